This is an optimization exercise on Yosys and OpenROAD, whose aim is small area, a short achievable clock period and few clock cycles per item, not a production implementation.
Where RTL was checked, it was by simulation tests only, not by an equivalence proof against the original.
Order is by start time. A run may have started before the one above it ended, and the first run may already hold edits.
Some runs may be left out. An edit can pass the tests and still lose a function that they never use.
Only the layout flow was run in runs 2, 3, 9 and 10; the RTL was not checked for function there.
Power is estimated from default activity; no workload was simulated.

==> flow/config.mk <==
export PLATFORM = sky130hd
export DESIGN_NAME = vpb_adpcm
export DESIGN_NICKNAME = vpb_adpcm
export VERILOG_FILES = /design/flow/design.v
export SDC_FILE = /design/flow/constraint.sdc
export NUM_CORES = 4
export LEC_CHECK = 0
export CAP_MARGIN = 20
export CORE_MARGIN = 2
export CORE_UTILIZATION = 40
export PLACE_DENSITY = 0.6
export SLEW_MARGIN = 20
==> flow/constraint.sdc <==
create_clock -name core_clock -period 15.0 [get_ports {clk}]
set_input_delay 3.0000 -clock core_clock [delete_from_list [all_inputs] [get_ports {clk}]]
set_output_delay 3.0000 -clock core_clock [all_outputs]
set_load 0.01 [all_outputs]
==> flow/design.v <==
module vpb_adpcm (
    input  wire               clk,
    input  wire               rst,
    input  wire               start,
    output wire               busy,
    input  wire        [15:0] count,
    input  wire       [255:0] coefs,      
    input  wire         [7:0] ps_in,
    input  wire signed [15:0] yn1_in,
    input  wire signed [15:0] yn2_in,
    input  wire               in_valid,
    output wire               in_ready,
    input  wire         [7:0] in_byte,
    output wire               out_valid,
    input  wire               out_ready,
    output wire signed [15:0] out_sample,
    output wire               done,
    output wire         [7:0] ps_out,
    output wire signed [15:0] yn1_out,
    output wire signed [15:0] yn2_out
);
    reg               running;
    reg        [15:0] left;        
    reg        [15:0] out_left;    
    reg       [255:0] coef_r;      
    reg         [7:0] ps;
    reg signed [15:0] yn1, yn2;
    reg               hdr_next;    
    reg         [2:0] db_cnt;      
    reg               have_byte;
    reg         [7:0] byte_r;
    reg               lo_next;     
    reg               out_v;
    reg signed [15:0] out_d;
    reg               done_r;
    wire accept   = start && !running;
    wire out_fire = out_v && out_ready;
    wire emit      = running && have_byte && (!out_v || out_ready);
    wire byte_last = lo_next || (left == 16'd1);
    wire byte_free = !have_byte || (emit && byte_last);
    wire hdr_now   = hdr_next || (have_byte && db_cnt == 3'd6);
    assign in_ready = running && byte_free && (have_byte ? (left > 16'd1) : (left != 16'd0));
    wire in_fire  = in_valid && in_ready;
    wire        [3:0] nib   = lo_next ? byte_r[3:0] : byte_r[7:4];
    wire signed [3:0] n     = nib;
    wire        [3:0] scale = ps[3:0];
    wire        [2:0] ci    = ps[6:4];
    wire signed [15:0] c1   = coef_r[{ci, 1'b0} * 16 +: 16];
    wire signed [15:0] c2   = coef_r[{ci, 1'b1} * 16 +: 16];
    wire signed [32:0] term_n = $signed({{29{n[3]}}, n}) <<< (scale + 5'd11);
    wire signed [32:0] sum    = term_n + c1 * yn1 + c2 * yn2 + 33'sd1024;
    wire signed [32:0] q      = sum >>> 11;
    wire signed [15:0] smp    = (q > 33'sd32767)  ? 16'sh7FFF :
                                (q < -33'sd32768) ? 16'sh8000 :
                                                    q[15:0];
    always @(posedge clk) begin
        if (rst) begin
            running <= 1'b0;
            out_v   <= 1'b0;
            done_r  <= 1'b0;
        end else begin
            done_r <= 1'b0;
            if (accept) begin
                coef_r    <= coefs;
                ps        <= ps_in;
                yn1       <= yn1_in;
                yn2       <= yn2_in;
                left      <= count;
                out_left  <= count;
                hdr_next  <= 1'b1;
                db_cnt    <= 3'd0;
                have_byte <= 1'b0;
                if (count == 16'd0)
                    done_r  <= 1'b1;
                else
                    running <= 1'b1;
            end
            if (emit) begin
                out_d <= smp;
                yn2   <= yn1;
                yn1   <= smp;
                left  <= left - 16'd1;
                if (byte_last) begin
                    have_byte <= 1'b0;
                    if (db_cnt == 3'd6) begin
                        db_cnt   <= 3'd0;
                        hdr_next <= 1'b1;
                    end else begin
                        db_cnt <= db_cnt + 3'd1;
                    end
                end else begin
                    lo_next <= 1'b1;
                end
            end
            if (in_fire) begin
                if (hdr_now) begin
                    ps       <= in_byte;
                    hdr_next <= 1'b0;
                end else begin
                    byte_r    <= in_byte;
                    have_byte <= 1'b1;
                    lo_next   <= 1'b0;
                end
            end
            if (emit)
                out_v <= 1'b1;
            else if (out_fire)
                out_v <= 1'b0;
            if (out_fire) begin
                out_left <= out_left - 16'd1;
                if (out_left == 16'd1) begin
                    running <= 1'b0;
                    done_r  <= 1'b1;
                end
            end
        end
    end
    assign busy       = running;
    assign out_valid  = out_v;
    assign out_sample = out_d;
    assign done       = done_r;
    assign ps_out     = ps;
    assign yn1_out    = yn1;
    assign yn2_out    = yn2;
endmodule
==> flow/run.sh <==
#!/bin/bash
# synth_recipe.tcl (not shown) runs the flow's synth.tcl, then flattens the netlist and writes it again
# the make line also repeats each setting of config.mk as NAME=value (left out here)
make -C /OpenROAD-flow-scripts/flow DESIGN_CONFIG=/design/flow/config.mk WORK_HOME=/design/flow/orfs CLKGATE_MAP_FILE= SYNTH_SCRIPT=/design/flow/synth_recipe.tcl finish
==> impl_metrics.ini, run 1 <==
[synthesis]
yosysWarnings = 1
yosys.area.top_type = fa_1
yosys.area_share.simple_pct = 11.6
synth-main-ff-cell = edfxtp_1
synth_comb_area_leader = adder cells
syn_avg_cell_area_um2 = 11.4
synth_edf_count = 358
synth_seq_cells = 361
netlist_area_um2 = 36800
ys_types = 79
synthAdderAreaFrac_pct = 39.4
synthXorXnorAreaFrac_pct = 1.68
synth_seq_area_share_pct = 29.4
synth_top_area_share_pct = 34.7
synthMuxAreaShare_pct = 5.35
synth_compound_area_share_pct = 4.08
synth-async-reset-ratio_pct = 0
synth_top_cells_by_count = inv_1, fa_1, edfxtp_1
synth.area.top_cells = fa_1, edfxtp_1, inv_1
yosysMostFrequentCell = inv_1
syn_inst = 3225

[cts]
cts.clk_slew.worst_paths_ns = 0.06
clk_path_buf_depth = 3
hold_buffers = 0
cts_tree = built
numCtsBuffers = 42
post_cts_buffers = 0
cts_sinks = 361
clock-root-buffer = clkbuf_16
cts_resized = 0
cts-htree-levels = 2
clock_latency_ns = 0.62

[place]
dp_slack_ns = 4.16
place_area_um2 = 42000
portBuffers = 384
dp_hpwl_um = 82800
dpl.cell_count = 4717
gp_congestion = 0.907

[worst_setup_path]
worst-setup-path-type = reg2reg
crit_required_ns = 15.33
arrival_ns = 11.36
crit_path_frequent_cell = fa_1
crit_fanout = 15
start_kind = flip-flop
crit_path_end_kind = flip-flop
slowest_stage = xnor2_1
slowest_delay_ns = 0.71

[routing]
routed_wirelength_um = 103000
drt_iter0_markers = 1472
drc = 0
via_per_inst = 5.06
routedWlPerCell_um = 21.5
final_antenna_net_count = 0
dr.pass1.iters = 6
vias = 24300

[sta]
period_share_pct = 73.5
post-route-min-period_ns = 11.02
drv_slew = 0
tightest_slew_ns = 1.16
setup-tns-final_ns = 0
hold_viol = 0
rsz0062_at_grt = no
clock_skew_ns = 0.0472
fmax_mhz = 90.7
worst_slack_ns = 3.98
slew_headroom_pct = 22.7
setup_viol = 0

[cells_and_area]
area_growth_syn_to_layout_pct = 17.7
fin_cells = 4799
stdcell_area_um2 = 43300
nets = 4676
drive_gt1_share_pct = 5.99

[floorplan]
die_x_um = 307
die_h_um = 307
ios = 385
die_area_um2 = 94300
initial_core_util_pct = 40.2
num_rows = 111
design.core.area_um2 = 91400

[global_route]
antenna_found_initial = 12
grt_pass1_wl_um = 160000
grt_max_degree = 197
grt_pass1_vias = 26700
grt_usage_pct = 22.7
gr-total-overflow = 0

[run]
drv_cap = 0

[min_path]
holdCritPathClass = reg2reg

[run_status]
status = finished clean
logic make-up after synthesis:
family | Yosys count
AOI/OAI and AO/OA | 235
xor gates and xnor gates | 69
adders and majority gates | 776
buffers and inverters | 815
DFF | 361
muxes | 113
other | 2
and+or+nand+nor | 854
worst max-delay path, delay by kind of cell (launching register included):
family | cells | cell delay [ns]
flops | 1 | 0.60
xor+xnor | 1 | 0.71
fa+ha+maj | 10 | 4.80
buf+inv | 7 | 0.45
compound gates | 7 | 2.18
simple gates | 7 | 2.05
routing by layer:
layer  up-vias  global-route usage (%)  part of all wire (%)
met5         -                       0                 0.012
met1     12600                    26.9                    37
met4         2                    9.81                   4.7
met3       177                    3.93                   5.4
li1      10900                       -                     -
met2       668                    40.6                    53
per-stage QoR:
step,util (%),hold slack (ns)
floorplan,-,0.539
global placement,45.9,0.562
detailed placement,45.9,0.570
CTS,47.3,0.593
global route,47.3,0.638
finish,47.3,0.583
worst paths after layout:
kind,start,endpoint,slack [ns],depth (start not counted)
setup / recovery,ps[0]$_DFFE_PN_,out_d[12]$_DFFE_PP_,3.98,32
setup reg to reg,ps[0]$_DFFE_PN_,out_d[12]$_DFFE_PP_,3.98,32
hold / removal,out_v$_SDFFE_PP0P_,out_v$_SDFFE_PP0P_,0.58,2
hold reg to reg,out_v$_SDFFE_PP0P_,out_v$_SDFFE_PP0P_,0.58,2
area by class of cell:
type / instances / area (µm²)
antenna: 9 / 22.5
clock buffer: 49 / 1080
multi-input combinational: 2051 / 22900
clock inverter: 24 / 195
fill: 8433 / 48100
timing repair buffer: 425 / 4160
inverter: 694 / 2610
sequential: 361 / 10800
tap: 1186 / 1480
flip-flops by register name, summed over array words and instances (netlist names):
signal and cells:
byte_r 8, coef_r 256, db_cnt 3, done_r 1, have_byte 1, hdr_next 1
left 16, lo_next 1, out_d 16, out_left 16, out_v 1, ps 8
running 1, yn1 16, yn2 16
layout by cell type, fill, tap and decap left out, types with 19 or more instances in the layout:
| master | count |
|---|---|
| nand3_1 | 21 |
| clkbuf_16 | 42 |
| xor2_1 | 22 |
| clkdlybuf4s50_1 | 384 |
| nor2b_1 | 103 |
| xnor2_1 | 46 |
| mux2_2 | 24 |
| buf_4 | 40 |
| nor2_1 | 93 |
| and3_1 | 19 |
| nand2_1 | 336 |
| o21ai_0 | 66 |
| and2_1 | 156 |
| edfxtp_1 | 358 |
| a21oi_1 | 69 |
| mux4_2 | 64 |
| nand2b_1 | 46 |
| ha_1 | 139 |
| fa_1 | 637 |
| inv_1 | 693 |
| mux2i_1 | 24 |
Testbench counts, summed over its fixed seeds: cycles 41,520, samples 38,080.
Power of run 1 is not shown: default switching activity piles up to over one toggle a cycle in this logic, so the estimate is an artifact.
==> run 2: changes to the inputs <==
==> flow/design.v (replaced) <==
module vpb_adpcm (
    input  wire               clk,
    input  wire               rst,
    input  wire               start,
    output wire               busy,
    input  wire        [15:0] count,
    input  wire       [255:0] coefs,      
    input  wire         [7:0] ps_in,
    input  wire signed [15:0] yn1_in,
    input  wire signed [15:0] yn2_in,
    input  wire               in_valid,
    output wire               in_ready,
    input  wire         [7:0] in_byte,
    output wire               out_valid,
    input  wire               out_ready,
    output wire signed [15:0] out_sample,
    output wire               done,
    output wire         [7:0] ps_out,
    output wire signed [15:0] yn1_out,
    output wire signed [15:0] yn2_out
);
    function [23:0] booth_enc(input [15:0] c);
        integer i;
        reg b2, b1, b0;
        begin
            for (i = 0; i < 8; i = i + 1) begin
                b2 = c[2*i+1];
                b1 = c[2*i];
                b0 = (i == 0) ? 1'b0 : c[2*i-1];
                booth_enc[i]      = b1 ^ b0;
                booth_enc[8 + i]  = (b2 & ~b1 & ~b0) | (~b2 & b1 & b0);
                booth_enc[16 + i] = b2 & ~(b1 & b0);
            end
        end
    endfunction
    function [32:0] booth_row(input [23:0] e, input [15:0] y, input integer i);
        reg [16:0] m;
        integer j;
        begin
            for (j = 0; j < 17; j = j + 1)
                m[j] = (e[i] & y[(j == 16) ? 15 : j]) |
                       (e[8 + i] & ((j == 0) ? 1'b0 : y[j - 1]));
            m = m ^ {17{e[16 + i]}};
            booth_row = {16'd0, ~m[16], m[15:0]} << (2 * i);
        end
    endfunction
    localparam [32:0] KROW = ~33'h055550000 + 33'd1;    
    reg               running;
    reg       [255:0] coef_r;
    reg        [15:0] a_left;      
    reg         [2:0] pos;         
    reg         [7:0] hn;          
    reg               hn_v;
    reg         [7:0] cur, nxt;    
    reg               cur_v, nxt_v;
    reg         [7:0] ps_a;        
    reg               fl;          
    reg         [3:0] j;           
    reg        [23:0] c2_e;
    reg        [32:0] p;           
    reg        [23:0] c1_e;
    reg               pv, p_last;
    reg        [15:0] y1, y2;      
    reg               of_p, of_n;  
    reg               ov, o_last;
    reg               done_r;
    wire [15:0] y1c = of_p ? 16'h7fff : of_n ? 16'h8000 : y1;
    wire accept   = start && !running;
    wire hdr_in   = (pos == 3'd0);
    assign in_ready = running && (hdr_in ? !hn_v : !nxt_v);
    wire in_fire  = in_valid && in_ready;
    wire out_fire = ov && out_ready;
    wire a_rdy = running && fl && cur_v && (a_left != 16'd0);
    wire bf    = pv && (!ov || out_ready) && (a_rdy || p_last);
    wire af    = a_rdy && (!pv || bf);
    wire fend  = (j == 4'd13);
    wire fload = hn_v && (!fl || (af && fend));
    wire        [3:0] nib   = j[0] ? cur[3:0] : cur[7:4];
    wire        [3:0] scale = ps_a[3:0];
    wire       [32:0] term  = $signed({{29{nib[3]}}, nib}) <<< (scale + 5'd11);
    wire       [15:0] c1sel = coef_r[{ps_a[6:4], 1'b0} * 16 +: 16];
    wire       [15:0] c2sel = coef_r[{hn[6:4], 1'b1} * 16 +: 16];
    wire       [23:0] c1_n  = booth_enc(c1sel);
    wire [32:0] a_sum = booth_row(c2_e, y1c, 0) + booth_row(c2_e, y1c, 1) +
                        booth_row(c2_e, y1c, 2) + booth_row(c2_e, y1c, 3) +
                        booth_row(c2_e, y1c, 4) + booth_row(c2_e, y1c, 5) +
                        booth_row(c2_e, y1c, 6) + booth_row(c2_e, y1c, 7) +
                        {18'd0, c2_e[23], 1'b0, c2_e[22], 1'b0, c2_e[21], 1'b0, c2_e[20], 1'b0,
                         c2_e[19], 1'b0, c2_e[18], 1'b0, c2_e[17], 1'b0, c2_e[16]} +
                        {18'd0, c1_n[23], 14'd0} +
                        term + (KROW + KROW + 33'd1024);
    wire [32:0] b_sum = booth_row(c1_e, y1c, 0) + booth_row(c1_e, y1c, 1) +
                        booth_row(c1_e, y1c, 2) + booth_row(c1_e, y1c, 3) +
                        booth_row(c1_e, y1c, 4) + booth_row(c1_e, y1c, 5) +
                        booth_row(c1_e, y1c, 6) + booth_row(c1_e, y1c, 7) +
                        {20'd0, c1_e[22], 1'b0, c1_e[21], 1'b0, c1_e[20], 1'b0,
                         c1_e[19], 1'b0, c1_e[18], 1'b0, c1_e[17], 1'b0, c1_e[16]} +
                        p;
    wire b_ovf = !(&b_sum[32:26] || !(|b_sum[32:26]));
    always @(posedge clk) begin
        if (rst) begin
            running <= 1'b0;
            pv      <= 1'b0;
            ov      <= 1'b0;
            done_r  <= 1'b0;
        end else begin
            done_r <= 1'b0;
            if (accept) begin
                coef_r <= coefs;
                a_left <= count;
                pos    <= 3'd0;
                hn_v   <= 1'b0;
                cur_v  <= 1'b0;
                nxt_v  <= 1'b0;
                fl     <= 1'b0;
                j      <= 4'd0;
                ps_a   <= ps_in;
                of_p   <= 1'b0;
                of_n   <= 1'b0;
                if (count == 16'd0) begin
                    y1     <= yn1_in;
                    y2     <= yn2_in;
                    done_r <= 1'b1;
                end else begin
                    y1      <= yn2_in;
                    y2      <= yn1_in;
                    running <= 1'b1;
                end
            end
            if (in_fire) begin
                pos <= pos + 3'd1;
                if (hdr_in) begin
                    hn   <= in_byte;
                    hn_v <= 1'b1;
                end
            end
            if (af && j[0]) begin
                if (nxt_v) begin
                    cur <= nxt;
                    if (in_fire && !hdr_in) nxt <= in_byte;
                    else nxt_v <= 1'b0;
                end else begin
                    if (in_fire && !hdr_in) cur <= in_byte;
                    else cur_v <= 1'b0;
                end
            end else if (in_fire && !hdr_in) begin
                if (cur_v) begin
                    nxt   <= in_byte;
                    nxt_v <= 1'b1;
                end else begin
                    cur   <= in_byte;
                    cur_v <= 1'b1;
                end
            end
            if (fload) begin
                ps_a <= hn;
                c2_e <= booth_enc(c2sel);
                fl   <= 1'b1;
                hn_v <= 1'b0;
            end else if (af && fend) begin
                fl <= 1'b0;
            end
            if (af) begin
                j      <= fend ? 4'd0 : j + 4'd1;
                a_left <= a_left - 16'd1;
                p      <= a_sum;
                c1_e   <= c1_n;
                pv     <= 1'b1;
                p_last <= (a_left == 16'd1);
                if (!pv) begin
                    y1 <= y2;
                    y2 <= y1c;
                end
            end else if (bf) begin
                pv <= 1'b0;
            end
            if (bf) begin
                y1     <= b_sum[26:11];
                of_p   <= b_ovf && !b_sum[32];
                of_n   <= b_ovf && b_sum[32];
                y2     <= y1c;
                ov     <= 1'b1;
                o_last <= p_last;
            end else if (out_fire) begin
                ov <= 1'b0;
            end
            if (out_fire && o_last) begin
                running <= 1'b0;
                done_r  <= 1'b1;
            end
        end
    end
    assign busy       = running;
    assign out_valid  = ov;
    assign out_sample = y1c;
    assign done       = done_r;
    assign ps_out     = ps_a;
    assign yn1_out    = y1c;
    assign yn2_out    = y2;
endmodule
==> run 2 against run 1 <==
  * Synthesized cell count is 14% lower
  * Cell area is 9.8% lower
  * Fmax is 42% higher
  * Final cell count is 14% lower
  * Die area is 11% lower
  * Count of clock-buffer cells in the layout is 9 higher
  * Clock skew is 0.020 ns lower
  * Synthesized area is 11% lower
  * Global-route usage is 1.2 points lower
  * Utilization is 0.96 points higher
==> impl_metrics.ini, run 2 <==
[place]
gp_congestion = 0.862
portBuffers = 384
dp_hpwl_um = 68100
dp_slack_ns = 7.26

[routing]
routedWlPerCell_um = 22.3
routed_wirelength_um = 91900
highest_layer = met4
detailroute.wirelength.met2_um = 45800
drc = 0
vias = 22700
dr.pass1.iters = 6
wl_met1_um = 37800
via_per_inst = 5.51
drt_iter0_markers = 1502
wl_met3_um = 6100
final_antenna_net_count = 0

[cts]
hold_buffers = 0
cts-htree-levels = 2
clock-root-buffer = clkbuf_16
cts.clk_slew.worst_paths_ns = 0.06
cts_sinks = 436
cts_tree = built
clock_latency_ns = 0.61
clk_path_buf_depth = 3
cts_resized = 0
post_cts_buffers = 0
numCtsBuffers = 49

[cells_and_area]
regMostFlops = coef_r
nets = 3770
drive_gt1_share_pct = 8.12
area_growth_syn_to_layout_pct = 19.2
top_regs = coef_r (256), p (33)
mostFrequentLayoutCell = edfxtp_1
num_antenna_cells = 0
final_cell_mix = edfxtp_1, clkdlybuf4s50_1, inv_1
largest_reg_flops = 256
post-route-util_pct = 48.3

[synthesis]
syn_avg_cell_area_um2 = 11.9
yosysWarnings = 1
synth.area.top_cells = edfxtp_1, fa_1, ha_1
synthAdderAreaFrac_pct = 21.5
synth-async-reset-ratio_pct = 0
yosys.area_share.simple_pct = 4.47
synth_edf_count = 432
synth_comb_area_leader = adder cells
ys_types = 65
netlist_area_um2 = 32800
synth_compound_area_share_pct = 11.8
synth_top_area_share_pct = 39.6
synth_top_cells_by_count = edfxtp_1, inv_1, xnor2_1
synthMuxAreaShare_pct = 7.23
synth_seq_cells = 436
synthXorXnorAreaFrac_pct = 9.12
yosys.area.top_type = edfxtp_1
syn_inst = 2761
synth_seq_area_share_pct = 39.9
yosysMostFrequentCell = edfxtp_1
synth-main-ff-cell = edfxtp_1

[floorplan]
die_area_um2 = 84200
die_h_um = 290
initial_core_util_pct = 40.5
ios = 385
design.core.area_um2 = 80800
num_rows = 104
die_x_um = 290

[worst_setup_path]
start_kind = flip-flop
arrival_ns = 8.10
crit_required_ns = 15.34
worst-setup-path-type = reg2reg
crit_path_end_kind = flip-flop
r2r-start = ps_a[0]$_DFFE_PP_
worstRegToRegCells = 26
reg2reg_slack_ns = 7.25
r2r_end = p[31]$_DFFE_PP_
crit_fanout = 11

[global_route]
grt_max_degree = 177
grt_pass1_wl_um = 141000
grt_pass1_vias = 23800
grt_usage_pct = 21.5
gr-total-overflow = 0
antenna_found_initial = 1

[sta]
clock_skew_ns = 0.0268
worst_slack_ns = 7.25
hold_viol = 0
period_share_pct = 51.7
fin_hold_ws_ns = 0.454
slew_headroom_pct = 21.0
tightest_slew_ns = 1.19
rsz0062_at_grt = no
post-route-min-period_ns = 7.75
fmax_mhz = 129
setup-tns-final_ns = 0
drv_slew = 0
setup_viol = 0

[min_path]
min_delay_worst_endpoint = o_last$_DFFE_PP_
holdCritPathClass = reg2reg
hold_start = p_last$_DFFE_PP_
whs_path_depth = 0

[run_status]
status = finished clean

[run]
drv_cap = 0
run 2: per-layer routing:
metal | vias up | GRT usage, %
li1 | 10300 | -
met1 | 11400 | 27.4
met2 | 807 | 37.5
met3 | 124 | 3.81
met4 | 0 | 5.87
met5 | - | 0
run 2: cell type report:
cell class | instances | area [µm²]
well taps | 1060 | 1330
clock inverters | 30 | 359
flip-flops and latches | 436 | 13100
multi-input cells | 1818 | 17800
repair buffers | 424 | 4160
fillers | 7107 | 41800
inverters | 289 | 1080
clock buffers | 58 | 1260
run 2: kinds of logic after synthesis:
group,count (synthesis)
buffers and inverters,509
other,1
multiplexers,152
XOR/XNOR,341
flip-flops,436
adder cells (fa/ha/maj),427
AND/OR/NAND/NOR,322
AO/OA/AOI/OAI,573
run 2: critical path: stages, from the launching register on:
cell and delay (ns):
edfxtp_1 0.51, inv_1 0.17, ha_1 0.24, xor2_1 0.60, nand2_1 0.19, o21ai_0 0.15, a22oi_1 0.20, nor3_1 0.60
fa_1 0.53, inv_1 0.08, fa_1 0.41, inv_1 0.08, fa_1 0.41, ha_1 0.29, ha_1 0.27, ha_1 0.22
fa_1 0.45, a21o_1 0.17, a21oi_1 0.26, o21bai_1 0.10, a21o_1 0.23, a41o_1 0.33, a311o_1 0.38, a31oi_1 0.26
o21ai_1 0.10, a21oi_1 0.17, xnor2_1 0.08
run 2: worst max path at each step:
stage                 startpoint                  end  slack, ns  cells past startpoint
6_report       ps_a[0]$_DFFE_PP_      p[31]$_DFFE_PP_       7.25                     26
5_1_grt        ps_a[0]$_DFFE_PP_      p[31]$_DFFE_PP_       6.71                     26
4_1_cts        ps_a[0]$_DFFE_PP_      p[31]$_DFFE_PP_       7.20                     26
3_5_place_dp   ps_a[0]$_DFFE_PP_      p[31]$_DFFE_PP_       7.26                     26
3_3_place_gp   ps_a[0]$_DFFE_PP_      p[31]$_DFFE_PP_       7.49                     26
2_1_floorplan                rst  coef_r[0]$_DFFE_PP_       0.11                      3
run 2: per-stage QoR:
stage	area, µm²	cells
2_1_floorplan	32800	2763
3_3_place_gp	37400	4027
3_5_place_dp	37400	4027
4_1_cts	39000	4115
5_1_grt	39000	4115
6_report	39000	4115
Power of run 2 is not shown: the default activity estimate is doubtful for this run.
==> run 3: changes to the inputs <==
--- a/flow/design.v
+++ b/flow/design.v
@@ -64,5 +64,6 @@
     reg               of_p, of_n;  
+    reg               keep;        
     reg               ov, o_last;
     reg               done_r;
-    wire [15:0] y1c = of_p ? 16'h7fff : of_n ? 16'h8000 : y1;
+    wire [15:0] y1c = {(y1[15] & keep) | of_n, (y1[14:0] & {15{keep}}) | {15{of_p}}};
     wire accept   = start && !running;
@@ -76,6 +77,7 @@
     wire fend  = (j == 4'd13);
-    wire fload = hn_v && (!fl || (af && fend));
+    wire fload = running && hn_v && (!fl || (af && fend));
     wire        [3:0] nib   = j[0] ? cur[3:0] : cur[7:4];
     wire        [3:0] scale = ps_a[3:0];
-    wire       [32:0] term  = $signed({{29{nib[3]}}, nib}) <<< (scale + 5'd11);
+    wire signed [18:0] tsh  = $signed({{15{nib[3]}}, nib}) <<< scale;
+    wire       [32:0] term  = {{3{tsh[18]}}, tsh, 11'd0};
     wire       [15:0] c1sel = coef_r[{ps_a[6:4], 1'b0} * 16 +: 16];
@@ -90,3 +92,3 @@
                         {18'd0, c1_n[23], 14'd0} +
-                        term + (KROW + KROW + 33'd1024);
+                        term + (KROW + KROW + 33'd1024 + 33'h004000000);
     wire [32:0] b_sum = booth_row(c1_e, y1c, 0) + booth_row(c1_e, y1c, 1) +
@@ -98,3 +100,3 @@
                         p;
-    wire b_ovf = !(&b_sum[32:26] || !(|b_sum[32:26]));
+    wire b_ovf = |b_sum[32:27];
     always @(posedge clk) begin
@@ -119,2 +121,3 @@
                 of_n   <= 1'b0;
+                keep   <= 1'b1;
                 if (count == 16'd0) begin
@@ -177,5 +180,6 @@
             if (bf) begin
-                y1     <= b_sum[26:11];
+                y1     <= {~b_sum[26], b_sum[25:11]};
                 of_p   <= b_ovf && !b_sum[32];
                 of_n   <= b_ovf && b_sum[32];
+                keep   <= !b_ovf;
                 y2     <= y1c;
==> flow/flow/run.sh (new file) <==
#!/bin/bash
set -euo pipefail
cat >> config.mk <<'EOC'
export SETUP_SLACK_MARGIN = 10
export BUFFER_PORTS_ARGS = -buffer_cell sky130_fd_sc_hd__buf_1
EOC
bash standard.sh > orfs_make.log 2>&1
==> flow/standard.sh (new file) <==
#!/bin/bash
# synth_recipe.tcl (not shown) runs the flow's synth.tcl, then flattens the netlist and writes it again
# the make line also repeats each setting of config.mk as NAME=value (left out here)
make -C /OpenROAD-flow-scripts/flow DESIGN_CONFIG=/design/flow/config.mk WORK_HOME=/design/flow/orfs CLKGATE_MAP_FILE= SYNTH_SCRIPT=/design/flow/synth_recipe.tcl "${@:-finish}"
--- a/flow/config.mk
+++ b/flow/config.mk
@@ -12 +12,3 @@
 export SLEW_MARGIN = 20
+export SETUP_SLACK_MARGIN = 10
+export BUFFER_PORTS_ARGS = -buffer_cell sky130_fd_sc_hd__buf_1
removed: flow/run.sh
==> run 3 against run 2 <==
  * Still clean
  * Hold slack better by 0.040 ns
  * Global-route usage grew 0.29 points
  * Sequential share of layout area fell by 0.48 points
  * First-iteration DRC count up 28%
  * Synthesized area fell by 0.47%
  * Count of clock-buffer cells in the layout decreased by 1
  * Setup slack improved by 1.2 ns
  * Final cell count rose by 2.7%
  * Critical endpoint is now p[32]$_DFFE_PP_
  * Largest cell class unchanged
  * Highest routed layer unchanged
==> impl_metrics.ini, run 3 <==
[run_status]
status = finished clean

[routing]
drt_iter0_markers = 1923
dr.pass1.iters = 5
via_per_inst = 5.52
final_antenna_net_count = 0
routedWlPerCell_um = 22.0
vias = 23400
routed_wirelength_um = 93000
drc = 0

[synthesis]
synth_top_area_share_pct = 39.9
syn_inst = 2730
synth_seq_cells = 437
synth-main-ff-cell = edfxtp_1
netlist_area_um2 = 32600
ys_types = 80
yosysWarnings = 1
synth.area.top_cells = edfxtp_1, fa_1, ha_1
synth_seq_area_share_pct = 40.1
synth_edf_count = 433
synth-async-reset-ratio_pct = 0
synth_top_cells_by_count = edfxtp_1, inv_1, a22oi_1
syn_avg_cell_area_um2 = 11.9
yosys.area.top_type = edfxtp_1
yosysMostFrequentCell = edfxtp_1

[cells_and_area]
top_regs = coef_r (256), p (33)
nets = 3870
largest_reg_flops = 256
drive_gt1_share_pct = 20.1
n_fill_cell = 7126
mostFrequentLayoutCell = edfxtp_1
num_antenna_cells = 0
area_growth_syn_to_layout_pct = 21.7
regMostFlops = coef_r
final_cell_mix = edfxtp_1, buf_1, inv_1

[worst_setup_path]
slowest_stage = fa_2
reg2reg_slack_ns = 8.45
path_buf_inv = 3
path_cells = buf_12, mux4_2, mux2i_2, inv_2, ha_4, or2_4, fa_2, fa_2, inv_2, fa_2, fa_2, ha_4, ha_4, and3_4, a22oi_2, o41ai_4, a221o_1, a211oi_4, o21bai_2, a221oi_4, o311a_1, xnor2_1
crit_fanout = 6
endpoint = p[32]$_DFFE_PP_
worst-setup-path-type = reg2reg
slowest_delay_ns = 0.56
crit_required_ns = 15.36
crit_start = ps_a[4]$_DFFE_PP_
start_kind = flip-flop
crit_path_end_kind = flip-flop
worstRegToRegCells = 22
crit_family = adder cells
path_depth = 22
crit_path_frequent_cell = fa_2
r2r-start = ps_a[4]$_DFFE_PP_
r2r_end = p[32]$_DFFE_PP_
arrival_ns = 6.91

[place]
gp_congestion = 0.867
dp_hpwl_um = 63200
portBuffers = 384

[sta]
post-route-min-period_ns = 6.55
setup_viol = 0
drv_slew = 0
clock_skew_ns = 0.0700
fmax_mhz = 153
setup-tns-final_ns = 0
hold_viol = 0
rsz0062_at_grt = yes
tightest_slew_ns = 1.16
slew_headroom_pct = 22.6
period_share_pct = 43.7

[cts]
cts-htree-levels = 2
clock-root-buffer = clkbuf_16
cts_sinks = 437
clock_latency_ns = 0.63
clk_path_buf_depth = 3
cts.clk_slew.worst_paths_ns = 0.06
numCtsBuffers = 48
cts_tree = built

[floorplan]
die_h_um = 289
ios = 385
die_area_um2 = 83800
die_x_um = 289
initial_core_util_pct = 40.5
design.core.area_um2 = 80500
num_rows = 104

[global_route]
antenna_found_initial = 0
gr-total-overflow = 0
grt_pass1_vias = 24700
grt_usage_pct = 21.8
grt_pass1_wl_um = 140000
grt_max_degree = 185

[min_path]
holdCritPathClass = reg2reg

[run]
drv_cap = 0
[run 3: cell types whose count changed after synthesis, sizes merged, moves of 5 or more]
cell,change
a21oi,-6
a31oi,-6
buf,+32
clkbuf,-29
fa,-10
inv,+12
nand2,-17
nand3,+10
nor2,+11
nor2b,-5
or2,-5
xnor2,-39
xor2,+20
[run 3: repair_timing]
item	in CTS	in global routing
cloned	12	1
gates resized for setup	203	94
pin swaps	100	91
setup buffers	98	27
setup endpoints to repair	253	188
hold buffers	0	0
[run 3: stage by stage]
step / setup slack, ns / instances / instance area, µm² / hold WS (ns) / util [%]
after floorplan: 7.47 / 2730 / 33300 / 0.453 / -
after global placement: 7.76 / 3999 / 35200 / 0.504 / 43.7
after detailed placement: 7.63 / 4000 / 35200 / 0.516 / 43.8
after CTS: 8.47 / 4200 / 39000 / 0.496 / 48.4
after global routing: 8.26 / 4228 / 39700 / 0.518 / 49.3
final: 8.45 / 4228 / 39700 / 0.494 / 49.3
[run 3: routing by layer]
metal / share of wire (%) / global-route usage, %
met1: 40 / 28.4
met4: 3.3 / 7.60
met5: 0 / 0
met2: 49 / 36.4
met3: 6.9 / 3.95
[run 3: cell families after synthesis]
logic type / Yosys count / synth area share, %
adders and majority gates: 417 / 21.0
xor gates and xnor gates: 322 / 8.65
DFF: 437 / 40.1
buffers and inverters: 522 / 6.40
muxes: 155 / 7.42
AOI/OAI and AO/OA: 554 / 11.8
and+or+nand+nor: 323 / 4.64
[run 3: worst min-delay path by stage]
stage	slack, ns	cells after the start	to	from
6_report	0.49	1	cur[0]$_DFFE_PP_	nxt[0]$_DFFE_PP_
4_1_cts	0.50	1	cur[0]$_DFFE_PP_	nxt[0]$_DFFE_PP_
2_1_floorplan	0.45	1	running$_SDFFE_PP0P_	o_last$_DFFE_PP_
3_5_place_dp	0.52	1	running$_SDFFE_PP0P_	o_last$_DFFE_PP_
5_1_grt	0.52	1	cur[4]$_DFFE_PP_	nxt[4]$_DFFE_PP_
3_3_place_gp	0.50	0	o_last$_DFFE_PP_	p_last$_DFFE_PP_
[run 3: final cells by class]
cell class / instances / area (µm²) / share of cell area, %
clock buffer: 57 / 1250 / 3.16
clock inverter: 33 / 472 / 1.19
inverter: 299 / 1130 / 2.84
multi-input combinational: 1774 / 18900 / 47.6
sequential: 437 / 13100 / 33.0
tap: 1060 / 1330 / 3.34
timing repair buffer: 568 / 3540 / 8.92
Power of run 3 is not shown: the default activity estimate is doubtful for this run.
==> run 4: changes to the inputs <==
--- a/flow/design.v
+++ b/flow/design.v
@@ -35,14 +35,2 @@
     endfunction
-    function [32:0] booth_row(input [23:0] e, input [15:0] y, input integer i);
-        reg [16:0] m;
-        integer j;
-        begin
-            for (j = 0; j < 17; j = j + 1)
-                m[j] = (e[i] & y[(j == 16) ? 15 : j]) |
-                       (e[8 + i] & ((j == 0) ? 1'b0 : y[j - 1]));
-            m = m ^ {17{e[16 + i]}};
-            booth_row = {16'd0, ~m[16], m[15:0]} << (2 * i);
-        end
-    endfunction
-    localparam [32:0] KROW = ~33'h055550000 + 33'd1;    
     reg               running;
@@ -85,17 +73,820 @@
     wire       [23:0] c1_n  = booth_enc(c1sel);
-    wire [32:0] a_sum = booth_row(c2_e, y1c, 0) + booth_row(c2_e, y1c, 1) +
-                        booth_row(c2_e, y1c, 2) + booth_row(c2_e, y1c, 3) +
-                        booth_row(c2_e, y1c, 4) + booth_row(c2_e, y1c, 5) +
-                        booth_row(c2_e, y1c, 6) + booth_row(c2_e, y1c, 7) +
-                        {18'd0, c2_e[23], 1'b0, c2_e[22], 1'b0, c2_e[21], 1'b0, c2_e[20], 1'b0,
-                         c2_e[19], 1'b0, c2_e[18], 1'b0, c2_e[17], 1'b0, c2_e[16]} +
-                        {18'd0, c1_n[23], 14'd0} +
-                        term + (KROW + KROW + 33'd1024 + 33'h004000000);
-    wire [32:0] b_sum = booth_row(c1_e, y1c, 0) + booth_row(c1_e, y1c, 1) +
-                        booth_row(c1_e, y1c, 2) + booth_row(c1_e, y1c, 3) +
-                        booth_row(c1_e, y1c, 4) + booth_row(c1_e, y1c, 5) +
-                        booth_row(c1_e, y1c, 6) + booth_row(c1_e, y1c, 7) +
-                        {20'd0, c1_e[22], 1'b0, c1_e[21], 1'b0, c1_e[20], 1'b0,
-                         c1_e[19], 1'b0, c1_e[18], 1'b0, c1_e[17], 1'b0, c1_e[16]} +
-                        p;
+    wire tb_pp0_0 = (((c1_e[0] & y1c[0])) ^ c1_e[16]);
+    wire tb_pp0_1 = (((c1_e[0] & y1c[1]) | (c1_e[8] & y1c[0])) ^ c1_e[16]);
+    wire tb_pp0_2 = (((c1_e[0] & y1c[2]) | (c1_e[8] & y1c[1])) ^ c1_e[16]);
+    wire tb_pp0_3 = (((c1_e[0] & y1c[3]) | (c1_e[8] & y1c[2])) ^ c1_e[16]);
+    wire tb_pp0_4 = (((c1_e[0] & y1c[4]) | (c1_e[8] & y1c[3])) ^ c1_e[16]);
+    wire tb_pp0_5 = (((c1_e[0] & y1c[5]) | (c1_e[8] & y1c[4])) ^ c1_e[16]);
+    wire tb_pp0_6 = (((c1_e[0] & y1c[6]) | (c1_e[8] & y1c[5])) ^ c1_e[16]);
+    wire tb_pp0_7 = (((c1_e[0] & y1c[7]) | (c1_e[8] & y1c[6])) ^ c1_e[16]);
+    wire tb_pp0_8 = (((c1_e[0] & y1c[8]) | (c1_e[8] & y1c[7])) ^ c1_e[16]);
+    wire tb_pp0_9 = (((c1_e[0] & y1c[9]) | (c1_e[8] & y1c[8])) ^ c1_e[16]);
+    wire tb_pp0_10 = (((c1_e[0] & y1c[10]) | (c1_e[8] & y1c[9])) ^ c1_e[16]);
+    wire tb_pp0_11 = (((c1_e[0] & y1c[11]) | (c1_e[8] & y1c[10])) ^ c1_e[16]);
+    wire tb_pp0_12 = (((c1_e[0] & y1c[12]) | (c1_e[8] & y1c[11])) ^ c1_e[16]);
+    wire tb_pp0_13 = (((c1_e[0] & y1c[13]) | (c1_e[8] & y1c[12])) ^ c1_e[16]);
+    wire tb_pp0_14 = (((c1_e[0] & y1c[14]) | (c1_e[8] & y1c[13])) ^ c1_e[16]);
+    wire tb_pp0_15 = (((c1_e[0] & y1c[15]) | (c1_e[8] & y1c[14])) ^ c1_e[16]);
+    wire tb_pp0_16 = ~(((c1_e[0] & y1c[15]) | (c1_e[8] & y1c[15])) ^ c1_e[16]);
+    wire tb_pp1_0 = (((c1_e[1] & y1c[0])) ^ c1_e[17]);
+    wire tb_pp1_1 = (((c1_e[1] & y1c[1]) | (c1_e[9] & y1c[0])) ^ c1_e[17]);
+    wire tb_pp1_2 = (((c1_e[1] & y1c[2]) | (c1_e[9] & y1c[1])) ^ c1_e[17]);
+    wire tb_pp1_3 = (((c1_e[1] & y1c[3]) | (c1_e[9] & y1c[2])) ^ c1_e[17]);
+    wire tb_pp1_4 = (((c1_e[1] & y1c[4]) | (c1_e[9] & y1c[3])) ^ c1_e[17]);
+    wire tb_pp1_5 = (((c1_e[1] & y1c[5]) | (c1_e[9] & y1c[4])) ^ c1_e[17]);
+    wire tb_pp1_6 = (((c1_e[1] & y1c[6]) | (c1_e[9] & y1c[5])) ^ c1_e[17]);
+    wire tb_pp1_7 = (((c1_e[1] & y1c[7]) | (c1_e[9] & y1c[6])) ^ c1_e[17]);
+    wire tb_pp1_8 = (((c1_e[1] & y1c[8]) | (c1_e[9] & y1c[7])) ^ c1_e[17]);
+    wire tb_pp1_9 = (((c1_e[1] & y1c[9]) | (c1_e[9] & y1c[8])) ^ c1_e[17]);
+    wire tb_pp1_10 = (((c1_e[1] & y1c[10]) | (c1_e[9] & y1c[9])) ^ c1_e[17]);
+    wire tb_pp1_11 = (((c1_e[1] & y1c[11]) | (c1_e[9] & y1c[10])) ^ c1_e[17]);
+    wire tb_pp1_12 = (((c1_e[1] & y1c[12]) | (c1_e[9] & y1c[11])) ^ c1_e[17]);
+    wire tb_pp1_13 = (((c1_e[1] & y1c[13]) | (c1_e[9] & y1c[12])) ^ c1_e[17]);
+    wire tb_pp1_14 = (((c1_e[1] & y1c[14]) | (c1_e[9] & y1c[13])) ^ c1_e[17]);
+    wire tb_pp1_15 = (((c1_e[1] & y1c[15]) | (c1_e[9] & y1c[14])) ^ c1_e[17]);
+    wire tb_pp1_16 = ~(((c1_e[1] & y1c[15]) | (c1_e[9] & y1c[15])) ^ c1_e[17]);
+    wire tb_pp2_0 = (((c1_e[2] & y1c[0])) ^ c1_e[18]);
+    wire tb_pp2_1 = (((c1_e[2] & y1c[1]) | (c1_e[10] & y1c[0])) ^ c1_e[18]);
+    wire tb_pp2_2 = (((c1_e[2] & y1c[2]) | (c1_e[10] & y1c[1])) ^ c1_e[18]);
+    wire tb_pp2_3 = (((c1_e[2] & y1c[3]) | (c1_e[10] & y1c[2])) ^ c1_e[18]);
+    wire tb_pp2_4 = (((c1_e[2] & y1c[4]) | (c1_e[10] & y1c[3])) ^ c1_e[18]);
+    wire tb_pp2_5 = (((c1_e[2] & y1c[5]) | (c1_e[10] & y1c[4])) ^ c1_e[18]);
+    wire tb_pp2_6 = (((c1_e[2] & y1c[6]) | (c1_e[10] & y1c[5])) ^ c1_e[18]);
+    wire tb_pp2_7 = (((c1_e[2] & y1c[7]) | (c1_e[10] & y1c[6])) ^ c1_e[18]);
+    wire tb_pp2_8 = (((c1_e[2] & y1c[8]) | (c1_e[10] & y1c[7])) ^ c1_e[18]);
+    wire tb_pp2_9 = (((c1_e[2] & y1c[9]) | (c1_e[10] & y1c[8])) ^ c1_e[18]);
+    wire tb_pp2_10 = (((c1_e[2] & y1c[10]) | (c1_e[10] & y1c[9])) ^ c1_e[18]);
+    wire tb_pp2_11 = (((c1_e[2] & y1c[11]) | (c1_e[10] & y1c[10])) ^ c1_e[18]);
+    wire tb_pp2_12 = (((c1_e[2] & y1c[12]) | (c1_e[10] & y1c[11])) ^ c1_e[18]);
+    wire tb_pp2_13 = (((c1_e[2] & y1c[13]) | (c1_e[10] & y1c[12])) ^ c1_e[18]);
+    wire tb_pp2_14 = (((c1_e[2] & y1c[14]) | (c1_e[10] & y1c[13])) ^ c1_e[18]);
+    wire tb_pp2_15 = (((c1_e[2] & y1c[15]) | (c1_e[10] & y1c[14])) ^ c1_e[18]);
+    wire tb_pp2_16 = ~(((c1_e[2] & y1c[15]) | (c1_e[10] & y1c[15])) ^ c1_e[18]);
+    wire tb_pp3_0 = (((c1_e[3] & y1c[0])) ^ c1_e[19]);
+    wire tb_pp3_1 = (((c1_e[3] & y1c[1]) | (c1_e[11] & y1c[0])) ^ c1_e[19]);
+    wire tb_pp3_2 = (((c1_e[3] & y1c[2]) | (c1_e[11] & y1c[1])) ^ c1_e[19]);
+    wire tb_pp3_3 = (((c1_e[3] & y1c[3]) | (c1_e[11] & y1c[2])) ^ c1_e[19]);
+    wire tb_pp3_4 = (((c1_e[3] & y1c[4]) | (c1_e[11] & y1c[3])) ^ c1_e[19]);
+    wire tb_pp3_5 = (((c1_e[3] & y1c[5]) | (c1_e[11] & y1c[4])) ^ c1_e[19]);
+    wire tb_pp3_6 = (((c1_e[3] & y1c[6]) | (c1_e[11] & y1c[5])) ^ c1_e[19]);
+    wire tb_pp3_7 = (((c1_e[3] & y1c[7]) | (c1_e[11] & y1c[6])) ^ c1_e[19]);
+    wire tb_pp3_8 = (((c1_e[3] & y1c[8]) | (c1_e[11] & y1c[7])) ^ c1_e[19]);
+    wire tb_pp3_9 = (((c1_e[3] & y1c[9]) | (c1_e[11] & y1c[8])) ^ c1_e[19]);
+    wire tb_pp3_10 = (((c1_e[3] & y1c[10]) | (c1_e[11] & y1c[9])) ^ c1_e[19]);
+    wire tb_pp3_11 = (((c1_e[3] & y1c[11]) | (c1_e[11] & y1c[10])) ^ c1_e[19]);
+    wire tb_pp3_12 = (((c1_e[3] & y1c[12]) | (c1_e[11] & y1c[11])) ^ c1_e[19]);
+    wire tb_pp3_13 = (((c1_e[3] & y1c[13]) | (c1_e[11] & y1c[12])) ^ c1_e[19]);
+    wire tb_pp3_14 = (((c1_e[3] & y1c[14]) | (c1_e[11] & y1c[13])) ^ c1_e[19]);
+    wire tb_pp3_15 = (((c1_e[3] & y1c[15]) | (c1_e[11] & y1c[14])) ^ c1_e[19]);
+    wire tb_pp3_16 = ~(((c1_e[3] & y1c[15]) | (c1_e[11] & y1c[15])) ^ c1_e[19]);
+    wire tb_pp4_0 = (((c1_e[4] & y1c[0])) ^ c1_e[20]);
+    wire tb_pp4_1 = (((c1_e[4] & y1c[1]) | (c1_e[12] & y1c[0])) ^ c1_e[20]);
+    wire tb_pp4_2 = (((c1_e[4] & y1c[2]) | (c1_e[12] & y1c[1])) ^ c1_e[20]);
+    wire tb_pp4_3 = (((c1_e[4] & y1c[3]) | (c1_e[12] & y1c[2])) ^ c1_e[20]);
+    wire tb_pp4_4 = (((c1_e[4] & y1c[4]) | (c1_e[12] & y1c[3])) ^ c1_e[20]);
+    wire tb_pp4_5 = (((c1_e[4] & y1c[5]) | (c1_e[12] & y1c[4])) ^ c1_e[20]);
+    wire tb_pp4_6 = (((c1_e[4] & y1c[6]) | (c1_e[12] & y1c[5])) ^ c1_e[20]);
+    wire tb_pp4_7 = (((c1_e[4] & y1c[7]) | (c1_e[12] & y1c[6])) ^ c1_e[20]);
+    wire tb_pp4_8 = (((c1_e[4] & y1c[8]) | (c1_e[12] & y1c[7])) ^ c1_e[20]);
+    wire tb_pp4_9 = (((c1_e[4] & y1c[9]) | (c1_e[12] & y1c[8])) ^ c1_e[20]);
+    wire tb_pp4_10 = (((c1_e[4] & y1c[10]) | (c1_e[12] & y1c[9])) ^ c1_e[20]);
+    wire tb_pp4_11 = (((c1_e[4] & y1c[11]) | (c1_e[12] & y1c[10])) ^ c1_e[20]);
+    wire tb_pp4_12 = (((c1_e[4] & y1c[12]) | (c1_e[12] & y1c[11])) ^ c1_e[20]);
+    wire tb_pp4_13 = (((c1_e[4] & y1c[13]) | (c1_e[12] & y1c[12])) ^ c1_e[20]);
+    wire tb_pp4_14 = (((c1_e[4] & y1c[14]) | (c1_e[12] & y1c[13])) ^ c1_e[20]);
+    wire tb_pp4_15 = (((c1_e[4] & y1c[15]) | (c1_e[12] & y1c[14])) ^ c1_e[20]);
+    wire tb_pp4_16 = ~(((c1_e[4] & y1c[15]) | (c1_e[12] & y1c[15])) ^ c1_e[20]);
+    wire tb_pp5_0 = (((c1_e[5] & y1c[0])) ^ c1_e[21]);
+    wire tb_pp5_1 = (((c1_e[5] & y1c[1]) | (c1_e[13] & y1c[0])) ^ c1_e[21]);
+    wire tb_pp5_2 = (((c1_e[5] & y1c[2]) | (c1_e[13] & y1c[1])) ^ c1_e[21]);
+    wire tb_pp5_3 = (((c1_e[5] & y1c[3]) | (c1_e[13] & y1c[2])) ^ c1_e[21]);
+    wire tb_pp5_4 = (((c1_e[5] & y1c[4]) | (c1_e[13] & y1c[3])) ^ c1_e[21]);
+    wire tb_pp5_5 = (((c1_e[5] & y1c[5]) | (c1_e[13] & y1c[4])) ^ c1_e[21]);
+    wire tb_pp5_6 = (((c1_e[5] & y1c[6]) | (c1_e[13] & y1c[5])) ^ c1_e[21]);
+    wire tb_pp5_7 = (((c1_e[5] & y1c[7]) | (c1_e[13] & y1c[6])) ^ c1_e[21]);
+    wire tb_pp5_8 = (((c1_e[5] & y1c[8]) | (c1_e[13] & y1c[7])) ^ c1_e[21]);
+    wire tb_pp5_9 = (((c1_e[5] & y1c[9]) | (c1_e[13] & y1c[8])) ^ c1_e[21]);
+    wire tb_pp5_10 = (((c1_e[5] & y1c[10]) | (c1_e[13] & y1c[9])) ^ c1_e[21]);
+    wire tb_pp5_11 = (((c1_e[5] & y1c[11]) | (c1_e[13] & y1c[10])) ^ c1_e[21]);
+    wire tb_pp5_12 = (((c1_e[5] & y1c[12]) | (c1_e[13] & y1c[11])) ^ c1_e[21]);
+    wire tb_pp5_13 = (((c1_e[5] & y1c[13]) | (c1_e[13] & y1c[12])) ^ c1_e[21]);
+    wire tb_pp5_14 = (((c1_e[5] & y1c[14]) | (c1_e[13] & y1c[13])) ^ c1_e[21]);
+    wire tb_pp5_15 = (((c1_e[5] & y1c[15]) | (c1_e[13] & y1c[14])) ^ c1_e[21]);
+    wire tb_pp5_16 = ~(((c1_e[5] & y1c[15]) | (c1_e[13] & y1c[15])) ^ c1_e[21]);
+    wire tb_pp6_0 = (((c1_e[6] & y1c[0])) ^ c1_e[22]);
+    wire tb_pp6_1 = (((c1_e[6] & y1c[1]) | (c1_e[14] & y1c[0])) ^ c1_e[22]);
+    wire tb_pp6_2 = (((c1_e[6] & y1c[2]) | (c1_e[14] & y1c[1])) ^ c1_e[22]);
+    wire tb_pp6_3 = (((c1_e[6] & y1c[3]) | (c1_e[14] & y1c[2])) ^ c1_e[22]);
+    wire tb_pp6_4 = (((c1_e[6] & y1c[4]) | (c1_e[14] & y1c[3])) ^ c1_e[22]);
+    wire tb_pp6_5 = (((c1_e[6] & y1c[5]) | (c1_e[14] & y1c[4])) ^ c1_e[22]);
+    wire tb_pp6_6 = (((c1_e[6] & y1c[6]) | (c1_e[14] & y1c[5])) ^ c1_e[22]);
+    wire tb_pp6_7 = (((c1_e[6] & y1c[7]) | (c1_e[14] & y1c[6])) ^ c1_e[22]);
+    wire tb_pp6_8 = (((c1_e[6] & y1c[8]) | (c1_e[14] & y1c[7])) ^ c1_e[22]);
+    wire tb_pp6_9 = (((c1_e[6] & y1c[9]) | (c1_e[14] & y1c[8])) ^ c1_e[22]);
+    wire tb_pp6_10 = (((c1_e[6] & y1c[10]) | (c1_e[14] & y1c[9])) ^ c1_e[22]);
+    wire tb_pp6_11 = (((c1_e[6] & y1c[11]) | (c1_e[14] & y1c[10])) ^ c1_e[22]);
+    wire tb_pp6_12 = (((c1_e[6] & y1c[12]) | (c1_e[14] & y1c[11])) ^ c1_e[22]);
+    wire tb_pp6_13 = (((c1_e[6] & y1c[13]) | (c1_e[14] & y1c[12])) ^ c1_e[22]);
+    wire tb_pp6_14 = (((c1_e[6] & y1c[14]) | (c1_e[14] & y1c[13])) ^ c1_e[22]);
+    wire tb_pp6_15 = (((c1_e[6] & y1c[15]) | (c1_e[14] & y1c[14])) ^ c1_e[22]);
+    wire tb_pp6_16 = ~(((c1_e[6] & y1c[15]) | (c1_e[14] & y1c[15])) ^ c1_e[22]);
+    wire tb_pp7_0 = (((c1_e[7] & y1c[0])) ^ c1_e[23]);
+    wire tb_pp7_1 = (((c1_e[7] & y1c[1]) | (c1_e[15] & y1c[0])) ^ c1_e[23]);
+    wire tb_pp7_2 = (((c1_e[7] & y1c[2]) | (c1_e[15] & y1c[1])) ^ c1_e[23]);
+    wire tb_pp7_3 = (((c1_e[7] & y1c[3]) | (c1_e[15] & y1c[2])) ^ c1_e[23]);
+    wire tb_pp7_4 = (((c1_e[7] & y1c[4]) | (c1_e[15] & y1c[3])) ^ c1_e[23]);
+    wire tb_pp7_5 = (((c1_e[7] & y1c[5]) | (c1_e[15] & y1c[4])) ^ c1_e[23]);
+    wire tb_pp7_6 = (((c1_e[7] & y1c[6]) | (c1_e[15] & y1c[5])) ^ c1_e[23]);
+    wire tb_pp7_7 = (((c1_e[7] & y1c[7]) | (c1_e[15] & y1c[6])) ^ c1_e[23]);
+    wire tb_pp7_8 = (((c1_e[7] & y1c[8]) | (c1_e[15] & y1c[7])) ^ c1_e[23]);
+    wire tb_pp7_9 = (((c1_e[7] & y1c[9]) | (c1_e[15] & y1c[8])) ^ c1_e[23]);
+    wire tb_pp7_10 = (((c1_e[7] & y1c[10]) | (c1_e[15] & y1c[9])) ^ c1_e[23]);
+    wire tb_pp7_11 = (((c1_e[7] & y1c[11]) | (c1_e[15] & y1c[10])) ^ c1_e[23]);
+    wire tb_pp7_12 = (((c1_e[7] & y1c[12]) | (c1_e[15] & y1c[11])) ^ c1_e[23]);
+    wire tb_pp7_13 = (((c1_e[7] & y1c[13]) | (c1_e[15] & y1c[12])) ^ c1_e[23]);
+    wire tb_pp7_14 = (((c1_e[7] & y1c[14]) | (c1_e[15] & y1c[13])) ^ c1_e[23]);
+    wire tb_pp7_15 = (((c1_e[7] & y1c[15]) | (c1_e[15] & y1c[14])) ^ c1_e[23]);
+    wire tb_pp7_16 = ~(((c1_e[7] & y1c[15]) | (c1_e[15] & y1c[15])) ^ c1_e[23]);
+    wire tb_s0 = c1_e[20] ^ p[8];
+    wire tb_c0 = c1_e[20] & p[8];
+    wire tb_s1 = p[9] ^ tb_pp0_9;
+    wire tb_c1 = p[9] & tb_pp0_9;
+    wire tb_s2 = c1_e[21] ^ p[10] ^ tb_pp0_10;
+    wire tb_c2 = (c1_e[21] & p[10]) | (c1_e[21] & tb_pp0_10) | (p[10] & tb_pp0_10);
+    wire tb_s3 = tb_pp1_8 ^ tb_pp2_6;
+    wire tb_c3 = tb_pp1_8 & tb_pp2_6;
+    wire tb_s4 = p[11] ^ tb_pp0_11 ^ tb_pp1_9;
+    wire tb_c4 = (p[11] & tb_pp0_11) | (p[11] & tb_pp1_9) | (tb_pp0_11 & tb_pp1_9);
+    wire tb_s5 = tb_pp2_7 ^ tb_pp3_5;
+    wire tb_c5 = tb_pp2_7 & tb_pp3_5;
+    wire tb_s6 = c1_e[22] ^ p[12] ^ tb_pp0_12;
+    wire tb_c6 = (c1_e[22] & p[12]) | (c1_e[22] & tb_pp0_12) | (p[12] & tb_pp0_12);
+    wire tb_s7 = tb_pp1_10 ^ tb_pp2_8 ^ tb_pp3_6;
+    wire tb_c7 = (tb_pp1_10 & tb_pp2_8) | (tb_pp1_10 & tb_pp3_6) | (tb_pp2_8 & tb_pp3_6);
+    wire tb_s8 = tb_pp4_4 ^ tb_pp5_2;
+    wire tb_c8 = tb_pp4_4 & tb_pp5_2;
+    wire tb_s9 = p[13] ^ tb_pp0_13 ^ tb_pp1_11;
+    wire tb_c9 = (p[13] & tb_pp0_13) | (p[13] & tb_pp1_11) | (tb_pp0_13 & tb_pp1_11);
+    wire tb_s10 = tb_pp2_9 ^ tb_pp3_7 ^ tb_pp4_5;
+    wire tb_c10 = (tb_pp2_9 & tb_pp3_7) | (tb_pp2_9 & tb_pp4_5) | (tb_pp3_7 & tb_pp4_5);
+    wire tb_s11 = tb_pp5_3 ^ tb_pp6_1;
+    wire tb_c11 = tb_pp5_3 & tb_pp6_1;
+    wire tb_s12 = p[14] ^ tb_pp0_14 ^ tb_pp1_12;
+    wire tb_c12 = (p[14] & tb_pp0_14) | (p[14] & tb_pp1_12) | (tb_pp0_14 & tb_pp1_12);
+    wire tb_s13 = tb_pp2_10 ^ tb_pp3_8 ^ tb_pp4_6;
+    wire tb_c13 = (tb_pp2_10 & tb_pp3_8) | (tb_pp2_10 & tb_pp4_6) | (tb_pp3_8 & tb_pp4_6);
+    wire tb_s14 = tb_pp5_4 ^ tb_pp6_2 ^ tb_pp7_0;
+    wire tb_c14 = (tb_pp5_4 & tb_pp6_2) | (tb_pp5_4 & tb_pp7_0) | (tb_pp6_2 & tb_pp7_0);
+    wire tb_s15 = p[15] ^ tb_pp0_15 ^ tb_pp1_13;
+    wire tb_c15 = (p[15] & tb_pp0_15) | (p[15] & tb_pp1_13) | (tb_pp0_15 & tb_pp1_13);
+    wire tb_s16 = tb_pp2_11 ^ tb_pp3_9 ^ tb_pp4_7;
+    wire tb_c16 = (tb_pp2_11 & tb_pp3_9) | (tb_pp2_11 & tb_pp4_7) | (tb_pp3_9 & tb_pp4_7);
+    wire tb_s17 = tb_pp5_5 ^ tb_pp6_3 ^ tb_pp7_1;
+    wire tb_c17 = (tb_pp5_5 & tb_pp6_3) | (tb_pp5_5 & tb_pp7_1) | (tb_pp6_3 & tb_pp7_1);
+    wire tb_s18 = p[16] ^ tb_pp0_16 ^ tb_pp1_14;
+    wire tb_c18 = (p[16] & tb_pp0_16) | (p[16] & tb_pp1_14) | (tb_pp0_16 & tb_pp1_14);
+    wire tb_s19 = tb_pp2_12 ^ tb_pp3_10 ^ tb_pp4_8;
+    wire tb_c19 = (tb_pp2_12 & tb_pp3_10) | (tb_pp2_12 & tb_pp4_8) | (tb_pp3_10 & tb_pp4_8);
+    wire tb_s20 = tb_pp5_6 ^ tb_pp6_4 ^ tb_pp7_2;
+    wire tb_c20 = (tb_pp5_6 & tb_pp6_4) | (tb_pp5_6 & tb_pp7_2) | (tb_pp6_4 & tb_pp7_2);
+    wire tb_s21 = p[17] ^ tb_pp1_15 ^ tb_pp2_13;
+    wire tb_c21 = (p[17] & tb_pp1_15) | (p[17] & tb_pp2_13) | (tb_pp1_15 & tb_pp2_13);
+    wire tb_s22 = tb_pp3_11 ^ tb_pp4_9 ^ tb_pp5_7;
+    wire tb_c22 = (tb_pp3_11 & tb_pp4_9) | (tb_pp3_11 & tb_pp5_7) | (tb_pp4_9 & tb_pp5_7);
+    wire tb_s23 = tb_pp6_5 ^ tb_pp7_3;
+    wire tb_c23 = tb_pp6_5 & tb_pp7_3;
+    wire tb_s24 = p[18] ^ tb_pp1_16 ^ tb_pp2_14;
+    wire tb_c24 = (p[18] & tb_pp1_16) | (p[18] & tb_pp2_14) | (tb_pp1_16 & tb_pp2_14);
+    wire tb_s25 = tb_pp3_12 ^ tb_pp4_10 ^ tb_pp5_8;
+    wire tb_c25 = (tb_pp3_12 & tb_pp4_10) | (tb_pp3_12 & tb_pp5_8) | (tb_pp4_10 & tb_pp5_8);
+    wire tb_s26 = tb_pp6_6 ^ tb_pp7_4;
+    wire tb_c26 = tb_pp6_6 & tb_pp7_4;
+    wire tb_s27 = p[19] ^ tb_pp2_15 ^ tb_pp3_13;
+    wire tb_c27 = (p[19] & tb_pp2_15) | (p[19] & tb_pp3_13) | (tb_pp2_15 & tb_pp3_13);
+    wire tb_s28 = tb_pp4_11 ^ tb_pp5_9 ^ tb_pp6_7;
+    wire tb_c28 = (tb_pp4_11 & tb_pp5_9) | (tb_pp4_11 & tb_pp6_7) | (tb_pp5_9 & tb_pp6_7);
+    wire tb_s29 = p[20] ^ tb_pp2_16 ^ tb_pp3_14;
+    wire tb_c29 = (p[20] & tb_pp2_16) | (p[20] & tb_pp3_14) | (tb_pp2_16 & tb_pp3_14);
+    wire tb_s30 = tb_pp4_12 ^ tb_pp5_10;
+    wire tb_c30 = tb_pp4_12 & tb_pp5_10;
+    wire tb_s31 = p[21] ^ tb_pp3_15 ^ tb_pp4_13;
+    wire tb_c31 = (p[21] & tb_pp3_15) | (p[21] & tb_pp4_13) | (tb_pp3_15 & tb_pp4_13);
+    wire tb_s32 = p[22] ^ tb_pp3_16;
+    wire tb_c32 = p[22] & tb_pp3_16;
+    wire tb_s33 = c1_e[18] ^ p[4];
+    wire tb_c33 = c1_e[18] & p[4];
+    wire tb_s34 = p[5] ^ tb_pp0_5;
+    wire tb_c34 = p[5] & tb_pp0_5;
+    wire tb_s35 = c1_e[19] ^ p[6] ^ tb_pp0_6;
+    wire tb_c35 = (c1_e[19] & p[6]) | (c1_e[19] & tb_pp0_6) | (p[6] & tb_pp0_6);
+    wire tb_s36 = tb_pp1_4 ^ tb_pp2_2;
+    wire tb_c36 = tb_pp1_4 & tb_pp2_2;
+    wire tb_s37 = p[7] ^ tb_pp0_7 ^ tb_pp1_5;
+    wire tb_c37 = (p[7] & tb_pp0_7) | (p[7] & tb_pp1_5) | (tb_pp0_7 & tb_pp1_5);
+    wire tb_s38 = tb_pp2_3 ^ tb_pp3_1;
+    wire tb_c38 = tb_pp2_3 & tb_pp3_1;
+    wire tb_s39 = tb_s0 ^ tb_pp0_8 ^ tb_pp1_6;
+    wire tb_c39 = (tb_s0 & tb_pp0_8) | (tb_s0 & tb_pp1_6) | (tb_pp0_8 & tb_pp1_6);
+    wire tb_s40 = tb_pp2_4 ^ tb_pp3_2 ^ tb_pp4_0;
+    wire tb_c40 = (tb_pp2_4 & tb_pp3_2) | (tb_pp2_4 & tb_pp4_0) | (tb_pp3_2 & tb_pp4_0);
+    wire tb_s41 = tb_c0 ^ tb_pp1_7 ^ tb_pp2_5;
+    wire tb_c41 = (tb_c0 & tb_pp1_7) | (tb_c0 & tb_pp2_5) | (tb_pp1_7 & tb_pp2_5);
+    wire tb_s42 = tb_pp3_3 ^ tb_pp4_1 ^ tb_s1;
+    wire tb_c42 = (tb_pp3_3 & tb_pp4_1) | (tb_pp3_3 & tb_s1) | (tb_pp4_1 & tb_s1);
+    wire tb_s43 = tb_pp3_4 ^ tb_pp4_2 ^ tb_pp5_0;
+    wire tb_c43 = (tb_pp3_4 & tb_pp4_2) | (tb_pp3_4 & tb_pp5_0) | (tb_pp4_2 & tb_pp5_0);
+    wire tb_s44 = tb_c1 ^ tb_s3 ^ tb_s2;
+    wire tb_c44 = (tb_c1 & tb_s3) | (tb_c1 & tb_s2) | (tb_s3 & tb_s2);
+    wire tb_s45 = tb_pp4_3 ^ tb_pp5_1 ^ tb_c3;
+    wire tb_c45 = (tb_pp4_3 & tb_pp5_1) | (tb_pp4_3 & tb_c3) | (tb_pp5_1 & tb_c3);
+    wire tb_s46 = tb_s5 ^ tb_c2 ^ tb_s4;
+    wire tb_c46 = (tb_s5 & tb_c2) | (tb_s5 & tb_s4) | (tb_c2 & tb_s4);
+    wire tb_s47 = tb_pp6_0 ^ tb_c5 ^ tb_s8;
+    wire tb_c47 = (tb_pp6_0 & tb_c5) | (tb_pp6_0 & tb_s8) | (tb_c5 & tb_s8);
+    wire tb_s48 = tb_c4 ^ tb_s6 ^ tb_s7;
+    wire tb_c48 = (tb_c4 & tb_s6) | (tb_c4 & tb_s7) | (tb_s6 & tb_s7);
+    wire tb_s49 = tb_c8 ^ tb_s11 ^ tb_c6;
+    wire tb_c49 = (tb_c8 & tb_s11) | (tb_c8 & tb_c6) | (tb_s11 & tb_c6);
+    wire tb_s50 = tb_c7 ^ tb_s9 ^ tb_s10;
+    wire tb_c50 = (tb_c7 & tb_s9) | (tb_c7 & tb_s10) | (tb_s9 & tb_s10);
+    wire tb_s51 = tb_c11 ^ tb_c9 ^ tb_c10;
+    wire tb_c51 = (tb_c11 & tb_c9) | (tb_c11 & tb_c10) | (tb_c9 & tb_c10);
+    wire tb_s52 = tb_s12 ^ tb_s13 ^ tb_s14;
+    wire tb_c52 = (tb_s12 & tb_s13) | (tb_s12 & tb_s14) | (tb_s13 & tb_s14);
+    wire tb_s53 = tb_c12 ^ tb_c13 ^ tb_c14;
+    wire tb_c53 = (tb_c12 & tb_c13) | (tb_c12 & tb_c14) | (tb_c13 & tb_c14);
+    wire tb_s54 = tb_s15 ^ tb_s16 ^ tb_s17;
+    wire tb_c54 = (tb_s15 & tb_s16) | (tb_s15 & tb_s17) | (tb_s16 & tb_s17);
+    wire tb_s55 = tb_c15 ^ tb_c16 ^ tb_c17;
+    wire tb_c55 = (tb_c15 & tb_c16) | (tb_c15 & tb_c17) | (tb_c16 & tb_c17);
+    wire tb_s56 = tb_s18 ^ tb_s19 ^ tb_s20;
+    wire tb_c56 = (tb_s18 & tb_s19) | (tb_s18 & tb_s20) | (tb_s19 & tb_s20);
+    wire tb_s57 = tb_s23 ^ tb_c18 ^ tb_c19;
+    wire tb_c57 = (tb_s23 & tb_c18) | (tb_s23 & tb_c19) | (tb_c18 & tb_c19);
+    wire tb_s58 = tb_c20 ^ tb_s21 ^ tb_s22;
+    wire tb_c58 = (tb_c20 & tb_s21) | (tb_c20 & tb_s22) | (tb_s21 & tb_s22);
+    wire tb_s59 = tb_c23 ^ tb_s26 ^ tb_c21;
+    wire tb_c59 = (tb_c23 & tb_s26) | (tb_c23 & tb_c21) | (tb_s26 & tb_c21);
+    wire tb_s60 = tb_c22 ^ tb_s24 ^ tb_s25;
+    wire tb_c60 = (tb_c22 & tb_s24) | (tb_c22 & tb_s25) | (tb_s24 & tb_s25);
+    wire tb_s61 = tb_pp7_5 ^ tb_c26 ^ tb_c24;
+    wire tb_c61 = (tb_pp7_5 & tb_c26) | (tb_pp7_5 & tb_c24) | (tb_c26 & tb_c24);
+    wire tb_s62 = tb_c25 ^ tb_s27 ^ tb_s28;
+    wire tb_c62 = (tb_c25 & tb_s27) | (tb_c25 & tb_s28) | (tb_s27 & tb_s28);
+    wire tb_s63 = tb_pp6_8 ^ tb_pp7_6 ^ tb_s30;
+    wire tb_c63 = (tb_pp6_8 & tb_pp7_6) | (tb_pp6_8 & tb_s30) | (tb_pp7_6 & tb_s30);
+    wire tb_s64 = tb_c27 ^ tb_c28 ^ tb_s29;
+    wire tb_c64 = (tb_c27 & tb_c28) | (tb_c27 & tb_s29) | (tb_c28 & tb_s29);
+    wire tb_s65 = tb_pp5_11 ^ tb_pp6_9 ^ tb_pp7_7;
+    wire tb_c65 = (tb_pp5_11 & tb_pp6_9) | (tb_pp5_11 & tb_pp7_7) | (tb_pp6_9 & tb_pp7_7);
+    wire tb_s66 = tb_c30 ^ tb_c29 ^ tb_s31;
+    wire tb_c66 = (tb_c30 & tb_c29) | (tb_c30 & tb_s31) | (tb_c29 & tb_s31);
+    wire tb_s67 = tb_pp4_14 ^ tb_pp5_12 ^ tb_pp6_10;
+    wire tb_c67 = (tb_pp4_14 & tb_pp5_12) | (tb_pp4_14 & tb_pp6_10) | (tb_pp5_12 & tb_pp6_10);
+    wire tb_s68 = tb_pp7_8 ^ tb_s32 ^ tb_c31;
+    wire tb_c68 = (tb_pp7_8 & tb_s32) | (tb_pp7_8 & tb_c31) | (tb_s32 & tb_c31);
+    wire tb_s69 = p[23] ^ tb_pp4_15 ^ tb_pp5_13;
+    wire tb_c69 = (p[23] & tb_pp4_15) | (p[23] & tb_pp5_13) | (tb_pp4_15 & tb_pp5_13);
+    wire tb_s70 = tb_pp6_11 ^ tb_pp7_9 ^ tb_c32;
+    wire tb_c70 = (tb_pp6_11 & tb_pp7_9) | (tb_pp6_11 & tb_c32) | (tb_pp7_9 & tb_c32);
+    wire tb_s71 = p[24] ^ tb_pp4_16 ^ tb_pp5_14;
+    wire tb_c71 = (p[24] & tb_pp4_16) | (p[24] & tb_pp5_14) | (tb_pp4_16 & tb_pp5_14);
+    wire tb_s72 = tb_pp6_12 ^ tb_pp7_10;
+    wire tb_c72 = tb_pp6_12 & tb_pp7_10;
+    wire tb_s73 = p[25] ^ tb_pp5_15 ^ tb_pp6_13;
+    wire tb_c73 = (p[25] & tb_pp5_15) | (p[25] & tb_pp6_13) | (tb_pp5_15 & tb_pp6_13);
+    wire tb_s74 = p[26] ^ tb_pp5_16;
+    wire tb_c74 = p[26] & tb_pp5_16;
+    wire tb_s75 = c1_e[17] ^ p[2];
+    wire tb_c75 = c1_e[17] & p[2];
+    wire tb_s76 = p[3] ^ tb_pp0_3;
+    wire tb_c76 = p[3] & tb_pp0_3;
+    wire tb_s77 = tb_s33 ^ tb_pp0_4 ^ tb_pp1_2;
+    wire tb_c77 = (tb_s33 & tb_pp0_4) | (tb_s33 & tb_pp1_2) | (tb_pp0_4 & tb_pp1_2);
+    wire tb_s78 = tb_c33 ^ tb_pp1_3 ^ tb_pp2_1;
+    wire tb_c78 = (tb_c33 & tb_pp1_3) | (tb_c33 & tb_pp2_1) | (tb_pp1_3 & tb_pp2_1);
+    wire tb_s79 = tb_pp3_0 ^ tb_c34 ^ tb_s36;
+    wire tb_c79 = (tb_pp3_0 & tb_c34) | (tb_pp3_0 & tb_s36) | (tb_c34 & tb_s36);
+    wire tb_s80 = tb_c36 ^ tb_s38 ^ tb_c35;
+    wire tb_c80 = (tb_c36 & tb_s38) | (tb_c36 & tb_c35) | (tb_s38 & tb_c35);
+    wire tb_s81 = tb_c38 ^ tb_c37 ^ tb_s39;
+    wire tb_c81 = (tb_c38 & tb_c37) | (tb_c38 & tb_s39) | (tb_c37 & tb_s39);
+    wire tb_s82 = tb_c39 ^ tb_c40 ^ tb_s41;
+    wire tb_c82 = (tb_c39 & tb_c40) | (tb_c39 & tb_s41) | (tb_c40 & tb_s41);
+    wire tb_s83 = tb_c41 ^ tb_s43 ^ tb_c42;
+    wire tb_c83 = (tb_c41 & tb_s43) | (tb_c41 & tb_c42) | (tb_s43 & tb_c42);
+    wire tb_s84 = tb_c43 ^ tb_s45 ^ tb_c44;
+    wire tb_c84 = (tb_c43 & tb_s45) | (tb_c43 & tb_c44) | (tb_s45 & tb_c44);
+    wire tb_s85 = tb_c45 ^ tb_s47 ^ tb_c46;
+    wire tb_c85 = (tb_c45 & tb_s47) | (tb_c45 & tb_c46) | (tb_s47 & tb_c46);
+    wire tb_s86 = tb_c47 ^ tb_c48 ^ tb_s49;
+    wire tb_c86 = (tb_c47 & tb_c48) | (tb_c47 & tb_s49) | (tb_c48 & tb_s49);
+    wire tb_s87 = tb_c49 ^ tb_c50 ^ tb_s51;
+    wire tb_c87 = (tb_c49 & tb_c50) | (tb_c49 & tb_s51) | (tb_c50 & tb_s51);
+    wire tb_s88 = tb_c51 ^ tb_c52 ^ tb_s53;
+    wire tb_c88 = (tb_c51 & tb_c52) | (tb_c51 & tb_s53) | (tb_c52 & tb_s53);
+    wire tb_s89 = tb_c53 ^ tb_c54 ^ tb_s55;
+    wire tb_c89 = (tb_c53 & tb_c54) | (tb_c53 & tb_s55) | (tb_c54 & tb_s55);
+    wire tb_s90 = tb_c55 ^ tb_c56 ^ tb_s57;
+    wire tb_c90 = (tb_c55 & tb_c56) | (tb_c55 & tb_s57) | (tb_c56 & tb_s57);
+    wire tb_s91 = tb_c57 ^ tb_c58 ^ tb_s59;
+    wire tb_c91 = (tb_c57 & tb_c58) | (tb_c57 & tb_s59) | (tb_c58 & tb_s59);
+    wire tb_s92 = tb_c59 ^ tb_c60 ^ tb_s61;
+    wire tb_c92 = (tb_c59 & tb_c60) | (tb_c59 & tb_s61) | (tb_c60 & tb_s61);
+    wire tb_s93 = tb_s63 ^ tb_c61 ^ tb_c62;
+    wire tb_c93 = (tb_s63 & tb_c61) | (tb_s63 & tb_c62) | (tb_c61 & tb_c62);
+    wire tb_s94 = tb_s65 ^ tb_c63 ^ tb_c64;
+    wire tb_c94 = (tb_s65 & tb_c63) | (tb_s65 & tb_c64) | (tb_c63 & tb_c64);
+    wire tb_s95 = tb_c65 ^ tb_s67 ^ tb_c66;
+    wire tb_c95 = (tb_c65 & tb_s67) | (tb_c65 & tb_c66) | (tb_s67 & tb_c66);
+    wire tb_s96 = tb_c67 ^ tb_s69 ^ tb_s70;
+    wire tb_c96 = (tb_c67 & tb_s69) | (tb_c67 & tb_s70) | (tb_s69 & tb_s70);
+    wire tb_s97 = tb_s72 ^ tb_c69 ^ tb_s71;
+    wire tb_c97 = (tb_s72 & tb_c69) | (tb_s72 & tb_s71) | (tb_c69 & tb_s71);
+    wire tb_s98 = tb_pp7_11 ^ tb_c72 ^ tb_c71;
+    wire tb_c98 = (tb_pp7_11 & tb_c72) | (tb_pp7_11 & tb_c71) | (tb_c72 & tb_c71);
+    wire tb_s99 = tb_pp6_14 ^ tb_pp7_12 ^ tb_s74;
+    wire tb_c99 = (tb_pp6_14 & tb_pp7_12) | (tb_pp6_14 & tb_s74) | (tb_pp7_12 & tb_s74);
+    wire tb_s100 = p[27] ^ tb_pp6_15 ^ tb_pp7_13;
+    wire tb_c100 = (p[27] & tb_pp6_15) | (p[27] & tb_pp7_13) | (tb_pp6_15 & tb_pp7_13);
+    wire tb_s101 = p[28] ^ tb_pp6_16;
+    wire tb_c101 = p[28] & tb_pp6_16;
+    wire tb_s102 = c1_e[16] ^ p[0];
+    wire tb_c102 = c1_e[16] & p[0];
+    wire tb_s103 = p[1] ^ tb_pp0_1;
+    wire tb_c103 = p[1] & tb_pp0_1;
+    wire tb_s104 = tb_s75 ^ tb_pp0_2 ^ tb_pp1_0;
+    wire tb_c104 = (tb_s75 & tb_pp0_2) | (tb_s75 & tb_pp1_0) | (tb_pp0_2 & tb_pp1_0);
+    wire tb_s105 = tb_c75 ^ tb_pp1_1 ^ tb_s76;
+    wire tb_c105 = (tb_c75 & tb_pp1_1) | (tb_c75 & tb_s76) | (tb_pp1_1 & tb_s76);
+    wire tb_s106 = tb_pp2_0 ^ tb_c76 ^ tb_s77;
+    wire tb_c106 = (tb_pp2_0 & tb_c76) | (tb_pp2_0 & tb_s77) | (tb_c76 & tb_s77);
+    wire tb_s107 = tb_s34 ^ tb_c77 ^ tb_s78;
+    wire tb_c107 = (tb_s34 & tb_c77) | (tb_s34 & tb_s78) | (tb_c77 & tb_s78);
+    wire tb_s108 = tb_c78 ^ tb_s35 ^ tb_s79;
+    wire tb_c108 = (tb_c78 & tb_s35) | (tb_c78 & tb_s79) | (tb_s35 & tb_s79);
+    wire tb_s109 = tb_s37 ^ tb_c79 ^ tb_s80;
+    wire tb_c109 = (tb_s37 & tb_c79) | (tb_s37 & tb_s80) | (tb_c79 & tb_s80);
+    wire tb_s110 = tb_s40 ^ tb_c80 ^ tb_s81;
+    wire tb_c110 = (tb_s40 & tb_c80) | (tb_s40 & tb_s81) | (tb_c80 & tb_s81);
+    wire tb_s111 = tb_s42 ^ tb_c81 ^ tb_s82;
+    wire tb_c111 = (tb_s42 & tb_c81) | (tb_s42 & tb_s82) | (tb_c81 & tb_s82);
+    wire tb_s112 = tb_c82 ^ tb_s44 ^ tb_s83;
+    wire tb_c112 = (tb_c82 & tb_s44) | (tb_c82 & tb_s83) | (tb_s44 & tb_s83);
+    wire tb_s113 = tb_s46 ^ tb_c83 ^ tb_s84;
+    wire tb_c113 = (tb_s46 & tb_c83) | (tb_s46 & tb_s84) | (tb_c83 & tb_s84);
+    wire tb_s114 = tb_s48 ^ tb_c84 ^ tb_s85;
+    wire tb_c114 = (tb_s48 & tb_c84) | (tb_s48 & tb_s85) | (tb_c84 & tb_s85);
+    wire tb_s115 = tb_s50 ^ tb_c85 ^ tb_s86;
+    wire tb_c115 = (tb_s50 & tb_c85) | (tb_s50 & tb_s86) | (tb_c85 & tb_s86);
+    wire tb_s116 = tb_s52 ^ tb_c86 ^ tb_s87;
+    wire tb_c116 = (tb_s52 & tb_c86) | (tb_s52 & tb_s87) | (tb_c86 & tb_s87);
+    wire tb_s117 = tb_s54 ^ tb_c87 ^ tb_s88;
+    wire tb_c117 = (tb_s54 & tb_c87) | (tb_s54 & tb_s88) | (tb_c87 & tb_s88);
+    wire tb_s118 = tb_s56 ^ tb_c88 ^ tb_s89;
+    wire tb_c118 = (tb_s56 & tb_c88) | (tb_s56 & tb_s89) | (tb_c88 & tb_s89);
+    wire tb_s119 = tb_s58 ^ tb_c89 ^ tb_s90;
+    wire tb_c119 = (tb_s58 & tb_c89) | (tb_s58 & tb_s90) | (tb_c89 & tb_s90);
+    wire tb_s120 = tb_s60 ^ tb_c90 ^ tb_s91;
+    wire tb_c120 = (tb_s60 & tb_c90) | (tb_s60 & tb_s91) | (tb_c90 & tb_s91);
+    wire tb_s121 = tb_s62 ^ tb_c91 ^ tb_s92;
+    wire tb_c121 = (tb_s62 & tb_c91) | (tb_s62 & tb_s92) | (tb_c91 & tb_s92);
+    wire tb_s122 = tb_s64 ^ tb_c92 ^ tb_s93;
+    wire tb_c122 = (tb_s64 & tb_c92) | (tb_s64 & tb_s93) | (tb_c92 & tb_s93);
+    wire tb_s123 = tb_s66 ^ tb_c93 ^ tb_s94;
+    wire tb_c123 = (tb_s66 & tb_c93) | (tb_s66 & tb_s94) | (tb_c93 & tb_s94);
+    wire tb_s124 = tb_s68 ^ tb_c94 ^ tb_s95;
+    wire tb_c124 = (tb_s68 & tb_c94) | (tb_s68 & tb_s95) | (tb_c94 & tb_s95);
+    wire tb_s125 = tb_c68 ^ tb_s96 ^ tb_c95;
+    wire tb_c125 = (tb_c68 & tb_s96) | (tb_c68 & tb_c95) | (tb_s96 & tb_c95);
+    wire tb_s126 = tb_c70 ^ tb_s97 ^ tb_c96;
+    wire tb_c126 = (tb_c70 & tb_s97) | (tb_c70 & tb_c96) | (tb_s97 & tb_c96);
+    wire tb_s127 = tb_s73 ^ tb_c97 ^ tb_s98;
+    wire tb_c127 = (tb_s73 & tb_c97) | (tb_s73 & tb_s98) | (tb_c97 & tb_s98);
+    wire tb_s128 = tb_c73 ^ tb_s99 ^ tb_c98;
+    wire tb_c128 = (tb_c73 & tb_s99) | (tb_c73 & tb_c98) | (tb_s99 & tb_c98);
+    wire tb_s129 = tb_c74 ^ tb_s100 ^ tb_c99;
+    wire tb_c129 = (tb_c74 & tb_s100) | (tb_c74 & tb_c99) | (tb_s100 & tb_c99);
+    wire tb_s130 = tb_pp7_14 ^ tb_s101 ^ tb_c100;
+    wire tb_c130 = (tb_pp7_14 & tb_s101) | (tb_pp7_14 & tb_c100) | (tb_s101 & tb_c100);
+    wire tb_s131 = p[29] ^ tb_pp7_15 ^ tb_c101;
+    wire tb_c131 = (p[29] & tb_pp7_15) | (p[29] & tb_c101) | (tb_pp7_15 & tb_c101);
+    wire tb_s132 = p[30] ^ tb_pp7_16;
+    wire tb_c132 = p[30] & tb_pp7_16;
+    wire [32:0] tb_x = {p[32], tb_c132, tb_c131, tb_c130, tb_c129, tb_c128, tb_c127, tb_c126, tb_c125, tb_c124, tb_c123, tb_c122, tb_c121, tb_c120, tb_c119, tb_c118, tb_c117, tb_c116, tb_c115, tb_c114, tb_c113, tb_c112, tb_c111, tb_c110, tb_c109, tb_c108, tb_c107, tb_c106, tb_c105, tb_c104, tb_c103, tb_c102, tb_s102};
+    wire [32:0] tb_y = {1'b0, p[31], tb_s132, tb_s131, tb_s130, tb_s129, tb_s128, tb_s127, tb_s126, tb_s125, tb_s124, tb_s123, tb_s122, tb_s121, tb_s120, tb_s119, tb_s118, tb_s117, tb_s116, tb_s115, tb_s114, tb_s113, tb_s112, tb_s111, tb_s110, tb_s109, tb_s108, tb_s107, tb_s106, tb_s105, tb_s104, tb_s103, tb_pp0_0};
+    wire [32:0] b_sum = tb_x + tb_y;
+    wire ta_pp0_0 = (((c2_e[0] & y1c[0])) ^ c2_e[16]);
+    wire ta_pp0_1 = (((c2_e[0] & y1c[1]) | (c2_e[8] & y1c[0])) ^ c2_e[16]);
+    wire ta_pp0_2 = (((c2_e[0] & y1c[2]) | (c2_e[8] & y1c[1])) ^ c2_e[16]);
+    wire ta_pp0_3 = (((c2_e[0] & y1c[3]) | (c2_e[8] & y1c[2])) ^ c2_e[16]);
+    wire ta_pp0_4 = (((c2_e[0] & y1c[4]) | (c2_e[8] & y1c[3])) ^ c2_e[16]);
+    wire ta_pp0_5 = (((c2_e[0] & y1c[5]) | (c2_e[8] & y1c[4])) ^ c2_e[16]);
+    wire ta_pp0_6 = (((c2_e[0] & y1c[6]) | (c2_e[8] & y1c[5])) ^ c2_e[16]);
+    wire ta_pp0_7 = (((c2_e[0] & y1c[7]) | (c2_e[8] & y1c[6])) ^ c2_e[16]);
+    wire ta_pp0_8 = (((c2_e[0] & y1c[8]) | (c2_e[8] & y1c[7])) ^ c2_e[16]);
+    wire ta_pp0_9 = (((c2_e[0] & y1c[9]) | (c2_e[8] & y1c[8])) ^ c2_e[16]);
+    wire ta_pp0_10 = (((c2_e[0] & y1c[10]) | (c2_e[8] & y1c[9])) ^ c2_e[16]);
+    wire ta_pp0_11 = (((c2_e[0] & y1c[11]) | (c2_e[8] & y1c[10])) ^ c2_e[16]);
+    wire ta_pp0_12 = (((c2_e[0] & y1c[12]) | (c2_e[8] & y1c[11])) ^ c2_e[16]);
+    wire ta_pp0_13 = (((c2_e[0] & y1c[13]) | (c2_e[8] & y1c[12])) ^ c2_e[16]);
+    wire ta_pp0_14 = (((c2_e[0] & y1c[14]) | (c2_e[8] & y1c[13])) ^ c2_e[16]);
+    wire ta_pp0_15 = (((c2_e[0] & y1c[15]) | (c2_e[8] & y1c[14])) ^ c2_e[16]);
+    wire ta_pp0_16 = ~(((c2_e[0] & y1c[15]) | (c2_e[8] & y1c[15])) ^ c2_e[16]);
+    wire ta_pp1_0 = (((c2_e[1] & y1c[0])) ^ c2_e[17]);
+    wire ta_pp1_1 = (((c2_e[1] & y1c[1]) | (c2_e[9] & y1c[0])) ^ c2_e[17]);
+    wire ta_pp1_2 = (((c2_e[1] & y1c[2]) | (c2_e[9] & y1c[1])) ^ c2_e[17]);
+    wire ta_pp1_3 = (((c2_e[1] & y1c[3]) | (c2_e[9] & y1c[2])) ^ c2_e[17]);
+    wire ta_pp1_4 = (((c2_e[1] & y1c[4]) | (c2_e[9] & y1c[3])) ^ c2_e[17]);
+    wire ta_pp1_5 = (((c2_e[1] & y1c[5]) | (c2_e[9] & y1c[4])) ^ c2_e[17]);
+    wire ta_pp1_6 = (((c2_e[1] & y1c[6]) | (c2_e[9] & y1c[5])) ^ c2_e[17]);
+    wire ta_pp1_7 = (((c2_e[1] & y1c[7]) | (c2_e[9] & y1c[6])) ^ c2_e[17]);
+    wire ta_pp1_8 = (((c2_e[1] & y1c[8]) | (c2_e[9] & y1c[7])) ^ c2_e[17]);
+    wire ta_pp1_9 = (((c2_e[1] & y1c[9]) | (c2_e[9] & y1c[8])) ^ c2_e[17]);
+    wire ta_pp1_10 = (((c2_e[1] & y1c[10]) | (c2_e[9] & y1c[9])) ^ c2_e[17]);
+    wire ta_pp1_11 = (((c2_e[1] & y1c[11]) | (c2_e[9] & y1c[10])) ^ c2_e[17]);
+    wire ta_pp1_12 = (((c2_e[1] & y1c[12]) | (c2_e[9] & y1c[11])) ^ c2_e[17]);
+    wire ta_pp1_13 = (((c2_e[1] & y1c[13]) | (c2_e[9] & y1c[12])) ^ c2_e[17]);
+    wire ta_pp1_14 = (((c2_e[1] & y1c[14]) | (c2_e[9] & y1c[13])) ^ c2_e[17]);
+    wire ta_pp1_15 = (((c2_e[1] & y1c[15]) | (c2_e[9] & y1c[14])) ^ c2_e[17]);
+    wire ta_pp1_16 = ~(((c2_e[1] & y1c[15]) | (c2_e[9] & y1c[15])) ^ c2_e[17]);
+    wire ta_pp2_0 = (((c2_e[2] & y1c[0])) ^ c2_e[18]);
+    wire ta_pp2_1 = (((c2_e[2] & y1c[1]) | (c2_e[10] & y1c[0])) ^ c2_e[18]);
+    wire ta_pp2_2 = (((c2_e[2] & y1c[2]) | (c2_e[10] & y1c[1])) ^ c2_e[18]);
+    wire ta_pp2_3 = (((c2_e[2] & y1c[3]) | (c2_e[10] & y1c[2])) ^ c2_e[18]);
+    wire ta_pp2_4 = (((c2_e[2] & y1c[4]) | (c2_e[10] & y1c[3])) ^ c2_e[18]);
+    wire ta_pp2_5 = (((c2_e[2] & y1c[5]) | (c2_e[10] & y1c[4])) ^ c2_e[18]);
+    wire ta_pp2_6 = (((c2_e[2] & y1c[6]) | (c2_e[10] & y1c[5])) ^ c2_e[18]);
+    wire ta_pp2_7 = (((c2_e[2] & y1c[7]) | (c2_e[10] & y1c[6])) ^ c2_e[18]);
+    wire ta_pp2_8 = (((c2_e[2] & y1c[8]) | (c2_e[10] & y1c[7])) ^ c2_e[18]);
+    wire ta_pp2_9 = (((c2_e[2] & y1c[9]) | (c2_e[10] & y1c[8])) ^ c2_e[18]);
+    wire ta_pp2_10 = (((c2_e[2] & y1c[10]) | (c2_e[10] & y1c[9])) ^ c2_e[18]);
+    wire ta_pp2_11 = (((c2_e[2] & y1c[11]) | (c2_e[10] & y1c[10])) ^ c2_e[18]);
+    wire ta_pp2_12 = (((c2_e[2] & y1c[12]) | (c2_e[10] & y1c[11])) ^ c2_e[18]);
+    wire ta_pp2_13 = (((c2_e[2] & y1c[13]) | (c2_e[10] & y1c[12])) ^ c2_e[18]);
+    wire ta_pp2_14 = (((c2_e[2] & y1c[14]) | (c2_e[10] & y1c[13])) ^ c2_e[18]);
+    wire ta_pp2_15 = (((c2_e[2] & y1c[15]) | (c2_e[10] & y1c[14])) ^ c2_e[18]);
+    wire ta_pp2_16 = ~(((c2_e[2] & y1c[15]) | (c2_e[10] & y1c[15])) ^ c2_e[18]);
+    wire ta_pp3_0 = (((c2_e[3] & y1c[0])) ^ c2_e[19]);
+    wire ta_pp3_1 = (((c2_e[3] & y1c[1]) | (c2_e[11] & y1c[0])) ^ c2_e[19]);
+    wire ta_pp3_2 = (((c2_e[3] & y1c[2]) | (c2_e[11] & y1c[1])) ^ c2_e[19]);
+    wire ta_pp3_3 = (((c2_e[3] & y1c[3]) | (c2_e[11] & y1c[2])) ^ c2_e[19]);
+    wire ta_pp3_4 = (((c2_e[3] & y1c[4]) | (c2_e[11] & y1c[3])) ^ c2_e[19]);
+    wire ta_pp3_5 = (((c2_e[3] & y1c[5]) | (c2_e[11] & y1c[4])) ^ c2_e[19]);
+    wire ta_pp3_6 = (((c2_e[3] & y1c[6]) | (c2_e[11] & y1c[5])) ^ c2_e[19]);
+    wire ta_pp3_7 = (((c2_e[3] & y1c[7]) | (c2_e[11] & y1c[6])) ^ c2_e[19]);
+    wire ta_pp3_8 = (((c2_e[3] & y1c[8]) | (c2_e[11] & y1c[7])) ^ c2_e[19]);
+    wire ta_pp3_9 = (((c2_e[3] & y1c[9]) | (c2_e[11] & y1c[8])) ^ c2_e[19]);
+    wire ta_pp3_10 = (((c2_e[3] & y1c[10]) | (c2_e[11] & y1c[9])) ^ c2_e[19]);
+    wire ta_pp3_11 = (((c2_e[3] & y1c[11]) | (c2_e[11] & y1c[10])) ^ c2_e[19]);
+    wire ta_pp3_12 = (((c2_e[3] & y1c[12]) | (c2_e[11] & y1c[11])) ^ c2_e[19]);
+    wire ta_pp3_13 = (((c2_e[3] & y1c[13]) | (c2_e[11] & y1c[12])) ^ c2_e[19]);
+    wire ta_pp3_14 = (((c2_e[3] & y1c[14]) | (c2_e[11] & y1c[13])) ^ c2_e[19]);
+    wire ta_pp3_15 = (((c2_e[3] & y1c[15]) | (c2_e[11] & y1c[14])) ^ c2_e[19]);
+    wire ta_pp3_16 = ~(((c2_e[3] & y1c[15]) | (c2_e[11] & y1c[15])) ^ c2_e[19]);
+    wire ta_pp4_0 = (((c2_e[4] & y1c[0])) ^ c2_e[20]);
+    wire ta_pp4_1 = (((c2_e[4] & y1c[1]) | (c2_e[12] & y1c[0])) ^ c2_e[20]);
+    wire ta_pp4_2 = (((c2_e[4] & y1c[2]) | (c2_e[12] & y1c[1])) ^ c2_e[20]);
+    wire ta_pp4_3 = (((c2_e[4] & y1c[3]) | (c2_e[12] & y1c[2])) ^ c2_e[20]);
+    wire ta_pp4_4 = (((c2_e[4] & y1c[4]) | (c2_e[12] & y1c[3])) ^ c2_e[20]);
+    wire ta_pp4_5 = (((c2_e[4] & y1c[5]) | (c2_e[12] & y1c[4])) ^ c2_e[20]);
+    wire ta_pp4_6 = (((c2_e[4] & y1c[6]) | (c2_e[12] & y1c[5])) ^ c2_e[20]);
+    wire ta_pp4_7 = (((c2_e[4] & y1c[7]) | (c2_e[12] & y1c[6])) ^ c2_e[20]);
+    wire ta_pp4_8 = (((c2_e[4] & y1c[8]) | (c2_e[12] & y1c[7])) ^ c2_e[20]);
+    wire ta_pp4_9 = (((c2_e[4] & y1c[9]) | (c2_e[12] & y1c[8])) ^ c2_e[20]);
+    wire ta_pp4_10 = (((c2_e[4] & y1c[10]) | (c2_e[12] & y1c[9])) ^ c2_e[20]);
+    wire ta_pp4_11 = (((c2_e[4] & y1c[11]) | (c2_e[12] & y1c[10])) ^ c2_e[20]);
+    wire ta_pp4_12 = (((c2_e[4] & y1c[12]) | (c2_e[12] & y1c[11])) ^ c2_e[20]);
+    wire ta_pp4_13 = (((c2_e[4] & y1c[13]) | (c2_e[12] & y1c[12])) ^ c2_e[20]);
+    wire ta_pp4_14 = (((c2_e[4] & y1c[14]) | (c2_e[12] & y1c[13])) ^ c2_e[20]);
+    wire ta_pp4_15 = (((c2_e[4] & y1c[15]) | (c2_e[12] & y1c[14])) ^ c2_e[20]);
+    wire ta_pp4_16 = ~(((c2_e[4] & y1c[15]) | (c2_e[12] & y1c[15])) ^ c2_e[20]);
+    wire ta_pp5_0 = (((c2_e[5] & y1c[0])) ^ c2_e[21]);
+    wire ta_pp5_1 = (((c2_e[5] & y1c[1]) | (c2_e[13] & y1c[0])) ^ c2_e[21]);
+    wire ta_pp5_2 = (((c2_e[5] & y1c[2]) | (c2_e[13] & y1c[1])) ^ c2_e[21]);
+    wire ta_pp5_3 = (((c2_e[5] & y1c[3]) | (c2_e[13] & y1c[2])) ^ c2_e[21]);
+    wire ta_pp5_4 = (((c2_e[5] & y1c[4]) | (c2_e[13] & y1c[3])) ^ c2_e[21]);
+    wire ta_pp5_5 = (((c2_e[5] & y1c[5]) | (c2_e[13] & y1c[4])) ^ c2_e[21]);
+    wire ta_pp5_6 = (((c2_e[5] & y1c[6]) | (c2_e[13] & y1c[5])) ^ c2_e[21]);
+    wire ta_pp5_7 = (((c2_e[5] & y1c[7]) | (c2_e[13] & y1c[6])) ^ c2_e[21]);
+    wire ta_pp5_8 = (((c2_e[5] & y1c[8]) | (c2_e[13] & y1c[7])) ^ c2_e[21]);
+    wire ta_pp5_9 = (((c2_e[5] & y1c[9]) | (c2_e[13] & y1c[8])) ^ c2_e[21]);
+    wire ta_pp5_10 = (((c2_e[5] & y1c[10]) | (c2_e[13] & y1c[9])) ^ c2_e[21]);
+    wire ta_pp5_11 = (((c2_e[5] & y1c[11]) | (c2_e[13] & y1c[10])) ^ c2_e[21]);
+    wire ta_pp5_12 = (((c2_e[5] & y1c[12]) | (c2_e[13] & y1c[11])) ^ c2_e[21]);
+    wire ta_pp5_13 = (((c2_e[5] & y1c[13]) | (c2_e[13] & y1c[12])) ^ c2_e[21]);
+    wire ta_pp5_14 = (((c2_e[5] & y1c[14]) | (c2_e[13] & y1c[13])) ^ c2_e[21]);
+    wire ta_pp5_15 = (((c2_e[5] & y1c[15]) | (c2_e[13] & y1c[14])) ^ c2_e[21]);
+    wire ta_pp5_16 = ~(((c2_e[5] & y1c[15]) | (c2_e[13] & y1c[15])) ^ c2_e[21]);
+    wire ta_pp6_0 = (((c2_e[6] & y1c[0])) ^ c2_e[22]);
+    wire ta_pp6_1 = (((c2_e[6] & y1c[1]) | (c2_e[14] & y1c[0])) ^ c2_e[22]);
+    wire ta_pp6_2 = (((c2_e[6] & y1c[2]) | (c2_e[14] & y1c[1])) ^ c2_e[22]);
+    wire ta_pp6_3 = (((c2_e[6] & y1c[3]) | (c2_e[14] & y1c[2])) ^ c2_e[22]);
+    wire ta_pp6_4 = (((c2_e[6] & y1c[4]) | (c2_e[14] & y1c[3])) ^ c2_e[22]);
+    wire ta_pp6_5 = (((c2_e[6] & y1c[5]) | (c2_e[14] & y1c[4])) ^ c2_e[22]);
+    wire ta_pp6_6 = (((c2_e[6] & y1c[6]) | (c2_e[14] & y1c[5])) ^ c2_e[22]);
+    wire ta_pp6_7 = (((c2_e[6] & y1c[7]) | (c2_e[14] & y1c[6])) ^ c2_e[22]);
+    wire ta_pp6_8 = (((c2_e[6] & y1c[8]) | (c2_e[14] & y1c[7])) ^ c2_e[22]);
+    wire ta_pp6_9 = (((c2_e[6] & y1c[9]) | (c2_e[14] & y1c[8])) ^ c2_e[22]);
+    wire ta_pp6_10 = (((c2_e[6] & y1c[10]) | (c2_e[14] & y1c[9])) ^ c2_e[22]);
+    wire ta_pp6_11 = (((c2_e[6] & y1c[11]) | (c2_e[14] & y1c[10])) ^ c2_e[22]);
+    wire ta_pp6_12 = (((c2_e[6] & y1c[12]) | (c2_e[14] & y1c[11])) ^ c2_e[22]);
+    wire ta_pp6_13 = (((c2_e[6] & y1c[13]) | (c2_e[14] & y1c[12])) ^ c2_e[22]);
+    wire ta_pp6_14 = (((c2_e[6] & y1c[14]) | (c2_e[14] & y1c[13])) ^ c2_e[22]);
+    wire ta_pp6_15 = (((c2_e[6] & y1c[15]) | (c2_e[14] & y1c[14])) ^ c2_e[22]);
+    wire ta_pp6_16 = ~(((c2_e[6] & y1c[15]) | (c2_e[14] & y1c[15])) ^ c2_e[22]);
+    wire ta_pp7_0 = (((c2_e[7] & y1c[0])) ^ c2_e[23]);
+    wire ta_pp7_1 = (((c2_e[7] & y1c[1]) | (c2_e[15] & y1c[0])) ^ c2_e[23]);
+    wire ta_pp7_2 = (((c2_e[7] & y1c[2]) | (c2_e[15] & y1c[1])) ^ c2_e[23]);
+    wire ta_pp7_3 = (((c2_e[7] & y1c[3]) | (c2_e[15] & y1c[2])) ^ c2_e[23]);
+    wire ta_pp7_4 = (((c2_e[7] & y1c[4]) | (c2_e[15] & y1c[3])) ^ c2_e[23]);
+    wire ta_pp7_5 = (((c2_e[7] & y1c[5]) | (c2_e[15] & y1c[4])) ^ c2_e[23]);
+    wire ta_pp7_6 = (((c2_e[7] & y1c[6]) | (c2_e[15] & y1c[5])) ^ c2_e[23]);
+    wire ta_pp7_7 = (((c2_e[7] & y1c[7]) | (c2_e[15] & y1c[6])) ^ c2_e[23]);
+    wire ta_pp7_8 = (((c2_e[7] & y1c[8]) | (c2_e[15] & y1c[7])) ^ c2_e[23]);
+    wire ta_pp7_9 = (((c2_e[7] & y1c[9]) | (c2_e[15] & y1c[8])) ^ c2_e[23]);
+    wire ta_pp7_10 = (((c2_e[7] & y1c[10]) | (c2_e[15] & y1c[9])) ^ c2_e[23]);
+    wire ta_pp7_11 = (((c2_e[7] & y1c[11]) | (c2_e[15] & y1c[10])) ^ c2_e[23]);
+    wire ta_pp7_12 = (((c2_e[7] & y1c[12]) | (c2_e[15] & y1c[11])) ^ c2_e[23]);
+    wire ta_pp7_13 = (((c2_e[7] & y1c[13]) | (c2_e[15] & y1c[12])) ^ c2_e[23]);
+    wire ta_pp7_14 = (((c2_e[7] & y1c[14]) | (c2_e[15] & y1c[13])) ^ c2_e[23]);
+    wire ta_pp7_15 = (((c2_e[7] & y1c[15]) | (c2_e[15] & y1c[14])) ^ c2_e[23]);
+    wire ta_pp7_16 = ~(((c2_e[7] & y1c[15]) | (c2_e[15] & y1c[15])) ^ c2_e[23]);
+    wire ta_s0 = c2_e[23] ^ term[14] ^ c1_n[23];
+    wire ta_c0 = (c2_e[23] & term[14]) | (c2_e[23] & c1_n[23]) | (term[14] & c1_n[23]);
+    wire ta_s1 = term[15] ^ ta_pp0_15;
+    wire ta_c1 = term[15] & ta_pp0_15;
+    wire ta_s2 = term[16] ^ ta_pp0_16;
+    wire ta_c2 = term[16] & ta_pp0_16;
+    wire ta_s3 = 1'b1 ^ term[17];
+    wire ta_c3 = 1'b1 & term[17];
+    wire ta_s4 = 1'b1 ^ term[18];
+    wire ta_c4 = 1'b1 & term[18];
+    wire ta_s5 = 1'b1 ^ c2_e[21] ^ ta_pp0_10;
+    wire ta_c5 = (1'b1 & c2_e[21]) | (1'b1 & ta_pp0_10) | (c2_e[21] & ta_pp0_10);
+    wire ta_s6 = term[11] ^ ta_pp0_11 ^ ta_pp1_9;
+    wire ta_c6 = (term[11] & ta_pp0_11) | (term[11] & ta_pp1_9) | (ta_pp0_11 & ta_pp1_9);
+    wire ta_s7 = c2_e[22] ^ term[12] ^ ta_pp0_12;
+    wire ta_c7 = (c2_e[22] & term[12]) | (c2_e[22] & ta_pp0_12) | (term[12] & ta_pp0_12);
+    wire ta_s8 = ta_pp1_10 ^ ta_pp2_8 ^ ta_pp3_6;
+    wire ta_c8 = (ta_pp1_10 & ta_pp2_8) | (ta_pp1_10 & ta_pp3_6) | (ta_pp2_8 & ta_pp3_6);
+    wire ta_s9 = term[13] ^ ta_pp0_13 ^ ta_pp1_11;
+    wire ta_c9 = (term[13] & ta_pp0_13) | (term[13] & ta_pp1_11) | (ta_pp0_13 & ta_pp1_11);
+    wire ta_s10 = ta_pp2_9 ^ ta_pp3_7 ^ ta_pp4_5;
+    wire ta_c10 = (ta_pp2_9 & ta_pp3_7) | (ta_pp2_9 & ta_pp4_5) | (ta_pp3_7 & ta_pp4_5);
+    wire ta_s11 = ta_pp0_14 ^ ta_pp1_12 ^ ta_pp2_10;
+    wire ta_c11 = (ta_pp0_14 & ta_pp1_12) | (ta_pp0_14 & ta_pp2_10) | (ta_pp1_12 & ta_pp2_10);
+    wire ta_s12 = ta_pp3_8 ^ ta_pp4_6 ^ ta_pp5_4;
+    wire ta_c12 = (ta_pp3_8 & ta_pp4_6) | (ta_pp3_8 & ta_pp5_4) | (ta_pp4_6 & ta_pp5_4);
+    wire ta_s13 = ta_pp6_2 ^ ta_pp7_0;
+    wire ta_c13 = ta_pp6_2 & ta_pp7_0;
+    wire ta_s14 = ta_pp1_13 ^ ta_pp2_11 ^ ta_pp3_9;
+    wire ta_c14 = (ta_pp1_13 & ta_pp2_11) | (ta_pp1_13 & ta_pp3_9) | (ta_pp2_11 & ta_pp3_9);
+    wire ta_s15 = ta_pp4_7 ^ ta_pp5_5 ^ ta_pp6_3;
+    wire ta_c15 = (ta_pp4_7 & ta_pp5_5) | (ta_pp4_7 & ta_pp6_3) | (ta_pp5_5 & ta_pp6_3);
+    wire ta_s16 = ta_pp7_1 ^ ta_s1 ^ ta_c0;
+    wire ta_c16 = (ta_pp7_1 & ta_s1) | (ta_pp7_1 & ta_c0) | (ta_s1 & ta_c0);
+    wire ta_s17 = ta_pp1_14 ^ ta_pp2_12 ^ ta_pp3_10;
+    wire ta_c17 = (ta_pp1_14 & ta_pp2_12) | (ta_pp1_14 & ta_pp3_10) | (ta_pp2_12 & ta_pp3_10);
+    wire ta_s18 = ta_pp4_8 ^ ta_pp5_6 ^ ta_pp6_4;
+    wire ta_c18 = (ta_pp4_8 & ta_pp5_6) | (ta_pp4_8 & ta_pp6_4) | (ta_pp5_6 & ta_pp6_4);
+    wire ta_s19 = ta_pp7_2 ^ ta_c1 ^ ta_s2;
+    wire ta_c19 = (ta_pp7_2 & ta_c1) | (ta_pp7_2 & ta_s2) | (ta_c1 & ta_s2);
+    wire ta_s20 = ta_pp1_15 ^ ta_pp2_13 ^ ta_pp3_11;
+    wire ta_c20 = (ta_pp1_15 & ta_pp2_13) | (ta_pp1_15 & ta_pp3_11) | (ta_pp2_13 & ta_pp3_11);
+    wire ta_s21 = ta_pp4_9 ^ ta_pp5_7 ^ ta_pp6_5;
+    wire ta_c21 = (ta_pp4_9 & ta_pp5_7) | (ta_pp4_9 & ta_pp6_5) | (ta_pp5_7 & ta_pp6_5);
+    wire ta_s22 = ta_pp7_3 ^ ta_s3 ^ ta_c2;
+    wire ta_c22 = (ta_pp7_3 & ta_s3) | (ta_pp7_3 & ta_c2) | (ta_s3 & ta_c2);
+    wire ta_s23 = ta_c3 ^ ta_pp1_16 ^ ta_pp2_14;
+    wire ta_c23 = (ta_c3 & ta_pp1_16) | (ta_c3 & ta_pp2_14) | (ta_pp1_16 & ta_pp2_14);
+    wire ta_s24 = ta_pp3_12 ^ ta_pp4_10 ^ ta_pp5_8;
+    wire ta_c24 = (ta_pp3_12 & ta_pp4_10) | (ta_pp3_12 & ta_pp5_8) | (ta_pp4_10 & ta_pp5_8);
+    wire ta_s25 = ta_pp6_6 ^ ta_pp7_4 ^ ta_s4;
+    wire ta_c25 = (ta_pp6_6 & ta_pp7_4) | (ta_pp6_6 & ta_s4) | (ta_pp7_4 & ta_s4);
+    wire ta_s26 = term[19] ^ ta_c4 ^ ta_pp2_15;
+    wire ta_c26 = (term[19] & ta_c4) | (term[19] & ta_pp2_15) | (ta_c4 & ta_pp2_15);
+    wire ta_s27 = ta_pp3_13 ^ ta_pp4_11 ^ ta_pp5_9;
+    wire ta_c27 = (ta_pp3_13 & ta_pp4_11) | (ta_pp3_13 & ta_pp5_9) | (ta_pp4_11 & ta_pp5_9);
+    wire ta_s28 = ta_pp6_7 ^ ta_pp7_5;
+    wire ta_c28 = ta_pp6_7 & ta_pp7_5;
+    wire ta_s29 = 1'b1 ^ term[20] ^ ta_pp2_16;
+    wire ta_c29 = (1'b1 & term[20]) | (1'b1 & ta_pp2_16) | (term[20] & ta_pp2_16);
+    wire ta_s30 = ta_pp3_14 ^ ta_pp4_12 ^ ta_pp5_10;
+    wire ta_c30 = (ta_pp3_14 & ta_pp4_12) | (ta_pp3_14 & ta_pp5_10) | (ta_pp4_12 & ta_pp5_10);
+    wire ta_s31 = ta_pp6_8 ^ ta_pp7_6;
+    wire ta_c31 = ta_pp6_8 & ta_pp7_6;
+    wire ta_s32 = term[21] ^ ta_pp3_15 ^ ta_pp4_13;
+    wire ta_c32 = (term[21] & ta_pp3_15) | (term[21] & ta_pp4_13) | (ta_pp3_15 & ta_pp4_13);
+    wire ta_s33 = ta_pp5_11 ^ ta_pp6_9;
+    wire ta_c33 = ta_pp5_11 & ta_pp6_9;
+    wire ta_s34 = 1'b1 ^ term[22] ^ ta_pp3_16;
+    wire ta_c34 = (1'b1 & term[22]) | (1'b1 & ta_pp3_16) | (term[22] & ta_pp3_16);
+    wire ta_s35 = ta_pp4_14 ^ ta_pp5_12;
+    wire ta_c35 = ta_pp4_14 & ta_pp5_12;
+    wire ta_s36 = term[23] ^ ta_pp4_15;
+    wire ta_c36 = term[23] & ta_pp4_15;
+    wire ta_s37 = 1'b1 ^ term[24];
+    wire ta_c37 = 1'b1 & term[24];
+    wire ta_s38 = c2_e[19] ^ ta_pp0_6;
+    wire ta_c38 = c2_e[19] & ta_pp0_6;
+    wire ta_s39 = ta_pp0_7 ^ ta_pp1_5;
+    wire ta_c39 = ta_pp0_7 & ta_pp1_5;
+    wire ta_s40 = c2_e[20] ^ ta_pp0_8 ^ ta_pp1_6;
+    wire ta_c40 = (c2_e[20] & ta_pp0_8) | (c2_e[20] & ta_pp1_6) | (ta_pp0_8 & ta_pp1_6);
+    wire ta_s41 = ta_pp2_4 ^ ta_pp3_2;
+    wire ta_c41 = ta_pp2_4 & ta_pp3_2;
+    wire ta_s42 = ta_pp0_9 ^ ta_pp1_7 ^ ta_pp2_5;
+    wire ta_c42 = (ta_pp0_9 & ta_pp1_7) | (ta_pp0_9 & ta_pp2_5) | (ta_pp1_7 & ta_pp2_5);
+    wire ta_s43 = ta_pp3_3 ^ ta_pp4_1;
+    wire ta_c43 = ta_pp3_3 & ta_pp4_1;
+    wire ta_s44 = ta_pp1_8 ^ ta_pp2_6 ^ ta_pp3_4;
+    wire ta_c44 = (ta_pp1_8 & ta_pp2_6) | (ta_pp1_8 & ta_pp3_4) | (ta_pp2_6 & ta_pp3_4);
+    wire ta_s45 = ta_pp4_2 ^ ta_pp5_0 ^ ta_s5;
+    wire ta_c45 = (ta_pp4_2 & ta_pp5_0) | (ta_pp4_2 & ta_s5) | (ta_pp5_0 & ta_s5);
+    wire ta_s46 = ta_pp2_7 ^ ta_pp3_5 ^ ta_pp4_3;
+    wire ta_c46 = (ta_pp2_7 & ta_pp3_5) | (ta_pp2_7 & ta_pp4_3) | (ta_pp3_5 & ta_pp4_3);
+    wire ta_s47 = ta_pp5_1 ^ ta_c5 ^ ta_s6;
+    wire ta_c47 = (ta_pp5_1 & ta_c5) | (ta_pp5_1 & ta_s6) | (ta_c5 & ta_s6);
+    wire ta_s48 = ta_pp4_4 ^ ta_pp5_2 ^ ta_pp6_0;
+    wire ta_c48 = (ta_pp4_4 & ta_pp5_2) | (ta_pp4_4 & ta_pp6_0) | (ta_pp5_2 & ta_pp6_0);
+    wire ta_s49 = ta_c6 ^ ta_s7 ^ ta_s8;
+    wire ta_c49 = (ta_c6 & ta_s7) | (ta_c6 & ta_s8) | (ta_s7 & ta_s8);
+    wire ta_s50 = ta_pp5_3 ^ ta_pp6_1 ^ ta_c7;
+    wire ta_c50 = (ta_pp5_3 & ta_pp6_1) | (ta_pp5_3 & ta_c7) | (ta_pp6_1 & ta_c7);
+    wire ta_s51 = ta_c8 ^ ta_s9 ^ ta_s10;
+    wire ta_c51 = (ta_c8 & ta_s9) | (ta_c8 & ta_s10) | (ta_s9 & ta_s10);
+    wire ta_s52 = ta_s13 ^ ta_c9 ^ ta_c10;
+    wire ta_c52 = (ta_s13 & ta_c9) | (ta_s13 & ta_c10) | (ta_c9 & ta_c10);
+    wire ta_s53 = ta_s0 ^ ta_s11 ^ ta_s12;
+    wire ta_c53 = (ta_s0 & ta_s11) | (ta_s0 & ta_s12) | (ta_s11 & ta_s12);
+    wire ta_s54 = ta_c13 ^ ta_c11 ^ ta_c12;
+    wire ta_c54 = (ta_c13 & ta_c11) | (ta_c13 & ta_c12) | (ta_c11 & ta_c12);
+    wire ta_s55 = ta_s14 ^ ta_s15 ^ ta_s16;
+    wire ta_c55 = (ta_s14 & ta_s15) | (ta_s14 & ta_s16) | (ta_s15 & ta_s16);
+    wire ta_s56 = ta_c14 ^ ta_c15 ^ ta_s17;
+    wire ta_c56 = (ta_c14 & ta_c15) | (ta_c14 & ta_s17) | (ta_c15 & ta_s17);
+    wire ta_s57 = ta_s18 ^ ta_s19 ^ ta_c16;
+    wire ta_c57 = (ta_s18 & ta_s19) | (ta_s18 & ta_c16) | (ta_s19 & ta_c16);
+    wire ta_s58 = ta_c17 ^ ta_c18 ^ ta_s20;
+    wire ta_c58 = (ta_c17 & ta_c18) | (ta_c17 & ta_s20) | (ta_c18 & ta_s20);
+    wire ta_s59 = ta_s21 ^ ta_c19 ^ ta_s22;
+    wire ta_c59 = (ta_s21 & ta_c19) | (ta_s21 & ta_s22) | (ta_c19 & ta_s22);
+    wire ta_s60 = ta_c20 ^ ta_c21 ^ ta_s23;
+    wire ta_c60 = (ta_c20 & ta_c21) | (ta_c20 & ta_s23) | (ta_c21 & ta_s23);
+    wire ta_s61 = ta_s24 ^ ta_s25 ^ ta_c22;
+    wire ta_c61 = (ta_s24 & ta_s25) | (ta_s24 & ta_c22) | (ta_s25 & ta_c22);
+    wire ta_s62 = ta_s28 ^ ta_c23 ^ ta_c24;
+    wire ta_c62 = (ta_s28 & ta_c23) | (ta_s28 & ta_c24) | (ta_c23 & ta_c24);
+    wire ta_s63 = ta_c25 ^ ta_s26 ^ ta_s27;
+    wire ta_c63 = (ta_c25 & ta_s26) | (ta_c25 & ta_s27) | (ta_s26 & ta_s27);
+    wire ta_s64 = ta_c28 ^ ta_s31 ^ ta_c26;
+    wire ta_c64 = (ta_c28 & ta_s31) | (ta_c28 & ta_c26) | (ta_s31 & ta_c26);
+    wire ta_s65 = ta_c27 ^ ta_s29 ^ ta_s30;
+    wire ta_c65 = (ta_c27 & ta_s29) | (ta_c27 & ta_s30) | (ta_s29 & ta_s30);
+    wire ta_s66 = ta_pp7_7 ^ ta_c31 ^ ta_s33;
+    wire ta_c66 = (ta_pp7_7 & ta_c31) | (ta_pp7_7 & ta_s33) | (ta_c31 & ta_s33);
+    wire ta_s67 = ta_c29 ^ ta_c30 ^ ta_s32;
+    wire ta_c67 = (ta_c29 & ta_c30) | (ta_c29 & ta_s32) | (ta_c30 & ta_s32);
+    wire ta_s68 = ta_pp6_10 ^ ta_pp7_8 ^ ta_c33;
+    wire ta_c68 = (ta_pp6_10 & ta_pp7_8) | (ta_pp6_10 & ta_c33) | (ta_pp7_8 & ta_c33);
+    wire ta_s69 = ta_s35 ^ ta_c32 ^ ta_s34;
+    wire ta_c69 = (ta_s35 & ta_c32) | (ta_s35 & ta_s34) | (ta_c32 & ta_s34);
+    wire ta_s70 = ta_pp5_13 ^ ta_pp6_11 ^ ta_pp7_9;
+    wire ta_c70 = (ta_pp5_13 & ta_pp6_11) | (ta_pp5_13 & ta_pp7_9) | (ta_pp6_11 & ta_pp7_9);
+    wire ta_s71 = ta_c35 ^ ta_s36 ^ ta_c34;
+    wire ta_c71 = (ta_c35 & ta_s36) | (ta_c35 & ta_c34) | (ta_s36 & ta_c34);
+    wire ta_s72 = ta_pp4_16 ^ ta_pp5_14 ^ ta_pp6_12;
+    wire ta_c72 = (ta_pp4_16 & ta_pp5_14) | (ta_pp4_16 & ta_pp6_12) | (ta_pp5_14 & ta_pp6_12);
+    wire ta_s73 = ta_pp7_10 ^ ta_s37 ^ ta_c36;
+    wire ta_c73 = (ta_pp7_10 & ta_s37) | (ta_pp7_10 & ta_c36) | (ta_s37 & ta_c36);
+    wire ta_s74 = term[25] ^ ta_c37 ^ ta_pp5_15;
+    wire ta_c74 = (term[25] & ta_c37) | (term[25] & ta_pp5_15) | (ta_c37 & ta_pp5_15);
+    wire ta_s75 = ta_pp6_13 ^ ta_pp7_11;
+    wire ta_c75 = ta_pp6_13 & ta_pp7_11;
+    wire ta_s76 = term[26] ^ ta_pp5_16 ^ ta_pp6_14;
+    wire ta_c76 = (term[26] & ta_pp5_16) | (term[26] & ta_pp6_14) | (ta_pp5_16 & ta_pp6_14);
+    wire ta_s77 = 1'b1 ^ term[27];
+    wire ta_c77 = 1'b1 & term[27];
+    wire ta_s78 = 1'b1 ^ term[28];
+    wire ta_c78 = 1'b1 & term[28];
+    wire ta_s79 = c2_e[18] ^ ta_pp0_4;
+    wire ta_c79 = c2_e[18] & ta_pp0_4;
+    wire ta_s80 = ta_pp0_5 ^ ta_pp1_3;
+    wire ta_c80 = ta_pp0_5 & ta_pp1_3;
+    wire ta_s81 = ta_pp1_4 ^ ta_pp2_2 ^ ta_pp3_0;
+    wire ta_c81 = (ta_pp1_4 & ta_pp2_2) | (ta_pp1_4 & ta_pp3_0) | (ta_pp2_2 & ta_pp3_0);
+    wire ta_s82 = ta_pp2_3 ^ ta_pp3_1 ^ ta_c38;
+    wire ta_c82 = (ta_pp2_3 & ta_pp3_1) | (ta_pp2_3 & ta_c38) | (ta_pp3_1 & ta_c38);
+    wire ta_s83 = ta_pp4_0 ^ ta_c39 ^ ta_s41;
+    wire ta_c83 = (ta_pp4_0 & ta_c39) | (ta_pp4_0 & ta_s41) | (ta_c39 & ta_s41);
+    wire ta_s84 = ta_c41 ^ ta_s43 ^ ta_c40;
+    wire ta_c84 = (ta_c41 & ta_s43) | (ta_c41 & ta_c40) | (ta_s43 & ta_c40);
+    wire ta_s85 = ta_c43 ^ ta_c42 ^ ta_s44;
+    wire ta_c85 = (ta_c43 & ta_c42) | (ta_c43 & ta_s44) | (ta_c42 & ta_s44);
+    wire ta_s86 = ta_c44 ^ ta_s46 ^ ta_c45;
+    wire ta_c86 = (ta_c44 & ta_s46) | (ta_c44 & ta_c45) | (ta_s46 & ta_c45);
+    wire ta_s87 = ta_c46 ^ ta_s48 ^ ta_c47;
+    wire ta_c87 = (ta_c46 & ta_s48) | (ta_c46 & ta_c47) | (ta_s48 & ta_c47);
+    wire ta_s88 = ta_c48 ^ ta_c49 ^ ta_s50;
+    wire ta_c88 = (ta_c48 & ta_c49) | (ta_c48 & ta_s50) | (ta_c49 & ta_s50);
+    wire ta_s89 = ta_c50 ^ ta_c51 ^ ta_s52;
+    wire ta_c89 = (ta_c50 & ta_c51) | (ta_c50 & ta_s52) | (ta_c51 & ta_s52);
+    wire ta_s90 = ta_c52 ^ ta_c53 ^ ta_s54;
+    wire ta_c90 = (ta_c52 & ta_c53) | (ta_c52 & ta_s54) | (ta_c53 & ta_s54);
+    wire ta_s91 = ta_c54 ^ ta_s56 ^ ta_c55;
+    wire ta_c91 = (ta_c54 & ta_s56) | (ta_c54 & ta_c55) | (ta_s56 & ta_c55);
+    wire ta_s92 = ta_c56 ^ ta_s58 ^ ta_s59;
+    wire ta_c92 = (ta_c56 & ta_s58) | (ta_c56 & ta_s59) | (ta_s58 & ta_s59);
+    wire ta_s93 = ta_c58 ^ ta_s60 ^ ta_c59;
+    wire ta_c93 = (ta_c58 & ta_s60) | (ta_c58 & ta_c59) | (ta_s60 & ta_c59);
+    wire ta_s94 = ta_c60 ^ ta_s62 ^ ta_s63;
+    wire ta_c94 = (ta_c60 & ta_s62) | (ta_c60 & ta_s63) | (ta_s62 & ta_s63);
+    wire ta_s95 = ta_c62 ^ ta_c63 ^ ta_s64;
+    wire ta_c95 = (ta_c62 & ta_c63) | (ta_c62 & ta_s64) | (ta_c63 & ta_s64);
+    wire ta_s96 = ta_s66 ^ ta_c64 ^ ta_c65;
+    wire ta_c96 = (ta_s66 & ta_c64) | (ta_s66 & ta_c65) | (ta_c64 & ta_c65);
+    wire ta_s97 = ta_c66 ^ ta_s68 ^ ta_c67;
+    wire ta_c97 = (ta_c66 & ta_s68) | (ta_c66 & ta_c67) | (ta_s68 & ta_c67);
+    wire ta_s98 = ta_s70 ^ ta_c68 ^ ta_c69;
+    wire ta_c98 = (ta_s70 & ta_c68) | (ta_s70 & ta_c69) | (ta_c68 & ta_c69);
+    wire ta_s99 = ta_c70 ^ ta_s72 ^ ta_s73;
+    wire ta_c99 = (ta_c70 & ta_s72) | (ta_c70 & ta_s73) | (ta_s72 & ta_s73);
+    wire ta_s100 = ta_s75 ^ ta_c72 ^ ta_s74;
+    wire ta_c100 = (ta_s75 & ta_c72) | (ta_s75 & ta_s74) | (ta_c72 & ta_s74);
+    wire ta_s101 = ta_pp7_12 ^ ta_c75 ^ ta_c74;
+    wire ta_c101 = (ta_pp7_12 & ta_c75) | (ta_pp7_12 & ta_c74) | (ta_c75 & ta_c74);
+    wire ta_s102 = ta_pp6_15 ^ ta_pp7_13 ^ ta_s77;
+    wire ta_c102 = (ta_pp6_15 & ta_pp7_13) | (ta_pp6_15 & ta_s77) | (ta_pp7_13 & ta_s77);
+    wire ta_s103 = ta_c77 ^ ta_pp6_16 ^ ta_pp7_14;
+    wire ta_c103 = (ta_c77 & ta_pp6_16) | (ta_c77 & ta_pp7_14) | (ta_pp6_16 & ta_pp7_14);
+    wire ta_s104 = term[29] ^ ta_c78;
+    wire ta_c104 = term[29] & ta_c78;
+    wire ta_s105 = 1'b1 ^ term[30];
+    wire ta_c105 = 1'b1 & term[30];
+    wire ta_s106 = c2_e[17] ^ ta_pp0_2;
+    wire ta_c106 = c2_e[17] & ta_pp0_2;
+    wire ta_s107 = ta_pp0_3 ^ ta_pp1_1;
+    wire ta_c107 = ta_pp0_3 & ta_pp1_1;
+    wire ta_s108 = ta_pp1_2 ^ ta_pp2_0 ^ ta_s79;
+    wire ta_c108 = (ta_pp1_2 & ta_pp2_0) | (ta_pp1_2 & ta_s79) | (ta_pp2_0 & ta_s79);
+    wire ta_s109 = ta_pp2_1 ^ ta_c79 ^ ta_s80;
+    wire ta_c109 = (ta_pp2_1 & ta_c79) | (ta_pp2_1 & ta_s80) | (ta_c79 & ta_s80);
+    wire ta_s110 = ta_c80 ^ ta_s38 ^ ta_s81;
+    wire ta_c110 = (ta_c80 & ta_s38) | (ta_c80 & ta_s81) | (ta_s38 & ta_s81);
+    wire ta_s111 = ta_s39 ^ ta_c81 ^ ta_s82;
+    wire ta_c111 = (ta_s39 & ta_c81) | (ta_s39 & ta_s82) | (ta_c81 & ta_s82);
+    wire ta_s112 = ta_s40 ^ ta_c82 ^ ta_s83;
+    wire ta_c112 = (ta_s40 & ta_c82) | (ta_s40 & ta_s83) | (ta_c82 & ta_s83);
+    wire ta_s113 = ta_s42 ^ ta_c83 ^ ta_s84;
+    wire ta_c113 = (ta_s42 & ta_c83) | (ta_s42 & ta_s84) | (ta_c83 & ta_s84);
+    wire ta_s114 = ta_c84 ^ ta_s85 ^ ta_s45;
+    wire ta_c114 = (ta_c84 & ta_s85) | (ta_c84 & ta_s45) | (ta_s85 & ta_s45);
+    wire ta_s115 = ta_c85 ^ ta_s47 ^ ta_s86;
+    wire ta_c115 = (ta_c85 & ta_s47) | (ta_c85 & ta_s86) | (ta_s47 & ta_s86);
+    wire ta_s116 = ta_s49 ^ ta_c86 ^ ta_s87;
+    wire ta_c116 = (ta_s49 & ta_c86) | (ta_s49 & ta_s87) | (ta_c86 & ta_s87);
+    wire ta_s117 = ta_s51 ^ ta_c87 ^ ta_s88;
+    wire ta_c117 = (ta_s51 & ta_c87) | (ta_s51 & ta_s88) | (ta_c87 & ta_s88);
+    wire ta_s118 = ta_s53 ^ ta_c88 ^ ta_s89;
+    wire ta_c118 = (ta_s53 & ta_c88) | (ta_s53 & ta_s89) | (ta_c88 & ta_s89);
+    wire ta_s119 = ta_s55 ^ ta_c89 ^ ta_s90;
+    wire ta_c119 = (ta_s55 & ta_c89) | (ta_s55 & ta_s90) | (ta_c89 & ta_s90);
+    wire ta_s120 = ta_s57 ^ ta_c90 ^ ta_s91;
+    wire ta_c120 = (ta_s57 & ta_c90) | (ta_s57 & ta_s91) | (ta_c90 & ta_s91);
+    wire ta_s121 = ta_c57 ^ ta_s92 ^ ta_c91;
+    wire ta_c121 = (ta_c57 & ta_s92) | (ta_c57 & ta_c91) | (ta_s92 & ta_c91);
+    wire ta_s122 = ta_s61 ^ ta_c92 ^ ta_s93;
+    wire ta_c122 = (ta_s61 & ta_c92) | (ta_s61 & ta_s93) | (ta_c92 & ta_s93);
+    wire ta_s123 = ta_c61 ^ ta_s94 ^ ta_c93;
+    wire ta_c123 = (ta_c61 & ta_s94) | (ta_c61 & ta_c93) | (ta_s94 & ta_c93);
+    wire ta_s124 = ta_s65 ^ ta_c94 ^ ta_s95;
+    wire ta_c124 = (ta_s65 & ta_c94) | (ta_s65 & ta_s95) | (ta_c94 & ta_s95);
+    wire ta_s125 = ta_s67 ^ ta_c95 ^ ta_s96;
+    wire ta_c125 = (ta_s67 & ta_c95) | (ta_s67 & ta_s96) | (ta_c95 & ta_s96);
+    wire ta_s126 = ta_s69 ^ ta_c96 ^ ta_s97;
+    wire ta_c126 = (ta_s69 & ta_c96) | (ta_s69 & ta_s97) | (ta_c96 & ta_s97);
+    wire ta_s127 = ta_s71 ^ ta_c97 ^ ta_s98;
+    wire ta_c127 = (ta_s71 & ta_c97) | (ta_s71 & ta_s98) | (ta_c97 & ta_s98);
+    wire ta_s128 = ta_c71 ^ ta_s99 ^ ta_c98;
+    wire ta_c128 = (ta_c71 & ta_s99) | (ta_c71 & ta_c98) | (ta_s99 & ta_c98);
+    wire ta_s129 = ta_c73 ^ ta_s100 ^ ta_c99;
+    wire ta_c129 = (ta_c73 & ta_s100) | (ta_c73 & ta_c99) | (ta_s100 & ta_c99);
+    wire ta_s130 = ta_s76 ^ ta_c100 ^ ta_s101;
+    wire ta_c130 = (ta_s76 & ta_c100) | (ta_s76 & ta_s101) | (ta_c100 & ta_s101);
+    wire ta_s131 = ta_c76 ^ ta_s102 ^ ta_c101;
+    wire ta_c131 = (ta_c76 & ta_s102) | (ta_c76 & ta_c101) | (ta_s102 & ta_c101);
+    wire ta_s132 = ta_s78 ^ ta_c102 ^ ta_s103;
+    wire ta_c132 = (ta_s78 & ta_c102) | (ta_s78 & ta_s103) | (ta_c102 & ta_s103);
+    wire ta_s133 = ta_pp7_15 ^ ta_s104 ^ ta_c103;
+    wire ta_c133 = (ta_pp7_15 & ta_s104) | (ta_pp7_15 & ta_c103) | (ta_s104 & ta_c103);
+    wire ta_s134 = ta_pp7_16 ^ ta_s105 ^ ta_c104;
+    wire ta_c134 = (ta_pp7_16 & ta_s105) | (ta_pp7_16 & ta_c104) | (ta_s105 & ta_c104);
+    wire ta_s135 = term[31] ^ ta_c105;
+    wire ta_c135 = term[31] & ta_c105;
+    wire ta_s136 = 1'b1 ^ term[32];
+    wire ta_c136 = 1'b1 & term[32];
+    wire [32:0] ta_x = {ta_c135, ta_c134, ta_c133, ta_c132, ta_c131, ta_c130, ta_c129, ta_c128, ta_c127, ta_c126, ta_c125, ta_c124, ta_c123, ta_c122, ta_c121, ta_c120, ta_c119, ta_c118, ta_c117, ta_c116, ta_c115, ta_c114, ta_c113, ta_c112, ta_c111, ta_c110, ta_c109, ta_c108, ta_c107, ta_c106, ta_s106, ta_pp0_1, c2_e[16]};
+    wire [32:0] ta_y = {ta_s136, ta_s135, ta_s134, ta_s133, ta_s132, ta_s131, ta_s130, ta_s129, ta_s128, ta_s127, ta_s126, ta_s125, ta_s124, ta_s123, ta_s122, ta_s121, ta_s120, ta_s119, ta_s118, ta_s117, ta_s116, ta_s115, ta_s114, ta_s113, ta_s112, ta_s111, ta_s110, ta_s109, ta_s108, ta_s107, ta_pp1_0, 1'b0, ta_pp0_0};
+    wire [32:0] a_sum = ta_x + ta_y;
     wire b_ovf = |b_sum[32:27];
==> run 4 against run 3 <==
  * Synthesized cell count is 1.1% lower
  * Synthesized area is 2.3% lower
  * First-iteration DRC count is 15% higher
  * Flip-flop and latch count stayed put
  * Critical endpoint is now keep$_SDFFCE_PN1P_
  * Still clean on timing, DRC and antenna
  * Global-route usage is 0.30 points higher
  * Final cell count is 2.0% lower
  * Highest routed layer unchanged
  * Fmax is 11% higher
==> impl_metrics.ini, run 4 <==
[synthesis]
synth-main-ff-cell = edfxtp_1
syn_inst = 2699
synth.area.top_cells = edfxtp_1, fa_1, xnor2_1
synth_edf_count = 433
netlist_area_um2 = 31800
synth_top_area_share_pct = 40.8
yosysWarnings = 1
synth_top_cells_by_count = edfxtp_1, inv_1, a22oi_1
ys_types = 70
synth_seq_cells = 437
yosysMostFrequentCell = edfxtp_1
yosys.area.top_type = edfxtp_1
syn_avg_cell_area_um2 = 11.8
synth_seq_area_share_pct = 41.1
synth-async-reset-ratio_pct = 0

[global_route]
grtUsageMet1_pct = 29.2
gr-total-overflow = 0
antenna_found_initial = 0
grt_max_degree = 96
met2_usage_pct = 36.5
grt-busiest-layer = met2
grt_pass1_vias = 23700
grt_usage_pct = 22.1
grt_pass1_wl_um = 140000
met3_usage_pct = 3.95

[sta]
setup-tns-final_ns = 0
tightest_slew_ns = 1.18
rsz0062_at_grt = yes
drv_slew = 0
slew_headroom_pct = 21.1
setup_viol = 0
fmax_mhz = 170
period_share_pct = 39.2
clock_skew_ns = 0.0411
post-route-min-period_ns = 5.88
hold_viol = 0
fin_hold_ws_ns = 0.461

[worst_setup_path]
slowest_delay_ns = 0.55
crit_fanout = 15
path_buf_inv = 8
slowest_stage = fa_1
crit_family = adder cells
crit_path_end_kind = flip-flop
crit_required_ns = 15.34
start_kind = flip-flop
worst-setup-path-type = reg2reg
arrival_ns = 6.22

[cts]
cts_tree = built
clock-root-buffer = clkbuf_16
cts.clk_slew.worst_paths_ns = 0.06
cts_sinks = 437
numCtsBuffers = 50
cts-htree-levels = 2
clock_latency_ns = 0.62
clk_path_buf_depth = 3

[routing]
routed_wirelength_um = 92700
dr.pass1.iters = 6
via_per_inst = 5.52
drt_iter0_markers = 2219
routedWlPerCell_um = 22.4
vias = 22900
final_antenna_net_count = 0
drc = 0

[cells_and_area]
regArea_um2 = 13100
mostFrequentLayoutCell = edfxtp_1
num_antenna_cells = 0
drive_gt1_share_pct = 17.5
regMostFlops = coef_r
area_growth_syn_to_layout_pct = 20.1
nets = 3728
largest_reg_flops = 256
final_cell_mix = edfxtp_1, buf_1, inv_1
n_fill_cell = 7110
stdcell_area_um2 = 38200
multi_input_area_um2 = 18000
top_regs = coef_r (256), p (33)

[run]
drv_cap = 0

[floorplan]
num_rows = 103
die_area_um2 = 81900
initial_core_util_pct = 40.4
die_h_um = 286
ios = 385
die_x_um = 286
design.core.area_um2 = 78900

[run_status]
status = finished clean

[place]
gp_congestion = 0.882
dp_hpwl_um = 61200
portBuffers = 384
place_area_um2 = 34400

[min_path]
holdCritPathClass = reg2reg
[run 4: cell types whose count changed after synthesis, sizes merged, moves of 4 or more]
cell    before  now
a31oi        7   13
a211o        0    5
ha         202  126
fa         215  219
a21o        44   60
nor2       120  125
clkbuf     152  178
buf         71   47
o21ai       74   79
xor2        82  113
xnor2      240  217
inv        299  292
[run 4: per-stage QoR]
stage	util, %	worst slack [ns]	cells
global placement	43.6	8.39	3949
finish	48.5	9.12	4144
detailed placement	43.6	8.30	3949
CTS	47.6	9.18	4101
floorplan	-	7.47	2699
global route	48.5	8.97	4144
[run 4: timing repair]
| item | in CTS | in global routing |
|---|---|---|
| gates resized for setup | 167 | 80 |
| endpoints found under the setup margin | 254 | 147 |
| hold buffers | 0 | 0 |
| setup buffers | 51 | 41 |
| hold endpoints to repair | 0 | 0 |
| cloned | 13 | 1 |
| pin swaps | 44 | 32 |
[run 4: cell families (layout without fill, tap and decap cells)]
group           after synthesis  after routing  share of synthesized area, %
compound gates              580            581                          12.4
buf+inv                     517            911                          6.39
flops                       437            437                          41.1
fa+ha+maj                   345            345                          18.7
simple gates                334            334                          4.79
xor+xnor                    330            330                          9.08
mux                         156            156                          7.55
[run 4: cell type report]
| class | count | area share (%) |
|---|---|---|
| tap | 1050 | 3.44 |
| sequential | 437 | 34.2 |
| timing repair buffer | 531 | 8.33 |
| inverter | 292 | 2.89 |
| clock inverter | 21 | 0.615 |
| clock buffer | 67 | 3.44 |
| multi-input combinational | 1746 | 47.1 |
[run 4: final timing paths]
| check | startpoint | to | slack, ns | depth (start not counted) |
|---|---|---|---|---|
| min reg2reg | p_last$_DFFE_PP_ | o_last$_DFFE_PP_ | 0.46 | 0 |
| min | p_last$_DFFE_PP_ | o_last$_DFFE_PP_ | 0.46 | 0 |
| max reg2reg | of_p$_SDFFCE_PN0P_ | keep$_SDFFCE_PN1P_ | 9.12 | 25 |
| max | of_p$_SDFFCE_PN0P_ | keep$_SDFFCE_PN1P_ | 9.12 | 25 |
[run 4: metal layers]
metal | vias up | part of all wire (%)
met1 | 11400 | 41
met5 | - | 0
met4 | 0 | 3.5
met3 | 203 | 7.8
met2 | 1017 | 48
li1 | 10300 | -
[run 4: worst register-to-register path, stage by stage (launching register included)]
cell and delay, ns:
edfxtp_1 0.50, buf_6 0.18, buf_16 0.12, a21o_4 0.21, buf_12 0.17, a22oi_2 0.14, xnor2_1 0.10, ha_1 0.29
inv_1 0.06, fa_1 0.52, inv_1 0.06, fa_1 0.55, inv_1 0.06, fa_1 0.49, inv_2 0.05, ha_4 0.25
a21o_1 0.20, a21oi_2 0.16, nand2_1 0.07, a211o_1 0.27, o21ai_4 0.24, o31ai_4 0.09, a221oi_2 0.34, mux2i_1 0.28
buf_4 0.14, o41ai_2 0.06
Testbench counts for the RTL of run 4, summed over its fixed seeds: cycles 39,048, samples 38,080.
Power of run 4 is not shown: the default activity estimate is doubtful for this run.
==> run 5: changes to the inputs <==
==> flow/design.v (replaced) <==
module vpb_adpcm (
    input  wire               clk,
    input  wire               rst,
    input  wire               start,
    output wire               busy,
    input  wire        [15:0] count,
    input  wire       [255:0] coefs,      
    input  wire         [7:0] ps_in,
    input  wire signed [15:0] yn1_in,
    input  wire signed [15:0] yn2_in,
    input  wire               in_valid,
    output wire               in_ready,
    input  wire         [7:0] in_byte,
    output wire               out_valid,
    input  wire               out_ready,
    output wire signed [15:0] out_sample,
    output wire               done,
    output wire         [7:0] ps_out,
    output wire signed [15:0] yn1_out,
    output wire signed [15:0] yn2_out
);
    function [23:0] booth_enc(input [15:0] c);
        integer i;
        reg b2, b1, b0;
        begin
            for (i = 0; i < 8; i = i + 1) begin
                b2 = c[2*i+1];
                b1 = c[2*i];
                b0 = (i == 0) ? 1'b0 : c[2*i-1];
                booth_enc[i]      = b1 ^ b0;
                booth_enc[8 + i]  = (b2 & ~b1 & ~b0) | (~b2 & b1 & b0);
                booth_enc[16 + i] = b2 & ~(b1 & b0);
            end
        end
    endfunction
    reg               running;
    reg       [255:0] coef_r;
    reg        [15:0] a_left;      
    reg         [2:0] pos;         
    reg         [7:0] hn;          
    reg               hn_v;
    reg         [7:0] cur, nxt;    
    reg               cur_v, nxt_v;
    reg         [7:0] ps_a;        
    reg               fl;          
    reg         [3:0] j;           
    reg        [15:0] c2_r;
    wire       [23:0] c2_e = booth_enc(c2_r);
    reg        [32:0] p;           
    reg         [6:0] pc;
    reg        [15:0] c1_r;
    wire       [23:0] c1_e = booth_enc(c1_r);
    reg               pv, p_last;
    reg        [15:0] y1, y2;      
    reg               of_p, of_n;  
    reg               keep;        
    reg               ov, o_last;
    reg               done_r;
    wire [15:0] y1c = {(y1[15] & keep) | of_n, (y1[14:0] & {15{keep}}) | {15{of_p}}};
    wire accept   = start && !running;
    wire hdr_in   = (pos == 3'd0);
    assign in_ready = running && (hdr_in ? !hn_v : !nxt_v);
    wire in_fire  = in_valid && in_ready;
    wire out_fire = ov && out_ready;
    wire a_rdy = running && fl && cur_v && (a_left != 16'd0);
    wire bf    = pv && (!ov || out_ready) && (a_rdy || p_last);
    wire af    = a_rdy && (!pv || bf);
    wire fend  = (j == 4'd13);
    wire fload = running && hn_v && (!fl || (af && fend));
    wire        [3:0] nib   = j[0] ? cur[3:0] : cur[7:4];
    wire        [3:0] scale = ps_a[3:0];
    wire signed [18:0] tsh  = $signed({{15{nib[3]}}, nib}) <<< scale;
    wire       [32:0] term  = {{3{tsh[18]}}, tsh, 11'd0};
    wire       [15:0] c1sel = coef_r[{ps_a[6:4], 1'b0} * 16 +: 16];
    wire       [15:0] c2sel = coef_r[{hn[6:4], 1'b1} * 16 +: 16];
    wire       [23:0] c1_n  = booth_enc(c1sel);
    wire tb_pp0_0 = (((c1_e[0] & y1c[0])) ^ c1_e[16]);
    wire tb_pp0_1 = (((c1_e[0] & y1c[1]) | (c1_e[8] & y1c[0])) ^ c1_e[16]);
    wire tb_pp0_2 = (((c1_e[0] & y1c[2]) | (c1_e[8] & y1c[1])) ^ c1_e[16]);
    wire tb_pp0_3 = (((c1_e[0] & y1c[3]) | (c1_e[8] & y1c[2])) ^ c1_e[16]);
    wire tb_pp0_4 = (((c1_e[0] & y1c[4]) | (c1_e[8] & y1c[3])) ^ c1_e[16]);
    wire tb_pp0_5 = (((c1_e[0] & y1c[5]) | (c1_e[8] & y1c[4])) ^ c1_e[16]);
    wire tb_pp0_6 = (((c1_e[0] & y1c[6]) | (c1_e[8] & y1c[5])) ^ c1_e[16]);
    wire tb_pp0_7 = (((c1_e[0] & y1c[7]) | (c1_e[8] & y1c[6])) ^ c1_e[16]);
    wire tb_pp0_8 = (((c1_e[0] & y1c[8]) | (c1_e[8] & y1c[7])) ^ c1_e[16]);
    wire tb_pp0_9 = (((c1_e[0] & y1c[9]) | (c1_e[8] & y1c[8])) ^ c1_e[16]);
    wire tb_pp0_10 = (((c1_e[0] & y1c[10]) | (c1_e[8] & y1c[9])) ^ c1_e[16]);
    wire tb_pp0_11 = (((c1_e[0] & y1c[11]) | (c1_e[8] & y1c[10])) ^ c1_e[16]);
    wire tb_pp0_12 = (((c1_e[0] & y1c[12]) | (c1_e[8] & y1c[11])) ^ c1_e[16]);
    wire tb_pp0_13 = (((c1_e[0] & y1c[13]) | (c1_e[8] & y1c[12])) ^ c1_e[16]);
    wire tb_pp0_14 = (((c1_e[0] & y1c[14]) | (c1_e[8] & y1c[13])) ^ c1_e[16]);
    wire tb_pp0_15 = (((c1_e[0] & y1c[15]) | (c1_e[8] & y1c[14])) ^ c1_e[16]);
    wire tb_pp0_16 = ~(((c1_e[0] & y1c[15]) | (c1_e[8] & y1c[15])) ^ c1_e[16]);
    wire tb_pp1_0 = (((c1_e[1] & y1c[0])) ^ c1_e[17]);
    wire tb_pp1_1 = (((c1_e[1] & y1c[1]) | (c1_e[9] & y1c[0])) ^ c1_e[17]);
    wire tb_pp1_2 = (((c1_e[1] & y1c[2]) | (c1_e[9] & y1c[1])) ^ c1_e[17]);
    wire tb_pp1_3 = (((c1_e[1] & y1c[3]) | (c1_e[9] & y1c[2])) ^ c1_e[17]);
    wire tb_pp1_4 = (((c1_e[1] & y1c[4]) | (c1_e[9] & y1c[3])) ^ c1_e[17]);
    wire tb_pp1_5 = (((c1_e[1] & y1c[5]) | (c1_e[9] & y1c[4])) ^ c1_e[17]);
    wire tb_pp1_6 = (((c1_e[1] & y1c[6]) | (c1_e[9] & y1c[5])) ^ c1_e[17]);
    wire tb_pp1_7 = (((c1_e[1] & y1c[7]) | (c1_e[9] & y1c[6])) ^ c1_e[17]);
    wire tb_pp1_8 = (((c1_e[1] & y1c[8]) | (c1_e[9] & y1c[7])) ^ c1_e[17]);
    wire tb_pp1_9 = (((c1_e[1] & y1c[9]) | (c1_e[9] & y1c[8])) ^ c1_e[17]);
    wire tb_pp1_10 = (((c1_e[1] & y1c[10]) | (c1_e[9] & y1c[9])) ^ c1_e[17]);
    wire tb_pp1_11 = (((c1_e[1] & y1c[11]) | (c1_e[9] & y1c[10])) ^ c1_e[17]);
    wire tb_pp1_12 = (((c1_e[1] & y1c[12]) | (c1_e[9] & y1c[11])) ^ c1_e[17]);
    wire tb_pp1_13 = (((c1_e[1] & y1c[13]) | (c1_e[9] & y1c[12])) ^ c1_e[17]);
    wire tb_pp1_14 = (((c1_e[1] & y1c[14]) | (c1_e[9] & y1c[13])) ^ c1_e[17]);
    wire tb_pp1_15 = (((c1_e[1] & y1c[15]) | (c1_e[9] & y1c[14])) ^ c1_e[17]);
    wire tb_pp1_16 = ~(((c1_e[1] & y1c[15]) | (c1_e[9] & y1c[15])) ^ c1_e[17]);
    wire tb_pp2_0 = (((c1_e[2] & y1c[0])) ^ c1_e[18]);
    wire tb_pp2_1 = (((c1_e[2] & y1c[1]) | (c1_e[10] & y1c[0])) ^ c1_e[18]);
    wire tb_pp2_2 = (((c1_e[2] & y1c[2]) | (c1_e[10] & y1c[1])) ^ c1_e[18]);
    wire tb_pp2_3 = (((c1_e[2] & y1c[3]) | (c1_e[10] & y1c[2])) ^ c1_e[18]);
    wire tb_pp2_4 = (((c1_e[2] & y1c[4]) | (c1_e[10] & y1c[3])) ^ c1_e[18]);
    wire tb_pp2_5 = (((c1_e[2] & y1c[5]) | (c1_e[10] & y1c[4])) ^ c1_e[18]);
    wire tb_pp2_6 = (((c1_e[2] & y1c[6]) | (c1_e[10] & y1c[5])) ^ c1_e[18]);
    wire tb_pp2_7 = (((c1_e[2] & y1c[7]) | (c1_e[10] & y1c[6])) ^ c1_e[18]);
    wire tb_pp2_8 = (((c1_e[2] & y1c[8]) | (c1_e[10] & y1c[7])) ^ c1_e[18]);
    wire tb_pp2_9 = (((c1_e[2] & y1c[9]) | (c1_e[10] & y1c[8])) ^ c1_e[18]);
    wire tb_pp2_10 = (((c1_e[2] & y1c[10]) | (c1_e[10] & y1c[9])) ^ c1_e[18]);
    wire tb_pp2_11 = (((c1_e[2] & y1c[11]) | (c1_e[10] & y1c[10])) ^ c1_e[18]);
    wire tb_pp2_12 = (((c1_e[2] & y1c[12]) | (c1_e[10] & y1c[11])) ^ c1_e[18]);
    wire tb_pp2_13 = (((c1_e[2] & y1c[13]) | (c1_e[10] & y1c[12])) ^ c1_e[18]);
    wire tb_pp2_14 = (((c1_e[2] & y1c[14]) | (c1_e[10] & y1c[13])) ^ c1_e[18]);
    wire tb_pp2_15 = (((c1_e[2] & y1c[15]) | (c1_e[10] & y1c[14])) ^ c1_e[18]);
    wire tb_pp2_16 = ~(((c1_e[2] & y1c[15]) | (c1_e[10] & y1c[15])) ^ c1_e[18]);
    wire tb_pp3_0 = (((c1_e[3] & y1c[0])) ^ c1_e[19]);
    wire tb_pp3_1 = (((c1_e[3] & y1c[1]) | (c1_e[11] & y1c[0])) ^ c1_e[19]);
    wire tb_pp3_2 = (((c1_e[3] & y1c[2]) | (c1_e[11] & y1c[1])) ^ c1_e[19]);
    wire tb_pp3_3 = (((c1_e[3] & y1c[3]) | (c1_e[11] & y1c[2])) ^ c1_e[19]);
    wire tb_pp3_4 = (((c1_e[3] & y1c[4]) | (c1_e[11] & y1c[3])) ^ c1_e[19]);
    wire tb_pp3_5 = (((c1_e[3] & y1c[5]) | (c1_e[11] & y1c[4])) ^ c1_e[19]);
    wire tb_pp3_6 = (((c1_e[3] & y1c[6]) | (c1_e[11] & y1c[5])) ^ c1_e[19]);
    wire tb_pp3_7 = (((c1_e[3] & y1c[7]) | (c1_e[11] & y1c[6])) ^ c1_e[19]);
    wire tb_pp3_8 = (((c1_e[3] & y1c[8]) | (c1_e[11] & y1c[7])) ^ c1_e[19]);
    wire tb_pp3_9 = (((c1_e[3] & y1c[9]) | (c1_e[11] & y1c[8])) ^ c1_e[19]);
    wire tb_pp3_10 = (((c1_e[3] & y1c[10]) | (c1_e[11] & y1c[9])) ^ c1_e[19]);
    wire tb_pp3_11 = (((c1_e[3] & y1c[11]) | (c1_e[11] & y1c[10])) ^ c1_e[19]);
    wire tb_pp3_12 = (((c1_e[3] & y1c[12]) | (c1_e[11] & y1c[11])) ^ c1_e[19]);
    wire tb_pp3_13 = (((c1_e[3] & y1c[13]) | (c1_e[11] & y1c[12])) ^ c1_e[19]);
    wire tb_pp3_14 = (((c1_e[3] & y1c[14]) | (c1_e[11] & y1c[13])) ^ c1_e[19]);
    wire tb_pp3_15 = (((c1_e[3] & y1c[15]) | (c1_e[11] & y1c[14])) ^ c1_e[19]);
    wire tb_pp3_16 = ~(((c1_e[3] & y1c[15]) | (c1_e[11] & y1c[15])) ^ c1_e[19]);
    wire tb_pp4_0 = (((c1_e[4] & y1c[0])) ^ c1_e[20]);
    wire tb_pp4_1 = (((c1_e[4] & y1c[1]) | (c1_e[12] & y1c[0])) ^ c1_e[20]);
    wire tb_pp4_2 = (((c1_e[4] & y1c[2]) | (c1_e[12] & y1c[1])) ^ c1_e[20]);
    wire tb_pp4_3 = (((c1_e[4] & y1c[3]) | (c1_e[12] & y1c[2])) ^ c1_e[20]);
    wire tb_pp4_4 = (((c1_e[4] & y1c[4]) | (c1_e[12] & y1c[3])) ^ c1_e[20]);
    wire tb_pp4_5 = (((c1_e[4] & y1c[5]) | (c1_e[12] & y1c[4])) ^ c1_e[20]);
    wire tb_pp4_6 = (((c1_e[4] & y1c[6]) | (c1_e[12] & y1c[5])) ^ c1_e[20]);
    wire tb_pp4_7 = (((c1_e[4] & y1c[7]) | (c1_e[12] & y1c[6])) ^ c1_e[20]);
    wire tb_pp4_8 = (((c1_e[4] & y1c[8]) | (c1_e[12] & y1c[7])) ^ c1_e[20]);
    wire tb_pp4_9 = (((c1_e[4] & y1c[9]) | (c1_e[12] & y1c[8])) ^ c1_e[20]);
    wire tb_pp4_10 = (((c1_e[4] & y1c[10]) | (c1_e[12] & y1c[9])) ^ c1_e[20]);
    wire tb_pp4_11 = (((c1_e[4] & y1c[11]) | (c1_e[12] & y1c[10])) ^ c1_e[20]);
    wire tb_pp4_12 = (((c1_e[4] & y1c[12]) | (c1_e[12] & y1c[11])) ^ c1_e[20]);
    wire tb_pp4_13 = (((c1_e[4] & y1c[13]) | (c1_e[12] & y1c[12])) ^ c1_e[20]);
    wire tb_pp4_14 = (((c1_e[4] & y1c[14]) | (c1_e[12] & y1c[13])) ^ c1_e[20]);
    wire tb_pp4_15 = (((c1_e[4] & y1c[15]) | (c1_e[12] & y1c[14])) ^ c1_e[20]);
    wire tb_pp4_16 = ~(((c1_e[4] & y1c[15]) | (c1_e[12] & y1c[15])) ^ c1_e[20]);
    wire tb_pp5_0 = (((c1_e[5] & y1c[0])) ^ c1_e[21]);
    wire tb_pp5_1 = (((c1_e[5] & y1c[1]) | (c1_e[13] & y1c[0])) ^ c1_e[21]);
    wire tb_pp5_2 = (((c1_e[5] & y1c[2]) | (c1_e[13] & y1c[1])) ^ c1_e[21]);
    wire tb_pp5_3 = (((c1_e[5] & y1c[3]) | (c1_e[13] & y1c[2])) ^ c1_e[21]);
    wire tb_pp5_4 = (((c1_e[5] & y1c[4]) | (c1_e[13] & y1c[3])) ^ c1_e[21]);
    wire tb_pp5_5 = (((c1_e[5] & y1c[5]) | (c1_e[13] & y1c[4])) ^ c1_e[21]);
    wire tb_pp5_6 = (((c1_e[5] & y1c[6]) | (c1_e[13] & y1c[5])) ^ c1_e[21]);
    wire tb_pp5_7 = (((c1_e[5] & y1c[7]) | (c1_e[13] & y1c[6])) ^ c1_e[21]);
    wire tb_pp5_8 = (((c1_e[5] & y1c[8]) | (c1_e[13] & y1c[7])) ^ c1_e[21]);
    wire tb_pp5_9 = (((c1_e[5] & y1c[9]) | (c1_e[13] & y1c[8])) ^ c1_e[21]);
    wire tb_pp5_10 = (((c1_e[5] & y1c[10]) | (c1_e[13] & y1c[9])) ^ c1_e[21]);
    wire tb_pp5_11 = (((c1_e[5] & y1c[11]) | (c1_e[13] & y1c[10])) ^ c1_e[21]);
    wire tb_pp5_12 = (((c1_e[5] & y1c[12]) | (c1_e[13] & y1c[11])) ^ c1_e[21]);
    wire tb_pp5_13 = (((c1_e[5] & y1c[13]) | (c1_e[13] & y1c[12])) ^ c1_e[21]);
    wire tb_pp5_14 = (((c1_e[5] & y1c[14]) | (c1_e[13] & y1c[13])) ^ c1_e[21]);
    wire tb_pp5_15 = (((c1_e[5] & y1c[15]) | (c1_e[13] & y1c[14])) ^ c1_e[21]);
    wire tb_pp5_16 = ~(((c1_e[5] & y1c[15]) | (c1_e[13] & y1c[15])) ^ c1_e[21]);
    wire tb_pp6_0 = (((c1_e[6] & y1c[0])) ^ c1_e[22]);
    wire tb_pp6_1 = (((c1_e[6] & y1c[1]) | (c1_e[14] & y1c[0])) ^ c1_e[22]);
    wire tb_pp6_2 = (((c1_e[6] & y1c[2]) | (c1_e[14] & y1c[1])) ^ c1_e[22]);
    wire tb_pp6_3 = (((c1_e[6] & y1c[3]) | (c1_e[14] & y1c[2])) ^ c1_e[22]);
    wire tb_pp6_4 = (((c1_e[6] & y1c[4]) | (c1_e[14] & y1c[3])) ^ c1_e[22]);
    wire tb_pp6_5 = (((c1_e[6] & y1c[5]) | (c1_e[14] & y1c[4])) ^ c1_e[22]);
    wire tb_pp6_6 = (((c1_e[6] & y1c[6]) | (c1_e[14] & y1c[5])) ^ c1_e[22]);
    wire tb_pp6_7 = (((c1_e[6] & y1c[7]) | (c1_e[14] & y1c[6])) ^ c1_e[22]);
    wire tb_pp6_8 = (((c1_e[6] & y1c[8]) | (c1_e[14] & y1c[7])) ^ c1_e[22]);
    wire tb_pp6_9 = (((c1_e[6] & y1c[9]) | (c1_e[14] & y1c[8])) ^ c1_e[22]);
    wire tb_pp6_10 = (((c1_e[6] & y1c[10]) | (c1_e[14] & y1c[9])) ^ c1_e[22]);
    wire tb_pp6_11 = (((c1_e[6] & y1c[11]) | (c1_e[14] & y1c[10])) ^ c1_e[22]);
    wire tb_pp6_12 = (((c1_e[6] & y1c[12]) | (c1_e[14] & y1c[11])) ^ c1_e[22]);
    wire tb_pp6_13 = (((c1_e[6] & y1c[13]) | (c1_e[14] & y1c[12])) ^ c1_e[22]);
    wire tb_pp6_14 = (((c1_e[6] & y1c[14]) | (c1_e[14] & y1c[13])) ^ c1_e[22]);
    wire tb_pp6_15 = (((c1_e[6] & y1c[15]) | (c1_e[14] & y1c[14])) ^ c1_e[22]);
    wire tb_pp6_16 = ~(((c1_e[6] & y1c[15]) | (c1_e[14] & y1c[15])) ^ c1_e[22]);
    wire tb_pp7_0 = (((c1_e[7] & y1c[0])) ^ c1_e[23]);
    wire tb_pp7_1 = (((c1_e[7] & y1c[1]) | (c1_e[15] & y1c[0])) ^ c1_e[23]);
    wire tb_pp7_2 = (((c1_e[7] & y1c[2]) | (c1_e[15] & y1c[1])) ^ c1_e[23]);
    wire tb_pp7_3 = (((c1_e[7] & y1c[3]) | (c1_e[15] & y1c[2])) ^ c1_e[23]);
    wire tb_pp7_4 = (((c1_e[7] & y1c[4]) | (c1_e[15] & y1c[3])) ^ c1_e[23]);
    wire tb_pp7_5 = (((c1_e[7] & y1c[5]) | (c1_e[15] & y1c[4])) ^ c1_e[23]);
    wire tb_pp7_6 = (((c1_e[7] & y1c[6]) | (c1_e[15] & y1c[5])) ^ c1_e[23]);
    wire tb_pp7_7 = (((c1_e[7] & y1c[7]) | (c1_e[15] & y1c[6])) ^ c1_e[23]);
    wire tb_pp7_8 = (((c1_e[7] & y1c[8]) | (c1_e[15] & y1c[7])) ^ c1_e[23]);
    wire tb_pp7_9 = (((c1_e[7] & y1c[9]) | (c1_e[15] & y1c[8])) ^ c1_e[23]);
    wire tb_pp7_10 = (((c1_e[7] & y1c[10]) | (c1_e[15] & y1c[9])) ^ c1_e[23]);
    wire tb_pp7_11 = (((c1_e[7] & y1c[11]) | (c1_e[15] & y1c[10])) ^ c1_e[23]);
    wire tb_pp7_12 = (((c1_e[7] & y1c[12]) | (c1_e[15] & y1c[11])) ^ c1_e[23]);
    wire tb_pp7_13 = (((c1_e[7] & y1c[13]) | (c1_e[15] & y1c[12])) ^ c1_e[23]);
    wire tb_pp7_14 = (((c1_e[7] & y1c[14]) | (c1_e[15] & y1c[13])) ^ c1_e[23]);
    wire tb_pp7_15 = (((c1_e[7] & y1c[15]) | (c1_e[15] & y1c[14])) ^ c1_e[23]);
    wire tb_pp7_16 = ~(((c1_e[7] & y1c[15]) | (c1_e[15] & y1c[15])) ^ c1_e[23]);
    wire tb_s0 = p[8] ^ pc[1];
    wire tb_c0 = p[8] & pc[1];
    wire tb_s1 = p[9] ^ tb_pp0_9;
    wire tb_c1 = p[9] & tb_pp0_9;
    wire tb_s2 = p[10] ^ tb_pp0_10 ^ tb_pp1_8;
    wire tb_c2 = (p[10] & tb_pp0_10) | (p[10] & tb_pp1_8) | (tb_pp0_10 & tb_pp1_8);
    wire tb_s3 = p[11] ^ tb_pp0_11 ^ tb_pp1_9;
    wire tb_c3 = (p[11] & tb_pp0_11) | (p[11] & tb_pp1_9) | (tb_pp0_11 & tb_pp1_9);
    wire tb_s4 = p[12] ^ pc[2] ^ tb_pp0_12;
    wire tb_c4 = (p[12] & pc[2]) | (p[12] & tb_pp0_12) | (pc[2] & tb_pp0_12);
    wire tb_s5 = tb_pp1_10 ^ tb_pp2_8 ^ tb_pp3_6;
    wire tb_c5 = (tb_pp1_10 & tb_pp2_8) | (tb_pp1_10 & tb_pp3_6) | (tb_pp2_8 & tb_pp3_6);
    wire tb_s6 = p[13] ^ tb_pp0_13 ^ tb_pp1_11;
    wire tb_c6 = (p[13] & tb_pp0_13) | (p[13] & tb_pp1_11) | (tb_pp0_13 & tb_pp1_11);
    wire tb_s7 = tb_pp2_9 ^ tb_pp3_7 ^ tb_pp4_5;
    wire tb_c7 = (tb_pp2_9 & tb_pp3_7) | (tb_pp2_9 & tb_pp4_5) | (tb_pp3_7 & tb_pp4_5);
    wire tb_s8 = p[14] ^ tb_pp0_14 ^ tb_pp1_12;
    wire tb_c8 = (p[14] & tb_pp0_14) | (p[14] & tb_pp1_12) | (tb_pp0_14 & tb_pp1_12);
    wire tb_s9 = tb_pp2_10 ^ tb_pp3_8 ^ tb_pp4_6;
    wire tb_c9 = (tb_pp2_10 & tb_pp3_8) | (tb_pp2_10 & tb_pp4_6) | (tb_pp3_8 & tb_pp4_6);
    wire tb_s10 = tb_pp5_4 ^ tb_pp6_2;
    wire tb_c10 = tb_pp5_4 & tb_pp6_2;
    wire tb_s11 = p[15] ^ tb_pp0_15 ^ tb_pp1_13;
    wire tb_c11 = (p[15] & tb_pp0_15) | (p[15] & tb_pp1_13) | (tb_pp0_15 & tb_pp1_13);
    wire tb_s12 = tb_pp2_11 ^ tb_pp3_9 ^ tb_pp4_7;
    wire tb_c12 = (tb_pp2_11 & tb_pp3_9) | (tb_pp2_11 & tb_pp4_7) | (tb_pp3_9 & tb_pp4_7);
    wire tb_s13 = tb_pp5_5 ^ tb_pp6_3 ^ tb_pp7_1;
    wire tb_c13 = (tb_pp5_5 & tb_pp6_3) | (tb_pp5_5 & tb_pp7_1) | (tb_pp6_3 & tb_pp7_1);
    wire tb_s14 = p[16] ^ tb_pp0_16 ^ tb_pp1_14;
    wire tb_c14 = (p[16] & tb_pp0_16) | (p[16] & tb_pp1_14) | (tb_pp0_16 & tb_pp1_14);
    wire tb_s15 = tb_pp2_12 ^ tb_pp3_10 ^ tb_pp4_8;
    wire tb_c15 = (tb_pp2_12 & tb_pp3_10) | (tb_pp2_12 & tb_pp4_8) | (tb_pp3_10 & tb_pp4_8);
    wire tb_s16 = tb_pp5_6 ^ tb_pp6_4 ^ tb_pp7_2;
    wire tb_c16 = (tb_pp5_6 & tb_pp6_4) | (tb_pp5_6 & tb_pp7_2) | (tb_pp6_4 & tb_pp7_2);
    wire tb_s17 = p[17] ^ pc[3] ^ tb_pp1_15;
    wire tb_c17 = (p[17] & pc[3]) | (p[17] & tb_pp1_15) | (pc[3] & tb_pp1_15);
    wire tb_s18 = tb_pp2_13 ^ tb_pp3_11 ^ tb_pp4_9;
    wire tb_c18 = (tb_pp2_13 & tb_pp3_11) | (tb_pp2_13 & tb_pp4_9) | (tb_pp3_11 & tb_pp4_9);
    wire tb_s19 = tb_pp5_7 ^ tb_pp6_5 ^ tb_pp7_3;
    wire tb_c19 = (tb_pp5_7 & tb_pp6_5) | (tb_pp5_7 & tb_pp7_3) | (tb_pp6_5 & tb_pp7_3);
    wire tb_s20 = p[18] ^ tb_pp1_16 ^ tb_pp2_14;
    wire tb_c20 = (p[18] & tb_pp1_16) | (p[18] & tb_pp2_14) | (tb_pp1_16 & tb_pp2_14);
    wire tb_s21 = tb_pp3_12 ^ tb_pp4_10 ^ tb_pp5_8;
    wire tb_c21 = (tb_pp3_12 & tb_pp4_10) | (tb_pp3_12 & tb_pp5_8) | (tb_pp4_10 & tb_pp5_8);
    wire tb_s22 = tb_pp6_6 ^ tb_pp7_4;
    wire tb_c22 = tb_pp6_6 & tb_pp7_4;
    wire tb_s23 = p[19] ^ tb_pp2_15 ^ tb_pp3_13;
    wire tb_c23 = (p[19] & tb_pp2_15) | (p[19] & tb_pp3_13) | (tb_pp2_15 & tb_pp3_13);
    wire tb_s24 = tb_pp4_11 ^ tb_pp5_9 ^ tb_pp6_7;
    wire tb_c24 = (tb_pp4_11 & tb_pp5_9) | (tb_pp4_11 & tb_pp6_7) | (tb_pp5_9 & tb_pp6_7);
    wire tb_s25 = p[20] ^ tb_pp2_16 ^ tb_pp3_14;
    wire tb_c25 = (p[20] & tb_pp2_16) | (p[20] & tb_pp3_14) | (tb_pp2_16 & tb_pp3_14);
    wire tb_s26 = tb_pp4_12 ^ tb_pp5_10;
    wire tb_c26 = tb_pp4_12 & tb_pp5_10;
    wire tb_s27 = p[21] ^ pc[4] ^ tb_pp3_15;
    wire tb_c27 = (p[21] & pc[4]) | (p[21] & tb_pp3_15) | (pc[4] & tb_pp3_15);
    wire tb_s28 = tb_pp4_13 ^ tb_pp5_11;
    wire tb_c28 = tb_pp4_13 & tb_pp5_11;
    wire tb_s29 = p[22] ^ tb_pp3_16 ^ tb_pp4_14;
    wire tb_c29 = (p[22] & tb_pp3_16) | (p[22] & tb_pp4_14) | (tb_pp3_16 & tb_pp4_14);
    wire tb_s30 = p[4] ^ pc[0];
    wire tb_c30 = p[4] & pc[0];
    wire tb_s31 = p[5] ^ tb_pp0_5;
    wire tb_c31 = p[5] & tb_pp0_5;
    wire tb_s32 = p[6] ^ tb_pp0_6 ^ tb_pp1_4;
    wire tb_c32 = (p[6] & tb_pp0_6) | (p[6] & tb_pp1_4) | (tb_pp0_6 & tb_pp1_4);
    wire tb_s33 = p[7] ^ tb_pp0_7 ^ tb_pp1_5;
    wire tb_c33 = (p[7] & tb_pp0_7) | (p[7] & tb_pp1_5) | (tb_pp0_7 & tb_pp1_5);
    wire tb_s34 = tb_s0 ^ tb_pp0_8 ^ tb_pp1_6;
    wire tb_c34 = (tb_s0 & tb_pp0_8) | (tb_s0 & tb_pp1_6) | (tb_pp0_8 & tb_pp1_6);
    wire tb_s35 = tb_pp2_4 ^ tb_pp3_2;
    wire tb_c35 = tb_pp2_4 & tb_pp3_2;
    wire tb_s36 = tb_c0 ^ tb_pp1_7 ^ tb_pp2_5;
    wire tb_c36 = (tb_c0 & tb_pp1_7) | (tb_c0 & tb_pp2_5) | (tb_pp1_7 & tb_pp2_5);
    wire tb_s37 = tb_pp3_3 ^ tb_pp4_1 ^ tb_s1;
    wire tb_c37 = (tb_pp3_3 & tb_pp4_1) | (tb_pp3_3 & tb_s1) | (tb_pp4_1 & tb_s1);
    wire tb_s38 = tb_pp2_6 ^ tb_pp3_4 ^ tb_pp4_2;
    wire tb_c38 = (tb_pp2_6 & tb_pp3_4) | (tb_pp2_6 & tb_pp4_2) | (tb_pp3_4 & tb_pp4_2);
    wire tb_s39 = tb_pp5_0 ^ tb_c1 ^ tb_s2;
    wire tb_c39 = (tb_pp5_0 & tb_c1) | (tb_pp5_0 & tb_s2) | (tb_c1 & tb_s2);
    wire tb_s40 = tb_pp2_7 ^ tb_pp3_5 ^ tb_pp4_3;
    wire tb_c40 = (tb_pp2_7 & tb_pp3_5) | (tb_pp2_7 & tb_pp4_3) | (tb_pp3_5 & tb_pp4_3);
    wire tb_s41 = tb_pp5_1 ^ tb_c2 ^ tb_s3;
    wire tb_c41 = (tb_pp5_1 & tb_c2) | (tb_pp5_1 & tb_s3) | (tb_c2 & tb_s3);
    wire tb_s42 = tb_pp4_4 ^ tb_pp5_2 ^ tb_pp6_0;
    wire tb_c42 = (tb_pp4_4 & tb_pp5_2) | (tb_pp4_4 & tb_pp6_0) | (tb_pp5_2 & tb_pp6_0);
    wire tb_s43 = tb_c3 ^ tb_s4 ^ tb_s5;
    wire tb_c43 = (tb_c3 & tb_s4) | (tb_c3 & tb_s5) | (tb_s4 & tb_s5);
    wire tb_s44 = tb_pp5_3 ^ tb_pp6_1 ^ tb_c4;
    wire tb_c44 = (tb_pp5_3 & tb_pp6_1) | (tb_pp5_3 & tb_c4) | (tb_pp6_1 & tb_c4);
    wire tb_s45 = tb_c5 ^ tb_s6 ^ tb_s7;
    wire tb_c45 = (tb_c5 & tb_s6) | (tb_c5 & tb_s7) | (tb_s6 & tb_s7);
    wire tb_s46 = tb_pp7_0 ^ tb_s10 ^ tb_c6;
    wire tb_c46 = (tb_pp7_0 & tb_s10) | (tb_pp7_0 & tb_c6) | (tb_s10 & tb_c6);
    wire tb_s47 = tb_c7 ^ tb_s8 ^ tb_s9;
    wire tb_c47 = (tb_c7 & tb_s8) | (tb_c7 & tb_s9) | (tb_s8 & tb_s9);
    wire tb_s48 = tb_c10 ^ tb_c8 ^ tb_c9;
    wire tb_c48 = (tb_c10 & tb_c8) | (tb_c10 & tb_c9) | (tb_c8 & tb_c9);
    wire tb_s49 = tb_s11 ^ tb_s12 ^ tb_s13;
    wire tb_c49 = (tb_s11 & tb_s12) | (tb_s11 & tb_s13) | (tb_s12 & tb_s13);
    wire tb_s50 = tb_c11 ^ tb_c12 ^ tb_c13;
    wire tb_c50 = (tb_c11 & tb_c12) | (tb_c11 & tb_c13) | (tb_c12 & tb_c13);
    wire tb_s51 = tb_s14 ^ tb_s15 ^ tb_s16;
    wire tb_c51 = (tb_s14 & tb_s15) | (tb_s14 & tb_s16) | (tb_s15 & tb_s16);
    wire tb_s52 = tb_c14 ^ tb_c15 ^ tb_c16;
    wire tb_c52 = (tb_c14 & tb_c15) | (tb_c14 & tb_c16) | (tb_c15 & tb_c16);
    wire tb_s53 = tb_s17 ^ tb_s18 ^ tb_s19;
    wire tb_c53 = (tb_s17 & tb_s18) | (tb_s17 & tb_s19) | (tb_s18 & tb_s19);
    wire tb_s54 = tb_s22 ^ tb_c17 ^ tb_c18;
    wire tb_c54 = (tb_s22 & tb_c17) | (tb_s22 & tb_c18) | (tb_c17 & tb_c18);
    wire tb_s55 = tb_c19 ^ tb_s20 ^ tb_s21;
    wire tb_c55 = (tb_c19 & tb_s20) | (tb_c19 & tb_s21) | (tb_s20 & tb_s21);
    wire tb_s56 = tb_pp7_5 ^ tb_c22 ^ tb_c20;
    wire tb_c56 = (tb_pp7_5 & tb_c22) | (tb_pp7_5 & tb_c20) | (tb_c22 & tb_c20);
    wire tb_s57 = tb_c21 ^ tb_s23 ^ tb_s24;
    wire tb_c57 = (tb_c21 & tb_s23) | (tb_c21 & tb_s24) | (tb_s23 & tb_s24);
    wire tb_s58 = tb_pp6_8 ^ tb_pp7_6 ^ tb_s26;
    wire tb_c58 = (tb_pp6_8 & tb_pp7_6) | (tb_pp6_8 & tb_s26) | (tb_pp7_6 & tb_s26);
    wire tb_s59 = tb_c23 ^ tb_c24 ^ tb_s25;
    wire tb_c59 = (tb_c23 & tb_c24) | (tb_c23 & tb_s25) | (tb_c24 & tb_s25);
    wire tb_s60 = tb_pp6_9 ^ tb_pp7_7 ^ tb_c26;
    wire tb_c60 = (tb_pp6_9 & tb_pp7_7) | (tb_pp6_9 & tb_c26) | (tb_pp7_7 & tb_c26);
    wire tb_s61 = tb_s28 ^ tb_c25 ^ tb_s27;
    wire tb_c61 = (tb_s28 & tb_c25) | (tb_s28 & tb_s27) | (tb_c25 & tb_s27);
    wire tb_s62 = tb_pp5_12 ^ tb_pp6_10 ^ tb_pp7_8;
    wire tb_c62 = (tb_pp5_12 & tb_pp6_10) | (tb_pp5_12 & tb_pp7_8) | (tb_pp6_10 & tb_pp7_8);
    wire tb_s63 = tb_c28 ^ tb_c27 ^ tb_s29;
    wire tb_c63 = (tb_c28 & tb_c27) | (tb_c28 & tb_s29) | (tb_c27 & tb_s29);
    wire tb_s64 = p[23] ^ tb_pp4_15 ^ tb_pp5_13;
    wire tb_c64 = (p[23] & tb_pp4_15) | (p[23] & tb_pp5_13) | (tb_pp4_15 & tb_pp5_13);
    wire tb_s65 = tb_pp6_11 ^ tb_pp7_9 ^ tb_c29;
    wire tb_c65 = (tb_pp6_11 & tb_pp7_9) | (tb_pp6_11 & tb_c29) | (tb_pp7_9 & tb_c29);
    wire tb_s66 = p[24] ^ tb_pp4_16 ^ tb_pp5_14;
    wire tb_c66 = (p[24] & tb_pp4_16) | (p[24] & tb_pp5_14) | (tb_pp4_16 & tb_pp5_14);
    wire tb_s67 = tb_pp6_12 ^ tb_pp7_10;
    wire tb_c67 = tb_pp6_12 & tb_pp7_10;
    wire tb_s68 = p[25] ^ pc[5] ^ tb_pp5_15;
    wire tb_c68 = (p[25] & pc[5]) | (p[25] & tb_pp5_15) | (pc[5] & tb_pp5_15);
    wire tb_s69 = tb_pp6_13 ^ tb_pp7_11;
    wire tb_c69 = tb_pp6_13 & tb_pp7_11;
    wire tb_s70 = p[26] ^ tb_pp5_16 ^ tb_pp6_14;
    wire tb_c70 = (p[26] & tb_pp5_16) | (p[26] & tb_pp6_14) | (tb_pp5_16 & tb_pp6_14);
    wire tb_s71 = tb_s30 ^ tb_pp0_4;
    wire tb_c71 = tb_s30 & tb_pp0_4;
    wire tb_s72 = tb_c30 ^ tb_pp1_3 ^ tb_pp2_1;
    wire tb_c72 = (tb_c30 & tb_pp1_3) | (tb_c30 & tb_pp2_1) | (tb_pp1_3 & tb_pp2_1);
    wire tb_s73 = tb_pp2_2 ^ tb_pp3_0 ^ tb_c31;
    wire tb_c73 = (tb_pp2_2 & tb_pp3_0) | (tb_pp2_2 & tb_c31) | (tb_pp3_0 & tb_c31);
    wire tb_s74 = tb_pp2_3 ^ tb_pp3_1 ^ tb_c32;
    wire tb_c74 = (tb_pp2_3 & tb_pp3_1) | (tb_pp2_3 & tb_c32) | (tb_pp3_1 & tb_c32);
    wire tb_s75 = tb_pp4_0 ^ tb_s35 ^ tb_c33;
    wire tb_c75 = (tb_pp4_0 & tb_s35) | (tb_pp4_0 & tb_c33) | (tb_s35 & tb_c33);
    wire tb_s76 = tb_c35 ^ tb_c34 ^ tb_s36;
    wire tb_c76 = (tb_c35 & tb_c34) | (tb_c35 & tb_s36) | (tb_c34 & tb_s36);
    wire tb_s77 = tb_c36 ^ tb_s38 ^ tb_c37;
    wire tb_c77 = (tb_c36 & tb_s38) | (tb_c36 & tb_c37) | (tb_s38 & tb_c37);
    wire tb_s78 = tb_c38 ^ tb_s40 ^ tb_c39;
    wire tb_c78 = (tb_c38 & tb_s40) | (tb_c38 & tb_c39) | (tb_s40 & tb_c39);
    wire tb_s79 = tb_c40 ^ tb_s42 ^ tb_c41;
    wire tb_c79 = (tb_c40 & tb_s42) | (tb_c40 & tb_c41) | (tb_s42 & tb_c41);
    wire tb_s80 = tb_c42 ^ tb_c43 ^ tb_s44;
    wire tb_c80 = (tb_c42 & tb_c43) | (tb_c42 & tb_s44) | (tb_c43 & tb_s44);
    wire tb_s81 = tb_c44 ^ tb_c45 ^ tb_s46;
    wire tb_c81 = (tb_c44 & tb_c45) | (tb_c44 & tb_s46) | (tb_c45 & tb_s46);
    wire tb_s82 = tb_c46 ^ tb_c47 ^ tb_s48;
    wire tb_c82 = (tb_c46 & tb_c47) | (tb_c46 & tb_s48) | (tb_c47 & tb_s48);
    wire tb_s83 = tb_c48 ^ tb_c49 ^ tb_s50;
    wire tb_c83 = (tb_c48 & tb_c49) | (tb_c48 & tb_s50) | (tb_c49 & tb_s50);
    wire tb_s84 = tb_c50 ^ tb_c51 ^ tb_s52;
    wire tb_c84 = (tb_c50 & tb_c51) | (tb_c50 & tb_s52) | (tb_c51 & tb_s52);
    wire tb_s85 = tb_c52 ^ tb_c53 ^ tb_s54;
    wire tb_c85 = (tb_c52 & tb_c53) | (tb_c52 & tb_s54) | (tb_c53 & tb_s54);
    wire tb_s86 = tb_c54 ^ tb_c55 ^ tb_s56;
    wire tb_c86 = (tb_c54 & tb_c55) | (tb_c54 & tb_s56) | (tb_c55 & tb_s56);
    wire tb_s87 = tb_s58 ^ tb_c56 ^ tb_c57;
    wire tb_c87 = (tb_s58 & tb_c56) | (tb_s58 & tb_c57) | (tb_c56 & tb_c57);
    wire tb_s88 = tb_c58 ^ tb_s60 ^ tb_c59;
    wire tb_c88 = (tb_c58 & tb_s60) | (tb_c58 & tb_c59) | (tb_s60 & tb_c59);
    wire tb_s89 = tb_s62 ^ tb_c60 ^ tb_c61;
    wire tb_c89 = (tb_s62 & tb_c60) | (tb_s62 & tb_c61) | (tb_c60 & tb_c61);
    wire tb_s90 = tb_c62 ^ tb_s64 ^ tb_c63;
    wire tb_c90 = (tb_c62 & tb_s64) | (tb_c62 & tb_c63) | (tb_s64 & tb_c63);
    wire tb_s91 = tb_s67 ^ tb_c64 ^ tb_s66;
    wire tb_c91 = (tb_s67 & tb_c64) | (tb_s67 & tb_s66) | (tb_c64 & tb_s66);
    wire tb_s92 = tb_c67 ^ tb_s69 ^ tb_c66;
    wire tb_c92 = (tb_c67 & tb_s69) | (tb_c67 & tb_c66) | (tb_s69 & tb_c66);
    wire tb_s93 = tb_pp7_12 ^ tb_c69 ^ tb_c68;
    wire tb_c93 = (tb_pp7_12 & tb_c69) | (tb_pp7_12 & tb_c68) | (tb_c69 & tb_c68);
    wire tb_s94 = p[27] ^ tb_pp6_15 ^ tb_pp7_13;
    wire tb_c94 = (p[27] & tb_pp6_15) | (p[27] & tb_pp7_13) | (tb_pp6_15 & tb_pp7_13);
    wire tb_s95 = p[28] ^ tb_pp6_16;
    wire tb_c95 = p[28] & tb_pp6_16;
    wire tb_s96 = p[29] ^ pc[6];
    wire tb_c96 = p[29] & pc[6];
    wire tb_s97 = p[2] ^ tb_pp0_2;
    wire tb_c97 = p[2] & tb_pp0_2;
    wire tb_s98 = p[3] ^ tb_pp0_3 ^ tb_pp1_1;
    wire tb_c98 = (p[3] & tb_pp0_3) | (p[3] & tb_pp1_1) | (tb_pp0_3 & tb_pp1_1);
    wire tb_s99 = tb_pp1_2 ^ tb_pp2_0 ^ tb_s71;
    wire tb_c99 = (tb_pp1_2 & tb_pp2_0) | (tb_pp1_2 & tb_s71) | (tb_pp2_0 & tb_s71);
    wire tb_s100 = tb_c71 ^ tb_s31 ^ tb_s72;
    wire tb_c100 = (tb_c71 & tb_s31) | (tb_c71 & tb_s72) | (tb_s31 & tb_s72);
    wire tb_s101 = tb_c72 ^ tb_s32 ^ tb_s73;
    wire tb_c101 = (tb_c72 & tb_s32) | (tb_c72 & tb_s73) | (tb_s32 & tb_s73);
    wire tb_s102 = tb_s33 ^ tb_c73 ^ tb_s74;
    wire tb_c102 = (tb_s33 & tb_c73) | (tb_s33 & tb_s74) | (tb_c73 & tb_s74);
    wire tb_s103 = tb_s34 ^ tb_c74 ^ tb_s75;
    wire tb_c103 = (tb_s34 & tb_c74) | (tb_s34 & tb_s75) | (tb_c74 & tb_s75);
    wire tb_s104 = tb_s37 ^ tb_c75 ^ tb_s76;
    wire tb_c104 = (tb_s37 & tb_c75) | (tb_s37 & tb_s76) | (tb_c75 & tb_s76);
    wire tb_s105 = tb_c76 ^ tb_s39 ^ tb_s77;
    wire tb_c105 = (tb_c76 & tb_s39) | (tb_c76 & tb_s77) | (tb_s39 & tb_s77);
    wire tb_s106 = tb_s41 ^ tb_c77 ^ tb_s78;
    wire tb_c106 = (tb_s41 & tb_c77) | (tb_s41 & tb_s78) | (tb_c77 & tb_s78);
    wire tb_s107 = tb_s43 ^ tb_c78 ^ tb_s79;
    wire tb_c107 = (tb_s43 & tb_c78) | (tb_s43 & tb_s79) | (tb_c78 & tb_s79);
    wire tb_s108 = tb_s45 ^ tb_c79 ^ tb_s80;
    wire tb_c108 = (tb_s45 & tb_c79) | (tb_s45 & tb_s80) | (tb_c79 & tb_s80);
    wire tb_s109 = tb_s47 ^ tb_c80 ^ tb_s81;
    wire tb_c109 = (tb_s47 & tb_c80) | (tb_s47 & tb_s81) | (tb_c80 & tb_s81);
    wire tb_s110 = tb_s49 ^ tb_c81 ^ tb_s82;
    wire tb_c110 = (tb_s49 & tb_c81) | (tb_s49 & tb_s82) | (tb_c81 & tb_s82);
    wire tb_s111 = tb_s51 ^ tb_c82 ^ tb_s83;
    wire tb_c111 = (tb_s51 & tb_c82) | (tb_s51 & tb_s83) | (tb_c82 & tb_s83);
    wire tb_s112 = tb_s53 ^ tb_c83 ^ tb_s84;
    wire tb_c112 = (tb_s53 & tb_c83) | (tb_s53 & tb_s84) | (tb_c83 & tb_s84);
    wire tb_s113 = tb_s55 ^ tb_c84 ^ tb_s85;
    wire tb_c113 = (tb_s55 & tb_c84) | (tb_s55 & tb_s85) | (tb_c84 & tb_s85);
    wire tb_s114 = tb_s57 ^ tb_c85 ^ tb_s86;
    wire tb_c114 = (tb_s57 & tb_c85) | (tb_s57 & tb_s86) | (tb_c85 & tb_s86);
    wire tb_s115 = tb_s59 ^ tb_c86 ^ tb_s87;
    wire tb_c115 = (tb_s59 & tb_c86) | (tb_s59 & tb_s87) | (tb_c86 & tb_s87);
    wire tb_s116 = tb_s61 ^ tb_c87 ^ tb_s88;
    wire tb_c116 = (tb_s61 & tb_c87) | (tb_s61 & tb_s88) | (tb_c87 & tb_s88);
    wire tb_s117 = tb_s63 ^ tb_c88 ^ tb_s89;
    wire tb_c117 = (tb_s63 & tb_c88) | (tb_s63 & tb_s89) | (tb_c88 & tb_s89);
    wire tb_s118 = tb_s65 ^ tb_c89 ^ tb_s90;
    wire tb_c118 = (tb_s65 & tb_c89) | (tb_s65 & tb_s90) | (tb_c89 & tb_s90);
    wire tb_s119 = tb_c65 ^ tb_s91 ^ tb_c90;
    wire tb_c119 = (tb_c65 & tb_s91) | (tb_c65 & tb_c90) | (tb_s91 & tb_c90);
    wire tb_s120 = tb_s68 ^ tb_c91 ^ tb_s92;
    wire tb_c120 = (tb_s68 & tb_c91) | (tb_s68 & tb_s92) | (tb_c91 & tb_s92);
    wire tb_s121 = tb_s70 ^ tb_c92 ^ tb_s93;
    wire tb_c121 = (tb_s70 & tb_c92) | (tb_s70 & tb_s93) | (tb_c92 & tb_s93);
    wire tb_s122 = tb_c70 ^ tb_s94 ^ tb_c93;
    wire tb_c122 = (tb_c70 & tb_s94) | (tb_c70 & tb_c93) | (tb_s94 & tb_c93);
    wire tb_s123 = tb_pp7_14 ^ tb_s95 ^ tb_c94;
    wire tb_c123 = (tb_pp7_14 & tb_s95) | (tb_pp7_14 & tb_c94) | (tb_s95 & tb_c94);
    wire tb_s124 = tb_s96 ^ tb_pp7_15 ^ tb_c95;
    wire tb_c124 = (tb_s96 & tb_pp7_15) | (tb_s96 & tb_c95) | (tb_pp7_15 & tb_c95);
    wire tb_s125 = p[30] ^ tb_c96 ^ tb_pp7_16;
    wire tb_c125 = (p[30] & tb_c96) | (p[30] & tb_pp7_16) | (tb_c96 & tb_pp7_16);
    wire [32:0] tb_x = {p[32], tb_c125, tb_c124, tb_c123, tb_c122, tb_c121, tb_c120, tb_c119, tb_c118, tb_c117, tb_c116, tb_c115, tb_c114, tb_c113, tb_c112, tb_c111, tb_c110, tb_c109, tb_c108, tb_c107, tb_c106, tb_c105, tb_c104, tb_c103, tb_c102, tb_c101, tb_c100, tb_c99, tb_c98, tb_c97, tb_s97, p[1], p[0]};
    wire [32:0] tb_y = {1'b0, p[31], tb_s125, tb_s124, tb_s123, tb_s122, tb_s121, tb_s120, tb_s119, tb_s118, tb_s117, tb_s116, tb_s115, tb_s114, tb_s113, tb_s112, tb_s111, tb_s110, tb_s109, tb_s108, tb_s107, tb_s106, tb_s105, tb_s104, tb_s103, tb_s102, tb_s101, tb_s100, tb_s99, tb_s98, tb_pp1_0, tb_pp0_1, tb_pp0_0};
    wire [27:0] b_sum = tb_x[26:0] + tb_y[26:0];
    wire        b_c27 = b_sum[27];
    wire ta_pp0_0 = (((c2_e[0] & y1c[0])) ^ c2_e[16]);
    wire ta_pp0_1 = (((c2_e[0] & y1c[1]) | (c2_e[8] & y1c[0])) ^ c2_e[16]);
    wire ta_pp0_2 = (((c2_e[0] & y1c[2]) | (c2_e[8] & y1c[1])) ^ c2_e[16]);
    wire ta_pp0_3 = (((c2_e[0] & y1c[3]) | (c2_e[8] & y1c[2])) ^ c2_e[16]);
    wire ta_pp0_4 = (((c2_e[0] & y1c[4]) | (c2_e[8] & y1c[3])) ^ c2_e[16]);
    wire ta_pp0_5 = (((c2_e[0] & y1c[5]) | (c2_e[8] & y1c[4])) ^ c2_e[16]);
    wire ta_pp0_6 = (((c2_e[0] & y1c[6]) | (c2_e[8] & y1c[5])) ^ c2_e[16]);
    wire ta_pp0_7 = (((c2_e[0] & y1c[7]) | (c2_e[8] & y1c[6])) ^ c2_e[16]);
    wire ta_pp0_8 = (((c2_e[0] & y1c[8]) | (c2_e[8] & y1c[7])) ^ c2_e[16]);
    wire ta_pp0_9 = (((c2_e[0] & y1c[9]) | (c2_e[8] & y1c[8])) ^ c2_e[16]);
    wire ta_pp0_10 = (((c2_e[0] & y1c[10]) | (c2_e[8] & y1c[9])) ^ c2_e[16]);
    wire ta_pp0_11 = (((c2_e[0] & y1c[11]) | (c2_e[8] & y1c[10])) ^ c2_e[16]);
    wire ta_pp0_12 = (((c2_e[0] & y1c[12]) | (c2_e[8] & y1c[11])) ^ c2_e[16]);
    wire ta_pp0_13 = (((c2_e[0] & y1c[13]) | (c2_e[8] & y1c[12])) ^ c2_e[16]);
    wire ta_pp0_14 = (((c2_e[0] & y1c[14]) | (c2_e[8] & y1c[13])) ^ c2_e[16]);
    wire ta_pp0_15 = (((c2_e[0] & y1c[15]) | (c2_e[8] & y1c[14])) ^ c2_e[16]);
    wire ta_pp0_16 = ~(((c2_e[0] & y1c[15]) | (c2_e[8] & y1c[15])) ^ c2_e[16]);
    wire ta_pp1_0 = (((c2_e[1] & y1c[0])) ^ c2_e[17]);
    wire ta_pp1_1 = (((c2_e[1] & y1c[1]) | (c2_e[9] & y1c[0])) ^ c2_e[17]);
    wire ta_pp1_2 = (((c2_e[1] & y1c[2]) | (c2_e[9] & y1c[1])) ^ c2_e[17]);
    wire ta_pp1_3 = (((c2_e[1] & y1c[3]) | (c2_e[9] & y1c[2])) ^ c2_e[17]);
    wire ta_pp1_4 = (((c2_e[1] & y1c[4]) | (c2_e[9] & y1c[3])) ^ c2_e[17]);
    wire ta_pp1_5 = (((c2_e[1] & y1c[5]) | (c2_e[9] & y1c[4])) ^ c2_e[17]);
    wire ta_pp1_6 = (((c2_e[1] & y1c[6]) | (c2_e[9] & y1c[5])) ^ c2_e[17]);
    wire ta_pp1_7 = (((c2_e[1] & y1c[7]) | (c2_e[9] & y1c[6])) ^ c2_e[17]);
    wire ta_pp1_8 = (((c2_e[1] & y1c[8]) | (c2_e[9] & y1c[7])) ^ c2_e[17]);
    wire ta_pp1_9 = (((c2_e[1] & y1c[9]) | (c2_e[9] & y1c[8])) ^ c2_e[17]);
    wire ta_pp1_10 = (((c2_e[1] & y1c[10]) | (c2_e[9] & y1c[9])) ^ c2_e[17]);
    wire ta_pp1_11 = (((c2_e[1] & y1c[11]) | (c2_e[9] & y1c[10])) ^ c2_e[17]);
    wire ta_pp1_12 = (((c2_e[1] & y1c[12]) | (c2_e[9] & y1c[11])) ^ c2_e[17]);
    wire ta_pp1_13 = (((c2_e[1] & y1c[13]) | (c2_e[9] & y1c[12])) ^ c2_e[17]);
    wire ta_pp1_14 = (((c2_e[1] & y1c[14]) | (c2_e[9] & y1c[13])) ^ c2_e[17]);
    wire ta_pp1_15 = (((c2_e[1] & y1c[15]) | (c2_e[9] & y1c[14])) ^ c2_e[17]);
    wire ta_pp1_16 = ~(((c2_e[1] & y1c[15]) | (c2_e[9] & y1c[15])) ^ c2_e[17]);
    wire ta_pp2_0 = (((c2_e[2] & y1c[0])) ^ c2_e[18]);
    wire ta_pp2_1 = (((c2_e[2] & y1c[1]) | (c2_e[10] & y1c[0])) ^ c2_e[18]);
    wire ta_pp2_2 = (((c2_e[2] & y1c[2]) | (c2_e[10] & y1c[1])) ^ c2_e[18]);
    wire ta_pp2_3 = (((c2_e[2] & y1c[3]) | (c2_e[10] & y1c[2])) ^ c2_e[18]);
    wire ta_pp2_4 = (((c2_e[2] & y1c[4]) | (c2_e[10] & y1c[3])) ^ c2_e[18]);
    wire ta_pp2_5 = (((c2_e[2] & y1c[5]) | (c2_e[10] & y1c[4])) ^ c2_e[18]);
    wire ta_pp2_6 = (((c2_e[2] & y1c[6]) | (c2_e[10] & y1c[5])) ^ c2_e[18]);
    wire ta_pp2_7 = (((c2_e[2] & y1c[7]) | (c2_e[10] & y1c[6])) ^ c2_e[18]);
    wire ta_pp2_8 = (((c2_e[2] & y1c[8]) | (c2_e[10] & y1c[7])) ^ c2_e[18]);
    wire ta_pp2_9 = (((c2_e[2] & y1c[9]) | (c2_e[10] & y1c[8])) ^ c2_e[18]);
    wire ta_pp2_10 = (((c2_e[2] & y1c[10]) | (c2_e[10] & y1c[9])) ^ c2_e[18]);
    wire ta_pp2_11 = (((c2_e[2] & y1c[11]) | (c2_e[10] & y1c[10])) ^ c2_e[18]);
    wire ta_pp2_12 = (((c2_e[2] & y1c[12]) | (c2_e[10] & y1c[11])) ^ c2_e[18]);
    wire ta_pp2_13 = (((c2_e[2] & y1c[13]) | (c2_e[10] & y1c[12])) ^ c2_e[18]);
    wire ta_pp2_14 = (((c2_e[2] & y1c[14]) | (c2_e[10] & y1c[13])) ^ c2_e[18]);
    wire ta_pp2_15 = (((c2_e[2] & y1c[15]) | (c2_e[10] & y1c[14])) ^ c2_e[18]);
    wire ta_pp2_16 = ~(((c2_e[2] & y1c[15]) | (c2_e[10] & y1c[15])) ^ c2_e[18]);
    wire ta_pp3_0 = (((c2_e[3] & y1c[0])) ^ c2_e[19]);
    wire ta_pp3_1 = (((c2_e[3] & y1c[1]) | (c2_e[11] & y1c[0])) ^ c2_e[19]);
    wire ta_pp3_2 = (((c2_e[3] & y1c[2]) | (c2_e[11] & y1c[1])) ^ c2_e[19]);
    wire ta_pp3_3 = (((c2_e[3] & y1c[3]) | (c2_e[11] & y1c[2])) ^ c2_e[19]);
    wire ta_pp3_4 = (((c2_e[3] & y1c[4]) | (c2_e[11] & y1c[3])) ^ c2_e[19]);
    wire ta_pp3_5 = (((c2_e[3] & y1c[5]) | (c2_e[11] & y1c[4])) ^ c2_e[19]);
    wire ta_pp3_6 = (((c2_e[3] & y1c[6]) | (c2_e[11] & y1c[5])) ^ c2_e[19]);
    wire ta_pp3_7 = (((c2_e[3] & y1c[7]) | (c2_e[11] & y1c[6])) ^ c2_e[19]);
    wire ta_pp3_8 = (((c2_e[3] & y1c[8]) | (c2_e[11] & y1c[7])) ^ c2_e[19]);
    wire ta_pp3_9 = (((c2_e[3] & y1c[9]) | (c2_e[11] & y1c[8])) ^ c2_e[19]);
    wire ta_pp3_10 = (((c2_e[3] & y1c[10]) | (c2_e[11] & y1c[9])) ^ c2_e[19]);
    wire ta_pp3_11 = (((c2_e[3] & y1c[11]) | (c2_e[11] & y1c[10])) ^ c2_e[19]);
    wire ta_pp3_12 = (((c2_e[3] & y1c[12]) | (c2_e[11] & y1c[11])) ^ c2_e[19]);
    wire ta_pp3_13 = (((c2_e[3] & y1c[13]) | (c2_e[11] & y1c[12])) ^ c2_e[19]);
    wire ta_pp3_14 = (((c2_e[3] & y1c[14]) | (c2_e[11] & y1c[13])) ^ c2_e[19]);
    wire ta_pp3_15 = (((c2_e[3] & y1c[15]) | (c2_e[11] & y1c[14])) ^ c2_e[19]);
    wire ta_pp3_16 = ~(((c2_e[3] & y1c[15]) | (c2_e[11] & y1c[15])) ^ c2_e[19]);
    wire ta_pp4_0 = (((c2_e[4] & y1c[0])) ^ c2_e[20]);
    wire ta_pp4_1 = (((c2_e[4] & y1c[1]) | (c2_e[12] & y1c[0])) ^ c2_e[20]);
    wire ta_pp4_2 = (((c2_e[4] & y1c[2]) | (c2_e[12] & y1c[1])) ^ c2_e[20]);
    wire ta_pp4_3 = (((c2_e[4] & y1c[3]) | (c2_e[12] & y1c[2])) ^ c2_e[20]);
    wire ta_pp4_4 = (((c2_e[4] & y1c[4]) | (c2_e[12] & y1c[3])) ^ c2_e[20]);
    wire ta_pp4_5 = (((c2_e[4] & y1c[5]) | (c2_e[12] & y1c[4])) ^ c2_e[20]);
    wire ta_pp4_6 = (((c2_e[4] & y1c[6]) | (c2_e[12] & y1c[5])) ^ c2_e[20]);
    wire ta_pp4_7 = (((c2_e[4] & y1c[7]) | (c2_e[12] & y1c[6])) ^ c2_e[20]);
    wire ta_pp4_8 = (((c2_e[4] & y1c[8]) | (c2_e[12] & y1c[7])) ^ c2_e[20]);
    wire ta_pp4_9 = (((c2_e[4] & y1c[9]) | (c2_e[12] & y1c[8])) ^ c2_e[20]);
    wire ta_pp4_10 = (((c2_e[4] & y1c[10]) | (c2_e[12] & y1c[9])) ^ c2_e[20]);
    wire ta_pp4_11 = (((c2_e[4] & y1c[11]) | (c2_e[12] & y1c[10])) ^ c2_e[20]);
    wire ta_pp4_12 = (((c2_e[4] & y1c[12]) | (c2_e[12] & y1c[11])) ^ c2_e[20]);
    wire ta_pp4_13 = (((c2_e[4] & y1c[13]) | (c2_e[12] & y1c[12])) ^ c2_e[20]);
    wire ta_pp4_14 = (((c2_e[4] & y1c[14]) | (c2_e[12] & y1c[13])) ^ c2_e[20]);
    wire ta_pp4_15 = (((c2_e[4] & y1c[15]) | (c2_e[12] & y1c[14])) ^ c2_e[20]);
    wire ta_pp4_16 = ~(((c2_e[4] & y1c[15]) | (c2_e[12] & y1c[15])) ^ c2_e[20]);
    wire ta_pp5_0 = (((c2_e[5] & y1c[0])) ^ c2_e[21]);
    wire ta_pp5_1 = (((c2_e[5] & y1c[1]) | (c2_e[13] & y1c[0])) ^ c2_e[21]);
    wire ta_pp5_2 = (((c2_e[5] & y1c[2]) | (c2_e[13] & y1c[1])) ^ c2_e[21]);
    wire ta_pp5_3 = (((c2_e[5] & y1c[3]) | (c2_e[13] & y1c[2])) ^ c2_e[21]);
    wire ta_pp5_4 = (((c2_e[5] & y1c[4]) | (c2_e[13] & y1c[3])) ^ c2_e[21]);
    wire ta_pp5_5 = (((c2_e[5] & y1c[5]) | (c2_e[13] & y1c[4])) ^ c2_e[21]);
    wire ta_pp5_6 = (((c2_e[5] & y1c[6]) | (c2_e[13] & y1c[5])) ^ c2_e[21]);
    wire ta_pp5_7 = (((c2_e[5] & y1c[7]) | (c2_e[13] & y1c[6])) ^ c2_e[21]);
    wire ta_pp5_8 = (((c2_e[5] & y1c[8]) | (c2_e[13] & y1c[7])) ^ c2_e[21]);
    wire ta_pp5_9 = (((c2_e[5] & y1c[9]) | (c2_e[13] & y1c[8])) ^ c2_e[21]);
    wire ta_pp5_10 = (((c2_e[5] & y1c[10]) | (c2_e[13] & y1c[9])) ^ c2_e[21]);
    wire ta_pp5_11 = (((c2_e[5] & y1c[11]) | (c2_e[13] & y1c[10])) ^ c2_e[21]);
    wire ta_pp5_12 = (((c2_e[5] & y1c[12]) | (c2_e[13] & y1c[11])) ^ c2_e[21]);
    wire ta_pp5_13 = (((c2_e[5] & y1c[13]) | (c2_e[13] & y1c[12])) ^ c2_e[21]);
    wire ta_pp5_14 = (((c2_e[5] & y1c[14]) | (c2_e[13] & y1c[13])) ^ c2_e[21]);
    wire ta_pp5_15 = (((c2_e[5] & y1c[15]) | (c2_e[13] & y1c[14])) ^ c2_e[21]);
    wire ta_pp5_16 = ~(((c2_e[5] & y1c[15]) | (c2_e[13] & y1c[15])) ^ c2_e[21]);
    wire ta_pp6_0 = (((c2_e[6] & y1c[0])) ^ c2_e[22]);
    wire ta_pp6_1 = (((c2_e[6] & y1c[1]) | (c2_e[14] & y1c[0])) ^ c2_e[22]);
    wire ta_pp6_2 = (((c2_e[6] & y1c[2]) | (c2_e[14] & y1c[1])) ^ c2_e[22]);
    wire ta_pp6_3 = (((c2_e[6] & y1c[3]) | (c2_e[14] & y1c[2])) ^ c2_e[22]);
    wire ta_pp6_4 = (((c2_e[6] & y1c[4]) | (c2_e[14] & y1c[3])) ^ c2_e[22]);
    wire ta_pp6_5 = (((c2_e[6] & y1c[5]) | (c2_e[14] & y1c[4])) ^ c2_e[22]);
    wire ta_pp6_6 = (((c2_e[6] & y1c[6]) | (c2_e[14] & y1c[5])) ^ c2_e[22]);
    wire ta_pp6_7 = (((c2_e[6] & y1c[7]) | (c2_e[14] & y1c[6])) ^ c2_e[22]);
    wire ta_pp6_8 = (((c2_e[6] & y1c[8]) | (c2_e[14] & y1c[7])) ^ c2_e[22]);
    wire ta_pp6_9 = (((c2_e[6] & y1c[9]) | (c2_e[14] & y1c[8])) ^ c2_e[22]);
    wire ta_pp6_10 = (((c2_e[6] & y1c[10]) | (c2_e[14] & y1c[9])) ^ c2_e[22]);
    wire ta_pp6_11 = (((c2_e[6] & y1c[11]) | (c2_e[14] & y1c[10])) ^ c2_e[22]);
    wire ta_pp6_12 = (((c2_e[6] & y1c[12]) | (c2_e[14] & y1c[11])) ^ c2_e[22]);
    wire ta_pp6_13 = (((c2_e[6] & y1c[13]) | (c2_e[14] & y1c[12])) ^ c2_e[22]);
    wire ta_pp6_14 = (((c2_e[6] & y1c[14]) | (c2_e[14] & y1c[13])) ^ c2_e[22]);
    wire ta_pp6_15 = (((c2_e[6] & y1c[15]) | (c2_e[14] & y1c[14])) ^ c2_e[22]);
    wire ta_pp6_16 = ~(((c2_e[6] & y1c[15]) | (c2_e[14] & y1c[15])) ^ c2_e[22]);
    wire ta_pp7_0 = (((c2_e[7] & y1c[0])) ^ c2_e[23]);
    wire ta_pp7_1 = (((c2_e[7] & y1c[1]) | (c2_e[15] & y1c[0])) ^ c2_e[23]);
    wire ta_pp7_2 = (((c2_e[7] & y1c[2]) | (c2_e[15] & y1c[1])) ^ c2_e[23]);
    wire ta_pp7_3 = (((c2_e[7] & y1c[3]) | (c2_e[15] & y1c[2])) ^ c2_e[23]);
    wire ta_pp7_4 = (((c2_e[7] & y1c[4]) | (c2_e[15] & y1c[3])) ^ c2_e[23]);
    wire ta_pp7_5 = (((c2_e[7] & y1c[5]) | (c2_e[15] & y1c[4])) ^ c2_e[23]);
    wire ta_pp7_6 = (((c2_e[7] & y1c[6]) | (c2_e[15] & y1c[5])) ^ c2_e[23]);
    wire ta_pp7_7 = (((c2_e[7] & y1c[7]) | (c2_e[15] & y1c[6])) ^ c2_e[23]);
    wire ta_pp7_8 = (((c2_e[7] & y1c[8]) | (c2_e[15] & y1c[7])) ^ c2_e[23]);
    wire ta_pp7_9 = (((c2_e[7] & y1c[9]) | (c2_e[15] & y1c[8])) ^ c2_e[23]);
    wire ta_pp7_10 = (((c2_e[7] & y1c[10]) | (c2_e[15] & y1c[9])) ^ c2_e[23]);
    wire ta_pp7_11 = (((c2_e[7] & y1c[11]) | (c2_e[15] & y1c[10])) ^ c2_e[23]);
    wire ta_pp7_12 = (((c2_e[7] & y1c[12]) | (c2_e[15] & y1c[11])) ^ c2_e[23]);
    wire ta_pp7_13 = (((c2_e[7] & y1c[13]) | (c2_e[15] & y1c[12])) ^ c2_e[23]);
    wire ta_pp7_14 = (((c2_e[7] & y1c[14]) | (c2_e[15] & y1c[13])) ^ c2_e[23]);
    wire ta_pp7_15 = (((c2_e[7] & y1c[15]) | (c2_e[15] & y1c[14])) ^ c2_e[23]);
    wire ta_pp7_16 = ~(((c2_e[7] & y1c[15]) | (c2_e[15] & y1c[15])) ^ c2_e[23]);
    wire ta_s0 = c2_e[22] ^ term[12];
    wire ta_c0 = c2_e[22] & term[12];
    wire ta_s1 = c2_e[23] ^ term[14] ^ c1_n[23];
    wire ta_c1 = (c2_e[23] & term[14]) | (c2_e[23] & c1_n[23]) | (term[14] & c1_n[23]);
    wire ta_s2 = term[15] ^ ta_pp0_15;
    wire ta_c2 = term[15] & ta_pp0_15;
    wire ta_s3 = term[16] ^ ta_pp0_16;
    wire ta_c3 = term[16] & ta_pp0_16;
    wire ta_s4 = 1'b1 ^ term[17];
    wire ta_c4 = 1'b1 & term[17];
    wire ta_s5 = 1'b1 ^ term[18];
    wire ta_c5 = 1'b1 & term[18];
    wire ta_s6 = c2_e[20] ^ c1_n[20];
    wire ta_c6 = c2_e[20] & c1_n[20];
    wire ta_s7 = 1'b1 ^ c2_e[21] ^ c1_n[21];
    wire ta_c7 = (1'b1 & c2_e[21]) | (1'b1 & c1_n[21]) | (c2_e[21] & c1_n[21]);
    wire ta_s8 = ta_pp0_10 ^ ta_pp1_8;
    wire ta_c8 = ta_pp0_10 & ta_pp1_8;
    wire ta_s9 = term[11] ^ ta_pp0_11 ^ ta_pp1_9;
    wire ta_c9 = (term[11] & ta_pp0_11) | (term[11] & ta_pp1_9) | (ta_pp0_11 & ta_pp1_9);
    wire ta_s10 = ta_pp2_7 ^ ta_pp3_5;
    wire ta_c10 = ta_pp2_7 & ta_pp3_5;
    wire ta_s11 = c1_n[22] ^ ta_pp0_12 ^ ta_pp1_10;
    wire ta_c11 = (c1_n[22] & ta_pp0_12) | (c1_n[22] & ta_pp1_10) | (ta_pp0_12 & ta_pp1_10);
    wire ta_s12 = ta_pp2_8 ^ ta_pp3_6 ^ ta_pp4_4;
    wire ta_c12 = (ta_pp2_8 & ta_pp3_6) | (ta_pp2_8 & ta_pp4_4) | (ta_pp3_6 & ta_pp4_4);
    wire ta_s13 = ta_pp5_2 ^ ta_pp6_0;
    wire ta_c13 = ta_pp5_2 & ta_pp6_0;
    wire ta_s14 = term[13] ^ ta_c0 ^ ta_pp0_13;
    wire ta_c14 = (term[13] & ta_c0) | (term[13] & ta_pp0_13) | (ta_c0 & ta_pp0_13);
    wire ta_s15 = ta_pp1_11 ^ ta_pp2_9 ^ ta_pp3_7;
    wire ta_c15 = (ta_pp1_11 & ta_pp2_9) | (ta_pp1_11 & ta_pp3_7) | (ta_pp2_9 & ta_pp3_7);
    wire ta_s16 = ta_pp4_5 ^ ta_pp5_3 ^ ta_pp6_1;
    wire ta_c16 = (ta_pp4_5 & ta_pp5_3) | (ta_pp4_5 & ta_pp6_1) | (ta_pp5_3 & ta_pp6_1);
    wire ta_s17 = ta_pp0_14 ^ ta_pp1_12 ^ ta_pp2_10;
    wire ta_c17 = (ta_pp0_14 & ta_pp1_12) | (ta_pp0_14 & ta_pp2_10) | (ta_pp1_12 & ta_pp2_10);
    wire ta_s18 = ta_pp3_8 ^ ta_pp4_6 ^ ta_pp5_4;
    wire ta_c18 = (ta_pp3_8 & ta_pp4_6) | (ta_pp3_8 & ta_pp5_4) | (ta_pp4_6 & ta_pp5_4);
    wire ta_s19 = ta_pp6_2 ^ ta_pp7_0 ^ ta_s1;
    wire ta_c19 = (ta_pp6_2 & ta_pp7_0) | (ta_pp6_2 & ta_s1) | (ta_pp7_0 & ta_s1);
    wire ta_s20 = ta_pp1_13 ^ ta_pp2_11 ^ ta_pp3_9;
    wire ta_c20 = (ta_pp1_13 & ta_pp2_11) | (ta_pp1_13 & ta_pp3_9) | (ta_pp2_11 & ta_pp3_9);
    wire ta_s21 = ta_pp4_7 ^ ta_pp5_5 ^ ta_pp6_3;
    wire ta_c21 = (ta_pp4_7 & ta_pp5_5) | (ta_pp4_7 & ta_pp6_3) | (ta_pp5_5 & ta_pp6_3);
    wire ta_s22 = ta_pp7_1 ^ ta_s2 ^ ta_c1;
    wire ta_c22 = (ta_pp7_1 & ta_s2) | (ta_pp7_1 & ta_c1) | (ta_s2 & ta_c1);
    wire ta_s23 = ta_pp1_14 ^ ta_pp2_12 ^ ta_pp3_10;
    wire ta_c23 = (ta_pp1_14 & ta_pp2_12) | (ta_pp1_14 & ta_pp3_10) | (ta_pp2_12 & ta_pp3_10);
    wire ta_s24 = ta_pp4_8 ^ ta_pp5_6 ^ ta_pp6_4;
    wire ta_c24 = (ta_pp4_8 & ta_pp5_6) | (ta_pp4_8 & ta_pp6_4) | (ta_pp5_6 & ta_pp6_4);
    wire ta_s25 = ta_pp7_2 ^ ta_c2 ^ ta_s3;
    wire ta_c25 = (ta_pp7_2 & ta_c2) | (ta_pp7_2 & ta_s3) | (ta_c2 & ta_s3);
    wire ta_s26 = ta_pp1_15 ^ ta_pp2_13 ^ ta_pp3_11;
    wire ta_c26 = (ta_pp1_15 & ta_pp2_13) | (ta_pp1_15 & ta_pp3_11) | (ta_pp2_13 & ta_pp3_11);
    wire ta_s27 = ta_pp4_9 ^ ta_pp5_7 ^ ta_pp6_5;
    wire ta_c27 = (ta_pp4_9 & ta_pp5_7) | (ta_pp4_9 & ta_pp6_5) | (ta_pp5_7 & ta_pp6_5);
    wire ta_s28 = ta_pp7_3 ^ ta_s4 ^ ta_c3;
    wire ta_c28 = (ta_pp7_3 & ta_s4) | (ta_pp7_3 & ta_c3) | (ta_s4 & ta_c3);
    wire ta_s29 = ta_c4 ^ ta_pp1_16 ^ ta_pp2_14;
    wire ta_c29 = (ta_c4 & ta_pp1_16) | (ta_c4 & ta_pp2_14) | (ta_pp1_16 & ta_pp2_14);
    wire ta_s30 = ta_pp3_12 ^ ta_pp4_10 ^ ta_pp5_8;
    wire ta_c30 = (ta_pp3_12 & ta_pp4_10) | (ta_pp3_12 & ta_pp5_8) | (ta_pp4_10 & ta_pp5_8);
    wire ta_s31 = ta_pp6_6 ^ ta_pp7_4 ^ ta_s5;
    wire ta_c31 = (ta_pp6_6 & ta_pp7_4) | (ta_pp6_6 & ta_s5) | (ta_pp7_4 & ta_s5);
    wire ta_s32 = term[19] ^ ta_c5 ^ ta_pp2_15;
    wire ta_c32 = (term[19] & ta_c5) | (term[19] & ta_pp2_15) | (ta_c5 & ta_pp2_15);
    wire ta_s33 = ta_pp3_13 ^ ta_pp4_11 ^ ta_pp5_9;
    wire ta_c33 = (ta_pp3_13 & ta_pp4_11) | (ta_pp3_13 & ta_pp5_9) | (ta_pp4_11 & ta_pp5_9);
    wire ta_s34 = ta_pp6_7 ^ ta_pp7_5;
    wire ta_c34 = ta_pp6_7 & ta_pp7_5;
    wire ta_s35 = 1'b1 ^ term[20] ^ ta_pp2_16;
    wire ta_c35 = (1'b1 & term[20]) | (1'b1 & ta_pp2_16) | (term[20] & ta_pp2_16);
    wire ta_s36 = ta_pp3_14 ^ ta_pp4_12 ^ ta_pp5_10;
    wire ta_c36 = (ta_pp3_14 & ta_pp4_12) | (ta_pp3_14 & ta_pp5_10) | (ta_pp4_12 & ta_pp5_10);
    wire ta_s37 = ta_pp6_8 ^ ta_pp7_6;
    wire ta_c37 = ta_pp6_8 & ta_pp7_6;
    wire ta_s38 = term[21] ^ ta_pp3_15 ^ ta_pp4_13;
    wire ta_c38 = (term[21] & ta_pp3_15) | (term[21] & ta_pp4_13) | (ta_pp3_15 & ta_pp4_13);
    wire ta_s39 = ta_pp5_11 ^ ta_pp6_9;
    wire ta_c39 = ta_pp5_11 & ta_pp6_9;
    wire ta_s40 = 1'b1 ^ term[22] ^ ta_pp3_16;
    wire ta_c40 = (1'b1 & term[22]) | (1'b1 & ta_pp3_16) | (term[22] & ta_pp3_16);
    wire ta_s41 = ta_pp4_14 ^ ta_pp5_12;
    wire ta_c41 = ta_pp4_14 & ta_pp5_12;
    wire ta_s42 = term[23] ^ ta_pp4_15;
    wire ta_c42 = term[23] & ta_pp4_15;
    wire ta_s43 = 1'b1 ^ term[24];
    wire ta_c43 = 1'b1 & term[24];
    wire ta_s44 = c2_e[18] ^ c1_n[18];
    wire ta_c44 = c2_e[18] & c1_n[18];
    wire ta_s45 = c2_e[19] ^ c1_n[19] ^ ta_pp0_6;
    wire ta_c45 = (c2_e[19] & c1_n[19]) | (c2_e[19] & ta_pp0_6) | (c1_n[19] & ta_pp0_6);
    wire ta_s46 = ta_pp0_7 ^ ta_pp1_5;
    wire ta_c46 = ta_pp0_7 & ta_pp1_5;
    wire ta_s47 = ta_pp0_8 ^ ta_pp1_6 ^ ta_pp2_4;
    wire ta_c47 = (ta_pp0_8 & ta_pp1_6) | (ta_pp0_8 & ta_pp2_4) | (ta_pp1_6 & ta_pp2_4);
    wire ta_s48 = ta_pp3_2 ^ ta_pp4_0;
    wire ta_c48 = ta_pp3_2 & ta_pp4_0;
    wire ta_s49 = ta_pp0_9 ^ ta_pp1_7 ^ ta_pp2_5;
    wire ta_c49 = (ta_pp0_9 & ta_pp1_7) | (ta_pp0_9 & ta_pp2_5) | (ta_pp1_7 & ta_pp2_5);
    wire ta_s50 = ta_pp3_3 ^ ta_pp4_1 ^ ta_c6;
    wire ta_c50 = (ta_pp3_3 & ta_pp4_1) | (ta_pp3_3 & ta_c6) | (ta_pp4_1 & ta_c6);
    wire ta_s51 = ta_pp2_6 ^ ta_pp3_4 ^ ta_pp4_2;
    wire ta_c51 = (ta_pp2_6 & ta_pp3_4) | (ta_pp2_6 & ta_pp4_2) | (ta_pp3_4 & ta_pp4_2);
    wire ta_s52 = ta_pp5_0 ^ ta_s8 ^ ta_s7;
    wire ta_c52 = (ta_pp5_0 & ta_s8) | (ta_pp5_0 & ta_s7) | (ta_s8 & ta_s7);
    wire ta_s53 = ta_pp4_3 ^ ta_pp5_1 ^ ta_c8;
    wire ta_c53 = (ta_pp4_3 & ta_pp5_1) | (ta_pp4_3 & ta_c8) | (ta_pp5_1 & ta_c8);
    wire ta_s54 = ta_s10 ^ ta_c7 ^ ta_s9;
    wire ta_c54 = (ta_s10 & ta_c7) | (ta_s10 & ta_s9) | (ta_c7 & ta_s9);
    wire ta_s55 = ta_s0 ^ ta_c10 ^ ta_s13;
    wire ta_c55 = (ta_s0 & ta_c10) | (ta_s0 & ta_s13) | (ta_c10 & ta_s13);
    wire ta_s56 = ta_c9 ^ ta_s11 ^ ta_s12;
    wire ta_c56 = (ta_c9 & ta_s11) | (ta_c9 & ta_s12) | (ta_s11 & ta_s12);
    wire ta_s57 = ta_c13 ^ ta_c11 ^ ta_c12;
    wire ta_c57 = (ta_c13 & ta_c11) | (ta_c13 & ta_c12) | (ta_c11 & ta_c12);
    wire ta_s58 = ta_s14 ^ ta_s15 ^ ta_s16;
    wire ta_c58 = (ta_s14 & ta_s15) | (ta_s14 & ta_s16) | (ta_s15 & ta_s16);
    wire ta_s59 = ta_c14 ^ ta_c15 ^ ta_c16;
    wire ta_c59 = (ta_c14 & ta_c15) | (ta_c14 & ta_c16) | (ta_c15 & ta_c16);
    wire ta_s60 = ta_s17 ^ ta_s18 ^ ta_s19;
    wire ta_c60 = (ta_s17 & ta_s18) | (ta_s17 & ta_s19) | (ta_s18 & ta_s19);
    wire ta_s61 = ta_c17 ^ ta_c18 ^ ta_s20;
    wire ta_c61 = (ta_c17 & ta_c18) | (ta_c17 & ta_s20) | (ta_c18 & ta_s20);
    wire ta_s62 = ta_s21 ^ ta_c19 ^ ta_s22;
    wire ta_c62 = (ta_s21 & ta_c19) | (ta_s21 & ta_s22) | (ta_c19 & ta_s22);
    wire ta_s63 = ta_c20 ^ ta_c21 ^ ta_s23;
    wire ta_c63 = (ta_c20 & ta_c21) | (ta_c20 & ta_s23) | (ta_c21 & ta_s23);
    wire ta_s64 = ta_s24 ^ ta_s25 ^ ta_c22;
    wire ta_c64 = (ta_s24 & ta_s25) | (ta_s24 & ta_c22) | (ta_s25 & ta_c22);
    wire ta_s65 = ta_c23 ^ ta_c24 ^ ta_s26;
    wire ta_c65 = (ta_c23 & ta_c24) | (ta_c23 & ta_s26) | (ta_c24 & ta_s26);
    wire ta_s66 = ta_s27 ^ ta_c25 ^ ta_s28;
    wire ta_c66 = (ta_s27 & ta_c25) | (ta_s27 & ta_s28) | (ta_c25 & ta_s28);
    wire ta_s67 = ta_c26 ^ ta_c27 ^ ta_s29;
    wire ta_c67 = (ta_c26 & ta_c27) | (ta_c26 & ta_s29) | (ta_c27 & ta_s29);
    wire ta_s68 = ta_s30 ^ ta_s31 ^ ta_c28;
    wire ta_c68 = (ta_s30 & ta_s31) | (ta_s30 & ta_c28) | (ta_s31 & ta_c28);
    wire ta_s69 = ta_s34 ^ ta_c29 ^ ta_c30;
    wire ta_c69 = (ta_s34 & ta_c29) | (ta_s34 & ta_c30) | (ta_c29 & ta_c30);
    wire ta_s70 = ta_c31 ^ ta_s32 ^ ta_s33;
    wire ta_c70 = (ta_c31 & ta_s32) | (ta_c31 & ta_s33) | (ta_s32 & ta_s33);
    wire ta_s71 = ta_c34 ^ ta_s37 ^ ta_c32;
    wire ta_c71 = (ta_c34 & ta_s37) | (ta_c34 & ta_c32) | (ta_s37 & ta_c32);
    wire ta_s72 = ta_c33 ^ ta_s35 ^ ta_s36;
    wire ta_c72 = (ta_c33 & ta_s35) | (ta_c33 & ta_s36) | (ta_s35 & ta_s36);
    wire ta_s73 = ta_pp7_7 ^ ta_c37 ^ ta_s39;
    wire ta_c73 = (ta_pp7_7 & ta_c37) | (ta_pp7_7 & ta_s39) | (ta_c37 & ta_s39);
    wire ta_s74 = ta_c35 ^ ta_c36 ^ ta_s38;
    wire ta_c74 = (ta_c35 & ta_c36) | (ta_c35 & ta_s38) | (ta_c36 & ta_s38);
    wire ta_s75 = ta_pp6_10 ^ ta_pp7_8 ^ ta_c39;
    wire ta_c75 = (ta_pp6_10 & ta_pp7_8) | (ta_pp6_10 & ta_c39) | (ta_pp7_8 & ta_c39);
    wire ta_s76 = ta_s41 ^ ta_c38 ^ ta_s40;
    wire ta_c76 = (ta_s41 & ta_c38) | (ta_s41 & ta_s40) | (ta_c38 & ta_s40);
    wire ta_s77 = ta_pp5_13 ^ ta_pp6_11 ^ ta_pp7_9;
    wire ta_c77 = (ta_pp5_13 & ta_pp6_11) | (ta_pp5_13 & ta_pp7_9) | (ta_pp6_11 & ta_pp7_9);
    wire ta_s78 = ta_c41 ^ ta_s42 ^ ta_c40;
    wire ta_c78 = (ta_c41 & ta_s42) | (ta_c41 & ta_c40) | (ta_s42 & ta_c40);
    wire ta_s79 = ta_pp4_16 ^ ta_pp5_14 ^ ta_pp6_12;
    wire ta_c79 = (ta_pp4_16 & ta_pp5_14) | (ta_pp4_16 & ta_pp6_12) | (ta_pp5_14 & ta_pp6_12);
    wire ta_s80 = ta_pp7_10 ^ ta_s43 ^ ta_c42;
    wire ta_c80 = (ta_pp7_10 & ta_s43) | (ta_pp7_10 & ta_c42) | (ta_s43 & ta_c42);
    wire ta_s81 = term[25] ^ ta_c43 ^ ta_pp5_15;
    wire ta_c81 = (term[25] & ta_c43) | (term[25] & ta_pp5_15) | (ta_c43 & ta_pp5_15);
    wire ta_s82 = ta_pp6_13 ^ ta_pp7_11;
    wire ta_c82 = ta_pp6_13 & ta_pp7_11;
    wire ta_s83 = term[26] ^ ta_pp5_16 ^ ta_pp6_14;
    wire ta_c83 = (term[26] & ta_pp5_16) | (term[26] & ta_pp6_14) | (ta_pp5_16 & ta_pp6_14);
    wire ta_s84 = 1'b1 ^ term[27];
    wire ta_c84 = 1'b1 & term[27];
    wire ta_s85 = 1'b1 ^ term[28];
    wire ta_c85 = 1'b1 & term[28];
    wire ta_s86 = c2_e[17] ^ c1_n[17];
    wire ta_c86 = c2_e[17] & c1_n[17];
    wire ta_s87 = ta_pp0_4 ^ ta_pp1_2;
    wire ta_c87 = ta_pp0_4 & ta_pp1_2;
    wire ta_s88 = ta_pp0_5 ^ ta_pp1_3 ^ ta_pp2_1;
    wire ta_c88 = (ta_pp0_5 & ta_pp1_3) | (ta_pp0_5 & ta_pp2_1) | (ta_pp1_3 & ta_pp2_1);
    wire ta_s89 = ta_pp1_4 ^ ta_pp2_2 ^ ta_pp3_0;
    wire ta_c89 = (ta_pp1_4 & ta_pp2_2) | (ta_pp1_4 & ta_pp3_0) | (ta_pp2_2 & ta_pp3_0);
    wire ta_s90 = ta_pp2_3 ^ ta_pp3_1 ^ ta_s46;
    wire ta_c90 = (ta_pp2_3 & ta_pp3_1) | (ta_pp2_3 & ta_s46) | (ta_pp3_1 & ta_s46);
    wire ta_s91 = ta_c46 ^ ta_s6 ^ ta_s48;
    wire ta_c91 = (ta_c46 & ta_s6) | (ta_c46 & ta_s48) | (ta_s6 & ta_s48);
    wire ta_s92 = ta_c48 ^ ta_c47 ^ ta_s49;
    wire ta_c92 = (ta_c48 & ta_c47) | (ta_c48 & ta_s49) | (ta_c47 & ta_s49);
    wire ta_s93 = ta_c49 ^ ta_s51 ^ ta_c50;
    wire ta_c93 = (ta_c49 & ta_s51) | (ta_c49 & ta_c50) | (ta_s51 & ta_c50);
    wire ta_s94 = ta_c51 ^ ta_s53 ^ ta_c52;
    wire ta_c94 = (ta_c51 & ta_s53) | (ta_c51 & ta_c52) | (ta_s53 & ta_c52);
    wire ta_s95 = ta_c53 ^ ta_s55 ^ ta_c54;
    wire ta_c95 = (ta_c53 & ta_s55) | (ta_c53 & ta_c54) | (ta_s55 & ta_c54);
    wire ta_s96 = ta_c55 ^ ta_c56 ^ ta_s57;
    wire ta_c96 = (ta_c55 & ta_c56) | (ta_c55 & ta_s57) | (ta_c56 & ta_s57);
    wire ta_s97 = ta_c57 ^ ta_c58 ^ ta_s59;
    wire ta_c97 = (ta_c57 & ta_c58) | (ta_c57 & ta_s59) | (ta_c58 & ta_s59);
    wire ta_s98 = ta_c59 ^ ta_s61 ^ ta_s62;
    wire ta_c98 = (ta_c59 & ta_s61) | (ta_c59 & ta_s62) | (ta_s61 & ta_s62);
    wire ta_s99 = ta_c61 ^ ta_s63 ^ ta_c62;
    wire ta_c99 = (ta_c61 & ta_s63) | (ta_c61 & ta_c62) | (ta_s63 & ta_c62);
    wire ta_s100 = ta_c63 ^ ta_s65 ^ ta_s66;
    wire ta_c100 = (ta_c63 & ta_s65) | (ta_c63 & ta_s66) | (ta_s65 & ta_s66);
    wire ta_s101 = ta_c65 ^ ta_s67 ^ ta_c66;
    wire ta_c101 = (ta_c65 & ta_s67) | (ta_c65 & ta_c66) | (ta_s67 & ta_c66);
    wire ta_s102 = ta_c67 ^ ta_s69 ^ ta_s70;
    wire ta_c102 = (ta_c67 & ta_s69) | (ta_c67 & ta_s70) | (ta_s69 & ta_s70);
    wire ta_s103 = ta_c69 ^ ta_c70 ^ ta_s71;
    wire ta_c103 = (ta_c69 & ta_c70) | (ta_c69 & ta_s71) | (ta_c70 & ta_s71);
    wire ta_s104 = ta_s73 ^ ta_c71 ^ ta_c72;
    wire ta_c104 = (ta_s73 & ta_c71) | (ta_s73 & ta_c72) | (ta_c71 & ta_c72);
    wire ta_s105 = ta_c73 ^ ta_s75 ^ ta_c74;
    wire ta_c105 = (ta_c73 & ta_s75) | (ta_c73 & ta_c74) | (ta_s75 & ta_c74);
    wire ta_s106 = ta_s77 ^ ta_c75 ^ ta_c76;
    wire ta_c106 = (ta_s77 & ta_c75) | (ta_s77 & ta_c76) | (ta_c75 & ta_c76);
    wire ta_s107 = ta_c77 ^ ta_s79 ^ ta_s80;
    wire ta_c107 = (ta_c77 & ta_s79) | (ta_c77 & ta_s80) | (ta_s79 & ta_s80);
    wire ta_s108 = ta_s82 ^ ta_c79 ^ ta_s81;
    wire ta_c108 = (ta_s82 & ta_c79) | (ta_s82 & ta_s81) | (ta_c79 & ta_s81);
    wire ta_s109 = ta_pp7_12 ^ ta_c82 ^ ta_c81;
    wire ta_c109 = (ta_pp7_12 & ta_c82) | (ta_pp7_12 & ta_c81) | (ta_c82 & ta_c81);
    wire ta_s110 = ta_pp6_15 ^ ta_pp7_13 ^ ta_s84;
    wire ta_c110 = (ta_pp6_15 & ta_pp7_13) | (ta_pp6_15 & ta_s84) | (ta_pp7_13 & ta_s84);
    wire ta_s111 = ta_c84 ^ ta_pp6_16 ^ ta_pp7_14;
    wire ta_c111 = (ta_c84 & ta_pp6_16) | (ta_c84 & ta_pp7_14) | (ta_pp6_16 & ta_pp7_14);
    wire ta_s112 = term[29] ^ ta_c85;
    wire ta_c112 = term[29] & ta_c85;
    wire ta_s113 = 1'b1 ^ term[30];
    wire ta_c113 = 1'b1 & term[30];
    wire ta_s114 = c2_e[16] ^ c1_n[16];
    wire ta_c114 = c2_e[16] & c1_n[16];
    wire ta_s115 = ta_pp0_2 ^ ta_pp1_0;
    wire ta_c115 = ta_pp0_2 & ta_pp1_0;
    wire ta_s116 = ta_pp0_3 ^ ta_pp1_1 ^ ta_c86;
    wire ta_c116 = (ta_pp0_3 & ta_pp1_1) | (ta_pp0_3 & ta_c86) | (ta_pp1_1 & ta_c86);
    wire ta_s117 = ta_pp2_0 ^ ta_s44 ^ ta_s87;
    wire ta_c117 = (ta_pp2_0 & ta_s44) | (ta_pp2_0 & ta_s87) | (ta_s44 & ta_s87);
    wire ta_s118 = ta_c44 ^ ta_c87 ^ ta_s88;
    wire ta_c118 = (ta_c44 & ta_c87) | (ta_c44 & ta_s88) | (ta_c87 & ta_s88);
    wire ta_s119 = ta_c88 ^ ta_s89 ^ ta_s45;
    wire ta_c119 = (ta_c88 & ta_s89) | (ta_c88 & ta_s45) | (ta_s89 & ta_s45);
    wire ta_s120 = ta_c89 ^ ta_c45 ^ ta_s90;
    wire ta_c120 = (ta_c89 & ta_c45) | (ta_c89 & ta_s90) | (ta_c45 & ta_s90);
    wire ta_s121 = ta_s47 ^ ta_c90 ^ ta_s91;
    wire ta_c121 = (ta_s47 & ta_c90) | (ta_s47 & ta_s91) | (ta_c90 & ta_s91);
    wire ta_s122 = ta_s50 ^ ta_c91 ^ ta_s92;
    wire ta_c122 = (ta_s50 & ta_c91) | (ta_s50 & ta_s92) | (ta_c91 & ta_s92);
    wire ta_s123 = ta_c92 ^ ta_s52 ^ ta_s93;
    wire ta_c123 = (ta_c92 & ta_s52) | (ta_c92 & ta_s93) | (ta_s52 & ta_s93);
    wire ta_s124 = ta_s54 ^ ta_c93 ^ ta_s94;
    wire ta_c124 = (ta_s54 & ta_c93) | (ta_s54 & ta_s94) | (ta_c93 & ta_s94);
    wire ta_s125 = ta_s56 ^ ta_c94 ^ ta_s95;
    wire ta_c125 = (ta_s56 & ta_c94) | (ta_s56 & ta_s95) | (ta_c94 & ta_s95);
    wire ta_s126 = ta_s58 ^ ta_c95 ^ ta_s96;
    wire ta_c126 = (ta_s58 & ta_c95) | (ta_s58 & ta_s96) | (ta_c95 & ta_s96);
    wire ta_s127 = ta_c96 ^ ta_s97 ^ ta_s60;
    wire ta_c127 = (ta_c96 & ta_s97) | (ta_c96 & ta_s60) | (ta_s97 & ta_s60);
    wire ta_s128 = ta_c97 ^ ta_c60 ^ ta_s98;
    wire ta_c128 = (ta_c97 & ta_c60) | (ta_c97 & ta_s98) | (ta_c60 & ta_s98);
    wire ta_s129 = ta_s64 ^ ta_c98 ^ ta_s99;
    wire ta_c129 = (ta_s64 & ta_c98) | (ta_s64 & ta_s99) | (ta_c98 & ta_s99);
    wire ta_s130 = ta_c64 ^ ta_s100 ^ ta_c99;
    wire ta_c130 = (ta_c64 & ta_s100) | (ta_c64 & ta_c99) | (ta_s100 & ta_c99);
    wire ta_s131 = ta_s68 ^ ta_c100 ^ ta_s101;
    wire ta_c131 = (ta_s68 & ta_c100) | (ta_s68 & ta_s101) | (ta_c100 & ta_s101);
    wire ta_s132 = ta_c68 ^ ta_s102 ^ ta_c101;
    wire ta_c132 = (ta_c68 & ta_s102) | (ta_c68 & ta_c101) | (ta_s102 & ta_c101);
    wire ta_s133 = ta_s72 ^ ta_c102 ^ ta_s103;
    wire ta_c133 = (ta_s72 & ta_c102) | (ta_s72 & ta_s103) | (ta_c102 & ta_s103);
    wire ta_s134 = ta_s74 ^ ta_c103 ^ ta_s104;
    wire ta_c134 = (ta_s74 & ta_c103) | (ta_s74 & ta_s104) | (ta_c103 & ta_s104);
    wire ta_s135 = ta_s76 ^ ta_c104 ^ ta_s105;
    wire ta_c135 = (ta_s76 & ta_c104) | (ta_s76 & ta_s105) | (ta_c104 & ta_s105);
    wire ta_s136 = ta_s78 ^ ta_c105 ^ ta_s106;
    wire ta_c136 = (ta_s78 & ta_c105) | (ta_s78 & ta_s106) | (ta_c105 & ta_s106);
    wire ta_s137 = ta_c78 ^ ta_s107 ^ ta_c106;
    wire ta_c137 = (ta_c78 & ta_s107) | (ta_c78 & ta_c106) | (ta_s107 & ta_c106);
    wire ta_s138 = ta_c80 ^ ta_s108 ^ ta_c107;
    wire ta_c138 = (ta_c80 & ta_s108) | (ta_c80 & ta_c107) | (ta_s108 & ta_c107);
    wire ta_s139 = ta_s83 ^ ta_c108 ^ ta_s109;
    wire ta_c139 = (ta_s83 & ta_c108) | (ta_s83 & ta_s109) | (ta_c108 & ta_s109);
    wire ta_s140 = ta_c83 ^ ta_s110 ^ ta_c109;
    wire ta_c140 = (ta_c83 & ta_s110) | (ta_c83 & ta_c109) | (ta_s110 & ta_c109);
    wire ta_s141 = ta_s85 ^ ta_c110 ^ ta_s111;
    wire ta_c141 = (ta_s85 & ta_c110) | (ta_s85 & ta_s111) | (ta_c110 & ta_s111);
    wire ta_s142 = ta_pp7_15 ^ ta_s112 ^ ta_c111;
    wire ta_c142 = (ta_pp7_15 & ta_s112) | (ta_pp7_15 & ta_c111) | (ta_s112 & ta_c111);
    wire ta_s143 = ta_pp7_16 ^ ta_s113 ^ ta_c112;
    wire ta_c143 = (ta_pp7_16 & ta_s113) | (ta_pp7_16 & ta_c112) | (ta_s113 & ta_c112);
    wire ta_s144 = term[31] ^ ta_c113;
    wire ta_c144 = term[31] & ta_c113;
    wire ta_s145 = 1'b1 ^ term[32];
    wire ta_c145 = 1'b1 & term[32];
    wire [32:0] ta_x = {ta_c144, ta_c143, ta_c142, ta_c141, ta_c140, ta_c139, ta_c138, ta_c137, ta_c136, ta_c135, ta_c134, ta_c133, ta_c132, ta_c131, ta_c130, ta_c129, ta_c128, ta_c127, ta_c126, ta_c125, ta_c124, ta_c123, ta_c122, ta_c121, ta_c120, ta_c119, ta_c118, ta_c117, ta_c116, ta_c115, ta_s115, ta_c114, ta_s114};
    wire [32:0] ta_y = {ta_s145, ta_s144, ta_s143, ta_s142, ta_s141, ta_s140, ta_s139, ta_s138, ta_s137, ta_s136, ta_s135, ta_s134, ta_s133, ta_s132, ta_s131, ta_s130, ta_s129, ta_s128, ta_s127, ta_s126, ta_s125, ta_s124, ta_s123, ta_s122, ta_s121, ta_s120, ta_s119, ta_s118, ta_s117, ta_s116, ta_s86, ta_pp0_1, ta_pp0_0};
    wire [4:0] a_blk0 = ta_x[3:0] + ta_y[3:0];
    wire [4:0] a_blk1 = ta_x[7:4] + ta_y[7:4];
    wire [4:0] a_blk2 = ta_x[11:8] + ta_y[11:8];
    wire [5:0] a_blk3 = ta_x[16:12] + ta_y[16:12];
    wire [4:0] a_blk4 = ta_x[20:17] + ta_y[20:17];
    wire [4:0] a_blk5 = ta_x[24:21] + ta_y[24:21];
    wire [4:0] a_blk6 = ta_x[28:25] + ta_y[28:25];
    wire [4:0] a_blk7 = ta_x[32:29] + ta_y[32:29];
    wire [32:0] a_sum = {a_blk7[3:0], a_blk6[3:0], a_blk5[3:0], a_blk4[3:0], a_blk3[4:0], a_blk2[3:0], a_blk1[3:0], a_blk0[3:0]};
    wire [6:0] a_cry = {a_blk6[4], a_blk5[4], a_blk4[4], a_blk3[5], a_blk2[4], a_blk1[4], a_blk0[4]};
    wire  [5:0] bh0   = tb_x[32:27] + tb_y[32:27];
    wire  [5:0] bh1   = bh0 + 6'd1;
    wire        b_ovf = b_c27 ? (bh1 != 6'd0) : (bh0 != 6'd0);
    wire        b_neg = b_c27 ? bh1[5] : bh0[5];
    always @(posedge clk) begin
        if (rst) begin
            running <= 1'b0;
            pv      <= 1'b0;
            ov      <= 1'b0;
            done_r  <= 1'b0;
        end else begin
            done_r <= 1'b0;
            if (accept) begin
                coef_r <= coefs;
                a_left <= count;
                pos    <= 3'd0;
                hn_v   <= 1'b0;
                cur_v  <= 1'b0;
                nxt_v  <= 1'b0;
                fl     <= 1'b0;
                j      <= 4'd0;
                ps_a   <= ps_in;
                of_p   <= 1'b0;
                of_n   <= 1'b0;
                keep   <= 1'b1;
                if (count == 16'd0) begin
                    y1     <= yn1_in;
                    y2     <= yn2_in;
                    done_r <= 1'b1;
                end else begin
                    y1      <= yn2_in;
                    y2      <= yn1_in;
                    running <= 1'b1;
                end
            end
            if (in_fire) begin
                pos <= pos + 3'd1;
                if (hdr_in) begin
                    hn   <= in_byte;
                    hn_v <= 1'b1;
                end
            end
            if (af && j[0]) begin
                if (nxt_v) begin
                    cur <= nxt;
                    if (in_fire && !hdr_in) nxt <= in_byte;
                    else nxt_v <= 1'b0;
                end else begin
                    if (in_fire && !hdr_in) cur <= in_byte;
                    else cur_v <= 1'b0;
                end
            end else if (in_fire && !hdr_in) begin
                if (cur_v) begin
                    nxt   <= in_byte;
                    nxt_v <= 1'b1;
                end else begin
                    cur   <= in_byte;
                    cur_v <= 1'b1;
                end
            end
            if (fload) begin
                ps_a <= hn;
                c2_r <= c2sel;
                fl   <= 1'b1;
                hn_v <= 1'b0;
            end else if (af && fend) begin
                fl <= 1'b0;
            end
            if (af) begin
                j      <= fend ? 4'd0 : j + 4'd1;
                a_left <= a_left - 16'd1;
                p      <= a_sum;
                pc     <= a_cry;
                c1_r   <= c1sel;
                pv     <= 1'b1;
                p_last <= (a_left == 16'd1);
                if (!pv) begin
                    y1 <= y2;
                    y2 <= y1c;
                end
            end else if (bf) begin
                pv <= 1'b0;
            end
            if (bf) begin
                y1     <= {~b_sum[26], b_sum[25:11]};
                of_p   <= b_ovf && !b_neg;
                of_n   <= b_ovf && b_neg;
                keep   <= !b_ovf;
                y2     <= y1c;
                ov     <= 1'b1;
                o_last <= p_last;
            end else if (out_fire) begin
                ov <= 1'b0;
            end
            if (out_fire && o_last) begin
                running <= 1'b0;
                done_r  <= 1'b1;
            end
        end
    end
    assign busy       = running;
    assign out_valid  = ov;
    assign out_sample = y1c;
    assign done       = done_r;
    assign ps_out     = ps_a;
    assign yn1_out    = y1c;
    assign yn2_out    = y2;
endmodule
--- a/flow/flow/run.sh
+++ b/flow/flow/run.sh
@@ -5,2 +5,3 @@
 export BUFFER_PORTS_ARGS = -buffer_cell sky130_fd_sc_hd__buf_1
+export CTS_ARGS = -sink_clustering_enable -repair_clock_nets -buf_list sky130_fd_sc_hd__clkbuf_4 -dont_use_dummy_load
 EOC
--- a/flow/config.mk
+++ b/flow/config.mk
@@ -14 +14,2 @@
 export BUFFER_PORTS_ARGS = -buffer_cell sky130_fd_sc_hd__buf_1
+export CTS_ARGS = -sink_clustering_enable -repair_clock_nets -buf_list sky130_fd_sc_hd__clkbuf_4 -dont_use_dummy_load
==> run 5 against run 4 <==
  * Clock skew is 0.088 ns higher
  * Routed wire length grew 3.0%
  * Setup slack better by 0.49 ns
  * Flip-flop and latch count fell by 9
  * Critical path depth shrank 3
  * Final cell count rose by 2.1%
  * Global-route usage is 1.2 points higher
  * Hold slack improved by 0.015 ns
  * Register-to-register slack better by 0.49 ns
==> impl_metrics.ini, run 5 <==
[global_route]
grt_max_degree = 186
grt_pass1_wl_um = 145000
antenna_found_initial = 6
grt_pass1_vias = 24600
grt_usage_pct = 23.3
gr-total-overflow = 0

[routing]
drt_iter0_markers = 2149
routedWlPerCell_um = 22.6
routed_wirelength_um = 95500
final_antenna_net_count = 0
dr.pass1.iters = 8
vias = 23400
drc = 0
via_per_inst = 5.53

[cells_and_area]
nets = 3868
final_cell_mix = edfxtp_1, buf_1, inv_1
mostFrequentLayoutCell = edfxtp_1
top_regs = coef_r (256), p (33)
area_growth_syn_to_layout_pct = 22.8
regMostFlops = coef_r
drive_gt1_share_pct = 24.9
post-route-util_pct = 49.7
largest_reg_flops = 256

[place]
gp_congestion = 0.905
dp_hpwl_um = 61800
portBuffers = 384

[synthesis]
ys_types = 77
synth_top_cells_by_count = edfxtp_1, inv_1, fa_1
synth_seq_cells = 428
yosysWarnings = 1
synth_seq_area_share_pct = 40.9
syn_avg_cell_area_um2 = 11.9
yosysMostFrequentCell = edfxtp_1
yosys.area.top_type = edfxtp_1
synth-async-reset-ratio_pct = 0
synth-main-ff-cell = edfxtp_1
syn_inst = 2643
netlist_area_um2 = 31400
synth_top_area_share_pct = 40.6
synth_edf_count = 424
synth.area.top_cells = edfxtp_1, fa_1, a22oi_1

[sta]
period_share_pct = 35.9
clock_skew_ns = 0.129
setup_viol = 0
setup-tns-final_ns = 0
post-route-min-period_ns = 5.39
drv_slew = 0
slew_headroom_pct = 20.5
hold_viol = 0
rsz0062_at_grt = yes
fmax_mhz = 186
fin_hold_ws_ns = 0.475
tightest_slew_ns = 1.19

[floorplan]
die_h_um = 284
design.core.area_um2 = 77500
num_rows = 102
die_x_um = 284
die_area_um2 = 80600
ios = 385
initial_core_util_pct = 40.5

[worst_setup_path]
crit_path_end_kind = flip-flop
arrival_ns = 5.97
start_kind = flip-flop
crit_required_ns = 15.58
worst-setup-path-type = reg2reg
crit_fanout = 7

[cts]
cts_sinks = 428
clock_latency_ns = 0.93
clk_path_buf_depth = 3
clock-root-buffer = clkbuf_4
cts-htree-levels = 3
cts.clk_slew.worst_paths_ns = 0.06
cts_tree = built
hold_buffers = 0
numCtsBuffers = 112

[pwr]
power.leakage_nw = 14.7
p_total_mw = 5.94
peakVddDrop_v = 0.000201
p_per_area_nw_per_um2 = 154

[run_status]
status = finished clean

[min_path]
holdCritPathClass = reg2reg

[run]
drv_cap = 0
-- run 5: cell types whose count changed after synthesis, sizes merged, moves of 23 or more --
cell,previous run,this run
o21ai,79,131
a21o,60,32
a21oi,115,86
nand2,89,160
a22oi,242,219
nor2,125,79
xnor2,217,149
-- run 5: cells by family (layout without fill, tap and decap cells) --
| group | count (synthesis) | after routing | synth area share, % |
|---|---|---|---|
| flip-flops | 428 | 428 | 40.9 |
| buffers and inverters | 492 | 1034 | 6.15 |
| AND/OR/NAND/NOR | 360 | 360 | 5.37 |
| adder cells (fa/ha/maj) | 356 | 356 | 19.8 |
| multiplexers | 152 | 152 | 7.73 |
| other | 0 | 6 | 0 |
| XOR/XNOR | 281 | 281 | 7.85 |
| AO/OA/AOI/OAI | 574 | 574 | 12.2 |
-- run 5: worst max-delay path, cell delays in order (launching register included) --
cell and delay [ns]:
edfxtp_1 0.45, buf_6 0.16, buf_16 0.14, a21oi_4 0.14, buf_12 0.16, buf_4 0.14, buf_4 0.14, nand2_1 0.05
o21ai_0 0.08, nand2_1 0.06, o21ai_0 0.12, ha_1 0.30, fa_2 0.35, fa_1 0.54, fa_1 0.46, ha_4 0.34
and4_4 0.27, and4_4 0.27, o21ai_2 0.10, and2_4 0.23, a2111o_1 0.42, a21oi_2 0.15, nor3_2 0.05
-- run 5: routing by layer --
| metal | wire, µm | track usage, % | up-vias | part of all wire [%] |
|---|---|---|---|---|
| met5 | 13 | 0 | - | 0.014 |
| met4 | 3050 | 8.32 | 2 | 3.2 |
| met3 | 9740 | 7.07 | 229 | 10 |
| met2 | 44500 | 37.2 | 1234 | 47 |
| met1 | 38100 | 29.9 | 11500 | 40 |
| li1 | - | - | 10400 | - |
-- run 5: path summary, 6_finish.rpt --
path / start / to / slack [ns] / cells after the start
worst max-delay path: of_p$_SDFFCE_PN0P_ / y1[10]$_DFFE_PN_ / 9.61 / 22
worst min-delay path: o_last$_DFFE_PP_ / running$_SDFFE_PP0P_ / 0.48 / 1
worst max register to register: of_p$_SDFFCE_PN0P_ / y1[10]$_DFFE_PN_ / 9.61 / 22
worst min register to register: o_last$_DFFE_PP_ / running$_SDFFE_PP0P_ / 0.48 / 1
-- run 5: where the power goes --
group | internal [mW] | leakage (nW) | switching (mW)
Clock | 0.334 | 0.515 | 0.430
Combinational | 1.73 | 10.2 | 1.97
Sequential | 1.45 | 3.96 | 0.0282
Total | 3.52 | 14.7 | 2.42
-- run 5: what timing repair did --
action | 4_1_cts | 5_1_grt
resized for setup | 239 | 166
pin swaps | 59 | 80
cloned | 23 | 0
endpoints found under the setup margin | 76 | 71
setup buffers | 135 | 47
-- run 5: cell type report --
| cell class | count | area [µm²] |
|---|---|---|
| fillers | 6797 | 38900 |
| multi-input cells | 1723 | 18200 |
| flip-flops and latches | 428 | 12800 |
| repair buffers | 623 | 4040 |
| well taps | 1040 | 1300 |
| inverters | 282 | 1180 |
| clock buffers | 112 | 841 |
| repair inverters | 17 | 120 |
| diodes | 6 | 15.0 |
-- run 5: stage by stage --
stage	area, µm²	std cells	setup slack [ns]
after detailed placement	34100	3908	8.59
after global routing	38500	4229	9.48
final	38500	4231	9.61
after CTS	37400	4178	9.65
after floorplan	32200	2643	7.52
after global placement	34100	3908	8.66
Testbench counts for the RTL of run 5, summed over its fixed seeds: cycles 39,048, samples 38,080.
==> run 6: changes to the inputs <==
--- a/flow/flow/run.sh
+++ b/flow/flow/run.sh
@@ -4,2 +4,3 @@
 export SETUP_SLACK_MARGIN = 10
+export GPL_TIMING_DRIVEN = 1
 export BUFFER_PORTS_ARGS = -buffer_cell sky130_fd_sc_hd__buf_1
--- a/flow/config.mk
+++ b/flow/config.mk
@@ -13,2 +13,3 @@
 export SETUP_SLACK_MARGIN = 10
+export GPL_TIMING_DRIVEN = 1
 export BUFFER_PORTS_ARGS = -buffer_cell sky130_fd_sc_hd__buf_1
==> run 6 against run 5 <==
  * Hold slack unchanged
  * First-iteration DRC count unchanged
  * Register-to-register slack about the same
  * Setup slack unchanged
  * Routed wire length unchanged
  * Sequential share of layout area unchanged
  * Sequential power about the same
  * Power unchanged
  * Fmax unchanged
  * Critical endpoint unchanged
==> impl_metrics.ini, run 6 <==
[cts]
clock-root-buffer = clkbuf_4
clock_latency_ns = 0.93
hold_buffers = 0
numCtsBuffers = 112
clk_path_buf_depth = 3
cts_sinks = 428
cts_tree = built
cts.clk_slew.worst_paths_ns = 0.06
cts-htree-levels = 3

[worst_setup_path]
worstRegToRegCells = 22
r2r_end = y1[10]$_DFFE_PN_
worst-setup-path-type = reg2reg
reg2reg_slack_ns = 9.61
arrival_ns = 5.97
start_kind = flip-flop
r2r-start = of_p$_SDFFCE_PN0P_
slowest_stage = fa_1
path_buf_inv = 5
path_cells = buf_6, buf_16, a21oi_4, buf_12, buf_4, buf_4, nand2_1, o21ai_0, nand2_1, o21ai_0, ha_1, fa_2, fa_1, fa_1, ha_4, and4_4, and4_4, o21ai_2, and2_4, a2111o_1, a21oi_2, nor3_2
crit_required_ns = 15.58
crit_family = adder cells
crit_path_end_kind = flip-flop
crit_fanout = 7
slowest_delay_ns = 0.54
path_depth = 22

[routing]
routed_wirelength_um = 95500
drc = 0
dr.pass1.iters = 8
routedWlPerCell_um = 22.6
via_per_inst = 5.53
final_antenna_net_count = 0
drt_iter0_markers = 2149
vias = 23400

[synthesis]
netlist_area_um2 = 31400
yosysWarnings = 1
yosys.area.top_type = edfxtp_1
synth_edf_count = 424
yosysMostFrequentCell = edfxtp_1
synth.area.top_cells = edfxtp_1, fa_1, a22oi_1
synth_top_area_share_pct = 40.6
synth_seq_cells = 428
synth_seq_area_share_pct = 40.9
synth_top_cells_by_count = edfxtp_1, inv_1, fa_1
synth-main-ff-cell = edfxtp_1
syn_avg_cell_area_um2 = 11.9
syn_inst = 2643
ys_types = 77
synth-async-reset-ratio_pct = 0

[floorplan]
die_h_um = 284
design.core.area_um2 = 77500
num_rows = 102
die_area_um2 = 80600
ios = 385
initial_core_util_pct = 40.5
die_x_um = 284

[sta]
hold_viol = 0
post-route-min-period_ns = 5.39
slew_headroom_pct = 20.5
fin_hold_ws_ns = 0.475
fmax_mhz = 186
setup-tns-final_ns = 0
clock_skew_ns = 0.129
period_share_pct = 35.9
setup_viol = 0
drv_slew = 0
tightest_slew_ns = 1.19
rsz0062_at_grt = yes
worst_slack_ns = 9.61

[cells_and_area]
drive_gt1_share_pct = 24.9
top_regs = coef_r (256), p (33)
post-route-util_pct = 49.7
fin_cells = 4231
largest_reg_flops = 256
final_cell_mix = edfxtp_1, buf_1, inv_1
nets = 3868
area_growth_syn_to_layout_pct = 22.8
stdcell_area_um2 = 38500
regMostFlops = coef_r
mostFrequentLayoutCell = edfxtp_1

[place]
portBuffers = 384
dpl.cell_count = 3908
dp_hpwl_um = 61800
place_area_um2 = 34100
gp_congestion = 0.905
dp_slack_ns = 8.59

[global_route]
grt_pass1_vias = 24600
grt_max_degree = 186
grt_pass1_wl_um = 145000
gr-total-overflow = 0
grt_usage_pct = 23.3
antenna_found_initial = 6

[pwr]
peakVddDrop_v = 0.000201
p_total_mw = 5.94
power.leakage_nw = 14.7
p_per_area_nw_per_um2 = 154

[min_path]
holdCritPathClass = reg2reg
whs_path_depth = 1
min_delay_worst_endpoint = running$_SDFFE_PP0P_
hold_start = o_last$_DFFE_PP_

[run_status]
status = finished clean

[run]
drv_cap = 0
[run 6: cell counts after synthesis]
No cell type changed its count.
[run 6: power breakdown]
| part | switching (mW) | total (mW) | internal (mW) |
|---|---|---|---|
| Clock | 0.430 | 0.764 | 0.334 |
| Combinational | 1.97 | 3.70 | 1.73 |
| Sequential | 0.0282 | 1.48 | 1.45 |
| Total | 2.42 | 5.94 | 3.52 |
[run 6: repair_timing]
action / in CTS / in global routing
endpoints found under the setup margin: 76 / 71
pin swaps: 59 / 80
resized for setup: 239 / 166
setup buffers: 135 / 47
gates cloned: 23 / 0
[run 6: cell type report]
| class | instances | area [µm²] |
|---|---|---|
| fill | 6797 | 38900 |
| inverter | 282 | 1180 |
| clock buffer | 112 | 841 |
| timing repair buffer | 623 | 4040 |
| multi-input combinational | 1723 | 18200 |
| tap | 1040 | 1300 |
| antenna | 6 | 15.0 |
| timing repair inverter | 17 | 120 |
| sequential | 428 | 12800 |
[run 6: cell families (layout without fill, tap and decap cells)]
| family | count (synthesis) | in the layout | synth area share (%) |
|---|---|---|---|
| buffers and inverters | 492 | 1034 | 6.15 |
| AO/OA/AOI/OAI | 574 | 574 | 12.2 |
| XOR/XNOR | 281 | 281 | 7.85 |
| other | 0 | 6 | 0 |
| adder cells (fa/ha/maj) | 356 | 356 | 19.8 |
| AND/OR/NAND/NOR | 360 | 360 | 5.37 |
| flip-flops | 428 | 428 | 40.9 |
| multiplexers | 152 | 152 | 7.73 |
[run 6: worst register-to-register path, cell delays in order, from the launching register on]
cell and delay [ns]:
edfxtp_1 0.45, buf_6 0.16, buf_16 0.14, a21oi_4 0.14, buf_12 0.16, buf_4 0.14, buf_4 0.14, nand2_1 0.05
o21ai_0 0.08, nand2_1 0.06, o21ai_0 0.12, ha_1 0.30, fa_2 0.35, fa_1 0.54, fa_1 0.46, ha_4 0.34
and4_4 0.27, and4_4 0.27, o21ai_2 0.10, and2_4 0.23, a2111o_1 0.42, a21oi_2 0.15, nor3_2 0.05
[run 6: how the worst max path moves through the flow]
stage	slack, ns	startpoint	to
after floorplan	7.52	rst	coef_r[0]$_DFFE_PP_
after global placement	8.66	of_p$_SDFFCE_PN0P_	y1[12]$_DFFE_PN_
after detailed placement	8.59	of_p$_SDFFCE_PN0P_	y1[13]$_DFFE_PN_
after CTS	9.65	keep$_SDFFCE_PN1P_	y1[12]$_DFFE_PN_
after global routing	9.48	of_p$_SDFFCE_PN0P_	y1[15]$_DFFE_PN_
final	9.61	of_p$_SDFFCE_PN0P_	y1[10]$_DFFE_PN_
[run 6: layer usage]
layer  track usage (%)  wire length [µm]  up-vias  share of wire [%]
li1                  -                 -    10400                  -
met1              29.9             38100    11500                 40
met2              37.2             44500     1234                 47
met3              7.07              9740      229                 10
met4              8.32              3050        2                3.2
met5                 0                13        -              0.014
==> run 7: changes to the inputs <==
--- a/flow/flow/run.sh
+++ b/flow/flow/run.sh
@@ -3,4 +3,3 @@
 cat >> config.mk <<'EOC'
-export SETUP_SLACK_MARGIN = 10
-export GPL_TIMING_DRIVEN = 1
+export SETUP_SLACK_MARGIN = 11
 export BUFFER_PORTS_ARGS = -buffer_cell sky130_fd_sc_hd__buf_1
--- a/flow/config.mk
+++ b/flow/config.mk
@@ -12,4 +12,3 @@
 export SLEW_MARGIN = 20
-export SETUP_SLACK_MARGIN = 10
-export GPL_TIMING_DRIVEN = 1
+export SETUP_SLACK_MARGIN = 11
 export BUFFER_PORTS_ARGS = -buffer_cell sky130_fd_sc_hd__buf_1
==> run 7 against run 6 <==
  * Still clean on timing, DRC and antenna
  * Utilization fell by 0.14 points
  * Synthesized cell count unchanged
  * Count of clock-buffer cells in the layout grew 2
  * Clock skew grew 0.011 ns
  * Clock power increased by 0.9%
  * Cell area fell by 0.28%
  * Critical endpoint is now of_p$_SDFFCE_PN0P_
  * Largest power group unchanged
==> impl_metrics.ini, run 7 <==
[worst_setup_path]
reg2reg_slack_ns = 9.64
arrival_ns = 5.90
crit_path_end_kind = flip-flop
start_kind = flip-flop
crit_fanout = 16
crit_required_ns = 15.55
worst-setup-path-type = reg2reg

[floorplan]
die_x_um = 284
die_h_um = 284
design.core.area_um2 = 77500
initial_core_util_pct = 40.5
die_area_um2 = 80600
ios = 385
num_rows = 102

[cts]
clock_latency_ns = 0.92
cts_sinks = 428
hold_buffers = 0
cts.clk_slew.worst_paths_ns = 0.05
cts-htree-levels = 3
cts_tree = built
clk_path_buf_depth = 3
clock-root-buffer = clkbuf_4
numCtsBuffers = 114

[pwr]
p_sw_share_pct = 40.4
combPwrFrac_pct = 60.6
power.switching_mw = 2.31
clkPwrFrac_pct = 13.5
p_per_area_nw_per_um2 = 149
p_total_mw = 5.72
intPower_mw = 3.41
power.leakage_nw = 14.6
p_seq_share_pct = 25.9
peakVddDrop_v = 0.000224

[sta]
tightest_slew_ns = 0.900
setup_viol = 0
fin_hold_ws_ns = 0.375
hold_viol = 0
post-route-min-period_ns = 5.36
drv_slew = 0
slew_headroom_pct = 40.0
fmax_mhz = 187
clock_skew_ns = 0.140
period_share_pct = 35.7
rsz0062_at_grt = yes
setup-tns-final_ns = 0

[synthesis]
yosysMostFrequentCell = edfxtp_1
synthMuxAreaShare_pct = 7.73
synth_top_area_share_pct = 40.6
synth_compound_area_share_pct = 12.2
synth.area.top_cells = edfxtp_1, fa_1, a22oi_1
synth_seq_area_share_pct = 40.9
synthXorXnorAreaFrac_pct = 7.85
synth_comb_area_leader = adder cells
ys_types = 77
synth-main-ff-cell = edfxtp_1
synth_top_cells_by_count = edfxtp_1, inv_1, fa_1
synthAdderAreaFrac_pct = 19.8
yosysWarnings = 1
netlist_area_um2 = 31400
synth_edf_count = 424
syn_inst = 2643
synth_seq_cells = 428
syn_avg_cell_area_um2 = 11.9
synth-async-reset-ratio_pct = 0
yosys.area.top_type = edfxtp_1
yosys.area_share.simple_pct = 5.37

[global_route]
grt_max_degree = 79
grt_usage_pct = 23.5
gr-total-overflow = 0
grt_pass1_wl_um = 145000
antenna_found_initial = 8
grt_pass1_vias = 24800

[routing]
routedWlPerCell_um = 22.9
drc = 0
via_per_inst = 5.57
dr.pass1.iters = 5
final_antenna_net_count = 0
drt_iter0_markers = 1808
routed_wirelength_um = 96700
vias = 23500

[cells_and_area]
area_growth_syn_to_layout_pct = 22.5
mostFrequentLayoutCell = edfxtp_1
drive_gt1_share_pct = 26.2
fin_cells = 4222
top_regs = coef_r (256), p (33)
final_cell_mix = edfxtp_1, buf_1, inv_1
nets = 3858
largest_reg_flops = 256
regMostFlops = coef_r

[min_path]
holdCritPathClass = reg2reg

[place]
dp_hpwl_um = 64200
gp_congestion = 0.864
dpl.cell_count = 3900
portBuffers = 384

[run_status]
status = finished clean

[run]
drv_cap = 0
-- run 7: cell counts after synthesis --
No cell type changed its count.
-- run 7: metal layers --
layer,global-route usage [%],up-vias,part of all wire [%]
met5,0,-,0.011
met4,12.1,2,5.0
met3,4.78,249,7.5
met2,39.5,1104,49
met1,28.7,11700,38
li1,-,10400,-
-- run 7: final cells by class --
class | count | area [µm²]
diodes | 7 | 17.5
clock buffers | 114 | 856
fillers | 6906 | 39100
inverters | 282 | 1180
multi-input cells | 1724 | 18400
flip-flops and latches | 428 | 12800
well taps | 1040 | 1300
repair buffers | 612 | 3700
repair inverters | 15 | 109
-- run 7: path summary, 6_finish.rpt --
kind                       from                   end  cells after the start
max reg2reg  keep$_SDFFCE_PN1P_    of_p$_SDFFCE_PN0P_                     20
min reg2reg    o_last$_DFFE_PP_  running$_SDFFE_PP0P_                      1
min            o_last$_DFFE_PP_  running$_SDFFE_PP0P_                      1
max          keep$_SDFFCE_PN1P_    of_p$_SDFFCE_PN0P_                     20
-- run 7: timing repair --
action / CTS / global route
setup endpoints to repair: 459 / 322
setup buffers: 135 / 44
resized for setup: 245 / 97
pin swaps: 57 / 36
cloned: 19 / 3
-- run 7: critical path, stage by stage (launching register included) --
cell and delay [ns]:
edfxtp_1 0.40, buf_12 0.20, a21oi_4 0.27, inv_8 0.13, a22oi_2 0.21, xnor2_1 0.10, fa_1 0.50, inv_1 0.05
fa_1 0.37, inv_1 0.08, fa_1 0.43, fa_1 0.55, ha_4 0.25, a21oi_1 0.13, o21ai_1 0.13, a22o_4 0.30
a41oi_4 0.25, a311oi_4 0.15, buf_4 0.16, nor4_2 0.24, nor3b_1 0.09
-- run 7: per-stage QoR --
step                      utilization (%)  area (µm²)  worst slack (ns)
after floorplan                         -       33000              7.52
after global placement               44.5       34500              8.47
after detailed placement             44.5       34500              8.29
after CTS                            48.6       37600              9.57
after global routing                 49.6       38400              9.52
final                                49.6       38400              9.64
-- run 7: cells by family (layout without fill, tap and decap cells) --
logic type,after synthesis,in the layout
flops,428,428
mux,152,152
simple gates,360,361
buf+inv,492,1023
xor+xnor,281,281
fa+ha+maj,356,356
other cells,0,7
compound gates,574,574
-- run 7: power by group through the flow --
stage                     sequential [mW]  combinational, mW  clock, mW
final                                1.48               3.46      0.771
after global routing                 1.48               3.80      0.857
after CTS                            1.48               3.23      0.807
after detailed placement             1.51               2.85          0
after global placement               1.51               2.79          0
after floorplan                      1.50               2.28          0
==> run 8: changes to the inputs <==
--- a/flow/config.mk
+++ b/flow/config.mk
@@ -7,2 +7,3 @@
 export LEC_CHECK = 0
+export ABC_AREA = 1
 export CAP_MARGIN = 20
==> run 8 against run 7 <==
  * Flip-flop and latch count did not move
  * Sequential power barely moved
  * Critical path depth rose by 9
  * Routed wire length rose by 12%
  * Count of clock-buffer cells in the layout fell by 2
  * Register-to-register slack got worse by 0.06 ns
  * Non-clock buffer count rose by 133
  * Largest power group unchanged
  * Setup slack got worse by 0.059 ns
  * Hold slack improved by 0.023 ns
  * Utilization rose by 2.9 points
  * Final cell count rose by 17%
  * Still clean on timing, DRC and antenna
==> impl_metrics.ini, run 8 <==
[worst_setup_path]
crit_path_end_kind = flip-flop
path_buf_inv = 15
slowest_stage = fa_1
start_kind = flip-flop
crit_path_frequent_cell = buf_6
crit_family = buffers and inverters
crit_required_ns = 15.55
worst-setup-path-type = reg2reg
slowest_delay_ns = 0.55
reg2reg_slack_ns = 9.58
r2r_end = keep$_SDFFCE_PN1P_
crit_fanout = 8
worstRegToRegCells = 29
arrival_ns = 5.97
r2r-start = keep$_SDFFCE_PN1P_

[min_path]
hold_start = p_last$_DFFE_PP_
holdCritPathClass = reg2reg
min_delay_worst_endpoint = o_last$_DFFE_PP_
whs_path_depth = 0

[synthesis]
synth_seq_cells = 428
synth.area.top_cells = edfxtp_1, fa_1, xor2_1
yosysWarnings = 1
synth_top_area_share_pct = 40.3
synth_top_cells_by_count = edfxtp_1, inv_1, nand2_1
synth_edf_count = 424
yosysMostFrequentCell = edfxtp_1
ys_types = 54
synth_seq_area_share_pct = 40.5
syn_inst = 3190
yosys.area.top_type = edfxtp_1
netlist_area_um2 = 31600
synth-main-ff-cell = edfxtp_1
synth-async-reset-ratio_pct = 0
syn_avg_cell_area_um2 = 9.91

[pwr]
p_per_area_nw_per_um2 = 162
power.leakage_nw = 16.2
peakVddDrop_v = 0.000217
p_total_mw = 6.71

[place]
dpl.cell_count = 4483
portBuffers = 384
dp_hpwl_um = 66900
gp_congestion = 0.902

[cts]
clock_latency_ns = 0.88
cts-htree-levels = 3
clk_path_buf_depth = 3
numCtsBuffers = 112
clock-root-buffer = clkbuf_4
cts_sinks = 428
cts.clk_slew.worst_paths_ns = 0.06
cts_tree = built

[floorplan]
num_rows = 103
design.core.area_um2 = 78600
die_area_um2 = 81300
die_h_um = 285
ios = 385
die_x_um = 285
initial_core_util_pct = 40.2

[cells_and_area]
nets = 4555
fin_cells = 4930
top_regs = coef_r (256), p (33)
largest_reg_flops = 256
area_growth_syn_to_layout_pct = 30.5
post-route-util_pct = 52.5
final_cell_mix = edfxtp_1, buf_1, inv_1
drive_gt1_share_pct = 25.9
regMostFlops = coef_r
mostFrequentLayoutCell = edfxtp_1

[routing]
dr.pass1.iters = 8
routed_wirelength_um = 108000
via_per_inst = 5.49
routedWlPerCell_um = 21.9
vias = 27000
final_antenna_net_count = 0
drc = 0
drt_iter0_markers = 2397

[sta]
clock_skew_ns = 0.151
slew_headroom_pct = 32.4
period_share_pct = 36.1
setup-tns-final_ns = 0
post-route-min-period_ns = 5.42
fin_hold_ws_ns = 0.398
setup_viol = 0
fmax_mhz = 185
hold_viol = 0
drv_slew = 0
rsz0062_at_grt = yes
tightest_slew_ns = 1.01

[global_route]
grt_pass1_vias = 26700
grt_pass1_wl_um = 158000
grt_max_degree = 67
grt-busiest-layer = met2
grtUsageMet1_pct = 32.5
met3_usage_pct = 5.02
grt_usage_pct = 25.4
antenna_found_initial = 9
met2_usage_pct = 42.1
gr-total-overflow = 0

[run]
drv_cap = 0

[run_status]
status = finished clean
[run 8: layer usage]
metal | part of all wire [%] | wire length (µm)
met5 | 0.042 | 45
met3 | 8.5 | 9230
met2 | 47 | 51000
met1 | 39 | 42300
met4 | 5.0 | 5450
[run 8: kinds of logic (layout without fill, tap and decap cells)]
logic type	count (synthesis)	count (layout)	share of synthesized area [%]
and+or+nand+nor	826	830	11.2
AOI/OAI and AO/OA	681	682	12.7
buffers and inverters	597	1274	7.59
DFF	428	428	40.5
adders and majority gates	356	356	19.6
xor gates and xnor gates	299	299	8.28
muxes	3	3	0.0950
other	0	8	0
[run 8: worst register-to-register path, delay by kind of cell (launching register included)]
kind / cells / cell delay, ns
flops: 1 / 0.43
compound gates: 3 / 0.51
simple gates: 6 / 0.63
xor+xnor: 1 / 0.19
fa+ha+maj: 4 / 1.55
buf+inv: 15 / 1.82
[run 8: timing repair]
item	4_1_cts	5_1_grt
endpoints found under the hold margin	0	0
gates cloned	31	3
setup buffers	222	71
pin swaps	110	173
hold buffers	0	0
endpoints found under the setup margin	526	221
resized for setup	473	291
[run 8: stage by stage]
stage / setup WS (ns) / cell area [µm²]
after detailed placement: 8.75 / 34400
after global placement: 8.73 / 34400
final: 9.58 / 41300
after global routing: 9.46 / 41300
after floorplan: 6.49 / 32400
after CTS: 9.77 / 39700
[run 8: worst max path at each step]
stage | from | end | cells after the start
floorplan | start | a_left[0]$_DFFE_PP_ | 6
global placement | keep$_SDFFCE_PN1P_ | y1[10]$_DFFE_PN_ | 18
detailed placement | keep$_SDFFCE_PN1P_ | y1[10]$_DFFE_PN_ | 18
CTS | keep$_SDFFCE_PN1P_ | yn1_out[15] | 6
global route | keep$_SDFFCE_PN1P_ | keep$_SDFFCE_PN1P_ | 29
finish | keep$_SDFFCE_PN1P_ | keep$_SDFFCE_PN1P_ | 29
[run 8: power breakdown]
| group | internal [mW] | leakage [nW] | switching, mW |
|---|---|---|---|
| Clock | 0.334 | 0.515 | 0.432 |
| Sequential | 1.46 | 3.97 | 0.0285 |
| Combinational | 1.95 | 11.8 | 2.50 |
| Total | 3.75 | 16.2 | 2.96 |
[run 8: area by class of cell]
type | instances | area [µm²]
timing repair inverter | 3 | 20.0
timing repair buffer | 745 | 6010
tap | 1050 | 1310
antenna | 8 | 20.0
fill | 6932 | 37300
multi-input combinational | 2170 | 18500
inverter | 414 | 1700
clock buffer | 112 | 841
sequential | 428 | 12800
==> run 9: changes to the inputs <==
--- a/flow/design.v
+++ b/flow/design.v
@@ -56,2 +56,4 @@
     reg               keep;        
+    reg        [15:0] y1_sn;
+    reg               keep_sn, of_p_sn, of_n_sn;
     reg               ov, o_last;
@@ -912,2 +914,20 @@
     wire        b_neg = b_c27 ? bh1[5] : bh0[5];
+    wire        a_first = af && !pv;    
+    wire [15:0] y1_nx   = bf      ? {~b_sum[26], b_sum[25:11]} :
+                          a_first ? y2 :
+                          accept  ? ((count == 16'd0) ? yn1_in : yn2_in) :
+                                    ~y1_sn;
+    wire        keep_nx = bf ? !b_ovf           : accept ? 1'b1 : ~keep_sn;
+    wire        of_p_nx = bf ? (b_ovf && !b_neg) : accept ? 1'b0 : ~of_p_sn;
+    wire        of_n_nx = bf ? (b_ovf && b_neg)  : accept ? 1'b0 : ~of_n_sn;
+    always @(posedge clk) begin
+        y1      <= y1_nx;
+        y1_sn   <= ~y1_nx;
+        keep    <= keep_nx;
+        keep_sn <= ~keep_nx;
+        of_p    <= of_p_nx;
+        of_p_sn <= ~of_p_nx;
+        of_n    <= of_n_nx;
+        of_n_sn <= ~of_n_nx;
+    end
     always @(posedge clk) begin
@@ -930,7 +950,3 @@
                 ps_a   <= ps_in;
-                of_p   <= 1'b0;
-                of_n   <= 1'b0;
-                keep   <= 1'b1;
                 if (count == 16'd0) begin
-                    y1     <= yn1_in;
                     y2     <= yn2_in;
@@ -938,3 +954,2 @@
                 end else begin
-                    y1      <= yn2_in;
                     y2      <= yn1_in;
@@ -985,3 +1000,2 @@
                 if (!pv) begin
-                    y1 <= y2;
                     y2 <= y1c;
@@ -992,6 +1006,2 @@
             if (bf) begin
-                y1     <= {~b_sum[26], b_sum[25:11]};
-                of_p   <= b_ovf && !b_neg;
-                of_n   <= b_ovf && b_neg;
-                keep   <= !b_ovf;
                 y2     <= y1c;
--- a/flow/config.mk
+++ b/flow/config.mk
@@ -7,3 +7,2 @@
 export LEC_CHECK = 0
-export ABC_AREA = 1
 export CAP_MARGIN = 20
==> run 9 against run 8 <==
  * Critical path type is now reg2out
  * Critical path depth shrank 23
  * Die area grew 0.76%
  * Register-to-register slack gained 0.08 ns
  * Highest routed layer is now met4
  * Critical endpoint is now yn1_out[3]
  * Final cell count shrank 12%
  * Sequential share of layout area grew 0.91 points
  * Count of clock-buffer cells in the layout grew 7
  * Synthesized area grew 0.76%
==> impl_metrics.ini, run 9 <==
[floorplan]
die_area_um2 = 81900
num_rows = 103
design.core.area_um2 = 78900
die_h_um = 286
ios = 385
die_x_um = 286
initial_core_util_pct = 40.4

[synthesis]
synth.area.top_cells = edfxtp_1, fa_1, a22oi_1
synth_seq_cells = 447
synth-async-reset-ratio_pct = 0
synth_top_area_share_pct = 38.2
synth_edf_count = 405
yosysMostFrequentCell = edfxtp_1
synth_seq_area_share_pct = 40.8
yosys.area.top_type = edfxtp_1
ys_types = 77
syn_avg_cell_area_um2 = 11.9
synth_top_cells_by_count = edfxtp_1, inv_1, fa_1
netlist_area_um2 = 31900
synth-main-ff-cell = edfxtp_1
yosysWarnings = 1
syn_inst = 2688

[min_path]
hold_start = pv$_SDFFE_PP0P_
holdCritPathClass = reg2reg
min_delay_worst_endpoint = ov$_SDFFE_PP0P_
whs_path_depth = 2

[sta]
drv_slew = 0
post-route-min-period_ns = 5.33
rsz0062_at_grt = yes
setup_viol = 0
hold_viol = 0
clock_skew_ns = 0.170
slew_headroom_pct = 30.2
setup-tns-final_ns = 0
tightest_slew_ns = 1.04
period_share_pct = 35.6
fmax_mhz = 188

[global_route]
met2_usage_pct = 37.9
met3_usage_pct = 5.42
grt_usage_pct = 23.7
grt_pass1_wl_um = 148000
antenna_found_initial = 1
grt_max_degree = 92
grt-busiest-layer = met2
grt_pass1_vias = 24900
gr-total-overflow = 0
grtUsageMet1_pct = 31.4

[worst_setup_path]
r2r-start = keep$_DFF_P_
worst-setup-path-type = reg2out
reg2reg_slack_ns = 9.67
arrival_ns = 2.33
slowest_stage = dfxtp_4
worstRegToRegCells = 21
start_kind = flip-flop
slowest_delay_ns = 0.37
r2r_end = y1[14]$_DFF_P_
crit_fanout = 16
crit_path_end_kind = output port
path_cells = buf_12, a21oi_4, clkinvlp_4, buf_4, buf_8, buf_2
crit_required_ns = 12.00

[run]
drv_cap = 0

[cts]
clock_latency_ns = 0.97
clock-root-buffer = clkbuf_4
cts.clk_slew.worst_paths_ns = 0.06
clk_path_buf_depth = 3
cts_sinks = 447
cts-htree-levels = 3
numCtsBuffers = 119
cts_tree = built
hold_buffers = 0

[cells_and_area]
regMostFlops = coef_r
top_regs = coef_r (256), p (33)
nets = 3993
final_cell_mix = edfxtp_1, buf_1, inv_1
area_growth_syn_to_layout_pct = 27.7
drive_gt1_share_pct = 31.6
largest_reg_flops = 256
mostFrequentLayoutCell = edfxtp_1

[routing]
drt_iter0_markers = 2168
vias = 23800
routed_wirelength_um = 98200
routedWlPerCell_um = 22.5
final_antenna_net_count = 0
drc = 0
dr.pass1.iters = 7
via_per_inst = 5.46

[place]
gp_congestion = 0.928
dp_hpwl_um = 62000
portBuffers = 384

[run_status]
status = finished clean
[run 9: logic make-up after synthesis]
family                   share of synthesized area [%]
XOR/XNOR                                          7.89
multiplexers                                      8.33
AND/OR/NAND/NOR                                   5.28
flip-flops                                        40.8
AO/OA/AOI/OAI                                     12.1
adder cells (fa/ha/maj)                           19.5
buffers and inverters                             6.15
[run 9: layout make-up]
class                      count  area (µm²)
sequential                   447       13000
timing repair inverter        13        96.3
tap                         1050        1310
fill                        6791       38200
multi-input combinational   1747       19000
timing repair buffer         697        5110
inverter                     287        1230
antenna                        2        5.00
clock buffer                 119         893
[run 9: metal layers]
layer / part of all wire (%) / wire length (µm)
met5: 0 / 0
met3: 8.6 / 8400
met1: 42 / 40900
met2: 47 / 46000
met4: 3.0 / 2940
[run 9: timing repair]
| item | CTS | global route |
|---|---|---|
| pin swaps | 121 | 114 |
| gates cloned | 29 | 3 |
| setup buffers | 183 | 59 |
| gates resized for setup | 407 | 137 |
| endpoints found under the setup margin | 419 | 301 |
[run 9: how the worst max path moves through the flow]
stage                               end  cells after the start  slack [ns]          from
finish                       yn1_out[3]                      6        9.67  keep$_DFF_P_
floorplan           a_left[0]$_DFFE_PP_                      6        6.75         start
global placement         y1[14]$_DFF_P_                     19        9.19  keep$_DFF_P_
CTS                          yn1_out[3]                      5        9.68  keep$_DFF_P_
detailed placement    y1_sn[13]$_DFF_P_                     19        9.10  keep$_DFF_P_
global route          y1_sn[13]$_DFF_P_                     23        9.55  keep$_DFF_P_
[run 9: critical path, delay by kind of cell (launching register included)]
family / cells / cell delay [ns]
buffers and inverters: 5 / 0.83
AOI/OAI and AO/OA: 1 / 0.27
DFF: 1 / 0.37
[run 9: stage by stage]
stage               util (%)  hold slack (ns)  worst slack [ns]  area (µm²)  std cells
detailed placement      44.4            0.502              9.10       35000       3967
CTS                     50.3            0.506              9.68       39700       4298
global route            51.6            0.538              9.55       40700       4361
global placement        44.4            0.468              9.19       35000       3967
finish                  51.6            0.506              9.67       40700       4362
floorplan                  -            0.447              6.75       33400       2688
Power of run 9 is not shown: default switching activity piles up to over one toggle a cycle in this logic, so the estimate is an artifact.
==> run 10: changes to the inputs <==
--- a/flow/design.v
+++ b/flow/design.v
@@ -56,4 +56,4 @@
     reg               keep;        
-    reg        [15:0] y1_sn;
-    reg               keep_sn, of_p_sn, of_n_sn;
+    reg        [15:0] y1n;         
+    reg               ovf_a, ofpn_a, ofnn_a;   
     reg               ov, o_last;
@@ -61,2 +61,3 @@
     wire [15:0] y1c = {(y1[15] & keep) | of_n, (y1[14:0] & {15{keep}}) | {15{of_p}}};
+    wire [15:0] y1ca = ~{(y1n[15] | ovf_a) & ofnn_a, (y1n[14:0] | {15{ovf_a}}) & {15{ofpn_a}}};
     wire accept   = start && !running;
@@ -470,138 +471,138 @@
     wire        b_c27 = b_sum[27];
-    wire ta_pp0_0 = (((c2_e[0] & y1c[0])) ^ c2_e[16]);
-    wire ta_pp0_1 = (((c2_e[0] & y1c[1]) | (c2_e[8] & y1c[0])) ^ c2_e[16]);
-    wire ta_pp0_2 = (((c2_e[0] & y1c[2]) | (c2_e[8] & y1c[1])) ^ c2_e[16]);
-    wire ta_pp0_3 = (((c2_e[0] & y1c[3]) | (c2_e[8] & y1c[2])) ^ c2_e[16]);
-    wire ta_pp0_4 = (((c2_e[0] & y1c[4]) | (c2_e[8] & y1c[3])) ^ c2_e[16]);
-    wire ta_pp0_5 = (((c2_e[0] & y1c[5]) | (c2_e[8] & y1c[4])) ^ c2_e[16]);
-    wire ta_pp0_6 = (((c2_e[0] & y1c[6]) | (c2_e[8] & y1c[5])) ^ c2_e[16]);
-    wire ta_pp0_7 = (((c2_e[0] & y1c[7]) | (c2_e[8] & y1c[6])) ^ c2_e[16]);
-    wire ta_pp0_8 = (((c2_e[0] & y1c[8]) | (c2_e[8] & y1c[7])) ^ c2_e[16]);
-    wire ta_pp0_9 = (((c2_e[0] & y1c[9]) | (c2_e[8] & y1c[8])) ^ c2_e[16]);
-    wire ta_pp0_10 = (((c2_e[0] & y1c[10]) | (c2_e[8] & y1c[9])) ^ c2_e[16]);
-    wire ta_pp0_11 = (((c2_e[0] & y1c[11]) | (c2_e[8] & y1c[10])) ^ c2_e[16]);
-    wire ta_pp0_12 = (((c2_e[0] & y1c[12]) | (c2_e[8] & y1c[11])) ^ c2_e[16]);
-    wire ta_pp0_13 = (((c2_e[0] & y1c[13]) | (c2_e[8] & y1c[12])) ^ c2_e[16]);
-    wire ta_pp0_14 = (((c2_e[0] & y1c[14]) | (c2_e[8] & y1c[13])) ^ c2_e[16]);
-    wire ta_pp0_15 = (((c2_e[0] & y1c[15]) | (c2_e[8] & y1c[14])) ^ c2_e[16]);
-    wire ta_pp0_16 = ~(((c2_e[0] & y1c[15]) | (c2_e[8] & y1c[15])) ^ c2_e[16]);
-    wire ta_pp1_0 = (((c2_e[1] & y1c[0])) ^ c2_e[17]);
-    wire ta_pp1_1 = (((c2_e[1] & y1c[1]) | (c2_e[9] & y1c[0])) ^ c2_e[17]);
-    wire ta_pp1_2 = (((c2_e[1] & y1c[2]) | (c2_e[9] & y1c[1])) ^ c2_e[17]);
-    wire ta_pp1_3 = (((c2_e[1] & y1c[3]) | (c2_e[9] & y1c[2])) ^ c2_e[17]);
-    wire ta_pp1_4 = (((c2_e[1] & y1c[4]) | (c2_e[9] & y1c[3])) ^ c2_e[17]);
-    wire ta_pp1_5 = (((c2_e[1] & y1c[5]) | (c2_e[9] & y1c[4])) ^ c2_e[17]);
-    wire ta_pp1_6 = (((c2_e[1] & y1c[6]) | (c2_e[9] & y1c[5])) ^ c2_e[17]);
-    wire ta_pp1_7 = (((c2_e[1] & y1c[7]) | (c2_e[9] & y1c[6])) ^ c2_e[17]);
-    wire ta_pp1_8 = (((c2_e[1] & y1c[8]) | (c2_e[9] & y1c[7])) ^ c2_e[17]);
-    wire ta_pp1_9 = (((c2_e[1] & y1c[9]) | (c2_e[9] & y1c[8])) ^ c2_e[17]);
-    wire ta_pp1_10 = (((c2_e[1] & y1c[10]) | (c2_e[9] & y1c[9])) ^ c2_e[17]);
-    wire ta_pp1_11 = (((c2_e[1] & y1c[11]) | (c2_e[9] & y1c[10])) ^ c2_e[17]);
-    wire ta_pp1_12 = (((c2_e[1] & y1c[12]) | (c2_e[9] & y1c[11])) ^ c2_e[17]);
-    wire ta_pp1_13 = (((c2_e[1] & y1c[13]) | (c2_e[9] & y1c[12])) ^ c2_e[17]);
-    wire ta_pp1_14 = (((c2_e[1] & y1c[14]) | (c2_e[9] & y1c[13])) ^ c2_e[17]);
-    wire ta_pp1_15 = (((c2_e[1] & y1c[15]) | (c2_e[9] & y1c[14])) ^ c2_e[17]);
-    wire ta_pp1_16 = ~(((c2_e[1] & y1c[15]) | (c2_e[9] & y1c[15])) ^ c2_e[17]);
-    wire ta_pp2_0 = (((c2_e[2] & y1c[0])) ^ c2_e[18]);
-    wire ta_pp2_1 = (((c2_e[2] & y1c[1]) | (c2_e[10] & y1c[0])) ^ c2_e[18]);
-    wire ta_pp2_2 = (((c2_e[2] & y1c[2]) | (c2_e[10] & y1c[1])) ^ c2_e[18]);
-    wire ta_pp2_3 = (((c2_e[2] & y1c[3]) | (c2_e[10] & y1c[2])) ^ c2_e[18]);
-    wire ta_pp2_4 = (((c2_e[2] & y1c[4]) | (c2_e[10] & y1c[3])) ^ c2_e[18]);
-    wire ta_pp2_5 = (((c2_e[2] & y1c[5]) | (c2_e[10] & y1c[4])) ^ c2_e[18]);
-    wire ta_pp2_6 = (((c2_e[2] & y1c[6]) | (c2_e[10] & y1c[5])) ^ c2_e[18]);
-    wire ta_pp2_7 = (((c2_e[2] & y1c[7]) | (c2_e[10] & y1c[6])) ^ c2_e[18]);
-    wire ta_pp2_8 = (((c2_e[2] & y1c[8]) | (c2_e[10] & y1c[7])) ^ c2_e[18]);
-    wire ta_pp2_9 = (((c2_e[2] & y1c[9]) | (c2_e[10] & y1c[8])) ^ c2_e[18]);
-    wire ta_pp2_10 = (((c2_e[2] & y1c[10]) | (c2_e[10] & y1c[9])) ^ c2_e[18]);
-    wire ta_pp2_11 = (((c2_e[2] & y1c[11]) | (c2_e[10] & y1c[10])) ^ c2_e[18]);
-    wire ta_pp2_12 = (((c2_e[2] & y1c[12]) | (c2_e[10] & y1c[11])) ^ c2_e[18]);
-    wire ta_pp2_13 = (((c2_e[2] & y1c[13]) | (c2_e[10] & y1c[12])) ^ c2_e[18]);
-    wire ta_pp2_14 = (((c2_e[2] & y1c[14]) | (c2_e[10] & y1c[13])) ^ c2_e[18]);
-    wire ta_pp2_15 = (((c2_e[2] & y1c[15]) | (c2_e[10] & y1c[14])) ^ c2_e[18]);
-    wire ta_pp2_16 = ~(((c2_e[2] & y1c[15]) | (c2_e[10] & y1c[15])) ^ c2_e[18]);
-    wire ta_pp3_0 = (((c2_e[3] & y1c[0])) ^ c2_e[19]);
-    wire ta_pp3_1 = (((c2_e[3] & y1c[1]) | (c2_e[11] & y1c[0])) ^ c2_e[19]);
-    wire ta_pp3_2 = (((c2_e[3] & y1c[2]) | (c2_e[11] & y1c[1])) ^ c2_e[19]);
-    wire ta_pp3_3 = (((c2_e[3] & y1c[3]) | (c2_e[11] & y1c[2])) ^ c2_e[19]);
-    wire ta_pp3_4 = (((c2_e[3] & y1c[4]) | (c2_e[11] & y1c[3])) ^ c2_e[19]);
-    wire ta_pp3_5 = (((c2_e[3] & y1c[5]) | (c2_e[11] & y1c[4])) ^ c2_e[19]);
-    wire ta_pp3_6 = (((c2_e[3] & y1c[6]) | (c2_e[11] & y1c[5])) ^ c2_e[19]);
-    wire ta_pp3_7 = (((c2_e[3] & y1c[7]) | (c2_e[11] & y1c[6])) ^ c2_e[19]);
-    wire ta_pp3_8 = (((c2_e[3] & y1c[8]) | (c2_e[11] & y1c[7])) ^ c2_e[19]);
-    wire ta_pp3_9 = (((c2_e[3] & y1c[9]) | (c2_e[11] & y1c[8])) ^ c2_e[19]);
-    wire ta_pp3_10 = (((c2_e[3] & y1c[10]) | (c2_e[11] & y1c[9])) ^ c2_e[19]);
-    wire ta_pp3_11 = (((c2_e[3] & y1c[11]) | (c2_e[11] & y1c[10])) ^ c2_e[19]);
-    wire ta_pp3_12 = (((c2_e[3] & y1c[12]) | (c2_e[11] & y1c[11])) ^ c2_e[19]);
-    wire ta_pp3_13 = (((c2_e[3] & y1c[13]) | (c2_e[11] & y1c[12])) ^ c2_e[19]);
-    wire ta_pp3_14 = (((c2_e[3] & y1c[14]) | (c2_e[11] & y1c[13])) ^ c2_e[19]);
-    wire ta_pp3_15 = (((c2_e[3] & y1c[15]) | (c2_e[11] & y1c[14])) ^ c2_e[19]);
-    wire ta_pp3_16 = ~(((c2_e[3] & y1c[15]) | (c2_e[11] & y1c[15])) ^ c2_e[19]);
-    wire ta_pp4_0 = (((c2_e[4] & y1c[0])) ^ c2_e[20]);
-    wire ta_pp4_1 = (((c2_e[4] & y1c[1]) | (c2_e[12] & y1c[0])) ^ c2_e[20]);
-    wire ta_pp4_2 = (((c2_e[4] & y1c[2]) | (c2_e[12] & y1c[1])) ^ c2_e[20]);
-    wire ta_pp4_3 = (((c2_e[4] & y1c[3]) | (c2_e[12] & y1c[2])) ^ c2_e[20]);
-    wire ta_pp4_4 = (((c2_e[4] & y1c[4]) | (c2_e[12] & y1c[3])) ^ c2_e[20]);
-    wire ta_pp4_5 = (((c2_e[4] & y1c[5]) | (c2_e[12] & y1c[4])) ^ c2_e[20]);
-    wire ta_pp4_6 = (((c2_e[4] & y1c[6]) | (c2_e[12] & y1c[5])) ^ c2_e[20]);
-    wire ta_pp4_7 = (((c2_e[4] & y1c[7]) | (c2_e[12] & y1c[6])) ^ c2_e[20]);
-    wire ta_pp4_8 = (((c2_e[4] & y1c[8]) | (c2_e[12] & y1c[7])) ^ c2_e[20]);
-    wire ta_pp4_9 = (((c2_e[4] & y1c[9]) | (c2_e[12] & y1c[8])) ^ c2_e[20]);
-    wire ta_pp4_10 = (((c2_e[4] & y1c[10]) | (c2_e[12] & y1c[9])) ^ c2_e[20]);
-    wire ta_pp4_11 = (((c2_e[4] & y1c[11]) | (c2_e[12] & y1c[10])) ^ c2_e[20]);
-    wire ta_pp4_12 = (((c2_e[4] & y1c[12]) | (c2_e[12] & y1c[11])) ^ c2_e[20]);
-    wire ta_pp4_13 = (((c2_e[4] & y1c[13]) | (c2_e[12] & y1c[12])) ^ c2_e[20]);
-    wire ta_pp4_14 = (((c2_e[4] & y1c[14]) | (c2_e[12] & y1c[13])) ^ c2_e[20]);
-    wire ta_pp4_15 = (((c2_e[4] & y1c[15]) | (c2_e[12] & y1c[14])) ^ c2_e[20]);
-    wire ta_pp4_16 = ~(((c2_e[4] & y1c[15]) | (c2_e[12] & y1c[15])) ^ c2_e[20]);
-    wire ta_pp5_0 = (((c2_e[5] & y1c[0])) ^ c2_e[21]);
-    wire ta_pp5_1 = (((c2_e[5] & y1c[1]) | (c2_e[13] & y1c[0])) ^ c2_e[21]);
-    wire ta_pp5_2 = (((c2_e[5] & y1c[2]) | (c2_e[13] & y1c[1])) ^ c2_e[21]);
-    wire ta_pp5_3 = (((c2_e[5] & y1c[3]) | (c2_e[13] & y1c[2])) ^ c2_e[21]);
-    wire ta_pp5_4 = (((c2_e[5] & y1c[4]) | (c2_e[13] & y1c[3])) ^ c2_e[21]);
-    wire ta_pp5_5 = (((c2_e[5] & y1c[5]) | (c2_e[13] & y1c[4])) ^ c2_e[21]);
-    wire ta_pp5_6 = (((c2_e[5] & y1c[6]) | (c2_e[13] & y1c[5])) ^ c2_e[21]);
-    wire ta_pp5_7 = (((c2_e[5] & y1c[7]) | (c2_e[13] & y1c[6])) ^ c2_e[21]);
-    wire ta_pp5_8 = (((c2_e[5] & y1c[8]) | (c2_e[13] & y1c[7])) ^ c2_e[21]);
-    wire ta_pp5_9 = (((c2_e[5] & y1c[9]) | (c2_e[13] & y1c[8])) ^ c2_e[21]);
-    wire ta_pp5_10 = (((c2_e[5] & y1c[10]) | (c2_e[13] & y1c[9])) ^ c2_e[21]);
-    wire ta_pp5_11 = (((c2_e[5] & y1c[11]) | (c2_e[13] & y1c[10])) ^ c2_e[21]);
-    wire ta_pp5_12 = (((c2_e[5] & y1c[12]) | (c2_e[13] & y1c[11])) ^ c2_e[21]);
-    wire ta_pp5_13 = (((c2_e[5] & y1c[13]) | (c2_e[13] & y1c[12])) ^ c2_e[21]);
-    wire ta_pp5_14 = (((c2_e[5] & y1c[14]) | (c2_e[13] & y1c[13])) ^ c2_e[21]);
-    wire ta_pp5_15 = (((c2_e[5] & y1c[15]) | (c2_e[13] & y1c[14])) ^ c2_e[21]);
-    wire ta_pp5_16 = ~(((c2_e[5] & y1c[15]) | (c2_e[13] & y1c[15])) ^ c2_e[21]);
-    wire ta_pp6_0 = (((c2_e[6] & y1c[0])) ^ c2_e[22]);
-    wire ta_pp6_1 = (((c2_e[6] & y1c[1]) | (c2_e[14] & y1c[0])) ^ c2_e[22]);
-    wire ta_pp6_2 = (((c2_e[6] & y1c[2]) | (c2_e[14] & y1c[1])) ^ c2_e[22]);
-    wire ta_pp6_3 = (((c2_e[6] & y1c[3]) | (c2_e[14] & y1c[2])) ^ c2_e[22]);
-    wire ta_pp6_4 = (((c2_e[6] & y1c[4]) | (c2_e[14] & y1c[3])) ^ c2_e[22]);
-    wire ta_pp6_5 = (((c2_e[6] & y1c[5]) | (c2_e[14] & y1c[4])) ^ c2_e[22]);
-    wire ta_pp6_6 = (((c2_e[6] & y1c[6]) | (c2_e[14] & y1c[5])) ^ c2_e[22]);
-    wire ta_pp6_7 = (((c2_e[6] & y1c[7]) | (c2_e[14] & y1c[6])) ^ c2_e[22]);
-    wire ta_pp6_8 = (((c2_e[6] & y1c[8]) | (c2_e[14] & y1c[7])) ^ c2_e[22]);
-    wire ta_pp6_9 = (((c2_e[6] & y1c[9]) | (c2_e[14] & y1c[8])) ^ c2_e[22]);
-    wire ta_pp6_10 = (((c2_e[6] & y1c[10]) | (c2_e[14] & y1c[9])) ^ c2_e[22]);
-    wire ta_pp6_11 = (((c2_e[6] & y1c[11]) | (c2_e[14] & y1c[10])) ^ c2_e[22]);
-    wire ta_pp6_12 = (((c2_e[6] & y1c[12]) | (c2_e[14] & y1c[11])) ^ c2_e[22]);
-    wire ta_pp6_13 = (((c2_e[6] & y1c[13]) | (c2_e[14] & y1c[12])) ^ c2_e[22]);
-    wire ta_pp6_14 = (((c2_e[6] & y1c[14]) | (c2_e[14] & y1c[13])) ^ c2_e[22]);
-    wire ta_pp6_15 = (((c2_e[6] & y1c[15]) | (c2_e[14] & y1c[14])) ^ c2_e[22]);
-    wire ta_pp6_16 = ~(((c2_e[6] & y1c[15]) | (c2_e[14] & y1c[15])) ^ c2_e[22]);
-    wire ta_pp7_0 = (((c2_e[7] & y1c[0])) ^ c2_e[23]);
-    wire ta_pp7_1 = (((c2_e[7] & y1c[1]) | (c2_e[15] & y1c[0])) ^ c2_e[23]);
-    wire ta_pp7_2 = (((c2_e[7] & y1c[2]) | (c2_e[15] & y1c[1])) ^ c2_e[23]);
-    wire ta_pp7_3 = (((c2_e[7] & y1c[3]) | (c2_e[15] & y1c[2])) ^ c2_e[23]);
-    wire ta_pp7_4 = (((c2_e[7] & y1c[4]) | (c2_e[15] & y1c[3])) ^ c2_e[23]);
-    wire ta_pp7_5 = (((c2_e[7] & y1c[5]) | (c2_e[15] & y1c[4])) ^ c2_e[23]);
-    wire ta_pp7_6 = (((c2_e[7] & y1c[6]) | (c2_e[15] & y1c[5])) ^ c2_e[23]);
-    wire ta_pp7_7 = (((c2_e[7] & y1c[7]) | (c2_e[15] & y1c[6])) ^ c2_e[23]);
-    wire ta_pp7_8 = (((c2_e[7] & y1c[8]) | (c2_e[15] & y1c[7])) ^ c2_e[23]);
-    wire ta_pp7_9 = (((c2_e[7] & y1c[9]) | (c2_e[15] & y1c[8])) ^ c2_e[23]);
-    wire ta_pp7_10 = (((c2_e[7] & y1c[10]) | (c2_e[15] & y1c[9])) ^ c2_e[23]);
-    wire ta_pp7_11 = (((c2_e[7] & y1c[11]) | (c2_e[15] & y1c[10])) ^ c2_e[23]);
-    wire ta_pp7_12 = (((c2_e[7] & y1c[12]) | (c2_e[15] & y1c[11])) ^ c2_e[23]);
-    wire ta_pp7_13 = (((c2_e[7] & y1c[13]) | (c2_e[15] & y1c[12])) ^ c2_e[23]);
-    wire ta_pp7_14 = (((c2_e[7] & y1c[14]) | (c2_e[15] & y1c[13])) ^ c2_e[23]);
-    wire ta_pp7_15 = (((c2_e[7] & y1c[15]) | (c2_e[15] & y1c[14])) ^ c2_e[23]);
-    wire ta_pp7_16 = ~(((c2_e[7] & y1c[15]) | (c2_e[15] & y1c[15])) ^ c2_e[23]);
+    wire ta_pp0_0 = (((c2_e[0] & y1ca[0])) ^ c2_e[16]);
+    wire ta_pp0_1 = (((c2_e[0] & y1ca[1]) | (c2_e[8] & y1ca[0])) ^ c2_e[16]);
+    wire ta_pp0_2 = (((c2_e[0] & y1ca[2]) | (c2_e[8] & y1ca[1])) ^ c2_e[16]);
+    wire ta_pp0_3 = (((c2_e[0] & y1ca[3]) | (c2_e[8] & y1ca[2])) ^ c2_e[16]);
+    wire ta_pp0_4 = (((c2_e[0] & y1ca[4]) | (c2_e[8] & y1ca[3])) ^ c2_e[16]);
+    wire ta_pp0_5 = (((c2_e[0] & y1ca[5]) | (c2_e[8] & y1ca[4])) ^ c2_e[16]);
+    wire ta_pp0_6 = (((c2_e[0] & y1ca[6]) | (c2_e[8] & y1ca[5])) ^ c2_e[16]);
+    wire ta_pp0_7 = (((c2_e[0] & y1ca[7]) | (c2_e[8] & y1ca[6])) ^ c2_e[16]);
+    wire ta_pp0_8 = (((c2_e[0] & y1ca[8]) | (c2_e[8] & y1ca[7])) ^ c2_e[16]);
+    wire ta_pp0_9 = (((c2_e[0] & y1ca[9]) | (c2_e[8] & y1ca[8])) ^ c2_e[16]);
+    wire ta_pp0_10 = (((c2_e[0] & y1ca[10]) | (c2_e[8] & y1ca[9])) ^ c2_e[16]);
+    wire ta_pp0_11 = (((c2_e[0] & y1ca[11]) | (c2_e[8] & y1ca[10])) ^ c2_e[16]);
+    wire ta_pp0_12 = (((c2_e[0] & y1ca[12]) | (c2_e[8] & y1ca[11])) ^ c2_e[16]);
+    wire ta_pp0_13 = (((c2_e[0] & y1ca[13]) | (c2_e[8] & y1ca[12])) ^ c2_e[16]);
+    wire ta_pp0_14 = (((c2_e[0] & y1ca[14]) | (c2_e[8] & y1ca[13])) ^ c2_e[16]);
+    wire ta_pp0_15 = (((c2_e[0] & y1ca[15]) | (c2_e[8] & y1ca[14])) ^ c2_e[16]);
+    wire ta_pp0_16 = ~(((c2_e[0] & y1ca[15]) | (c2_e[8] & y1ca[15])) ^ c2_e[16]);
+    wire ta_pp1_0 = (((c2_e[1] & y1ca[0])) ^ c2_e[17]);
+    wire ta_pp1_1 = (((c2_e[1] & y1ca[1]) | (c2_e[9] & y1ca[0])) ^ c2_e[17]);
+    wire ta_pp1_2 = (((c2_e[1] & y1ca[2]) | (c2_e[9] & y1ca[1])) ^ c2_e[17]);
+    wire ta_pp1_3 = (((c2_e[1] & y1ca[3]) | (c2_e[9] & y1ca[2])) ^ c2_e[17]);
+    wire ta_pp1_4 = (((c2_e[1] & y1ca[4]) | (c2_e[9] & y1ca[3])) ^ c2_e[17]);
+    wire ta_pp1_5 = (((c2_e[1] & y1ca[5]) | (c2_e[9] & y1ca[4])) ^ c2_e[17]);
+    wire ta_pp1_6 = (((c2_e[1] & y1ca[6]) | (c2_e[9] & y1ca[5])) ^ c2_e[17]);
+    wire ta_pp1_7 = (((c2_e[1] & y1ca[7]) | (c2_e[9] & y1ca[6])) ^ c2_e[17]);
+    wire ta_pp1_8 = (((c2_e[1] & y1ca[8]) | (c2_e[9] & y1ca[7])) ^ c2_e[17]);
+    wire ta_pp1_9 = (((c2_e[1] & y1ca[9]) | (c2_e[9] & y1ca[8])) ^ c2_e[17]);
+    wire ta_pp1_10 = (((c2_e[1] & y1ca[10]) | (c2_e[9] & y1ca[9])) ^ c2_e[17]);
+    wire ta_pp1_11 = (((c2_e[1] & y1ca[11]) | (c2_e[9] & y1ca[10])) ^ c2_e[17]);
+    wire ta_pp1_12 = (((c2_e[1] & y1ca[12]) | (c2_e[9] & y1ca[11])) ^ c2_e[17]);
+    wire ta_pp1_13 = (((c2_e[1] & y1ca[13]) | (c2_e[9] & y1ca[12])) ^ c2_e[17]);
+    wire ta_pp1_14 = (((c2_e[1] & y1ca[14]) | (c2_e[9] & y1ca[13])) ^ c2_e[17]);
+    wire ta_pp1_15 = (((c2_e[1] & y1ca[15]) | (c2_e[9] & y1ca[14])) ^ c2_e[17]);
+    wire ta_pp1_16 = ~(((c2_e[1] & y1ca[15]) | (c2_e[9] & y1ca[15])) ^ c2_e[17]);
+    wire ta_pp2_0 = (((c2_e[2] & y1ca[0])) ^ c2_e[18]);
+    wire ta_pp2_1 = (((c2_e[2] & y1ca[1]) | (c2_e[10] & y1ca[0])) ^ c2_e[18]);
+    wire ta_pp2_2 = (((c2_e[2] & y1ca[2]) | (c2_e[10] & y1ca[1])) ^ c2_e[18]);
+    wire ta_pp2_3 = (((c2_e[2] & y1ca[3]) | (c2_e[10] & y1ca[2])) ^ c2_e[18]);
+    wire ta_pp2_4 = (((c2_e[2] & y1ca[4]) | (c2_e[10] & y1ca[3])) ^ c2_e[18]);
+    wire ta_pp2_5 = (((c2_e[2] & y1ca[5]) | (c2_e[10] & y1ca[4])) ^ c2_e[18]);
+    wire ta_pp2_6 = (((c2_e[2] & y1ca[6]) | (c2_e[10] & y1ca[5])) ^ c2_e[18]);
+    wire ta_pp2_7 = (((c2_e[2] & y1ca[7]) | (c2_e[10] & y1ca[6])) ^ c2_e[18]);
+    wire ta_pp2_8 = (((c2_e[2] & y1ca[8]) | (c2_e[10] & y1ca[7])) ^ c2_e[18]);
+    wire ta_pp2_9 = (((c2_e[2] & y1ca[9]) | (c2_e[10] & y1ca[8])) ^ c2_e[18]);
+    wire ta_pp2_10 = (((c2_e[2] & y1ca[10]) | (c2_e[10] & y1ca[9])) ^ c2_e[18]);
+    wire ta_pp2_11 = (((c2_e[2] & y1ca[11]) | (c2_e[10] & y1ca[10])) ^ c2_e[18]);
+    wire ta_pp2_12 = (((c2_e[2] & y1ca[12]) | (c2_e[10] & y1ca[11])) ^ c2_e[18]);
+    wire ta_pp2_13 = (((c2_e[2] & y1ca[13]) | (c2_e[10] & y1ca[12])) ^ c2_e[18]);
+    wire ta_pp2_14 = (((c2_e[2] & y1ca[14]) | (c2_e[10] & y1ca[13])) ^ c2_e[18]);
+    wire ta_pp2_15 = (((c2_e[2] & y1ca[15]) | (c2_e[10] & y1ca[14])) ^ c2_e[18]);
+    wire ta_pp2_16 = ~(((c2_e[2] & y1ca[15]) | (c2_e[10] & y1ca[15])) ^ c2_e[18]);
+    wire ta_pp3_0 = (((c2_e[3] & y1ca[0])) ^ c2_e[19]);
+    wire ta_pp3_1 = (((c2_e[3] & y1ca[1]) | (c2_e[11] & y1ca[0])) ^ c2_e[19]);
+    wire ta_pp3_2 = (((c2_e[3] & y1ca[2]) | (c2_e[11] & y1ca[1])) ^ c2_e[19]);
+    wire ta_pp3_3 = (((c2_e[3] & y1ca[3]) | (c2_e[11] & y1ca[2])) ^ c2_e[19]);
+    wire ta_pp3_4 = (((c2_e[3] & y1ca[4]) | (c2_e[11] & y1ca[3])) ^ c2_e[19]);
+    wire ta_pp3_5 = (((c2_e[3] & y1ca[5]) | (c2_e[11] & y1ca[4])) ^ c2_e[19]);
+    wire ta_pp3_6 = (((c2_e[3] & y1ca[6]) | (c2_e[11] & y1ca[5])) ^ c2_e[19]);
+    wire ta_pp3_7 = (((c2_e[3] & y1ca[7]) | (c2_e[11] & y1ca[6])) ^ c2_e[19]);
+    wire ta_pp3_8 = (((c2_e[3] & y1ca[8]) | (c2_e[11] & y1ca[7])) ^ c2_e[19]);
+    wire ta_pp3_9 = (((c2_e[3] & y1ca[9]) | (c2_e[11] & y1ca[8])) ^ c2_e[19]);
+    wire ta_pp3_10 = (((c2_e[3] & y1ca[10]) | (c2_e[11] & y1ca[9])) ^ c2_e[19]);
+    wire ta_pp3_11 = (((c2_e[3] & y1ca[11]) | (c2_e[11] & y1ca[10])) ^ c2_e[19]);
+    wire ta_pp3_12 = (((c2_e[3] & y1ca[12]) | (c2_e[11] & y1ca[11])) ^ c2_e[19]);
+    wire ta_pp3_13 = (((c2_e[3] & y1ca[13]) | (c2_e[11] & y1ca[12])) ^ c2_e[19]);
+    wire ta_pp3_14 = (((c2_e[3] & y1ca[14]) | (c2_e[11] & y1ca[13])) ^ c2_e[19]);
+    wire ta_pp3_15 = (((c2_e[3] & y1ca[15]) | (c2_e[11] & y1ca[14])) ^ c2_e[19]);
+    wire ta_pp3_16 = ~(((c2_e[3] & y1ca[15]) | (c2_e[11] & y1ca[15])) ^ c2_e[19]);
+    wire ta_pp4_0 = (((c2_e[4] & y1ca[0])) ^ c2_e[20]);
+    wire ta_pp4_1 = (((c2_e[4] & y1ca[1]) | (c2_e[12] & y1ca[0])) ^ c2_e[20]);
+    wire ta_pp4_2 = (((c2_e[4] & y1ca[2]) | (c2_e[12] & y1ca[1])) ^ c2_e[20]);
+    wire ta_pp4_3 = (((c2_e[4] & y1ca[3]) | (c2_e[12] & y1ca[2])) ^ c2_e[20]);
+    wire ta_pp4_4 = (((c2_e[4] & y1ca[4]) | (c2_e[12] & y1ca[3])) ^ c2_e[20]);
+    wire ta_pp4_5 = (((c2_e[4] & y1ca[5]) | (c2_e[12] & y1ca[4])) ^ c2_e[20]);
+    wire ta_pp4_6 = (((c2_e[4] & y1ca[6]) | (c2_e[12] & y1ca[5])) ^ c2_e[20]);
+    wire ta_pp4_7 = (((c2_e[4] & y1ca[7]) | (c2_e[12] & y1ca[6])) ^ c2_e[20]);
+    wire ta_pp4_8 = (((c2_e[4] & y1ca[8]) | (c2_e[12] & y1ca[7])) ^ c2_e[20]);
+    wire ta_pp4_9 = (((c2_e[4] & y1ca[9]) | (c2_e[12] & y1ca[8])) ^ c2_e[20]);
+    wire ta_pp4_10 = (((c2_e[4] & y1ca[10]) | (c2_e[12] & y1ca[9])) ^ c2_e[20]);
+    wire ta_pp4_11 = (((c2_e[4] & y1ca[11]) | (c2_e[12] & y1ca[10])) ^ c2_e[20]);
+    wire ta_pp4_12 = (((c2_e[4] & y1ca[12]) | (c2_e[12] & y1ca[11])) ^ c2_e[20]);
+    wire ta_pp4_13 = (((c2_e[4] & y1ca[13]) | (c2_e[12] & y1ca[12])) ^ c2_e[20]);
+    wire ta_pp4_14 = (((c2_e[4] & y1ca[14]) | (c2_e[12] & y1ca[13])) ^ c2_e[20]);
+    wire ta_pp4_15 = (((c2_e[4] & y1ca[15]) | (c2_e[12] & y1ca[14])) ^ c2_e[20]);
+    wire ta_pp4_16 = ~(((c2_e[4] & y1ca[15]) | (c2_e[12] & y1ca[15])) ^ c2_e[20]);
+    wire ta_pp5_0 = (((c2_e[5] & y1ca[0])) ^ c2_e[21]);
+    wire ta_pp5_1 = (((c2_e[5] & y1ca[1]) | (c2_e[13] & y1ca[0])) ^ c2_e[21]);
+    wire ta_pp5_2 = (((c2_e[5] & y1ca[2]) | (c2_e[13] & y1ca[1])) ^ c2_e[21]);
+    wire ta_pp5_3 = (((c2_e[5] & y1ca[3]) | (c2_e[13] & y1ca[2])) ^ c2_e[21]);
+    wire ta_pp5_4 = (((c2_e[5] & y1ca[4]) | (c2_e[13] & y1ca[3])) ^ c2_e[21]);
+    wire ta_pp5_5 = (((c2_e[5] & y1ca[5]) | (c2_e[13] & y1ca[4])) ^ c2_e[21]);
+    wire ta_pp5_6 = (((c2_e[5] & y1ca[6]) | (c2_e[13] & y1ca[5])) ^ c2_e[21]);
+    wire ta_pp5_7 = (((c2_e[5] & y1ca[7]) | (c2_e[13] & y1ca[6])) ^ c2_e[21]);
+    wire ta_pp5_8 = (((c2_e[5] & y1ca[8]) | (c2_e[13] & y1ca[7])) ^ c2_e[21]);
+    wire ta_pp5_9 = (((c2_e[5] & y1ca[9]) | (c2_e[13] & y1ca[8])) ^ c2_e[21]);
+    wire ta_pp5_10 = (((c2_e[5] & y1ca[10]) | (c2_e[13] & y1ca[9])) ^ c2_e[21]);
+    wire ta_pp5_11 = (((c2_e[5] & y1ca[11]) | (c2_e[13] & y1ca[10])) ^ c2_e[21]);
+    wire ta_pp5_12 = (((c2_e[5] & y1ca[12]) | (c2_e[13] & y1ca[11])) ^ c2_e[21]);
+    wire ta_pp5_13 = (((c2_e[5] & y1ca[13]) | (c2_e[13] & y1ca[12])) ^ c2_e[21]);
+    wire ta_pp5_14 = (((c2_e[5] & y1ca[14]) | (c2_e[13] & y1ca[13])) ^ c2_e[21]);
+    wire ta_pp5_15 = (((c2_e[5] & y1ca[15]) | (c2_e[13] & y1ca[14])) ^ c2_e[21]);
+    wire ta_pp5_16 = ~(((c2_e[5] & y1ca[15]) | (c2_e[13] & y1ca[15])) ^ c2_e[21]);
+    wire ta_pp6_0 = (((c2_e[6] & y1ca[0])) ^ c2_e[22]);
+    wire ta_pp6_1 = (((c2_e[6] & y1ca[1]) | (c2_e[14] & y1ca[0])) ^ c2_e[22]);
+    wire ta_pp6_2 = (((c2_e[6] & y1ca[2]) | (c2_e[14] & y1ca[1])) ^ c2_e[22]);
+    wire ta_pp6_3 = (((c2_e[6] & y1ca[3]) | (c2_e[14] & y1ca[2])) ^ c2_e[22]);
+    wire ta_pp6_4 = (((c2_e[6] & y1ca[4]) | (c2_e[14] & y1ca[3])) ^ c2_e[22]);
+    wire ta_pp6_5 = (((c2_e[6] & y1ca[5]) | (c2_e[14] & y1ca[4])) ^ c2_e[22]);
+    wire ta_pp6_6 = (((c2_e[6] & y1ca[6]) | (c2_e[14] & y1ca[5])) ^ c2_e[22]);
+    wire ta_pp6_7 = (((c2_e[6] & y1ca[7]) | (c2_e[14] & y1ca[6])) ^ c2_e[22]);
+    wire ta_pp6_8 = (((c2_e[6] & y1ca[8]) | (c2_e[14] & y1ca[7])) ^ c2_e[22]);
+    wire ta_pp6_9 = (((c2_e[6] & y1ca[9]) | (c2_e[14] & y1ca[8])) ^ c2_e[22]);
+    wire ta_pp6_10 = (((c2_e[6] & y1ca[10]) | (c2_e[14] & y1ca[9])) ^ c2_e[22]);
+    wire ta_pp6_11 = (((c2_e[6] & y1ca[11]) | (c2_e[14] & y1ca[10])) ^ c2_e[22]);
+    wire ta_pp6_12 = (((c2_e[6] & y1ca[12]) | (c2_e[14] & y1ca[11])) ^ c2_e[22]);
+    wire ta_pp6_13 = (((c2_e[6] & y1ca[13]) | (c2_e[14] & y1ca[12])) ^ c2_e[22]);
+    wire ta_pp6_14 = (((c2_e[6] & y1ca[14]) | (c2_e[14] & y1ca[13])) ^ c2_e[22]);
+    wire ta_pp6_15 = (((c2_e[6] & y1ca[15]) | (c2_e[14] & y1ca[14])) ^ c2_e[22]);
+    wire ta_pp6_16 = ~(((c2_e[6] & y1ca[15]) | (c2_e[14] & y1ca[15])) ^ c2_e[22]);
+    wire ta_pp7_0 = (((c2_e[7] & y1ca[0])) ^ c2_e[23]);
+    wire ta_pp7_1 = (((c2_e[7] & y1ca[1]) | (c2_e[15] & y1ca[0])) ^ c2_e[23]);
+    wire ta_pp7_2 = (((c2_e[7] & y1ca[2]) | (c2_e[15] & y1ca[1])) ^ c2_e[23]);
+    wire ta_pp7_3 = (((c2_e[7] & y1ca[3]) | (c2_e[15] & y1ca[2])) ^ c2_e[23]);
+    wire ta_pp7_4 = (((c2_e[7] & y1ca[4]) | (c2_e[15] & y1ca[3])) ^ c2_e[23]);
+    wire ta_pp7_5 = (((c2_e[7] & y1ca[5]) | (c2_e[15] & y1ca[4])) ^ c2_e[23]);
+    wire ta_pp7_6 = (((c2_e[7] & y1ca[6]) | (c2_e[15] & y1ca[5])) ^ c2_e[23]);
+    wire ta_pp7_7 = (((c2_e[7] & y1ca[7]) | (c2_e[15] & y1ca[6])) ^ c2_e[23]);
+    wire ta_pp7_8 = (((c2_e[7] & y1ca[8]) | (c2_e[15] & y1ca[7])) ^ c2_e[23]);
+    wire ta_pp7_9 = (((c2_e[7] & y1ca[9]) | (c2_e[15] & y1ca[8])) ^ c2_e[23]);
+    wire ta_pp7_10 = (((c2_e[7] & y1ca[10]) | (c2_e[15] & y1ca[9])) ^ c2_e[23]);
+    wire ta_pp7_11 = (((c2_e[7] & y1ca[11]) | (c2_e[15] & y1ca[10])) ^ c2_e[23]);
+    wire ta_pp7_12 = (((c2_e[7] & y1ca[12]) | (c2_e[15] & y1ca[11])) ^ c2_e[23]);
+    wire ta_pp7_13 = (((c2_e[7] & y1ca[13]) | (c2_e[15] & y1ca[12])) ^ c2_e[23]);
+    wire ta_pp7_14 = (((c2_e[7] & y1ca[14]) | (c2_e[15] & y1ca[13])) ^ c2_e[23]);
+    wire ta_pp7_15 = (((c2_e[7] & y1ca[15]) | (c2_e[15] & y1ca[14])) ^ c2_e[23]);
+    wire ta_pp7_16 = ~(((c2_e[7] & y1ca[15]) | (c2_e[15] & y1ca[15])) ^ c2_e[23]);
     wire ta_s0 = c2_e[22] ^ term[12];
@@ -914,20 +915,2 @@
     wire        b_neg = b_c27 ? bh1[5] : bh0[5];
-    wire        a_first = af && !pv;    
-    wire [15:0] y1_nx   = bf      ? {~b_sum[26], b_sum[25:11]} :
-                          a_first ? y2 :
-                          accept  ? ((count == 16'd0) ? yn1_in : yn2_in) :
-                                    ~y1_sn;
-    wire        keep_nx = bf ? !b_ovf           : accept ? 1'b1 : ~keep_sn;
-    wire        of_p_nx = bf ? (b_ovf && !b_neg) : accept ? 1'b0 : ~of_p_sn;
-    wire        of_n_nx = bf ? (b_ovf && b_neg)  : accept ? 1'b0 : ~of_n_sn;
-    always @(posedge clk) begin
-        y1      <= y1_nx;
-        y1_sn   <= ~y1_nx;
-        keep    <= keep_nx;
-        keep_sn <= ~keep_nx;
-        of_p    <= of_p_nx;
-        of_p_sn <= ~of_p_nx;
-        of_n    <= of_n_nx;
-        of_n_sn <= ~of_n_nx;
-    end
     always @(posedge clk) begin
@@ -950,3 +933,11 @@
                 ps_a   <= ps_in;
+                of_p   <= 1'b0;
+                of_n   <= 1'b0;
+                keep   <= 1'b1;
+                ofpn_a <= 1'b1;
+                ofnn_a <= 1'b1;
+                ovf_a  <= 1'b0;
                 if (count == 16'd0) begin
+                    y1     <= yn1_in;
+                    y1n    <= ~yn1_in;
                     y2     <= yn2_in;
@@ -954,2 +945,4 @@
                 end else begin
+                    y1      <= yn2_in;
+                    y1n     <= ~yn2_in;
                     y2      <= yn1_in;
@@ -1000,3 +993,5 @@
                 if (!pv) begin
-                    y2 <= y1c;
+                    y1  <= y2;
+                    y1n <= ~y2;
+                    y2  <= y1c;
                 end
@@ -1006,2 +1001,10 @@
             if (bf) begin
+                y1     <= {~b_sum[26], b_sum[25:11]};
+                of_p   <= b_ovf && !b_neg;
+                of_n   <= b_ovf && b_neg;
+                keep   <= !b_ovf;
+                y1n    <= ~{~b_sum[26], b_sum[25:11]};
+                ofpn_a <= !(b_ovf && !b_neg);
+                ofnn_a <= !(b_ovf && b_neg);
+                ovf_a  <= b_ovf;
                 y2     <= y1c;
==> run 10 against run 9 <==
  * Still clean on timing, DRC and antenna
  * Global-route usage rose by 0.51 points
  * Setup slack worse by 0.35 ns
  * Non-clock buffer count fell by 4
  * Clock skew up 0.041 ns
  * Critical path type is now reg2reg
  * Largest cell class unchanged
==> impl_metrics.ini, run 10 <==
[global_route]
grt_usage_pct = 24.2
grt_pass1_wl_um = 152000
gr-total-overflow = 0
grt_max_degree = 94
antenna_found_initial = 1
grt_pass1_vias = 25500

[sta]
setup_viol = 0
setup-tns-final_ns = 0
drv_slew = 0
post-route-min-period_ns = 5.68
rsz0062_at_grt = yes
period_share_pct = 37.9
clock_skew_ns = 0.212
hold_viol = 0
fmax_mhz = 176
fin_hold_ws_ns = 0.517
tightest_slew_ns = 0.989
worst_slack_ns = 9.32
slew_headroom_pct = 34.1

[routing]
via_per_inst = 5.53
vias = 24200
final_antenna_net_count = 0
highest_layer = met4
detailroute.wirelength.met2_um = 50300
routedWlPerCell_um = 22.9
wl_met1_um = 38100
drt_iter0_markers = 1804
drc = 0
dr.pass1.iters = 6
wl_met3_um = 7720
routed_wirelength_um = 100000

[cells_and_area]
top_regs = coef_r (256), p (33)
regMostFlops = coef_r
fin_cells = 4373
post-route-util_pct = 50.3
stdcell_area_um2 = 40400
area_growth_syn_to_layout_pct = 25.1
drive_gt1_share_pct = 28.4
final_cell_mix = edfxtp_1, buf_1, inv_1
nets = 3995
mostFrequentLayoutCell = edfxtp_1
largest_reg_flops = 256

[worst_setup_path]
worst-setup-path-type = reg2reg
crit_required_ns = 15.50
start_kind = flip-flop
crit_fanout = 9
arrival_ns = 6.19
crit_path_end_kind = flip-flop

[floorplan]
ios = 385
num_rows = 104
die_x_um = 288
initial_core_util_pct = 40.2
design.core.area_um2 = 80200
die_area_um2 = 82900
die_h_um = 288

[run]
drv_cap = 0

[place]
dp_hpwl_um = 69600
dpl.cell_count = 3994
place_area_um2 = 35700
dp_slack_ns = 8.61
gp_congestion = 0.875
portBuffers = 384

[synthesis]
synth_comb_area_leader = adder cells
synthMuxAreaShare_pct = 8.04
syn_avg_cell_area_um2 = 11.9
ys_types = 77
synth_top_cells_by_count = edfxtp_1, inv_1, fa_1
netlist_area_um2 = 32300
synth.area.top_cells = edfxtp_1, fa_1, a22oi_1
synth_seq_area_share_pct = 41.5
yosys.area.top_type = edfxtp_1
synth_top_area_share_pct = 41.2
synth-async-reset-ratio_pct = 0
synthAdderAreaFrac_pct = 19.3
synth_edf_count = 443
yosysMostFrequentCell = edfxtp_1
synthXorXnorAreaFrac_pct = 7.71
yosys.area_share.simple_pct = 4.98
synth_compound_area_share_pct = 12.5
synth-main-ff-cell = edfxtp_1
yosysWarnings = 1
syn_inst = 2702
synth_seq_cells = 447

[cts]
numCtsBuffers = 113
hold_buffers = 0
clk_path_buf_depth = 3
clock_latency_ns = 0.92
cts-htree-levels = 3
clock-root-buffer = clkbuf_4
cts.clk_slew.worst_paths_ns = 0.07
cts_sinks = 447
cts_tree = built

[min_path]
holdCritPathClass = reg2reg

[pwr]
power.leakage_nw = 15.5
p_total_mw = 6.13
p_per_area_nw_per_um2 = 152
peakVddDrop_v = 0.000234

[run_status]
status = finished clean
[run 10: layout make-up]
| type | count | area, µm² |
|---|---|---|
| clock buffer | 113 | 848 |
| tap | 1060 | 1330 |
| sequential | 447 | 13400 |
| fill | 7139 | 39800 |
| antenna | 1 | 2.50 |
| multi-input combinational | 1758 | 18900 |
| timing repair buffer | 693 | 4630 |
| inverter | 301 | 1230 |
[run 10: metal layers]
layer / up-vias / GRT usage (%)
met1: 12100 / 29.5
met2: 1042 / 41.1
li1: 10800 / -
met4: 0 / 10.2
met5: - / 0
met3: 254 / 5.52
[run 10: kinds of logic (layout without fill, tap and decap cells)]
| kind of cell | Yosys count | in the layout |
|---|---|---|
| DFF | 447 | 447 |
| adders and majority gates | 356 | 356 |
| xor gates and xnor gates | 284 | 284 |
| buffers and inverters | 498 | 1107 |
| other | 0 | 1 |
| AOI/OAI and AO/OA | 601 | 601 |
| and+or+nand+nor | 343 | 344 |
| muxes | 173 | 173 |
[run 10: path summary, 6_finish.rpt]
path | slack, ns | startpoint | depth (start not counted) | endpoint
worst max-delay path | 9.32 | keep$_SDFFCE_PN1P_ | 21 | of_n$_SDFFCE_PN0P_
worst min-delay path | 0.52 | o_last$_DFFE_PP_ | 1 | running$_SDFFE_PP0P_
worst max register to register | 9.32 | keep$_SDFFCE_PN1P_ | 21 | of_n$_SDFFCE_PN0P_
worst min register to register | 0.52 | o_last$_DFFE_PP_ | 1 | running$_SDFFE_PP0P_
[run 10: where the power goes]
part / internal [mW] / total, mW / switching (mW)
Combinational: 1.78 / 3.80 / 2.02
Clock: 0.338 / 0.774 / 0.436
Sequential: 1.52 / 1.56 / 0.0370
[run 10: repair_timing]
action / in CTS / in global routing
endpoints found under the setup margin: 323 / 195
gates resized for setup: 265 / 108
setup buffers: 216 / 42
cloned: 7 / 0
pin swaps: 96 / 70
endpoints found under the hold margin: 0 / 0
[run 10: critical path, cell delays in order, from the launching register on]
cell      delay, ns
edfxtp_1       0.44
buf_12         0.19
buf_4          0.14
a21oi_4        0.17
clkinv_4       0.13
buf_12         0.16
a22oi_2        0.18
xnor2_1        0.13
fa_2           0.41
fa_1           0.54
inv_2          0.05
fa_1           0.54
inv_1          0.05
fa_1           0.51
inv_2          0.05
ha_4           0.21
a21o_1         0.16
a21o_1         0.17
a221o_1        0.35
a31oi_4        0.22
o21a_4         0.17
mux2_4         0.29
==> run 11: changes to the inputs <==
==> flow/design.v: back to that of run 5 <==
--- a/flow/config.mk
+++ b/flow/config.mk
@@ -9,4 +9,4 @@
 export CORE_MARGIN = 2
-export CORE_UTILIZATION = 40
-export PLACE_DENSITY = 0.6
+export CORE_UTILIZATION = 55
+export PLACE_DENSITY = 0.7
 export SLEW_MARGIN = 20
==> run 11 against run 10 <==
  * Flip-flop and latch count decreased by 19
  * Final cell count decreased by 7.5%
  * Count of clock-buffer cells in the layout decreased by 5
  * Still clean
  * Highest routed layer is now met5
  * Power increased by 3.3%
  * Fmax increased by 3.8%
  * Via count increased by 2.7%
==> impl_metrics.ini, run 11 <==
[run_status]
status = finished clean

[pwr]
p_seq_share_pct = 23.4
intPower_mw = 3.72
power.leakage_nw = 15.6
p_sw_share_pct = 41.2
p_total_mw = 6.33
power.switching_mw = 2.61
p_per_area_nw_per_um2 = 158
combPwrFrac_pct = 64.9
clkPwrFrac_pct = 11.7
peakVddDrop_v = 0.000232

[cts]
cts-htree-levels = 3
clock_latency_ns = 0.90
hold_buffers = 0
clk_path_buf_depth = 3
clock-root-buffer = clkbuf_4
numCtsBuffers = 108
cts_sinks = 428
cts.clk_slew.worst_paths_ns = 0.06
cts_tree = built

[floorplan]
die_h_um = 243
ios = 385
die_area_um2 = 58900
design.core.area_um2 = 56400
initial_core_util_pct = 55.6
num_rows = 87
die_x_um = 243

[cells_and_area]
regMostFlops = coef_r
n_fill_cell = 3828
regArea_um2 = 12800
drive_gt1_share_pct = 31.2
largest_reg_flops = 256
area_growth_syn_to_layout_pct = 28.2
fin_cells = 4045
multi_input_area_um2 = 18800
mostFrequentLayoutCell = edfxtp_1
final_cell_mix = edfxtp_1, buf_1, inv_1
stdcell_area_um2 = 40200
top_regs = coef_r (256), p (33)
nets = 3971

[synthesis]
synth_top_area_share_pct = 40.6
netlist_area_um2 = 31400
syn_avg_cell_area_um2 = 11.9
synth-async-reset-ratio_pct = 0
synth.area.top_cells = edfxtp_1, fa_1, a22oi_1
yosysMostFrequentCell = edfxtp_1
yosys.area.top_type = edfxtp_1
synth-main-ff-cell = edfxtp_1
ys_types = 77
syn_inst = 2643
yosysWarnings = 1
synth_edf_count = 424
synth_seq_area_share_pct = 40.9
synth_top_cells_by_count = edfxtp_1, inv_1, fa_1
synth_seq_cells = 428

[routing]
vias = 24800
via_per_inst = 6.14
final_antenna_net_count = 0
drc = 0
dr.pass1.iters = 6
routed_wirelength_um = 102000
drt_iter0_markers = 2552
routedWlPerCell_um = 25.3

[worst_setup_path]
start_kind = flip-flop
crit_required_ns = 15.49
arrival_ns = 5.97
crit_path_end_kind = flip-flop
crit_fanout = 6
worst-setup-path-type = reg2reg

[run]
drv_cap = 0

[place]
portBuffers = 384
dp_hpwl_um = 63300
place_area_um2 = 34200
gp_congestion = 0.890
dpl.cell_count = 3625

[sta]
hold_viol = 0
tightest_slew_ns = 0.951
rsz0062_at_grt = yes
fmax_mhz = 183
fin_hold_ws_ns = 0.476
clock_skew_ns = 0.143
setup_viol = 0
period_share_pct = 36.5
setup-tns-final_ns = 0
drv_slew = 0
slew_headroom_pct = 36.4
post-route-min-period_ns = 5.48

[global_route]
grt_pass1_wl_um = 152000
gr-total-overflow = 0
grt_pass1_vias = 25800
grt_max_degree = 65
grt_usage_pct = 34.0
antenna_found_initial = 4

[min_path]
holdCritPathClass = reg2reg
run 11: changes by cell type after synthesis, moves of 15 or more:
cell      delta
a211oi_1    +31
edfxtp_1    -19
mux2i_1     -19
a22o_1      -26
o21ai_1     -15
nor2_1      +23
a21oi_1     -20
clkbuf_1    +24
run 11: worst max-delay path: stages (launching register included):
cell      delay (ns)
edfxtp_1        0.39
buf_6           0.17
buf_8           0.14
buf_6           0.12
a21oi_4         0.19
clkinv_4        0.17
a22oi_2         0.24
xnor2_2         0.11
fa_2            0.38
fa_1            0.55
inv_2           0.05
fa_1            0.50
fa_2            0.61
ha_4            0.22
buf_8           0.13
a21oi_4         0.14
nor2_4          0.05
a41oi_4         0.28
a311oi_2        0.15
or3_1           0.38
a31o_2          0.23
run 11: power groups by stage:
stage                     logic [mW]  registers [mW]  clock network [mW]
after floorplan                 2.28            1.50                   0
after global placement          2.87            1.51                   0
after detailed placement        2.90            1.51                   0
after CTS                       3.53            1.48               0.758
after global routing            4.39            1.49               0.812
final                           4.11            1.48               0.740
run 11: path summary, 6_finish.rpt:
check	startpoint	endpoint	slack [ns]	cells after the start
setup / recovery	of_p$_SDFFCE_PN0P_	y1[12]$_DFFE_PN_	9.52	20
hold / removal	o_last$_DFFE_PP_	running$_SDFFE_PP0P_	0.48	1
setup reg to reg	of_p$_SDFFCE_PN0P_	y1[12]$_DFFE_PN_	9.52	20
hold reg to reg	o_last$_DFFE_PP_	running$_SDFFE_PP0P_	0.48	1
run 11: timing repair:
| item | in CTS | in global routing |
|---|---|---|
| resized for setup | 397 | 153 |
| endpoints found under the setup margin | 436 | 276 |
| setup buffers | 207 | 70 |
| endpoints found under the hold margin | 0 | 0 |
| gates cloned | 31 | 3 |
| pin swaps | 108 | 120 |
run 11: layer usage:
metal / GRT usage [%] / vias to the layer above / part of all wire, %
met3: 7.95 / 410 / 10
met2: 55.6 / 1590 / 48
met1: 42.4 / 12200 / 36
met4: 17.6 / 2 / 5.8
li1: - / 10700 / -
met5: 0 / - / 0.014
run 11: metrics by stage:
step           util (%)  worst slack [ns]
4_1_cts            69.1              9.66
6_report           71.3              9.52
2_1_floorplan         -              7.52
3_3_place_gp       60.6              7.86
3_5_place_dp       60.7              7.69
5_1_grt            71.3              9.43
run 11: final cells by class:
| type | count | share of cell area (%) |
|---|---|---|
| clock buffers | 108 | 2.02 |
| repair inverters | 13 | 0.308 |
| inverters | 282 | 2.93 |
| multi-input cells | 1725 | 46.9 |
| flip-flops and latches | 428 | 31.9 |
| repair buffers | 732 | 13.6 |
| well taps | 756 | 2.35 |
| diodes | 1 | 0.00623 |
run 11: kinds of logic (layout without fill, tap and decap cells):
logic type / Yosys count / in the layout / synth area share (%)
AND/OR/NAND/NOR: 360 / 362 / 5.37
multiplexers: 152 / 152 / 7.73
AO/OA/AOI/OAI: 574 / 574 / 12.2
other: 0 / 1 / 0
buffers and inverters: 492 / 1135 / 6.15
XOR/XNOR: 281 / 281 / 7.85
flip-flops: 428 / 428 / 40.9
adder cells (fa/ha/maj): 356 / 356 / 19.8
Testbench counts for the RTL of run 11, summed over its fixed seeds: cycles 39,048, samples 38,080.

==> separate check: timing with driven ports <==
The results above use ideal ports. As a check the final layouts listed here were re-extracted and re-timed, cells and wires unchanged.
Step 1 sets driving cells, clkbuf_16 on the clock port and buf_2 on the other inputs (assumed; they add their load-dependent delay and slew).
Step 2 also shifts input and output timing later by t, the mid clock arrival at the registers, as if the neighbouring blocks saw the same clock.
Slacks: no drivers / after step 1 / after step 2; pairs: no drivers / after step 1.
run	shift t [ns]	setup slack, ns	worst slew at a driven data input, ns	pins driven straight from the clock port
run 1	0.659	3.976 / 3.976 / 3.976	0.10	1
run 2	0.667	7.248 / 7.248 / 7.248	0.09	1
run 3	0.660	8.451 / 8.451 / 8.451	0.09	1
run 4	0.669	9.123 / 9.123 / 9.123	0.07	1
run 5	0.906	9.611 / 9.604 / 9.280	0.08	1
run 6	0.906	9.611 / 9.604 / 9.280	0.08	1
run 7	0.912	9.642 / 9.642 / 9.642	0.09	1
run 8	0.875	9.583 / 9.583 / 9.583	0.09	1
run 9	0.948	9.667 / 9.604 / 9.669	0.07	1
run 10	0.883	9.317 / 9.317 / 9.317	0.10	1
run 11	0.883	9.524 / 9.524 / 9.388	0.11	1
After both steps every run listed still meets setup and hold.
